Context: an optimization exercise on an open-source flow, tuned for small area, a short achievable clock period and few clock cycles per item. The choices shown serve that exercise and are no tape-out recipe.
Where RTL was checked, it was by simulation tests only, not by an equivalence proof against the original.
Order is by start time. A run may have started before the one above it ended, and the first run may already hold edits.
Not every run is shown, and edits may drop behaviour that the tests do not exercise.
The RTL of runs 5 to 9, 11, 12, 14 to 17, 20 to 23, 25, 27, 28, 32 and 34 was laid out without a check of its function.
Power is estimated from default activity; no workload was simulated.

### config.mk
export PLATFORM = sky130hd
export DESIGN_NAME = gs_swizzle_agu
export DESIGN_NICKNAME = gs_swizzle_agu
export VERILOG_FILES = /design/flow/design.v
export SDC_FILE = /design/flow/constraint.sdc
export NUM_CORES = 4
export LEC_CHECK = 0
export CAP_MARGIN = 20
export CORE_MARGIN = 2
export CORE_UTILIZATION = 40
export SLEW_MARGIN = 20
### constraint.sdc
create_clock -name core_clock -period 6.0 [get_ports {clk}]
set_input_delay 1.2000 -clock core_clock [delete_from_list [all_inputs] [get_ports {clk}]]
set_output_delay 1.2000 -clock core_clock [all_outputs]
set_load 0.01 [all_outputs]
### design.v
module gs_addr_calc (
    input  wire [1:0]  fmt,
    input  wire [13:0] dbp,
    input  wire [5:0]  dbw,
    input  wire [12:0] x,
    input  wire [12:0] y,
    output reg  [28:0] addr
);
    function automatic [4:0] block32;
        input [2:0] bx;
        input [1:0] by;
        reg [4:0] b;
        begin
            case ({by, bx})
                5'd0:  b = 5'd0;   5'd1:  b = 5'd1;   5'd2:  b = 5'd4;   5'd3:  b = 5'd5;
                5'd4:  b = 5'd16;  5'd5:  b = 5'd17;  5'd6:  b = 5'd20;  5'd7:  b = 5'd21;
                5'd8:  b = 5'd2;   5'd9:  b = 5'd3;   5'd10: b = 5'd6;   5'd11: b = 5'd7;
                5'd12: b = 5'd18;  5'd13: b = 5'd19;  5'd14: b = 5'd22;  5'd15: b = 5'd23;
                5'd16: b = 5'd8;   5'd17: b = 5'd9;   5'd18: b = 5'd12;  5'd19: b = 5'd13;
                5'd20: b = 5'd24;  5'd21: b = 5'd25;  5'd22: b = 5'd28;  5'd23: b = 5'd29;
                5'd24: b = 5'd10;  5'd25: b = 5'd11;  5'd26: b = 5'd14;  5'd27: b = 5'd15;
                5'd28: b = 5'd26;  5'd29: b = 5'd27;  5'd30: b = 5'd30;  default: b = 5'd31;
            endcase
            block32 = b;
        end
    endfunction
    function automatic [4:0] block4;
        input [1:0] bx;
        input [2:0] by;
        reg [4:0] b;
        begin
            case ({by, bx})
                5'd0:  b = 5'd0;   5'd1:  b = 5'd2;   5'd2:  b = 5'd8;   5'd3:  b = 5'd10;
                5'd4:  b = 5'd1;   5'd5:  b = 5'd3;   5'd6:  b = 5'd9;   5'd7:  b = 5'd11;
                5'd8:  b = 5'd4;   5'd9:  b = 5'd6;   5'd10: b = 5'd12;  5'd11: b = 5'd14;
                5'd12: b = 5'd5;   5'd13: b = 5'd7;   5'd14: b = 5'd13;  5'd15: b = 5'd15;
                5'd16: b = 5'd16;  5'd17: b = 5'd18;  5'd18: b = 5'd24;  5'd19: b = 5'd26;
                5'd20: b = 5'd17;  5'd21: b = 5'd19;  5'd22: b = 5'd25;  5'd23: b = 5'd27;
                5'd24: b = 5'd20;  5'd25: b = 5'd22;  5'd26: b = 5'd28;  5'd27: b = 5'd30;
                5'd28: b = 5'd21;  5'd29: b = 5'd23;  5'd30: b = 5'd29;  default: b = 5'd31;
            endcase
            block4 = b;
        end
    endfunction
    function automatic [3:0] colword32;
        input [2:0] cx;
        input       cy;
        begin
            colword32 = 4 * cx[2:1] + cx[0] + 2 * cy;
        end
    endfunction
    function automatic [3:0] colword_idx;
        input       c;
        input [2:0] u;
        input [1:0] cy;
        reg   [3:0] w;
        begin
            w = 4 * u[2:1] + u[0] + 2 * cy[0];
            if (cy[1] ^ c)
                w = w ^ 4'd8;
            colword_idx = w;
        end
    endfunction
    reg [13:0] page32;
    reg [4:0]  blk32;
    reg [3:0]  cw32;
    reg [25:0] word32;
    always @* begin
        page32 = x[12:6] + y[12:5] * dbw;
        blk32  = block32(x[5:3], y[4:3]);
        cw32   = colword32(x[2:0], y[0]);
        word32 = dbp * 2048 + page32 * 2048 + blk32 * 64 + y[2:1] * 16 + cw32;
    end
    reg [13:0] page8;
    reg [4:0]  blk8;
    reg [3:0]  cw8;
    reg [1:0]  cb8;
    reg [25:0] word8;
    always @* begin
        page8 = x[12:7] + y[12:6] * dbw[5:1];
        blk8  = block32(x[6:4], y[5:4]);
        cw8   = colword_idx(y[2], x[2:0], y[1:0]);
        cb8   = 2 * x[3] + y[1];
        word8 = dbp * 2048 + page8 * 2048 + blk8 * 64 + y[3:2] * 16 + cw8;
    end
    reg [13:0] page4;
    reg [4:0]  blk4;
    reg [3:0]  cw4;
    reg [2:0]  cb4;
    reg [25:0] word4;
    always @* begin
        page4 = x[12:7] + y[12:7] * dbw[5:1];
        blk4  = block4(x[6:5], y[6:4]);
        cw4   = colword_idx(y[2], x[2:0], y[1:0]);
        cb4   = 2 * x[4:3] + y[1];
        word4 = dbp * 2048 + page4 * 2048 + blk4 * 64 + y[3:2] * 16 + cw4;
    end
    always @* begin
        case (fmt)
            2'd0:    addr = {3'b000, word32};
            2'd1:    addr = {1'b0, word8, cb8};
            default: addr = {word4, cb4};
        endcase
    end
endmodule
module gs_swizzle_agu (
    input  wire        clk,
    input  wire        rst,
    input  wire        cmd_valid,
    output wire        cmd_ready,
    input  wire [1:0]  cmd_fmt,
    input  wire [13:0] cmd_dbp,
    input  wire [5:0]  cmd_dbw,
    input  wire [10:0] cmd_x0,
    input  wire [10:0] cmd_y0,
    input  wire [11:0] cmd_w,
    input  wire [11:0] cmd_h,
    output reg         out_valid,
    input  wire        out_ready,
    output reg  [28:0] out_addr,
    output reg         out_last
);
    reg [1:0]  fmt_q;
    reg [13:0] dbp_q;
    reg [5:0]  dbw_q;
    reg [10:0] x0_q;
    reg [11:0] w_q;
    reg [11:0] h_q;
    reg        busy;
    reg [12:0] cur_x;
    reg [12:0] cur_y;
    reg [11:0] col;      
    reg [11:0] row;      
    wire [28:0] addr;
    gs_addr_calc u_calc (
        .fmt  (fmt_q),
        .dbp  (dbp_q),
        .dbw  (dbw_q),
        .x    (cur_x),
        .y    (cur_y),
        .addr (addr)
    );
    wire row_end  = (col == w_q - 12'd1);
    wire rect_end = row_end && (row == h_q - 12'd1);
    wire advance  = busy && (!out_valid || out_ready);
    assign cmd_ready = !busy;
    always @(posedge clk) begin
        if (rst) begin
            busy      <= 1'b0;
            out_valid <= 1'b0;
            out_last  <= 1'b0;
            out_addr  <= 29'd0;
            fmt_q     <= 2'd0;
            dbp_q     <= 14'd0;
            dbw_q     <= 6'd0;
            x0_q      <= 11'd0;
            w_q       <= 12'd0;
            h_q       <= 12'd0;
            cur_x     <= 13'd0;
            cur_y     <= 13'd0;
            col       <= 12'd0;
            row       <= 12'd0;
        end else begin
            if (out_valid && out_ready)
                out_valid <= 1'b0;
            if (cmd_valid && cmd_ready) begin
                fmt_q <= cmd_fmt;
                dbp_q <= cmd_dbp;
                dbw_q <= cmd_dbw;
                x0_q  <= cmd_x0;
                w_q   <= cmd_w;
                h_q   <= cmd_h;
                cur_x <= {2'b00, cmd_x0};
                cur_y <= {2'b00, cmd_y0};
                col   <= 12'd0;
                row   <= 12'd0;
                busy  <= (cmd_w != 12'd0) && (cmd_h != 12'd0);
            end else if (advance) begin
                out_valid <= 1'b1;
                out_addr  <= addr;
                out_last  <= rect_end;
                if (rect_end) begin
                    busy <= 1'b0;
                end else if (row_end) begin
                    col   <= 12'd0;
                    row   <= row + 12'd1;
                    cur_x <= {2'b00, x0_q};
                    cur_y <= cur_y + 13'd1;
                end else begin
                    col   <= col + 12'd1;
                    cur_x <= cur_x + 13'd1;
                end
            end
        end
    end
endmodule
### run.sh
#!/bin/bash
# synth_recipe.tcl (not shown) runs the flow's synth.tcl, then flattens the netlist and writes it again
# the make line also repeats each setting of config.mk as NAME=value (left out here)
make -C /OpenROAD-flow-scripts/flow DESIGN_CONFIG=/design/flow/config.mk WORK_HOME=/design/flow/orfs CLKGATE_MAP_FILE= SYNTH_SCRIPT=/design/flow/synth_recipe.tcl finish
==> summary.txt, run 1 <==
Drt
  • Routed vias/inst: 5.23
  • Starting DRT DRC Count: 650
  • DR WL/cell: ~17 µm
  • Antenna Nets Post-Route: 0
  • Drt drc: 0
  • TritonRoute pass-1 iters: 5
  • Via count: 10364
  • Drt total wl: roughly 33000 µm

Setup path
  • FF-to-FF setup slack: 0.17 ns
  • Startpoint types: flop
  • Critical path type: reg2reg
  • Worst EP arrival: between 6 and 7 ns
  • Required time worst endpoint: 6.28 ns
  • Worst stage delay on the critical path: 0.56 ns
  • Cell Chain, Critical Path: and2_4, fa_1, inv_2, fa_1, inv_2, fa_1, inv_1, fa_1, inv_2, ha_4, a21boi_4, o311a_1, o21a_1, o21a_1, o41ai_2, xor2_1, ha_1, nand4_1, a2111oi_4, a2111oi_2, buf_4, xor2_1, o221a_2, a211oi_2
  • Setup crit end kind: flop
  • Slowest stage cell, crit path: fa_1
  • Most frequent CP cell: fa_1
  • CP Max Fanout: 3
  • Reg2reg path depth: 24
  • R2r endpoint: out_addr[24]$_SDFFE_PP0P_
  • Reg2Reg Launch Point: cur_y[10]$_SDFFE_PP0P_

Cells and area
  • Final nets: 1819
  • ANT cells: 0
  • Area grow syn2layout: 21.1%
  • Number of fill cells: 2795
  • Final core utilization: 0.490
  • Share of layout cells above drive strength 1: 0.0915

Die
  • Core area: 28600 µm²
  • Top Ports: 104
  • Area of the die: 30300 µm²
  • Die Height: 174 µm
  • Die X: 174 µm
  • Initial Util: 0.404
  • Cell Rows: 62

Timing
  • Final Hold Vio Count: 0
  • Skew final: 0.0113 ns
  • RSZ-0062 raised after global routing: true
  • Fmax: approximately 170 MHz
  • Final number of max-transition violations: 0
  • Endpoints failing setup: 0
  • Least-Margin Pin Slew: a little over 1 ns
  • Setup TNS after final layout: 0 ns
  • Worst slew margin: 0.326
  • Min cycle time layout: 5.83 ns
  • Final period utilization: 0.971

Synth
  • Syn nets: 1703
  • Sequential element share of the synthesized area: 0.240
  • Largest area contributor in the netlist: dfxtp_1
  • Synth cell count leaders: nand2_1 (223), dfxtp_1 (139), inv_1 (137)
  • Mean post-synth cell area: 7.89 µm²
  • Number of synthesized register bits: 139
  • Post-synthesis cell count: 1467
  • Yosys top cell area share: 0.240
  • Synth async-reset ratio: 0
  • Number of flops mapped to enable cells by yosys: 0
  • Most common cell in the synthesized netlist: nand2_1
  • YS warnings: 2
  • Most area-consuming cells after synthesis: dfxtp_1 (24%), ha_1 (11%), fa_1 (10%)
  • Synth Flop Type: dfxtp_1
  • Number of distinct library cells after synthesis: 58
  • Syn Std Cell Area: about 12000 µm²

Global route
  • Vias in the first global route: 10097
  • Initial antenna violation count: 0
  • Global-route wire length before repair: 52700 µm
  • Total gr overflow: 0
  • Largest net degree at the start of global routing: 73
  • GRT Overall Usage: 0.217

Clock network
  • Clock Sinks: 139
  • CTS tree: built
  • Longest Clk Path Bufs: 2
  • H-tree depth: 4
  • CTS Hold Bufs: 0
  • Clk slew on worst S/H paths: 0.07 ns
  • Clk latency of the worst-skew pair: 0.44 ns
  • CTS Root Cell: clkbuf_16
  • CTS buffer count: 17

Placed design
  • Gpl congestion: 0.871
  • PortBufs: 103
  • DP HPWL: 25700 µm

Status
  • Outcome: no timing/DRC/antenna violations

Pwr
  • Clock group share of total power: 0.391
  • Switching power: between 0.8 and 0.9 mW
  • Sw frac: 0.324
  • Peak supply drop: between 150 and 200 µV
  • Static leakage: around 6 nW
  • PD cells: around 190 nW/µm²
  • Internal power: 1.84 mW
  • Flop pwr share: 0.382
  • Combinational fraction of design power: 0.227

Min path
  • Hold Path Cell Cnt: 2
  • Hold Crit Start: out_addr[12]$_SDFFE_PP0P_
  • Hold Path Class: reg2reg
  • Worst Hold End: out_addr[12]$_SDFFE_PP0P_

Run
  • Max cap viols: 0
-- flip-flops by register name (all words and copies together) (netlist names), 12 cells and up --
signal and count:
cur_x 13, cur_y 13, h_q 12, out_addr 29
dbp_q 14, w_q 12, col 12, row 12
-- worst max-delay path, delay by kind of cell (launching register included) --
kind	cells	cell delay, ns
DFF	1	0.33
xor gates and xnor gates	2	0.33
buffers and inverters	5	0.35
and+or+nand+nor	2	0.29
AOI/OAI and AO/OA	9	1.84
adders and majority gates	6	2.52
-- per-stage QoR --
stage	std cells	hold WS, ns	area, µm²	total power [mW]	setup WS, ns
2_1_floorplan	1467	0.434	11600	1.43	0.0254
5_1_grt	1980	0.482	14000	2.86	-0.0841
4_1_cts	1977	0.457	13900	2.74	0.00234
6_report	1980	0.456	14000	2.73	0.171
3_3_place_gp	1945	0.442	13300	1.66	-0.0844
3_5_place_dp	1945	0.447	13300	1.67	-0.195
-- how the worst max path moves through the flow --
| stage | startpoint | end | slack (ns) |
|---|---|---|---|
| floorplan | cur_y[6]$_SDFFE_PP0P_ | out_addr[24]$_SDFFE_PP0P_ | 0.03 |
| global placement | cur_y[8]$_SDFFE_PP0P_ | out_addr[24]$_SDFFE_PP0P_ | -0.08 |
| detailed placement | cur_y[8]$_SDFFE_PP0P_ | out_addr[24]$_SDFFE_PP0P_ | -0.19 |
| CTS | cur_y[8]$_SDFFE_PP0P_ | out_addr[24]$_SDFFE_PP0P_ | 0.002 |
| global route | dbw_q[0]$_SDFFE_PP0P_ | out_addr[24]$_SDFFE_PP0P_ | -0.08 |
| finish | cur_y[10]$_SDFFE_PP0P_ | out_addr[24]$_SDFFE_PP0P_ | 0.17 |
-- cell usage in the layout (no fill, tap or decap), drive strengths merged, types with 11 or more instances in the layout --
master,instances
xnor2,65
fa,59
nand3,29
a21o,20
inv,144
a211oi,25
buf,68
nor2b,13
nor3,26
nand4,26
ha,105
dfxtp,139
nand2,223
nor4,17
xor2,55
nand2b,13
a31oi,14
clkdlybuf4s50,102
and2,31
o21ai,38
mux2i,11
clkbuf,17
a21oi,120
and3,15
nor2,108
-- timing repair --
action / CTS / global route
gates cloned: 0 / 0
setup buffers: 0 / 3
setup endpoints to repair: 2 / 6
pin swaps: 0 / 23
gates resized for setup: 7 / 32
-- logic make-up after synthesis --
family | synth area share
compound gates | 0.162
xor+xnor | 0.0908
fa+ha+maj | 0.216
buf+inv | 0.0709
flops | 0.240
mux | 0.0105
simple gates | 0.210
-- layout make-up --
type,instances,area (µm²),share of cell area
multi-input cells,1118,8120,0.579
flip-flops and latches,139,2790,0.199
repair buffers,170,1530,0.109
inverters,137,514,0.0367
well taps,384,480,0.0343
clock buffers,17,425,0.0303
clock inverters,15,158,0.0112
-- per-layer routing --
metal,GRT usage,up-vias,share of wire
met2,0.354,215,0.47
met1,0.300,4917,0.48
li1,-,5212,-
met5,0,-,0
met4,0.0455,0,0.011
met3,0.0374,20,0.043
-- power groups by stage --
stage / sequential, mW / clock [mW] / combinational [mW]
global placement: 1.06 / 0 / 0.599
finish: 1.04 / 1.07 / 0.618
detailed placement: 1.06 / 0 / 0.604
floorplan: 1.04 / 0 / 0.390
global route: 1.05 / 1.12 / 0.690
CTS: 1.04 / 1.09 / 0.610
Testbench counts, summed over its fixed seeds: cycles 221,128, items 220,800.
==> run 2, diff against run 1 <==
==> design.v (replaced) <==
module gs_addr_calc (
    input  wire        f0,       
    input  wire        f1,       
    input  wire [14:0] pg,
    input  wire [6:0]  x,
    input  wire [6:0]  y,
    output wire [28:0] addr
);
    wire       f2 = ~(f0 | f1);
    wire       c  = x[2] ^ y[1] ^ y[2];
    wire [28:0] a32 = {3'b000, pg, x[5], y[4], x[4], y[3], x[3], y[2], y[1], x[2], x[1], y[0], x[0]};
    wire [28:0] a8  = {1'b0, pg, x[6], y[5], x[5], y[4], x[4], y[3], y[2], c, x[1], y[0], x[0], x[3], y[1]};
    wire [28:0] a4  = {pg, y[6], x[6], y[5], x[5], y[4], y[3], y[2], c, x[1], y[0], x[0], x[4], x[3], y[1]};
    assign addr = ({29{f0}} & a32) | ({29{f1}} & a8) | ({29{f2}} & a4);
endmodule
module gs_swizzle_agu (
    input  wire        clk,
    input  wire        rst,
    input  wire        cmd_valid,
    output wire        cmd_ready,
    input  wire [1:0]  cmd_fmt,
    input  wire [13:0] cmd_dbp,
    input  wire [5:0]  cmd_dbw,
    input  wire [10:0] cmd_x0,
    input  wire [10:0] cmd_y0,
    input  wire [11:0] cmd_w,
    input  wire [11:0] cmd_h,
    output reg         out_valid,
    input  wire        out_ready,
    output wire [28:0] out_addr,
    output wire        out_last
);
    reg        rdy;       
    reg        setup;     
    reg        f0, f1;    
    reg [5:0]  pw;        
    reg [11:0] w;
    reg        w1;        
    reg [6:0]  x0l;       
    reg [6:0]  xl;        
    reg [6:0]  yl;        
    reg [11:0] cnt;       
    reg        re;        
    reg [11:0] rcnt;      
    reg        lr;        
    reg [14:0] pg;        
    reg [14:0] rb;        
    assign cmd_ready = rdy;
    assign out_last  = re & lr;
    gs_addr_calc u_calc (
        .f0   (f0),
        .f1   (f1),
        .pg   (pg),
        .x    (xl),
        .y    (yl),
        .addr (out_addr)
    );
    wire accept  = rdy & cmd_valid;
    wire advance = out_valid & out_ready;
    wire xl_ones = &xl;
    wire xc = f0 ? (&xl[5:0]) : xl_ones;                     
    wire yc = f0 ? (&yl[4:0]) : f1 ? (&yl[5:0]) : (&yl);     
    reg ybit;
    always @* begin
        case (xl[2:0])
            3'd1:    ybit = pg[0];
            3'd2:    ybit = pg[1];
            3'd3:    ybit = pg[2];
            3'd4:    ybit = pg[3];
            3'd5:    ybit = pg[4];
            default: ybit = pg[5];
        endcase
    end
    wire [4:0]  xpg = f0 ? pg[10:6] : {1'b0, pg[10:7]};
    wire [11:0] b_set = xl_ones ? {7'd0, xpg} : (ybit ? cnt : 12'd0);
    wire [11:0] b_walk = yc ? {6'd0, pw} : 12'd0;
    wire [14:0] rb_sum = rb + (setup ? b_set : b_walk);
    wire [5:0] cmd_pw = (cmd_fmt == 2'd0) ? cmd_dbw : {1'b0, cmd_dbw[5:1]};
    always @(posedge clk) begin
        if (rst) begin
            rdy       <= 1'b1;
            setup     <= 1'b0;
            out_valid <= 1'b0;
        end else if (accept) begin
            rdy   <= !((cmd_w != 12'd0) && (cmd_h != 12'd0));
            setup <= (cmd_w != 12'd0) && (cmd_h != 12'd0);
        end else if (setup) begin
            if (xl_ones) begin
                setup     <= 1'b0;
                out_valid <= 1'b1;
            end
        end else if (advance && re && lr) begin
            out_valid <= 1'b0;
            rdy       <= 1'b1;
        end
    end
    always @(posedge clk) begin
        if (accept) begin
            f0   <= (cmd_fmt == 2'd0);
            f1   <= (cmd_fmt == 2'd1);
            pw   <= cmd_pw;
            w    <= cmd_w;
            w1   <= (cmd_w == 12'd1);
            rcnt <= cmd_h;
            lr   <= (cmd_h == 12'd1);
            x0l  <= cmd_x0[6:0];
            yl   <= cmd_y0[6:0];
            xl   <= (cmd_fmt == 2'd0) ? 7'd121 : (cmd_fmt == 2'd1) ? 7'd122 : 7'd123;
            rb   <= {1'b0, cmd_dbp};
            cnt  <= {6'd0, cmd_pw};
            pg   <= {4'd0, cmd_x0[10:6], cmd_y0[10:5]};
        end else if (setup) begin
            rb  <= rb_sum;
            if (xl_ones) begin
                pg  <= rb_sum;
                xl  <= x0l;
                cnt <= w;
                re  <= w1;
            end else begin
                xl  <= xl + 7'd1;
                cnt <= {cnt[10:0], 1'b0};
            end
        end else if (advance) begin
            if (re) begin
                rb   <= rb_sum;
                pg   <= rb_sum;
                xl   <= x0l;
                yl   <= yl + 7'd1;
                cnt  <= w;
                re   <= w1;
                rcnt <= rcnt - 12'd1;
                lr   <= (rcnt == 12'd2);
            end else begin
                xl  <= xl + 7'd1;
                pg  <= pg + {14'd0, xc};
                cnt <= cnt - 12'd1;
                re  <= (cnt == 12'd2);
            end
        end
    end
endmodule
==> run 2 against run 1 <==
  * Utilization is 0.30 points higher
  * Clock skew about the same
  * Final cell count decreased by 48%
  * Non-clock buffer count shrank 60
  * Count of clock-buffer cells in the layout down 8
  * Critical path type unchanged
  * Critical endpoint is now pg[14]$_SDFFE_PP0P_
  * Highest routed layer unchanged
==> summary.txt, run 2 <==
Status
  • Outcome: no timing/DRC/antenna violations

Timing
  • Endpoints failing setup: 0 (unchanged)
  • Fmax: 215 MHz (+25%)
  • Worst slew margin: 0.389 (+0.0633)
  • Final period utilization: 0.774 (-0.197)
  • Min cycle time layout: 4.65 ns (-1.18 ns)
  • Final Hold Vio Count: 0 (unchanged)
  • Setup TNS after final layout: 0 ns (unchanged)
  • Fin Hold WS: 0.536 ns (+0.0802 ns)
  • Skew final: 0.0116 ns (+0.000324 ns)
  • PnR worst setup slack: 1.35 ns (+1.18 ns)
  • RSZ-0062 raised after global routing: false
  • Least-Margin Pin Slew: 0.912 ns (-0.0954 ns)
  • Final number of max-transition violations: 0 (unchanged)

Synth
  • Most area-consuming cells after synthesis: edfxtp_1 (39%), nand2_1 (6.9%), ha_1 (4.7%)
  • Syn Std Cell Area: 6650 µm² (-43%)
  • Number of flops mapped to enable cells by yosys: 87 (+87)
  • Mean post-synth cell area: 9.15 µm² (+16%)
  • Number of distinct library cells after synthesis: 57 (-1.7%)
  • Largest area contributor in the netlist: edfxtp_1
  • Yosys top cell area share: 0.393 (+0.152)
  • Most common cell in the synthesized netlist: nand2_1
  • Sequential element share of the synthesized area: 0.435 (+0.194)
  • Syn nets: 825 (-52%)
  • YS warnings: 1 (-1)
  • Synth Flop Type: edfxtp_1
  • Synth async-reset ratio: 0 (unchanged)
  • Number of synthesized register bits: 101 (-27%)
  • Synth cell count leaders: nand2_1 (123), edfxtp_1 (87), nor2_1 (62)
  • Post-synthesis cell count: 727 (-50%)

Drt
  • Drt drc: 0 (unchanged)
  • Drt total wl: 18900 µm (-42%)
  • TritonRoute pass-1 iters: 5 (unchanged)
  • Antenna Nets Post-Route: 0 (unchanged)
  • Starting DRT DRC Count: 569 (-12%)
  • DR WL/cell: 18.5 µm (+12%)
  • Routed vias/inst: 5.71 (+9.0%)
  • Via count: 5844 (-44%)

Clock network
  • Clock Sinks: 101 (-27%)
  • Clk latency of the worst-skew pair: 0.36 ns (-0.08 ns)
  • Postcts setup bufs: 0 (unchanged)
  • CTS tree: built
  • Cts repair resizes: 0 (-7)
  • Longest Clk Path Bufs: 2 (unchanged)
  • H-tree depth: 3 (-1)
  • Clk slew on worst S/H paths: 0.08 ns (about the same)
  • CTS Hold Bufs: 0 (unchanged)
  • CTS Root Cell: clkbuf_16
  • CTS buffer count: 9 (-8)

Placed design
  • PortBufs: 103 (unchanged)
  • Placed inst area: 7790 µm² (-41%)
  • Gpl congestion: 0.891 (+2.3%)
  • DP HPWL: 13700 µm (-47%)
  • Pre-CTS setup slack: 1.39 ns (+1.59 ns)
  • Placed cells: 1008 (-48%)

Setup path
  • Required time worst endpoint: 6.31 ns (+0.03 ns)
  • Critical path type: reg2reg
  • Reg2reg path depth: 15 (-38%)
  • R2r endpoint: pg[14]$_SDFFE_PP0P_
  • FF-to-FF setup slack: 1.35 ns (+1.18 ns)
  • CP Max Fanout: 17 (+14)
  • Startpoint types: flop
  • Reg2Reg Launch Point: xl[0]$_DFFE_PP_
  • Setup crit end kind: flop
  • Worst EP arrival: 4.95 ns (-1.16 ns)

Pwr
  • Combinational fraction of design power: 0.240 (+0.013)
  • Flop pwr share: 0.469 (+0.087)
  • Internal power: 1.37 mW (-25%)
  • Total Power: 2.00 mW (-26%)
  • Peak supply drop: 162 µV (-0.70%)
  • Static leakage: 3.00 nW (-51%)
  • PD cells: 248 nW/µm² (+27%)
  • Switching power: 0.630 mW (-29%)
  • Sw frac: 0.314 (-0.00963)
  • Clock group share of total power: 0.291 (-0.100)

Cells and area
  • Share of layout cells above drive strength 1: 0.0634 (-0.0280)
  • Area grow syn2layout: 21.5%
  • ANT cells: 0 (unchanged)
  • Non-Filler Instances: 1024 (-48%)
  • Final Cell Area: 8080 µm² (-42%)
  • Commonest non-fill, non-tap cell in the layout: nand2_1
  • Final core utilization: 0.493 (+0.00299)
  • Largest regs: pg: 15 flops, rb: 15 flops
  • Commonest non-fill, non-tap cells in the layout: nand2_1 (122), clkdlybuf4s50_1 (103), edfxtp_1 (87), nor2_1 (61), o21ai_0 (48)
  • Final nets: 897 (-51%)
  • Number of fill cells: 1516 (-46%)

Die
  • Core area: 16400 µm² (-43%)
  • Top Ports: 104 (unchanged)
  • Initial Util: 0.406 (+0.00115)
  • Area of the die: 17700 µm² (-42%)
  • Cell Rows: 47 (-24%)
  • Die X: 133 µm (-24%)
  • Die Height: 133 µm (-24%)

Min path
  • Hold Path Cell Cnt: 2 (unchanged)
  • Hold Path Class: reg2reg
  • Worst Hold End: cnt[6]$_SDFFE_PP0P_
  • Hold Crit Start: w[6]$_DFFE_PP_

Global route
  • Initial antenna violation count: 0 (unchanged)
  • Global-route wire length before repair: 30400 µm (-42%)
  • Total gr overflow: 0 (unchanged)
  • Vias in the first global route: 5643 (-44%)
  • GRT Overall Usage: 0.217 (+0.000266)
  • Largest net degree at the start of global routing: 99 (+36%)

Run
  • Max cap viols: 0 (unchanged)
==> run 2: critical path, cell delays in order (launching register included) <==
cell and delay (ns):
edfxtp_1 0.49, ha_1 0.26, and3_1 0.23, nand3_1 0.10, buf_4 0.25, nand2_1 0.13, a31oi_1 0.71, a221o_1 0.29
ha_1 0.28, a211oi_1 0.28, o21ai_0 0.21, a211o_1 0.35, a32oi_1 0.25, xor2_1 0.13, a2111oi_0 0.45, a211o_1 0.17
==> run 2: per-layer routing <==
| layer | vias up | GRT usage | part of all wire |
|---|---|---|---|
| met1 | 2794 | 0.311 | 0.47 |
| met5 | - | 0 | 0 |
| met3 | 26 | 0.0433 | 0.062 |
| met2 | 215 | 0.337 | 0.45 |
| li1 | 2809 | - | - |
| met4 | 0 | 0.0526 | 0.016 |
==> run 2: final cells by class <==
cell class	count	area, µm²	share of cell area
Clock inverter	7	63.8	0.00789
Inverter	16	60.1	0.00743
Multi-Input combinational cell	561	3470	0.429
Clock buffer	9	225	0.0279
Sequential cell	101	2890	0.358
Timing Repair Buffer	110	1100	0.136
Tap cell	220	275	0.0341
==> run 2: logic make-up (layout without fill, tap and decap cells) <==
family	after synthesis	count (layout)	share of synthesized area
buffers and inverters	65	142	0.0461
AND/OR/NAND/NOR	276	276	0.186
AO/OA/AOI/OAI	189	189	0.183
multiplexers	26	26	0.0423
adder cells (fa/ha/maj)	26	26	0.0500
XOR/XNOR	44	44	0.0579
flip-flops	101	101	0.435
==> run 2: power groups by stage <==
stage	clock [mW]	combinational [mW]	sequential, mW
final	0.583	0.482	0.940
after global routing	0.624	0.531	0.950
after CTS	0.599	0.483	0.937
after detailed placement	0	0.481	0.950
after global placement	0	0.471	0.952
after floorplan	0	0.322	0.907
==> run 2: worst max-delay path by stage <==
stage,depth (start not counted),endpoint,start,slack [ns]
after floorplan,16,pg[14]$_SDFFE_PP0P_,xl[0]$_DFFE_PP_,2.09
after global placement,15,rb[13]$_DFFE_PP_,xl[0]$_DFFE_PP_,1.66
after detailed placement,15,pg[14]$_SDFFE_PP0P_,xl[0]$_DFFE_PP_,1.39
after CTS,15,pg[14]$_SDFFE_PP0P_,xl[0]$_DFFE_PP_,1.36
after global routing,15,pg[14]$_SDFFE_PP0P_,xl[0]$_DFFE_PP_,0.94
final,15,pg[14]$_SDFFE_PP0P_,xl[0]$_DFFE_PP_,1.35
Testbench counts for the RTL of run 2, summed over its fixed seeds: cycles 223,093, items 220,800.
==> run 3, diff against run 2 <==
--- a/config.mk
+++ b/config.mk
@@ -10,2 +10,3 @@
 export CORE_UTILIZATION = 40
+export SETUP_SLACK_MARGIN = 2.5
 export SLEW_MARGIN = 20
==> run 3 against run 2 <==
  * Register-to-register slack better by 0.86 ns
  * Sequential power fell by 0.4%
  * Die area did not move
  * Area after synthesis unchanged
  * Combinational power rose by 18%
  * Clock skew up 0.00052 ns
  * Maximum frequency up 23%
  * Sequential share of layout area fell by 2.3 points
  * Non-clock buffer count increased by 38
  * Synthesized cell count unchanged
  * Via count rose by 3.2%
  * First-iteration DRC count rose by 4.0%
  * Largest power group unchanged
  * Highest routed layer unchanged
==> summary.txt, run 3 <==
Cells and area
  • Share of layout cells above drive strength 1: 0.154 (+0.0910)
  • Commonest non-fill, non-tap cell in the layout: nand2_1
  • Final nets: 935 (+4.2%)
  • Largest regs: pg: 15 flops, rb: 15 flops
  • Final Cell Area: 8650 µm² (+7.0%)
  • Commonest non-fill, non-tap cells in the layout: nand2_1 (121), clkdlybuf4s50_1 (103), edfxtp_1 (87), nor2_1 (57), o21ai_0 (42)
  • ANT cells: 0 (unchanged)
  • Area grow syn2layout: 30.0%

Global route
  • Largest net degree at the start of global routing: 58 (-41%)
  • Initial antenna violation count: 0 (unchanged)
  • GRT Overall Usage: 0.224 (+0.00674)
  • Total gr overflow: 0 (unchanged)
  • Global-route wire length before repair: 31300 µm (+2.9%)
  • Vias in the first global route: 5910 (+4.7%)

Setup path
  • Required time worst endpoint: 6.26 ns (-0.05 ns)
  • Worst EP arrival: 4.04 ns (-0.91 ns)
  • Startpoint types: flop
  • Reg2Reg Launch Point: xl[1]$_DFFE_PP_
  • Critical path type: reg2reg
  • CP Max Fanout: 5 (-12)
  • Setup crit start: xl[1]$_DFFE_PP_
  • Setup crit end kind: flop

Clock network
  • Clk latency of the worst-skew pair: 0.36 ns (about the same)
  • H-tree depth: 3 (unchanged)
  • CTS Hold Bufs: 0 (unchanged)
  • CTS Root Cell: clkbuf_16
  • Longest Clk Path Bufs: 2 (unchanged)
  • CTS buffer count: 9 (unchanged)
  • Clock Sinks: 101 (unchanged)
  • Clk slew on worst S/H paths: 0.08 ns (about the same)
  • CTS tree: built

Drt
  • TritonRoute pass-1 iters: 5 (unchanged)
  • Drt total wl: 19900 µm (+5.2%)
  • Antenna Nets Post-Route: 0 (unchanged)
  • DR WL/cell: 18.8 µm (+1.5%)
  • Starting DRT DRC Count: 592 (+4.0%)
  • Routed vias/inst: 5.68 (-0.46%)
  • Via count: 6033 (+3.2%)
  • Drt drc: 0 (unchanged)

Timing
  • Final number of max-transition violations: 0 (unchanged)
  • Skew final: 0.0121 ns (+0.000517 ns)
  • Endpoints failing setup: 0 (unchanged)
  • Setup TNS after final layout: 0 ns (unchanged)
  • Fmax: 264 MHz (+23%)
  • Min cycle time layout: 3.79 ns (-0.857 ns)
  • Fin Hold WS: 0.533 ns (-0.00275 ns)
  • Final Hold Vio Count: 0 (unchanged)
  • Final period utilization: 0.631 (-0.143)
  • Worst slew margin: 0.444 (+0.0550)
  • Least-Margin Pin Slew: 0.834 ns (-0.0783 ns)
  • RSZ-0062 raised after global routing: true

Die
  • Die X: 133 µm (unchanged)
  • Die Height: 133 µm (unchanged)
  • Core area: 16400 µm² (unchanged)
  • Top Ports: 104 (unchanged)
  • Area of the die: 17700 µm² (unchanged)
  • Initial Util: 0.406 (unchanged)
  • Cell Rows: 47 (unchanged)

Synth
  • Number of synthesized register bits: 101 (unchanged)
  • Syn nets: 825 (unchanged)
  • Most area-consuming cells after synthesis: edfxtp_1 (39%), nand2_1 (6.9%), ha_1 (4.7%)
  • Sequential element share of the synthesized area: 0.435 (unchanged)
  • Post-synthesis simple-gate area fraction: 0.186 (unchanged)
  • Compound-Gate Fraction of Synth Area: 0.183 (unchanged)
  • Post-synthesis mux area share: 0.0423 (unchanged)
  • Most common cell in the synthesized netlist: nand2_1
  • Synth cell count leaders: nand2_1 (123), edfxtp_1 (87), nor2_1 (62)
  • Synth Flop Type: edfxtp_1
  • Mean post-synth cell area: 9.15 µm² (unchanged)
  • Main combinational cell family by area after synthesis: simple AND/OR/NAND/NOR gates
  • YS warnings: 1 (unchanged)
  • Number of flops mapped to enable cells by yosys: 87 (unchanged)
  • Fraction of the mapped netlist area in adder cells: 0.0500 (unchanged)
  • Syn Std Cell Area: 6650 µm² (unchanged)
  • Number of distinct library cells after synthesis: 57 (unchanged)
  • Xor and xnor area share after synthesis: 0.0579 (unchanged)
  • Post-synthesis cell count: 727 (unchanged)
  • Synth async-reset ratio: 0 (unchanged)
  • Largest area contributor in the netlist: edfxtp_1
  • Yosys top cell area share: 0.393 (unchanged)

Pwr
  • PD cells: 240 nW/µm² (-3.0%)
  • Total Power: 2.08 mW (+3.8%)
  • Peak supply drop: 185 µV (+15%)
  • Static leakage: 3.21 nW (+7.0%)

Placed design
  • PortBufs: 103 (unchanged)
  • DP HPWL: 13700 µm (+0.41%)
  • Gpl congestion: 0.903 (+1.4%)
  • Placed inst area: 7820 µm² (+0.34%)

Run
  • Max cap viols: 0 (unchanged)

Min path
  • Hold Crit Start: cnt[11]$_SDFFE_PP0P_
  • Hold Path Class: reg2reg

Status
  • Outcome: no timing/DRC/antenna violations
run 3: cell count changes in the layout (fill, tap and decap cells not counted), moves of 4 or more:
cell / delta
nor2_1: -4
ha_2: +4
a21oi_1: -5
ha_4: +6
o21ai_0: -6
o21ai_1: +6
buf_4: +34
ha_1: -10
run 3: power breakdown:
group | internal [mW] | switching (mW) | leakage [nW] | total, mW
registers | 0.855 | 0.0818 | 0.953 | 0.936
clock network | 0.291 | 0.286 | 0.138 | 0.576
logic | 0.273 | 0.294 | 2.11 | 0.567
total | 1.42 | 0.661 | 3.21 | 2.08
run 3: per-stage QoR:
stage | setup WS [ns] | instances | utilization
3_3_place_gp | 1.89 | 1009 | 0.477
4_1_cts | 2.28 | 1050 | 0.515
2_1_floorplan | 2.49 | 727 | -
6_report | 2.21 | 1062 | 0.527
3_5_place_dp | 1.74 | 1009 | 0.477
5_1_grt | 2.09 | 1062 | 0.527
run 3: kinds of logic (layout without fill, tap and decap cells):
kind of cell               count (synthesis)  in the layout
muxes                                     26             26
AOI/OAI and AO/OA                        189            189
DFF                                      101            101
buffers and inverters                     65            180
and+or+nand+nor                          276            276
adders and majority gates                 26             26
xor gates and xnor gates                  44             44
run 3: timing repair:
| action | 4_1_cts | 5_1_grt |
|---|---|---|
| endpoints found under the setup margin | 30 | 22 |
| pin swaps | 27 | 19 |
| gates cloned | 0 | 2 |
| setup buffers | 25 | 10 |
| gates resized for setup | 33 | 25 |
run 3: path summary, 6_finish.rpt:
| kind | endpoint | slack [ns] | cells after the start |
|---|---|---|---|
| setup / recovery | pg[14]$_SDFFE_PP0P_ | 2.21 | 14 |
| hold / removal | cnt[11]$_SDFFE_PP0P_ | 0.53 | 2 |
| setup reg to reg | pg[14]$_SDFFE_PP0P_ | 2.21 | 14 |
| hold reg to reg | cnt[11]$_SDFFE_PP0P_ | 0.53 | 2 |
run 3: worst max-delay path, cell delays in order, from the launching register on:
cell	delay, ns
edfxtp_1	0.52
ha_4	0.23
ha_4	0.16
a32oi_2	0.22
a31oi_4	0.13
a221o_1	0.37
ha_2	0.19
fa_2	0.35
a211oi_2	0.22
o21ai_2	0.09
a211o_1	0.30
a32oi_2	0.28
xor2_2	0.24
a21oi_1	0.09
a211o_1	0.28
run 3: routing by layer:
layer,track usage,share of wire,vias up
met3,0.0398,0.057,27
met2,0.371,0.48,241
met4,0.0562,0.016,0
met1,0.303,0.45,2889
li1,-,-,2876
met5,0,0,-
run 3: cell type report:
type | count | area [µm²]
fillers | 1474 | 7760
flip-flops and latches | 101 | 2890
inverters | 16 | 60.1
clock inverters | 6 | 57.6
well taps | 220 | 275
repair buffers | 148 | 1380
clock buffers | 10 | 229
multi-input cells | 561 | 3760
==> run 4, diff against run 3 <==
--- a/config.mk
+++ b/config.mk
@@ -10,3 +10,3 @@
 export CORE_UTILIZATION = 40
-export SETUP_SLACK_MARGIN = 2.5
+export SETUP_SLACK_MARGIN = 3.5
 export SLEW_MARGIN = 20
==> run 4 against run 3 <==
  * Sequential cell count unchanged
  * Final cell count rose by 3.2%
  * Via count increased by 4.5%
  * Die area did not move
  * Non-clock buffer count is 30 higher
  * Critical path depth decreased by 2
  * Power is 4.5% higher
  * Synthesized cell count unchanged
  * Maximum frequency rose by 1.7%
  * Wire length increased by 7.4%
  * Utilization grew 4.8 points
  * Area after synthesis is the same
  * Critical path type unchanged
  * Largest cell class unchanged
  * Largest power group unchanged
==> summary.txt, run 4 <==
Drt
  • DR WL/cell: 19.5 µm (+4.1%)
  • Via count: 6304 (+4.5%)
  • Routed vias/inst: 5.75 (+1.3%)
  • Starting DRT DRC Count: 520 (-12%)
  • TritonRoute pass-1 iters: 5 (unchanged)
  • Antenna Nets Post-Route: 0 (unchanged)
  • Drt drc: 0 (unchanged)
  • Drt total wl: 21400 µm (+7.4%)

Synth
  • Most common cell in the synthesized netlist: nand2_1
  • YS warnings: 1 (unchanged)
  • Largest area contributor in the netlist: edfxtp_1
  • Synth Flop Type: edfxtp_1
  • Yosys top cell area share: 0.393 (unchanged)
  • Syn Std Cell Area: 6650 µm² (unchanged)
  • Most area-consuming cells after synthesis: edfxtp_1 (39%), nand2_1 (6.9%), ha_1 (4.7%)
  • Synth async-reset ratio: 0 (unchanged)
  • Mean post-synth cell area: 9.15 µm² (unchanged)
  • Number of synthesized register bits: 101 (unchanged)
  • Number of flops mapped to enable cells by yosys: 87 (unchanged)
  • Synth cell count leaders: nand2_1 (123), edfxtp_1 (87), nor2_1 (62)
  • Sequential element share of the synthesized area: 0.435 (unchanged)
  • Post-synthesis cell count: 727 (unchanged)
  • Syn nets: 825 (unchanged)
  • Number of distinct library cells after synthesis: 57 (unchanged)

Clock network
  • Longest Clk Path Bufs: 2 (unchanged)
  • Clk slew on worst S/H paths: 0.08 ns (about the same)
  • CTS Root Cell: clkbuf_16
  • Clock Sinks: 101 (unchanged)
  • CTS tree: built
  • H-tree depth: 3 (unchanged)
  • Clk latency of the worst-skew pair: 0.36 ns (about the same)
  • CTS buffer count: 9 (unchanged)

Timing
  • Min cycle time layout: 3.72 ns (-0.0642 ns)
  • Skew final: 0.0116 ns (-0.000492 ns)
  • Setup TNS after final layout: 0 ns (unchanged)
  • Fin Hold WS: 0.516 ns (-0.0173 ns)
  • Worst slew margin: 0.457 (+0.0132)
  • Final Hold Vio Count: 0 (unchanged)
  • Fmax: 268 MHz (+1.7%)
  • Least-Margin Pin Slew: 0.807 ns (-0.0272 ns)
  • Final number of max-transition violations: 0 (unchanged)
  • RSZ-0062 raised after global routing: true
  • Final period utilization: 0.621 (-0.0107)
  • Endpoints failing setup: 0 (unchanged)

Setup path
  • Slowest stage cell, crit path: edfxtp_1
  • CP Max Fanout: 5 (unchanged)
  • Critical path type: reg2reg
  • Bufs and invs on worst path: 1 (+1)
  • Worst stage delay on the critical path: 0.53 ns (about the same)
  • Worst EP arrival: 3.83 ns (-0.21 ns)
  • FF-to-FF setup slack: 2.28 ns (+0.06 ns)
  • Cell Chain, Critical Path: mux2_2, a22oi_2, a31oi_4, buf_4, a221o_1, ha_4, nand4_1, a2111oi_4, o21ai_1, a21boi_1, xor2_1, mux2_2
  • Most frequent CP cell: mux2_2
  • Startpoint types: flop
  • CP delay by family, top: compound AO/OA/AOI/OAI gates
  • Setup crit end kind: flop
  • Required time worst endpoint: 6.11 ns (-0.15 ns)

Status
  • Outcome: no timing/DRC/antenna violations

Placed design
  • DP HPWL: 13800 µm (+0.80%)
  • Gpl congestion: 0.867 (-4.0%)
  • PortBufs: 103 (unchanged)

Die
  • Cell Rows: 47 (unchanged)
  • Initial Util: 0.406 (unchanged)
  • Die X: 133 µm (unchanged)
  • Area of the die: 17700 µm² (unchanged)
  • Core area: 16400 µm² (unchanged)
  • Top Ports: 104 (unchanged)
  • Die Height: 133 µm (unchanged)

Cells and area
  • Final nets: 969 (+3.6%)
  • Commonest non-fill, non-tap cell in the layout: nand2_1
  • Share of layout cells above drive strength 1: 0.287 (+0.132)
  • ANT cells: 0 (unchanged)
  • Area grow syn2layout: 41.7%
  • Commonest non-fill, non-tap cells in the layout: nand2_1 (101), edfxtp_1 (87), clkdlybuf4s50_1 (71), nor2_1 (53), buf_4 (41)
  • Largest regs: pg: 15 flops, rb: 15 flops

Pwr
  • Static leakage: 3.61 nW (+13%)
  • PD cells: 231 nW/µm² (-4.1%)
  • Peak supply drop: 153 µV (-17%)

Global route
  • Global-route wire length before repair: 32500 µm (+3.9%)
  • Vias in the first global route: 6174 (+4.5%)
  • Total gr overflow: 0 (unchanged)
  • Initial antenna violation count: 0 (unchanged)
  • Largest net degree at the start of global routing: 59 (+1.7%)
  • GRT Overall Usage: 0.233 (+0.00936)

Min path
  • Hold Path Class: reg2reg

Run
  • Max cap viols: 0 (unchanged)
## run 4: worst paths after layout
kind | start | end | cells past startpoint
max | pg[0]$_DFFE_PP_ | rb[13]$_DFFE_PP_ | 12
min | w1$_DFFE_PP_ | re$_DFFE_PP_ | 2
max reg2reg | pg[0]$_DFFE_PP_ | rb[13]$_DFFE_PP_ | 12
min reg2reg | w1$_DFFE_PP_ | re$_DFFE_PP_ | 2
## run 4: layout make-up
class                           instances  area (µm²)
Clock buffer                           11         233
Clock inverter                          5        41.3
Timing Repair Buffer                  178        1720
Tap cell                              220         275
Multi-Input combinational cell        564        4190
Fill cell                            1360        6980
Inverter                               16        67.6
Timing Repair inverter                  1        7.51
Sequential cell                       101        2890
## run 4: power by group
group          internal (mW)  switching (mW)
registers              0.854          0.0862
clock network          0.288           0.282
logic                  0.326           0.337
total                   1.47           0.705
## run 4: logic make-up after synthesis
group           share of synthesized area
fa+ha+maj                          0.0500
simple gates                        0.186
flops                               0.435
buf+inv                            0.0461
mux                                0.0423
xor+xnor                           0.0579
compound gates                      0.183
## run 4: worst reg2reg max path, delay by kind of cell, from the launching register on
| kind | cells | cell delay, ns |
|---|---|---|
| DFF | 1 | 0.53 |
| adders and majority gates | 1 | 0.34 |
| and+or+nand+nor | 1 | 0.21 |
| xor gates and xnor gates | 1 | 0.13 |
| buffers and inverters | 1 | 0.17 |
| AOI/OAI and AO/OA | 6 | 1.52 |
| muxes | 2 | 0.59 |
## run 4: what timing repair did
item	4_1_cts	5_1_grt
pin swaps	28	33
setup buffers	50	19
gates resized for setup	196	85
hold buffers	0	0
endpoints found under the setup margin	162	117
gates cloned	5	0
## run 4: metal layers
metal,vias up,global-route usage,share of wire
met5,-,0,0
met4,0,0.0860,0.020
met3,33,0.0456,0.058
met2,247,0.375,0.49
met1,3083,0.312,0.44
li1,2941,-,-
## run 4: stage by stage
| step | setup WS (ns) | cell area [µm²] | power, mW | cells | util |
|---|---|---|---|---|---|
| final | 2.28 | 9430 | 2.17 | 1096 | 0.575 |
| after detailed placement | 1.92 | 7930 | 1.46 | 1006 | 0.483 |
| after floorplan | 2.53 | 6830 | 1.26 | 727 | - |
| after global routing | 2.12 | 9430 | 2.26 | 1096 | 0.575 |
| after CTS | 2.35 | 8920 | 2.10 | 1077 | 0.544 |
| after global placement | 2.01 | 7930 | 1.45 | 1006 | 0.483 |
==> run 5, diff against run 4 <==
--- a/design.v
+++ b/design.v
@@ -37,3 +37,2 @@
     reg [11:0] w;
-    reg        w1;        
     reg [6:0]  x0l;       
@@ -47,2 +46,6 @@
     reg [14:0] rb;        
+    reg        xc;        
+    reg        yc;        
+    reg        ybit;      
+    reg        xstep;     
     assign cmd_ready = rdy;
@@ -59,18 +62,9 @@
     wire advance = out_valid & out_ready;
-    wire xl_ones = &xl;
-    wire xc = f0 ? (&xl[5:0]) : xl_ones;                     
-    wire yc = f0 ? (&yl[4:0]) : f1 ? (&yl[5:0]) : (&yl);     
-    reg ybit;
-    always @* begin
-        case (xl[2:0])
-            3'd1:    ybit = pg[0];
-            3'd2:    ybit = pg[1];
-            3'd3:    ybit = pg[2];
-            3'd4:    ybit = pg[3];
-            3'd5:    ybit = pg[4];
-            default: ybit = pg[5];
-        endcase
-    end
-    wire [4:0]  xpg = f0 ? pg[10:6] : {1'b0, pg[10:7]};
-    wire [11:0] b_set = xl_ones ? {7'd0, xpg} : (ybit ? cnt : 12'd0);
+    wire f2      = ~(f0 | f1);
+    wire xc_x0  = f0 ? (&x0l[5:0]) : (&x0l);
+    wire xc_inc = ~xl[0] & (&xl[5:1]) & (f0 | xl[6]);
+    wire yc_inc = ~yl[0] & (&yl[4:1]) & (f0 | (yl[5] & (f1 | yl[6])));
+    wire yc_cmd = (cmd_fmt == 2'd0) ? (&cmd_y0[4:0]) : (cmd_fmt == 2'd1) ? (&cmd_y0[5:0]) : (&cmd_y0[6:0]);
+    wire [4:0]  xpg    = f0 ? pg[10:6] : {1'b0, pg[10:7]};
+    wire [11:0] b_set  = xstep ? {7'd0, xpg} : (ybit ? cnt : 12'd0);
     wire [11:0] b_walk = yc ? {6'd0, pw} : 12'd0;
@@ -87,3 +81,3 @@
         end else if (setup) begin
-            if (xl_ones) begin
+            if (xstep) begin
                 setup     <= 1'b0;
@@ -98,22 +92,33 @@
         if (accept) begin
-            f0   <= (cmd_fmt == 2'd0);
-            f1   <= (cmd_fmt == 2'd1);
-            pw   <= cmd_pw;
-            w    <= cmd_w;
-            w1   <= (cmd_w == 12'd1);
-            rcnt <= cmd_h;
-            lr   <= (cmd_h == 12'd1);
-            x0l  <= cmd_x0[6:0];
-            yl   <= cmd_y0[6:0];
-            xl   <= (cmd_fmt == 2'd0) ? 7'd121 : (cmd_fmt == 2'd1) ? 7'd122 : 7'd123;
-            rb   <= {1'b0, cmd_dbp};
-            cnt  <= {6'd0, cmd_pw};
-            pg   <= {4'd0, cmd_x0[10:6], cmd_y0[10:5]};
+            f0    <= (cmd_fmt == 2'd0);
+            f1    <= (cmd_fmt == 2'd1);
+            pw    <= cmd_pw;
+            w     <= cmd_w;
+            rcnt  <= cmd_h;
+            lr    <= (cmd_h == 12'd1);
+            x0l   <= cmd_x0[6:0];
+            yl    <= cmd_y0[6:0];
+            yc    <= yc_cmd;
+            xl    <= (cmd_fmt == 2'd0) ? 7'd121 : (cmd_fmt == 2'd1) ? 7'd122 : 7'd123;
+            ybit  <= (cmd_fmt == 2'd0) ? cmd_y0[5] : (cmd_fmt == 2'd1) ? cmd_y0[6] : cmd_y0[7];
+            xstep <= 1'b0;
+            rb    <= {1'b0, cmd_dbp};
+            cnt   <= {6'd0, cmd_pw};
+            pg    <= {4'd0, cmd_x0[10:6], cmd_y0[10:5]};
         end else if (setup) begin
-            rb  <= rb_sum;
-            if (xl_ones) begin
+            rb    <= rb_sum;
+            xstep <= (xl[2:0] == 3'd6);
+            case (xl[2:0])
+                3'd1:    ybit <= pg[1];
+                3'd2:    ybit <= pg[2];
+                3'd3:    ybit <= pg[3];
+                3'd4:    ybit <= pg[4];
+                default: ybit <= pg[5];
+            endcase
+            if (xstep) begin
                 pg  <= rb_sum;
                 xl  <= x0l;
+                xc  <= xc_x0;
                 cnt <= w;
-                re  <= w1;
+                re  <= (w == 12'd1);
             end else begin
@@ -127,5 +132,7 @@
                 xl   <= x0l;
+                xc   <= xc_x0;
                 yl   <= yl + 7'd1;
+                yc   <= yc_inc;
                 cnt  <= w;
-                re   <= w1;
+                re   <= (w == 12'd1);
                 rcnt <= rcnt - 12'd1;
@@ -134,2 +141,3 @@
                 xl  <= xl + 7'd1;
+                xc  <= xc_inc;
                 pg  <= pg + {14'd0, xc};
--- a/config.mk
+++ b/config.mk
@@ -10,3 +10,3 @@
 export CORE_UTILIZATION = 40
-export SETUP_SLACK_MARGIN = 3.5
+export SETUP_SLACK_MARGIN = 2.5
 export SLEW_MARGIN = 20
==> run 5 against run 4 <==
  * Still clean
  * Clock skew fell by 0.0046 ns
  * Utilization shrank 8.1 points
  * Maximum frequency is 9.2% higher
  * Synthesized cell count increased by 3.4%
  * Largest power group unchanged
==> summary.txt, run 5 <==
Pwr
  • Internal power: 1.46 mW (-0.37%)
  • Switching power: 0.712 mW (+0.98%)
  • Peak supply drop: 153 µV (+0.23%)
  • Combinational fraction of design power: 0.267 (-0.038)
  • Clock group share of total power: 0.276 (+0.014)
  • Total Power: 2.17 mW (about the same)
  • Static leakage: 3.03 nW (-16%)
  • PD cells: 257 nW/µm² (+12%)
  • Flop pwr share: 0.457 (+0.024)
  • Sw frac: 0.327 (+0.00296)

Synth
  • YS warnings: 1 (unchanged)
  • Most area-consuming cells after synthesis: edfxtp_1 (39%), nand2_1 (6.8%), dfxtp_1 (4.3%)
  • Number of distinct library cells after synthesis: 69 (+21%)
  • Largest area contributor in the netlist: edfxtp_1
  • Yosys top cell area share: 0.386 (-0.00644)
  • Syn Std Cell Area: 6920 µm² (+4.0%)
  • Most common cell in the synthesized netlist: nand2_1
  • Synth async-reset ratio: 0 (unchanged)
  • Synth cell count leaders: nand2_1 (125), edfxtp_1 (89), o21ai_0 (53)
  • Number of synthesized register bits: 104 (+3.0%)
  • Sequential element share of the synthesized area: 0.430 (-0.00517)
  • Mean post-synth cell area: 9.20 µm² (+0.55%)
  • Number of flops mapped to enable cells by yosys: 89 (+2.3%)
  • Synth Flop Type: edfxtp_1
  • Post-synthesis cell count: 752 (+3.4%)
  • Syn nets: 849 (+2.9%)

Placed design
  • Placed inst area: 8080 µm² (+2.0%)
  • Placed cells: 1037 (+3.1%)
  • PortBufs: 103 (unchanged)
  • Pre-CTS setup slack: 1.71 ns (-0.205 ns)
  • DP HPWL: 14000 µm (+1.4%)
  • Gpl congestion: 0.900 (+3.8%)

Timing
  • Skew final: 0.00701 ns (-0.00460 ns)
  • Fin Hold WS: 0.570 ns (+0.0538 ns)
  • Final Hold Vio Count: 0 (unchanged)
  • Min cycle time layout: 3.41 ns (-0.314 ns)
  • PnR worst setup slack: 2.59 ns (+0.314 ns)
  • Worst slew margin: 0.490 (+0.0329)
  • Setup TNS after final layout: 0 ns (unchanged)
  • RSZ-0062 raised after global routing: false
  • Final number of max-transition violations: 0 (unchanged)
  • Endpoints failing setup: 0 (unchanged)
  • Final period utilization: 0.569 (-0.0523)
  • Fmax: 293 MHz (+9.2%)
  • Least-Margin Pin Slew: 0.765 ns (-0.0420 ns)

Drt
  • Starting DRT DRC Count: 493 (-5.2%)
  • DR WL/cell: 18.2 µm (-6.7%)
  • Drt drc: 0 (unchanged)
  • TritonRoute pass-1 iters: 6 (+1)
  • Antenna Nets Post-Route: 0 (unchanged)
  • Routed vias/inst: 5.65 (-1.8%)
  • Drt total wl: 19300 µm (-9.9%)
  • Via count: 5984 (-5.1%)

Cells and area
  • Area grow syn2layout: 22.2%
  • Final nets: 926 (-4.4%)
  • Non-Filler Instances: 1059 (-3.4%)
  • Final Cell Area: 8460 µm² (-10%)
  • Share of layout cells above drive strength 1: 0.0791 (-0.207)
  • Commonest non-fill, non-tap cell in the layout: nand2_1
  • ANT cells: 0 (unchanged)
  • Number of fill cells: 1619 (+19%)
  • Largest regs: pg: 15 flops, rb: 15 flops
  • Final core utilization: 0.494 (-0.0805)
  • Commonest non-fill, non-tap cells in the layout: nand2_1 (125), clkdlybuf4s50_1 (103), edfxtp_1 (89), o21ai_0 (52), nor2_1 (47)

Clock network
  • CTS Hold Bufs: 0 (unchanged)
  • Clk latency of the worst-skew pair: 0.36 ns (about the same)
  • Clk slew on worst S/H paths: 0.08 ns (about the same)
  • CTS tree: built
  • CTS Root Cell: clkbuf_16
  • Clock Sinks: 104 (+3.0%)
  • Longest Clk Path Bufs: 2 (unchanged)
  • H-tree depth: 3 (unchanged)
  • CTS buffer count: 9 (unchanged)

Die
  • Die X: 136 µm (+1.9%)
  • Area of the die: 18400 µm² (+3.9%)
  • Cell Rows: 48 (+2.1%)
  • Initial Util: 0.404 (-0.00124)
  • Die Height: 136 µm (+1.9%)
  • Top Ports: 104 (unchanged)
  • Core area: 17100 µm² (+4.3%)

Setup path
  • CP Max Fanout: 35 (+30)
  • Startpoint types: flop
  • Worst EP arrival: 2.21 ns (-1.62 ns)
  • Required time worst endpoint: 4.80 ns (-1.31 ns)
  • Worst stage delay on the critical path: 0.48 ns (-0.05 ns)
  • Slowest stage cell, crit path: clkdlybuf4s50_1
  • Critical path type: reg2out
  • Setup crit end kind: primary output
  • Cell Chain, Critical Path: buf_4, nor2_2, buf_6, mux2_2, clkdlybuf4s50_1

Global route
  • Global-route wire length before repair: 30100 µm (-7.4%)
  • Initial antenna violation count: 0 (unchanged)
  • GRT Overall Usage: 0.211 (-0.0222)
  • Vias in the first global route: 5612 (-9.1%)
  • Total gr overflow: 0 (unchanged)
  • Largest net degree at the start of global routing: 72 (+22%)

Status
  • Outcome: no timing/DRC/antenna violations

Min path
  • Hold Path Class: reg2reg

Run
  • Max cap viols: 0 (unchanged)
run 5: cells by family after synthesis:
kind of cell | after synthesis | share of synthesized area
AOI/OAI and AO/OA | 203 | 0.191
xor gates and xnor gates | 46 | 0.0582
adders and majority gates | 25 | 0.0463
buffers and inverters | 70 | 0.0443
DFF | 104 | 0.430
muxes | 28 | 0.0427
and+or+nand+nor | 276 | 0.188
run 5: critical path: cells and delay by family, from the launching register on:
kind | cells | cell delay (ns)
buffers and inverters | 3 | 0.92
muxes | 1 | 0.35
and+or+nand+nor | 1 | 0.19
DFF | 1 | 0.36
run 5: layout make-up:
| cell class | count | area [µm²] | area share |
|---|---|---|---|
| multi-input combinational | 578 | 3670 | 0.434 |
| clock inverter | 7 | 70.1 | 0.00829 |
| tap | 225 | 282 | 0.0333 |
| sequential | 104 | 2980 | 0.352 |
| timing repair buffer | 118 | 1160 | 0.137 |
| clock buffer | 9 | 225 | 0.0266 |
| inverter | 18 | 72.6 | 0.00858 |
run 5: what timing repair did:
item | in CTS | in global routing
endpoints found under the setup margin | 28 | 19
resized for setup | 3 | 6
setup buffers | 2 | 4
pin swaps | 1 | 0
run 5: per-layer routing:
| layer | wire [µm] | vias to the layer above | GRT usage |
|---|---|---|---|
| li1 | - | 2926 | - |
| met1 | 9000 | 2862 | 0.298 |
| met2 | 9140 | 178 | 0.340 |
| met3 | 883 | 18 | 0.0322 |
| met4 | 250 | 0 | 0.0515 |
| met5 | 0 | - | 0 |
run 5: worst paths after layout:
check | from | endpoint | slack [ns] | cells after the start
max | f0$_DFFE_PP_ | out_addr[8] | 2.59 | 5
min | out_valid$_SDFFE_PP0P_ | out_valid$_SDFFE_PP0P_ | 0.57 | 2
max reg2reg | setup$_SDFF_PP0_ | rb[14]$_SDFFE_PP0P_ | 2.73 | 13
min reg2reg | out_valid$_SDFFE_PP0P_ | out_valid$_SDFFE_PP0P_ | 0.57 | 2
run 5: power by group through the flow:
| stage | clock network, mW | registers [mW] | logic [mW] |
|---|---|---|---|
| floorplan | 0 | 0.947 | 0.400 |
| global placement | 0 | 1.01 | 0.561 |
| detailed placement | 0 | 1.01 | 0.570 |
| CTS | 0.610 | 0.990 | 0.576 |
| global route | 0.637 | 1.01 | 0.640 |
| finish | 0.601 | 0.993 | 0.581 |
==> run 6, diff against run 5 <==
--- a/config.mk
+++ b/config.mk
@@ -10,3 +10,3 @@
 export CORE_UTILIZATION = 40
-export SETUP_SLACK_MARGIN = 2.5
+export SETUP_SLACK_MARGIN = 3.5
 export SLEW_MARGIN = 20
==> run 6 against run 5 <==
  * Via count grew 9.7%
  * Power is 8.7% higher
  * Combinational power rose by 34%
  * First-iteration DRC count rose by 11%
  * Sequential power about the same
  * Clock power decreased by 1%
  * Largest cell class unchanged
  * Sequential cell count stayed put
  * Critical path type unchanged
  * Register-to-register slack better by 0.30 ns
  * Largest power group unchanged
  * Still clean on timing, DRC and antenna
  * Final cell count is 6.4% higher
  * Area after synthesis is the same
  * Maximum frequency rose by 14%
  * Worst hold slack better by 0.0050 ns
==> summary.txt, run 6 <==
Global route
  • Total gr overflow: 0 (unchanged)
  • Largest net degree at the start of global routing: 48 (-33%)
  • Vias in the first global route: 6494 (+16%)
  • Global-route wire length before repair: 35200 µm (+17%)
  • GRT Overall Usage: 0.248 (+0.0375)
  • Initial antenna violation count: 0 (unchanged)

Die
  • Initial Util: 0.404 (unchanged)
  • Die Height: 136 µm (unchanged)
  • Die X: 136 µm (unchanged)
  • Top Ports: 104 (unchanged)
  • Area of the die: 18400 µm² (unchanged)
  • Core area: 17100 µm² (unchanged)
  • Cell Rows: 48 (unchanged)

Setup path
  • Required time worst endpoint: 4.80 ns (about the same)
  • Cell Chain, Critical Path: buf_12, nor2_4, buf_6, mux2_4, buf_6
  • CP Max Fanout: 6 (-83%)
  • Worst EP arrival: 1.79 ns (-0.42 ns)
  • Slowest stage cell, crit path: edfxtp_1
  • Setup crit end kind: primary output
  • Startpoint types: flop
  • Crit path to: out_addr[8]
  • Setup crit start: f0$_DFFE_PP_
  • Worst stage delay on the critical path: 0.48 ns (about the same)
  • Reg2Reg Launch Point: f0$_DFFE_PP_
  • Reg2reg path depth: 14 (+1)
  • Most frequent CP cell: buf_6
  • FF-to-FF setup slack: 3.03 ns (+0.30 ns)
  • Critical path type: reg2out
  • R2r endpoint: pg[10]$_DFFE_PP_

Timing
  • Least-Margin Pin Slew: 0.923 ns (+0.158 ns)
  • Final number of max-transition violations: 0 (unchanged)
  • Worst slew margin: 0.384 (-0.106)
  • PnR worst setup slack: 3.01 ns (+0.416 ns)
  • Fin Hold WS: 0.575 ns (+0.00499 ns)
  • Endpoints failing setup: 0 (unchanged)
  • Final Hold Vio Count: 0 (unchanged)
  • Skew final: 0.00868 ns (+0.00167 ns)
  • Min cycle time layout: 2.99 ns (-0.416 ns)
  • Fmax: 334 MHz (+14%)
  • Final period utilization: 0.499 (-0.0694)
  • Setup TNS after final layout: 0 ns (unchanged)
  • RSZ-0062 raised after global routing: true

Synth
  • Most area-consuming cells after synthesis: edfxtp_1 (39%), nand2_1 (6.8%), dfxtp_1 (4.3%)
  • Post-synthesis cell count: 752 (unchanged)
  • Largest area contributor in the netlist: edfxtp_1
  • Yosys top cell area share: 0.386 (unchanged)
  • Syn Std Cell Area: 6920 µm² (unchanged)
  • Syn nets: 849 (unchanged)
  • Synth async-reset ratio: 0 (unchanged)
  • YS warnings: 1 (unchanged)
  • Sequential element share of the synthesized area: 0.430 (unchanged)
  • Mean post-synth cell area: 9.20 µm² (unchanged)
  • Synth cell count leaders: nand2_1 (125), edfxtp_1 (89), o21ai_0 (53)
  • Number of flops mapped to enable cells by yosys: 89 (unchanged)
  • Most common cell in the synthesized netlist: nand2_1
  • Number of distinct library cells after synthesis: 69 (unchanged)
  • Synth Flop Type: edfxtp_1
  • Number of synthesized register bits: 104 (unchanged)

Drt
  • Antenna Nets Post-Route: 0 (unchanged)
  • TritonRoute pass-1 iters: 5 (-1)
  • Via count: 6565 (+9.7%)
  • Starting DRT DRC Count: 549 (+11%)
  • Routed vias/inst: 5.83 (+3.1%)
  • Drt total wl: 22500 µm (+17%)
  • Drt drc: 0 (unchanged)
  • DR WL/cell: 20.0 µm (+9.8%)

Clock network
  • Clock Sinks: 104 (unchanged)
  • CTS Root Cell: clkbuf_16
  • Longest Clk Path Bufs: 2 (unchanged)
  • CTS Hold Bufs: 0 (unchanged)
  • Clk latency of the worst-skew pair: 0.36 ns (about the same)
  • H-tree depth: 3 (unchanged)
  • CTS buffer count: 9 (unchanged)
  • CTS tree: built
  • Clk slew on worst S/H paths: 0.08 ns (about the same)

Cells and area
  • Number of fill cells: 1465 (-9.5%)
  • Final Cell Area: 9610 µm² (+14%)
  • Multi-input logic area: 4230 µm² (+15%)
  • Largest regs: pg: 15 flops, rb: 15 flops
  • Share of layout cells above drive strength 1: 0.276 (+0.197)
  • Final core utilization: 0.561 (+0.0673)
  • Final nets: 994 (+7.3%)
  • ANT cells: 0 (unchanged)
  • Commonest non-fill, non-tap cells in the layout: nand2_1 (108), edfxtp_1 (89), clkdlybuf4s50_1 (69), buf_4 (49), nor2_1 (43)
  • Area grow syn2layout: 38.8%
  • Non-Filler Instances: 1127 (+6.4%)
  • FF+latch area: 2980 µm² (+0.17%)
  • Commonest non-fill, non-tap cell in the layout: nand2_1

Placed design
  • Gpl congestion: 0.844 (-6.2%)
  • Placed inst area: 8120 µm² (+0.43%)
  • Placed cells: 1033 (-0.39%)
  • DP HPWL: 14100 µm (+0.72%)
  • PortBufs: 103 (unchanged)
  • Pre-CTS setup slack: 2.19 ns (+0.476 ns)

Status
  • Outcome: no timing/DRC/antenna violations

Pwr
  • Static leakage: 3.59 nW (+18%)
  • PD cells: 246 nW/µm² (-4.3%)
  • Total Power: 2.36 mW (+8.7%)
  • Peak supply drop: 155 µV (+1.2%)

Min path
  • Hold Path Class: reg2reg
  • Hold Crit Start: rb[14]$_SDFFE_PP0P_

Run
  • Max cap viols: 0 (unchanged)
-- run 6: cell counts after synthesis --
Identical to the previous run, type by type.
-- run 6: metal layers --
layer | track usage | wire length, µm | up-vias | part of all wire
met1 | 0.321 | 9540 | 3190 | 0.42
met5 | 0 | 0 | - | 0
met3 | 0.0393 | 1330 | 37 | 0.059
met4 | 0.0845 | 554 | 0 | 0.025
li1 | - | - | 3079 | -
met2 | 0.424 | 11100 | 259 | 0.49
-- run 6: layout make-up --
cell class | instances | share of cell area
tap | 225 | 0.0293
multi-input combinational | 580 | 0.440
sequential | 104 | 0.310
clock inverter | 7 | 0.00638
inverter | 18 | 0.00912
clock buffer | 9 | 0.0234
timing repair buffer | 182 | 0.179
timing repair inverter | 2 | 0.00182
-- run 6: what timing repair did --
action / CTS / global route
setup buffers: 59 / 12
endpoints found under the setup margin: 176 / 75
pin swaps: 57 / 43
gates cloned: 7 / 0
resized for setup: 244 / 37
-- run 6: worst min path at each step --
| stage | endpoint | slack [ns] | cells past startpoint |
|---|---|---|---|
| global route | out_valid$_SDFFE_PP0P_ | 0.61 | 2 |
| global placement | rb[14]$_SDFFE_PP0P_ | 0.52 | 2 |
| floorplan | rb[14]$_SDFFE_PP0P_ | 0.50 | 2 |
| detailed placement | rb[14]$_SDFFE_PP0P_ | 0.52 | 2 |
| finish | rb[14]$_SDFFE_PP0P_ | 0.57 | 2 |
| CTS | rb[14]$_SDFFE_PP0P_ | 0.56 | 2 |
-- run 6: cell families after synthesis --
family / Yosys count / synth area share
mux: 28 / 0.0427
xor+xnor: 46 / 0.0582
flops: 104 / 0.430
fa+ha+maj: 25 / 0.0463
buf+inv: 70 / 0.0443
compound gates: 203 / 0.191
simple gates: 276 / 0.188
-- run 6: power by group --
part	total, mW	switching [mW]	leakage (nW)	internal [mW]
registers	0.994	0.105	0.984	0.890
logic	0.778	0.394	2.46	0.384
clock network	0.592	0.302	0.141	0.291
total	2.36	0.801	3.59	1.56
-- run 6: critical path, delay by kind of cell (launching register included) --
family / cells / cell delay, ns
buffers and inverters: 3 / 0.45
DFF: 1 / 0.48
muxes: 1 / 0.30
and+or+nand+nor: 1 / 0.20
==> run 7, diff against run 6 <==
--- a/design.v
+++ b/design.v
@@ -3,2 +3,3 @@
     input  wire        f1,       
+    input  wire        f2,       
     input  wire [14:0] pg,
@@ -8,3 +9,2 @@
 );
-    wire       f2 = ~(f0 | f1);
     wire       c  = x[2] ^ y[1] ^ y[2];
@@ -34,3 +34,3 @@
     reg        setup;     
-    reg        f0, f1;    
+    reg        f0, f1, f2;  
     reg [5:0]  pw;        
@@ -48,4 +48,4 @@
     reg        yc;        
-    reg        ybit;      
-    reg        xstep;     
+    reg        sy;        
+    reg        sx;        
     assign cmd_ready = rdy;
@@ -55,2 +55,3 @@
         .f1   (f1),
+        .f2   (f2),
         .pg   (pg),
@@ -62,3 +63,2 @@
     wire advance = out_valid & out_ready;
-    wire f2      = ~(f0 | f1);
     wire xc_x0  = f0 ? (&x0l[5:0]) : (&x0l);
@@ -67,7 +67,7 @@
     wire yc_cmd = (cmd_fmt == 2'd0) ? (&cmd_y0[4:0]) : (cmd_fmt == 2'd1) ? (&cmd_y0[5:0]) : (&cmd_y0[6:0]);
-    wire [4:0]  xpg    = f0 ? pg[10:6] : {1'b0, pg[10:7]};
-    wire [11:0] b_set  = xstep ? {7'd0, xpg} : (ybit ? cnt : 12'd0);
-    wire [11:0] b_walk = yc ? {6'd0, pw} : 12'd0;
-    wire [14:0] rb_sum = rb + (setup ? b_set : b_walk);
+    wire        yw     = yc & out_valid;
+    wire [11:0] b      = ({12{sx}} & {7'd0, pg[10:6]}) | ({12{sy}} & cnt) | ({12{yw}} & {6'd0, pw});
+    wire [14:0] rb_sum = rb + b;
     wire [5:0] cmd_pw = (cmd_fmt == 2'd0) ? cmd_dbw : {1'b0, cmd_dbw[5:1]};
+    wire       ne     = (cmd_w != 12'd0) && (cmd_h != 12'd0);
     always @(posedge clk) begin
@@ -77,7 +77,19 @@
             out_valid <= 1'b0;
+            sx        <= 1'b0;
+            sy        <= 1'b0;
         end else if (accept) begin
-            rdy   <= !((cmd_w != 12'd0) && (cmd_h != 12'd0));
-            setup <= (cmd_w != 12'd0) && (cmd_h != 12'd0);
+            rdy   <= !ne;
+            setup <= ne;
+            sy    <= ne & ((cmd_fmt == 2'd0) ? cmd_y0[5] : (cmd_fmt == 2'd1) ? cmd_y0[6] : cmd_y0[7]);
         end else if (setup) begin
-            if (xstep) begin
+            sx <= (xl[2:0] == 3'd6);
+            case (xl[2:0])
+                3'd1:    sy <= pg[1];
+                3'd2:    sy <= pg[2];
+                3'd3:    sy <= pg[3];
+                3'd4:    sy <= pg[4];
+                3'd5:    sy <= pg[5];
+                default: sy <= 1'b0;
+            endcase
+            if (sx) begin
                 setup     <= 1'b0;
@@ -94,2 +106,3 @@
             f1    <= (cmd_fmt == 2'd1);
+            f2    <= cmd_fmt[1];
             pw    <= cmd_pw;
@@ -102,18 +115,8 @@
             xl    <= (cmd_fmt == 2'd0) ? 7'd121 : (cmd_fmt == 2'd1) ? 7'd122 : 7'd123;
-            ybit  <= (cmd_fmt == 2'd0) ? cmd_y0[5] : (cmd_fmt == 2'd1) ? cmd_y0[6] : cmd_y0[7];
-            xstep <= 1'b0;
             rb    <= {1'b0, cmd_dbp};
             cnt   <= {6'd0, cmd_pw};
-            pg    <= {4'd0, cmd_x0[10:6], cmd_y0[10:5]};
+            pg    <= {4'd0, (cmd_fmt == 2'd0) ? cmd_x0[10:6] : {1'b0, cmd_x0[10:7]}, cmd_y0[10:5]};
         end else if (setup) begin
-            rb    <= rb_sum;
-            xstep <= (xl[2:0] == 3'd6);
-            case (xl[2:0])
-                3'd1:    ybit <= pg[1];
-                3'd2:    ybit <= pg[2];
-                3'd3:    ybit <= pg[3];
-                3'd4:    ybit <= pg[4];
-                default: ybit <= pg[5];
-            endcase
-            if (xstep) begin
+            rb <= rb_sum;
+            if (sx) begin
                 pg  <= rb_sum;
==> run 7 against run 6 <==
  * Still clean
  * Non-clock buffer count is 12 lower
  * Synthesized cell count is 4.9% lower
  * Combinational power is 7.8% lower
  * Wire length is 4.5% lower
  * Power is 1.3% lower
  * Register-to-register slack worse by 0.29 ns
  * Sequential power hardly changed
  * First-iteration DRC count is 25% higher
  * Sequential cell count is 1 higher
  * Critical path type is now reg2reg
  * Highest routed layer unchanged
==> summary.txt, run 7 <==
Clock network
  • CTS buffer count: 9 (unchanged)
  • Longest Clk Path Bufs: 2 (unchanged)
  • Clock Sinks: 105 (+0.96%)
  • Clk latency of the worst-skew pair: 0.37 ns (about the same)
  • H-tree depth: 3 (unchanged)
  • CTS tree: built
  • CTS Root Cell: clkbuf_16
  • Clk slew on worst S/H paths: 0.08 ns (about the same)

Setup path
  • Stages on the worst setup path: 11 (+6)
  • Critical path type: reg2reg
  • Required time worst endpoint: 6.10 ns (+1.30 ns)
  • Worst stage delay on the critical path: 0.42 ns (-0.06 ns)
  • Setup crit end kind: flop
  • Startpoint types: flop
  • Crit path to: rb[12]$_DFFE_PP_
  • R2r endpoint: rb[12]$_DFFE_PP_
  • Bufs and invs on worst path: 2 (-1)
  • CP delay by family, top: compound AO/OA/AOI/OAI gates
  • Worst EP arrival: 3.37 ns (+1.58 ns)
  • Reg2reg path depth: 11 (-3)
  • CP Max Fanout: 5 (-1)
  • Cell Chain, Critical Path: and2_4, buf_4, a222oi_1, inv_1, ha_2, and3_1, a221o_1, a2111oi_4, nor2_1, xnor2_1, a21oi_1
  • FF-to-FF setup slack: 2.74 ns (-0.29 ns)
  • Setup crit start: yc$_DFFE_PP_
  • Reg2Reg Launch Point: yc$_DFFE_PP_
  • Slowest stage cell, crit path: edfxtp_1

Global route
  • GR Util met2: 0.408 (-0.0163)
  • Largest net degree at the start of global routing: 40 (-17%)
  • Global-route wire length before repair: 33200 µm (-5.6%)
  • Met1 usage: 0.321 (about the same)
  • Total gr overflow: 0 (unchanged)
  • GRT Overall Usage: 0.238 (-0.0104)
  • Vias in the first global route: 6020 (-7.3%)
  • Busiest grt layer: met2
  • Initial antenna violation count: 0 (unchanged)
  • Met3 global-route usage: 0.0369 (-0.00237)

Drt
  • Via count: 6361 (-3.1%)
  • TritonRoute pass-1 iters: 7 (+2)
  • Antenna Nets Post-Route: 0 (unchanged)
  • Drt drc: 0 (unchanged)
  • Drt total wl: 21500 µm (-4.5%)
  • Routed vias/inst: 5.91 (+1.4%)
  • Starting DRT DRC Count: 688 (+25%)
  • DR WL/cell: 20.0 µm (about the same)

Cells and area
  • Number of fill cells: 1464 (-0.068%)
  • Commonest non-fill, non-tap cells in the layout: edfxtp_1 (89), nand2_1 (75), clkdlybuf4s50_1 (68), nor2_1 (52), a21oi_1 (43)
  • Final core utilization: 0.543 (-0.0184)
  • Largest regs: pg: 15 flops, rb: 15 flops
  • Multi-input logic area: 3670 µm² (-13%)
  • Area grow syn2layout: 33.7%
  • Commonest non-fill, non-tap cell in the layout: edfxtp_1
  • Share of layout cells above drive strength 1: 0.197 (-0.0789)
  • Final nets: 950 (-4.4%)
  • ANT cells: 0 (unchanged)
  • FF+latch area: 3000 µm² (+0.50%)

Placed design
  • Pre-CTS setup slack: 2.13 ns (-0.0551 ns)
  • DP HPWL: 14400 µm (+1.8%)
  • Gpl congestion: 0.901 (+6.7%)
  • PortBufs: 103 (unchanged)

Die
  • Top Ports: 104 (unchanged)
  • Cell Rows: 47 (-2.1%)
  • Die Height: 133 µm (-1.6%)
  • Die X: 133 µm (-1.6%)
  • Area of the die: 17800 µm² (-3.2%)
  • Core area: 16500 µm² (-3.8%)
  • Initial Util: 0.406 (+0.00192)

Synth
  • Number of flops mapped to enable cells by yosys: 89 (unchanged)
  • Synth Flop Type: edfxtp_1
  • YS warnings: 1 (unchanged)
  • Number of distinct library cells after synthesis: 61 (-12%)
  • Syn nets: 813 (-4.2%)
  • Most area-consuming cells after synthesis: edfxtp_1 (40%), dfxtp_1 (4.8%), ha_1 (4.7%)
  • Number of synthesized register bits: 105 (+0.96%)
  • Synth cell count leaders: edfxtp_1 (89), nand2_1 (79), nor2_1 (58)
  • Sequential element share of the synthesized area: 0.447 (+0.0179)
  • Yosys top cell area share: 0.400 (+0.0134)
  • Post-synthesis cell count: 715 (-4.9%)
  • Syn Std Cell Area: 6690 µm² (-3.3%)
  • Most common cell in the synthesized netlist: edfxtp_1
  • Largest area contributor in the netlist: edfxtp_1
  • Mean post-synth cell area: 9.36 µm² (+1.7%)
  • Synth async-reset ratio: 0 (unchanged)

Timing
  • Min cycle time layout: 3.26 ns (+0.266 ns)
  • Final period utilization: 0.544 (+0.0444)
  • Endpoints failing setup: 0 (unchanged)
  • Skew final: 0.0164 ns (+0.00770 ns)
  • Least-Margin Pin Slew: 0.699 ns (-0.224 ns)
  • RSZ-0062 raised after global routing: true
  • Final number of max-transition violations: 0 (unchanged)
  • Setup TNS after final layout: 0 ns (unchanged)
  • PnR worst setup slack: 2.74 ns (-0.266 ns)
  • Worst slew margin: 0.533 (+0.149)
  • Fmax: 307 MHz (-8.2%)
  • Final Hold Vio Count: 0 (unchanged)

Run
  • Max cap viols: 0 (unchanged)

Status
  • Outcome: no timing/DRC/antenna violations

Pwr
  • PD cells: 261 nW/µm² (+6.1%)
  • Static leakage: 3.45 nW (-3.8%)
  • Clock group share of total power: 0.262 (+0.012)
  • Sw frac: 0.342 (+0.00347)
  • Internal power: 1.54 mW (-1.8%)
  • Combinational fraction of design power: 0.307 (-0.022)
  • Peak supply drop: 146 µV (-5.7%)
  • Switching power: 0.798 mW (-0.31%)
  • Flop pwr share: 0.431 (+0.010)

Min path
  • Hold Path Class: reg2reg
run 7: tightest hold or removal path: stages, from the launching register on:
cell and delay [ns]:
dfxtp_1 0.34, o21ai_0 0.08, a21oi_1 0.06
run 7: kinds of logic after synthesis:
kind of cell | count (synthesis) | synth area share
simple gates | 243 | 0.174
compound gates | 202 | 0.205
flops | 105 | 0.447
buf+inv | 83 | 0.0473
xor+xnor | 43 | 0.0563
fa+ha+maj | 26 | 0.0498
mux | 13 | 0.0210
run 7: timing repair:
action,CTS,global route
setup buffers,49,10
pin swaps,41,28
resized for setup,157,47
endpoints found under the setup margin,192,110
endpoints found under the hold margin,0,0
cloned,2,1
hold buffers,0,0
run 7: metal layers:
| layer | vias up | share of wire |
|---|---|---|
| met5 | - | 0 |
| met3 | 26 | 0.053 |
| li1 | 2964 | - |
| met1 | 3125 | 0.44 |
| met2 | 246 | 0.50 |
| met4 | 0 | 0.015 |
run 7: area by class of cell:
class,instances,share of cell area
tap,220,0.0308
timing repair inverter,1,0.000980
multi-input combinational,528,0.411
clock inverter,7,0.00882
sequential,105,0.335
clock buffer,9,0.0252
timing repair buffer,170,0.171
inverter,37,0.0169
run 7: power by group through the flow:
stage,registers [mW],logic (mW),clock network [mW]
finish,1.00,0.717,0.611
detailed placement,1.03,0.601,0
global route,1.01,0.779,0.648
CTS,1.00,0.676,0.619
global placement,1.02,0.591,0
floorplan,0.963,0.410,0
run 7: worst min path at each step:
stage / start / end / slack (ns) / cells past startpoint
4_1_cts: cnt[8]$_SDFFE_PP0P_ / cnt[8]$_SDFFE_PP0P_ / 0.52 / 2
2_1_floorplan: cnt[8]$_SDFFE_PP0P_ / cnt[8]$_SDFFE_PP0P_ / 0.46 / 2
6_report: cnt[8]$_SDFFE_PP0P_ / cnt[8]$_SDFFE_PP0P_ / 0.52 / 2
5_1_grt: cnt[8]$_SDFFE_PP0P_ / cnt[8]$_SDFFE_PP0P_ / 0.53 / 2
3_3_place_gp: cnt[8]$_SDFFE_PP0P_ / cnt[8]$_SDFFE_PP0P_ / 0.50 / 2
3_5_place_dp: cnt[8]$_SDFFE_PP0P_ / cnt[8]$_SDFFE_PP0P_ / 0.51 / 2
run 7: metrics by stage:
stage	power [mW]	cells	area, µm²	hold slack (ns)
3_5_place_dp	1.63	999	7920	0.508
4_1_cts	2.29	1066	8740	0.520
3_3_place_gp	1.62	999	7920	0.495
6_report	2.33	1077	8940	0.515
2_1_floorplan	1.37	715	6740	0.465
5_1_grt	2.44	1077	8940	0.533
==> run 8, diff against run 7 <==
--- a/config.mk
+++ b/config.mk
@@ -10,3 +10,3 @@
 export CORE_UTILIZATION = 40
-export SETUP_SLACK_MARGIN = 3.5
+export SETUP_SLACK_MARGIN = 2.5
 export SLEW_MARGIN = 20
==> run 8 against run 7 <==
  * Global-route usage decreased by 2.0 points
  * Combinational power fell by 15%
  * Critical endpoint is now out_addr[12]
  * Synthesized cell count stayed put
  * Utilization down 4.0 points
  * Clock skew shrank 0.0098 ns
  * Sequential cell count is the same
  * Wire length is 9.9% lower
  * Worst hold slack improved by 0.024 ns
  * Maximum frequency decreased by 3.0%
==> summary.txt, run 8 <==
Setup path
  • Worst EP arrival: 2.16 ns (-1.21 ns)
  • Setup crit end kind: primary output
  • CP Max Fanout: 25 (+20)
  • Startpoint types: flop
  • Critical path type: reg2out
  • Required time worst endpoint: 4.80 ns (-1.30 ns)

Global route
  • Vias in the first global route: 5611 (-6.8%)
  • Total gr overflow: 0 (unchanged)
  • Initial antenna violation count: 0 (unchanged)
  • Largest net degree at the start of global routing: 46 (+15%)
  • GRT Overall Usage: 0.217 (-0.0205)
  • Global-route wire length before repair: 30500 µm (-8.2%)

Synth
  • Number of flops mapped to enable cells by yosys: 89 (unchanged)
  • Largest area contributor in the netlist: edfxtp_1
  • Number of distinct library cells after synthesis: 61 (unchanged)
  • Sequential element share of the synthesized area: 0.447 (unchanged)
  • Synth cell count leaders: edfxtp_1 (89), nand2_1 (79), nor2_1 (58)
  • Post-synthesis cell count: 715 (unchanged)
  • Most area-consuming cells after synthesis: edfxtp_1 (40%), dfxtp_1 (4.8%), ha_1 (4.7%)
  • Synth async-reset ratio: 0 (unchanged)
  • YS warnings: 1 (unchanged)
  • Yosys top cell area share: 0.400 (unchanged)
  • Number of synthesized register bits: 105 (unchanged)
  • Syn Std Cell Area: 6690 µm² (unchanged)
  • Most common cell in the synthesized netlist: edfxtp_1
  • Mean post-synth cell area: 9.36 µm² (unchanged)
  • Syn nets: 813 (unchanged)
  • Synth Flop Type: edfxtp_1

Cells and area
  • Commonest non-fill, non-tap cell in the layout: clkdlybuf4s50_1
  • ANT cells: 0 (unchanged)
  • Area grow syn2layout: 23.7%
  • Commonest non-fill, non-tap cells in the layout: clkdlybuf4s50_1 (103), edfxtp_1 (89), nand2_1 (78), nor2_1 (56), a21oi_1 (48)
  • Final Cell Area: 8280 µm² (-7.4%)
  • Final nets: 895 (-5.8%)
  • Number of fill cells: 1522 (+4.0%)
  • Largest regs: pg: 15 flops, rb: 15 flops
  • Share of layout cells above drive strength 1: 0.0611 (-0.136)

Pwr
  • Static leakage: 3.05 nW (-12%)
  • PD cells: 276 nW/µm² (+5.6%)
  • Total Power: 2.28 mW (-2.2%)
  • Peak supply drop: 176 µV (+20%)

Clock network
  • H-tree depth: 3 (unchanged)
  • Clk latency of the worst-skew pair: 0.36 ns (about the same)
  • CTS Root Cell: clkbuf_16
  • Clock Sinks: 105 (unchanged)
  • CTS Hold Bufs: 0 (unchanged)
  • Clk slew on worst S/H paths: 0.08 ns (about the same)
  • CTS tree: built
  • CTS buffer count: 9 (unchanged)
  • Longest Clk Path Bufs: 2 (unchanged)

Placed design
  • PortBufs: 103 (unchanged)
  • DP HPWL: 14300 µm (-0.79%)
  • Pre-CTS setup slack: 2.06 ns (-0.0758 ns)
  • Placed inst area: 7880 µm² (-0.41%)
  • Gpl congestion: 0.889 (-1.3%)

Timing
  • RSZ-0062 raised after global routing: false
  • Setup TNS after final layout: 0 ns (unchanged)
  • Skew final: 0.00661 ns (-0.00976 ns)
  • Final period utilization: 0.560 (+0.0166)
  • Final number of max-transition violations: 0 (unchanged)
  • Worst slew margin: 0.337 (-0.196)
  • Final Hold Vio Count: 0 (unchanged)
  • PnR worst setup slack: 2.64 ns (-0.0997 ns)
  • Fmax: 298 MHz (-3.0%)
  • Endpoints failing setup: 0 (unchanged)
  • Min cycle time layout: 3.36 ns (+0.0997 ns)
  • Least-Margin Pin Slew: 0.993 ns (+0.294 ns)

Die
  • Top Ports: 104 (unchanged)
  • Area of the die: 17800 µm² (unchanged)
  • Core area: 16500 µm² (unchanged)
  • Die X: 133 µm (unchanged)
  • Die Height: 133 µm (unchanged)
  • Cell Rows: 47 (unchanged)
  • Initial Util: 0.406 (unchanged)

Drt
  • Routed length on met2: 9320 µm (-13%)
  • Antenna Nets Post-Route: 0 (unchanged)
  • Drt drc: 0 (unchanged)
  • Top Layer Used: met4
  • Via count: 5935 (-6.7%)
  • Routed vias/inst: 5.81 (-1.7%)
  • TritonRoute pass-1 iters: 5 (-2)
  • Wire length on met1: 8610 µm (-8.1%)
  • DR WL/cell: 19.0 µm (-5.0%)
  • Drt total wl: 19400 µm (-9.9%)
  • Metal3 WL: 1160 µm (+0.78%)
  • Starting DRT DRC Count: 606 (-12%)

Status
  • Outcome: no timing/DRC/antenna violations

Min path
  • Hold Path Class: reg2reg

Run
  • Max cap viols: 0 (unchanged)
## run 8: cell counts after synthesis
Identical to the previous run, type by type.
## run 8: final timing paths
kind | end | from | slack, ns | cells after the start
hold / removal | cnt[9]$_SDFFE_PP0P_ | cnt[9]$_SDFFE_PP0P_ | 0.54 | 2
setup reg to reg | pg[8]$_DFFE_PP_ | yc$_DFFE_PP_ | 2.65 | 12
hold reg to reg | cnt[9]$_SDFFE_PP0P_ | cnt[9]$_SDFFE_PP0P_ | 0.54 | 2
setup / recovery | out_addr[12] | f2$_DFFE_PP_ | 2.64 | 3
## run 8: final cells by class
cell class                      count  area, µm²  area share
Multi-Input combinational cell    527       3400       0.411
Sequential cell                   105       2990       0.362
Timing Repair Buffer              117       1140       0.138
Tap cell                          220        275      0.0333
Clock buffer                        9        225      0.0272
Inverter                           37        140      0.0169
Clock inverter                      7        101      0.0122
## run 8: worst max-delay path, cell delays in order (launching register included)
cell,delay [ns]
edfxtp_1,0.69
or2_2,0.43
a22o_1,0.20
clkdlybuf4s50_1,0.48
## run 8: metrics by stage
stage               utilization  hold slack (ns)  instances
floorplan                     -            0.465        715
global placement          0.479            0.502       1000
detailed placement        0.479            0.527       1000
CTS                       0.499            0.538       1016
global route              0.503            0.582       1022
finish                    0.503            0.540       1022
## run 8: where the power goes
part	internal, mW	switching [mW]
registers	0.900	0.110
clock network	0.371	0.289
logic	0.293	0.318
## run 8: cell families after synthesis
group / after synthesis / synth area share
flops: 105 / 0.447
fa+ha+maj: 26 / 0.0498
xor+xnor: 43 / 0.0563
simple gates: 243 / 0.174
mux: 13 / 0.0210
buf+inv: 83 / 0.0473
compound gates: 202 / 0.205
## run 8: per-layer routing
layer / up-vias / track usage
met4: 0 / 0.0567
met3: 25 / 0.0301
met2: 220 / 0.363
met1: 2847 / 0.298
met5: - / 0
li1: 2843 / -
## run 8: timing repair
item	in CTS	in global routing
gates resized for setup	1	4
setup endpoints to repair	3	8
endpoints found under the hold margin	0	0
gates cloned	0	0
setup buffers	0	6
pin swaps	1	5
==> run 9, diff against run 8 <==
--- a/design.v
+++ b/design.v
@@ -66,5 +66,4 @@
     wire yc_inc = ~yl[0] & (&yl[4:1]) & (f0 | (yl[5] & (f1 | yl[6])));
-    wire yc_cmd = (cmd_fmt == 2'd0) ? (&cmd_y0[4:0]) : (cmd_fmt == 2'd1) ? (&cmd_y0[5:0]) : (&cmd_y0[6:0]);
-    wire        yw     = yc & out_valid;
-    wire [11:0] b      = ({12{sx}} & {7'd0, pg[10:6]}) | ({12{sy}} & cnt) | ({12{yw}} & {6'd0, pw});
+    wire yc_cur = (&yl[4:0]) & (f0 | (yl[5] & (f1 | yl[6])));
+    wire [11:0] b      = ({12{sx}} & {7'd0, pg[10:6]}) | ({12{sy}} & cnt) | ({12{yc}} & {6'd0, pw});
     wire [14:0] rb_sum = rb + b;
@@ -113,3 +112,3 @@
             yl    <= cmd_y0[6:0];
-            yc    <= yc_cmd;
+            yc    <= 1'b0;
             xl    <= (cmd_fmt == 2'd0) ? 7'd121 : (cmd_fmt == 2'd1) ? 7'd122 : 7'd123;
@@ -124,2 +123,3 @@
                 xc  <= xc_x0;
+                yc  <= yc_cur;
                 cnt <= w;
==> flow/run.sh (new file) <==
#!/bin/bash
export BUFFER_PORTS_ARGS="-buffer_cell sky130_fd_sc_hd__buf_1"
bash standard.sh > standard.log 2>&1
==> standard.sh (new file) <==
#!/bin/bash
# synth_recipe.tcl (not shown) runs the flow's synth.tcl, then flattens the netlist and writes it again
# the make line also repeats each setting of config.mk as NAME=value (left out here)
make -C /OpenROAD-flow-scripts/flow DESIGN_CONFIG=/design/flow/config.mk WORK_HOME=/design/flow/orfs CLKGATE_MAP_FILE= SYNTH_SCRIPT=/design/flow/synth_recipe.tcl "${@:-finish}"
removed: run.sh
==> run 9 against run 8 <==
  * Clock power fell by 7.4%
  * Utilization fell by 4.6 points
  * Synthesized cell count did not move
  * First-iteration DRC count rose by 22%
  * Clock skew rose by 0.0039 ns
  * Sequential cell count did not move
  * Largest cell class unchanged
  * Largest power group unchanged
==> summary.txt, run 9 <==
Status
  • Outcome: no timing/DRC/antenna violations

Pwr
  • Combinational fraction of design power: 0.229 (-0.039)
  • Static leakage: 2.71 nW (-11%)
  • Sw frac: 0.329 (+0.0148)
  • PD cells: 277 nW/µm² (+0.44%)
  • Switching power: 0.685 mW (-4.5%)
  • Clock group share of total power: 0.293 (+0.004)
  • Peak supply drop: 169 µV (-3.7%)
  • Internal power: 1.40 mW (-11%)
  • Flop pwr share: 0.477 (+0.034)

Die
  • Top Ports: 104 (unchanged)
  • Initial Util: 0.407 (+0.000532)
  • Die Height: 133 µm (about the same)
  • Cell Rows: 47 (unchanged)
  • Area of the die: 17800 µm² (+0.13%)
  • Core area: 16500 µm² (unchanged)
  • Die X: 133 µm (about the same)

Setup path
  • Worst stage delay on the critical path: 0.52 ns (-0.17 ns)
  • Startpoint types: flop
  • Setup crit end kind: flop
  • Critical path type: reg2reg
  • Worst EP arrival: 3.30 ns (+1.14 ns)
  • Slowest stage cell, crit path: a222oi_1
  • CP Max Fanout: 7 (-72%)
  • Required time worst endpoint: 6.06 ns (+1.26 ns)
  • Cell Chain, Critical Path: a222oi_1, inv_1, ha_1, fa_1, a21o_1, a221oi_2, nor3_2, nor3_1, xor2_1, o21ai_0

Clock network
  • CTS Hold Bufs: 0 (unchanged)
  • Longest Clk Path Bufs: 2 (unchanged)
  • CTS tree: built
  • Clk slew on worst S/H paths: 0.08 ns (about the same)
  • Clock Sinks: 105 (unchanged)
  • CTS Root Cell: clkbuf_16
  • CTS buffer count: 9 (unchanged)
  • H-tree depth: 3 (unchanged)
  • Cts repair resizes: 0 (-1)
  • Clk latency of the worst-skew pair: 0.36 ns (about the same)
  • Postcts setup bufs: 0 (unchanged)

Drt
  • Starting DRT DRC Count: 742 (+22%)
  • Via count: 5954 (+0.32%)
  • Routed vias/inst: 5.90 (+1.5%)
  • Drt drc: 0 (unchanged)
  • Antenna Nets Post-Route: 0 (unchanged)
  • DR WL/cell: 19.2 µm (+1.3%)
  • TritonRoute pass-1 iters: 9 (+4)
  • Drt total wl: 19400 µm (about the same)

Timing
  • RSZ-0062 raised after global routing: false
  • Setup TNS after final layout: 0 ns (unchanged)
  • Min cycle time layout: 3.24 ns (-0.120 ns)
  • Final period utilization: 0.540 (-0.0201)
  • Worst slew margin: 0.283 (-0.0545)
  • Final Hold Vio Count: 0 (unchanged)
  • Least-Margin Pin Slew: 1.08 ns (+0.0829 ns)
  • Final number of max-transition violations: 0 (unchanged)
  • Fmax: 309 MHz (+3.7%)
  • Skew final: 0.0105 ns (+0.00386 ns)
  • Endpoints failing setup: 0 (unchanged)

Synth
  • Post-synthesis cell count: 715 (unchanged)
  • Number of flops mapped to enable cells by yosys: 88 (-1.1%)
  • YS warnings: 1 (unchanged)
  • Mean post-synth cell area: 9.37 µm² (+0.13%)
  • Largest area contributor in the netlist: edfxtp_1
  • Synth Flop Type: edfxtp_1
  • Most area-consuming cells after synthesis: edfxtp_1 (39%), dfxtp_1 (5.1%), nand2_1 (4.9%)
  • Number of distinct library cells after synthesis: 61 (unchanged)
  • Synth cell count leaders: edfxtp_1 (88), nand2_1 (88), nor2_1 (53)
  • Sequential element share of the synthesized area: 0.445 (-0.00208)
  • Yosys top cell area share: 0.395 (-0.00501)
  • Synth async-reset ratio: 0 (unchanged)
  • Number of synthesized register bits: 105 (unchanged)
  • Syn nets: 814 (+0.12%)
  • Syn Std Cell Area: 6700 µm² (+0.13%)

Global route
  • Vias in the first global route: 5798 (+3.3%)
  • GRT Overall Usage: 0.221 (+0.00315)
  • Total gr overflow: 0 (unchanged)
  • Largest net degree at the start of global routing: 102 (+120%)
  • Global-route wire length before repair: 31100 µm (+1.9%)
  • Initial antenna violation count: 0 (unchanged)

Run
  • Max cap viols: 0 (unchanged)

Cells and area
  • ANT cells: 0 (unchanged)
  • Number of fill cells: 1643 (+8.0%)
  • Area grow syn2layout: 12.2%
  • Multi-input logic area: 3390 µm² (-0.40%)
  • FF+latch area: 2980 µm² (-0.33%)
  • Final core utilization: 0.456 (-0.0463)
  • Largest regs: pg: 15 flops, rb: 15 flops
  • Share of layout cells above drive strength 1: 0.0544 (-0.00667)
  • Final nets: 884 (-1.2%)
  • Commonest non-fill, non-tap cell in the layout: buf_1
  • Commonest non-fill, non-tap cells in the layout: buf_1 (103), edfxtp_1 (88), nand2_1 (87), nor2_1 (53)

Min path
  • Hold Path Class: reg2reg

Placed design
  • DP HPWL: 14200 µm (-0.81%)
  • Gpl congestion: 0.920 (+3.5%)
  • PortBufs: 103 (unchanged)
-- run 9: power groups by stage --
| stage | Combinational, mW | Sequential (mW) | Clock (mW) |
|---|---|---|---|
| floorplan | 0.366 | 0.948 | 0 |
| global placement | 0.465 | 1.00 | 0 |
| detailed placement | 0.475 | 1.00 | 0 |
| CTS | 0.477 | 0.990 | 0.617 |
| global route | 0.533 | 1.00 | 0.644 |
| finish | 0.477 | 0.993 | 0.611 |
-- run 9: cell type report --
type,count,share of cell area
clock buffer,10,0.0333
clock inverter,6,0.00616
inverter,35,0.0176
multi-input combinational,524,0.451
sequential,105,0.397
tap,220,0.0366
timing repair buffer,110,0.0584
-- run 9: final timing paths --
| path | depth (start not counted) | endpoint | slack [ns] | startpoint |
|---|---|---|---|---|
| worst min-delay path | 2 | cnt[8]$_SDFFE_PP0P_ | 0.56 | cnt[8]$_SDFFE_PP0P_ |
| worst max register to register | 10 | rb[12]$_DFFE_PP_ | 2.76 | pg[6]$_DFFE_PP_ |
| worst min register to register | 2 | cnt[8]$_SDFFE_PP0P_ | 0.56 | cnt[8]$_SDFFE_PP0P_ |
| worst max-delay path | 10 | rb[12]$_DFFE_PP_ | 2.76 | pg[6]$_DFFE_PP_ |
-- run 9: kinds of logic (layout without fill, tap and decap cells) --
kind of cell / after synthesis / in the layout / share of synthesized area
mux: 16 / 16 / 0.0256
fa+ha+maj: 27 / 27 / 0.0516
simple gates: 248 / 248 / 0.177
buf+inv: 86 / 161 / 0.0491
flops: 105 / 105 / 0.445
compound gates: 193 / 193 / 0.199
xor+xnor: 40 / 40 / 0.0523
-- run 9: worst max-delay path, delay by kind of cell (launching register included) --
family	cells	cell delay, ns
AO/OA/AOI/OAI	4	1.18
XOR/XNOR	1	0.23
adder cells (fa/ha/maj)	2	0.62
buffers and inverters	1	0.09
flip-flops	1	0.50
AND/OR/NAND/NOR	2	0.31
-- run 9: through the flow --
stage / instances / power, mW / area, µm² / hold slack (ns) / setup slack (ns)
4_1_cts: 1010 / 2.08 / 7510 / 0.553 / 2.80
2_1_floorplan: 715 / 1.31 / 6700 / 0.466 / 2.79
3_5_place_dp: 994 / 1.48 / 7220 / 0.543 / 2.76
3_3_place_gp: 994 / 1.47 / 7220 / 0.511 / 2.81
6_report: 1010 / 2.08 / 7510 / 0.563 / 2.76
5_1_grt: 1010 / 2.18 / 7510 / 0.582 / 2.61
-- run 9: per-layer routing --
| metal | track usage | routed length [µm] | vias to the layer above | part of all wire |
|---|---|---|---|---|
| li1 | - | - | 2814 | - |
| met1 | 0.307 | 8810 | 2855 | 0.45 |
| met2 | 0.350 | 8960 | 246 | 0.46 |
| met3 | 0.0331 | 1120 | 39 | 0.058 |
| met4 | 0.0810 | 522 | 0 | 0.027 |
| met5 | 0 | 0 | - | 0 |
==> run 10, diff against run 9 <==
==> design.v (replaced) <==
module gs_addr_calc (
    input  wire        f0,       
    input  wire        f1,       
    input  wire        f2,       
    input  wire [14:0] pg,
    input  wire [6:0]  x,
    input  wire [6:0]  y,
    output wire [28:0] addr
);
    wire       c  = x[2] ^ y[1] ^ y[2];
    wire [28:0] a32 = {3'b000, pg, x[5], y[4], x[4], y[3], x[3], y[2], y[1], x[2], x[1], y[0], x[0]};
    wire [28:0] a8  = {1'b0, pg, x[6], y[5], x[5], y[4], x[4], y[3], y[2], c, x[1], y[0], x[0], x[3], y[1]};
    wire [28:0] a4  = {pg, y[6], x[6], y[5], x[5], y[4], y[3], y[2], c, x[1], y[0], x[0], x[4], x[3], y[1]};
    assign addr = ({29{f0}} & a32) | ({29{f1}} & a8) | ({29{f2}} & a4);
endmodule
module gs_swizzle_agu (
    input  wire        clk,
    input  wire        rst,
    input  wire        cmd_valid,
    output wire        cmd_ready,
    input  wire [1:0]  cmd_fmt,
    input  wire [13:0] cmd_dbp,
    input  wire [5:0]  cmd_dbw,
    input  wire [10:0] cmd_x0,
    input  wire [10:0] cmd_y0,
    input  wire [11:0] cmd_w,
    input  wire [11:0] cmd_h,
    output reg         out_valid,
    input  wire        out_ready,
    output wire [28:0] out_addr,
    output wire        out_last
);
    reg        rdy;         
    reg        setup;       
    reg        f0, f1, f2;  
    reg [5:0]  pw;          
    reg [11:0] w;
    reg [6:0]  x0l;         
    reg [6:0]  xl;          
    reg [6:0]  yl;          
    reg [11:0] cnt;         
    reg        re;          
    reg [11:0] rcnt;        
    reg        lr;          
    reg [14:0] pg;          
    reg [14:0] rb;          
    reg        xc;          
    reg [11:0] bo;          
    reg        sl;          
    assign cmd_ready = rdy;
    assign out_last  = re & lr;
    gs_addr_calc u_calc (
        .f0   (f0),
        .f1   (f1),
        .f2   (f2),
        .pg   (pg),
        .x    (xl),
        .y    (yl),
        .addr (out_addr)
    );
    wire accept  = rdy & cmd_valid;
    wire advance = out_valid & out_ready;
    wire row_end = advance & re;
    wire xc_x0  = f0 ? (&x0l[5:0]) : (&x0l);
    wire xc_inc = ~xl[0] & (&xl[5:1]) & (f0 | xl[6]);
    wire yc_cur = (&yl[4:0]) & (f0 | (yl[5] & (f1 | yl[6])));
    wire yc_inc = ~yl[0] & (&yl[4:1]) & (f0 | (yl[5] & (f1 | yl[6])));
    wire [11:0] b      = bo;
    wire [14:0] ag = rb & {3'd0, b};
    wire [14:0] ap = rb ^ {3'd0, b};
    wire [14:0] g1 = ag | (ap & {ag[13:0], 1'b0});
    wire [14:0] p1 = ap & {ap[13:0], 1'b0};
    wire [14:0] g2 = g1 | (p1 & {g1[12:0], 2'b0});
    wire [14:0] p2 = p1 & {p1[12:0], 2'b0};
    wire [14:0] g3 = g2 | (p2 & {g2[10:0], 4'b0});
    wire [14:0] p3 = p2 & {p2[10:0], 4'b0};
    wire [14:0] g4 = g3 | (p3 & {g3[6:0], 8'b0});
    wire [14:0] rb_sum = ap ^ {g4[13:0], 1'b0};
    wire [5:0] cmd_pw = (cmd_fmt == 2'd0) ? cmd_dbw : {1'b0, cmd_dbw[5:1]};
    wire       ne     = (cmd_w != 12'd0) && (cmd_h != 12'd0);
    wire       sy_nx = (xl[2:0] == 3'd1) ? pg[0] :
                       (xl[2:0] == 3'd2) ? pg[1] :
                       (xl[2:0] == 3'd3) ? pg[2] :
                       (xl[2:0] == 3'd4) ? pg[3] :
                       (xl[2:0] == 3'd5) ? pg[4] : pg[5];
    always @(posedge clk) begin
        if (rst) begin
            rdy       <= 1'b1;
            setup     <= 1'b0;
            out_valid <= 1'b0;
        end else if (accept) begin
            rdy   <= !ne;
            setup <= ne;
        end else if (setup) begin
            if (sl) begin
                setup     <= 1'b0;
                out_valid <= 1'b1;
            end
        end else if (row_end && lr) begin
            out_valid <= 1'b0;
            rdy       <= 1'b1;
        end
    end
    always @(posedge clk) begin
        if (accept) begin
            f0  <= (cmd_fmt == 2'd0);
            f1  <= (cmd_fmt == 2'd1);
            f2  <= cmd_fmt[1];
            pw  <= cmd_pw;
            w   <= cmd_w;
            x0l <= cmd_x0[6:0];
        end
    end
    always @(posedge clk) begin
        if (accept | setup)
            sl <= ~accept & (xl[2:0] == 3'd6);
        if (accept | setup | row_end)
            bo <= accept ? {7'd0, (cmd_fmt == 2'd0) ? cmd_x0[10:6] : {1'b0, cmd_x0[10:7]}} :
                  (setup & ~sl) ? (sy_nx ? cnt : 12'd0) :
                  ((setup ? yc_cur : yc_inc) ? {6'd0, pw} : 12'd0);
    end
    wire en_rb = accept | setup | row_end;
    always @(posedge clk)
        if (en_rb) rb <= accept ? {1'b0, cmd_dbp} : rb_sum;
    wire        ld_pg  = setup | re;
    wire [14:0] pg_inc = pg + {14'd0, xc};
    wire [14:0] pg_cmd = {9'd0, cmd_y0[10:5]};
    wire en_pg = accept | (setup & sl) | advance;
    always @(posedge clk)
        if (en_pg) pg <= accept ? pg_cmd : ld_pg ? rb_sum : pg_inc;
    wire first = setup & sl;                  
    wire en_x  = accept | setup | advance;
    always @(posedge clk)
        if (en_x) begin
            xl <= accept ? ((cmd_fmt == 2'd0) ? 7'd121 : (cmd_fmt == 2'd1) ? 7'd122 : 7'd123) :
                  (first | re & ~setup) ? x0l : xl + 7'd1;
            xc <= (first | re & ~setup) ? xc_x0 : xc_inc;
        end
    wire en_y = accept | row_end;
    always @(posedge clk)
        if (en_y) yl <= accept ? cmd_y0[6:0] : yl + 7'd1;
    wire en_c = accept | setup | advance;
    always @(posedge clk)
        if (en_c) begin
            cnt <= accept ? {6'd0, cmd_pw} :
                   (first | re & ~setup) ? w :
                   setup ? {cnt[10:0], 1'b0} : cnt - 12'd1;
            re  <= (first | re & ~setup) ? (w == 12'd1) : (cnt == 12'd2);
        end
    wire en_r = accept | row_end;
    always @(posedge clk)
        if (en_r) begin
            rcnt <= accept ? cmd_h : rcnt - 12'd1;
            lr   <= accept ? (cmd_h == 12'd1) : (rcnt == 12'd2);
        end
endmodule
==> run 10 against run 9 <==
  * First-iteration DRC count down 22%
  * Combinational power grew 38%
  * Count of clock-buffer cells in the layout is 8 higher
  * Wire length decreased by 9.6%
  * Clock power up 77%
  * Non-clock buffer count decreased by 3
  * Critical endpoint is now out_addr[7]
  * Largest cell class is now sequential cells
  * Largest power group unchanged
==> summary.txt, run 10 <==
Global route
  • GRT Overall Usage: 0.199 (-0.0214)
  • Initial antenna violation count: 0 (unchanged)
  • Total gr overflow: 0 (unchanged)
  • Vias in the first global route: 5350 (-7.7%)
  • Global-route wire length before repair: 28000 µm (-9.8%)
  • Largest net degree at the start of global routing: 93 (-8.8%)

Timing
  • Min cycle time layout: 3.14 ns (-0.0966 ns)
  • Endpoints failing setup: 0 (unchanged)
  • Final period utilization: 0.524 (-0.0161)
  • Least-Margin Pin Slew: 1.02 ns (-0.0546 ns)
  • Fmax: 318 MHz (+3.1%)
  • Worst slew margin: 0.318 (+0.0354)
  • Skew final: 0.0111 ns (+0.000670 ns)
  • Final number of max-transition violations: 0 (unchanged)
  • PnR worst setup slack: 2.86 ns (+0.0966 ns)
  • Setup TNS after final layout: 0 ns (unchanged)
  • RSZ-0062 raised after global routing: false
  • Final Hold Vio Count: 0 (unchanged)

Placed design
  • Pre-CTS setup slack: 2.39 ns (-0.369 ns)
  • Gpl congestion: 0.852 (-7.4%)
  • PortBufs: 103 (unchanged)
  • DP HPWL: 12500 µm (-12%)
  • Placed inst area: 7370 µm² (+2.1%)

Cells and area
  • Area grow syn2layout: 17.2%
  • Share of layout cells above drive strength 1: 0.0582 (+0.00372)
  • Final Cell Area: 8010 µm² (+6.6%)
  • Largest regs: pg: 15 flops, rb: 15 flops
  • Commonest non-fill, non-tap cells in the layout: edfxtp_1 (112), nand2_1 (107), buf_1 (103), o21ai_0 (50), nor2_1 (49)
  • Final nets: 876 (-0.90%)
  • Final core utilization: 0.481 (+0.0248)
  • Commonest non-fill, non-tap cell in the layout: edfxtp_1
  • ANT cells: 0 (unchanged)

Clock network
  • Longest Clk Path Bufs: 2 (unchanged)
  • Postcts setup bufs: 0 (unchanged)
  • Clock Sinks: 115 (+9.5%)
  • CTS tree: built
  • Clk latency of the worst-skew pair: 0.43 ns (+0.07 ns)
  • H-tree depth: 4 (+1)
  • CTS Root Cell: clkbuf_16
  • Cts repair resizes: 0 (unchanged)
  • CTS buffer count: 17 (+8)
  • Clk slew on worst S/H paths: 0.05 ns (-0.03 ns)
  • CTS Hold Bufs: 0 (unchanged)

Synth
  • Yosys top cell area share: 0.492 (+0.0978)
  • YS warnings: 1 (unchanged)
  • Most area-consuming cells after synthesis: edfxtp_1 (49%), nand2_1 (6.0%), ha_1 (4.6%)
  • Largest area contributor in the netlist: edfxtp_1
  • Syn Std Cell Area: 6830 µm² (+2.0%)
  • Most common cell in the synthesized netlist: edfxtp_1
  • Synth cell count leaders: edfxtp_1 (112), nand2_1 (109), o21ai_0 (50)
  • Syn nets: 789 (-3.1%)
  • Sequential element share of the synthesized area: 0.501 (+0.0557)
  • Number of flops mapped to enable cells by yosys: 112 (+27%)
  • Number of distinct library cells after synthesis: 59 (-3.3%)
  • Synth Flop Type: edfxtp_1
  • Post-synthesis cell count: 691 (-3.4%)
  • Mean post-synth cell area: 9.89 µm² (+5.5%)
  • Number of synthesized register bits: 115 (+9.5%)
  • Synth async-reset ratio: 0 (unchanged)

Setup path
  • FF-to-FF setup slack: 3.17 ns (+0.41 ns)
  • Worst EP arrival: 1.94 ns (-1.36 ns)
  • Critical path type: reg2out
  • Required time worst endpoint: 4.80 ns (-1.26 ns)
  • Setup crit end kind: primary output
  • Reg2reg path depth: 8 (-2)
  • Startpoint types: flop
  • CP Max Fanout: 27 (+20)

Pwr
  • Peak supply drop: 248 µV (+47%)
  • Total Power: 2.91 mW (+40%)
  • Static leakage: 2.92 nW (+8.1%)
  • PD cells: 363 nW/µm² (+31%)

Die
  • Initial Util: 0.410 (+0.00373)
  • Area of the die: 18100 µm² (+1.9%)
  • Die Height: 135 µm (+0.96%)
  • Core area: 16600 µm² (+1.1%)
  • Top Ports: 104 (unchanged)
  • Die X: 135 µm (+0.96%)
  • Cell Rows: 47 (unchanged)

Drt
  • Antenna Nets Post-Route: 0 (unchanged)
  • Starting DRT DRC Count: 577 (-22%)
  • Drt total wl: 17500 µm (-9.6%)
  • Routed vias/inst: 5.67 (-3.8%)
  • TritonRoute pass-1 iters: 7 (-2)
  • Via count: 5732 (-3.7%)
  • DR WL/cell: 17.4 µm (-9.7%)
  • Drt drc: 0 (unchanged)

Run
  • Max cap viols: 0 (unchanged)

Min path
  • Hold Path Class: reg2reg
  • Hold Path Cell Cnt: 2 (unchanged)

Status
  • Outcome: no timing/DRC/antenna violations
[run 10: changes by cell type after synthesis, sizes merged, moves of 11 or more]
cell,before,now
nor3,22,8
clkbuf,41,30
edfxtp,88,112
nand2,88,109
dfxtp,17,3
[run 10: where the power goes]
| group | internal [mW] | switching, mW | leakage (nW) |
|---|---|---|---|
| sequential | 1.04 | 0.126 | 1.12 |
| combinational | 0.267 | 0.392 | 1.50 |
| clock | 0.700 | 0.384 | 0.301 |
[run 10: worst paths after layout]
kind / from / endpoint
max: f0$_DFFE_PP_ / out_addr[7]
max reg2reg: bo[0]$_DFFE_PP_ / rb[12]$_DFFE_PP_
min: out_valid$_SDFFE_PP0P_ / out_valid$_SDFFE_PP0P_
min reg2reg: out_valid$_SDFFE_PP0P_ / out_valid$_SDFFE_PP0P_
[run 10: cell families (layout without fill, tap and decap cells)]
logic type / Yosys count / count (layout) / share of synthesized area
compound gates: 181 / 181 / 0.179
mux: 2 / 2 / 0.00385
xor+xnor: 47 / 47 / 0.0603
simple gates: 245 / 245 / 0.165
flops: 115 / 115 / 0.501
buf+inv: 75 / 175 / 0.0421
fa+ha+maj: 26 / 26 / 0.0487
[run 10: area by class of cell]
type,count,area (µm²)
Tap cell,220,275
Inverter,36,135
Timing Repair Buffer,107,417
Fill cell,1612,8630
Multi-Input combinational cell,501,3130
Sequential cell,115,3420
Clock buffer,18,429
Clock inverter,14,203
[run 10: critical path, cell delays in order, from the launching register on]
cell      delay [ns]
edfxtp_1        0.75
or2_2           0.46
a22o_1          0.18
buf_1           0.13
[run 10: per-stage QoR]
stage / std cells / hold WS (ns)
finish: 1011 / 0.549
global route: 1011 / 0.574
floorplan: 691 / 0.501
global placement: 979 / 0.500
detailed placement: 979 / 0.530
CTS: 1011 / 0.539
[run 10: routing by layer]
metal  global-route usage  vias up  routed length (µm)
met1                0.269     2755                7960
met5                    0        -                   0
met3               0.0424       31                 928
met2                0.314      200                8210
li1                     -     2746                   -
met4               0.0784        0                 441
Testbench counts for the RTL of run 10, summed over its fixed seeds: cycles 223,093, items 220,800.
==> run 11, diff against run 10 <==
--- a/design.v
+++ b/design.v
@@ -7,5 +7,5 @@
     input  wire [6:0]  y,
+    input  wire        c,
     output wire [28:0] addr
 );
-    wire       c  = x[2] ^ y[1] ^ y[2];
     wire [28:0] a32 = {3'b000, pg, x[5], y[4], x[4], y[3], x[3], y[2], y[1], x[2], x[1], y[0], x[0]};
@@ -49,2 +49,3 @@
     reg        sl;          
+    reg        cx;          
     assign cmd_ready = rdy;
@@ -58,2 +59,3 @@
         .y    (yl),
+        .c    (cx),
         .addr (out_addr)
@@ -104,3 +106,3 @@
     always @(posedge clk) begin
-        if (accept) begin
+        if (rdy) begin
             f0  <= (cmd_fmt == 2'd0);
@@ -113,7 +115,10 @@
     end
+    wire [6:0] xl_inc = xl + 7'd1;
+    wire first = setup & sl;                  
+    wire rs    = first | (re & ~setup);       
     always @(posedge clk) begin
-        if (accept | setup)
-            sl <= ~accept & (xl[2:0] == 3'd6);
-        if (accept | setup | row_end)
-            bo <= accept ? {7'd0, (cmd_fmt == 2'd0) ? cmd_x0[10:6] : {1'b0, cmd_x0[10:7]}} :
+        if (rdy | setup)
+            sl <= ~rdy & (xl[2:0] == 3'd6);
+        if (rdy | setup | row_end)
+            bo <= rdy ? {7'd0, (cmd_fmt == 2'd0) ? cmd_x0[10:6] : {1'b0, cmd_x0[10:7]}} :
                   (setup & ~sl) ? (sy_nx ? cnt : 12'd0) :
@@ -121,35 +126,31 @@
     end
-    wire en_rb = accept | setup | row_end;
     always @(posedge clk)
-        if (en_rb) rb <= accept ? {1'b0, cmd_dbp} : rb_sum;
-    wire        ld_pg  = setup | re;
+        if (rdy | setup | row_end) rb <= rdy ? {1'b0, cmd_dbp} : rb_sum;
     wire [14:0] pg_inc = pg + {14'd0, xc};
-    wire [14:0] pg_cmd = {9'd0, cmd_y0[10:5]};
-    wire en_pg = accept | (setup & sl) | advance;
     always @(posedge clk)
-        if (en_pg) pg <= accept ? pg_cmd : ld_pg ? rb_sum : pg_inc;
-    wire first = setup & sl;                  
-    wire en_x  = accept | setup | advance;
+        if (rdy | first | advance) pg <= rdy ? {9'd0, cmd_y0[10:5]} : (setup | re) ? rb_sum : pg_inc;
     always @(posedge clk)
-        if (en_x) begin
-            xl <= accept ? ((cmd_fmt == 2'd0) ? 7'd121 : (cmd_fmt == 2'd1) ? 7'd122 : 7'd123) :
-                  (first | re & ~setup) ? x0l : xl + 7'd1;
-            xc <= (first | re & ~setup) ? xc_x0 : xc_inc;
+        if (rdy | setup | advance) begin
+            xl <= rdy ? ((cmd_fmt == 2'd0) ? 7'd121 : (cmd_fmt == 2'd1) ? 7'd122 : 7'd123) :
+                  rs ? x0l : xl_inc;
+            xc <= rs ? xc_x0 : xc_inc;
         end
-    wire en_y = accept | row_end;
+    wire [6:0] yl_inc = yl + 7'd1;
     always @(posedge clk)
-        if (en_y) yl <= accept ? cmd_y0[6:0] : yl + 7'd1;
-    wire en_c = accept | setup | advance;
+        if (rdy | row_end) yl <= rdy ? cmd_y0[6:0] : yl_inc;
     always @(posedge clk)
-        if (en_c) begin
-            cnt <= accept ? {6'd0, cmd_pw} :
-                   (first | re & ~setup) ? w :
+        if (setup | advance)
+            cx <= rs ? (x0l[2] ^ (re & ~setup ? yl_inc[1] ^ yl_inc[2] : yl[1] ^ yl[2]))
+                     : (xl_inc[2] ^ yl[1] ^ yl[2]);
+    always @(posedge clk)
+        if (rdy | setup | advance) begin
+            cnt <= rdy ? {6'd0, cmd_pw} :
+                   rs ? w :
                    setup ? {cnt[10:0], 1'b0} : cnt - 12'd1;
-            re  <= (first | re & ~setup) ? (w == 12'd1) : (cnt == 12'd2);
+            re  <= rs ? (w == 12'd1) : (cnt == 12'd2);
         end
-    wire en_r = accept | row_end;
     always @(posedge clk)
-        if (en_r) begin
-            rcnt <= accept ? cmd_h : rcnt - 12'd1;
-            lr   <= accept ? (cmd_h == 12'd1) : (rcnt == 12'd2);
+        if (rdy | row_end) begin
+            rcnt <= rdy ? cmd_h : rcnt - 12'd1;
+            lr   <= rdy ? (cmd_h == 12'd1) : (rcnt == 12'd2);
         end
--- a/config.mk
+++ b/config.mk
@@ -10,3 +10,3 @@
 export CORE_UTILIZATION = 40
-export SETUP_SLACK_MARGIN = 2.5
+export SETUP_SLACK_MARGIN = 3.6
 export SLEW_MARGIN = 20
==> run 11 against run 10 <==
  * Combinational power grew 14%
  * Clock power shrank 11%
  * Maximum frequency grew 11%
  * Final area grew 8.3%
  * Non-clock buffer count grew 28
  * Largest cell class is now multi-input gates
  * Highest routed layer unchanged
  * Via count grew 4.3%
  * Clock skew shrank 0.0062 ns
  * Still clean on timing, DRC and antenna
==> summary.txt, run 11 <==
Global route
  • Global-route wire length before repair: 30000 µm (+7.2%)
  • Total gr overflow: 0 (unchanged)
  • Vias in the first global route: 5647 (+5.6%)
  • Initial antenna violation count: 0 (unchanged)
  • GRT Overall Usage: 0.209 (+0.00965)
  • Largest net degree at the start of global routing: 67 (-28%)

Synth
  • Synth cell count leaders: edfxtp_1 (113), nand2_1 (67), nor2_1 (45)
  • Mean post-synth cell area: 10.5 µm² (+6.1%)
  • YS warnings: 1 (unchanged)
  • Sequential element share of the synthesized area: 0.486 (-0.0149)
  • Yosys top cell area share: 0.478 (-0.0146)
  • Syn Std Cell Area: 7100 µm² (+4.0%)
  • Number of synthesized register bits: 116 (+0.87%)
  • Post-synthesis cell count: 677 (-2.0%)
  • Number of distinct library cells after synthesis: 64 (+8.5%)
  • Synth async-reset ratio: 0 (unchanged)
  • Most common cell in the synthesized netlist: edfxtp_1
  • Largest area contributor in the netlist: edfxtp_1
  • Synth Flop Type: edfxtp_1
  • Number of flops mapped to enable cells by yosys: 113 (+0.89%)
  • Syn nets: 776 (-1.6%)
  • Most area-consuming cells after synthesis: edfxtp_1 (48%), ha_1 (4.6%), nand2_1 (3.5%)

Setup path
  • Worst stage delay on the critical path: 0.46 ns (-0.29 ns)
  • Worst EP arrival: 1.63 ns (-0.31 ns)
  • Setup crit end kind: primary output
  • Cell Chain, Critical Path: buf_6, or2_4, a22o_1, buf_2
  • FF-to-FF setup slack: 3.67 ns (+0.50 ns)
  • Reg2Reg Launch Point: xl[0]$_DFFE_PP_
  • Reg2reg path depth: 10 (+2)
  • Slowest stage cell, crit path: edfxtp_1
  • CP delay by family, top: flip-flops
  • R2r endpoint: bo[9]$_SDFFCE_PP0P_
  • Required time worst endpoint: 4.80 ns (about the same)
  • Startpoint types: flop
  • CP Max Fanout: 6 (-78%)
  • Critical path type: reg2out
  • Bufs and invs on worst path: 2 (+1)

Pwr
  • Static leakage: 3.29 nW (+13%)
  • PD cells: 330 nW/µm² (-9.2%)
  • Peak supply drop: 235 µV (-5.2%)

Clock network
  • Clk slew on worst S/H paths: 0.05 ns (about the same)
  • Clock Sinks: 116 (+0.87%)
  • CTS buffer count: 17 (unchanged)
  • H-tree depth: 4 (unchanged)
  • Longest Clk Path Bufs: 2 (unchanged)
  • Clk latency of the worst-skew pair: 0.41 ns (-0.02 ns)
  • CTS Root Cell: clkbuf_16
  • CTS tree: built
  • CTS Hold Bufs: 0 (unchanged)

Cells and area
  • Final nets: 893 (+1.9%)
  • Number of fill cells: 1588 (-1.5%)
  • Non-Filler Instances: 1031 (+2.0%)
  • Largest regs: pg: 15 flops, rb: 15 flops
  • Share of layout cells above drive strength 1: 0.170 (+0.112)
  • Commonest non-fill, non-tap cells in the layout: edfxtp_1 (113), buf_1 (94), nand2_1 (65), nor2_1 (43), inv_1 (39)
  • Area grow syn2layout: 22.1%
  • ANT cells: 0 (unchanged)
  • Commonest non-fill, non-tap cell in the layout: edfxtp_1

Die
  • Top Ports: 104 (unchanged)
  • Area of the die: 18800 µm² (+3.9%)
  • Core area: 17400 µm² (+4.3%)
  • Initial Util: 0.409 (-0.00125)
  • Die Height: 137 µm (+1.9%)
  • Die X: 137 µm (+1.9%)
  • Cell Rows: 48 (+2.1%)

Status
  • Outcome: no timing/DRC/antenna violations

Drt
  • Routed vias/inst: 5.80 (+2.3%)
  • Antenna Nets Post-Route: 0 (unchanged)
  • Starting DRT DRC Count: 628 (+8.8%)
  • Drt drc: 0 (unchanged)
  • Drt total wl: 19900 µm (+14%)
  • DR WL/cell: 19.3 µm (+11%)
  • Via count: 5981 (+4.3%)
  • TritonRoute pass-1 iters: 6 (-1)

Placed design
  • Gpl congestion: 0.872 (+2.3%)
  • PortBufs: 103 (unchanged)
  • DP HPWL: 13100 µm (+4.4%)
  • Placed cells: 969 (-1.0%)

Timing
  • Skew final: 0.00492 ns (-0.00622 ns)
  • RSZ-0062 raised after global routing: true
  • Setup TNS after final layout: 0 ns (unchanged)
  • Final number of max-transition violations: 0 (unchanged)
  • Least-Margin Pin Slew: 0.821 ns (-0.200 ns)
  • Fmax: 353 MHz (+11%)
  • Endpoints failing setup: 0 (unchanged)
  • Worst slew margin: 0.451 (+0.133)
  • Final period utilization: 0.472 (-0.0521)
  • Final Hold Vio Count: 0 (unchanged)
  • Min cycle time layout: 2.83 ns (-0.313 ns)

Min path
  • Hold Path Class: reg2reg
  • Hold Path Cell Cnt: 2 (unchanged)
  • Worst Hold End: bo[3]$_DFFE_PP_
  • Hold Crit Start: pw[3]$_DFFE_PP_

Run
  • Max cap viols: 0 (unchanged)
## run 11: cell types whose count changed in the layout (fill, tap and decap cells not counted), moves of 9 or more
cell,change
nand2_1,-42
mux2_2,+18
buf_4,+17
a211oi_1,+14
o21ai_0,-12
a21oi_1,-11
buf_1,-9
o21ai_1,+9
## run 11: area by class of cell
class	count	area [µm²]	share of cell area
clock inverters	12	115	0.0133
flip-flops and latches	116	3460	0.399
repair buffers	135	738	0.0851
multi-input cells	485	3500	0.404
well taps	225	282	0.0325
inverters	39	146	0.0169
clock buffers	19	433	0.0499
## run 11: tightest hold or removal path, cell delays in order, from the launching register on
cell and delay [ns]:
edfxtp_1 0.32, a222oi_1 0.06, inv_1 0.05
## run 11: worst max path at each step
stage	from	endpoint	slack [ns]	depth (start not counted)
detailed placement	cmd_fmt[1]	bo[3]$_DFFE_PP_	3.08	5
global route	f1$_DFFE_PP_	out_addr[24]	3.09	4
global placement	cmd_fmt[0]	bo[3]$_DFFE_PP_	3.10	5
finish	f1$_DFFE_PP_	out_addr[8]	3.17	4
CTS	f1$_DFFE_PP_	out_addr[16]	3.20	4
floorplan	cmd_fmt[0]	bo[2]$_DFFE_PP_	3.61	5
## run 11: report_power, final
part	switching, mW	internal, mW
logic	0.433	0.318
registers	0.123	1.03
clock network	0.359	0.600
total	0.914	1.95
## run 11: through the flow
| step | cell area, µm² | util | setup slack (ns) | total power, mW | hold WS, ns |
|---|---|---|---|---|---|
| detailed placement | 7640 | 0.440 | 3.08 | 1.81 | 0.516 |
| CTS | 8390 | 0.483 | 3.20 | 2.81 | 0.530 |
| floorplan | 7120 | - | 3.61 | 1.60 | 0.495 |
| global route | 8670 | 0.500 | 3.09 | 2.99 | 0.554 |
| global placement | 7640 | 0.440 | 3.10 | 1.79 | 0.518 |
| finish | 8670 | 0.500 | 3.17 | 2.86 | 0.522 |
## run 11: what timing repair did
action,CTS,global route
setup buffers,16,11
pin swaps,7,17
gates cloned,1,3
gates resized for setup,16,36
endpoints found under the setup margin,111,87
## run 11: cells by family (layout without fill, tap and decap cells)
kind of cell | Yosys count | after routing | share of synthesized area
and+or+nand+nor | 209 | 209 | 0.154
AOI/OAI and AO/OA | 180 | 181 | 0.179
DFF | 116 | 116 | 0.486
buffers and inverters | 77 | 205 | 0.0423
xor gates and xnor gates | 49 | 49 | 0.0604
adders and majority gates | 27 | 27 | 0.0486
muxes | 19 | 19 | 0.0301
## run 11: metal layers
layer | part of all wire | global-route usage
met5 | 0 | 0
met4 | 0.016 | 0.0619
met3 | 0.072 | 0.0504
met2 | 0.48 | 0.338
met1 | 0.43 | 0.278
==> run 12, diff against run 11 <==
--- a/config.mk
+++ b/config.mk
@@ -10,3 +10,3 @@
 export CORE_UTILIZATION = 40
-export SETUP_SLACK_MARGIN = 3.6
+export SETUP_SLACK_MARGIN = 3.2
 export SLEW_MARGIN = 20
==> run 12 against run 11 <==
  * Die area did not move
  * Utilization fell by 1.4 points
  * Global-route usage barely moved
  * Final area fell by 2.9%
  * Combinational power fell by 11%
  * Clock skew rose by 0.0050 ns
  * Worst hold slack improved by 0.00078 ns
  * Sequential cell count did not move
  * Register-to-register slack got worse by 0.25 ns
  * Highest routed layer unchanged
==> summary.txt, run 12 <==
Global route
  • Total gr overflow: 0 (unchanged)
  • Global-route wire length before repair: 30100 µm (+0.12%)
  • GRT Overall Usage: 0.208 (-0.000427)
  • Initial antenna violation count: 0 (unchanged)
  • Vias in the first global route: 5744 (+1.7%)
  • Largest net degree at the start of global routing: 71 (+6.0%)

Setup path
  • Setup crit end kind: primary output
  • CP Max Fanout: 5 (-1)
  • Worst EP arrival: 1.64 ns (about the same)
  • Required time worst endpoint: 4.80 ns (about the same)
  • Worst stage delay on the critical path: 0.44 ns (-0.02 ns)
  • Critical path type: reg2out
  • Bufs and invs on worst path: 4 (+2)
  • Startpoint types: flop
  • Reg2Reg Launch Point: setup$_SDFF_PP0_
  • FF-to-FF setup slack: 3.42 ns (-0.25 ns)
  • Most frequent CP cell: buf_4
  • Cell Chain, Critical Path: buf_4, buf_4, a222oi_1, inv_1, buf_1
  • Reg2reg path depth: 6 (-4)
  • CP delay by family, top: buffers and inverters
  • Slowest stage cell, crit path: edfxtp_1
  • R2r endpoint: cnt[4]$_DFFE_PP_

Synth
  • Compound-Gate Fraction of Synth Area: 0.179 (unchanged)
  • Post-synthesis cell count: 677 (unchanged)
  • Post-synthesis mux area share: 0.0301 (unchanged)
  • Xor and xnor area share after synthesis: 0.0604 (unchanged)
  • Yosys top cell area share: 0.478 (unchanged)
  • Most area-consuming cells after synthesis: edfxtp_1 (48%), ha_1 (4.6%), nand2_1 (3.5%)
  • Most common cell in the synthesized netlist: edfxtp_1
  • Mean post-synth cell area: 10.5 µm² (unchanged)
  • Number of distinct library cells after synthesis: 64 (unchanged)
  • Synth cell count leaders: edfxtp_1 (113), nand2_1 (67), nor2_1 (45)
  • Post-synthesis simple-gate area fraction: 0.154 (unchanged)
  • Number of synthesized register bits: 116 (unchanged)
  • Fraction of the mapped netlist area in adder cells: 0.0486 (unchanged)
  • YS warnings: 1 (unchanged)
  • Largest area contributor in the netlist: edfxtp_1
  • Main combinational cell family by area after synthesis: compound AO/OA/AOI/OAI gates
  • Synth Flop Type: edfxtp_1
  • Number of flops mapped to enable cells by yosys: 113 (unchanged)
  • Sequential element share of the synthesized area: 0.486 (unchanged)
  • Syn nets: 776 (unchanged)
  • Syn Std Cell Area: 7100 µm² (unchanged)
  • Synth async-reset ratio: 0 (unchanged)

Cells and area
  • Final Cell Area: 8420 µm² (-2.9%)
  • Final nets: 881 (-1.3%)
  • Non-Filler Instances: 1020 (-1.1%)
  • Commonest non-fill, non-tap cell in the layout: edfxtp_1
  • Area grow syn2layout: 18.6%
  • Commonest non-fill, non-tap cells in the layout: edfxtp_1 (113), buf_1 (92), nand2_1 (65), nor2_1 (43)
  • Share of layout cells above drive strength 1: 0.137 (-0.0329)
  • Largest regs: pg: 15 flops, rb: 15 flops
  • ANT cells: 0 (unchanged)
  • Number of fill cells: 1610 (+1.4%)

Min path
  • Hold Path Cell Cnt: 2 (unchanged)
  • Worst Hold End: bo[3]$_DFFE_PP_
  • Hold Path Class: reg2reg
  • Hold Crit Start: pw[3]$_DFFE_PP_

Drt
  • Via count: 5863 (-2.0%)
  • DR WL/cell: 18.5 µm (-4.4%)
  • Drt drc: 0 (unchanged)
  • TritonRoute pass-1 iters: 8 (+2)
  • Starting DRT DRC Count: 529 (-16%)
  • Drt total wl: 18900 µm (-5.4%)
  • Routed vias/inst: 5.75 (-0.92%)
  • Antenna Nets Post-Route: 0 (unchanged)

Timing
  • Endpoints failing setup: 0 (unchanged)
  • Final number of max-transition violations: 0 (unchanged)
  • Fmax: 352 MHz (-0.34%)
  • Setup TNS after final layout: 0 ns (unchanged)
  • PnR worst setup slack: 3.16 ns (-0.00961 ns)
  • Skew final: 0.00988 ns (+0.00495 ns)
  • Worst slew margin: 0.442 (-0.00914)
  • Least-Margin Pin Slew: 0.835 ns (+0.0137 ns)
  • Final period utilization: 0.473 (+0.00160)
  • RSZ-0062 raised after global routing: true
  • Final Hold Vio Count: 0 (unchanged)
  • Min cycle time layout: 2.84 ns (+0.00961 ns)

Pwr
  • Sw frac: 0.307 (-0.0123)
  • Combinational fraction of design power: 0.236 (-0.026)
  • Peak supply drop: 253 µV (+7.5%)
  • Total Power: 2.85 mW (-0.37%)
  • PD cells: 338 nW/µm² (+2.6%)
  • Switching power: 0.876 mW (-4.2%)
  • Internal power: 1.97 mW (+1.4%)
  • Flop pwr share: 0.408 (+0.006)
  • Clock group share of total power: 0.356 (+0.021)
  • Static leakage: 3.20 nW (-2.7%)

Clock network
  • Longest Clk Path Bufs: 2 (unchanged)
  • Clock Sinks: 116 (unchanged)
  • Clk latency of the worst-skew pair: 0.42 ns (about the same)
  • CTS buffer count: 17 (unchanged)
  • CTS Root Cell: clkbuf_16
  • CTS Hold Bufs: 0 (unchanged)
  • CTS tree: built
  • H-tree depth: 4 (unchanged)
  • Clk slew on worst S/H paths: 0.05 ns (about the same)

Die
  • Core area: 17400 µm² (unchanged)
  • Die Height: 137 µm (unchanged)
  • Area of the die: 18800 µm² (unchanged)
  • Top Ports: 104 (unchanged)
  • Initial Util: 0.409 (unchanged)
  • Cell Rows: 48 (unchanged)
  • Die X: 137 µm (unchanged)

Run
  • Max cap viols: 0 (unchanged)

Placed design
  • Placed cells: 971 (+0.21%)
  • Pre-CTS setup slack: 2.82 ns (-0.261 ns)
  • Placed inst area: 7650 µm² (about the same)
  • PortBufs: 103 (unchanged)
  • Gpl congestion: 0.842 (-3.4%)
  • DP HPWL: 13200 µm (+1.0%)

Status
  • Outcome: no timing/DRC/antenna violations
## run 12: cell counts after synthesis
Identical to the previous run, type by type.
## run 12: timing repair
item	4_1_cts	5_1_grt
setup endpoints to repair	56	60
gates resized for setup	5	18
pin swaps	1	16
setup buffers	11	6
## run 12: area by class of cell
| class | instances | area [µm²] | area share |
|---|---|---|---|
| clock buffer | 28 | 517 | 0.0613 |
| sequential | 116 | 3460 | 0.410 |
| clock inverter | 4 | 70.1 | 0.00832 |
| timing repair buffer | 124 | 581 | 0.0689 |
| inverter | 39 | 146 | 0.0174 |
| tap | 225 | 282 | 0.0334 |
| multi-input combinational | 484 | 3370 | 0.400 |
## run 12: cell families after synthesis
group	after synthesis
and+or+nand+nor	209
AOI/OAI and AO/OA	180
DFF	116
buffers and inverters	77
xor gates and xnor gates	49
adders and majority gates	27
muxes	19
## run 12: power groups by stage
stage                     logic [mW]  registers [mW]  clock network, mW
after global placement         0.604            1.19                  0
after CTS                      0.654            1.16               1.03
final                          0.671            1.16               1.01
after global routing           0.747            1.18               1.06
after floorplan                0.490            1.11                  0
after detailed placement       0.621            1.19                  0
## run 12: metrics by stage
stage           util  hold WS (ns)
2_1_floorplan      -         0.495
5_1_grt        0.485         0.550
6_report       0.485         0.523
3_3_place_gp   0.441         0.529
4_1_cts        0.480         0.525
3_5_place_dp   0.441         0.517
## run 12: worst max-delay path by stage
stage                 start               to  slack (ns)  cells past startpoint
3_3_place_gp      out_ready  rb[9]$_DFFE_PP_        2.87                      4
5_1_grt        f1$_DFFE_PP_     out_addr[24]        3.09                      4
6_report       f2$_DFFE_PP_      out_addr[3]        3.16                      5
2_1_floorplan     out_ready  bo[0]$_DFFE_PP_        3.37                      3
3_5_place_dp      out_ready  rb[9]$_DFFE_PP_        2.82                      4
4_1_cts        f0$_DFFE_PP_     out_addr[17]        3.19                      4
## run 12: worst register-to-register path, cell delays in order (launching register included)
cell and delay [ns]:
dfxtp_1 0.74, buf_4 0.32, nand2b_1 0.23, and2_1 0.59
o211ai_1 0.18, o21ai_0 0.17, o21ai_1 0.09
## run 12: per-layer routing
layer  share of wire  track usage
met1            0.44        0.275
met2            0.48        0.347
met3           0.060       0.0397
met5               0            0
met4           0.013       0.0664
==> run 13, diff against run 12 <==
==> design.v: back to that of run 10 <==
==> run 13 against run 12 <==
  * First-iteration DRC count is 10% higher
  * Global-route usage is 0.16 points lower
  * Worst hold slack better by 0.015 ns
  * Wire length is 4.8% lower
  * Critical path type unchanged
  * Count of clock-buffer cells in the layout is 10 lower
  * Still clean on timing, DRC and antenna
  * Setup slack worse by 0.085 ns
  * Critical endpoint is now out_addr[5]
==> summary.txt, run 13 <==
Status
  • Outcome: no timing/DRC/antenna violations

Synth
  • Number of distinct library cells after synthesis: 59 (-7.8%)
  • Number of flops mapped to enable cells by yosys: 112 (-0.88%)
  • Syn Std Cell Area: 6830 µm² (-3.8%)
  • Largest area contributor in the netlist: edfxtp_1
  • Synth async-reset ratio: 0 (unchanged)
  • Synth Flop Type: edfxtp_1
  • Most area-consuming cells after synthesis: edfxtp_1 (49%), nand2_1 (6.0%), ha_1 (4.6%)
  • Compound-Gate Fraction of Synth Area: 0.179 (about the same)
  • Post-synthesis cell count: 691 (+2.1%)
  • Xor and xnor area share after synthesis: 0.0603 (-0.000163)
  • Most common cell in the synthesized netlist: edfxtp_1
  • Number of synthesized register bits: 115 (-0.86%)
  • Main combinational cell family by area after synthesis: compound AO/OA/AOI/OAI gates
  • Sequential element share of the synthesized area: 0.501 (+0.0149)
  • YS warnings: 1 (unchanged)
  • Synth cell count leaders: edfxtp_1 (112), nand2_1 (109), o21ai_0 (50)
  • Post-synthesis mux area share: 0.00385 (-0.0263)
  • Mean post-synth cell area: 9.89 µm² (-5.8%)
  • Fraction of the mapped netlist area in adder cells: 0.0487 (+0.000101)
  • Yosys top cell area share: 0.492 (+0.0146)
  • Syn nets: 789 (+1.7%)
  • Post-synthesis simple-gate area fraction: 0.165 (+0.0116)

Timing
  • Final number of max-transition violations: 0 (unchanged)
  • Final period utilization: 0.488 (+0.0142)
  • Least-Margin Pin Slew: 0.942 ns (+0.107 ns)
  • Skew final: 0.00700 ns (-0.00288 ns)
  • Final Hold Vio Count: 0 (unchanged)
  • Endpoints failing setup: 0 (unchanged)
  • Worst slew margin: 0.370 (-0.0713)
  • Fmax: 342 MHz (-2.9%)
  • RSZ-0062 raised after global routing: true
  • Min cycle time layout: 2.93 ns (+0.0854 ns)
  • Setup TNS after final layout: 0 ns (unchanged)

Cells and area
  • Commonest non-fill, non-tap cell in the layout: edfxtp_1
  • Multi-input logic area: 3180 µm² (-5.8%)
  • Final core utilization: 0.488 (+0.00301)
  • FF+latch area: 3420 µm² (-0.94%)
  • Final Cell Area: 8130 µm² (-3.5%)
  • Commonest non-fill, non-tap cells in the layout: edfxtp_1 (112), nand2_1 (106), buf_1 (102), o21ai_0 (49), nor2_1 (48)
  • Share of layout cells above drive strength 1: 0.0857 (-0.0514)
  • ANT cells: 0 (unchanged)
  • Area grow syn2layout: 19.0%
  • Largest regs: pg: 15 flops, rb: 15 flops
  • Number of fill cells: 1552 (-3.6%)
  • Final nets: 890 (+1.0%)

Global route
  • Vias in the first global route: 5508 (-4.1%)
  • Global-route wire length before repair: 29100 µm (-3.3%)
  • Largest net degree at the start of global routing: 55 (-23%)
  • Initial antenna violation count: 0 (unchanged)
  • GRT Overall Usage: 0.207 (-0.00163)
  • Total gr overflow: 0 (unchanged)

Drt
  • DR WL/cell: 17.5 µm (-5.3%)
  • Routed vias/inst: 5.55 (-3.5%)
  • Drt drc: 0 (unchanged)
  • Antenna Nets Post-Route: 0 (unchanged)
  • Drt total wl: 18000 µm (-4.8%)
  • Starting DRT DRC Count: 584 (+10%)
  • TritonRoute pass-1 iters: 9 (+1)
  • Via count: 5687 (-3.0%)

Clock network
  • CTS Hold Bufs: 0 (unchanged)
  • Clk slew on worst S/H paths: 0.06 ns (about the same)
  • Clock Sinks: 115 (-0.86%)
  • Longest Clk Path Bufs: 2 (unchanged)
  • Clk latency of the worst-skew pair: 0.42 ns (about the same)
  • H-tree depth: 4 (unchanged)
  • CTS buffer count: 17 (unchanged)
  • CTS tree: built
  • CTS Root Cell: clkbuf_16

Pwr
  • Internal power: 1.90 mW (-4.0%)
  • Combinational fraction of design power: 0.249 (+0.013)
  • Sw frac: 0.326 (+0.0182)
  • Clock group share of total power: 0.341 (-0.015)
  • Flop pwr share: 0.411 (+0.003)
  • Switching power: 0.915 mW (+4.5%)
  • Peak supply drop: 223 µV (-12%)
  • PD cells: 346 nW/µm² (+2.2%)
  • Static leakage: 2.97 nW (-7.2%)

Die
  • Area of the die: 18100 µm² (-3.7%)
  • Top Ports: 104 (unchanged)
  • Die Height: 135 µm (-1.9%)
  • Core area: 16600 µm² (-4.1%)
  • Die X: 135 µm (-1.9%)
  • Initial Util: 0.410 (+0.00125)
  • Cell Rows: 47 (-2.1%)

Setup path
  • Worst EP arrival: 1.73 ns (+0.09 ns)
  • Setup crit end kind: primary output
  • CP Max Fanout: 3 (-2)
  • Required time worst endpoint: 4.80 ns (about the same)
  • Critical path type: reg2out
  • Startpoint types: flop

Placed design
  • Placed inst area: 7380 µm² (-3.6%)
  • Gpl congestion: 0.842 (about the same)
  • DP HPWL: 12600 µm (-4.7%)
  • PortBufs: 103 (unchanged)

Run
  • Max cap viols: 0 (unchanged)

Min path
  • Hold Path Class: reg2reg
==> run 13: changes by cell type after synthesis, sizes merged, moves of 6 or more <==
cell | before | now
mux2 | 19 | 2
a211oi | 19 | 3
xor2 | 26 | 20
a21oi | 33 | 40
nand2 | 67 | 109
==> run 13: kinds of logic (layout without fill, tap and decap cells) <==
| family | after synthesis | in the layout |
|---|---|---|
| AND/OR/NAND/NOR | 245 | 245 |
| AO/OA/AOI/OAI | 181 | 181 |
| flip-flops | 115 | 115 |
| buffers and inverters | 75 | 189 |
| XOR/XNOR | 47 | 47 |
| adder cells (fa/ha/maj) | 26 | 26 |
| multiplexers | 2 | 2 |
==> run 13: worst max-delay path: stages, from the launching register on <==
cell and delay, ns:
edfxtp_1 0.47, xnor2_1 0.22, xnor2_1 0.11, a222oi_1 0.30
inv_1 0.07, buf_1 0.13
==> run 13: timing repair <==
item                                    in CTS  in global routing
resized for setup                            4                 14
setup buffers                               10                  4
pin swaps                                    9                 20
endpoints found under the setup margin     147                 66
==> run 13: metal layers <==
metal	global-route usage	vias to the layer above	share of wire
li1	-	2763	-
met1	0.289	2672	0.46
met2	0.322	231	0.47
met3	0.0394	21	0.060
met4	0.0719	0	0.017
met5	0	-	0
==> run 13: final cells by class <==
type | instances | area share
Multi-Input combinational cell | 501 | 0.391
Inverter | 36 | 0.0169
Clock inverter | 14 | 0.0160
Sequential cell | 115 | 0.421
Clock buffer | 18 | 0.0528
Timing Repair Buffer | 121 | 0.0682
Tap cell | 220 | 0.0339
==> run 13: worst paths after layout <==
kind	from	end	slack (ns)	cells after the start
setup reg to reg	rb[0]$_DFFE_PP_	rb[10]$_DFFE_PP_	3.27	8
hold / removal	out_valid$_SDFFE_PP0P_	out_valid$_SDFFE_PP0P_	0.54	2
hold reg to reg	out_valid$_SDFFE_PP0P_	out_valid$_SDFFE_PP0P_	0.54	2
setup / recovery	xl[2]$_SDFFCE_PP0P_	out_addr[5]	3.07	5
==> run 13: stage by stage <==
step           std cells  power, mW  hold WS, ns  setup WS (ns)
2_1_floorplan        691       1.62        0.501           3.17
3_3_place_gp         979       1.81        0.499           2.49
3_5_place_dp         979       1.83        0.521           2.43
4_1_cts             1021       2.81        0.531           3.06
5_1_grt             1025       2.97        0.573           2.95
6_report            1025       2.81        0.538           3.07
==> run 13: power groups by stage <==
stage          Combinational [mW]  Clock [mW]  Sequential, mW
5_1_grt                     0.784        1.01            1.17
3_3_place_gp                0.642           0            1.17
6_report                    0.699       0.958            1.15
2_1_floorplan               0.505           0            1.11
3_5_place_dp                0.655           0            1.18
4_1_cts                     0.683       0.971            1.15
Testbench counts for the RTL of run 13, summed over its fixed seeds: cycles 223,093, items 220,800.
==> run 14, diff against run 13 <==
==> design.v (replaced) <==
module gs_addr_calc (
    input  wire        f0,       
    input  wire        f1,       
    input  wire        f2,       
    input  wire [6:0]  x,
    input  wire [6:0]  y,
    input  wire        c,
    output wire [13:0] addr
);
    wire [13:0] a32 = {3'b000, x[5], y[4], x[4], y[3], x[3], y[2], y[1], x[2], x[1], y[0], x[0]};
    wire [13:0] a8  = {1'b0, x[6], y[5], x[5], y[4], x[4], y[3], y[2], c, x[1], y[0], x[0], x[3], y[1]};
    wire [13:0] a4  = {y[6], x[6], y[5], x[5], y[4], y[3], y[2], c, x[1], y[0], x[0], x[4], x[3], y[1]};
    assign addr = ({14{f0}} & a32) | ({14{f1}} & a8) | ({14{f2}} & a4);
endmodule
module gs_swizzle_agu (
    input  wire        clk,
    input  wire        rst,
    input  wire        cmd_valid,
    output wire        cmd_ready,
    input  wire [1:0]  cmd_fmt,
    input  wire [13:0] cmd_dbp,
    input  wire [5:0]  cmd_dbw,
    input  wire [10:0] cmd_x0,
    input  wire [10:0] cmd_y0,
    input  wire [11:0] cmd_w,
    input  wire [11:0] cmd_h,
    output reg         out_valid,
    input  wire        out_ready,
    output wire [28:0] out_addr,
    output wire        out_last
);
    reg        rdy;         
    reg        setup;       
    reg        f0, f1, f2;  
    reg [7:0]  pws;         
    reg [11:0] w;
    reg [6:0]  x0l;         
    reg [6:0]  xl;          
    reg [6:0]  yl;          
    reg [11:0] cnt;         
    reg        re;          
    reg [11:0] rcnt;        
    reg        lr;          
    reg [28:0] ad;          
    reg [17:0] rs;          
    reg        xc;          
    reg [11:0] bo;          
    reg        sl;          
    assign cmd_ready = rdy;
    assign out_last  = re & lr;
    assign out_addr  = ad;
    wire advance = out_valid & out_ready;
    wire row_end = advance & re;
    wire first   = setup & sl;                
    wire rstart  = first | (re & ~setup);     
    wire ynext   = re & ~setup;               
    wire xc_x0  = f0 ? (&x0l[5:0]) : (&x0l);
    wire xc_inc = ~xl[0] & (&xl[5:1]) & (f0 | xl[6]);
    wire yc_cur = (&yl[4:0]) & (f0 | (yl[5] & (f1 | yl[6])));
    wire yc_inc = ~yl[0] & (&yl[4:1]) & (f0 | (yl[5] & (f1 | yl[6])));
    wire [17:0] ag = rs & {6'd0, bo};
    wire [17:0] ap = rs ^ {6'd0, bo};
    wire [17:0] g1 = ag | (ap & {ag[16:0], 1'b0});
    wire [17:0] p1 = ap & {ap[16:0], 1'b0};
    wire [17:0] g2 = g1 | (p1 & {g1[15:0], 2'b0});
    wire [17:0] p2 = p1 & {p1[15:0], 2'b0};
    wire [17:0] g3 = g2 | (p2 & {g2[13:0], 4'b0});
    wire [17:0] p3 = p2 & {p2[13:0], 4'b0};
    wire [17:0] g4 = g3 | (p3 & {g3[9:0], 8'b0});
    wire [17:0] p4 = p3 & {p3[9:0], 8'b0};
    wire [17:0] g5 = g4 | (p4 & {g4[1:0], 16'b0});
    wire [17:0] rs_sum = ap ^ {g5[16:0], 1'b0};
    wire [17:0] pmask  = {15'd0, ~f0 & f2, ~f0, ~f0};
    wire [17:0] pg_inc = ((ad[28:11] | pmask) + {17'd0, xc}) & ~pmask;
    wire [17:0] pg_nx  = rstart ? rs_sum : pg_inc;
    wire [6:0] xl_inc = xl + 7'd1;
    wire [6:0] yl_inc = yl + 7'd1;
    wire [6:0] xn     = rstart ? x0l : xl_inc;
    wire [6:0] yn     = ynext ? yl_inc : yl;
    wire [13:0] lo_nx;
    gs_addr_calc u_calc (
        .f0   (f0),
        .f1   (f1),
        .f2   (f2),
        .x    (xn),
        .y    (yn),
        .c    (xn[2] ^ yn[1] ^ yn[2]),
        .addr (lo_nx)
    );
    wire [5:0] cmd_pw = (cmd_fmt == 2'd0) ? cmd_dbw : {1'b0, cmd_dbw[5:1]};
    wire       ne     = (cmd_w != 12'd0) && (cmd_h != 12'd0);
    wire       sy_nx = (xl[2:0] == 3'd1) ? ad[11] :
                       (xl[2:0] == 3'd2) ? ad[12] :
                       (xl[2:0] == 3'd3) ? ad[13] :
                       (xl[2:0] == 3'd4) ? ad[14] :
                       (xl[2:0] == 3'd5) ? ad[15] : ad[16];
    always @(posedge clk) begin
        if (rst) begin
            rdy       <= 1'b1;
            setup     <= 1'b0;
            out_valid <= 1'b0;
        end else if (rdy) begin
            if (cmd_valid) begin
                rdy   <= !ne;
                setup <= ne;
            end
        end else if (setup) begin
            if (sl) begin
                setup     <= 1'b0;
                out_valid <= 1'b1;
            end
        end else if (row_end && lr) begin
            out_valid <= 1'b0;
            rdy       <= 1'b1;
        end
    end
    always @(posedge clk) begin
        if (rdy) begin
            f0  <= (cmd_fmt == 2'd0);
            f1  <= (cmd_fmt == 2'd1);
            f2  <= cmd_fmt[1];
            pws <= (cmd_fmt == 2'd0) ? {2'd0, cmd_dbw} :
                   (cmd_fmt == 2'd1) ? {1'b0, cmd_dbw[5:1], 2'd0} : {cmd_dbw[5:1], 3'd0};
            w   <= cmd_w;
            x0l <= cmd_x0[6:0];
        end
    end
    always @(posedge clk) begin
        if (rdy | setup)
            sl <= ~rdy & (xl[2:0] == 3'd6);
        if (rdy | setup | row_end)
            bo <= rdy ? ((cmd_fmt == 2'd0) ? {7'd0, cmd_x0[10:6]} :
                         (cmd_fmt == 2'd1) ? {6'd0, cmd_x0[10:7], 2'd0} : {5'd0, cmd_x0[10:7], 3'd0}) :
                  (setup & ~sl) ? (sy_nx ? cnt : 12'd0) :
                  ((setup ? yc_cur : yc_inc) ? {4'd0, pws} : 12'd0);
    end
    always @(posedge clk)
        if (rdy | setup | row_end)
            rs <= rdy ? ((cmd_fmt == 2'd0) ? {4'd0, cmd_dbp} :
                         (cmd_fmt == 2'd1) ? {2'd0, cmd_dbp, 2'd0} : {1'b0, cmd_dbp, 3'd0}) : rs_sum;
    always @(posedge clk)
        if (rdy | first | advance) begin
            ad[10:0]  <= lo_nx[10:0];
            ad[13:11] <= rdy ? cmd_y0[7:5] : pg_nx[2:0] | lo_nx[13:11];
            ad[16:14] <= rdy ? cmd_y0[10:8] : pg_nx[5:3];
            ad[28:17] <= pg_nx[17:6];
        end
    always @(posedge clk)
        if (rdy | setup | advance) begin
            xl <= rdy ? ((cmd_fmt == 2'd0) ? 7'd121 : (cmd_fmt == 2'd1) ? 7'd122 : 7'd123) : xn;
            xc <= rstart ? xc_x0 : xc_inc;
        end
    always @(posedge clk)
        if (rdy | row_end) yl <= rdy ? cmd_y0[6:0] : yl_inc;
    always @(posedge clk)
        if (rdy | setup | advance) begin
            cnt <= rdy ? {4'd0, (cmd_fmt == 2'd0) ? {2'd0, cmd_dbw} :
                                (cmd_fmt == 2'd1) ? {1'b0, cmd_dbw[5:1], 2'd0} : {cmd_dbw[5:1], 3'd0}} :
                   rstart ? w :
                   setup ? {cnt[10:0], 1'b0} : cnt - 12'd1;
            re  <= rstart ? (w == 12'd1) : (cnt == 12'd2);
        end
    always @(posedge clk)
        if (rdy | row_end) begin
            rcnt <= rdy ? cmd_h : rcnt - 12'd1;
            lr   <= rdy ? (cmd_h == 12'd1) : (rcnt == 12'd2);
        end
endmodule
--- a/config.mk
+++ b/config.mk
@@ -10,3 +10,3 @@
 export CORE_UTILIZATION = 40
-export SETUP_SLACK_MARGIN = 3.2
+export SETUP_SLACK_MARGIN = 3.6
 export SLEW_MARGIN = 20
==> run 14 against run 13 <==
  * First-iteration DRC count down 14%
  * Clock power is essentially flat
  * Worst hold slack got worse by 0.013 ns
  * Largest power group unchanged
  * Utilization rose by 0.36 points
  * Global-route usage decreased by 0.56 points
  * Die area increased by 21%
  * Highest routed layer unchanged
  * Sequential cell count up 19
  * Combinational power rose by 28%
==> summary.txt, run 14 <==
Cells and area
  • Area grow syn2layout: 20.4%
  • Reg with most FFs: ad
  • Commonest non-fill, non-tap cells in the layout: edfxtp_1 (131), buf_1 (102), nand2_1 (94), o21ai_0 (63), nor2_1 (56)
  • Share of layout cells above drive strength 1: 0.140 (+0.0544)
  • ANT cells: 0 (unchanged)
  • Final nets: 1027 (+15%)
  • Commonest non-fill, non-tap cell in the layout: edfxtp_1
  • Max reg flops: 29
  • Largest regs: ad: 29 flops, rs: 18 flops

Setup path
  • Worst stage delay on the critical path: 0.53 ns (+0.06 ns)
  • Startpoint types: flop
  • Required time worst endpoint: 6.18 ns (+1.38 ns)
  • Worst EP arrival: 2.62 ns (+0.89 ns)
  • Critical path type: reg2reg
  • CP delay by family, top: compound AO/OA/AOI/OAI gates
  • Bufs and invs on worst path: 0 (-2)
  • Slowest stage cell, crit path: a2111o_2
  • CP Max Fanout: 5 (+2)
  • Setup crit end kind: flop
  • Cell Chain, Critical Path: ha_4, a21oi_4, a211o_1, a2111o_2, a21oi_2, mux2_2

Synth
  • YS warnings: 1 (unchanged)
  • Syn Std Cell Area: 8290 µm² (+21%)
  • Yosys top cell area share: 0.474 (-0.0179)
  • Synth cell count leaders: edfxtp_1 (131), nand2_1 (96), o21ai_0 (65)
  • Largest area contributor in the netlist: edfxtp_1
  • Number of flops mapped to enable cells by yosys: 131 (+17%)
  • Sequential element share of the synthesized area: 0.482 (-0.0194)
  • Number of synthesized register bits: 134 (+17%)
  • Synth Flop Type: edfxtp_1
  • Most common cell in the synthesized netlist: edfxtp_1
  • Post-synthesis cell count: 821 (+19%)
  • Number of distinct library cells after synthesis: 79 (+34%)
  • Most area-consuming cells after synthesis: edfxtp_1 (47%), nand2_1 (4.3%), o21ai_0 (3.9%)
  • Syn nets: 919 (+16%)
  • Synth async-reset ratio: 0 (unchanged)
  • Mean post-synth cell area: 10.1 µm² (+2.2%)

Clock network
  • Longest Clk Path Bufs: 2 (unchanged)
  • CTS Hold Bufs: 0 (unchanged)
  • CTS tree: built
  • CTS Root Cell: clkbuf_16
  • Clk latency of the worst-skew pair: 0.43 ns (about the same)
  • Clk slew on worst S/H paths: 0.06 ns (about the same)
  • CTS buffer count: 17 (unchanged)
  • H-tree depth: 4 (unchanged)
  • Clock Sinks: 134 (+17%)

Pwr
  • Peak supply drop: 229 µV (+2.9%)
  • Static leakage: 3.56 nW (+20%)
  • Total Power: 3.22 mW (+15%)
  • PD cells: 323 nW/µm² (-6.6%)

Timing
  • Least-Margin Pin Slew: 0.816 ns (-0.126 ns)
  • Min cycle time layout: 2.44 ns (-0.486 ns)
  • Worst slew margin: 0.451 (+0.0808)
  • Final period utilization: 0.407 (-0.0810)
  • Endpoints failing setup: 0 (unchanged)
  • Fmax: 410 MHz (+20%)
  • Skew final: 0.00584 ns (-0.00116 ns)
  • PnR worst setup slack: 3.56 ns (+0.486 ns)
  • Fin Hold WS: 0.525 ns (-0.0128 ns)
  • Final number of max-transition violations: 0 (unchanged)
  • Setup TNS after final layout: 0 ns (unchanged)
  • RSZ-0062 raised after global routing: true
  • Final Hold Vio Count: 0 (unchanged)

Run
  • Max cap viols: 0 (unchanged)

Drt
  • Starting DRT DRC Count: 503 (-14%)
  • Drt total wl: 22500 µm (+25%)
  • Antenna Nets Post-Route: 0 (unchanged)
  • TritonRoute pass-1 iters: 5 (-4)
  • DR WL/cell: 18.6 µm (+6.0%)
  • Via count: 6896 (+21%)
  • Routed vias/inst: 5.69 (+2.5%)
  • Drt drc: 0 (unchanged)

Die
  • Cell Rows: 52 (+11%)
  • Area of the die: 21900 µm² (+21%)
  • Initial Util: 0.408 (-0.00203)
  • Die Height: 148 µm (+9.9%)
  • Core area: 20300 µm² (+22%)
  • Die X: 148 µm (+9.9%)
  • Top Ports: 104 (unchanged)

Status
  • Outcome: no timing/DRC/antenna violations

Placed design
  • Pre-CTS setup slack: 3.04 ns (+0.614 ns)
  • PortBufs: 103 (unchanged)
  • DP HPWL: 14900 µm (+18%)
  • Gpl congestion: 0.851 (+1.0%)

Global route
  • Vias in the first global route: 6472 (+18%)
  • Global-route wire length before repair: 34500 µm (+19%)
  • Largest net degree at the start of global routing: 68 (+24%)
  • GRT Overall Usage: 0.201 (-0.00561)
  • Total gr overflow: 0 (unchanged)
  • Initial antenna violation count: 0 (unchanged)

Min path
  • Hold Path Class: reg2reg
[run 14: changes by cell type in the layout (fill, tap and decap cells not counted), moves of 14 or more]
cell and change:
nor3_1 +14, a222oi_1 -15, edfxtp_1 +19, mux2i_1 +27, o21ai_0 +14, buf_4 +17
[run 14: kinds of logic (layout without fill, tap and decap cells)]
| kind of cell | after synthesis | in the layout | synth area share |
|---|---|---|---|
| AOI/OAI and AO/OA | 214 | 214 | 0.173 |
| xor gates and xnor gates | 41 | 41 | 0.0450 |
| adders and majority gates | 26 | 26 | 0.0401 |
| buffers and inverters | 79 | 199 | 0.0439 |
| DFF | 134 | 134 | 0.482 |
| muxes | 33 | 34 | 0.0415 |
| and+or+nand+nor | 294 | 294 | 0.175 |
[run 14: worst reg2reg max path: cells and delay by family, from the launching register on]
family                   cells  cell delay [ns]
multiplexers                 1             0.33
AO/OA/AOI/OAI                4             1.10
adder cells (fa/ha/maj)      1             0.34
flip-flops                   1             0.43
[run 14: layout make-up]
| cell class | count | area (µm²) |
|---|---|---|
| inverter | 25 | 93.8 |
| timing repair buffer | 142 | 751 |
| clock buffer | 21 | 440 |
| fill | 1907 | 10300 |
| multi-input combinational | 609 | 4280 |
| sequential | 134 | 4000 |
| tap | 270 | 338 |
| clock inverter | 11 | 85.1 |
[run 14: worst paths after layout]
kind                                         start              endpoint  slack (ns)  cells after the start
worst max-delay path               rs[2]$_DFFE_PP_  rs[17]$_SDFFCE_PP0P_        3.56                      6
worst min register to register  setup$_SDFFE_PP0P_    setup$_SDFFE_PP0P_        0.52                      2
worst min-delay path            setup$_SDFFE_PP0P_    setup$_SDFFE_PP0P_        0.52                      2
worst max register to register     rs[2]$_DFFE_PP_  rs[17]$_SDFFCE_PP0P_        3.56                      6
[run 14: power breakdown]
group          internal, mW  switching [mW]  total [mW]
Sequential             1.22           0.149        1.37
Combinational         0.385           0.510       0.895
Clock                 0.561           0.394       0.955
[run 14: through the flow]
| stage | cell area, µm² | cells | util |
|---|---|---|---|
| after floorplan | 8320 | 821 | - |
| after global placement | 8820 | 1147 | 0.434 |
| after detailed placement | 8820 | 1147 | 0.434 |
| after CTS | 9620 | 1195 | 0.474 |
| after global routing | 9980 | 1212 | 0.492 |
| final | 9980 | 1212 | 0.492 |
[run 14: what timing repair did]
item	4_1_cts	5_1_grt
gates resized for setup	24	44
pin swaps	7	16
setup buffers	16	15
gates cloned	0	2
setup endpoints to repair	35	31
hold endpoints to repair	0	0
[run 14: per-layer routing]
layer | up-vias | global-route usage | wire (µm)
li1 | 3325 | - | -
met1 | 3294 | 0.271 | 10100
met2 | 240 | 0.332 | 10700
met3 | 37 | 0.0373 | 1320
met4 | 0 | 0.0600 | 378
met5 | - | 0 | 0
==> run 15, diff against run 14 <==
==> design.v: back to that of run 11 <==
--- a/config.mk
+++ b/config.mk
@@ -10,3 +10,5 @@
 export CORE_UTILIZATION = 40
-export SETUP_SLACK_MARGIN = 3.6
+export CTS_BUF_LIST = sky130_fd_sc_hd__clkbuf_4 sky130_fd_sc_hd__clkbuf_8
+export CTS_CLUSTER_SIZE = 30
+export SETUP_SLACK_MARGIN = 3.2
 export SLEW_MARGIN = 20
==> run 15 against run 14 <==
  * Largest cell class is now sequential cells
  * First-iteration DRC count grew 6.8%
  * Maximum frequency down 14%
  * Global-route usage rose by 0.60 points
  * Count of clock-buffer cells in the layout is 7 higher
  * Via count down 16%
==> summary.txt, run 15 <==
Synth
  • Number of synthesized register bits: 116 (-13%)
  • Syn nets: 776 (-16%)
  • Largest area contributor in the netlist: edfxtp_1
  • Syn Std Cell Area: 7100 µm² (-14%)
  • YS warnings: 1 (unchanged)
  • Synth cell count leaders: edfxtp_1 (113), nand2_1 (67), nor2_1 (45)
  • Xor and xnor area share after synthesis: 0.0604 (+0.0155)
  • Fraction of the mapped netlist area in adder cells: 0.0486 (+0.00848)
  • Number of distinct library cells after synthesis: 64 (-19%)
  • Synth Flop Type: edfxtp_1
  • Post-synthesis mux area share: 0.0301 (-0.0114)
  • Synth async-reset ratio: 0 (unchanged)
  • Post-synthesis simple-gate area fraction: 0.154 (-0.0211)
  • Mean post-synth cell area: 10.5 µm² (+3.9%)
  • Number of flops mapped to enable cells by yosys: 113 (-14%)
  • Sequential element share of the synthesized area: 0.486 (+0.00451)
  • Yosys top cell area share: 0.478 (+0.00329)
  • Compound-Gate Fraction of Synth Area: 0.179 (+0.00571)
  • Post-synthesis cell count: 677 (-18%)
  • Main combinational cell family by area after synthesis: compound AO/OA/AOI/OAI gates
  • Most area-consuming cells after synthesis: edfxtp_1 (48%), ha_1 (4.6%), nand2_1 (3.5%)
  • Most common cell in the synthesized netlist: edfxtp_1

Timing
  • Endpoints failing setup: 0 (unchanged)
  • Fin Hold WS: 0.531 ns (+0.00620 ns)
  • Least-Margin Pin Slew: 0.847 ns (+0.0314 ns)
  • Final Hold Vio Count: 0 (unchanged)
  • Worst slew margin: 0.434 (-0.0175)
  • Fmax: 351 MHz (-14%)
  • Setup TNS after final layout: 0 ns (unchanged)
  • Final number of max-transition violations: 0 (unchanged)
  • RSZ-0062 raised after global routing: true
  • PnR worst setup slack: 3.15 ns (-0.405 ns)
  • Min cycle time layout: 2.85 ns (+0.405 ns)
  • Final period utilization: 0.474 (+0.0675)
  • Skew final: 0.0111 ns (+0.00526 ns)

Setup path
  • Critical path type: reg2out
  • Bufs and invs on worst path: 3 (+3)
  • Slowest stage cell, crit path: edfxtp_1
  • Cell Chain, Critical Path: buf_6, a222oi_1, inv_1, buf_1
  • Worst EP arrival: 1.65 ns (-0.97 ns)
  • Worst stage delay on the critical path: 0.49 ns (-0.04 ns)
  • Required time worst endpoint: 4.80 ns (-1.38 ns)
  • Startpoint types: flop
  • CP Max Fanout: 7 (+2)
  • CP delay by family, top: flip-flops
  • Setup crit end kind: primary output

Clock network
  • CTS buffer count: 17 (unchanged)
  • Clk slew on worst S/H paths: 0.07 ns (about the same)
  • H-tree depth: 4 (unchanged)
  • CTS tree: built
  • Clk latency of the worst-skew pair: 0.44 ns (about the same)
  • Longest Clk Path Bufs: 2 (unchanged)
  • CTS Root Cell: clkbuf_8
  • Clock Sinks: 116 (-13%)

Placed design
  • Gpl congestion: 0.842 (-1.0%)
  • PortBufs: 103 (unchanged)
  • Pre-CTS setup slack: 2.82 ns (-0.222 ns)
  • DP HPWL: 13200 µm (-11%)
  • Placed inst area: 7650 µm² (-13%)

Global route
  • Total gr overflow: 0 (unchanged)
  • Global-route wire length before repair: 30100 µm (-13%)
  • GRT Overall Usage: 0.207 (+0.00604)
  • Initial antenna violation count: 0 (unchanged)
  • Vias in the first global route: 5710 (-12%)
  • Largest net degree at the start of global routing: 71 (+4.4%)

Die
  • Area of the die: 18800 µm² (-14%)
  • Cell Rows: 48 (-7.7%)
  • Die Height: 137 µm (-7.2%)
  • Die X: 137 µm (-7.2%)
  • Initial Util: 0.409 (+0.000773)
  • Core area: 17400 µm² (-14%)
  • Top Ports: 104 (unchanged)

Pwr
  • Static leakage: 3.13 nW (-12%)
  • PD cells: 314 nW/µm² (-2.6%)
  • Total Power: 2.60 mW (-19%)
  • Peak supply drop: 169 µV (-26%)

Drt
  • DR WL/cell: 18.7 µm (+0.94%)
  • Routed vias/inst: 5.70 (+0.24%)
  • TritonRoute pass-1 iters: 8 (+3)
  • Drt total wl: 19100 µm (-15%)
  • Antenna Nets Post-Route: 0 (unchanged)
  • Drt drc: 0 (unchanged)
  • Via count: 5812 (-16%)
  • Starting DRT DRC Count: 537 (+6.8%)

Cells and area
  • Commonest non-fill, non-tap cell in the layout: edfxtp_1
  • Share of layout cells above drive strength 1: 0.141 (+0.000931)
  • Final Cell Area: 8260 µm² (-17%)
  • Largest regs: pg: 15 flops, rb: 15 flops
  • Final nets: 880 (-14%)
  • Area grow syn2layout: 16.3%
  • ANT cells: 0 (unchanged)
  • Commonest non-fill, non-tap cells in the layout: edfxtp_1 (113), buf_1 (94), nand2_1 (65), nor2_1 (43)

Run
  • Max cap viols: 0 (unchanged)

Min path
  • Hold Path Class: reg2reg

Status
  • Outcome: no timing/DRC/antenna violations
-- run 15: cell count changes after synthesis, moves of 9 or more --
| cell | previous run | this run |
|---|---|---|
| mux2_2 | 4 | 19 |
| xor2_1 | 17 | 26 |
| nor3_1 | 22 | 6 |
| clkbuf_1 | 36 | 25 |
| edfxtp_1 | 131 | 113 |
| mux2i_1 | 27 | 0 |
| a211oi_1 | 6 | 17 |
| nand2_1 | 96 | 67 |
| nor2_1 | 57 | 45 |
| inv_1 | 24 | 39 |
| a222oi_1 | 3 | 22 |
| o21ai_0 | 65 | 39 |
| o21ai_1 | 1 | 10 |
-- run 15: cell type report --
cell class                 instances  area [µm²]
clock buffer                      28         348
clock inverter                     4        70.1
fill                            1634        9100
inverter                          39         146
multi-input combinational        484        3380
sequential                       116        3460
tap                              225         282
timing repair buffer             123         579
-- run 15: path summary, 6_finish.rpt --
check | from | endpoint | slack, ns | depth (start not counted)
min | pw[3]$_DFFE_PP_ | bo[3]$_DFFE_PP_ | 0.53 | 2
max | f2$_DFFE_PP_ | out_addr[15] | 3.15 | 4
max reg2reg | setup$_SDFF_PP0_ | cnt[4]$_DFFE_PP_ | 3.42 | 6
min reg2reg | pw[3]$_DFFE_PP_ | bo[3]$_DFFE_PP_ | 0.53 | 2
-- run 15: cell families after synthesis --
group,Yosys count
mux,19
simple gates,209
xor+xnor,49
buf+inv,77
fa+ha+maj,27
flops,116
compound gates,180
-- run 15: worst min-delay path, cell delays in order (launching register included) --
cell and delay (ns):
edfxtp_1 0.32, a222oi_1 0.06, inv_1 0.06
-- run 15: metrics by stage --
stage,utilization,cells
4_1_cts,0.472,1017
6_report,0.476,1019
3_5_place_dp,0.441,971
3_3_place_gp,0.441,971
5_1_grt,0.476,1019
2_1_floorplan,-,677
-- run 15: power by group --
part / switching, mW / internal [mW] / total, mW
clock network: 0.314 / 0.452 / 0.765
registers: 0.133 / 1.03 / 1.16
logic: 0.394 / 0.279 / 0.672
total: 0.841 / 1.76 / 2.60
-- run 15: what timing repair did --
action                     in CTS  in global routing
setup endpoints to repair      56                 61
pin swaps                      10                  6
hold buffers                    0                  0
gates resized for setup         8                 16
setup buffers                  14                  2
-- run 15: layer usage --
| metal | vias to the layer above | part of all wire | GRT usage |
|---|---|---|---|
| met5 | - | 0 | 0 |
| met1 | 2802 | 0.44 | 0.276 |
| met2 | 229 | 0.48 | 0.348 |
| met4 | 0 | 0.0097 | 0.0504 |
| met3 | 15 | 0.069 | 0.0408 |
| li1 | 2766 | - | - |
==> run 16, diff against run 15 <==
--- a/config.mk
+++ b/config.mk
@@ -9,3 +9,3 @@
 export CORE_MARGIN = 2
-export CORE_UTILIZATION = 40
+export CORE_UTILIZATION = 60
 export CTS_BUF_LIST = sky130_fd_sc_hd__clkbuf_4 sky130_fd_sc_hd__clkbuf_8
==> run 16 against run 15 <==
  * Power down 1.2%
  * Wire length down 9.5%
  * Global-route usage up 7.0 points
  * Clock skew up 0.0011 ns
  * Critical path depth unchanged
  * Setup slack worse by 0.035 ns
  * Utilization up 23 points
  * Worst hold slack better by 0.0051 ns
  * Sequential cell count unchanged
  * Die area down 32%
  * Critical endpoint is now out_addr[12]
  * Highest routed layer unchanged
  * Non-clock buffer count down 7
  * Largest power group unchanged
==> summary.txt, run 16 <==
Status
  • Outcome: no timing/DRC/antenna violations

Synth
  • Synth cell count leaders: edfxtp_1 (113), nand2_1 (67), nor2_1 (45)
  • Syn Std Cell Area: 7100 µm² (unchanged)
  • Largest area contributor in the netlist: edfxtp_1
  • Synth async-reset ratio: 0 (unchanged)
  • YS warnings: 1 (unchanged)
  • Post-synthesis cell count: 677 (unchanged)
  • Syn nets: 776 (unchanged)
  • Most area-consuming cells after synthesis: edfxtp_1 (48%), ha_1 (4.6%), nand2_1 (3.5%)
  • Number of distinct library cells after synthesis: 64 (unchanged)
  • Most common cell in the synthesized netlist: edfxtp_1
  • Number of flops mapped to enable cells by yosys: 113 (unchanged)
  • Number of synthesized register bits: 116 (unchanged)
  • Yosys top cell area share: 0.478 (unchanged)
  • Synth Flop Type: edfxtp_1
  • Mean post-synth cell area: 10.5 µm² (unchanged)
  • Sequential element share of the synthesized area: 0.486 (unchanged)

Clock network
  • CTS Root Cell: clkbuf_8
  • H-tree depth: 4 (unchanged)
  • CTS Hold Bufs: 0 (unchanged)
  • Clock Sinks: 116 (unchanged)
  • CTS buffer count: 17 (unchanged)
  • Longest Clk Path Bufs: 2 (unchanged)
  • Clk latency of the worst-skew pair: 0.45 ns (about the same)
  • Clk slew on worst S/H paths: 0.08 ns (about the same)
  • CTS tree: built

Die
  • Die Height: 113 µm (-18%)
  • Initial Util: 0.619 (+0.210)
  • Cell Rows: 39 (-19%)
  • Area of the die: 12700 µm² (-32%)
  • Die X: 113 µm (-18%)
  • Core area: 11500 µm² (-34%)
  • Top Ports: 104 (unchanged)

Timing
  • Fmax: 347 MHz (-1.2%)
  • Skew final: 0.0122 ns (+0.00113 ns)
  • Setup TNS after final layout: 0 ns (unchanged)
  • Min cycle time layout: 2.88 ns (+0.0348 ns)
  • Final Hold Vio Count: 0 (unchanged)
  • Final number of max-transition violations: 0 (unchanged)
  • RSZ-0062 raised after global routing: true
  • Endpoints failing setup: 0 (unchanged)
  • Final period utilization: 0.480 (+0.00581)
  • Worst slew margin: 0.331 (-0.103)
  • Least-Margin Pin Slew: 1.00 ns (+0.157 ns)

Drt
  • Starting DRT DRC Count: 674 (+26%)
  • Drt drc: 0 (unchanged)
  • DR WL/cell: 18.6 µm (-0.87%)
  • Drt total wl: 17300 µm (-9.5%)
  • Routed vias/inst: 6.28 (+10%)
  • Antenna Nets Post-Route: 0 (unchanged)
  • Via count: 5838 (+0.45%)
  • TritonRoute pass-1 iters: 12 (+4)

Global route
  • Initial antenna violation count: 0 (unchanged)
  • Met3 global-route usage: 0.0584 (+0.0175)
  • Met1 usage: 0.371 (+0.0951)
  • GR Util met2: 0.448 (+0.0995)
  • GRT Overall Usage: 0.277 (+0.0700)
  • Total gr overflow: 0 (unchanged)
  • Vias in the first global route: 5440 (-4.7%)
  • Global-route wire length before repair: 27400 µm (-8.9%)
  • Busiest grt layer: met2
  • Largest net degree at the start of global routing: 71 (unchanged)

Setup path
  • Required time worst endpoint: 4.80 ns (about the same)
  • CP Max Fanout: 5 (-2)
  • Startpoint types: flop
  • Setup crit start: f2$_DFFE_PP_
  • Stages on the worst setup path: 4 (unchanged)
  • Critical path type: reg2out
  • Reg2reg path depth: 8 (+2)
  • Setup crit end kind: primary output
  • Worst stage delay on the critical path: 0.46 ns (-0.03 ns)
  • FF-to-FF setup slack: 3.44 ns (+0.02 ns)
  • CP delay by family, top: flip-flops
  • Worst EP arrival: 1.68 ns (+0.03 ns)
  • Cell Chain, Critical Path: buf_4, or2_4, a22o_1, buf_2
  • Reg2Reg Launch Point: bo[0]$_DFFE_PP_
  • Bufs and invs on worst path: 2 (-1)
  • Slowest stage cell, crit path: edfxtp_1
  • Crit path to: out_addr[12]
  • R2r endpoint: pg[10]$_SDFFCE_PP0P_

Run
  • Max cap viols: 0 (unchanged)

Pwr
  • PD cells: 318 nW/µm² (+1.1%)
  • Peak supply drop: 270 µV (+60%)
  • Static leakage: 3.06 nW (-2.1%)
  • Total Power: 2.57 mW (-1.2%)

Cells and area
  • Share of layout cells above drive strength 1: 0.128 (-0.0127)
  • Area grow syn2layout: 13.7%
  • Final nets: 873 (-0.80%)
  • Final core utilization: 0.704 (+0.228)
  • ANT cells: 0 (unchanged)
  • Non-Filler Instances: 930 (-8.7%)
  • Commonest non-fill, non-tap cell in the layout: edfxtp_1
  • Final Cell Area: 8080 µm² (-2.2%)
  • Largest regs: pg: 15 flops, rb: 15 flops
  • Commonest non-fill, non-tap cells in the layout: edfxtp_1 (113), buf_1 (95), nand2_1 (67), nor2_1 (43)

Placed design
  • Gpl congestion: 0.877 (+4.1%)
  • PortBufs: 103 (unchanged)
  • Placed cells: 889 (-8.4%)
  • DP HPWL: 12200 µm (-7.5%)
  • Placed inst area: 7550 µm² (-1.3%)

Min path
  • Hold Path Class: reg2reg
  • Hold Path Cell Cnt: 2 (unchanged)
[run 16: cell types whose count changed in the layout (fill, tap and decap cells not counted), moves of 3 or more]
| cell | delta |
|---|---|
| clkbuf_4 | -6 |
| buf_4 | -5 |
| clkinvlp_4 | +3 |
| clkinv_4 | +5 |
| clkbuf_8 | -5 |
[run 16: logic make-up after synthesis]
family                   count (synthesis)  synth area share
AO/OA/AOI/OAI                          180             0.179
XOR/XNOR                                49            0.0604
adder cells (fa/ha/maj)                 27            0.0486
buffers and inverters                   77            0.0423
flip-flops                             116             0.486
multiplexers                            19            0.0301
AND/OR/NAND/NOR                        209             0.154
[run 16: worst reg2reg max path: stages (launching register included)]
cell and delay, ns:
edfxtp_1 0.38, ha_1 0.25, fa_1 0.44, a211oi_1 0.27, o21bai_2 0.14, o21ai_1 0.22
o21ai_1 0.10, xnor2_1 0.35, a211oi_1 0.14
[run 16: metrics by stage]
stage          hold slack, ns  setup WS (ns)
4_1_cts                 0.540           3.16
3_5_place_dp            0.524           3.36
5_1_grt                 0.555           3.03
3_3_place_gp            0.517           3.41
6_report                0.536           3.12
2_1_floorplan           0.495           3.37
[run 16: worst min-delay path by stage]
stage                       to       startpoint  slack, ns
2_1_floorplan  bo[4]$_DFFE_PP_  pw[4]$_DFFE_PP_       0.50
3_3_place_gp   bo[3]$_DFFE_PP_  pw[3]$_DFFE_PP_       0.52
3_5_place_dp   bo[4]$_DFFE_PP_  pw[4]$_DFFE_PP_       0.52
4_1_cts        bo[4]$_DFFE_PP_  pw[4]$_DFFE_PP_       0.54
5_1_grt        bo[4]$_DFFE_PP_  pw[4]$_DFFE_PP_       0.56
6_report       bo[4]$_DFFE_PP_  pw[4]$_DFFE_PP_       0.54
[run 16: routing by layer]
| layer | vias up | part of all wire |
|---|---|---|
| li1 | 2750 | - |
| met1 | 2744 | 0.42 |
| met2 | 300 | 0.48 |
| met3 | 44 | 0.074 |
| met4 | 0 | 0.027 |
| met5 | - | 0 |
[run 16: power breakdown]
part | internal, mW | switching, mW
sequential | 1.03 | 0.134
clock | 0.413 | 0.345
combinational | 0.269 | 0.380
[run 16: area by class of cell]
class	instances	area [µm²]
timing repair buffer	116	509
multi-input combinational	484	3370
tap	143	179
inverter	39	146
clock buffer	17	234
sequential	116	3460
fill	886	3390
clock inverter	15	183
[run 16: repair_timing]
action                                  CTS  global route
pin swaps                                 2             8
gates resized for setup                   3            16
endpoints found under the setup margin   29            29
setup buffers                             8             1
==> run 17, diff against run 16 <==
--- a/config.mk
+++ b/config.mk
@@ -12,3 +12,3 @@
 export CTS_CLUSTER_SIZE = 30
-export SETUP_SLACK_MARGIN = 3.2
+export SETUP_SLACK_MARGIN = 3.5
 export SLEW_MARGIN = 20
==> run 17 against run 16 <==
  * Die area unchanged
  * Area after synthesis unchanged
  * First-iteration DRC count up 11%
  * Count of clock-buffer cells in the layout unchanged
  * Clock power up about 20%
  * Setup slack worse by 0.0073 ns
  * Global-route usage up 2.1 points
  * Critical path type unchanged
==> summary.txt, run 17 <==
Die
  • Core area: 11500 µm² (unchanged)
  • Cell Rows: 39 (unchanged)
  • Initial Util: 0.619 (unchanged)
  • Top Ports: 104 (unchanged)
  • Die X: 113 µm (unchanged)
  • Die Height: 113 µm (unchanged)
  • Area of the die: 12700 µm² (unchanged)

Cells and area
  • Area grow syn2layout: 17.2%
  • Final Cell Area: 8330 µm² (+3.1%)
  • Commonest non-fill, non-tap cells in the layout: edfxtp_1 (113), buf_1 (97), nand2_1 (67), nor2_1 (44)
  • Commonest non-fill, non-tap cell in the layout: edfxtp_1
  • Number of fill cells: 832 (-6.1%)
  • Share of layout cells above drive strength 1: 0.147 (+0.0188)
  • Final nets: 888 (+1.7%)
  • Largest regs: pg: 15 flops, rb: 15 flops
  • ANT cells: 0 (unchanged)

Synth
  • Syn nets: 776 (unchanged)
  • Mean post-synth cell area: 10.5 µm² (unchanged)
  • Post-synthesis cell count: 677 (unchanged)
  • Most common cell in the synthesized netlist: edfxtp_1
  • Synth Flop Type: edfxtp_1
  • Largest area contributor in the netlist: edfxtp_1
  • Yosys top cell area share: 0.478 (unchanged)
  • Syn Std Cell Area: 7100 µm² (unchanged)
  • Number of distinct library cells after synthesis: 64 (unchanged)
  • YS warnings: 1 (unchanged)
  • Most area-consuming cells after synthesis: edfxtp_1 (48%), ha_1 (4.6%), nand2_1 (3.5%)
  • Number of synthesized register bits: 116 (unchanged)
  • Sequential element share of the synthesized area: 0.486 (unchanged)
  • Synth async-reset ratio: 0 (unchanged)
  • Synth cell count leaders: edfxtp_1 (113), nand2_1 (67), nor2_1 (45)
  • Number of flops mapped to enable cells by yosys: 113 (unchanged)

Pwr
  • Static leakage: 3.20 nW (+4.3%)
  • PD cells: 332 nW/µm² (+4.6%)
  • Peak supply drop: 279 µV (+3.1%)

Status
  • Outcome: no timing/DRC/antenna violations

Timing
  • Least-Margin Pin Slew: 0.845 ns (-0.159 ns)
  • Fmax: 346 MHz (-0.25%)
  • Skew final: 0.0136 ns (+0.00133 ns)
  • Min cycle time layout: 2.89 ns (+0.00729 ns)
  • Fin Hold WS: 0.563 ns (+0.0265 ns)
  • Setup TNS after final layout: 0 ns (unchanged)
  • Final number of max-transition violations: 0 (unchanged)
  • RSZ-0062 raised after global routing: true
  • Worst slew margin: 0.435 (+0.105)
  • Final Hold Vio Count: 0 (unchanged)
  • Endpoints failing setup: 0 (unchanged)
  • Final period utilization: 0.481 (+0.00122)

Setup path
  • Worst EP arrival: 1.69 ns (about the same)
  • Setup crit start: f1$_DFFE_PP_
  • CP Max Fanout: 5 (unchanged)
  • Startpoint types: flop
  • FF-to-FF setup slack: 3.58 ns (+0.14 ns)
  • Reg2Reg Launch Point: xl[0]$_DFFE_PP_
  • Crit path to: out_addr[4]
  • Setup crit end kind: primary output
  • Required time worst endpoint: 4.80 ns (about the same)
  • Reg2reg path depth: 9 (+1)
  • Critical path type: reg2out
  • R2r endpoint: bo[1]$_DFFE_PP_

Global route
  • GRT Overall Usage: 0.299 (+0.0214)
  • Largest net degree at the start of global routing: 61 (-14%)
  • Initial antenna violation count: 0 (unchanged)
  • Total gr overflow: 0 (unchanged)
  • Vias in the first global route: 5608 (+3.1%)
  • Global-route wire length before repair: 29500 µm (+7.5%)

Clock network
  • Clk latency of the worst-skew pair: 0.46 ns (about the same)
  • CTS buffer count: 17 (unchanged)
  • CTS Hold Bufs: 0 (unchanged)
  • H-tree depth: 4 (unchanged)
  • CTS Root Cell: clkbuf_8
  • Clock Sinks: 116 (unchanged)
  • CTS tree: built
  • Longest Clk Path Bufs: 2 (unchanged)
  • Clk slew on worst S/H paths: 0.08 ns (about the same)

Drt
  • DR WL/cell: 19.6 µm (+5.6%)
  • Drt drc: 0 (unchanged)
  • Starting DRT DRC Count: 745 (+11%)
  • Via count: 5952 (+2.0%)
  • Antenna Nets Post-Route: 0 (unchanged)
  • Drt total wl: 18500 µm (+7.3%)
  • TritonRoute pass-1 iters: 6 (-6)
  • Routed vias/inst: 6.30 (+0.33%)

Placed design
  • DP HPWL: 12400 µm (+1.4%)
  • Placed inst area: 7560 µm² (+0.13%)
  • Gpl congestion: 0.908 (+3.5%)
  • PortBufs: 103 (unchanged)

Run
  • Max cap viols: 0 (unchanged)

Min path
  • Hold Path Class: reg2reg
## run 17: cell counts after synthesis
No cell type changed its count.
## run 17: worst max-delay path, cell delays in order, from the launching register on
cell and delay [ns]:
edfxtp_1 0.47, buf_4 0.18, a222oi_1 0.37, inv_1 0.08
buf_1 0.14
## run 17: per-stage QoR
step	instances	setup slack (ns)	util	total power, mW
6_report	945	3.11	0.726	2.77
5_1_grt	945	2.99	0.726	2.90
4_1_cts	935	3.13	0.716	2.74
3_5_place_dp	890	3.32	0.659	1.80
3_3_place_gp	890	3.41	0.659	1.78
2_1_floorplan	677	3.51	-	1.60
## run 17: how the worst min path moves through the flow
| stage | depth (start not counted) | endpoint | from | slack (ns) |
|---|---|---|---|---|
| 6_report | 2 | bo[3]$_DFFE_PP_ | pw[3]$_DFFE_PP_ | 0.56 |
| 5_1_grt | 2 | bo[4]$_DFFE_PP_ | pw[4]$_DFFE_PP_ | 0.57 |
| 4_1_cts | 2 | bo[3]$_DFFE_PP_ | pw[3]$_DFFE_PP_ | 0.55 |
| 3_5_place_dp | 2 | bo[3]$_DFFE_PP_ | pw[3]$_DFFE_PP_ | 0.53 |
| 3_3_place_gp | 2 | bo[3]$_DFFE_PP_ | pw[3]$_DFFE_PP_ | 0.51 |
| 2_1_floorplan | 2 | bo[4]$_DFFE_PP_ | pw[4]$_DFFE_PP_ | 0.50 |
## run 17: timing repair
item                       CTS  global route
setup endpoints to repair   65            40
resized for setup           13            10
gates cloned                 0             0
pin swaps                    7            16
setup buffers               13             9
## run 17: power by group
part | internal (mW) | total (mW) | switching, mW | leakage [nW]
Combinational | 0.296 | 0.706 | 0.410 | 1.75
Sequential | 1.03 | 1.15 | 0.127 | 1.20
Clock | 0.574 | 0.910 | 0.336 | 0.240
## run 17: routing by layer
layer / up-vias / track usage / share of wire
met3: 40 / 0.0589 / 0.068
met4: 0 / 0.123 / 0.028
met2: 265 / 0.485 / 0.49
li1: 2792 / - / -
met5: - / 0 / 0
met1: 2855 / 0.396 / 0.41
## run 17: layout make-up
cell class,count,area [µm²],share of cell area
clock buffer,17,234,0.0281
clock inverter,15,259,0.0311
tap,143,179,0.0215
sequential,116,3460,0.415
inverter,39,146,0.0176
multi-input combinational,484,3410,0.409
timing repair buffer,131,643,0.0772
## run 17: cell families (layout without fill, tap and decap cells)
logic type | Yosys count | count (layout) | synth area share
AO/OA/AOI/OAI | 180 | 180 | 0.179
XOR/XNOR | 49 | 49 | 0.0604
adder cells (fa/ha/maj) | 27 | 27 | 0.0486
buffers and inverters | 77 | 202 | 0.0423
flip-flops | 116 | 116 | 0.486
multiplexers | 19 | 19 | 0.0301
AND/OR/NAND/NOR | 209 | 209 | 0.154
==> run 18, diff against run 17 <==
--- a/design.v
+++ b/design.v
@@ -48,2 +48,4 @@
     reg [11:0] bo;          
+    reg        sel;
+    reg        s0;          
     reg        sl;          
@@ -69,3 +71,3 @@
     wire yc_inc = ~yl[0] & (&yl[4:1]) & (f0 | (yl[5] & (f1 | yl[6])));
-    wire [11:0] b      = bo;
+    wire [11:0] b      = bo & {12{sel}};
     wire [14:0] ag = rb & {3'd0, b};
@@ -82,7 +84,7 @@
     wire       ne     = (cmd_w != 12'd0) && (cmd_h != 12'd0);
-    wire       sy_nx = (xl[2:0] == 3'd1) ? pg[0] :
-                       (xl[2:0] == 3'd2) ? pg[1] :
-                       (xl[2:0] == 3'd3) ? pg[2] :
-                       (xl[2:0] == 3'd4) ? pg[3] :
-                       (xl[2:0] == 3'd5) ? pg[4] : pg[5];
+    wire       sy_nx = (xl[2:0] == 3'd1) ? cnt[0] :
+                       (xl[2:0] == 3'd2) ? cnt[1] :
+                       (xl[2:0] == 3'd3) ? cnt[2] :
+                       (xl[2:0] == 3'd4) ? cnt[3] :
+                       (xl[2:0] == 3'd5) ? cnt[4] : cnt[5];
     always @(posedge clk) begin
@@ -119,8 +121,11 @@
     always @(posedge clk) begin
+        if (rdy | setup) begin
+            s0 <= rdy;
+            sl <= ~rdy & (xl[2:0] == 3'd6);
+        end
         if (rdy | setup)
-            sl <= ~rdy & (xl[2:0] == 3'd6);
+            bo <= rdy ? {7'd0, (cmd_fmt == 2'd0) ? cmd_x0[10:6] : {1'b0, cmd_x0[10:7]}} :
+                  (s0 | sl) ? {6'd0, pw} : {bo[10:0], 1'b0};
         if (rdy | setup | row_end)
-            bo <= rdy ? {7'd0, (cmd_fmt == 2'd0) ? cmd_x0[10:6] : {1'b0, cmd_x0[10:7]}} :
-                  (setup & ~sl) ? (sy_nx ? cnt : 12'd0) :
-                  ((setup ? yc_cur : yc_inc) ? {6'd0, pw} : 12'd0);
+            sel <= rdy | (setup & ~sl ? sy_nx : setup ? yc_cur : yc_inc);
     end
@@ -130,3 +135,3 @@
     always @(posedge clk)
-        if (rdy | first | advance) pg <= rdy ? {9'd0, cmd_y0[10:5]} : (setup | re) ? rb_sum : pg_inc;
+        if (first | advance) pg <= (setup | re) ? rb_sum : pg_inc;
     always @(posedge clk)
@@ -145,6 +150,4 @@
     always @(posedge clk)
-        if (rdy | setup | advance) begin
-            cnt <= rdy ? {6'd0, cmd_pw} :
-                   rs ? w :
-                   setup ? {cnt[10:0], 1'b0} : cnt - 12'd1;
+        if (rdy | first | advance) begin
+            cnt <= rdy ? {6'd0, cmd_y0[10:5]} : rs ? w : cnt - 12'd1;
             re  <= rs ? (w == 12'd1) : (cnt == 12'd2);
--- a/config.mk
+++ b/config.mk
@@ -11,4 +11,5 @@
 export CTS_BUF_LIST = sky130_fd_sc_hd__clkbuf_4 sky130_fd_sc_hd__clkbuf_8
-export CTS_CLUSTER_SIZE = 30
-export SETUP_SLACK_MARGIN = 3.5
+export CTS_CLUSTER_DIAMETER = 150
+export CTS_CLUSTER_SIZE = 40
+export SETUP_SLACK_MARGIN = 3.2
 export SLEW_MARGIN = 20
==> run 18 against run 17 <==
  * First-iteration DRC count is 20% higher
  * Sequential cell count is 2 higher
  * Wire length is 8.8% lower
  * Combinational power is 21% lower
  * Area after synthesis is 2.1% lower
  * Sequential power hardly changed
  * Utilization is 2.4 points lower
  * Highest routed layer unchanged
  * Register-to-register slack worse by 0.16 ns
  * Final cell count is 1.5% lower
  * Critical endpoint is now out_addr[25]
  * Critical path type unchanged
==> summary.txt, run 18 <==
Setup path
  • Cell Chain, Critical Path: buf_6, a222oi_1, inv_1, buf_1
  • Setup crit start: f1$_DFFE_PP_
  • Bufs and invs on worst path: 3 (unchanged)
  • Crit path to: out_addr[25]
  • Reg2reg path depth: 10 (+1)
  • Required time worst endpoint: 4.80 ns (about the same)
  • Critical path type: reg2out
  • Worst stage delay on the critical path: 0.52 ns (+0.05 ns)
  • Slowest stage cell, crit path: edfxtp_1
  • CP delay by family, top: flip-flops
  • Worst EP arrival: 1.76 ns (+0.07 ns)
  • CP Max Fanout: 8 (+3)
  • Reg2Reg Launch Point: sel$_DFFE_PP_
  • Setup crit end kind: primary output
  • Stages on the worst setup path: 4 (unchanged)
  • FF-to-FF setup slack: 3.42 ns (-0.16 ns)
  • R2r endpoint: pg[12]$_DFFE_PP_
  • Startpoint types: flop

Synth
  • Yosys top cell area share: 0.497 (+0.0190)
  • Mean post-synth cell area: 10.4 µm² (-0.81%)
  • Number of synthesized register bits: 118 (+1.7%)
  • Syn nets: 767 (-1.2%)
  • YS warnings: 1 (unchanged)
  • Synth async-reset ratio: 0 (unchanged)
  • Syn Std Cell Area: 6950 µm² (-2.1%)
  • Number of distinct library cells after synthesis: 49 (-23%)
  • Most common cell in the synthesized netlist: edfxtp_1
  • Most area-consuming cells after synthesis: edfxtp_1 (50%), ha_1 (4.7%), nand2_1 (4.2%)
  • Number of flops mapped to enable cells by yosys: 115 (+1.8%)
  • Sequential element share of the synthesized area: 0.505 (+0.0192)
  • Synth cell count leaders: edfxtp_1 (115), nand2_1 (77), o21ai_0 (56)
  • Synth Flop Type: edfxtp_1
  • Post-synthesis cell count: 668 (-1.3%)
  • Largest area contributor in the netlist: edfxtp_1

Global route
  • Largest net degree at the start of global routing: 66 (+8.2%)
  • Total gr overflow: 0 (unchanged)
  • Initial antenna violation count: 0 (unchanged)
  • Vias in the first global route: 5539 (-1.2%)
  • GRT Overall Usage: 0.275 (-0.0240)
  • Global-route wire length before repair: 27100 µm (-8.0%)

Timing
  • Fin Hold WS: 0.559 ns (-0.00406 ns)
  • Setup TNS after final layout: 0 ns (unchanged)
  • Final period utilization: 0.494 (+0.0128)
  • Final number of max-transition violations: 0 (unchanged)
  • Min cycle time layout: 2.96 ns (+0.0769 ns)
  • Fmax: 337 MHz (-2.6%)
  • Endpoints failing setup: 0 (unchanged)
  • Worst slew margin: 0.443 (+0.00750)
  • Least-Margin Pin Slew: 0.836 ns (-0.00920 ns)
  • RSZ-0062 raised after global routing: true
  • Final Hold Vio Count: 0 (unchanged)
  • Skew final: 0.0146 ns (+0.00102 ns)

Clock network
  • Clock Sinks: 118 (+1.7%)
  • H-tree depth: 4 (unchanged)
  • Clk latency of the worst-skew pair: 0.45 ns (about the same)
  • CTS Root Cell: clkbuf_8
  • Clk slew on worst S/H paths: 0.08 ns (about the same)
  • Longest Clk Path Bufs: 2 (unchanged)
  • CTS tree: built
  • CTS Hold Bufs: 0 (unchanged)
  • CTS buffer count: 17 (unchanged)

Die
  • Area of the die: 12500 µm² (-2.1%)
  • Top Ports: 104 (unchanged)
  • Cell Rows: 39 (unchanged)
  • Die Height: 112 µm (-1.0%)
  • Die X: 112 µm (-1.0%)
  • Initial Util: 0.611 (-0.00800)
  • Core area: 11400 µm² (-0.85%)

Cells and area
  • Commonest non-fill, non-tap cell in the layout: edfxtp_1
  • ANT cells: 0 (unchanged)
  • Commonest non-fill, non-tap cells in the layout: edfxtp_1 (115), buf_1 (95), nand2_1 (76), o21ai_0 (56), nor2_1 (34)
  • Area grow syn2layout: 14.8%
  • Largest regs: pg: 15 flops, rb: 15 flops
  • Share of layout cells above drive strength 1: 0.103 (-0.0443)
  • Final nets: 874 (-1.6%)

Pwr
  • PD cells: 302 nW/µm² (-9.1%)
  • Peak supply drop: 256 µV (-8.3%)
  • Static leakage: 2.99 nW (-6.3%)

Drt
  • Drt drc: 0 (unchanged)
  • Routed vias/inst: 6.12 (-2.8%)
  • Via count: 5699 (-4.3%)
  • Starting DRT DRC Count: 894 (+20%)
  • Drt total wl: 16900 µm (-8.8%)
  • TritonRoute pass-1 iters: 10 (+4)
  • DR WL/cell: 18.2 µm (-7.5%)
  • Antenna Nets Post-Route: 0 (unchanged)

Status
  • Outcome: no timing/DRC/antenna violations

Placed design
  • Gpl congestion: 0.918 (+1.1%)
  • PortBufs: 103 (unchanged)
  • DP HPWL: 11700 µm (-5.3%)

Run
  • Max cap viols: 0 (unchanged)

Min path
  • Hold Path Class: reg2reg
run 18: power breakdown:
group | switching (mW) | total, mW | leakage, nW | internal, mW
clock network | 0.339 | 0.728 | 0.196 | 0.388
logic | 0.328 | 0.561 | 1.61 | 0.233
registers | 0.0941 | 1.12 | 1.19 | 1.03
total | 0.761 | 2.41 | 2.99 | 1.65
run 18: layout make-up:
| class | instances | area [µm²] |
|---|---|---|
| Fill cell | 901 | 3390 |
| Timing Repair Buffer | 120 | 568 |
| Tap cell | 143 | 179 |
| Multi-Input combinational cell | 486 | 3200 |
| Clock buffer | 21 | 264 |
| Clock inverter | 11 | 128 |
| Sequential cell | 118 | 3520 |
| Inverter | 32 | 124 |
run 18: worst min-delay path by stage:
stage                     cells after the start            startpoint                   end
after floorplan                               1   bo[9]$_SDFFCE_PP0P_  bo[10]$_SDFFCE_PP0P_
after global placement                        1  bo[10]$_SDFFCE_PP0P_  bo[11]$_SDFFCE_PP0P_
after detailed placement                      1   bo[5]$_SDFFCE_PP0P_   bo[6]$_SDFFCE_PP0P_
after CTS                                     1   bo[5]$_SDFFCE_PP0P_   bo[6]$_SDFFCE_PP0P_
after global routing                          1   bo[5]$_SDFFCE_PP0P_   bo[6]$_SDFFCE_PP0P_
final                                         1   bo[5]$_SDFFCE_PP0P_   bo[6]$_SDFFCE_PP0P_
run 18: layer usage:
metal / vias to the layer above / global-route usage / wire (µm)
met4: 0 / 0.105 / 414
met3: 30 / 0.0708 / 1330
met1: 2707 / 0.371 / 7300
met2: 263 / 0.430 / 7860
met5: - / 0 / 0
li1: 2699 / - / -
run 18: cells by family after synthesis:
| kind of cell | synth area share |
|---|---|
| flip-flops | 0.505 |
| AO/OA/AOI/OAI | 0.147 |
| AND/OR/NAND/NOR | 0.164 |
| adder cells (fa/ha/maj) | 0.0497 |
| XOR/XNOR | 0.0655 |
| buffers and inverters | 0.0346 |
| multiplexers | 0.0342 |
run 18: stage by stage:
stage	instances	setup WS, ns	total power, mW	cell area, µm²	utilization
CTS	928	2.95	2.40	7930	0.698
floorplan	668	3.45	1.49	6950	-
detailed placement	885	2.89	1.67	7420	0.653
global route	931	2.97	2.52	7980	0.702
global placement	885	2.98	1.65	7420	0.653
finish	931	3.04	2.41	7980	0.702
run 18: worst reg2reg max path, delay by kind of cell (launching register included):
family / cells / cell delay [ns]
AO/OA/AOI/OAI: 4 / 0.90
adder cells (fa/ha/maj): 2 / 0.55
buffers and inverters: 1 / 0.06
flip-flops: 1 / 0.42
AND/OR/NAND/NOR: 3 / 0.40
run 18: repair_timing:
item	in CTS	in global routing
setup buffers	10	3
setup endpoints to repair	46	48
resized for setup	13	6
pin swaps	19	5
gates cloned	1	0
Testbench counts for the RTL of run 18, summed over its fixed seeds: cycles 223,093, items 220,800.
==> run 19, diff against run 18 <==
--- a/config.mk
+++ b/config.mk
@@ -9,6 +9,5 @@
 export CORE_MARGIN = 2
-export CORE_UTILIZATION = 60
+export CORE_UTILIZATION = 40
 export CTS_BUF_LIST = sky130_fd_sc_hd__clkbuf_4 sky130_fd_sc_hd__clkbuf_8
-export CTS_CLUSTER_DIAMETER = 150
-export CTS_CLUSTER_SIZE = 40
+export CTS_CLUSTER_SIZE = 30
 export SETUP_SLACK_MARGIN = 3.2
==> run 19 against run 18 <==
  * Final area up 1.5%
  * Largest cell class unchanged
  * Still clean on timing, DRC and antenna
  * Setup slack gained 0.12 ns
  * Worst hold slack got worse by 0.0019 ns
  * Power is 4.0% higher
  * Utilization is 23 points lower
==> summary.txt, run 19 <==
Status
  • Outcome: no timing/DRC/antenna violations

Clock network
  • CTS tree: built
  • Longest Clk Path Bufs: 2 (unchanged)
  • CTS Root Cell: clkbuf_8
  • CTS buffer count: 17 (unchanged)
  • Clk slew on worst S/H paths: 0.07 ns (about the same)
  • H-tree depth: 4 (unchanged)
  • Clk latency of the worst-skew pair: 0.44 ns (about the same)
  • Clock Sinks: 118 (unchanged)

Die
  • Core area: 17100 µm² (+51%)
  • Area of the die: 18400 µm² (+48%)
  • Cell Rows: 48 (+23%)
  • Die X: 136 µm (+22%)
  • Initial Util: 0.406 (-0.205)
  • Die Height: 136 µm (+22%)
  • Top Ports: 104 (unchanged)

Drt
  • Routed vias/inst: 5.46 (-11%)
  • TritonRoute pass-1 iters: 9 (-1)
  • Starting DRT DRC Count: 582 (-35%)
  • DR WL/cell: 16.9 µm (-6.7%)
  • Via count: 5525 (-3.1%)
  • Drt total wl: 17100 µm (+1.4%)
  • Antenna Nets Post-Route: 0 (unchanged)
  • Drt drc: 0 (unchanged)

Cells and area
  • Commonest non-fill, non-tap cell in the layout: edfxtp_1
  • ANT cells: 0 (unchanged)
  • Final nets: 873 (-0.11%)
  • Commonest non-fill, non-tap cells in the layout: edfxtp_1 (115), buf_1 (102), nand2_1 (76), o21ai_0 (56), nor2_1 (34)
  • Largest regs: pg: 15 flops, rb: 15 flops
  • Area grow syn2layout: 16.5%
  • Share of layout cells above drive strength 1: 0.0940 (-0.00876)

Run
  • Max cap viols: 0 (unchanged)

Synth
  • Syn Std Cell Area: 6950 µm² (unchanged)
  • Yosys top cell area share: 0.497 (unchanged)
  • Number of distinct library cells after synthesis: 49 (unchanged)
  • Synth async-reset ratio: 0 (unchanged)
  • Number of flops mapped to enable cells by yosys: 115 (unchanged)
  • Most common cell in the synthesized netlist: edfxtp_1
  • Largest area contributor in the netlist: edfxtp_1
  • Synth cell count leaders: edfxtp_1 (115), nand2_1 (77), o21ai_0 (56)
  • Mean post-synth cell area: 10.4 µm² (unchanged)
  • Synth Flop Type: edfxtp_1
  • Most area-consuming cells after synthesis: edfxtp_1 (50%), ha_1 (4.7%), nand2_1 (4.2%)
  • Syn nets: 767 (unchanged)
  • YS warnings: 1 (unchanged)
  • Post-synthesis cell count: 668 (unchanged)
  • Sequential element share of the synthesized area: 0.505 (unchanged)
  • Number of synthesized register bits: 118 (unchanged)

Setup path
  • Slowest stage cell, crit path: edfxtp_1
  • CP delay by family, top: flip-flops
  • Startpoint types: flop
  • Worst stage delay on the critical path: 0.48 ns (-0.04 ns)
  • Required time worst endpoint: 4.80 ns (about the same)
  • CP Max Fanout: 8 (unchanged)
  • Critical path type: reg2out
  • Bufs and invs on worst path: 3 (unchanged)
  • Setup crit end kind: primary output
  • Worst EP arrival: 1.64 ns (-0.12 ns)
  • Cell Chain, Critical Path: buf_6, a222oi_1, inv_1, buf_1

Timing
  • RSZ-0062 raised after global routing: true
  • Final period utilization: 0.474 (-0.0202)
  • Worst slew margin: 0.446 (+0.00363)
  • Endpoints failing setup: 0 (unchanged)
  • Final number of max-transition violations: 0 (unchanged)
  • Setup TNS after final layout: 0 ns (unchanged)
  • Least-Margin Pin Slew: 0.831 ns (-0.00544 ns)
  • Skew final: 0.0133 ns (-0.00129 ns)
  • Final Hold Vio Count: 0 (unchanged)
  • PnR worst setup slack: 3.16 ns (+0.121 ns)
  • Min cycle time layout: 2.84 ns (-0.121 ns)
  • Fmax: 352 MHz (+4.3%)

Placed design
  • PortBufs: 103 (unchanged)
  • Pre-CTS setup slack: 3.04 ns (+0.150 ns)
  • DP HPWL: 12400 µm (+5.5%)
  • Gpl congestion: 0.851 (-7.4%)

Global route
  • Total gr overflow: 0 (unchanged)
  • Initial antenna violation count: 0 (unchanged)
  • Largest net degree at the start of global routing: 80 (+21%)
  • GRT Overall Usage: 0.189 (-0.0855)
  • Vias in the first global route: 5266 (-4.9%)
  • Global-route wire length before repair: 27000 µm (-0.51%)

Pwr
  • PD cells: 310 nW/µm² (+2.5%)
  • Peak supply drop: 122 µV (-52%)
  • Static leakage: 2.99 nW (-0.23%)

Min path
  • Hold Path Class: reg2reg
-- run 19: per-stage QoR --
step	area [µm²]	util	total power, mW	hold WS [ns]	cells
global route	8100	0.473	2.64	0.566	1012
finish	8100	0.473	2.51	0.557	1012
floorplan	6950	-	1.49	0.515	668
detailed placement	7530	0.440	1.67	0.538	967
CTS	8040	0.470	2.51	0.559	1007
global placement	7530	0.440	1.65	0.538	967
-- run 19: report_power, final --
group	leakage, nW	switching [mW]	internal (mW)
sequential	1.19	0.0928	1.03
clock	0.221	0.331	0.502
combinational	1.57	0.325	0.227
total	2.99	0.749	1.76
-- run 19: area by class of cell --
cell class | instances | area [µm²]
multi-input combinational | 486 | 3210
clock inverter | 13 | 204
sequential | 118 | 3520
fill | 1636 | 9020
inverter | 32 | 120
clock buffer | 19 | 249
tap | 225 | 282
timing repair buffer | 119 | 520
-- run 19: per-layer routing --
layer / vias to the layer above / track usage / routed length (µm)
met5: - / 0 / 0
met4: 0 / 0.0689 / 223
met3: 17 / 0.0298 / 870
met2: 171 / 0.298 / 8020
met1: 2639 / 0.264 / 8020
li1: 2698 / - / -
-- run 19: timing repair --
item                       CTS  global route
pin swaps                    7             8
hold buffers                 0             0
gates resized for setup      2             6
setup endpoints to repair   45            28
setup buffers                8             5
-- run 19: final timing paths --
check | from | endpoint | slack [ns] | cells past startpoint
setup / recovery | f1$_DFFE_PP_ | out_addr[22] | 3.16 | 4
hold reg to reg | bo[8]$_SDFFCE_PP0P_ | bo[9]$_SDFFCE_PP0P_ | 0.56 | 1
hold / removal | bo[8]$_SDFFCE_PP0P_ | bo[9]$_SDFFCE_PP0P_ | 0.56 | 1
setup reg to reg | sel$_DFFE_PP_ | rb[7]$_DFFE_PP_ | 3.41 | 9
-- run 19: cells by family after synthesis --
group | after synthesis | synth area share
flip-flops | 118 | 0.505
adder cells (fa/ha/maj) | 27 | 0.0497
multiplexers | 22 | 0.0342
AND/OR/NAND/NOR | 229 | 0.164
buffers and inverters | 64 | 0.0346
AO/OA/AOI/OAI | 156 | 0.147
XOR/XNOR | 52 | 0.0655
==> run 20, diff against run 19 <==
--- a/design.v
+++ b/design.v
@@ -4,2 +4,5 @@
     input  wire        f2,       
+    input  wire        n0,       
+    input  wire        n1,       
+    input  wire        n2,
     input  wire [14:0] pg,
@@ -13,3 +16,6 @@
     wire [28:0] a4  = {pg, y[6], x[6], y[5], x[5], y[4], y[3], y[2], c, x[1], y[0], x[0], x[4], x[3], y[1]};
-    assign addr = ({29{f0}} & a32) | ({29{f1}} & a8) | ({29{f2}} & a4);
+    wire [28:0] s0 = {{15{~n0}}, {14{f0}}};
+    wire [28:0] s1 = {{15{~n1}}, {14{f1}}};
+    wire [28:0] s2 = {{15{~n2}}, {14{f2}}};
+    assign addr = (s0 & a32) | (s1 & a8) | (s2 & a4);
 endmodule
@@ -35,2 +41,3 @@
     reg        f0, f1, f2;  
+    reg        n0, n1, n2;  
     reg [5:0]  pw;          
@@ -58,2 +65,5 @@
         .f2   (f2),
+        .n0   (n0),
+        .n1   (n1),
+        .n2   (n2),
         .pg   (pg),
@@ -112,2 +122,5 @@
             f2  <= cmd_fmt[1];
+            n0  <= (cmd_fmt != 2'd0);
+            n1  <= (cmd_fmt != 2'd1);
+            n2  <= ~cmd_fmt[1];
             pw  <= cmd_pw;
@@ -121,6 +134,4 @@
     always @(posedge clk) begin
-        if (rdy | setup) begin
-            s0 <= rdy;
-            sl <= ~rdy & (xl[2:0] == 3'd6);
-        end
+        s0 <= rdy;
+        sl <= setup & (xl[2:0] == 3'd6);
         if (rdy | setup)
==> run 20 against run 19 <==
  * Worst hold slack got worse by 0.0032 ns
  * Global-route usage fell by 0.56 points
  * Non-clock buffer count rose by 5
  * Synthesized cell count rose by 2.5%
  * Register-to-register slack improved by 0.09 ns
  * Die area rose by 2.3%
  * Final cell count rose by 2.3%
  * Wire length fell by 2.8%
  * Utilization rose by 0.31 points
  * Power fell by 2.4%
  * Largest power group unchanged
  * Highest routed layer unchanged
==> summary.txt, run 20 <==
Clock network
  • Clk slew on worst S/H paths: 0.07 ns (about the same)
  • Clk latency of the worst-skew pair: 0.43 ns (about the same)
  • H-tree depth: 4 (unchanged)
  • CTS tree: built
  • CTS buffer count: 17 (unchanged)
  • Clock Sinks: 121 (+2.5%)
  • Longest Clk Path Bufs: 2 (unchanged)
  • CTS Root Cell: clkbuf_8

Cells and area
  • Largest regs: pg: 15 flops, rb: 15 flops
  • Area grow syn2layout: 16.2%
  • Final core utilization: 0.476 (+0.00311)
  • Commonest non-fill, non-tap cells in the layout: edfxtp_1 (116), buf_1 (103), nand2_1 (66), o21ai_0 (58), nor2_1 (39)
  • Multi-input logic area: 3280 µm² (+2.2%)
  • Final nets: 896 (+2.6%)
  • Non-Filler Instances: 1035 (+2.3%)
  • Commonest non-fill, non-tap cell in the layout: edfxtp_1
  • Share of layout cells above drive strength 1: 0.102 (+0.00844)
  • FF+latch area: 3590 µm² (+2.0%)
  • Number of fill cells: 1665 (+1.8%)
  • ANT cells: 0 (unchanged)

Synth
  • Synth cell count leaders: edfxtp_1 (116), nand2_1 (66), o21ai_0 (58)
  • Synth Flop Type: edfxtp_1
  • Syn nets: 784 (+2.2%)
  • Yosys top cell area share: 0.489 (-0.00731)
  • Mean post-synth cell area: 10.4 µm² (-0.16%)
  • Syn Std Cell Area: 7120 µm² (+2.4%)
  • Most common cell in the synthesized netlist: edfxtp_1
  • Most area-consuming cells after synthesis: edfxtp_1 (49%), ha_1 (4.6%), o21ai_0 (4.1%)
  • Number of distinct library cells after synthesis: 55 (+12%)
  • Number of flops mapped to enable cells by yosys: 116 (+0.87%)
  • YS warnings: 1 (unchanged)
  • Number of synthesized register bits: 121 (+2.5%)
  • Sequential element share of the synthesized area: 0.504 (-0.00188)
  • Synth async-reset ratio: 0 (unchanged)
  • Post-synthesis cell count: 685 (+2.5%)
  • Largest area contributor in the netlist: edfxtp_1

Global route
  • Largest net degree at the start of global routing: 81 (+1.3%)
  • Vias in the first global route: 5326 (+1.1%)
  • Total gr overflow: 0 (unchanged)
  • Global-route wire length before repair: 26900 µm (-0.41%)
  • Initial antenna violation count: 0 (unchanged)
  • GRT Overall Usage: 0.183 (-0.00562)

Timing
  • Setup TNS after final layout: 0 ns (unchanged)
  • Min cycle time layout: 2.76 ns (-0.0789 ns)
  • Endpoints failing setup: 0 (unchanged)
  • Fmax: 362 MHz (+2.9%)
  • Least-Margin Pin Slew: 0.826 ns (-0.00457 ns)
  • Fin Hold WS: 0.554 ns (-0.00318 ns)
  • Final Hold Vio Count: 0 (unchanged)
  • Skew final: 0.00864 ns (-0.00464 ns)
  • Final number of max-transition violations: 0 (unchanged)
  • Worst slew margin: 0.449 (+0.00305)
  • Final period utilization: 0.461 (-0.0132)
  • RSZ-0062 raised after global routing: true

Placed design
  • Gpl congestion: 0.893 (+5.0%)
  • PortBufs: 103 (unchanged)
  • Placed cells: 985 (+1.9%)
  • DP HPWL: 12100 µm (-2.0%)

Run
  • Max cap viols: 0 (unchanged)

Setup path
  • Setup crit start: f0$_DFFE_PP_
  • Setup crit end kind: primary output
  • FF-to-FF setup slack: 3.50 ns (+0.09 ns)
  • Cell Chain, Critical Path: buf_6, or2_2, a22o_1, buf_1
  • Crit path to: out_addr[7]
  • Reg2Reg Launch Point: sel$_DFFE_PP_
  • Worst stage delay on the critical path: 0.37 ns (-0.11 ns)
  • CP Max Fanout: 12 (+4)
  • Critical path type: reg2out
  • Slowest stage cell, crit path: edfxtp_1
  • Worst EP arrival: 1.56 ns (-0.08 ns)
  • Startpoint types: flop
  • R2r endpoint: rb[10]$_DFFE_PP_
  • Required time worst endpoint: 4.80 ns (about the same)
  • Reg2reg path depth: 9 (unchanged)

Pwr
  • Static leakage: 3.09 nW (+3.4%)
  • Internal power: 1.74 mW (-1.0%)
  • Clock group share of total power: 0.320 (-0.012)
  • Switching power: 0.706 mW (-5.7%)
  • Total Power: 2.45 mW (-2.4%)
  • PD cells: 296 nW/µm² (-4.4%)
  • Peak supply drop: 144 µV (+18%)
  • Sw frac: 0.289 (-0.0100)
  • Combinational fraction of design power: 0.219 (about the same)
  • Flop pwr share: 0.461 (+0.013)

Drt
  • Routed vias/inst: 5.34 (-2.2%)
  • Antenna Nets Post-Route: 0 (unchanged)
  • Via count: 5528 (+0.054%)
  • Starting DRT DRC Count: 397 (-32%)
  • Drt drc: 0 (unchanged)
  • Drt total wl: 16700 µm (-2.8%)
  • TritonRoute pass-1 iters: 5 (-4)
  • DR WL/cell: 16.1 µm (-5.0%)

Die
  • Die Height: 137 µm (+1.1%)
  • Top Ports: 104 (unchanged)
  • Initial Util: 0.410 (+0.00389)
  • Cell Rows: 48 (unchanged)
  • Area of the die: 18900 µm² (+2.3%)
  • Core area: 17400 µm² (+1.4%)
  • Die X: 137 µm (+1.1%)

Min path
  • Hold Path Class: reg2reg

Status
  • Outcome: no timing/DRC/antenna violations
run 20: worst max-delay path: cells and delay by family, from the launching register on:
kind | cells | cell delay (ns)
simple gates | 1 | 0.31
buf+inv | 2 | 0.27
flops | 1 | 0.37
compound gates | 1 | 0.18
run 20: layout make-up:
class,count,share of cell area
Sequential cell,121,0.434
Inverter,38,0.0173
Clock buffer,22,0.0328
Timing Repair Buffer,124,0.0672
Multi-Input combinational cell,495,0.397
Clock inverter,10,0.0182
Tap cell,225,0.0341
run 20: metal layers:
layer  track usage  vias to the layer above  wire length [µm]
met3        0.0390                       17               966
met2         0.288                      172              7490
li1              -                     2745                 -
met1         0.257                     2594              7990
met4        0.0504                        0               214
met5             0                        -                 0
run 20: through the flow:
step / worst slack, ns / instance area (µm²)
floorplan: 3.50 / 7120
global placement: 3.23 / 7690
detailed placement: 3.20 / 7690
CTS: 3.20 / 8160
global route: 3.13 / 8270
finish: 3.24 / 8270
run 20: power groups by stage:
stage	Clock, mW	Combinational, mW	Sequential, mW
global route	0.839	0.605	1.14
global placement	0	0.489	1.15
finish	0.784	0.536	1.13
CTS	0.803	0.514	1.13
detailed placement	0	0.501	1.15
floorplan	0	0.382	1.11
run 20: kinds of logic (layout without fill, tap and decap cells):
kind of cell	count (synthesis)	in the layout	share of synthesized area
AO/OA/AOI/OAI	158	158	0.142
XOR/XNOR	56	56	0.0689
adder cells (fa/ha/maj)	27	27	0.0485
buffers and inverters	69	194	0.0366
flip-flops	121	121	0.504
multiplexers	23	23	0.0350
AND/OR/NAND/NOR	231	231	0.165
run 20: worst min-delay path by stage:
stage	startpoint	end	slack (ns)	depth (start not counted)
4_1_cts	bo[5]$_SDFFCE_PP0P_	bo[6]$_SDFFCE_PP0P_	0.56	1
5_1_grt	bo[5]$_SDFFCE_PP0P_	bo[6]$_SDFFCE_PP0P_	0.59	1
2_1_floorplan	bo[9]$_SDFFCE_PP0P_	bo[10]$_SDFFCE_PP0P_	0.52	1
3_5_place_dp	bo[5]$_SDFFCE_PP0P_	bo[6]$_SDFFCE_PP0P_	0.54	1
3_3_place_gp	bo[10]$_SDFFCE_PP0P_	bo[11]$_SDFFCE_PP0P_	0.54	1
6_report	bo[5]$_SDFFCE_PP0P_	bo[6]$_SDFFCE_PP0P_	0.55	1
run 20: timing repair:
action / in CTS / in global routing
hold buffers: 0 / 0
setup buffers: 5 / 13
setup endpoints to repair: 14 / 32
resized for setup: 2 / 3
pin swaps: 0 / 1
==> run 21, diff against run 20 <==
--- a/config.mk
+++ b/config.mk
@@ -12,3 +12,3 @@
 export CTS_CLUSTER_SIZE = 30
-export SETUP_SLACK_MARGIN = 3.2
+export SETUP_SLACK_MARGIN = 3.4
 export SLEW_MARGIN = 20
==> run 21 against run 20 <==
  * Final area increased by 3.5%
  * Highest routed layer unchanged
  * Sequential share of layout area decreased by 1.5 points
  * Via count increased by 1.5%
  * Area after synthesis unchanged
  * Maximum frequency increased by 0.17%
  * Still clean
  * Setup slack improved by 0.0047 ns
  * First-iteration DRC count decreased by 6.0%
  * Sequential power about the same
  * Power increased by 1.4%
  * Sequential cell count unchanged
==> summary.txt, run 21 <==
Global route
  • Global-route wire length before repair: 27800 µm (+3.4%)
  • Total gr overflow: 0 (unchanged)
  • Busiest grt layer: met2
  • Largest net degree at the start of global routing: 81 (unchanged)
  • GR Util met2: 0.301 (+0.0127)
  • Initial antenna violation count: 0 (unchanged)
  • Met1 usage: 0.264 (+0.00692)
  • Met3 global-route usage: 0.0394 (+0.000368)
  • Vias in the first global route: 5526 (+3.8%)
  • GRT Overall Usage: 0.190 (+0.00625)

Synth
  • Synth async-reset ratio: 0 (unchanged)
  • Post-synthesis mux area share: 0.0350 (unchanged)
  • YS warnings: 1 (unchanged)
  • Syn Std Cell Area: 7120 µm² (unchanged)
  • Number of synthesized register bits: 121 (unchanged)
  • Fraction of the mapped netlist area in adder cells: 0.0485 (unchanged)
  • Most common cell in the synthesized netlist: edfxtp_1
  • Mean post-synth cell area: 10.4 µm² (unchanged)
  • Compound-Gate Fraction of Synth Area: 0.142 (unchanged)
  • Syn nets: 784 (unchanged)
  • Most area-consuming cells after synthesis: edfxtp_1 (49%), ha_1 (4.6%), o21ai_0 (4.1%)
  • Sequential element share of the synthesized area: 0.504 (unchanged)
  • Synth cell count leaders: edfxtp_1 (116), nand2_1 (66), o21ai_0 (58)
  • Yosys top cell area share: 0.489 (unchanged)
  • Post-synthesis simple-gate area fraction: 0.165 (unchanged)
  • Post-synthesis cell count: 685 (unchanged)
  • Synth Flop Type: edfxtp_1
  • Xor and xnor area share after synthesis: 0.0689 (unchanged)
  • Largest area contributor in the netlist: edfxtp_1
  • Number of flops mapped to enable cells by yosys: 116 (unchanged)
  • Number of distinct library cells after synthesis: 55 (unchanged)
  • Main combinational cell family by area after synthesis: simple AND/OR/NAND/NOR gates

Drt
  • Antenna Nets Post-Route: 0 (unchanged)
  • DR WL/cell: 16.4 µm (+2.2%)
  • Starting DRT DRC Count: 373 (-6.0%)
  • Drt drc: 0 (unchanged)
  • Routed vias/inst: 5.35 (about the same)
  • Drt total wl: 17300 µm (+3.6%)
  • TritonRoute pass-1 iters: 6 (+1)
  • Via count: 5613 (+1.5%)

Placed design
  • Pre-CTS setup slack: 3.20 ns (unchanged)
  • Placed inst area: 7690 µm² (unchanged)
  • DP HPWL: 12100 µm (unchanged)
  • PortBufs: 103 (unchanged)
  • Gpl congestion: 0.893 (unchanged)

Clock network
  • Longest Clk Path Bufs: 2 (unchanged)
  • Clk slew on worst S/H paths: 0.07 ns (about the same)
  • Clk latency of the worst-skew pair: 0.43 ns (about the same)
  • CTS Root Cell: clkbuf_8
  • Clock Sinks: 121 (unchanged)
  • H-tree depth: 4 (unchanged)
  • CTS tree: built
  • CTS buffer count: 17 (unchanged)

Die
  • Cell Rows: 48 (unchanged)
  • Initial Util: 0.410 (unchanged)
  • Core area: 17400 µm² (unchanged)
  • Die X: 137 µm (unchanged)
  • Top Ports: 104 (unchanged)
  • Area of the die: 18900 µm² (unchanged)
  • Die Height: 137 µm (unchanged)

Pwr
  • Peak supply drop: 144 µV (+0.47%)
  • PD cells: 290 nW/µm² (-2.0%)
  • Static leakage: 3.26 nW (+5.7%)

Setup path
  • Startpoint types: flop
  • Worst EP arrival: 1.56 ns (about the same)
  • Required time worst endpoint: 4.80 ns (about the same)
  • Critical path type: reg2out
  • CP Max Fanout: 6 (-6)
  • Setup crit end kind: primary output

Timing
  • Final period utilization: 0.460 (-0.000777)
  • Fin Hold WS: 0.562 ns (+0.00797 ns)
  • Setup TNS after final layout: 0 ns (unchanged)
  • RSZ-0062 raised after global routing: true
  • Worst slew margin: 0.448 (-0.00174)
  • Fmax: 362 MHz (+0.17%)
  • Min cycle time layout: 2.76 ns (-0.00466 ns)
  • Least-Margin Pin Slew: 0.829 ns (+0.00261 ns)
  • PnR worst setup slack: 3.24 ns (+0.00466 ns)
  • Final number of max-transition violations: 0 (unchanged)
  • Final Hold Vio Count: 0 (unchanged)
  • Endpoints failing setup: 0 (unchanged)
  • Skew final: 0.00861 ns (-0.0000283 ns)

Cells and area
  • ANT cells: 0 (unchanged)
  • Commonest non-fill, non-tap cells in the layout: edfxtp_1 (116), buf_1 (82), nand2_1 (66), o21ai_0 (58), nor2_1 (39)
  • Commonest non-fill, non-tap cell in the layout: edfxtp_1
  • Share of layout cells above drive strength 1: 0.167 (+0.0648)
  • Area grow syn2layout: 20.2%
  • Final nets: 911 (+1.7%)
  • Number of fill cells: 1626 (-2.3%)
  • Final Cell Area: 8550 µm² (+3.5%)
  • Largest regs: pg: 15 flops, rb: 15 flops

Run
  • Max cap viols: 0 (unchanged)

Status
  • Outcome: no timing/DRC/antenna violations

Min path
  • Hold Path Class: reg2reg
-- run 21: cell counts after synthesis --
No cell type changed its count.
-- run 21: cell families after synthesis --
kind of cell    after synthesis
compound gates              158
fa+ha+maj                    27
mux                          23
simple gates                231
xor+xnor                     56
flops                       121
buf+inv                      69
-- run 21: metrics by stage --
step / power (mW) / instances / util
after global placement: 1.64 / 985 / 0.443
final: 2.48 / 1050 / 0.493
after global routing: 2.62 / 1050 / 0.493
after CTS: 2.48 / 1045 / 0.486
after detailed placement: 1.65 / 985 / 0.443
after floorplan: 1.50 / 685 / -
-- run 21: layer usage --
metal / wire length [µm] / vias to the layer above
met5: 0 / -
met4: 225 / 0
met3: 963 / 17
met2: 7850 / 171
met1: 8220 / 2651
li1: - / 2774
-- run 21: what timing repair did --
item | in CTS | in global routing
pin swaps | 12 | 6
setup buffers | 27 | 5
endpoints found under the setup margin | 38 | 44
hold buffers | 0 | 0
cloned | 1 | 0
hold endpoints to repair | 0 | 0
resized for setup | 38 | 19
-- run 21: layout make-up --
type,count,area (µm²),share of cell area
Inverter,38,143,0.0167
Sequential cell,121,3590,0.419
Tap cell,225,282,0.0329
Multi-Input combinational cell,495,3380,0.395
Clock inverter,10,150,0.0176
Clock buffer,22,272,0.0317
Timing Repair Buffer,139,744,0.0870
-- run 21: worst paths after layout --
path	slack, ns	to	start	depth (start not counted)
hold reg to reg	0.56	bo[6]$_SDFFCE_PP0P_	bo[5]$_SDFFCE_PP0P_	1
hold / removal	0.56	bo[6]$_SDFFCE_PP0P_	bo[5]$_SDFFCE_PP0P_	1
setup reg to reg	3.58	rb[11]$_DFFE_PP_	sel$_DFFE_PP_	9
setup / recovery	3.24	out_addr[13]	f0$_DFFE_PP_	4
-- run 21: where the power goes --
part           switching [mW]  internal, mW
Sequential             0.0759          1.04
Clock                   0.315         0.471
Combinational           0.328         0.248
Total                   0.720          1.76
-- run 21: worst max-delay path, cell delays in order (launching register included) --
cell      delay (ns)
edfxtp_1        0.40
buf_6           0.15
a222oi_1        0.35
inv_1           0.10
clkbuf_2        0.14
==> run 22, diff against run 21 <==
--- a/design.v
+++ b/design.v
@@ -13,9 +13,20 @@
 );
-    wire [28:0] a32 = {3'b000, pg, x[5], y[4], x[4], y[3], x[3], y[2], y[1], x[2], x[1], y[0], x[0]};
-    wire [28:0] a8  = {1'b0, pg, x[6], y[5], x[5], y[4], x[4], y[3], y[2], c, x[1], y[0], x[0], x[3], y[1]};
-    wire [28:0] a4  = {pg, y[6], x[6], y[5], x[5], y[4], y[3], y[2], c, x[1], y[0], x[0], x[4], x[3], y[1]};
-    wire [28:0] s0 = {{15{~n0}}, {14{f0}}};
-    wire [28:0] s1 = {{15{~n1}}, {14{f1}}};
-    wire [28:0] s2 = {{15{~n2}}, {14{f2}}};
-    assign addr = (s0 & a32) | (s1 & a8) | (s2 & a4);
+    wire [14:0] hi = ({15{~n0}} & {3'b000, pg[14:3]}) |
+                     ({15{~n1}} & {1'b0, pg[14:1]}) |
+                     ({15{~n2}} & pg[14:0]);
+    assign addr[28:14] = hi;
+    assign addr[13] = (f0 & pg[2]) | (f1 & pg[0]) | (f2 & y[6]);
+    assign addr[12] = (f0 & pg[1]) | (n0 & x[6]);
+    assign addr[11] = (f0 & pg[0]) | (n0 & y[5]);
+    assign addr[10] = x[5];
+    assign addr[9]  = y[4];
+    assign addr[8]  = (n2 & x[4]) | (f2 & y[3]);
+    assign addr[7]  = (n2 & y[3]) | (f2 & y[2]);
+    assign addr[6]  = (f0 & x[3]) | (f1 & y[2]) | (f2 & c);
+    assign addr[5]  = (f0 & y[2]) | (f1 & c)    | (f2 & x[1]);
+    assign addr[4]  = (f0 & y[1]) | (f1 & x[1]) | (f2 & y[0]);
+    assign addr[3]  = (f0 & x[2]) | (f1 & y[0]) | (f2 & x[0]);
+    assign addr[2]  = (f0 & x[1]) | (f1 & x[0]) | (f2 & x[4]);
+    assign addr[1]  = (f0 & y[0]) | (n0 & x[3]);
+    assign addr[0]  = (f0 & x[0]) | (n0 & y[1]);
 endmodule
--- a/config.mk
+++ b/config.mk
@@ -12,3 +12,3 @@
 export CTS_CLUSTER_SIZE = 30
-export SETUP_SLACK_MARGIN = 3.4
+export SETUP_SLACK_MARGIN = 3.2
 export SLEW_MARGIN = 20
==> run 22 against run 21 <==
  * Still clean on timing, DRC and antenna
  * Clock power down 11%
  * Wire length about the same
  * Sequential power hardly changed
  * Maximum frequency shrank 1.5%
  * Register-to-register slack lost 0.32 ns
  * Via count grew 1.2%
  * Combinational power down 6.6%
  * First-iteration DRC count grew 5.6%
  * Count of clock-buffer cells in the layout grew 2
  * Synthesized cell count grew 2.2%
  * Critical endpoint is now out_addr[6]
  * Largest cell class unchanged
==> summary.txt, run 22 <==
Timing
  • RSZ-0062 raised after global routing: true
  • Min cycle time layout: 2.80 ns (+0.0429 ns)
  • Endpoints failing setup: 0 (unchanged)
  • Fmax: 357 MHz (-1.5%)
  • Worst slew margin: 0.469 (+0.0215)
  • Final number of max-transition violations: 0 (unchanged)
  • PnR worst setup slack: 3.20 ns (-0.0429 ns)
  • Skew final: 0.00817 ns (-0.000440 ns)
  • Final period utilization: 0.467 (+0.00715)
  • Final Hold Vio Count: 0 (unchanged)
  • Fin Hold WS: 0.566 ns (+0.00489 ns)
  • Setup TNS after final layout: 0 ns (unchanged)
  • Least-Margin Pin Slew: 0.796 ns (-0.0323 ns)

Drt
  • Drt drc: 0 (unchanged)
  • Via count: 5680 (+1.2%)
  • Antenna Nets Post-Route: 0 (unchanged)
  • TritonRoute pass-1 iters: 6 (unchanged)
  • Routed vias/inst: 5.39 (+0.91%)
  • Drt total wl: 17300 µm (about the same)
  • DR WL/cell: 16.4 µm (-0.37%)
  • Starting DRT DRC Count: 394 (+5.6%)

Synth
  • Syn Std Cell Area: 7110 µm² (about the same)
  • Syn nets: 799 (+1.9%)
  • Synth Flop Type: edfxtp_1
  • Sequential element share of the synthesized area: 0.504 (about the same)
  • YS warnings: 1 (unchanged)
  • Post-synthesis cell count: 700 (+2.2%)
  • Number of distinct library cells after synthesis: 51 (-7.3%)
  • Most area-consuming cells after synthesis: edfxtp_1 (49%), ha_1 (4.6%), nand2_1 (4.4%)
  • Most common cell in the synthesized netlist: edfxtp_1
  • Number of synthesized register bits: 121 (unchanged)
  • Synth async-reset ratio: 0 (unchanged)
  • Number of flops mapped to enable cells by yosys: 116 (unchanged)
  • Synth cell count leaders: edfxtp_1 (116), nand2_1 (83), o21ai_0 (62)
  • Mean post-synth cell area: 10.2 µm² (-2.2%)
  • Largest area contributor in the netlist: edfxtp_1
  • Yosys top cell area share: 0.490 (about the same)

Clock network
  • Clk slew on worst S/H paths: 0.07 ns (about the same)
  • CTS tree: built
  • H-tree depth: 4 (unchanged)
  • Clock Sinks: 121 (unchanged)
  • CTS Hold Bufs: 0 (unchanged)
  • CTS buffer count: 17 (unchanged)
  • CTS Root Cell: clkbuf_8
  • Clk latency of the worst-skew pair: 0.45 ns (+0.02 ns)
  • Longest Clk Path Bufs: 2 (unchanged)

Pwr
  • Static leakage: 3.09 nW (-5.3%)
  • Total Power: 2.37 mW (-4.6%)
  • PD cells: 287 nW/µm² (-1.0%)
  • Peak supply drop: 158 µV (+9.6%)

Placed design
  • Gpl congestion: 0.875 (-2.0%)
  • PortBufs: 103 (unchanged)
  • Pre-CTS setup slack: 2.96 ns (-0.237 ns)
  • DP HPWL: 12500 µm (+3.1%)
  • Placed inst area: 7670 µm² (-0.33%)

Global route
  • GRT Overall Usage: 0.191 (+0.00108)
  • Total gr overflow: 0 (unchanged)
  • Global-route wire length before repair: 27600 µm (-0.59%)
  • Initial antenna violation count: 0 (unchanged)
  • Vias in the first global route: 5482 (-0.80%)
  • Largest net degree at the start of global routing: 64 (-21%)

Status
  • Outcome: no timing/DRC/antenna violations

Die
  • Initial Util: 0.410 (about the same)
  • Area of the die: 18900 µm² (about the same)
  • Core area: 17400 µm² (unchanged)
  • Die Height: 137 µm (about the same)
  • Top Ports: 104 (unchanged)
  • Die X: 137 µm (about the same)
  • Cell Rows: 48 (unchanged)

Setup path
  • CP delay by family, top: flip-flops
  • Slowest stage cell, crit path: edfxtp_1
  • Worst stage delay on the critical path: 0.52 ns (+0.12 ns)
  • Worst EP arrival: 1.60 ns (+0.04 ns)
  • Bufs and invs on worst path: 2 (-1)
  • Critical path type: reg2out
  • CP Max Fanout: 8 (+2)
  • Setup crit end kind: primary output
  • Startpoint types: flop
  • Cell Chain, Critical Path: a222oi_1, inv_1, clkbuf_2
  • Required time worst endpoint: 4.80 ns (about the same)

Run
  • Max cap viols: 0 (unchanged)

Cells and area
  • Commonest non-fill, non-tap cells in the layout: edfxtp_1 (116), buf_1 (98), nand2_1 (82), o21ai_0 (60), nor2_1 (40)
  • Largest regs: pg: 15 flops, rb: 15 flops
  • ANT cells: 0 (unchanged)
  • Share of layout cells above drive strength 1: 0.111 (-0.0562)
  • Area grow syn2layout: 16.0%
  • Final Cell Area: 8250 µm² (-3.6%)
  • Number of fill cells: 1653 (+1.7%)
  • Final nets: 914 (+0.33%)
  • Commonest non-fill, non-tap cell in the layout: edfxtp_1

Min path
  • Hold Path Class: reg2reg
==> run 22: logic make-up after synthesis <==
family | after synthesis | share of synthesized area
and+or+nand+nor | 241 | 0.170
muxes | 20 | 0.0306
buffers and inverters | 73 | 0.0401
DFF | 121 | 0.504
xor gates and xnor gates | 51 | 0.0628
adders and majority gates | 27 | 0.0485
AOI/OAI and AO/OA | 167 | 0.144
==> run 22: layer usage <==
metal / share of wire / GRT usage / vias to the layer above / wire length (µm)
li1: - / - / 2794 / -
met1: 0.47 / 0.258 / 2709 / 8090
met2: 0.47 / 0.307 / 159 / 8080
met3: 0.049 / 0.0368 / 18 / 845
met4: 0.014 / 0.0670 / 0 / 236
met5: 0 / 0 / - / 0
==> run 22: stage by stage <==
stage           util  cells
2_1_floorplan      -    700
4_1_cts        0.468   1040
6_report       0.475   1053
3_3_place_gp   0.442    997
3_5_place_dp   0.442    997
5_1_grt        0.475   1053
==> run 22: repair_timing <==
item	4_1_cts	5_1_grt
pin swaps	1	5
setup buffers	11	13
cloned	0	0
resized for setup	1	11
setup endpoints to repair	27	25
==> run 22: cell type report <==
type,count,area (µm²),share of cell area
inverters,39,146,0.0177
well taps,225,282,0.0341
multi-input cells,506,3260,0.396
flip-flops and latches,121,3590,0.435
repair buffers,130,593,0.0719
clock inverters,8,72.6,0.00880
clock buffers,24,305,0.0370
==> run 22: worst register-to-register path, cell delays in order (launching register included) <==
cell      delay [ns]
edfxtp_1        0.43
and2_1          0.16
ha_1            0.19
inv_1           0.06
fa_1            0.38
nand2b_1        0.19
a21oi_2         0.16
o211a_1         0.21
o21ai_2         0.09
and4_1          0.20
or4_1           0.38
==> run 22: power by group <==
part / switching [mW] / internal (mW)
clock network: 0.326 / 0.375
registers: 0.0853 / 1.04
logic: 0.312 / 0.226
total: 0.723 / 1.65
==> run 22: final timing paths <==
check / startpoint / endpoint / slack (ns) / cells past startpoint
max: f0$_DFFE_PP_ / out_addr[6] / 3.20 / 3
min: bo[8]$_SDFFCE_PP0P_ / bo[9]$_SDFFCE_PP0P_ / 0.57 / 1
max reg2reg: sel$_DFFE_PP_ / pg[14]$_DFFE_PP_ / 3.26 / 10
min reg2reg: bo[8]$_SDFFCE_PP0P_ / bo[9]$_SDFFCE_PP0P_ / 0.57 / 1
==> run 23, diff against run 22 <==
--- a/design.v
+++ b/design.v
@@ -13,20 +13,9 @@
 );
-    wire [14:0] hi = ({15{~n0}} & {3'b000, pg[14:3]}) |
-                     ({15{~n1}} & {1'b0, pg[14:1]}) |
-                     ({15{~n2}} & pg[14:0]);
-    assign addr[28:14] = hi;
-    assign addr[13] = (f0 & pg[2]) | (f1 & pg[0]) | (f2 & y[6]);
-    assign addr[12] = (f0 & pg[1]) | (n0 & x[6]);
-    assign addr[11] = (f0 & pg[0]) | (n0 & y[5]);
-    assign addr[10] = x[5];
-    assign addr[9]  = y[4];
-    assign addr[8]  = (n2 & x[4]) | (f2 & y[3]);
-    assign addr[7]  = (n2 & y[3]) | (f2 & y[2]);
-    assign addr[6]  = (f0 & x[3]) | (f1 & y[2]) | (f2 & c);
-    assign addr[5]  = (f0 & y[2]) | (f1 & c)    | (f2 & x[1]);
-    assign addr[4]  = (f0 & y[1]) | (f1 & x[1]) | (f2 & y[0]);
-    assign addr[3]  = (f0 & x[2]) | (f1 & y[0]) | (f2 & x[0]);
-    assign addr[2]  = (f0 & x[1]) | (f1 & x[0]) | (f2 & x[4]);
-    assign addr[1]  = (f0 & y[0]) | (n0 & x[3]);
-    assign addr[0]  = (f0 & x[0]) | (n0 & y[1]);
+    wire [28:0] a32 = {3'b000, pg, x[5], y[4], x[4], y[3], x[3], y[2], y[1], x[2], x[1], y[0], x[0]};
+    wire [28:0] a8  = {1'b0, pg, x[6], y[5], x[5], y[4], x[4], y[3], y[2], c, x[1], y[0], x[0], x[3], y[1]};
+    wire [28:0] a4  = {pg, y[6], x[6], y[5], x[5], y[4], y[3], y[2], c, x[1], y[0], x[0], x[4], x[3], y[1]};
+    wire [28:0] s0 = {{15{~n0}}, {14{f0}}};
+    wire [28:0] s1 = {{15{~n1}}, {14{f1}}};
+    wire [28:0] s2 = {{15{~n2}}, {14{f2}}};
+    assign addr = (s0 & a32) | (s1 & a8) | (s2 & a4);
 endmodule
@@ -147,5 +136,4 @@
         sl <= setup & (xl[2:0] == 3'd6);
-        if (rdy | setup)
-            bo <= rdy ? {7'd0, (cmd_fmt == 2'd0) ? cmd_x0[10:6] : {1'b0, cmd_x0[10:7]}} :
-                  (s0 | sl) ? {6'd0, pw} : {bo[10:0], 1'b0};
+        bo <= rdy ? {7'd0, (cmd_fmt == 2'd0) ? cmd_x0[10:6] : {1'b0, cmd_x0[10:7]}} :
+              (setup & ~s0 & ~sl) ? {bo[10:0], 1'b0} : {6'd0, pw};
         if (rdy | setup | row_end)
@@ -155,14 +143,16 @@
         if (rdy | setup | row_end) rb <= rdy ? {1'b0, cmd_dbp} : rb_sum;
-    wire [14:0] pg_inc = pg + {14'd0, xc};
+    wire ld = first | (advance & re);         
+    wire [14:0] pg_nx = pg + {14'd0, advance & xc};
     always @(posedge clk)
-        if (first | advance) pg <= (setup | re) ? rb_sum : pg_inc;
-    always @(posedge clk)
-        if (rdy | setup | advance) begin
-            xl <= rdy ? ((cmd_fmt == 2'd0) ? 7'd121 : (cmd_fmt == 2'd1) ? 7'd122 : 7'd123) :
-                  rs ? x0l : xl_inc;
+        pg <= ld ? rb_sum : pg_nx;
+    wire [6:0] xl_nx = xl + {6'd0, setup | advance};
+    always @(posedge clk) begin
+        xl <= rdy ? ((cmd_fmt == 2'd0) ? 7'd121 : (cmd_fmt == 2'd1) ? 7'd122 : 7'd123) :
+              ld ? x0l : xl_nx;
+        if (rdy | setup | advance)
             xc <= rs ? xc_x0 : xc_inc;
-        end
+    end
     wire [6:0] yl_inc = yl + 7'd1;
     always @(posedge clk)
-        if (rdy | row_end) yl <= rdy ? cmd_y0[6:0] : yl_inc;
+        yl <= rdy ? cmd_y0[6:0] : yl + {6'd0, advance & re};
     always @(posedge clk)
@@ -171,12 +161,12 @@
                      : (xl_inc[2] ^ yl[1] ^ yl[2]);
-    always @(posedge clk)
-        if (rdy | first | advance) begin
-            cnt <= rdy ? {6'd0, cmd_y0[10:5]} : rs ? w : cnt - 12'd1;
-            re  <= rs ? (w == 12'd1) : (cnt == 12'd2);
-        end
-    always @(posedge clk)
-        if (rdy | row_end) begin
-            rcnt <= rdy ? cmd_h : rcnt - 12'd1;
-            lr   <= rdy ? (cmd_h == 12'd1) : (rcnt == 12'd2);
-        end
+    always @(posedge clk) begin
+        cnt <= rdy ? {6'd0, cmd_y0[10:5]} : ld ? w : cnt - {11'd0, advance};
+        if (rdy | first | advance)
+            re <= rs ? (w == 12'd1) : (cnt == 12'd2);
+    end
+    always @(posedge clk) begin
+        rcnt <= rdy ? cmd_h : rcnt - {11'd0, advance & re};
+        if (rdy | row_end)
+            lr <= rdy ? (cmd_h == 12'd1) : (rcnt == 12'd2);
+    end
 endmodule
==> run 23 against run 22 <==
  * First-iteration DRC count up 6.9%
  * Sequential power is 11% lower
  * Final cell count grew 0.95%
  * Register-to-register slack improved by 0.12 ns
  * Critical endpoint is now out_addr[12]
==> summary.txt, run 23 <==
Timing
  • Final number of max-transition violations: 0 (unchanged)
  • PnR worst setup slack: 3.18 ns (-0.0132 ns)
  • Fmax: 355 MHz (-0.47%)
  • Setup TNS after final layout: 0 ns (unchanged)
  • RSZ-0062 raised after global routing: true
  • Least-Margin Pin Slew: 0.879 ns (+0.0825 ns)
  • Final period utilization: 0.469 (+0.00220)
  • Min cycle time layout: 2.82 ns (+0.0132 ns)
  • Endpoints failing setup: 0 (unchanged)
  • Final Hold Vio Count: 0 (unchanged)
  • Skew final: 0.0155 ns (+0.00734 ns)
  • Worst slew margin: 0.413 (-0.0564)

Drt
  • Antenna Nets Post-Route: 0 (unchanged)
  • Drt total wl: 16700 µm (-3.1%)
  • TritonRoute pass-1 iters: 5 (-1)
  • Drt drc: 0 (unchanged)
  • Via count: 5601 (-1.4%)
  • DR WL/cell: 15.7 µm (-4.0%)
  • Starting DRT DRC Count: 421 (+6.9%)
  • Routed vias/inst: 5.27 (-2.3%)

Die
  • Cell Rows: 47 (-2.1%)
  • Top Ports: 104 (unchanged)
  • Die Height: 133 µm (-3.1%)
  • Die X: 133 µm (-3.1%)
  • Core area: 16500 µm² (-5.1%)
  • Area of the die: 17700 µm² (-6.0%)
  • Initial Util: 0.405 (-0.00473)

Cells and area
  • Multi-input logic area: 3480 µm² (+6.5%)
  • Commonest non-fill, non-tap cell in the layout: buf_1
  • Area grow syn2layout: 15.4%
  • FF+latch area: 2940 µm² (-18%)
  • Final nets: 929 (+1.6%)
  • Largest regs: pg: 15 flops, rb: 15 flops
  • Number of fill cells: 1664 (+0.67%)
  • Commonest non-fill, non-tap cells in the layout: buf_1 (102), nand2_1 (99), dfxtp_1 (69), o21ai_0 (51), edfxtp_1 (51)
  • ANT cells: 0 (unchanged)
  • Share of layout cells above drive strength 1: 0.0949 (-0.0162)

Setup path
  • Setup crit end kind: primary output
  • Cell Chain, Critical Path: or2_2, a22o_1, buf_1
  • Worst EP arrival: 1.62 ns (+0.02 ns)
  • Startpoint types: flop
  • Required time worst endpoint: 4.80 ns (about the same)
  • Worst stage delay on the critical path: 0.47 ns (-0.05 ns)
  • Slowest stage cell, crit path: edfxtp_1
  • Critical path type: reg2out
  • Bufs and invs on worst path: 1 (-1)
  • FF-to-FF setup slack: 3.38 ns (+0.12 ns)
  • CP delay by family, top: flip-flops
  • CP Max Fanout: 5 (-3)

Pwr
  • Peak supply drop: 120 µV (-24%)
  • Static leakage: 3.00 nW (-2.9%)
  • PD cells: 266 nW/µm² (-7.6%)

Synth
  • Number of distinct library cells after synthesis: 64 (+25%)
  • Synth Flop Type: dfxtp_1
  • Synth cell count leaders: nand2_1 (99), dfxtp_1 (70), edfxtp_1 (51), o21ai_0 (51), nor2_1 (38)
  • YS warnings: 1 (unchanged)
  • Sequential element share of the synthesized area: 0.440 (-0.0641)
  • Syn nets: 826 (+3.4%)
  • Largest area contributor in the netlist: edfxtp_1
  • Synth async-reset ratio: 0 (unchanged)
  • Number of synthesized register bits: 121 (unchanged)
  • Yosys top cell area share: 0.230 (-0.260)
  • Number of flops mapped to enable cells by yosys: 51 (-56%)
  • Most common cell in the synthesized netlist: nand2_1
  • Post-synthesis cell count: 728 (+4.0%)
  • Syn Std Cell Area: 6670 µm² (-6.2%)
  • Most area-consuming cells after synthesis: edfxtp_1 (23%), dfxtp_1 (21%), nand2_1 (5.6%)
  • Mean post-synth cell area: 9.16 µm² (-9.8%)

Global route
  • Initial antenna violation count: 0 (unchanged)
  • GRT Overall Usage: 0.192 (+0.000919)
  • Total gr overflow: 0 (unchanged)
  • Vias in the first global route: 5366 (-2.1%)
  • Largest net degree at the start of global routing: 68 (+6.3%)
  • Global-route wire length before repair: 26900 µm (-2.5%)

Status
  • Outcome: no timing/DRC/antenna violations

Min path
  • Hold Path Class: reg2reg

Clock network
  • CTS buffer count: 17 (unchanged)
  • H-tree depth: 4 (unchanged)
  • Longest Clk Path Bufs: 2 (unchanged)
  • CTS Hold Bufs: 0 (unchanged)
  • Clk slew on worst S/H paths: 0.07 ns (about the same)
  • CTS Root Cell: clkbuf_8
  • Clock Sinks: 121 (unchanged)
  • CTS tree: built
  • Clk latency of the worst-skew pair: 0.45 ns (about the same)

Placed design
  • Pre-CTS setup slack: 2.99 ns (+0.0284 ns)
  • DP HPWL: 11900 µm (-4.8%)
  • Gpl congestion: 0.878 (+0.35%)
  • PortBufs: 103 (unchanged)

Run
  • Max cap viols: 0 (unchanged)
## run 23: cell count changes after synthesis, moves of 4 or more
cell,delta
a21oi_1,-8
a311oi_1,+4
and3_1,+4
buf_2,+7
dfxtp_1,+65
edfxtp_1,-65
inv_1,-4
mux2_2,-5
nand2_1,+16
nand3_1,+4
nor3b_1,-5
o21ai_0,-11
## run 23: cell families after synthesis
| logic type | count (synthesis) | share of synthesized area |
|---|---|---|
| buffers and inverters | 71 | 0.0413 |
| AND/OR/NAND/NOR | 270 | 0.202 |
| XOR/XNOR | 48 | 0.0630 |
| adder cells (fa/ha/maj) | 26 | 0.0499 |
| flip-flops | 121 | 0.440 |
| AO/OA/AOI/OAI | 174 | 0.175 |
| multiplexers | 18 | 0.0287 |
## run 23: layout make-up
type / count / area share
Multi-Input combinational cell: 536 / 0.452
Sequential cell: 121 / 0.382
Timing Repair Buffer: 121 / 0.0691
Tap cell: 220 / 0.0358
Clock buffer: 20 / 0.0349
Inverter: 34 / 0.0166
Clock inverter: 11 / 0.0106
## run 23: per-layer routing
layer | part of all wire | up-vias | track usage
met5 | 0 | - | 0
met1 | 0.48 | 2608 | 0.257
met4 | 0.014 | 0 | 0.0556
li1 | - | 2841 | -
met2 | 0.47 | 134 | 0.315
met3 | 0.039 | 18 | 0.0407
## run 23: path summary, 6_finish.rpt
path                       to  cells after the start              from
max              out_addr[12]                      3      f2$_DFFE_PP_
min          bo[7]$_SDFF_PP0_                      1  bo[6]$_SDFF_PP0_
max reg2reg   rb[1]$_DFFE_PP_                      3  rdy$_SDFFE_PP1P_
min reg2reg  bo[7]$_SDFF_PP0_                      1  bo[6]$_SDFF_PP0_
## run 23: worst reg2reg max path: cells and delay by family (launching register included)
kind / cells / cell delay [ns]
simple gates: 2 / 0.82
buf+inv: 1 / 0.63
flops: 1 / 0.79
## run 23: per-stage QoR
stage	utilization	instance area, µm²	cells	hold WS, ns	total power, mW
6_report	0.467	7700	1063	0.481	2.04
5_1_grt	0.467	7700	1063	0.505	2.15
4_1_cts	0.464	7640	1056	0.484	2.06
3_5_place_dp	0.439	7230	1018	0.467	1.38
3_3_place_gp	0.439	7230	1018	0.460	1.38
2_1_floorplan	-	6670	728	0.452	1.26
## run 23: report_power, final
part	internal, mW	switching [mW]	total (mW)
sequential	0.937	0.0731	1.01
combinational	0.161	0.208	0.368
clock	0.342	0.322	0.665
total	1.44	0.603	2.04
## run 23: repair_timing
| action | in CTS | in global routing |
|---|---|---|
| endpoints found under the setup margin | 14 | 31 |
| endpoints found under the hold margin | 0 | 0 |
| pin swaps | 3 | 1 |
| setup buffers | 7 | 7 |
| resized for setup | 1 | 3 |
==> run 24, diff against run 23 <==
--- a/design.v
+++ b/design.v
@@ -136,4 +136,5 @@
         sl <= setup & (xl[2:0] == 3'd6);
-        bo <= rdy ? {7'd0, (cmd_fmt == 2'd0) ? cmd_x0[10:6] : {1'b0, cmd_x0[10:7]}} :
-              (setup & ~s0 & ~sl) ? {bo[10:0], 1'b0} : {6'd0, pw};
+        if (rdy | setup)
+            bo <= rdy ? {7'd0, (cmd_fmt == 2'd0) ? cmd_x0[10:6] : {1'b0, cmd_x0[10:7]}} :
+                  (s0 | sl) ? {6'd0, pw} : {bo[10:0], 1'b0};
         if (rdy | setup | row_end)
==> run 24 against run 23 <==
  * Still clean on timing, DRC and antenna
  * Clock skew decreased by 0.0071 ns
  * Combinational power increased by 17%
  * Global-route usage decreased by 0.41 points
  * Register-to-register slack improved by 0.04 ns
  * Non-clock buffer count decreased by 4
  * Power increased by 5.1%
  * Final cell count decreased by 4.1%
  * Count of clock-buffer cells in the layout decreased by 2
  * Maximum frequency increased by 1.1%
  * Synthesized cell count decreased by 5.8%
  * Critical path type unchanged
==> summary.txt, run 24 <==
Run
  • Max cap viols: 0 (unchanged)

Timing
  • Endpoints failing setup: 0 (unchanged)
  • Final number of max-transition violations: 0 (unchanged)
  • Final Hold Vio Count: 0 (unchanged)
  • Final period utilization: 0.464 (-0.00527)
  • Least-Margin Pin Slew: 0.783 ns (-0.0959 ns)
  • Fmax: 359 MHz (+1.1%)
  • Skew final: 0.00846 ns (-0.00706 ns)
  • RSZ-0062 raised after global routing: true
  • Min cycle time layout: 2.78 ns (-0.0316 ns)
  • Worst slew margin: 0.477 (+0.0641)
  • Setup TNS after final layout: 0 ns (unchanged)

Cells and area
  • Commonest non-fill, non-tap cell in the layout: buf_1
  • Number of fill cells: 1554 (-6.6%)
  • Area grow syn2layout: 15.6%
  • ANT cells: 0 (unchanged)
  • Final core utilization: 0.476 (+0.00835)
  • Share of layout cells above drive strength 1: 0.0922 (-0.00274)
  • Final nets: 888 (-4.4%)
  • Largest regs: pg: 15 flops, rb: 15 flops
  • Commonest non-fill, non-tap cells in the layout: buf_1 (97), nand2_1 (83), edfxtp_1 (63), dfxtp_1 (57), o21ai_0 (51)

Synth
  • Syn nets: 784 (-5.1%)
  • Synth async-reset ratio: 0 (unchanged)
  • Number of flops mapped to enable cells by yosys: 63 (+24%)
  • Largest area contributor in the netlist: edfxtp_1
  • Synth cell count leaders: nand2_1 (83), edfxtp_1 (63), dfxtp_1 (58)
  • Yosys top cell area share: 0.288 (+0.0586)
  • Post-synthesis cell count: 686 (-5.8%)
  • Mean post-synth cell area: 9.57 µm² (+4.5%)
  • YS warnings: 1 (unchanged)
  • Number of distinct library cells after synthesis: 55 (-14%)
  • Sequential element share of the synthesized area: 0.465 (+0.0253)
  • Number of synthesized register bits: 121 (unchanged)
  • Synth Flop Type: edfxtp_1
  • Syn Std Cell Area: 6570 µm² (-1.6%)
  • Most area-consuming cells after synthesis: edfxtp_1 (29%), dfxtp_1 (18%), xnor2_1 (5.1%)
  • Most common cell in the synthesized netlist: nand2_1

Clock network
  • CTS buffer count: 17 (unchanged)
  • CTS Root Cell: clkbuf_8
  • Clk latency of the worst-skew pair: 0.44 ns (about the same)
  • CTS tree: built
  • H-tree depth: 4 (unchanged)
  • Longest Clk Path Bufs: 2 (unchanged)
  • Clock Sinks: 121 (unchanged)
  • Clk slew on worst S/H paths: 0.07 ns (about the same)

Status
  • Outcome: no timing/DRC/antenna violations

Die
  • Cell Rows: 46 (-2.1%)
  • Die X: 132 µm (-0.77%)
  • Top Ports: 104 (unchanged)
  • Core area: 15900 µm² (-3.2%)
  • Initial Util: 0.412 (+0.00670)
  • Die Height: 132 µm (-0.77%)
  • Area of the die: 17500 µm² (-1.5%)

Global route
  • Total gr overflow: 0 (unchanged)
  • Global-route wire length before repair: 26500 µm (-1.6%)
  • Vias in the first global route: 5428 (+1.2%)
  • Initial antenna violation count: 0 (unchanged)
  • GRT Overall Usage: 0.188 (-0.00408)
  • Largest net degree at the start of global routing: 70 (+2.9%)

Setup path
  • Worst EP arrival: 1.58 ns (-0.04 ns)
  • Bufs and invs on worst path: 2 (+1)
  • Slowest stage cell, crit path: edfxtp_1
  • Required time worst endpoint: 4.80 ns (about the same)
  • CP delay by family, top: flip-flops
  • CP Max Fanout: 7 (+2)
  • Worst stage delay on the critical path: 0.44 ns (-0.03 ns)
  • Startpoint types: flop
  • Setup crit end kind: primary output
  • Critical path type: reg2out
  • Cell Chain, Critical Path: buf_6, or2_4, a22o_1, buf_2

Pwr
  • Static leakage: 2.96 nW (-1.4%)
  • Peak supply drop: 162 µV (+35%)
  • PD cells: 283 nW/µm² (+6.6%)

Drt
  • TritonRoute pass-1 iters: 5 (unchanged)
  • Routed vias/inst: 5.30 (+0.61%)
  • Drt drc: 0 (unchanged)
  • Via count: 5402 (-3.6%)
  • DR WL/cell: 15.6 µm (-1.1%)
  • Starting DRT DRC Count: 334 (-21%)
  • Drt total wl: 15900 µm (-5.2%)
  • Antenna Nets Post-Route: 0 (unchanged)

Placed design
  • Gpl congestion: 0.844 (-3.9%)
  • DP HPWL: 11800 µm (-0.82%)
  • PortBufs: 103 (unchanged)

Min path
  • Hold Path Class: reg2reg
run 24: final timing paths:
kind,start,to,slack (ns),cells after the start
hold reg to reg,cnt[6]$_SDFF_PP0_,cnt[6]$_SDFF_PP0_,0.50,2
setup / recovery,f1$_DFFE_PP_,out_addr[7],3.22,4
setup reg to reg,sel$_DFFE_PP_,rb[11]$_DFFE_PP_,3.42,9
hold / removal,cnt[6]$_SDFF_PP0_,cnt[6]$_SDFF_PP0_,0.50,2
run 24: worst reg2reg max path: stages (launching register included):
cell and delay [ns]:
edfxtp_1 0.41, buf_4 0.18, and2_1 0.14, ha_1 0.33, and2_4 0.19, a221oi_2 0.35, a21oi_1 0.17, o22ai_1 0.17
xnor2_1 0.12, mux2_2 0.27
run 24: repair_timing:
| action | in CTS | in global routing |
|---|---|---|
| setup endpoints to repair | 13 | 39 |
| resized for setup | 5 | 9 |
| pin swaps | 0 | 6 |
| hold buffers | 0 | 0 |
| setup buffers | 5 | 6 |
run 24: kinds of logic after synthesis:
| logic type | after synthesis | share of synthesized area |
|---|---|---|
| muxes | 22 | 0.0360 |
| xor gates and xnor gates | 54 | 0.0720 |
| buffers and inverters | 67 | 0.0427 |
| DFF | 121 | 0.465 |
| AOI/OAI and AO/OA | 171 | 0.167 |
| and+or+nand+nor | 225 | 0.166 |
| adders and majority gates | 26 | 0.0507 |
run 24: through the flow:
| stage | power, mW | setup slack [ns] | cells | hold WS (ns) | cell area, µm² |
|---|---|---|---|---|---|
| after CTS | 2.17 | 3.21 | 1013 | 0.506 | 7520 |
| after global routing | 2.27 | 3.12 | 1019 | 0.544 | 7590 |
| after floorplan | 1.34 | 3.23 | 686 | 0.470 | 6570 |
| after global placement | 1.45 | 2.98 | 976 | 0.492 | 7100 |
| after detailed placement | 1.47 | 2.90 | 976 | 0.489 | 7100 |
| final | 2.15 | 3.22 | 1019 | 0.503 | 7590 |
run 24: final cells by class:
type                            count  area (µm²)  share of cell area
Multi-Input combinational cell    498        3250               0.428
Sequential cell                   121        3060               0.403
Timing Repair Buffer              117         512              0.0675
Tap cell                          216         270              0.0356
Clock buffer                       18         248              0.0327
Inverter                           35         131              0.0173
Clock inverter                     14         123              0.0162
run 24: power by group:
| group | internal [mW] | switching, mW | total (mW) |
|---|---|---|---|
| combinational | 0.187 | 0.242 | 0.429 |
| sequential | 0.961 | 0.0698 | 1.03 |
| clock | 0.338 | 0.349 | 0.687 |
run 24: layer usage:
| metal | GRT usage | wire, µm | up-vias |
|---|---|---|---|
| met5 | 0 | 0 | - |
| li1 | - | - | 2683 |
| met4 | 0.0519 | 203 | 0 |
| met1 | 0.220 | 6730 | 2573 |
| met3 | 0.0496 | 715 | 20 |
| met2 | 0.337 | 8210 | 126 |
Testbench counts for the RTL of run 24, summed over its fixed seeds: cycles 223,093, items 220,800.
==> run 25, diff against run 24 <==
--- a/design.v
+++ b/design.v
@@ -145,3 +145,18 @@
     wire ld = first | (advance & re);         
-    wire [14:0] pg_nx = pg + {14'd0, advance & xc};
+    wire [14:0] pg_all1;                       
+    wire [11:0] cnt_all0, rcnt_all0;           
+    assign pg_all1[0]   = 1'b1;
+    assign cnt_all0[0]  = 1'b1;
+    assign rcnt_all0[0] = 1'b1;
+    genvar gi;
+    generate
+        for (gi = 1; gi < 15; gi = gi + 1) begin : g_pg
+            assign pg_all1[gi] = &pg[gi-1:0];
+        end
+        for (gi = 1; gi < 12; gi = gi + 1) begin : g_cnt
+            assign cnt_all0[gi]  = ~|cnt[gi-1:0];
+            assign rcnt_all0[gi] = ~|rcnt[gi-1:0];
+        end
+    endgenerate
+    wire [14:0] pg_nx = pg ^ (pg_all1 & {15{advance & xc}});
     always @(posedge clk)
@@ -163,3 +178,3 @@
     always @(posedge clk) begin
-        cnt <= rdy ? {6'd0, cmd_y0[10:5]} : ld ? w : cnt - {11'd0, advance};
+        cnt <= rdy ? {6'd0, cmd_y0[10:5]} : ld ? w : cnt ^ (cnt_all0 & {12{advance}});
         if (rdy | first | advance)
@@ -168,3 +183,3 @@
     always @(posedge clk) begin
-        rcnt <= rdy ? cmd_h : rcnt - {11'd0, advance & re};
+        rcnt <= rdy ? cmd_h : rcnt ^ (rcnt_all0 & {12{advance & re}});
         if (rdy | row_end)
==> run 25 against run 24 <==
  * Largest cell class unchanged
  * Combinational power grew about 10%
  * Power grew 14%
  * Critical path depth is the same
  * Wire length grew 12%
  * Highest routed layer unchanged
  * Count of clock-buffer cells in the layout grew 1
  * Sequential power is essentially flat
  * Clock power grew 35%
  * Register-to-register slack lost 0.15 ns
  * Global-route usage grew 0.73 points
  * Non-clock buffer count grew 8
  * Via count grew 9.0%
  * Largest power group unchanged
  * Critical path type unchanged
==> summary.txt, run 25 <==
Timing
  • Final Hold Vio Count: 0 (unchanged)
  • Setup TNS after final layout: 0 ns (unchanged)
  • Endpoints failing setup: 0 (unchanged)
  • Final number of max-transition violations: 0 (unchanged)
  • Least-Margin Pin Slew: 0.822 ns (+0.0387 ns)
  • Final period utilization: 0.472 (+0.00794)
  • Fmax: 353 MHz (-1.7%)
  • Min cycle time layout: 2.83 ns (+0.0477 ns)
  • RSZ-0062 raised after global routing: true
  • Fin Hold WS: 0.530 ns (+0.0262 ns)
  • Worst slew margin: 0.452 (-0.0251)
  • Skew final: 0.0126 ns (+0.00412 ns)

Setup path
  • Worst EP arrival: 1.63 ns (+0.05 ns)
  • CP Max Fanout: 6 (-1)
  • Startpoint types: flop
  • Cell Chain, Critical Path: buf_6, a222oi_1, inv_1, buf_2
  • Setup crit end kind: primary output
  • Worst stage delay on the critical path: 0.50 ns (+0.06 ns)
  • Critical path type: reg2out
  • Required time worst endpoint: 4.80 ns (about the same)
  • Slowest stage cell, crit path: edfxtp_1

Synth
  • Number of synthesized register bits: 121 (unchanged)
  • Syn Std Cell Area: 6750 µm² (+2.7%)
  • Xor and xnor area share after synthesis: 0.0662 (-0.00582)
  • Synth async-reset ratio: 0 (unchanged)
  • Compound-Gate Fraction of Synth Area: 0.178 (+0.0104)
  • Main combinational cell family by area after synthesis: simple AND/OR/NAND/NOR gates
  • Syn nets: 804 (+2.6%)
  • Fraction of the mapped netlist area in adder cells: 0.0438 (-0.00692)
  • Synth cell count leaders: nand2_1 (69), edfxtp_1 (63), dfxtp_1 (58)
  • Sequential element share of the synthesized area: 0.453 (-0.0124)
  • Number of distinct library cells after synthesis: 62 (+13%)
  • Post-synthesis mux area share: 0.0360 (about the same)
  • Most common cell in the synthesized netlist: nand2_1
  • Synth Flop Type: edfxtp_1
  • Yosys top cell area share: 0.280 (-0.00770)
  • YS warnings: 1 (unchanged)
  • Post-synthesis simple-gate area fraction: 0.183 (+0.0161)
  • Largest area contributor in the netlist: edfxtp_1
  • Number of flops mapped to enable cells by yosys: 63 (unchanged)
  • Most area-consuming cells after synthesis: edfxtp_1 (28%), dfxtp_1 (17%), ha_1 (4.1%)
  • Post-synthesis cell count: 709 (+3.4%)
  • Mean post-synth cell area: 9.51 µm² (-0.59%)

Clock network
  • Clk latency of the worst-skew pair: 0.45 ns (about the same)
  • Clk slew on worst S/H paths: 0.08 ns (about the same)
  • H-tree depth: 4 (unchanged)
  • CTS Root Cell: clkbuf_8
  • CTS tree: built
  • Longest Clk Path Bufs: 2 (unchanged)
  • CTS buffer count: 17 (unchanged)
  • Clock Sinks: 121 (unchanged)

Pwr
  • Peak supply drop: 193 µV (+19%)
  • PD cells: 304 nW/µm² (+7.6%)
  • Static leakage: 3.15 nW (+6.6%)

Die
  • Initial Util: 0.408 (-0.00360)
  • Top Ports: 104 (unchanged)
  • Die X: 134 µm (+1.3%)
  • Cell Rows: 47 (+2.2%)
  • Area of the die: 17900 µm² (+2.7%)
  • Core area: 16500 µm² (+3.6%)
  • Die Height: 134 µm (+1.3%)

Placed design
  • DP HPWL: 12500 µm (+6.2%)
  • Gpl congestion: 0.857 (+1.6%)
  • PortBufs: 103 (unchanged)
  • Placed inst area: 7320 µm² (+3.0%)

Cells and area
  • Commonest non-fill, non-tap cells in the layout: buf_1 (95), nand2_1 (69), edfxtp_1 (63), dfxtp_1 (57)
  • Final Cell Area: 8030 µm² (+5.8%)
  • Share of layout cells above drive strength 1: 0.106 (+0.0137)
  • Final nets: 913 (+2.8%)
  • Largest regs: pg: 15 flops, rb: 15 flops
  • Commonest non-fill, non-tap cell in the layout: buf_1
  • ANT cells: 0 (unchanged)
  • Area grow syn2layout: 19.0%
  • Number of fill cells: 1577 (+1.5%)

Drt
  • Via count: 5890 (+9.0%)
  • Antenna Nets Post-Route: 0 (unchanged)
  • TritonRoute pass-1 iters: 5 (unchanged)
  • Drt drc: 0 (unchanged)
  • Routed vias/inst: 5.60 (+5.7%)
  • DR WL/cell: 16.8 µm (+8.3%)
  • Drt total wl: 17700 µm (+12%)
  • Starting DRT DRC Count: 491 (+47%)

Global route
  • Vias in the first global route: 5487 (+1.1%)
  • Initial antenna violation count: 0 (unchanged)
  • GRT Overall Usage: 0.195 (+0.00728)
  • Largest net degree at the start of global routing: 75 (+7.1%)
  • Global-route wire length before repair: 27800 µm (+4.9%)
  • Total gr overflow: 0 (unchanged)

Min path
  • Hold Path Class: reg2reg

Status
  • Outcome: no timing/DRC/antenna violations

Run
  • Max cap viols: 0 (unchanged)
[run 25: cell count changes after synthesis, moves of 6 or more]
cell,change
and3_1,+8
clkbuf_1,+6
nand2_1,-14
nand3_1,-6
nor2_1,+6
o21ai_0,-11
xnor2_1,-8
[run 25: cell type report]
| type | instances | area [µm²] | area share |
|---|---|---|---|
| sequential | 121 | 3060 | 0.381 |
| tap | 220 | 275 | 0.0343 |
| clock inverter | 13 | 239 | 0.0298 |
| clock buffer | 19 | 262 | 0.0326 |
| multi-input combinational | 515 | 3470 | 0.433 |
| timing repair buffer | 125 | 579 | 0.0722 |
| inverter | 38 | 143 | 0.0178 |
[run 25: final timing paths]
path,start,endpoint,slack [ns],depth (start not counted)
worst min-delay path,cnt[11]$_SDFF_PP0_,cnt[11]$_SDFF_PP0_,0.53,2
worst max register to register,sel$_DFFE_PP_,pg[13]$_DFF_P_,3.27,7
worst max-delay path,f0$_DFFE_PP_,out_addr[4],3.17,4
worst min register to register,cnt[11]$_SDFF_PP0_,cnt[11]$_SDFF_PP0_,0.53,2
[run 25: cells by family after synthesis]
kind of cell	count (synthesis)
buffers and inverters	74
DFF	121
xor gates and xnor gates	51
muxes	23
and+or+nand+nor	239
AOI/OAI and AO/OA	178
adders and majority gates	23
[run 25: per-layer routing]
layer / GRT usage / vias to the layer above / share of wire
met1: 0.269 / 2803 / 0.46
met4: 0.0715 / 0 / 0.019
met3: 0.0438 / 28 / 0.061
li1: - / 2841 / -
met5: 0 / - / 0
met2: 0.300 / 218 / 0.46
[run 25: metrics by stage]
step,power [mW],utilization,cells,worst slack (ns)
finish,2.44,0.486,1051,3.17
global route,2.56,0.486,1051,3.06
CTS,2.43,0.478,1040,3.18
detailed placement,1.50,0.443,1000,2.76
global placement,1.49,0.443,1000,2.82
floorplan,1.35,-,709,3.37
[run 25: power breakdown]
part | internal (mW) | total [mW] | switching [mW] | leakage, nW
Clock | 0.563 | 0.926 | 0.362 | 0.243
Combinational | 0.197 | 0.474 | 0.277 | 1.78
Sequential | 0.963 | 1.04 | 0.0817 | 1.13
[run 25: repair_timing]
item                                    4_1_cts  5_1_grt
cloned                                        0        1
endpoints found under the setup margin       14       30
hold buffers                                  0        0
setup buffers                                 8       10
pin swaps                                     7        8
resized for setup                            12       16
[run 25: critical path, delay by kind of cell (launching register included)]
kind                   cells  cell delay, ns
buffers and inverters      3            0.42
AO/OA/AOI/OAI              1            0.26
flip-flops                 1            0.50
==> run 26, diff against run 25 <==
--- a/design.v
+++ b/design.v
@@ -145,18 +145,3 @@
     wire ld = first | (advance & re);         
-    wire [14:0] pg_all1;                       
-    wire [11:0] cnt_all0, rcnt_all0;           
-    assign pg_all1[0]   = 1'b1;
-    assign cnt_all0[0]  = 1'b1;
-    assign rcnt_all0[0] = 1'b1;
-    genvar gi;
-    generate
-        for (gi = 1; gi < 15; gi = gi + 1) begin : g_pg
-            assign pg_all1[gi] = &pg[gi-1:0];
-        end
-        for (gi = 1; gi < 12; gi = gi + 1) begin : g_cnt
-            assign cnt_all0[gi]  = ~|cnt[gi-1:0];
-            assign rcnt_all0[gi] = ~|rcnt[gi-1:0];
-        end
-    endgenerate
-    wire [14:0] pg_nx = pg ^ (pg_all1 & {15{advance & xc}});
+    wire [14:0] pg_nx = pg + {14'd0, advance & xc};
     always @(posedge clk)
@@ -178,3 +163,3 @@
     always @(posedge clk) begin
-        cnt <= rdy ? {6'd0, cmd_y0[10:5]} : ld ? w : cnt ^ (cnt_all0 & {12{advance}});
+        cnt <= rdy ? {6'd0, cmd_y0[10:5]} : ld ? w : cnt - {11'd0, advance};
         if (rdy | first | advance)
@@ -183,3 +168,3 @@
     always @(posedge clk) begin
-        rcnt <= rdy ? cmd_h : rcnt ^ (rcnt_all0 & {12{advance & re}});
+        rcnt <= rdy ? cmd_h : rcnt - {11'd0, advance & re};
         if (rdy | row_end)
--- a/config.mk
+++ b/config.mk
@@ -10,3 +10,3 @@
 export CORE_UTILIZATION = 40
-export CTS_BUF_LIST = sky130_fd_sc_hd__clkbuf_4 sky130_fd_sc_hd__clkbuf_8
+export CTS_BUF_LIST = sky130_fd_sc_hd__clkbuf_4
 export CTS_CLUSTER_SIZE = 30
==> run 26 against run 25 <==
  * Final area fell by 4.5%
  * Sequential share of layout area rose by 1.8 points
  * Clock power fell by 42%
  * Clock skew rose by 0.0044 ns
  * Global-route usage fell by 0.49 points
  * Die area fell by 2.6%
  * Power fell by 17%
  * Via count fell by 7.5%
  * Wire length fell by 8.5%
  * Sequential cell count did not move
  * Maximum frequency fell by 3.7%
  * Highest routed layer unchanged
  * Combinational power fell by 4.6%
  * Critical endpoint is now out_addr[7]
  * Largest cell class unchanged
==> summary.txt, run 26 <==
Clock network
  • H-tree depth: 4 (unchanged)
  • Clk slew on worst S/H paths: 0.12 ns (+0.04 ns)
  • Clk latency of the worst-skew pair: 0.57 ns (+0.12 ns)
  • CTS buffer count: 17 (unchanged)
  • CTS Hold Bufs: 0 (unchanged)
  • CTS tree: built
  • Clock Sinks: 121 (unchanged)
  • CTS Root Cell: clkbuf_4
  • Longest Clk Path Bufs: 2 (unchanged)

Die
  • Core area: 15900 µm² (-3.5%)
  • Area of the die: 17500 µm² (-2.6%)
  • Top Ports: 104 (unchanged)
  • Die X: 132 µm (-1.3%)
  • Die Height: 132 µm (-1.3%)
  • Cell Rows: 46 (-2.1%)
  • Initial Util: 0.412 (+0.00360)

Drt
  • Antenna Nets Post-Route: 0 (unchanged)
  • Drt total wl: 16200 µm (-8.5%)
  • Via count: 5448 (-7.5%)
  • Routed vias/inst: 5.34 (-4.8%)
  • TritonRoute pass-1 iters: 6 (+1)
  • Drt drc: 0 (unchanged)
  • DR WL/cell: 15.9 µm (-5.8%)
  • Starting DRT DRC Count: 319 (-35%)

Timing
  • Skew final: 0.0170 ns (+0.00439 ns)
  • Final Hold Vio Count: 0 (unchanged)
  • Setup TNS after final layout: 0 ns (unchanged)
  • Fin Hold WS: 0.508 ns (-0.0214 ns)
  • Min cycle time layout: 2.94 ns (+0.110 ns)
  • Fmax: 340 MHz (-3.7%)
  • Final number of max-transition violations: 0 (unchanged)
  • Worst slew margin: 0.475 (+0.0236)
  • Final period utilization: 0.490 (+0.0183)
  • Endpoints failing setup: 0 (unchanged)
  • Least-Margin Pin Slew: 0.785 ns (-0.0364 ns)
  • RSZ-0062 raised after global routing: true

Cells and area
  • Area grow syn2layout: 16.8%
  • Final nets: 890 (-2.5%)
  • Commonest non-fill, non-tap cell in the layout: nand2_1
  • Commonest non-fill, non-tap cells in the layout: nand2_1 (83), buf_1 (81), edfxtp_1 (63), dfxtp_1 (56), o21ai_0 (51)
  • Largest regs: pg: 15 flops, rb: 15 flops
  • Final Cell Area: 7670 µm² (-4.5%)
  • ANT cells: 0 (unchanged)
  • Share of layout cells above drive strength 1: 0.132 (+0.0258)

Synth
  • Most common cell in the synthesized netlist: nand2_1
  • Synth Flop Type: edfxtp_1
  • YS warnings: 1 (unchanged)
  • Syn nets: 784 (-2.5%)
  • Number of synthesized register bits: 121 (unchanged)
  • Mean post-synth cell area: 9.57 µm² (+0.59%)
  • Syn Std Cell Area: 6570 µm² (-2.7%)
  • Sequential element share of the synthesized area: 0.465 (+0.0124)
  • Post-synthesis cell count: 686 (-3.2%)
  • Synth cell count leaders: nand2_1 (83), edfxtp_1 (63), dfxtp_1 (58)
  • Synth async-reset ratio: 0 (unchanged)
  • Number of flops mapped to enable cells by yosys: 63 (unchanged)
  • Largest area contributor in the netlist: edfxtp_1
  • Number of distinct library cells after synthesis: 55 (-11%)
  • Yosys top cell area share: 0.288 (+0.00770)
  • Most area-consuming cells after synthesis: edfxtp_1 (29%), dfxtp_1 (18%), xnor2_1 (5.1%)

Placed design
  • Gpl congestion: 0.844 (-1.5%)
  • Placed inst area: 7100 µm² (-3.0%)
  • DP HPWL: 11800 µm (-5.8%)
  • PortBufs: 103 (unchanged)

Min path
  • Hold Path Class: reg2reg
  • Hold Path Cell Cnt: 2 (unchanged)
  • Hold Crit Start: cnt[6]$_SDFF_PP0_
  • Worst Hold End: cnt[6]$_SDFF_PP0_

Setup path
  • R2r endpoint: rb[11]$_DFFE_PP_
  • Critical path type: reg2out
  • Startpoint types: flop
  • Reg2reg path depth: 9 (+2)
  • Reg2Reg Launch Point: sel$_DFFE_PP_
  • CP Max Fanout: 7 (+1)
  • Required time worst endpoint: 4.80 ns (about the same)
  • FF-to-FF setup slack: 3.41 ns (+0.14 ns)
  • Worst EP arrival: 1.74 ns (+0.11 ns)
  • Setup crit end kind: primary output

Global route
  • GRT Overall Usage: 0.190 (-0.00488)
  • Total gr overflow: 0 (unchanged)
  • Global-route wire length before repair: 26500 µm (-4.4%)
  • Initial antenna violation count: 0 (unchanged)
  • Vias in the first global route: 5463 (-0.44%)
  • Largest net degree at the start of global routing: 70 (-6.7%)

Pwr
  • PD cells: 264 nW/µm² (-13%)
  • Static leakage: 3.02 nW (-4.1%)
  • Peak supply drop: 141 µV (-27%)
  • Total Power: 2.02 mW (-17%)

Status
  • Outcome: no timing/DRC/antenna violations

Run
  • Max cap viols: 0 (unchanged)
## run 26: changes by cell type after synthesis, sizes merged, moves of 5 or more
cell / previous run / this run
xor2: 21 / 16
clkbuf: 31 / 25
nand4: 12 / 7
xnor2: 30 / 38
nor2: 40 / 34
o21ai: 40 / 52
and3: 13 / 5
nand2: 69 / 83
a211oi: 11 / 6
nand3: 15 / 21
## run 26: through the flow
| step | instances | utilization | setup WS (ns) |
|---|---|---|---|
| 2_1_floorplan | 686 | - | 3.23 |
| 3_3_place_gp | 976 | 0.445 | 2.98 |
| 3_5_place_dp | 976 | 0.445 | 2.90 |
| 4_1_cts | 1017 | 0.468 | 3.06 |
| 5_1_grt | 1021 | 0.481 | 2.95 |
| 6_report | 1021 | 0.481 | 3.06 |
## run 26: how the worst max path moves through the flow
stage                           from  slack, ns               end  cells past startpoint
floorplan           rdy$_SDFFE_PP1P_       3.23   rb[0]$_DFFE_PP_                      5
global placement           out_ready       2.98  rcnt[10]$_DFF_P_                     11
detailed placement         out_ready       2.90  rcnt[10]$_DFF_P_                     11
CTS                     f1$_DFFE_PP_       3.06       out_addr[7]                      4
global route            f1$_DFFE_PP_       2.95       out_addr[5]                      4
finish                  f1$_DFFE_PP_       3.06       out_addr[7]                      4
## run 26: kinds of logic (layout without fill, tap and decap cells)
group           Yosys count  after routing  share of synthesized area
xor+xnor                 54             54                     0.0720
compound gates          171            171                      0.167
buf+inv                  67            186                     0.0427
mux                      22             22                     0.0360
flops                   121            121                      0.465
simple gates            225            225                      0.166
fa+ha+maj                26             26                     0.0507
## run 26: repair_timing
item                       in CTS  in global routing
resized for setup              15                 49
setup buffers                   9                  3
setup endpoints to repair      27                 49
pin swaps                       4                  3
cloned                          0                  1
## run 26: cell type report
| cell class | instances | area [µm²] |
|---|---|---|
| fill | 1547 | 8280 |
| inverter | 35 | 131 |
| multi-input combinational | 498 | 3360 |
| sequential | 121 | 3060 |
| clock inverter | 15 | 126 |
| timing repair buffer | 119 | 597 |
| tap | 216 | 270 |
| clock buffer | 17 | 128 |
## run 26: per-layer routing
layer,part of all wire,up-vias,GRT usage
met3,0.044,27,0.0488
li1,-,2691,-
met2,0.52,121,0.337
met5,0,-,0
met1,0.42,2609,0.222
met4,0.017,0,0.0664
## run 26: where the power goes
group	switching [mW]	leakage (nW)	internal, mW	total, mW
clock	0.337	0.130	0.204	0.541
sequential	0.0679	1.13	0.961	1.03
combinational	0.251	1.76	0.201	0.452
## run 26: critical path, cell delays in order (launching register included)
cell and delay, ns:
edfxtp_1 0.47, buf_6 0.17, or2_4 0.22, a22o_1 0.18, buf_2 0.14
Testbench counts for the RTL of run 26, summed over its fixed seeds: cycles 223,093, items 220,800.
==> run 27, diff against run 26 <==
--- a/design.v
+++ b/design.v
@@ -13,9 +13,20 @@
 );
-    wire [28:0] a32 = {3'b000, pg, x[5], y[4], x[4], y[3], x[3], y[2], y[1], x[2], x[1], y[0], x[0]};
-    wire [28:0] a8  = {1'b0, pg, x[6], y[5], x[5], y[4], x[4], y[3], y[2], c, x[1], y[0], x[0], x[3], y[1]};
-    wire [28:0] a4  = {pg, y[6], x[6], y[5], x[5], y[4], y[3], y[2], c, x[1], y[0], x[0], x[4], x[3], y[1]};
-    wire [28:0] s0 = {{15{~n0}}, {14{f0}}};
-    wire [28:0] s1 = {{15{~n1}}, {14{f1}}};
-    wire [28:0] s2 = {{15{~n2}}, {14{f2}}};
-    assign addr = (s0 & a32) | (s1 & a8) | (s2 & a4);
+    wire [14:0] hi = ({15{~n0}} & {3'b000, pg[14:3]}) |
+                     ({15{~n1}} & {1'b0, pg[14:1]}) |
+                     ({15{~n2}} & pg[14:0]);
+    assign addr[28:14] = hi;
+    assign addr[13] = (f0 & pg[2]) | (f1 & pg[0]) | (f2 & y[6]);
+    assign addr[12] = (f0 & pg[1]) | (n0 & x[6]);
+    assign addr[11] = (f0 & pg[0]) | (n0 & y[5]);
+    assign addr[10] = x[5];
+    assign addr[9]  = y[4];
+    assign addr[8]  = (n2 & x[4]) | (f2 & y[3]);
+    assign addr[7]  = (n2 & y[3]) | (f2 & y[2]);
+    assign addr[6]  = (f0 & x[3]) | (f1 & y[2]) | (f2 & c);
+    assign addr[5]  = (f0 & y[2]) | (f1 & c)    | (f2 & x[1]);
+    assign addr[4]  = (f0 & y[1]) | (f1 & x[1]) | (f2 & y[0]);
+    assign addr[3]  = (f0 & x[2]) | (f1 & y[0]) | (f2 & x[0]);
+    assign addr[2]  = (f0 & x[1]) | (f1 & x[0]) | (f2 & x[4]);
+    assign addr[1]  = (f0 & y[0]) | (n0 & x[3]);
+    assign addr[0]  = (f0 & x[0]) | (n0 & y[1]);
 endmodule
@@ -145,3 +156,18 @@
     wire ld = first | (advance & re);         
-    wire [14:0] pg_nx = pg + {14'd0, advance & xc};
+    wire [14:0] pg_all1;                       
+    wire [11:0] cnt_all0, rcnt_all0;           
+    assign pg_all1[0]   = 1'b1;
+    assign cnt_all0[0]  = 1'b1;
+    assign rcnt_all0[0] = 1'b1;
+    genvar gi;
+    generate
+        for (gi = 1; gi < 15; gi = gi + 1) begin : g_pg
+            assign pg_all1[gi] = &pg[gi-1:0];
+        end
+        for (gi = 1; gi < 12; gi = gi + 1) begin : g_cnt
+            assign cnt_all0[gi]  = ~|cnt[gi-1:0];
+            assign rcnt_all0[gi] = ~|rcnt[gi-1:0];
+        end
+    endgenerate
+    wire [14:0] pg_nx = pg ^ (pg_all1 & {15{advance & xc}});
     always @(posedge clk)
@@ -163,3 +189,3 @@
     always @(posedge clk) begin
-        cnt <= rdy ? {6'd0, cmd_y0[10:5]} : ld ? w : cnt - {11'd0, advance};
+        cnt <= rdy ? {6'd0, cmd_y0[10:5]} : ld ? w : cnt ^ (cnt_all0 & {12{advance}});
         if (rdy | first | advance)
@@ -168,3 +194,3 @@
     always @(posedge clk) begin
-        rcnt <= rdy ? cmd_h : rcnt - {11'd0, advance & re};
+        rcnt <= rdy ? cmd_h : rcnt ^ (rcnt_all0 & {12{advance & re}});
         if (rdy | row_end)
--- a/config.mk
+++ b/config.mk
@@ -10,3 +10,3 @@
 export CORE_UTILIZATION = 40
-export CTS_BUF_LIST = sky130_fd_sc_hd__clkbuf_4
+export CTS_BUF_LIST = sky130_fd_sc_hd__clkbuf_4 sky130_fd_sc_hd__clkbuf_8
 export CTS_CLUSTER_SIZE = 30
==> run 27 against run 26 <==
  * Worst hold slack is essentially flat
  * Register-to-register slack better by 0.04 ns
  * Power grew 7.9%
  * Wire length decreased by 4.3%
==> summary.txt, run 27 <==
Timing
  • Worst slew margin: 0.468 (-0.00757)
  • Final number of max-transition violations: 0 (unchanged)
  • Final Hold Vio Count: 0 (unchanged)
  • Min cycle time layout: 2.76 ns (-0.180 ns)
  • Fmax: 362 MHz (+6.5%)
  • Setup TNS after final layout: 0 ns (unchanged)
  • Endpoints failing setup: 0 (unchanged)
  • Least-Margin Pin Slew: 0.797 ns (+0.0113 ns)
  • Final period utilization: 0.460 (-0.0301)
  • RSZ-0062 raised after global routing: true
  • Skew final: 0.0126 ns (-0.00436 ns)

Synth
  • Largest area contributor in the netlist: edfxtp_1
  • Syn Std Cell Area: 6650 µm² (+1.2%)
  • Post-synthesis cell count: 688 (+0.29%)
  • Sequential element share of the synthesized area: 0.459 (-0.00560)
  • Number of synthesized register bits: 121 (unchanged)
  • Synth async-reset ratio: 0 (unchanged)
  • Number of distinct library cells after synthesis: 72 (+31%)
  • Mean post-synth cell area: 9.66 µm² (+0.93%)
  • Most common cell in the synthesized netlist: nand2_1
  • Yosys top cell area share: 0.285 (-0.00347)
  • Number of flops mapped to enable cells by yosys: 63 (unchanged)
  • Synth cell count leaders: nand2_1 (72), edfxtp_1 (63), dfxtp_1 (58)
  • Synth Flop Type: edfxtp_1
  • Most area-consuming cells after synthesis: edfxtp_1 (28%), dfxtp_1 (17%), xnor2_1 (4.5%)
  • Syn nets: 783 (-0.13%)
  • YS warnings: 1 (unchanged)

Cells and area
  • Largest regs: pg: 15 flops, rb: 15 flops
  • Final core utilization: 0.469 (-0.0124)
  • Final nets: 885 (-0.56%)
  • ANT cells: 0 (unchanged)
  • Commonest non-fill, non-tap cell in the layout: buf_1
  • Number of fill cells: 1590 (+2.8%)
  • Share of layout cells above drive strength 1: 0.0946 (-0.0370)
  • Commonest non-fill, non-tap cells in the layout: buf_1 (102), nand2_1 (72), edfxtp_1 (63), dfxtp_1 (57), o21ai_0 (52)
  • Non-Filler Instances: 1023 (+0.20%)
  • Area grow syn2layout: 15.7%
  • Final Cell Area: 7690 µm² (+0.26%)

Drt
  • Routed vias/inst: 5.30 (-0.60%)
  • Starting DRT DRC Count: 463 (+45%)
  • Top Layer Used: met4
  • Routed length on met2: 7510 µm (-11%)
  • Antenna Nets Post-Route: 0 (unchanged)
  • Via count: 5426 (-0.40%)
  • TritonRoute pass-1 iters: 7 (+1)
  • Drt drc: 0 (unchanged)
  • Metal3 WL: 956 µm (+34%)
  • Drt total wl: 15500 µm (-4.3%)
  • Wire length on met1: 6830 µm (+0.41%)
  • DR WL/cell: 15.2 µm (-4.5%)

Placed design
  • DP HPWL: 11400 µm (-3.3%)
  • PortBufs: 103 (unchanged)
  • Placed inst area: 7200 µm² (+1.4%)
  • Placed cells: 982 (+0.61%)
  • Gpl congestion: 0.838 (-0.68%)

Pwr
  • Static leakage: 3.04 nW (+0.61%)
  • Peak supply drop: 279 µV (+97%)
  • PD cells: 284 nW/µm² (+7.7%)

Setup path
  • Worst EP arrival: 1.56 ns (-0.18 ns)
  • Required time worst endpoint: 4.80 ns (about the same)
  • Critical path type: reg2out
  • Startpoint types: flop
  • CP Max Fanout: 5 (-2)
  • Setup crit end kind: primary output

Global route
  • Initial antenna violation count: 0 (unchanged)
  • Global-route wire length before repair: 25800 µm (-3.0%)
  • Vias in the first global route: 5300 (-3.0%)
  • Total gr overflow: 0 (unchanged)
  • GRT Overall Usage: 0.182 (-0.00787)
  • Largest net degree at the start of global routing: 79 (+13%)

Clock network
  • Longest Clk Path Bufs: 2 (unchanged)
  • CTS buffer count: 17 (unchanged)
  • Clk slew on worst S/H paths: 0.08 ns (-0.04 ns)
  • H-tree depth: 4 (unchanged)
  • Clock Sinks: 121 (unchanged)
  • Clk latency of the worst-skew pair: 0.44 ns (-0.13 ns)
  • CTS tree: built
  • CTS Root Cell: clkbuf_8

Die
  • Area of the die: 17700 µm² (+1.2%)
  • Initial Util: 0.405 (-0.00677)
  • Top Ports: 104 (unchanged)
  • Core area: 16400 µm² (+2.9%)
  • Die Height: 133 µm (+0.59%)
  • Cell Rows: 47 (+2.2%)
  • Die X: 133 µm (+0.59%)

Run
  • Max cap viols: 0 (unchanged)

Status
  • Outcome: no timing/DRC/antenna violations

Min path
  • Hold Path Class: reg2reg
==> run 27: per-layer routing <==
layer | vias to the layer above | track usage
met5 | - | 0
met4 | 0 | 0.0538
met3 | 15 | 0.0529
met2 | 171 | 0.304
met1 | 2527 | 0.229
li1 | 2713 | -
==> run 27: kinds of logic (layout without fill, tap and decap cells) <==
group	after synthesis	in the layout	synth area share
compound gates	176	176	0.173
xor+xnor	53	53	0.0699
fa+ha+maj	23	23	0.0444
buf+inv	68	183	0.0412
flops	121	121	0.459
mux	23	23	0.0369
simple gates	224	224	0.175
==> run 27: final cells by class <==
type / instances / area [µm²] / area share
flip-flops and latches: 121 / 3060 / 0.398
well taps: 220 / 275 / 0.0358
clock inverters: 14 / 148 / 0.0192
clock buffers: 18 / 248 / 0.0322
inverters: 36 / 135 / 0.0176
repair buffers: 115 / 504 / 0.0656
multi-input cells: 499 / 3320 / 0.432
==> run 27: final timing paths <==
path / startpoint / end / slack, ns / cells after the start
worst min-delay path: x0l[5]$_DFFE_PP_ / xl[5]$_SDFF_PP1_ / 0.51 / 1
worst min register to register: x0l[5]$_DFFE_PP_ / xl[5]$_SDFF_PP1_ / 0.51 / 1
worst max-delay path: f0$_DFFE_PP_ / out_addr[3] / 3.24 / 4
worst max register to register: sel$_DFFE_PP_ / rb[8]$_DFFE_PP_ / 3.45 / 10
==> run 27: stage by stage <==
step	setup WS, ns	hold slack [ns]	total power, mW
floorplan	3.35	0.455	1.33
global placement	3.02	0.495	1.45
detailed placement	2.98	0.488	1.46
CTS	3.20	0.510	2.20
global route	3.14	0.547	2.30
finish	3.24	0.508	2.18
==> run 27: what timing repair did <==
action                                 4_1_cts  5_1_grt
setup endpoints to repair                   18       25
setup buffers                                5        4
endpoints found under the hold margin        0        0
gates resized for setup                      0        2
hold buffers                                 0        0
pin swaps                                    0        1
==> run 27: worst max-delay path, cell delays in order (launching register included) <==
cell and delay [ns]:
edfxtp_1 0.39, buf_4 0.16, a222oi_1 0.37, inv_1 0.07
buf_1 0.13
==> run 27: report_power, final <==
part           internal, mW  switching [mW]
clock network         0.382           0.350
logic                 0.181           0.234
registers             0.961          0.0752
total                  1.52           0.658
==> run 28, diff against run 27 <==
--- a/design.v
+++ b/design.v
@@ -156,18 +156,3 @@
     wire ld = first | (advance & re);         
-    wire [14:0] pg_all1;                       
-    wire [11:0] cnt_all0, rcnt_all0;           
-    assign pg_all1[0]   = 1'b1;
-    assign cnt_all0[0]  = 1'b1;
-    assign rcnt_all0[0] = 1'b1;
-    genvar gi;
-    generate
-        for (gi = 1; gi < 15; gi = gi + 1) begin : g_pg
-            assign pg_all1[gi] = &pg[gi-1:0];
-        end
-        for (gi = 1; gi < 12; gi = gi + 1) begin : g_cnt
-            assign cnt_all0[gi]  = ~|cnt[gi-1:0];
-            assign rcnt_all0[gi] = ~|rcnt[gi-1:0];
-        end
-    endgenerate
-    wire [14:0] pg_nx = pg ^ (pg_all1 & {15{advance & xc}});
+    wire [14:0] pg_nx = pg + {14'd0, advance & xc};
     always @(posedge clk)
@@ -189,3 +174,3 @@
     always @(posedge clk) begin
-        cnt <= rdy ? {6'd0, cmd_y0[10:5]} : ld ? w : cnt ^ (cnt_all0 & {12{advance}});
+        cnt <= rdy ? {6'd0, cmd_y0[10:5]} : ld ? w : cnt - {11'd0, advance};
         if (rdy | first | advance)
@@ -194,3 +179,3 @@
     always @(posedge clk) begin
-        rcnt <= rdy ? cmd_h : rcnt ^ (rcnt_all0 & {12{advance & re}});
+        rcnt <= rdy ? cmd_h : rcnt - {11'd0, advance & re};
         if (rdy | row_end)
==> run 28 against run 27 <==
  * Clock power down 4.0%
  * Clock skew shrank 0.00080 ns
  * Sequential share of layout area shrank 1.6 points
  * Setup slack lost 0.029 ns
  * Final area is 4.3% higher
==> summary.txt, run 28 <==
Drt
  • Starting DRT DRC Count: 484 (+4.5%)
  • TritonRoute pass-1 iters: 5 (-2)
  • Routed vias/inst: 5.39 (+1.7%)
  • Drt total wl: 17500 µm (+13%)
  • Drt drc: 0 (unchanged)
  • Antenna Nets Post-Route: 0 (unchanged)
  • DR WL/cell: 16.2 µm (+6.8%)
  • Via count: 5823 (+7.3%)

Synth
  • Number of distinct library cells after synthesis: 67 (-6.9%)
  • Largest area contributor in the netlist: edfxtp_1
  • Number of synthesized register bits: 121 (unchanged)
  • Mean post-synth cell area: 9.37 µm² (-3.0%)
  • Syn Std Cell Area: 6960 µm² (+4.7%)
  • Post-synthesis cell count: 743 (+8.0%)
  • Sequential element share of the synthesized area: 0.439 (-0.0207)
  • Most common cell in the synthesized netlist: nand2_1
  • Number of flops mapped to enable cells by yosys: 63 (unchanged)
  • Most area-consuming cells after synthesis: edfxtp_1 (27%), dfxtp_1 (17%), xnor2_1 (4.5%)
  • Synth Flop Type: edfxtp_1
  • Synth async-reset ratio: 0 (unchanged)
  • Syn nets: 841 (+7.4%)
  • Synth cell count leaders: nand2_1 (83), edfxtp_1 (63), dfxtp_1 (58)
  • YS warnings: 1 (unchanged)
  • Yosys top cell area share: 0.272 (-0.0128)

Global route
  • Vias in the first global route: 5371 (+1.3%)
  • Largest net degree at the start of global routing: 70 (-11%)
  • Global-route wire length before repair: 27700 µm (+7.4%)
  • GRT Overall Usage: 0.193 (+0.0104)
  • Initial antenna violation count: 0 (unchanged)
  • Total gr overflow: 0 (unchanged)

Setup path
  • CP Max Fanout: 6 (+1)
  • Worst EP arrival: 1.59 ns (+0.03 ns)
  • Required time worst endpoint: 4.80 ns (about the same)
  • Setup crit end kind: primary output
  • Critical path type: reg2out
  • Startpoint types: flop

Clock network
  • CTS tree: built
  • Clk latency of the worst-skew pair: 0.44 ns (about the same)
  • Longest Clk Path Bufs: 2 (unchanged)
  • H-tree depth: 4 (unchanged)
  • CTS Hold Bufs: 0 (unchanged)
  • CTS buffer count: 17 (unchanged)
  • Clock Sinks: 121 (unchanged)
  • CTS Root Cell: clkbuf_8
  • Clk slew on worst S/H paths: 0.08 ns (about the same)

Die
  • Core area: 17200 µm² (+4.7%)
  • Cell Rows: 48 (+2.1%)
  • Top Ports: 104 (unchanged)
  • Die X: 136 µm (+2.3%)
  • Area of the die: 18500 µm² (+4.6%)
  • Initial Util: 0.405 (about the same)
  • Die Height: 136 µm (+2.3%)

Cells and area
  • Commonest non-fill, non-tap cell in the layout: buf_1
  • Commonest non-fill, non-tap cells in the layout: buf_1 (101), nand2_1 (82), edfxtp_1 (63), dfxtp_1 (56), o21ai_0 (48)
  • Area grow syn2layout: 15.2%
  • Final nets: 940 (+6.2%)
  • ANT cells: 0 (unchanged)
  • Share of layout cells above drive strength 1: 0.0982 (+0.00360)
  • Number of fill cells: 1706 (+7.3%)
  • Largest regs: pg: 15 flops, rb: 15 flops

Min path
  • Hold Path Class: reg2reg

Placed design
  • DP HPWL: 12600 µm (+11%)
  • PortBufs: 103 (unchanged)
  • Gpl congestion: 0.819 (-2.3%)

Timing
  • Endpoints failing setup: 0 (unchanged)
  • Min cycle time layout: 2.79 ns (+0.0289 ns)
  • Setup TNS after final layout: 0 ns (unchanged)
  • Least-Margin Pin Slew: 0.976 ns (+0.179 ns)
  • Fmax: 358 MHz (-1.0%)
  • Final Hold Vio Count: 0 (unchanged)
  • Worst slew margin: 0.350 (-0.118)
  • Skew final: 0.0118 ns (-0.000796 ns)
  • Final period utilization: 0.465 (+0.00482)
  • Final number of max-transition violations: 0 (unchanged)
  • RSZ-0062 raised after global routing: true

Pwr
  • PD cells: 278 nW/µm² (-2.1%)
  • Total Power: 2.23 mW (+2.1%)
  • Peak supply drop: 159 µV (-43%)
  • Static leakage: 3.05 nW (+0.21%)

Run
  • Max cap viols: 0 (unchanged)

Status
  • Outcome: no timing/DRC/antenna violations
## run 28: changes by cell type after synthesis, moves of 6 or more
cell | before | now
nand2_1 | 72 | 83
nand3_1 | 14 | 20
nand4_1 | 7 | 14
nor2_1 | 45 | 37
nor3_1 | 8 | 21
nor4_1 | 8 | 14
o211ai_1 | 3 | 9
xor2_1 | 19 | 12
## run 28: power by group
| part | internal [mW] | switching [mW] |
|---|---|---|
| clock network | 0.350 | 0.353 |
| registers | 0.963 | 0.0824 |
| logic | 0.201 | 0.278 |
| total | 1.51 | 0.713 |
## run 28: path summary, 6_finish.rpt
kind | to | cells past startpoint | startpoint | slack, ns
min | cnt[6]$_SDFF_PP0_ | 2 | cnt[6]$_SDFF_PP0_ | 0.50
max | out_addr[4] | 4 | f0$_DFFE_PP_ | 3.21
min reg2reg | cnt[6]$_SDFF_PP0_ | 2 | cnt[6]$_SDFF_PP0_ | 0.50
max reg2reg | rb[8]$_DFFE_PP_ | 9 | sel$_DFFE_PP_ | 3.33
## run 28: stage by stage
step / hold slack (ns) / util / setup WS [ns] / area [µm²] / cells
floorplan: 0.470 / - / 3.30 / 6960 / 743
global placement: 0.489 / 0.436 / 2.81 / 7490 / 1035
detailed placement: 0.496 / 0.436 / 2.72 / 7490 / 1035
CTS: 0.508 / 0.462 / 3.21 / 7940 / 1072
global route: 0.534 / 0.467 / 3.14 / 8020 / 1080
finish: 0.502 / 0.467 / 3.21 / 8020 / 1080
## run 28: cell type report
class | count | area [µm²] | area share
multi-input cells | 547 | 3620 | 0.452
inverters | 37 | 139 | 0.0173
clock buffers | 19 | 262 | 0.0326
repair buffers | 118 | 534 | 0.0666
clock inverters | 13 | 121 | 0.0151
well taps | 225 | 282 | 0.0351
flip-flops and latches | 121 | 3060 | 0.381
## run 28: cell families (layout without fill, tap and decap cells)
logic type,after synthesis,count (layout),synth area share
mux,22,22,0.0340
flops,121,121,0.439
buf+inv,76,187,0.0446
simple gates,260,260,0.190
fa+ha+maj,26,26,0.0478
compound gates,190,191,0.185
xor+xnor,48,48,0.0604
## run 28: repair_timing
action / in CTS / in global routing
gates resized for setup: 0 / 14
pin swaps: 0 / 3
setup buffers: 4 / 8
gates cloned: 1 / 0
setup endpoints to repair: 18 / 28
## run 28: layer usage
metal	vias up	track usage	part of all wire
met4	0	0.0411	0.0083
li1	2933	-	-
met5	-	0	0
met1	2706	0.268	0.48
met3	11	0.0418	0.047
met2	173	0.309	0.47
## run 28: critical path: stages, from the launching register on
cell      delay (ns)
edfxtp_1        0.47
buf_6           0.17
a222oi_1        0.31
inv_1           0.07
buf_1           0.13
==> run 29, diff against run 28 <==
--- a/design.v
+++ b/design.v
@@ -13,20 +13,9 @@
 );
-    wire [14:0] hi = ({15{~n0}} & {3'b000, pg[14:3]}) |
-                     ({15{~n1}} & {1'b0, pg[14:1]}) |
-                     ({15{~n2}} & pg[14:0]);
-    assign addr[28:14] = hi;
-    assign addr[13] = (f0 & pg[2]) | (f1 & pg[0]) | (f2 & y[6]);
-    assign addr[12] = (f0 & pg[1]) | (n0 & x[6]);
-    assign addr[11] = (f0 & pg[0]) | (n0 & y[5]);
-    assign addr[10] = x[5];
-    assign addr[9]  = y[4];
-    assign addr[8]  = (n2 & x[4]) | (f2 & y[3]);
-    assign addr[7]  = (n2 & y[3]) | (f2 & y[2]);
-    assign addr[6]  = (f0 & x[3]) | (f1 & y[2]) | (f2 & c);
-    assign addr[5]  = (f0 & y[2]) | (f1 & c)    | (f2 & x[1]);
-    assign addr[4]  = (f0 & y[1]) | (f1 & x[1]) | (f2 & y[0]);
-    assign addr[3]  = (f0 & x[2]) | (f1 & y[0]) | (f2 & x[0]);
-    assign addr[2]  = (f0 & x[1]) | (f1 & x[0]) | (f2 & x[4]);
-    assign addr[1]  = (f0 & y[0]) | (n0 & x[3]);
-    assign addr[0]  = (f0 & x[0]) | (n0 & y[1]);
+    wire [28:0] a32 = {3'b000, pg, x[5], y[4], x[4], y[3], x[3], y[2], y[1], x[2], x[1], y[0], x[0]};
+    wire [28:0] a8  = {1'b0, pg, x[6], y[5], x[5], y[4], x[4], y[3], y[2], c, x[1], y[0], x[0], x[3], y[1]};
+    wire [28:0] a4  = {pg, y[6], x[6], y[5], x[5], y[4], y[3], y[2], c, x[1], y[0], x[0], x[4], x[3], y[1]};
+    wire [28:0] s0 = {{15{~n0}}, {14{f0}}};
+    wire [28:0] s1 = {{15{~n1}}, {14{f1}}};
+    wire [28:0] s2 = {{15{~n2}}, {14{f2}}};
+    assign addr = (s0 & a32) | (s1 & a8) | (s2 & a4);
 endmodule
--- a/config.mk
+++ b/config.mk
@@ -12,3 +12,3 @@
 export CTS_CLUSTER_SIZE = 30
-export SETUP_SLACK_MARGIN = 3.2
+export SETUP_SLACK_MARGIN = 3.3
 export SLEW_MARGIN = 20
==> run 29 against run 28 <==
  * Highest routed layer unchanged
  * Largest power group unchanged
  * Utilization increased by 1.8 points
  * Area after synthesis is 5.7% lower
  * Clock skew grew 0.0018 ns
  * Maximum frequency down 0.34%
  * Critical path type unchanged
==> summary.txt, run 29 <==
Status
  • Outcome: no timing/DRC/antenna violations

Drt
  • Via count: 5515 (-5.3%)
  • TritonRoute pass-1 iters: 8 (+3)
  • Routed vias/inst: 5.39 (about the same)
  • Drt total wl: 16600 µm (-5.3%)
  • Drt drc: 0 (unchanged)
  • Antenna Nets Post-Route: 0 (unchanged)
  • DR WL/cell: 16.2 µm (about the same)
  • Starting DRT DRC Count: 383 (-21%)

Timing
  • Fin Hold WS: 0.515 ns (+0.0130 ns)
  • Min cycle time layout: 2.80 ns (+0.00944 ns)
  • Worst slew margin: 0.454 (+0.105)
  • Final number of max-transition violations: 0 (unchanged)
  • Setup TNS after final layout: 0 ns (unchanged)
  • RSZ-0062 raised after global routing: true
  • Final period utilization: 0.467 (+0.00157)
  • Final Hold Vio Count: 0 (unchanged)
  • Least-Margin Pin Slew: 0.816 ns (-0.159 ns)
  • Skew final: 0.0136 ns (+0.00177 ns)
  • PnR worst setup slack: 3.20 ns (-0.00944 ns)
  • Endpoints failing setup: 0 (unchanged)
  • Fmax: 357 MHz (-0.34%)

Clock network
  • Clk slew on worst S/H paths: 0.08 ns (about the same)
  • Longest Clk Path Bufs: 2 (unchanged)
  • CTS Root Cell: clkbuf_8
  • Clock Sinks: 121 (unchanged)
  • Clk latency of the worst-skew pair: 0.44 ns (about the same)
  • H-tree depth: 4 (unchanged)
  • CTS buffer count: 17 (unchanged)
  • CTS tree: built
  • CTS Hold Bufs: 0 (unchanged)

Synth
  • Synth cell count leaders: nand2_1 (83), edfxtp_1 (63), dfxtp_1 (58)
  • Largest area contributor in the netlist: edfxtp_1
  • Number of distinct library cells after synthesis: 55 (-18%)
  • Sequential element share of the synthesized area: 0.465 (+0.0263)
  • Mean post-synth cell area: 9.57 µm² (+2.2%)
  • Number of flops mapped to enable cells by yosys: 63 (unchanged)
  • YS warnings: 1 (unchanged)
  • Most common cell in the synthesized netlist: nand2_1
  • Synth Flop Type: edfxtp_1
  • Number of synthesized register bits: 121 (unchanged)
  • Syn Std Cell Area: 6570 µm² (-5.7%)
  • Yosys top cell area share: 0.288 (+0.0163)
  • Syn nets: 784 (-6.8%)
  • Post-synthesis cell count: 686 (-7.7%)
  • Most area-consuming cells after synthesis: edfxtp_1 (29%), dfxtp_1 (18%), xnor2_1 (5.1%)
  • Synth async-reset ratio: 0 (unchanged)

Global route
  • Vias in the first global route: 5541 (+3.2%)
  • Initial antenna violation count: 0 (unchanged)
  • Total gr overflow: 0 (unchanged)
  • GRT Overall Usage: 0.193 (+0.000261)
  • Global-route wire length before repair: 27200 µm (-1.7%)
  • Largest net degree at the start of global routing: 93 (+33%)

Cells and area
  • Number of fill cells: 1546 (-9.4%)
  • Final nets: 892 (-5.1%)
  • Share of layout cells above drive strength 1: 0.131 (+0.0331)
  • Final Cell Area: 7730 µm² (-3.6%)
  • Area grow syn2layout: 17.7%
  • ANT cells: 0 (unchanged)
  • Commonest non-fill, non-tap cells in the layout: nand2_1 (83), buf_1 (83), edfxtp_1 (63), dfxtp_1 (55), o21ai_0 (51)
  • Largest regs: pg: 15 flops, rb: 15 flops

Placed design
  • Pre-CTS setup slack: 2.82 ns (+0.101 ns)
  • DP HPWL: 11900 µm (-6.1%)
  • PortBufs: 103 (unchanged)
  • Gpl congestion: 0.843 (+2.9%)
  • Placed inst area: 7100 µm² (-5.2%)

Setup path
  • CP Max Fanout: 5 (-1)
  • Critical path type: reg2out
  • Worst EP arrival: 1.60 ns (about the same)
  • FF-to-FF setup slack: 3.35 ns (+0.02 ns)
  • Required time worst endpoint: 4.80 ns (about the same)
  • Startpoint types: flop
  • Setup crit end kind: primary output

Min path
  • Hold Path Class: reg2reg

Die
  • Die Height: 132 µm (-2.8%)
  • Area of the die: 17500 µm² (-5.5%)
  • Core area: 15900 µm² (-7.2%)
  • Initial Util: 0.412 (+0.00663)
  • Cell Rows: 46 (-4.2%)
  • Top Ports: 104 (unchanged)
  • Die X: 132 µm (-2.8%)

Pwr
  • PD cells: 285 nW/µm² (+2.4%)
  • Static leakage: 3.03 nW (-0.69%)
  • Peak supply drop: 181 µV (+14%)
  • Total Power: 2.20 mW (-1.3%)

Run
  • Max cap viols: 0 (unchanged)
## run 29: cell types whose count changed after synthesis, sizes merged, moves of 3 or more
cell / before / now
o21a: 1 / 6
or4: 4 / 1
buf: 14 / 7
nor3: 21 / 13
nor2: 37 / 34
xor2: 12 / 16
nor4b: 4 / 1
nand4: 14 / 7
nor3b: 4 / 0
a21boi: 5 / 1
a211oi: 10 / 6
inv: 37 / 34
a21o: 11 / 8
o31ai: 10 / 6
## run 29: area by class of cell
cell class                 count  area [µm²]  area share
multi-input combinational    498        3310       0.429
inverter                      35         131      0.0170
clock inverter                13         123      0.0159
tap                          216         270      0.0350
timing repair buffer         121         577      0.0746
clock buffer                  19         255      0.0330
sequential                   121        3060       0.396
## run 29: cells by family after synthesis
family,after synthesis,synth area share
adder cells (fa/ha/maj),26,0.0507
AO/OA/AOI/OAI,171,0.167
XOR/XNOR,54,0.0720
buffers and inverters,67,0.0427
AND/OR/NAND/NOR,225,0.166
multiplexers,22,0.0360
flip-flops,121,0.465
## run 29: through the flow
stage / utilization / instances
after floorplan: - / 686
after global placement: 0.445 / 976
after detailed placement: 0.445 / 976
after CTS: 0.477 / 1021
after global routing: 0.485 / 1023
final: 0.485 / 1023
## run 29: worst paths after layout
check                     from  cells after the start           endpoint
max reg2reg      sel$_DFFE_PP_                      9   rb[13]$_DFFE_PP_
min          cnt[6]$_SDFF_PP0_                      2  cnt[6]$_SDFF_PP0_
max               f1$_DFFE_PP_                      5        out_addr[6]
min reg2reg  cnt[6]$_SDFF_PP0_                      2  cnt[6]$_SDFF_PP0_
## run 29: per-layer routing
metal / part of all wire / GRT usage
met5: 0 / 0
met2: 0.51 / 0.344
met3: 0.055 / 0.0458
met1: 0.42 / 0.232
met4: 0.013 / 0.0537
## run 29: timing repair
action / in CTS / in global routing
setup endpoints to repair: 29 / 53
cloned: 0 / 1
pin swaps: 5 / 4
resized for setup: 12 / 47
setup buffers: 13 / 1
endpoints found under the hold margin: 0 / 0
## run 29: power breakdown
| part | total [mW] | switching, mW | internal [mW] |
|---|---|---|---|
| Sequential | 1.03 | 0.0703 | 0.962 |
| Combinational | 0.466 | 0.264 | 0.202 |
| Clock | 0.701 | 0.356 | 0.345 |
## run 29: worst max-delay path, cell delays in order, from the launching register on
cell and delay, ns:
edfxtp_1 0.42, buf_6 0.16, buf_6 0.11, a222oi_1 0.26, inv_1 0.07, clkbuf_2 0.14
Testbench counts for the RTL of run 29, summed over its fixed seeds: cycles 223,093, items 220,800.
==> run 30, diff against run 29 <==
--- a/config.mk
+++ b/config.mk
@@ -12,3 +12,4 @@
 export CTS_CLUSTER_SIZE = 30
-export SETUP_SLACK_MARGIN = 3.3
+export PLACE_DENSITY = 0.75
+export SETUP_SLACK_MARGIN = 3.2
 export SLEW_MARGIN = 20
==> run 30 against run 29 <==
  * Critical path type unchanged
  * First-iteration DRC count up 29%
  * Combinational power fell by 6.9%
  * Critical endpoint unchanged
  * Register-to-register slack gained 0.06 ns
  * Die area unchanged
  * Sequential share of layout area is 0.45 points higher
  * Clock skew decreased by 0.0021 ns
  * Area after synthesis unchanged
  * Final cell count unchanged
==> summary.txt, run 30 <==
Timing
  • Fmax: 358 MHz (+0.26%)
  • Least-Margin Pin Slew: 0.765 ns (-0.0518 ns)
  • RSZ-0062 raised after global routing: true
  • Min cycle time layout: 2.79 ns (-0.00727 ns)
  • Worst slew margin: 0.489 (+0.0346)
  • Setup TNS after final layout: 0 ns (unchanged)
  • Final period utilization: 0.465 (-0.00121)
  • Final Hold Vio Count: 0 (unchanged)
  • Final number of max-transition violations: 0 (unchanged)
  • Endpoints failing setup: 0 (unchanged)
  • PnR worst setup slack: 3.21 ns (+0.00727 ns)
  • Skew final: 0.0114 ns (-0.00215 ns)

Drt
  • Drt total wl: 16000 µm (-3.7%)
  • TritonRoute pass-1 iters: 6 (-2)
  • Starting DRT DRC Count: 494 (+29%)
  • Via count: 5454 (-1.1%)
  • Top Layer Used: met4
  • Wire length on met1: 6860 µm (-1.7%)
  • DR WL/cell: 15.6 µm (-3.7%)
  • Antenna Nets Post-Route: 0 (unchanged)
  • Routed length on met2: 7860 µm (-7.1%)
  • Routed vias/inst: 5.33 (-1.1%)
  • Metal3 WL: 966 µm (+5.6%)
  • Drt drc: 0 (unchanged)

Setup path
  • Critical path type: reg2out
  • CP Max Fanout: 5 (unchanged)
  • Slowest stage cell, crit path: edfxtp_1
  • Startpoint types: flop
  • FF-to-FF setup slack: 3.41 ns (+0.06 ns)
  • CP delay by family, top: flip-flops
  • Bufs and invs on worst path: 3 (-1)
  • Required time worst endpoint: 4.80 ns (about the same)
  • Cell Chain, Critical Path: buf_4, a222oi_1, inv_1, buf_1
  • Worst EP arrival: 1.59 ns (about the same)
  • Setup crit end kind: primary output
  • Worst stage delay on the critical path: 0.40 ns (-0.02 ns)
  • Reg2reg path depth: 9 (unchanged)
  • Stages on the worst setup path: 4 (-1)

Cells and area
  • Final nets: 892 (unchanged)
  • Commonest non-fill, non-tap cell in the layout: buf_1
  • Commonest non-fill, non-tap cells in the layout: buf_1 (99), nand2_1 (83), edfxtp_1 (63), dfxtp_1 (57), o21ai_0 (51)
  • Share of layout cells above drive strength 1: 0.0979 (-0.0335)
  • ANT cells: 0 (unchanged)
  • Largest regs: pg: 15 flops, rb: 15 flops
  • Area grow syn2layout: 16.3%
  • Number of fill cells: 1526 (-1.3%)

Synth
  • Most common cell in the synthesized netlist: nand2_1
  • Number of distinct library cells after synthesis: 55 (unchanged)
  • Synth cell count leaders: nand2_1 (83), edfxtp_1 (63), dfxtp_1 (58)
  • Mean post-synth cell area: 9.57 µm² (unchanged)
  • Yosys top cell area share: 0.288 (unchanged)
  • Post-synthesis cell count: 686 (unchanged)
  • Synth async-reset ratio: 0 (unchanged)
  • Syn nets: 784 (unchanged)
  • Synth Flop Type: edfxtp_1
  • Syn Std Cell Area: 6570 µm² (unchanged)
  • Sequential element share of the synthesized area: 0.465 (unchanged)
  • Number of synthesized register bits: 121 (unchanged)
  • Most area-consuming cells after synthesis: edfxtp_1 (29%), dfxtp_1 (18%), xnor2_1 (5.1%)
  • YS warnings: 1 (unchanged)
  • Largest area contributor in the netlist: edfxtp_1
  • Number of flops mapped to enable cells by yosys: 63 (unchanged)

Die
  • Cell Rows: 46 (unchanged)
  • Initial Util: 0.412 (unchanged)
  • Core area: 15900 µm² (unchanged)
  • Top Ports: 104 (unchanged)
  • Die X: 132 µm (unchanged)
  • Area of the die: 17500 µm² (unchanged)
  • Die Height: 132 µm (unchanged)

Pwr
  • PD cells: 284 nW/µm² (about the same)
  • Peak supply drop: 214 µV (+19%)
  • Total Power: 2.17 mW (-1.3%)
  • Static leakage: 2.99 nW (-1.1%)

Run
  • Max cap viols: 0 (unchanged)

Clock network
  • CTS Hold Bufs: 0 (unchanged)
  • CTS tree: built
  • CTS buffer count: 17 (unchanged)
  • Longest Clk Path Bufs: 2 (unchanged)
  • Clk slew on worst S/H paths: 0.08 ns (about the same)
  • CTS Root Cell: clkbuf_8
  • Clk latency of the worst-skew pair: 0.45 ns (about the same)
  • H-tree depth: 4 (unchanged)
  • Clock Sinks: 121 (unchanged)

Global route
  • Initial antenna violation count: 0 (unchanged)
  • GRT Overall Usage: 0.180 (-0.0132)
  • Largest net degree at the start of global routing: 75 (-19%)
  • Total gr overflow: 0 (unchanged)
  • Vias in the first global route: 5117 (-7.7%)
  • Global-route wire length before repair: 25000 µm (-8.1%)

Placed design
  • Gpl congestion: 0.860 (+2.1%)
  • Pre-CTS setup slack: 2.81 ns (-0.0165 ns)
  • DP HPWL: 11500 µm (-3.3%)
  • PortBufs: 103 (unchanged)

Min path
  • Hold Path Class: reg2reg
  • Hold Path Cell Cnt: 2 (unchanged)

Status
  • Outcome: no timing/DRC/antenna violations
run 30: area by class of cell:
class	count	area (µm²)	share of cell area
multi-input cells	498	3250	0.426
well taps	216	270	0.0354
inverters	35	131	0.0172
clock inverters	10	92.6	0.0121
clock buffers	22	290	0.0380
repair buffers	121	544	0.0713
flip-flops and latches	121	3060	0.400
run 30: layer usage:
metal  GRT usage  vias up
met3      0.0434       24
met4      0.0682        0
met5           0        -
li1            -     2711
met1       0.215     2536
met2       0.312      183
run 30: worst paths after layout:
| check | startpoint | to |
|---|---|---|
| worst min register to register | x0l[5]$_DFFE_PP_ | xl[5]$_SDFF_PP1_ |
| worst min-delay path | x0l[5]$_DFFE_PP_ | xl[5]$_SDFF_PP1_ |
| worst max-delay path | f2$_DFFE_PP_ | out_addr[6] |
| worst max register to register | sel$_DFFE_PP_ | rb[11]$_DFFE_PP_ |
run 30: worst min-delay path, cell delays in order (launching register included):
cell and delay [ns]:
edfxtp_1 0.34, nand2_1 0.05, o211ai_1 0.08
run 30: logic make-up after synthesis:
family | share of synthesized area
buffers and inverters | 0.0427
and+or+nand+nor | 0.166
DFF | 0.465
AOI/OAI and AO/OA | 0.167
xor gates and xnor gates | 0.0720
adders and majority gates | 0.0507
muxes | 0.0360
run 30: through the flow:
stage	hold slack, ns	util	std cells	instance area [µm²]
floorplan	0.470	-	686	6570
global placement	0.495	0.445	976	7100
detailed placement	0.491	0.445	976	7100
CTS	0.498	0.472	1013	7530
global route	0.537	0.479	1023	7640
finish	0.493	0.479	1023	7640
run 30: report_power, final:
part,internal (mW),switching [mW]
combinational,0.189,0.245
sequential,0.961,0.0689
clock,0.370,0.337
run 30: what timing repair did:
action,4_1_cts,5_1_grt
gates resized for setup,3,9
pin swaps,2,3
endpoints found under the setup margin,14,32
setup buffers,5,10
cloned,0,0
==> run 31, diff against run 30 <==
--- a/config.mk
+++ b/config.mk
@@ -12,4 +12,3 @@
 export CTS_CLUSTER_SIZE = 30
-export PLACE_DENSITY = 0.75
-export SETUP_SLACK_MARGIN = 3.2
+export SETUP_SLACK_MARGIN = 3.1
 export SLEW_MARGIN = 20
==> run 31 against run 30 <==
  * Critical endpoint is now out_addr[7]
  * Still clean
  * Worst hold slack improved by 0.010 ns
  * Final area fell by 1.4%
  * Final cell count fell by 0.78%
  * Synthesized cell count did not move
  * Critical path depth did not move
==> summary.txt, run 31 <==
Clock network
  • Longest Clk Path Bufs: 2 (unchanged)
  • H-tree depth: 4 (unchanged)
  • CTS buffer count: 17 (unchanged)
  • Clock Sinks: 121 (unchanged)
  • CTS Root Cell: clkbuf_8
  • CTS tree: built
  • Clk slew on worst S/H paths: 0.08 ns (about the same)
  • Clk latency of the worst-skew pair: 0.44 ns (about the same)

Die
  • Area of the die: 17500 µm² (unchanged)
  • Die X: 132 µm (unchanged)
  • Top Ports: 104 (unchanged)
  • Initial Util: 0.412 (unchanged)
  • Die Height: 132 µm (unchanged)
  • Core area: 15900 µm² (unchanged)
  • Cell Rows: 46 (unchanged)

Setup path
  • Setup crit end kind: primary output
  • Critical path type: reg2out
  • Startpoint types: flop
  • FF-to-FF setup slack: 3.38 ns (-0.03 ns)
  • Required time worst endpoint: 4.80 ns (about the same)
  • CP Max Fanout: 7 (+2)
  • Worst EP arrival: 1.62 ns (+0.03 ns)

Global route
  • Total gr overflow: 0 (unchanged)
  • Initial antenna violation count: 0 (unchanged)
  • Largest net degree at the start of global routing: 70 (-6.7%)
  • GR Util met2: 0.339 (+0.0275)
  • Vias in the first global route: 5433 (+6.2%)
  • GRT Overall Usage: 0.188 (+0.00844)
  • Busiest grt layer: met2
  • Met1 usage: 0.221 (+0.00587)
  • Global-route wire length before repair: 26500 µm (+6.3%)
  • Met3 global-route usage: 0.0477 (+0.00423)

Timing
  • Final period utilization: 0.471 (+0.00533)
  • RSZ-0062 raised after global routing: false
  • Min cycle time layout: 2.82 ns (+0.0320 ns)
  • Least-Margin Pin Slew: 0.794 ns (+0.0295 ns)
  • Skew final: 0.00914 ns (-0.00230 ns)
  • Final Hold Vio Count: 0 (unchanged)
  • Fmax: 354 MHz (-1.1%)
  • Setup TNS after final layout: 0 ns (unchanged)
  • Worst slew margin: 0.469 (-0.0197)
  • Final number of max-transition violations: 0 (unchanged)
  • Endpoints failing setup: 0 (unchanged)

Cells and area
  • Final core utilization: 0.472 (-0.00675)
  • Largest regs: pg: 15 flops, rb: 15 flops
  • Final nets: 884 (-0.90%)
  • Final Cell Area: 7530 µm² (-1.4%)
  • Commonest non-fill, non-tap cell in the layout: buf_1
  • Share of layout cells above drive strength 1: 0.0788 (-0.0190)
  • Area grow syn2layout: 14.7%
  • ANT cells: 0 (unchanged)
  • Commonest non-fill, non-tap cells in the layout: buf_1 (103), nand2_1 (83), edfxtp_1 (63), dfxtp_1 (57), o21ai_0 (51)

Drt
  • Starting DRT DRC Count: 360 (-27%)
  • Routed vias/inst: 5.30 (-0.54%)
  • Drt drc: 0 (unchanged)
  • Via count: 5382 (-1.3%)
  • Drt total wl: 15800 µm (-1.1%)
  • Antenna Nets Post-Route: 0 (unchanged)
  • TritonRoute pass-1 iters: 7 (+1)
  • DR WL/cell: 15.5 µm (-0.33%)

Synth
  • YS warnings: 1 (unchanged)
  • Largest area contributor in the netlist: edfxtp_1
  • Fraction of the mapped netlist area in adder cells: 0.0507 (unchanged)
  • Synth Flop Type: edfxtp_1
  • Syn nets: 784 (unchanged)
  • Number of distinct library cells after synthesis: 55 (unchanged)
  • Most common cell in the synthesized netlist: nand2_1
  • Xor and xnor area share after synthesis: 0.0720 (unchanged)
  • Main combinational cell family by area after synthesis: compound AO/OA/AOI/OAI gates
  • Mean post-synth cell area: 9.57 µm² (unchanged)
  • Most area-consuming cells after synthesis: edfxtp_1 (29%), dfxtp_1 (18%), xnor2_1 (5.1%)
  • Post-synthesis cell count: 686 (unchanged)
  • Yosys top cell area share: 0.288 (unchanged)
  • Compound-Gate Fraction of Synth Area: 0.167 (unchanged)
  • Post-synthesis simple-gate area fraction: 0.166 (unchanged)
  • Post-synthesis mux area share: 0.0360 (unchanged)
  • Sequential element share of the synthesized area: 0.465 (unchanged)
  • Synth async-reset ratio: 0 (unchanged)
  • Number of synthesized register bits: 121 (unchanged)
  • Syn Std Cell Area: 6570 µm² (unchanged)
  • Number of flops mapped to enable cells by yosys: 63 (unchanged)
  • Synth cell count leaders: nand2_1 (83), edfxtp_1 (63), dfxtp_1 (58)

Pwr
  • PD cells: 285 nW/µm² (about the same)
  • Static leakage: 2.92 nW (-2.5%)
  • Peak supply drop: 161 µV (-25%)

Run
  • Max cap viols: 0 (unchanged)

Placed design
  • Gpl congestion: 0.844 (-1.9%)
  • PortBufs: 103 (unchanged)
  • DP HPWL: 11800 µm (+2.8%)
  • Placed inst area: 7100 µm² (unchanged)

Min path
  • Hold Path Class: reg2reg

Status
  • Outcome: no timing/DRC/antenna violations
run 31: critical path: stages, from the launching register on:
cell and delay, ns:
edfxtp_1 0.43, buf_6 0.16, or2_2 0.28, a22o_1 0.18
buf_1 0.13
run 31: worst paths after layout:
path | start | endpoint | depth (start not counted)
hold / removal | cnt[6]$_SDFF_PP0_ | cnt[6]$_SDFF_PP0_ | 2
setup reg to reg | rdy$_SDFFE_PP1P_ | rb[4]$_DFFE_PP_ | 3
hold reg to reg | cnt[6]$_SDFF_PP0_ | cnt[6]$_SDFF_PP0_ | 2
setup / recovery | f1$_DFFE_PP_ | out_addr[7] | 4
run 31: cell type report:
| cell class | count | area [µm²] |
|---|---|---|
| Clock buffer | 18 | 248 |
| Clock inverter | 14 | 123 |
| Fill cell | 1556 | 8410 |
| Inverter | 35 | 131 |
| Multi-Input combinational cell | 498 | 3230 |
| Sequential cell | 121 | 3060 |
| Tap cell | 216 | 270 |
| Timing Repair Buffer | 113 | 465 |
run 31: cells by family after synthesis:
logic type / count (synthesis)
compound gates: 171
simple gates: 225
xor+xnor: 54
mux: 22
buf+inv: 67
fa+ha+maj: 26
flops: 121
run 31: layer usage:
layer / share of wire / routed length, µm / up-vias
li1: - / - / 2677
met1: 0.43 / 6760 / 2564
met2: 0.51 / 8100 / 119
met3: 0.043 / 681 / 22
met4: 0.015 / 233 / 0
met5: 0 / 0 / -
run 31: metrics by stage:
step                      worst slack (ns)  cells  hold WS (ns)  total power [mW]
after global routing                  3.10   1015         0.544              2.27
after floorplan                       3.23    686         0.470              1.34
after global placement                2.98    976         0.492              1.45
final                                 3.18   1015         0.503              2.14
after detailed placement              2.90    976         0.489              1.47
after CTS                             3.16   1013         0.506              2.16
run 31: where the power goes:
group          switching [mW]  internal [mW]  total (mW)
Clock                   0.351          0.339       0.689
Combinational           0.237          0.182       0.418
Sequential             0.0733          0.961        1.03
run 31: timing repair:
item / 4_1_cts / 5_1_grt
pin swaps: 0 / 0
gates resized for setup: 0 / 2
hold buffers: 0 / 0
hold endpoints to repair: 0 / 0
endpoints found under the setup margin: 6 / 5
setup buffers: 5 / 2
==> run 32, diff against run 31 <==
--- a/design.v
+++ b/design.v
@@ -136,5 +136,4 @@
         sl <= setup & (xl[2:0] == 3'd6);
-        if (rdy | setup)
-            bo <= rdy ? {7'd0, (cmd_fmt == 2'd0) ? cmd_x0[10:6] : {1'b0, cmd_x0[10:7]}} :
-                  (s0 | sl) ? {6'd0, pw} : {bo[10:0], 1'b0};
+        bo <= rdy ? {7'd0, (cmd_fmt == 2'd0) ? cmd_x0[10:6] : {1'b0, cmd_x0[10:7]}} :
+              (setup & ~s0 & ~sl) ? {bo[10:0], 1'b0} : {6'd0, pw};
         if (rdy | setup | row_end)
==> run 32 against run 31 <==
  * Still clean on timing, DRC and antenna
  * Clock skew is 0.0057 ns higher
  * Critical path depth stayed put
  * Count of clock-buffer cells in the layout is 2 higher
  * Sequential share of layout area is 2.3 points lower
  * Utilization is 0.70 points lower
  * Synthesized cell count is 6.1% higher
  * Combinational power is 13% lower
  * Final cell count is 4.2% higher
  * Area after synthesis is 1.6% higher
  * Worst hold slack worse by 0.023 ns
  * Clock power is 3.6% lower
  * Critical path type unchanged
  * Highest routed layer unchanged
==> summary.txt, run 32 <==
Min path
  • Worst Hold End: bo[7]$_SDFF_PP0_
  • Hold Crit Start: bo[6]$_SDFF_PP0_
  • Hold Path Class: reg2reg
  • Hold Path Cell Cnt: 1 (-1)

Cells and area
  • Share of layout cells above drive strength 1: 0.0907 (+0.0118)
  • Commonest non-fill, non-tap cell in the layout: buf_1
  • Final nets: 924 (+4.5%)
  • Area grow syn2layout: 14.8%
  • Commonest non-fill, non-tap cells in the layout: buf_1 (101), nand2_1 (99), dfxtp_1 (69), o21ai_0 (51), edfxtp_1 (51)
  • Final core utilization: 0.465 (-0.00702)
  • Largest regs: pg: 15 flops, rb: 15 flops
  • ANT cells: 0 (unchanged)
  • Non-Filler Instances: 1058 (+4.2%)

Synth
  • Syn Std Cell Area: 6670 µm² (+1.6%)
  • Most area-consuming cells after synthesis: edfxtp_1 (23%), dfxtp_1 (21%), nand2_1 (5.6%)
  • Synth Flop Type: dfxtp_1
  • Mean post-synth cell area: 9.16 µm² (-4.3%)
  • Largest area contributor in the netlist: edfxtp_1
  • Synth async-reset ratio: 0 (unchanged)
  • Sequential element share of the synthesized area: 0.440 (-0.0253)
  • Most common cell in the synthesized netlist: nand2_1
  • Yosys top cell area share: 0.230 (-0.0586)
  • Synth cell count leaders: nand2_1 (99), dfxtp_1 (70), edfxtp_1 (51), o21ai_0 (51), nor2_1 (38)
  • Number of distinct library cells after synthesis: 64 (+16%)
  • Number of synthesized register bits: 121 (unchanged)
  • Number of flops mapped to enable cells by yosys: 51 (-19%)
  • Syn nets: 826 (+5.4%)
  • Post-synthesis cell count: 728 (+6.1%)
  • YS warnings: 1 (unchanged)

Drt
  • Routed vias/inst: 5.27 (-0.68%)
  • Starting DRT DRC Count: 465 (+29%)
  • Via count: 5572 (+3.5%)
  • DR WL/cell: 15.7 µm (+1.2%)
  • Antenna Nets Post-Route: 0 (unchanged)
  • Drt drc: 0 (unchanged)
  • TritonRoute pass-1 iters: 8 (+1)
  • Drt total wl: 16600 µm (+5.5%)

Clock network
  • CTS tree: built
  • CTS Root Cell: clkbuf_8
  • Longest Clk Path Bufs: 2 (unchanged)
  • CTS buffer count: 17 (unchanged)
  • Clk slew on worst S/H paths: 0.07 ns (about the same)
  • Clock Sinks: 121 (unchanged)
  • Clk latency of the worst-skew pair: 0.44 ns (about the same)
  • H-tree depth: 4 (unchanged)

Die
  • Cell Rows: 47 (+2.2%)
  • Core area: 16500 µm² (+3.3%)
  • Top Ports: 104 (unchanged)
  • Initial Util: 0.405 (-0.00670)
  • Die X: 133 µm (+0.78%)
  • Area of the die: 17700 µm² (+1.6%)
  • Die Height: 133 µm (+0.78%)

Timing
  • Min cycle time layout: 2.81 ns (-0.0171 ns)
  • Fmax: 356 MHz (+0.61%)
  • Final period utilization: 0.468 (-0.00285)
  • Setup TNS after final layout: 0 ns (unchanged)
  • RSZ-0062 raised after global routing: true
  • Skew final: 0.0148 ns (+0.00569 ns)
  • Worst slew margin: 0.407 (-0.0622)
  • Final number of max-transition violations: 0 (unchanged)
  • Least-Margin Pin Slew: 0.887 ns (+0.0931 ns)
  • Endpoints failing setup: 0 (unchanged)
  • Final Hold Vio Count: 0 (unchanged)

Setup path
  • Startpoint types: flop
  • FF-to-FF setup slack: 3.39 ns (about the same)
  • Reg2reg path depth: 3 (unchanged)
  • Critical path type: reg2out
  • Required time worst endpoint: 4.80 ns (about the same)
  • Worst EP arrival: 1.61 ns (about the same)
  • Reg2Reg Launch Point: rdy$_SDFFE_PP1P_
  • R2r endpoint: rb[1]$_DFFE_PP_
  • CP Max Fanout: 5 (-2)
  • Setup crit end kind: primary output

Global route
  • Vias in the first global route: 5357 (-1.4%)
  • Total gr overflow: 0 (unchanged)
  • Initial antenna violation count: 0 (unchanged)
  • Global-route wire length before repair: 26900 µm (+1.4%)
  • GRT Overall Usage: 0.192 (+0.00367)
  • Largest net degree at the start of global routing: 68 (-2.9%)

Pwr
  • Peak supply drop: 119 µV (-26%)
  • PD cells: 266 nW/µm² (-6.5%)
  • Static leakage: 2.98 nW (+2.1%)

Placed design
  • Placed cells: 1018 (+4.3%)
  • Gpl congestion: 0.878 (+4.0%)
  • PortBufs: 103 (unchanged)
  • DP HPWL: 11900 µm (+0.82%)

Status
  • Outcome: no timing/DRC/antenna violations

Run
  • Max cap viols: 0 (unchanged)
-- run 32: changes by cell type after synthesis, moves of 6 or more --
cell,before,now
nand2_1,83,99
xnor2_1,38,32
edfxtp_1,63,51
a21oi_1,32,23
and3_1,5,13
dfxtp_1,58,70
-- run 32: kinds of logic (layout without fill, tap and decap cells) --
group,Yosys count,count (layout),share of synthesized area
multiplexers,18,18,0.0287
AO/OA/AOI/OAI,174,174,0.175
XOR/XNOR,48,48,0.0630
adder cells (fa/ha/maj),26,26,0.0499
buffers and inverters,71,181,0.0413
AND/OR/NAND/NOR,270,270,0.202
flip-flops,121,121,0.440
-- run 32: worst max-delay path by stage --
stage,start,to
after global placement,out_ready,rcnt[10]$_DFF_P_
after detailed placement,out_ready,rcnt[10]$_DFF_P_
after CTS,f1$_DFFE_PP_,out_addr[4]
after floorplan,out_ready,pg[14]$_DFF_P_
after global routing,f1$_DFFE_PP_,out_addr[2]
final,f2$_DFFE_PP_,out_addr[3]
-- run 32: power breakdown --
part           internal, mW  total, mW  switching, mW
Sequential            0.937       1.01         0.0747
Combinational         0.158      0.363          0.205
Clock                 0.342      0.664          0.321
Total                  1.44       2.04          0.601
-- run 32: what timing repair did --
action | in CTS | in global routing
endpoints found under the setup margin | 12 | 6
setup buffers | 7 | 2
hold buffers | 0 | 0
pin swaps | 0 | 3
resized for setup | 0 | 4
-- run 32: per-layer routing --
metal / track usage / part of all wire
met4: 0.0556 / 0.013
met3: 0.0407 / 0.039
met2: 0.314 / 0.47
met1: 0.257 / 0.48
met5: 0 / 0
-- run 32: final cells by class --
cell class / count / area (µm²)
flip-flops and latches: 121 / 2940
inverters: 34 / 128
repair buffers: 116 / 494
clock inverters: 11 / 81.3
multi-input cells: 536 / 3480
fillers: 1670 / 8810
well taps: 220 / 275
clock buffers: 20 / 269
-- run 32: per-stage QoR --
| stage | hold WS [ns] | worst slack (ns) | total power [mW] | cell area (µm²) |
|---|---|---|---|---|
| floorplan | 0.452 | 3.43 | 1.26 | 6670 |
| global placement | 0.460 | 3.08 | 1.38 | 7230 |
| detailed placement | 0.467 | 2.99 | 1.38 | 7230 |
| CTS | 0.484 | 3.14 | 2.05 | 7630 |
| global route | 0.505 | 3.07 | 2.14 | 7660 |
| finish | 0.481 | 3.19 | 2.04 | 7660 |
-- run 32: worst max-delay path: stages, from the launching register on --
cell,delay (ns)
edfxtp_1,0.46
buf_4,0.19
a222oi_1,0.32
inv_1,0.07
buf_1,0.13
==> run 33, diff against run 32 <==
--- a/design.v
+++ b/design.v
@@ -136,4 +136,5 @@
         sl <= setup & (xl[2:0] == 3'd6);
-        bo <= rdy ? {7'd0, (cmd_fmt == 2'd0) ? cmd_x0[10:6] : {1'b0, cmd_x0[10:7]}} :
-              (setup & ~s0 & ~sl) ? {bo[10:0], 1'b0} : {6'd0, pw};
+        if (rdy | setup)
+            bo <= rdy ? {7'd0, (cmd_fmt == 2'd0) ? cmd_x0[10:6] : {1'b0, cmd_x0[10:7]}} :
+                  (s0 | sl) ? {6'd0, pw} : {bo[10:0], 1'b0};
         if (rdy | setup | row_end)
--- a/config.mk
+++ b/config.mk
@@ -10,5 +10,5 @@
 export CORE_UTILIZATION = 40
-export CTS_BUF_LIST = sky130_fd_sc_hd__clkbuf_4 sky130_fd_sc_hd__clkbuf_8
+export CTS_BUF_LIST = sky130_fd_sc_hd__clkbuf_8 sky130_fd_sc_hd__clkbuf_16
 export CTS_CLUSTER_SIZE = 30
-export SETUP_SLACK_MARGIN = 3.1
+export SETUP_SLACK_MARGIN = 3.2
 export SLEW_MARGIN = 20
==> run 33 against run 32 <==
  * Clock power grew 45%
  * Non-clock buffer count shrank 2
  * First-iteration DRC count shrank 33%
==> summary.txt, run 33 <==
Setup path
  • CP Max Fanout: 7 (+2)
  • Reg2Reg Launch Point: sel$_DFFE_PP_
  • Reg2reg path depth: 9 (+6)
  • Required time worst endpoint: 4.80 ns (about the same)
  • FF-to-FF setup slack: 3.40 ns (about the same)
  • Setup crit end kind: primary output
  • Startpoint types: flop
  • R2r endpoint: rb[11]$_DFFE_PP_
  • Worst EP arrival: 1.60 ns (about the same)
  • Critical path type: reg2out

Die
  • Initial Util: 0.412 (+0.00670)
  • Core area: 15900 µm² (-3.2%)
  • Die Height: 132 µm (-0.77%)
  • Cell Rows: 46 (-2.1%)
  • Area of the die: 17500 µm² (-1.5%)
  • Top Ports: 104 (unchanged)
  • Die X: 132 µm (-0.77%)

Pwr
  • Total Power: 2.42 mW (+19%)
  • Peak supply drop: 201 µV (+69%)
  • Static leakage: 3.01 nW (+1.1%)
  • PD cells: 313 nW/µm² (+17%)

Placed design
  • Gpl congestion: 0.844 (-3.9%)
  • DP HPWL: 11800 µm (-0.82%)
  • Placed cells: 976 (-4.1%)
  • PortBufs: 103 (unchanged)

Synth
  • Sequential element share of the synthesized area: 0.465 (+0.0253)
  • Synth Flop Type: edfxtp_1
  • Number of distinct library cells after synthesis: 55 (-14%)
  • Syn Std Cell Area: 6570 µm² (-1.6%)
  • YS warnings: 1 (unchanged)
  • Number of synthesized register bits: 121 (unchanged)
  • Synth cell count leaders: nand2_1 (83), edfxtp_1 (63), dfxtp_1 (58)
  • Yosys top cell area share: 0.288 (+0.0586)
  • Largest area contributor in the netlist: edfxtp_1
  • Post-synthesis cell count: 686 (-5.8%)
  • Most common cell in the synthesized netlist: nand2_1
  • Syn nets: 784 (-5.1%)
  • Synth async-reset ratio: 0 (unchanged)
  • Number of flops mapped to enable cells by yosys: 63 (+24%)
  • Most area-consuming cells after synthesis: edfxtp_1 (29%), dfxtp_1 (18%), xnor2_1 (5.1%)
  • Mean post-synth cell area: 9.57 µm² (+4.5%)

Cells and area
  • Non-Filler Instances: 1016 (-4.0%)
  • Share of layout cells above drive strength 1: 0.0838 (-0.00694)
  • Largest regs: pg: 15 flops, rb: 15 flops
  • ANT cells: 0 (unchanged)
  • Commonest non-fill, non-tap cell in the layout: buf_1
  • Area grow syn2layout: 18.0%
  • Commonest non-fill, non-tap cells in the layout: buf_1 (102), nand2_1 (83), edfxtp_1 (63), dfxtp_1 (57), o21ai_0 (51)
  • Final nets: 885 (-4.2%)

Clock network
  • H-tree depth: 4 (unchanged)
  • Longest Clk Path Bufs: 2 (unchanged)
  • CTS Root Cell: clkbuf_16
  • Clock Sinks: 121 (unchanged)
  • CTS tree: built
  • Clk slew on worst S/H paths: 0.06 ns (about the same)
  • CTS buffer count: 17 (unchanged)
  • Clk latency of the worst-skew pair: 0.42 ns (-0.02 ns)

Timing
  • Skew final: 0.00569 ns (-0.00914 ns)
  • Setup TNS after final layout: 0 ns (unchanged)
  • Min cycle time layout: 2.80 ns (-0.00819 ns)
  • Fin Hold WS: 0.501 ns (+0.0200 ns)
  • Final period utilization: 0.466 (-0.00137)
  • Final number of max-transition violations: 0 (unchanged)
  • Endpoints failing setup: 0 (unchanged)
  • Worst slew margin: 0.474 (+0.0667)
  • Final Hold Vio Count: 0 (unchanged)
  • Fmax: 357 MHz (+0.29%)
  • Least-Margin Pin Slew: 0.787 ns (-0.0998 ns)
  • RSZ-0062 raised after global routing: true

Min path
  • Hold Path Cell Cnt: 2 (+1)
  • Hold Path Class: reg2reg
  • Worst Hold End: cnt[6]$_SDFF_PP0_
  • Hold Crit Start: cnt[6]$_SDFF_PP0_

Status
  • Outcome: no timing/DRC/antenna violations

Drt
  • Starting DRT DRC Count: 310 (-33%)
  • Routed vias/inst: 5.29 (+0.41%)
  • Via count: 5373 (-3.6%)
  • Drt drc: 0 (unchanged)
  • TritonRoute pass-1 iters: 6 (-2)
  • Antenna Nets Post-Route: 0 (unchanged)
  • DR WL/cell: 15.6 µm (-0.55%)
  • Drt total wl: 15900 µm (-4.5%)

Global route
  • GRT Overall Usage: 0.190 (-0.00137)
  • Global-route wire length before repair: 26700 µm (-0.74%)
  • Vias in the first global route: 5480 (+2.3%)
  • Largest net degree at the start of global routing: 70 (+2.9%)
  • Initial antenna violation count: 0 (unchanged)
  • Total gr overflow: 0 (unchanged)

Run
  • Max cap viols: 0 (unchanged)
==> run 33: cell type report <==
cell class | instances | area (µm²)
Timing Repair Buffer | 114 | 478
Clock buffer | 18 | 439
Sequential cell | 121 | 3060
Clock inverter | 14 | 123
Tap cell | 216 | 270
Multi-Input combinational cell | 498 | 3250
Inverter | 35 | 131
Fill cell | 1523 | 8200
==> run 33: power by group <==
group	internal [mW]	leakage, nW	switching (mW)	total, mW
clock network	0.580	0.267	0.384	0.964
logic	0.183	1.61	0.240	0.422
registers	0.963	1.13	0.0723	1.04
==> run 33: critical path, cell delays in order (launching register included) <==
cell	delay (ns)
edfxtp_1	0.43
buf_6	0.16
or2_2	0.28
a22o_1	0.18
buf_1	0.13
==> run 33: logic make-up (layout without fill, tap and decap cells) <==
kind of cell | after synthesis | after routing | share of synthesized area
buffers and inverters | 67 | 181 | 0.0427
DFF | 121 | 121 | 0.465
AOI/OAI and AO/OA | 171 | 171 | 0.167
and+or+nand+nor | 225 | 225 | 0.166
xor gates and xnor gates | 54 | 54 | 0.0720
muxes | 22 | 22 | 0.0360
adders and majority gates | 26 | 26 | 0.0507
==> run 33: what timing repair did <==
| item | in CTS | in global routing |
|---|---|---|
| hold buffers | 0 | 0 |
| resized for setup | 0 | 7 |
| pin swaps | 0 | 3 |
| endpoints found under the setup margin | 13 | 35 |
| setup buffers | 5 | 3 |
==> run 33: how the worst max path moves through the flow <==
stage	from	cells past startpoint	endpoint
after detailed placement	out_ready	11	rcnt[10]$_DFF_P_
after floorplan	rdy$_SDFFE_PP1P_	5	rb[0]$_DFFE_PP_
after global routing	f1$_DFFE_PP_	4	out_addr[7]
after global placement	out_ready	11	rcnt[10]$_DFF_P_
after CTS	f1$_DFFE_PP_	4	out_addr[7]
final	f1$_DFFE_PP_	4	out_addr[7]
==> run 33: metrics by stage <==
stage | worst slack [ns] | instance area (µm²) | util
floorplan | 3.23 | 6570 | -
global placement | 2.98 | 7100 | 0.445
detailed placement | 2.90 | 7100 | 0.445
CTS | 3.19 | 7700 | 0.483
global route | 3.14 | 7740 | 0.486
finish | 3.20 | 7740 | 0.486
==> run 33: metal layers <==
layer  GRT usage  vias to the layer above  part of all wire
li1            -                     2690                 -
met1       0.220                     2538              0.42
met2       0.342                      125              0.52
met3      0.0496                       20             0.043
met4      0.0616                        0             0.015
met5           0                        -                 0
Testbench counts for the RTL of run 33, summed over its fixed seeds: cycles 223,093, items 220,800.
==> run 34, diff against run 33 <==
--- a/design.v
+++ b/design.v
@@ -84,10 +84,21 @@
     wire [14:0] ap = rb ^ {3'd0, b};
-    wire [14:0] g1 = ag | (ap & {ag[13:0], 1'b0});
-    wire [14:0] p1 = ap & {ap[13:0], 1'b0};
-    wire [14:0] g2 = g1 | (p1 & {g1[12:0], 2'b0});
-    wire [14:0] p2 = p1 & {p1[12:0], 2'b0};
-    wire [14:0] g3 = g2 | (p2 & {g2[10:0], 4'b0});
-    wire [14:0] p3 = p2 & {p2[10:0], 4'b0};
-    wire [14:0] g4 = g3 | (p3 & {g3[6:0], 8'b0});
-    wire [14:0] rb_sum = ap ^ {g4[13:0], 1'b0};
+    wire [14:0] sg [0:4];
+    wire [14:0] sp [0:4];
+    assign sg[0] = ag;
+    assign sp[0] = ap;
+    genvar sk, si;
+    generate
+        for (sk = 0; sk < 4; sk = sk + 1) begin : g_lvl
+            for (si = 0; si < 15; si = si + 1) begin : g_bit
+                if ((si >> sk) & 1) begin : g_op
+                    assign sg[sk+1][si] = sg[sk][si] | (sp[sk][si] & sg[sk][((si >> sk) << sk) - 1]);
+                    assign sp[sk+1][si] = sp[sk][si] & sp[sk][((si >> sk) << sk) - 1];
+                end else begin : g_pass
+                    assign sg[sk+1][si] = sg[sk][si];
+                    assign sp[sk+1][si] = sp[sk][si];
+                end
+            end
+        end
+    endgenerate
+    wire [14:0] rb_sum = ap ^ {sg[4][13:0], 1'b0};
     wire [5:0] cmd_pw = (cmd_fmt == 2'd0) ? cmd_dbw : {1'b0, cmd_dbw[5:1]};
--- a/config.mk
+++ b/config.mk
@@ -10,3 +10,3 @@
 export CORE_UTILIZATION = 40
-export CTS_BUF_LIST = sky130_fd_sc_hd__clkbuf_8 sky130_fd_sc_hd__clkbuf_16
+export CTS_BUF_LIST = sky130_fd_sc_hd__clkbuf_4 sky130_fd_sc_hd__clkbuf_8
 export CTS_CLUSTER_SIZE = 30
==> run 34 against run 33 <==
  * Clock skew up 0.011 ns
  * Sequential share of layout area down 0.35 points
  * Critical endpoint is now rb[9]$_DFFE_PP_
  * Clock power down 26%
  * Via count up 1.1%
  * Global-route usage up 0.090 points
  * Sequential cell count unchanged
  * Final cell count unchanged
  * Critical path depth up 6
  * Sequential power about the same
  * Still clean on timing, DRC and antenna
==> summary.txt, run 34 <==
Clock network
  • CTS Hold Bufs: 0 (unchanged)
  • Clock Sinks: 121 (unchanged)
  • Longest Clk Path Bufs: 2 (unchanged)
  • Clk latency of the worst-skew pair: 0.45 ns (+0.03 ns)
  • CTS buffer count: 17 (unchanged)
  • H-tree depth: 4 (unchanged)
  • CTS tree: built
  • CTS Root Cell: clkbuf_8
  • Clk slew on worst S/H paths: 0.07 ns (about the same)

Die
  • Core area: 16000 µm² (+0.36%)
  • Cell Rows: 46 (unchanged)
  • Die X: 132 µm (about the same)
  • Area of the die: 17500 µm² (+0.13%)
  • Initial Util: 0.411 (-0.000934)
  • Die Height: 132 µm (about the same)
  • Top Ports: 104 (unchanged)

Synth
  • Synth cell count leaders: nand2_1 (69), edfxtp_1 (63), dfxtp_1 (58)
  • Mean post-synth cell area: 9.81 µm² (+2.5%)
  • Synth Flop Type: edfxtp_1
  • Post-synthesis cell count: 670 (-2.3%)
  • Yosys top cell area share: 0.288 (-0.000384)
  • Number of flops mapped to enable cells by yosys: 63 (unchanged)
  • Most area-consuming cells after synthesis: edfxtp_1 (29%), dfxtp_1 (18%), xnor2_1 (4.7%)
  • Syn nets: 770 (-1.8%)
  • YS warnings: 1 (unchanged)
  • Largest area contributor in the netlist: edfxtp_1
  • Synth async-reset ratio: 0 (unchanged)
  • Number of synthesized register bits: 121 (unchanged)
  • Most common cell in the synthesized netlist: nand2_1
  • Sequential element share of the synthesized area: 0.464 (-0.000620)
  • Syn Std Cell Area: 6570 µm² (+0.13%)
  • Number of distinct library cells after synthesis: 61 (+11%)

Timing
  • Endpoints failing setup: 0 (unchanged)
  • Fmax: 348 MHz (-2.5%)
  • Final Hold Vio Count: 0 (unchanged)
  • RSZ-0062 raised after global routing: true
  • Min cycle time layout: 2.87 ns (+0.0728 ns)
  • Skew final: 0.0164 ns (+0.0107 ns)
  • Final number of max-transition violations: 0 (unchanged)
  • Least-Margin Pin Slew: 0.789 ns (+0.00187 ns)
  • Setup TNS after final layout: 0 ns (unchanged)
  • Final period utilization: 0.479 (+0.0121)
  • Worst slew margin: 0.473 (-0.00125)

Pwr
  • Peak supply drop: 146 µV (-27%)
  • Static leakage: 3.05 nW (+1.1%)
  • PD cells: 284 nW/µm² (-9.3%)
  • Total Power: 2.22 mW (-8.5%)

Global route
  • Total gr overflow: 0 (unchanged)
  • Initial antenna violation count: 0 (unchanged)
  • Largest net degree at the start of global routing: 68 (-2.9%)
  • Global-route wire length before repair: 26600 µm (-0.59%)
  • Vias in the first global route: 5418 (-1.1%)
  • GRT Overall Usage: 0.191 (+0.000901)

Min path
  • Hold Crit Start: rcnt[3]$_DFF_P_
  • Hold Path Class: reg2reg
  • Worst Hold End: rcnt[3]$_DFF_P_
  • Hold Path Cell Cnt: 2 (unchanged)

Status
  • Outcome: no timing/DRC/antenna violations

Cells and area
  • Commonest non-fill, non-tap cell in the layout: buf_1
  • Share of layout cells above drive strength 1: 0.131 (+0.0475)
  • Largest regs: pg: 15 flops, rb: 15 flops
  • Area grow syn2layout: 18.8%
  • ANT cells: 0 (unchanged)
  • Final nets: 887 (+0.23%)
  • Commonest non-fill, non-tap cells in the layout: buf_1 (98), nand2_1 (69), edfxtp_1 (63), dfxtp_1 (57), o21ai_0 (38)

Setup path
  • FF-to-FF setup slack: 3.13 ns (-0.27 ns)
  • Reg2reg path depth: 10 (+1)
  • Worst stage delay on the critical path: 0.41 ns (-0.02 ns)
  • Bufs and invs on worst path: 1 (-1)
  • CP Max Fanout: 6 (-1)
  • Required time worst endpoint: 6.19 ns (+1.39 ns)
  • CP delay by family, top: adder cells
  • Startpoint types: flop
  • Setup crit end kind: flop
  • Slowest stage cell, crit path: edfxtp_1
  • Cell Chain, Critical Path: buf_4, and2_1, fa_2, a211oi_2, o21ai_2, a21o_1, a21o_1, fa_2, xor2_1, mux2_2
  • Reg2Reg Launch Point: sel$_DFFE_PP_
  • Critical path type: reg2reg
  • Worst EP arrival: 3.06 ns (+1.46 ns)
  • R2r endpoint: rb[9]$_DFFE_PP_

Drt
  • Via count: 5432 (+1.1%)
  • Routed vias/inst: 5.35 (+1.1%)
  • DR WL/cell: 16.3 µm (+4.5%)
  • Drt drc: 0 (unchanged)
  • TritonRoute pass-1 iters: 5 (-1)
  • Starting DRT DRC Count: 336 (+8.4%)
  • Drt total wl: 16600 µm (+4.5%)
  • Antenna Nets Post-Route: 0 (unchanged)

Placed design
  • DP HPWL: 11800 µm (about the same)
  • PortBufs: 103 (unchanged)
  • Gpl congestion: 0.872 (+3.3%)

Run
  • Max cap viols: 0 (unchanged)
## run 34: area by class of cell
| cell class | count | area, µm² |
|---|---|---|
| fillers | 1580 | 8190 |
| well taps | 216 | 270 |
| flip-flops and latches | 121 | 3060 |
| repair buffers | 130 | 633 |
| multi-input cells | 479 | 3310 |
| repair inverters | 1 | 5.00 |
| inverters | 37 | 143 |
| clock buffers | 25 | 325 |
| clock inverters | 7 | 67.6 |
## run 34: cells by family after synthesis
family / after synthesis / share of synthesized area
adder cells (fa/ha/maj): 28 / 0.0579
AND/OR/NAND/NOR: 217 / 0.171
AO/OA/AOI/OAI: 161 / 0.162
XOR/XNOR: 50 / 0.0666
buffers and inverters: 70 / 0.0402
flip-flops: 121 / 0.464
multiplexers: 23 / 0.0379
## run 34: worst max path at each step
stage / from / to / slack [ns] / cells past startpoint
after floorplan: sel$_DFFE_PP_ / rb[9]$_DFFE_PP_ / 3.09 / 11
after global placement: sel$_DFFE_PP_ / rb[9]$_DFFE_PP_ / 3.00 / 10
after detailed placement: sel$_DFFE_PP_ / rb[9]$_DFFE_PP_ / 2.94 / 10
after CTS: sel$_DFFE_PP_ / rb[9]$_DFFE_PP_ / 3.13 / 10
after global routing: bo[0]$_DFFE_PP_ / rb[9]$_DFFE_PP_ / 3.01 / 10
final: sel$_DFFE_PP_ / rb[9]$_DFFE_PP_ / 3.13 / 10
## run 34: timing repair
| item | in CTS | in global routing |
|---|---|---|
| setup endpoints to repair | 22 | 37 |
| pin swaps | 7 | 8 |
| setup buffers | 14 | 9 |
| cloned | 0 | 1 |
| gates resized for setup | 4 | 18 |
## run 34: worst min-delay path: cells and delay by family, from the launching register on
kind,cells,cell delay (ns)
flops,1,0.33
compound gates,2,0.15
## run 34: layer usage
layer | vias to the layer above | GRT usage | wire length [µm]
met3 | 26 | 0.0458 | 899
met5 | - | 0 | 0
met1 | 2553 | 0.246 | 7540
met2 | 175 | 0.312 | 7810
li1 | 2678 | - | -
met4 | 0 | 0.0747 | 347
## run 34: power breakdown
part / total, mW / internal (mW) / leakage, nW / switching [mW]
Combinational: 0.456 / 0.207 / 1.71 / 0.248
Sequential: 1.04 / 0.964 / 1.13 / 0.0795
Clock: 0.718 / 0.395 / 0.210 / 0.323
Total: 2.22 / 1.57 / 3.05 / 0.651
## run 34: metrics by stage
stage	std cells	hold slack, ns	util	area [µm²]	setup WS [ns]
2_1_floorplan	670	0.474	-	6590	3.09
3_3_place_gp	959	0.491	0.447	7150	3.00
3_5_place_dp	960	0.514	0.447	7160	2.94
4_1_cts	1006	0.524	0.480	7680	3.13
5_1_grt	1016	0.557	0.488	7810	3.01
6_report	1016	0.525	0.488	7810	3.13
==> run 35, diff against run 34 <==
--- a/design.v
+++ b/design.v
@@ -84,21 +84,10 @@
     wire [14:0] ap = rb ^ {3'd0, b};
-    wire [14:0] sg [0:4];
-    wire [14:0] sp [0:4];
-    assign sg[0] = ag;
-    assign sp[0] = ap;
-    genvar sk, si;
-    generate
-        for (sk = 0; sk < 4; sk = sk + 1) begin : g_lvl
-            for (si = 0; si < 15; si = si + 1) begin : g_bit
-                if ((si >> sk) & 1) begin : g_op
-                    assign sg[sk+1][si] = sg[sk][si] | (sp[sk][si] & sg[sk][((si >> sk) << sk) - 1]);
-                    assign sp[sk+1][si] = sp[sk][si] & sp[sk][((si >> sk) << sk) - 1];
-                end else begin : g_pass
-                    assign sg[sk+1][si] = sg[sk][si];
-                    assign sp[sk+1][si] = sp[sk][si];
-                end
-            end
-        end
-    endgenerate
-    wire [14:0] rb_sum = ap ^ {sg[4][13:0], 1'b0};
+    wire [14:0] g1 = ag | (ap & {ag[13:0], 1'b0});
+    wire [14:0] p1 = ap & {ap[13:0], 1'b0};
+    wire [14:0] g2 = g1 | (p1 & {g1[12:0], 2'b0});
+    wire [14:0] p2 = p1 & {p1[12:0], 2'b0};
+    wire [14:0] g3 = g2 | (p2 & {g2[10:0], 4'b0});
+    wire [14:0] p3 = p2 & {p2[10:0], 4'b0};
+    wire [14:0] g4 = g3 | (p3 & {g3[6:0], 8'b0});
+    wire [14:0] rb_sum = ap ^ {g4[13:0], 1'b0};
     wire [5:0] cmd_pw = (cmd_fmt == 2'd0) ? cmd_dbw : {1'b0, cmd_dbw[5:1]};
--- a/config.mk
+++ b/config.mk
@@ -9,3 +9,3 @@
 export CORE_MARGIN = 2
-export CORE_UTILIZATION = 40
+export CORE_UTILIZATION = 30
 export CTS_BUF_LIST = sky130_fd_sc_hd__clkbuf_4 sky130_fd_sc_hd__clkbuf_8
==> run 35 against run 34 <==
  * Still clean on timing, DRC and antenna
  * Wire length rose by 1.4%
  * Final cell count increased by 7.3%
  * Non-clock buffer count is 6 lower
  * Sequential cell count stayed put
  * Via count shrank 1.3%
  * Count of clock-buffer cells in the layout fell by 4
  * Clock skew about the same
  * Sequential power hardly changed
  * Critical path type is now reg2out
  * Critical endpoint is now out_addr[5]
  * Largest power group unchanged
==> summary.txt, run 35 <==
Status
  • Outcome: no timing/DRC/antenna violations

Setup path
  • Required time worst endpoint: 4.80 ns (-1.39 ns)
  • Setup crit end kind: primary output
  • Critical path type: reg2out
  • CP Max Fanout: 5 (-1)
  • Worst EP arrival: 1.63 ns (-1.43 ns)
  • Startpoint types: flop

Global route
  • Vias in the first global route: 5280 (-2.5%)
  • Total gr overflow: 0 (unchanged)
  • GRT Overall Usage: 0.146 (-0.0448)
  • Largest net degree at the start of global routing: 63 (-7.4%)
  • Global-route wire length before repair: 27000 µm (+1.6%)
  • Initial antenna violation count: 1 (+1)

Clock network
  • Clk slew on worst S/H paths: 0.08 ns (about the same)
  • H-tree depth: 4 (unchanged)
  • Clk latency of the worst-skew pair: 0.46 ns (about the same)
  • CTS Root Cell: clkbuf_8
  • CTS buffer count: 17 (unchanged)
  • Longest Clk Path Bufs: 2 (unchanged)
  • CTS tree: built
  • CTS Hold Bufs: 0 (unchanged)
  • Clock Sinks: 121 (unchanged)

Cells and area
  • Final nets: 895 (+0.90%)
  • Area grow syn2layout: 18.0%
  • Share of layout cells above drive strength 1: 0.105 (-0.0263)
  • Commonest non-fill, non-tap cell in the layout: buf_1
  • Final core utilization: 0.358 (-0.130)
  • Final Cell Area: 7740 µm² (-0.86%)
  • Commonest non-fill, non-tap cells in the layout: buf_1 (95), nand2_1 (83), edfxtp_1 (63), dfxtp_1 (57), o21ai_0 (51)
  • Number of fill cells: 2314 (+46%)
  • Largest regs: pg: 15 flops, rb: 15 flops
  • ANT cells: 0 (unchanged)

Pwr
  • Static leakage: 3.01 nW (-1.1%)
  • PD cells: 281 nW/µm² (-0.88%)
  • Peak supply drop: 149 µV (+2.2%)

Drt
  • DR WL/cell: 15.4 µm (-5.5%)
  • Drt total wl: 16800 µm (+1.4%)
  • Drt drc: 0 (unchanged)
  • TritonRoute pass-1 iters: 6 (+1)
  • Routed vias/inst: 4.92 (-8.0%)
  • Antenna Nets Post-Route: 0 (unchanged)
  • Via count: 5361 (-1.3%)
  • Starting DRT DRC Count: 384 (+14%)

Placed design
  • PortBufs: 103 (unchanged)
  • DP HPWL: 12200 µm (+3.7%)
  • Gpl congestion: 0.824 (-5.5%)
  • Placed inst area: 7180 µm² (+0.28%)

Timing
  • RSZ-0062 raised after global routing: true
  • Final Hold Vio Count: 0 (unchanged)
  • Final period utilization: 0.472 (-0.00664)
  • Min cycle time layout: 2.83 ns (-0.0398 ns)
  • Final number of max-transition violations: 0 (unchanged)
  • Setup TNS after final layout: 0 ns (unchanged)
  • Least-Margin Pin Slew: 0.762 ns (-0.0269 ns)
  • Worst slew margin: 0.491 (+0.0180)
  • Endpoints failing setup: 0 (unchanged)
  • Fmax: 353 MHz (+1.4%)
  • Skew final: 0.0160 ns (-0.000430 ns)

Die
  • Die X: 152 µm (+15%)
  • Initial Util: 0.304 (-0.107)
  • Top Ports: 104 (unchanged)
  • Core area: 21600 µm² (+35%)
  • Cell Rows: 54 (+17%)
  • Die Height: 152 µm (+15%)
  • Area of the die: 23100 µm² (+32%)

Synth
  • Mean post-synth cell area: 9.57 µm² (-2.5%)
  • Synth cell count leaders: nand2_1 (83), edfxtp_1 (63), dfxtp_1 (58)
  • Largest area contributor in the netlist: edfxtp_1
  • Most area-consuming cells after synthesis: edfxtp_1 (29%), dfxtp_1 (18%), xnor2_1 (5.1%)
  • YS warnings: 1 (unchanged)
  • Most common cell in the synthesized netlist: nand2_1
  • Post-synthesis cell count: 686 (+2.4%)
  • Number of synthesized register bits: 121 (unchanged)
  • Sequential element share of the synthesized area: 0.465 (+0.000620)
  • Yosys top cell area share: 0.288 (+0.000384)
  • Number of distinct library cells after synthesis: 55 (-9.8%)
  • Syn Std Cell Area: 6570 µm² (-0.13%)
  • Synth Flop Type: edfxtp_1
  • Number of flops mapped to enable cells by yosys: 63 (unchanged)
  • Syn nets: 784 (+1.8%)
  • Synth async-reset ratio: 0 (unchanged)

Min path
  • Hold Path Class: reg2reg

Run
  • Max cap viols: 0 (unchanged)
==> run 35: stage by stage <==
stage	power (mW)	hold slack, ns	instances	worst slack, ns
floorplan	1.34	0.470	686	3.23
global placement	1.46	0.495	1040	3.02
detailed placement	1.47	0.493	1040	2.87
CTS	2.19	0.510	1079	3.15
global route	2.30	0.528	1090	3.06
finish	2.18	0.507	1090	3.17
==> run 35: critical path: stages (launching register included) <==
cell and delay (ns):
edfxtp_1 0.46, buf_6 0.17, a222oi_1 0.33, inv_1 0.08, clkbuf_2 0.13
==> run 35: final timing paths <==
path / from / to / slack [ns] / depth (start not counted)
min: x0l[4]$_DFFE_PP_ / xl[4]$_SDFF_PP1_ / 0.51 / 2
min reg2reg: x0l[4]$_DFFE_PP_ / xl[4]$_SDFF_PP1_ / 0.51 / 2
max reg2reg: sel$_DFFE_PP_ / rb[13]$_DFFE_PP_ / 3.42 / 9
max: f1$_DFFE_PP_ / out_addr[5] / 3.17 / 4
==> run 35: power by group <==
group          switching, mW  internal, mW
clock                  0.343         0.363
combinational          0.249         0.192
sequential            0.0692         0.961
==> run 35: repair_timing <==
action	in CTS	in global routing
endpoints found under the setup margin	15	32
pin swaps	5	5
setup buffers	7	11
gates resized for setup	11	10
==> run 35: metal layers <==
metal	share of wire	GRT usage	vias to the layer above	wire length [µm]
met5	0	0	-	0
met4	0.010	0.0347	0	168
met3	0.062	0.0485	17	1050
met2	0.48	0.248	125	8120
met1	0.45	0.181	2516	7490
li1	-	-	2703	-
==> run 35: cell type report <==
type,count,area [µm²],share of cell area
multi-input combinational,498,3250,0.419
timing repair buffer,124,581,0.0750
sequential,121,3060,0.395
clock buffer,21,283,0.0365
tap,280,350,0.0452
clock inverter,11,95.1,0.0123
inverter,35,131,0.0170
==> run 35: cells by family (layout without fill, tap and decap cells) <==
group	after synthesis	in the layout	share of synthesized area
AOI/OAI and AO/OA	171	171	0.167
xor gates and xnor gates	54	54	0.0720
adders and majority gates	26	26	0.0507
buffers and inverters	67	191	0.0427
DFF	121	121	0.465
muxes	22	22	0.0360
and+or+nand+nor	225	225	0.166
Testbench counts for the RTL of run 35, summed over its fixed seeds: cycles 223,093, items 220,800.
==> run 36, diff against run 35 <==
--- a/config.mk
+++ b/config.mk
@@ -9,3 +9,3 @@
 export CORE_MARGIN = 2
-export CORE_UTILIZATION = 30
+export CORE_UTILIZATION = 50
 export CTS_BUF_LIST = sky130_fd_sc_hd__clkbuf_4 sky130_fd_sc_hd__clkbuf_8
==> run 36 against run 35 <==
  * Still clean on timing, DRC and antenna
  * Global-route usage increased by 8.6 points
  * Utilization increased by 24 points
  * Power about the same
  * Register-to-register slack improved by 0.03 ns
  * Sequential power about the same
  * Non-clock buffer count decreased by 3
  * Wire length decreased by 5.7%
  * Maximum frequency decreased by 0.78%
==> summary.txt, run 36 <==
Status
  • Outcome: no timing/DRC/antenna violations

Pwr
  • Total Power: 2.18 mW (about the same)
  • PD cells: 288 nW/µm² (+2.3%)
  • Internal power: 1.52 mW (+0.36%)
  • Sw frac: 0.301 (-0.00233)
  • Peak supply drop: 207 µV (+39%)
  • Flop pwr share: 0.475 (+0.002)
  • Switching power: 0.657 mW (-0.74%)
  • Clock group share of total power: 0.327 (+0.003)
  • Static leakage: 2.98 nW (-1.2%)
  • Combinational fraction of design power: 0.199 (-0.004)

Timing
  • Final Hold Vio Count: 0 (unchanged)
  • Skew final: 0.0100 ns (-0.00592 ns)
  • Endpoints failing setup: 0 (unchanged)
  • Least-Margin Pin Slew: 0.796 ns (+0.0341 ns)
  • Setup TNS after final layout: 0 ns (unchanged)
  • Fmax: 350 MHz (-0.78%)
  • Worst slew margin: 0.468 (-0.0228)
  • Min cycle time layout: 2.85 ns (+0.0223 ns)
  • Final period utilization: 0.476 (+0.00372)
  • RSZ-0062 raised after global routing: true
  • Final number of max-transition violations: 0 (unchanged)

Run
  • Max cap viols: 0 (unchanged)

Synth
  • Fraction of the mapped netlist area in adder cells: 0.0507 (unchanged)
  • YS warnings: 1 (unchanged)
  • Compound-Gate Fraction of Synth Area: 0.167 (unchanged)
  • Main combinational cell family by area after synthesis: compound AO/OA/AOI/OAI gates
  • Yosys top cell area share: 0.288 (unchanged)
  • Synth cell count leaders: nand2_1 (83), edfxtp_1 (63), dfxtp_1 (58)
  • Most common cell in the synthesized netlist: nand2_1
  • Xor and xnor area share after synthesis: 0.0720 (unchanged)
  • Mean post-synth cell area: 9.57 µm² (unchanged)
  • Number of synthesized register bits: 121 (unchanged)
  • Post-synthesis simple-gate area fraction: 0.166 (unchanged)
  • Syn Std Cell Area: 6570 µm² (unchanged)
  • Post-synthesis mux area share: 0.0360 (unchanged)
  • Number of distinct library cells after synthesis: 55 (unchanged)
  • Number of flops mapped to enable cells by yosys: 63 (unchanged)
  • Synth async-reset ratio: 0 (unchanged)
  • Synth Flop Type: edfxtp_1
  • Most area-consuming cells after synthesis: edfxtp_1 (29%), dfxtp_1 (18%), xnor2_1 (5.1%)
  • Largest area contributor in the netlist: edfxtp_1
  • Post-synthesis cell count: 686 (unchanged)
  • Sequential element share of the synthesized area: 0.465 (unchanged)
  • Syn nets: 784 (unchanged)

Global route
  • Largest net degree at the start of global routing: 44 (-30%)
  • GRT Overall Usage: 0.232 (+0.0859)
  • Global-route wire length before repair: 25700 µm (-4.6%)
  • Total gr overflow: 0 (unchanged)
  • Initial antenna violation count: 0 (-1)
  • Vias in the first global route: 5276 (-0.076%)

Placed design
  • Placed cells: 932 (-10%)
  • PortBufs: 103 (unchanged)
  • Gpl congestion: 0.858 (+4.1%)
  • DP HPWL: 11300 µm (-7.3%)

Die
  • Core area: 12700 µm² (-41%)
  • Cell Rows: 41 (-24%)
  • Initial Util: 0.516 (+0.212)
  • Top Ports: 104 (unchanged)
  • Die X: 119 µm (-22%)
  • Area of the die: 14100 µm² (-39%)
  • Die Height: 119 µm (-22%)

Setup path
  • Worst stage delay on the critical path: 0.51 ns (+0.05 ns)
  • CP Max Fanout: 7 (+2)
  • Reg2Reg Launch Point: sel$_DFFE_PP_
  • Setup crit start: f1$_DFFE_PP_
  • Worst EP arrival: 1.65 ns (+0.02 ns)
  • Cell Chain, Critical Path: buf_6, a222oi_1, inv_1, buf_1
  • Startpoint types: flop
  • Required time worst endpoint: 4.80 ns (about the same)
  • Critical path type: reg2out
  • Bufs and invs on worst path: 3 (unchanged)
  • Setup crit end kind: primary output
  • CP delay by family, top: flip-flops
  • Slowest stage cell, crit path: edfxtp_1

Cells and area
  • Commonest non-fill, non-tap cells in the layout: buf_1 (98), nand2_1 (83), edfxtp_1 (63), dfxtp_1 (57), o21ai_0 (51)
  • Largest regs: pg: 15 flops, rb: 15 flops
  • ANT cells: 0 (unchanged)
  • Area grow syn2layout: 15.4%
  • Share of layout cells above drive strength 1: 0.0942 (-0.0108)
  • Final nets: 892 (-0.34%)
  • Commonest non-fill, non-tap cell in the layout: buf_1
  • Non-Filler Instances: 979 (-10%)
  • Number of fill cells: 1205 (-48%)

Drt
  • TritonRoute pass-1 iters: 7 (+1)
  • Drt total wl: 15900 µm (-5.7%)
  • Routed vias/inst: 5.55 (+13%)
  • Drt drc: 0 (unchanged)
  • Starting DRT DRC Count: 368 (-4.2%)
  • Via count: 5435 (+1.4%)
  • DR WL/cell: 16.2 µm (+5.0%)
  • Antenna Nets Post-Route: 0 (unchanged)

Clock network
  • CTS Root Cell: clkbuf_8
  • CTS buffer count: 17 (unchanged)
  • Clk slew on worst S/H paths: 0.07 ns (about the same)
  • Clock Sinks: 121 (unchanged)
  • H-tree depth: 4 (unchanged)
  • Longest Clk Path Bufs: 2 (unchanged)
  • CTS tree: built
  • Clk latency of the worst-skew pair: 0.45 ns (about the same)

Min path
  • Hold Path Class: reg2reg
  • Hold Crit Start: cnt[6]$_SDFF_PP0_
[run 36: layout make-up]
type / instances / area (µm²) / share of cell area
inverters: 35 / 131 / 0.0173
well taps: 172 / 215 / 0.0284
clock inverters: 13 / 130 / 0.0172
flip-flops and latches: 121 / 3060 / 0.404
repair buffers: 121 / 542 / 0.0715
clock buffers: 19 / 249 / 0.0329
multi-input cells: 498 / 3250 / 0.429
[run 36: routing by layer]
layer  part of all wire  GRT usage
met1               0.42      0.278
met2               0.51      0.410
met3              0.049     0.0502
met4              0.017     0.0811
met5                  0          0
[run 36: stage by stage]
stage           util  instance area, µm²  worst slack, ns  hold WS (ns)
2_1_floorplan      -                6570             3.23         0.470
3_3_place_gp   0.554                7040             2.77         0.488
3_5_place_dp   0.554                7040             2.68         0.491
4_1_cts        0.589                7490             3.15         0.505
5_1_grt        0.595                7570             3.10         0.541
6_report       0.595                7570             3.15         0.506
[run 36: repair_timing]
| item | in CTS | in global routing |
|---|---|---|
| pin swaps | 2 | 6 |
| hold buffers | 0 | 0 |
| gates resized for setup | 3 | 10 |
| cloned | 0 | 0 |
| setup buffers | 6 | 9 |
| setup endpoints to repair | 17 | 29 |
[run 36: path summary, 6_finish.rpt]
check | cells past startpoint | slack, ns | end
max | 4 | 3.15 | out_addr[5]
min reg2reg | 2 | 0.51 | cnt[6]$_SDFF_PP0_
min | 2 | 0.51 | cnt[6]$_SDFF_PP0_
max reg2reg | 9 | 3.45 | rb[7]$_DFFE_PP_
[run 36: power groups by stage]
| stage | Combinational [mW] | Sequential (mW) | Clock [mW] |
|---|---|---|---|
| 3_3_place_gp | 0.396 | 1.06 | 0 |
| 3_5_place_dp | 0.403 | 1.06 | 0 |
| 2_1_floorplan | 0.318 | 1.02 | 0 |
| 4_1_cts | 0.424 | 1.04 | 0.723 |
| 5_1_grt | 0.486 | 1.04 | 0.755 |
| 6_report | 0.433 | 1.03 | 0.712 |
[run 36: cell families (layout without fill, tap and decap cells)]
family                   after synthesis  after routing
multiplexers                          22             22
AO/OA/AOI/OAI                        171            171
buffers and inverters                 67            188
adder cells (fa/ha/maj)               26             26
XOR/XNOR                              54             54
flip-flops                           121            121
AND/OR/NAND/NOR                      225            225
[run 36: worst reg2reg max path, cell delays in order, from the launching register on]
cell	delay (ns)
edfxtp_1	0.39
buf_4	0.18
and2_1	0.15
ha_1	0.34
and2_4	0.17
a221oi_2	0.34
a21boi_1	0.11
o21a_1	0.20
nor3_1	0.30
o31ai_1	0.11

[separate check: timing with driven ports]
No port has a modelled driver above. Below, the same layouts with a new extraction and two added sets of constraints. Step 1 (the two cells are an assumption about what drives the block):
set clk [get_ports {clk}]
set_driving_cell -lib_cell sky130_fd_sc_hd__clkbuf_16 $clk
set_driving_cell -lib_cell sky130_fd_sc_hd__buf_2 [delete_from_list [all_inputs] $clk]
Step 2 adds t to the input delays and takes it off the output delays; t is the mean of the earliest and latest rising clock arrival at the registers after step 1. Input paths then give back, and output paths get back, about the clock's delay inside the block. Slacks: ideal / step 1 / step 2; pairs: ideal / step 1.
run | shift t [ns] | setup slack, ns | worst register clock-pin slew, ns
run 1 | 0.482 | 0.171 / 0.171 / 0.171 | 0.07 / 0.07
run 2 | 0.401 | 1.354 / 1.354 / 1.354 | 0.08 / 0.08
run 3 | 0.398 | 2.211 / 2.211 / 2.211 | 0.08 / 0.08
run 4 | 0.401 | 2.275 / 2.275 / 2.275 | 0.08 / 0.08
run 5 | 0.401 | 2.589 / 2.548 / 2.415 | 0.08 / 0.08
run 6 | 0.405 | 3.005 / 2.958 / 2.995 | 0.08 / 0.08
run 7 | 0.398 | 2.739 / 2.739 / 2.663 | 0.09 / 0.09
run 8 | 0.394 | 2.639 / 2.600 / 2.428 | 0.08 / 0.08
run 9 | 0.397 | 2.760 / 2.760 / 2.745 | 0.08 / 0.08
run 10 | 0.463 | 2.856 / 2.814 / 2.440 | 0.06 / 0.06
run 11 | 0.454 | 3.169 / 3.128 / 3.271 | 0.06 / 0.06
run 12 | 0.457 | 3.159 / 3.118 / 3.326 | 0.05 / 0.05
run 13 | 0.457 | 3.074 / 3.032 / 2.954 | 0.06 / 0.06
run 14 | 0.468 | 3.560 / 3.560 / 3.265 | 0.06 / 0.06
run 15 | 0.468 | 3.155 / 3.118 / 3.314 | 0.07 / 0.07
run 16 | 0.475 | 3.120 / 3.085 / 3.385 | 0.08 / 0.08
run 17 | 0.491 | 3.113 / 3.077 / 3.347 | 0.08 / 0.08
run 18 | 0.475 | 3.036 / 3.001 / 3.323 | 0.08 / 0.08
run 19 | 0.470 | 3.157 / 3.118 / 3.325 | 0.08 / 0.08
run 20 | 0.462 | 3.236 / 3.199 / 3.189 | 0.07 / 0.07
run 21 | 0.464 | 3.241 / 3.203 / 3.190 | 0.07 / 0.07
run 22 | 0.486 | 3.198 / 3.157 / 3.259 | 0.07 / 0.07
run 23 | 0.475 | 3.185 / 3.148 / 2.976 | 0.08 / 0.08
run 24 | 0.470 | 3.216 / 3.179 / 2.868 | 0.08 / 0.08
run 25 | 0.479 | 3.168 / 3.131 / 2.863 | 0.08 / 0.08
run 26 | 0.593 | 3.059 / 3.023 / 2.856 | 0.12 / 0.12
run 27 | 0.476 | 3.239 / 3.199 / 2.934 | 0.08 / 0.08
run 28 | 0.472 | 3.210 / 3.174 / 2.888 | 0.08 / 0.08
run 29 | 0.472 | 3.201 / 3.163 / 2.947 | 0.08 / 0.08
run 30 | 0.485 | 3.208 / 3.171 / 2.884 | 0.08 / 0.08
run 31 | 0.469 | 3.176 / 3.139 / 2.850 | 0.08 / 0.08
run 32 | 0.472 | 3.193 / 3.157 / 2.976 | 0.08 / 0.08
run 33 | 0.456 | 3.202 / 3.161 / 2.919 | 0.06 / 0.06
run 34 | 0.477 | 3.129 / 3.101 / 2.911 | 0.07 / 0.07
run 35 | 0.486 | 3.169 / 3.130 / 2.968 | 0.08 / 0.08
run 36 | 0.485 | 3.146 / 3.107 / 2.820 | 0.08 / 0.08
After both steps every run listed still meets setup and hold. For run 10, which loses most, drivers alone change the setup slack by -0.042 ns; drivers and shift together by -0.416 ns.
